Context: an optimization exercise on an open-source flow, tuned for small area. The choices shown serve that exercise and are no tape-out recipe.
Where RTL was checked, it was by simulation tests only, not by an equivalence proof against the original.
Runs are listed by start time; runs that overlapped did not see each other's results, and the first one shown may already differ from the original design.
Not every run is shown, and edits may drop behaviour that the tests do not exercise.
For runs 3 to 11, 13, 14, 16 to 19, 21 and 23, only the layout was checked, not whether the RTL still works.
Power is estimated from default activity; no workload was simulated.

==> flow/design.v <==
module duty_clamp #(
    parameter integer W          = 32,
    parameter integer PWM_PERIOD = 32768
) (
    input  wire [W-1:0] x,
    output wire [15:0]  y
);
    localparam [W-1:0] SAFE_MAX_DUTY = PWM_PERIOD - 1;
    assign y = (x > SAFE_MAX_DUTY) ? SAFE_MAX_DUTY[15:0] : x[15:0];
endmodule
module cadence_gen #(
    parameter [31:0]  RNG_CONST = 32'hA5A5A5A5,
    parameter integer MIN_SPEED = 1,
    parameter integer MAX_SPEED = 5
) (
    input  wire [31:0] seed,
    output wire [31:0] seed1,
    output wire [7:0]  speed
);
    localparam [31:0] SPAN = MAX_SPEED - MIN_SPEED + 1;
    wire [31:0] seed_mod;
    assign seed1    = {seed[30:0], 1'b0} ^ {30'd0, seed[31:30]} ^ RNG_CONST;
    assign seed_mod = seed1 % SPAN;
    assign speed    = MIN_SPEED[7:0] + seed_mod[7:0];
endmodule
module hsv2duty #(
    parameter integer PWM_PERIOD = 32768,
    parameter integer CAL_R      = 100,
    parameter integer CAL_G      = 85,
    parameter integer CAL_B      = 110
) (
    input  wire [8:0]  h,    
    input  wire [7:0]  s,
    input  wire [7:0]  v,
    output reg  [15:0] r,
    output reg  [15:0] g,
    output reg  [15:0] b
);
    wire [8:0]  region_w = h / 9'd60;
    wire [8:0]  hmod_w   = h % 9'd60;
    wire [2:0]  region   = region_w[2:0];
    wire [5:0]  hmod     = hmod_w[5:0];
    wire [13:0] rem_num  = hmod * 8'd255;
    wire [13:0] rem_w    = rem_num / 14'd60;
    wire [7:0]  rem      = rem_w[7:0];
    wire [15:0] s_rem_num  = s * rem;
    wire [15:0] s_nrem_num = s * (8'd255 - rem);
    wire [15:0] s_rem_w    = s_rem_num / 16'd255;
    wire [15:0] s_nrem_w   = s_nrem_num / 16'd255;
    wire [7:0]  s_rem      = s_rem_w[7:0];
    wire [7:0]  s_nrem     = s_nrem_w[7:0];
    wire [15:0] p_num = v * (8'd255 - s);
    wire [15:0] q_num = v * (8'd255 - s_rem);
    wire [15:0] t_num = v * (8'd255 - s_nrem);
    wire [15:0] p_w   = p_num / 16'd255;
    wire [15:0] q_w   = q_num / 16'd255;
    wire [15:0] t_w   = t_num / 16'd255;
    wire [7:0]  p     = p_w[7:0];
    wire [7:0]  q     = q_w[7:0];
    wire [7:0]  t     = t_w[7:0];
    reg  [7:0]  r8, g8, b8;
    always @(*) begin
        case (region)
            3'd0:    begin r8 = v; g8 = t; b8 = p; end
            3'd1:    begin r8 = q; g8 = v; b8 = p; end
            3'd2:    begin r8 = p; g8 = v; b8 = t; end
            3'd3:    begin r8 = p; g8 = q; b8 = v; end
            3'd4:    begin r8 = t; g8 = p; b8 = v; end
            default: begin r8 = v; g8 = p; b8 = q; end
        endcase
    end
    localparam [16:0] PERIOD = PWM_PERIOD;
    wire [24:0] r_scl_num = r8 * PERIOD;
    wire [24:0] g_scl_num = g8 * PERIOD;
    wire [24:0] b_scl_num = b8 * PERIOD;
    wire [24:0] a_scl_num = v  * PERIOD;
    wire [24:0] r_scl_w   = r_scl_num / 25'd255;
    wire [24:0] g_scl_w   = g_scl_num / 25'd255;
    wire [24:0] b_scl_w   = b_scl_num / 25'd255;
    wire [24:0] a_scl_w   = a_scl_num / 25'd255;
    wire [24:0] r_cal_num = r_scl_w[16:0] * CAL_R[7:0];
    wire [24:0] g_cal_num = g_scl_w[16:0] * CAL_G[7:0];
    wire [24:0] b_cal_num = b_scl_w[16:0] * CAL_B[7:0];
    wire [24:0] r_cal     = r_cal_num / 25'd100;
    wire [24:0] g_cal     = g_cal_num / 25'd100;
    wire [24:0] b_cal     = b_cal_num / 25'd100;
    wire [15:0] r_clp, g_clp, b_clp, a_clp;
    duty_clamp #(.W(18), .PWM_PERIOD(PWM_PERIOD)) u_clp_r (.x(r_cal[17:0]),   .y(r_clp));
    duty_clamp #(.W(18), .PWM_PERIOD(PWM_PERIOD)) u_clp_g (.x(g_cal[17:0]),   .y(g_clp));
    duty_clamp #(.W(18), .PWM_PERIOD(PWM_PERIOD)) u_clp_b (.x(b_cal[17:0]),   .y(b_clp));
    duty_clamp #(.W(18), .PWM_PERIOD(PWM_PERIOD)) u_clp_a (.x(a_scl_w[17:0]), .y(a_clp));
    always @(*) begin
        if (s == 8'd0) begin
            r = a_clp; g = a_clp; b = a_clp;
        end else begin
            r = r_clp; g = g_clp; b = b_clp;
        end
    end
endmodule
module hsv_cycle_core (
    input  wire        clk,
    input  wire        rst,           
    input  wire        cmd_valid,
    output wire        cmd_ready,
    input  wire [63:0] cmd_data,
    output wire        rsp_valid,
    input  wire        rsp_ready,
    output wire [63:0] rsp_data,
    output wire        chw_valid,
    input  wire        chw_ready,
    output wire [17:0] chw_data
);
    localparam integer PWM_PERIOD = 32768;
    localparam integer MIN_SPEED  = 1;
    localparam integer MAX_SPEED  = 5;
    localparam integer CAL_R      = 100;
    localparam integer CAL_G      = 85;
    localparam integer CAL_B      = 110;
    localparam [31:0]  RNG_CONST  = 32'hA5A5A5A5;
    localparam [3:0] OP_INIT    = 4'h1;
    localparam [3:0] OP_ADVANCE = 4'h2;
    localparam [3:0] OP_NEXTSPD = 4'h3;
    localparam [3:0] OP_CONVERT = 4'h4;
    localparam [3:0] OP_CLAMP   = 4'h5;
    localparam [3:0] OP_RDREG   = 4'h6;
    localparam [3:0] RC_OK       = 4'd0;
    localparam [3:0] RC_ILLEGAL  = 4'd1;
    localparam [3:0] RC_DOMAIN   = 4'd2;
    localparam [3:0] RC_NOT_INIT = 4'd3;
    localparam [2:0] S_IDLE = 3'd0;
    localparam [2:0] S_EXEC = 3'd1;
    localparam [2:0] S_CHW0 = 3'd2;
    localparam [2:0] S_CHW1 = 3'd3;
    localparam [2:0] S_CHW2 = 3'd4;
    localparam [2:0] S_RSP  = 3'd5;
    reg [2:0]  state;
    reg        inited;
    reg [2:0]  err;               
    reg [31:0] seed_q;
    reg [8:0]  hue_q;
    reg [7:0]  stepc_q;
    reg [7:0]  speed_q;
    reg [7:0]  sat_q;
    reg [7:0]  val_q;
    reg [63:0] cmd_q;
    reg [63:0] rsp_q;
    reg [15:0] duty_r, duty_g, duty_b;
    wire [31:0] status = {28'd0, err, inited};
    wire [3:0] op    = cmd_q[63:60];
    wire [8:0] c_hue = cmd_q[24:16];
    wire [7:0] c_sat = cmd_q[15:8];
    wire [7:0] c_val = cmd_q[7:0];
    wire [3:0] c_reg = cmd_q[3:0];
    reg illegal;
    always @(*) begin
        case (op)
            OP_INIT:    illegal = (cmd_q[59:48] != 0);
            OP_ADVANCE: illegal = (cmd_q[59:0]  != 0);
            OP_NEXTSPD: illegal = (cmd_q[59:0]  != 0);
            OP_CONVERT: illegal = (cmd_q[59:25] != 0);
            OP_CLAMP:   illegal = (cmd_q[59:32] != 0);
            OP_RDREG:   illegal = (cmd_q[59:4]  != 0) || (c_reg >= 4'd7);
            default:    illegal = 1'b1;
        endcase
    end
    wire needs_init = (op == OP_ADVANCE) || (op == OP_NEXTSPD) ||
                      ((op == OP_RDREG) && (c_reg != 4'd0));
    wire not_init   = needs_init && !inited;
    wire domain     = (op == OP_CONVERT) && (c_hue >= 9'd360);
    wire [8:0] sc_inc  = {1'b0, stepc_q} + 9'd1;
    wire       hstep   = (sc_inc >= {1'b0, speed_q});
    wire [7:0] sc_next = hstep ? 8'd0 : sc_inc[7:0];
    wire [9:0] hs_inc  = {1'b0, hue_q} + (hstep ? 10'd1 : 10'd0);
    wire       wrap    = (hs_inc >= 10'd360);
    wire [8:0] hs_next = wrap ? 9'd0 : hs_inc[8:0];
    wire [31:0] gen_in = (op == OP_INIT) ? cmd_q[31:0] : seed_q;
    wire [31:0] gen_seed1;
    wire [7:0]  gen_speed;
    cadence_gen #(.RNG_CONST(RNG_CONST), .MIN_SPEED(MIN_SPEED), .MAX_SPEED(MAX_SPEED))
        u_gen (.seed(gen_in), .seed1(gen_seed1), .speed(gen_speed));
    wire       is_adv = (op == OP_ADVANCE);
    wire [8:0] cv_h   = is_adv ? hs_next : c_hue;
    wire [7:0] cv_s   = is_adv ? sat_q   : c_sat;
    wire [7:0] cv_v   = is_adv ? val_q   : c_val;
    wire [15:0] cv_r, cv_g, cv_b;
    hsv2duty #(.PWM_PERIOD(PWM_PERIOD), .CAL_R(CAL_R), .CAL_G(CAL_G), .CAL_B(CAL_B))
        u_conv (.h(cv_h), .s(cv_s), .v(cv_v), .r(cv_r), .g(cv_g), .b(cv_b));
    wire [15:0] adv_r, adv_g, adv_b, clamp_y;
    duty_clamp #(.W(16), .PWM_PERIOD(PWM_PERIOD)) u_oclp_r (.x(cv_r), .y(adv_r));
    duty_clamp #(.W(16), .PWM_PERIOD(PWM_PERIOD)) u_oclp_g (.x(cv_g), .y(adv_g));
    duty_clamp #(.W(16), .PWM_PERIOD(PWM_PERIOD)) u_oclp_b (.x(cv_b), .y(adv_b));
    duty_clamp #(.W(32), .PWM_PERIOD(PWM_PERIOD)) u_cmd_clp (.x(cmd_q[31:0]), .y(clamp_y));
    reg [31:0] rd_val;
    always @(*) begin
        case (c_reg)
            4'd0:    rd_val = status;
            4'd1:    rd_val = seed_q;
            4'd2:    rd_val = {23'd0, hue_q};
            4'd3:    rd_val = {24'd0, stepc_q};
            4'd4:    rd_val = {24'd0, speed_q};
            4'd5:    rd_val = {24'd0, sat_q};
            default: rd_val = {24'd0, val_q};
        endcase
    end
    always @(posedge clk) begin
        if (rst) begin
            state  <= S_IDLE;
            inited <= 1'b0;
            err    <= 3'b000;
        end else begin
            case (state)
                S_IDLE: begin
                    if (cmd_valid) begin
                        cmd_q <= cmd_data;
                        state <= S_EXEC;
                    end
                end
                S_EXEC: begin
                    state <= S_RSP;
                    if (illegal) begin
                        err[0] <= 1'b1;
                        rsp_q  <= {RC_ILLEGAL, 60'd0};
                    end else if (not_init) begin
                        err[2] <= 1'b1;
                        rsp_q  <= {RC_NOT_INIT, 60'd0};
                    end else if (domain) begin
                        err[1] <= 1'b1;
                        rsp_q  <= {RC_DOMAIN, 60'd0};
                    end else begin
                        case (op)
                            OP_INIT: begin
                                seed_q  <= gen_seed1;
                                speed_q <= gen_speed;
                                hue_q   <= 9'd0;
                                stepc_q <= 8'd0;
                                sat_q   <= cmd_q[47:40];
                                val_q   <= cmd_q[39:32];
                                inited  <= 1'b1;
                                rsp_q   <= 64'd0;
                            end
                            OP_ADVANCE: begin
                                stepc_q <= sc_next;
                                hue_q   <= hs_next;
                                if (wrap) begin
                                    seed_q  <= gen_seed1;
                                    speed_q <= gen_speed;
                                end
                                duty_r <= adv_r;
                                duty_g <= adv_g;
                                duty_b <= adv_b;
                                rsp_q  <= 64'd0;
                                state  <= S_CHW0;
                            end
                            OP_NEXTSPD: begin
                                seed_q <= gen_seed1;
                                rsp_q  <= {56'd0, gen_speed};
                            end
                            OP_CONVERT: rsp_q <= {16'd0, cv_r, cv_g, cv_b};
                            OP_CLAMP:   rsp_q <= {48'd0, clamp_y};
                            default:    rsp_q <= {32'd0, rd_val};    
                        endcase
                    end
                end
                S_CHW0: if (chw_ready) state <= S_CHW1;
                S_CHW1: if (chw_ready) state <= S_CHW2;
                S_CHW2: if (chw_ready) state <= S_RSP;
                S_RSP: if (rsp_ready) state <= S_IDLE;
                default: state <= S_IDLE;
            endcase
        end
    end
    assign cmd_ready = (state == S_IDLE);
    assign rsp_valid = (state == S_RSP);
    assign rsp_data  = rsp_q;
    assign chw_valid = (state == S_CHW0) || (state == S_CHW1) || (state == S_CHW2);
    assign chw_data  = (state == S_CHW0) ? {2'd0, duty_r} :
                       (state == S_CHW1) ? {2'd1, duty_g} :
                                           {2'd2, duty_b};
endmodule
==> flow/run.sh <==
#!/bin/bash
# synth_recipe.tcl (not shown) runs the flow's synth.tcl, then flattens the netlist and writes it again
# the make line also repeats each setting of config.mk as NAME=value (left out here)
make -C /OpenROAD-flow-scripts/flow DESIGN_CONFIG=/design/flow/config.mk WORK_HOME=/design/flow/orfs CLKGATE_MAP_FILE= SYNTH_SCRIPT=/design/flow/synth_recipe.tcl finish
==> flow/config.mk <==
export PLATFORM = sky130hd
export DESIGN_NAME = hsv_cycle_core
export DESIGN_NICKNAME = hsv_cycle_core
export VERILOG_FILES = /design/flow/design.v
export SDC_FILE = /design/flow/constraint.sdc
export NUM_CORES = 4
export LEC_CHECK = 0
export CAP_MARGIN = 20
export CORE_MARGIN = 2
export CORE_UTILIZATION = 40
export SLEW_MARGIN = 20
==> flow/constraint.sdc <==
create_clock -name core_clock -period 120.0 [get_ports {clk}]
set_input_delay 24.0000 -clock core_clock [delete_from_list [all_inputs] [get_ports {clk}]]
set_output_delay 24.0000 -clock core_clock [all_outputs]
set_load 0.01 [all_outputs]
==> results of run 1 <==
==> sequential cells by signal (all words and copies together), names as in the netlist <==
| signal | count |
|---|---|
| cmd_q | 64 |
| rsp_q | 50 |
| seed_q | 31 |
| duty_b | 16 |
| duty_g | 16 |
| duty_r | 16 |
| hue_q | 9 |
| sat_q | 8 |
| speed_q | 8 |
| stepc_q | 8 |
| val_q | 8 |
| err | 3 |
| state | 3 |
| inited | 1 |
==> routing by layer <==
metal  vias up  GRT usage
li1      42500          -
met1     43400      0.366
met2      3718      0.472
met3       666     0.0279
met4         4      0.136
met5         -          0
==> cells in the final DEF, fill, tap and decap left out, types with 129 or more instances in the layout <==
cell type and instances:
or3_1 151, nand2b_1 129, and2_1 188, o21ai_0 547
buf_4 139, nand2_1 1267, inv_1 714, and3_1 162
nor3_1 383, a21o_1 152, a211oi_1 171, xnor2_1 509
a31oi_1 192, mux2i_1 172, nor2_1 1125, xor2_1 231
nand3_1 394, a21oi_1 683, edfxtp_1 234, nand4_1 146
fa_1 267, o211ai_1 169, ha_1 456, clkdlybuf4s50_1 139
==> final cells by class <==
cell class	instances	area, um^2	share of cell area
multi-input cells	10100	70100	0.807
repair buffers	279	2440	0.0281
clock inverters	23	256	0.00295
flip-flops and latches	241	7170	0.0825
well taps	2672	3340	0.0385
inverters	740	2780	0.0320
diodes	6	15.0	0.000173
clock buffers	33	762	0.00877
==> through the flow <==
stage               setup WS [ps]  utilization  instances  hold slack, ps
floorplan                   50550            -      11500             427
global placement            38080        0.423      14000             450
detailed placement          36360        0.423      14000             441
CTS                         35850        0.428      14000             467
global route                27320        0.429      14000             484
finish                      34400        0.429      14000             470
==> critical path: cells and delay by family (launching register included) <==
family                     cells  cell delay, ps
muxes                          7            2560
buffers and inverters         20            3540
and+or+nand+nor               85           24440
adders and majority gates     32           12540
DFF                            1             490
AOI/OAI and AO/OA            113           36590
xor gates and xnor gates      10            4940
==> worst paths after layout <==
path,start,end,slack (ps),cells past startpoint
setup / recovery,stepc_q[0]$_SDFFCE_PP0P_,duty_b[13]$_SDFFCE_PN1P_,34400,267
hold / removal,cmd_q[46]$_DFFE_PP_,sat_q[6]$_DFFE_PP_,470,0
setup reg to reg,stepc_q[0]$_SDFFCE_PP0P_,duty_b[13]$_SDFFCE_PN1P_,34400,267
hold reg to reg,cmd_q[46]$_DFFE_PP_,sat_q[6]$_DFFE_PP_,470,0
==> kinds of logic after synthesis <==
| group | Yosys count | synth area share |
|---|---|---|
| compound gates | 3552 | 0.312 |
| other cells | 2 | 0.0000918 |
| flops | 241 | 0.0876 |
| mux | 254 | 0.0328 |
| simple gates | 4717 | 0.289 |
| fa+ha+maj | 747 | 0.138 |
| xor+xnor | 757 | 0.0822 |
| buf+inv | 1182 | 0.0581 |
==> impl_metrics.toml, run 1 <==
[cts]
holdBufCountCts = 0
cts_setup_buffers = 0
cts_made_buffers = 30
cts.sinks = 241
h-tree-depth = 1
cts_resized = 0
cts_tree = "built"
clock_latency_ps = 620
cts.clk_slew.worst_paths_ps = 70
root_buffer = "clkbuf_16"
cts_max_path_buffers = 3

[floorplan]
core_area_um2 = 203000
rows = 165
die-area_um2 = 208000
boundaryPins = 154
start_util = 0.403
die_x_um = 456
die_y_um = 456

[detailed_routing]
vias = 90400
ant_nets = 0
first_pass_iters = 10
dr_wl_met3_um = 19800
drc_errors = 0
wl_met1_um = 132000
routedWlPerCell_um = 22.2
top_layer = "met5"
viasPerCell = 6.43
wirelength_um = 312000
drt_iter0_markers = 9308
route.met2.wl_um = 143000

[global_route]
grt_pass1_wl_um = 484000
grt_max_degree = 65
track_usage = 0.283
grt_pass1_vias = 84500
grt-ovfl-total = 0
antenna_found_initial = 13

[cells_and_area]
area_growth_pct = 6.27
fin_nets = 12100
layout-drive-gt1-share = 0.0664
nFillCells = 21000
final_cell_area_um2 = 86900

[timing]
hold_violations = 0
relSlewSlack = 0.227
fin_crit_ps = 85600
timing.fmax_mhz = 11.7
fin_crit_sh = 0.713
rsz0062_at_grt = "false"
skew_ps = 19.0
slew_violations = 0
worst_pin_slew_ps = 1150
setup_viol = 0
finalSetupTns_ps = 0

[critical_path]
critical_path.slowest_cell = "o41ai_1"
start_kind = "flip-flop"
required_ps = 120330
cpMostUsedCell = "nand2_1"
cp_slowest_stage_delay_ps = 1000
critPathMaxFanout = 37
end_kind = "flip-flop"
cp.arrival_ps = 85930
critPathKind = "flip-flop to flip-flop"

[placed_design]
place_hpwl_um = 254000
dpl-instance-area_um2 = 85800
finalWeightedCongestion = 0.998
io_buffers = 139

[synthesis]
ys_ff_latch = 241
syn-instance-count = 11500
synth_top_area_frac = 0.0859
post-synth-top-count-cell = "nand2_1"
synth.avg_cell_area_um2 = 7.14
synth_area_um2 = 81800
ys_types = 166
ys.flop_type = "edfxtp_1"
synth_area_leader_cell = "edfxtp_1"
synthArstFlopShare = 0
synth_area_leaders = "edfxtp_1 (8.6%), ha_1 (7.0%), fa_1 (6.5%)"
ys_seq_area_frac = 0.0876
synth_edf_count = 234
yosys-top-cells-count = "nand2_1 (1267), nor2_1 (1127), inv_1 (714), a21oi_1 (683), o21ai_0 (547)"
yosysWarnings = 2

[hold_path]
hold_path_class = "flip-flop to flip-flop"

[outcome]
status = "no timing/DRC/antenna violations"

[run]
cap_violations = 0
Power of run 1 is not shown: default switching activity piles up to over one toggle a cycle in this logic, so the estimate is an artifact.
==> run 2, diff against run 1 <==
==> flow/design.v (replaced) <==
module hsv_cycle_core (
    input  wire        clk,
    input  wire        rst,           
    input  wire        cmd_valid,
    output wire        cmd_ready,
    input  wire [63:0] cmd_data,
    output wire        rsp_valid,
    input  wire        rsp_ready,
    output wire [63:0] rsp_data,
    output wire        chw_valid,
    input  wire        chw_ready,
    output wire [17:0] chw_data
);
    localparam [3:0] S_IDLE = 4'd0;
    localparam [3:0] S_STEP = 4'd1;    
    localparam [3:0] S_FILL = 4'd2;    
    localparam [3:0] S_LD   = 4'd3;    
    localparam [3:0] S_MUL  = 4'd4;    
    localparam [3:0] S_D1   = 4'd5;    
    localparam [3:0] S_D2   = 4'd6;    
    localparam [3:0] S_DR   = 4'd7;    
    localparam [3:0] S_MOD  = 4'd8;    
    localparam [3:0] S_DQ   = 4'd9;    
    localparam [3:0] S_CLP  = 4'd10;   
    localparam [3:0] S_SH   = 4'd11;   
    localparam [3:0] S_ACC  = 4'd12;   
    localparam [3:0] S_CHW  = 4'd13;   
    localparam [3:0] S_RSP  = 4'd14;   
    reg [3:0]  st;
    reg [3:0]  cnt;
    reg [1:0]  ch;
    reg        wph;               
    reg        post;              
    reg [1:0]  code;
    reg        inited;
    reg [2:0]  err;               
    reg [31:0] seed;
    reg [8:0]  hue;
    reg [2:0]  stepc;
    reg [2:0]  speed;
    reg [7:0]  sat;
    reg [7:0]  val;
    reg [47:0] P;
    reg [7:0]  H;
    reg [7:0]  C;
    reg [2:0]  S;
    reg        cy;
    reg [1:0]  kc;
    reg        bw;
    reg        cq;
    wire [3:0] op      = cmd_data[63:60];
    wire       is_init = (op == 4'h1);
    wire       is_adv  = (op == 4'h2);
    wire       is_ns   = (op == 4'h3);
    wire       is_conv = (op == 4'h4);
    wire       is_clmp = (op == 4'h5);
    wire       is_rd   = (op == 4'h6);
    wire [3:0] n       = cmd_data[3:0];
    wire zA = ~|cmd_data[59:48];
    wire zB = ~|cmd_data[47:32];
    wire zC = ~|cmd_data[31:25];
    wire zD = ~|cmd_data[24:4];
    wire zE = ~|cmd_data[3:0];
    reg illegal;
    always @(*) begin
        case (op)
            4'h1:       illegal = ~zA;
            4'h2, 4'h3: illegal = ~(zA & zB & zC & zD & zE);
            4'h4:       illegal = ~(zA & zB & zC);
            4'h5:       illegal = ~(zA & zB);
            4'h6:       illegal = ~(zA & zB & zC & zD) | (n >= 4'd7);
            default:    illegal = 1'b1;
        endcase
    end
    wire not_init = ~inited & (is_adv | is_ns | (is_rd & (n != 4'd0)));
    wire domain   = is_conv & (cmd_data[24:16] >= 9'd360);
    wire [8:0] h_src  = is_conv ? cmd_data[24:16] : hue;
    wire [7:0] s_src  = is_conv ? cmd_data[15:8]  : sat;
    wire [7:0] v_src  = is_conv ? cmd_data[7:0]   : val;
    wire       s_zero = (s_src == 8'd0);
    wire [2:0] ha     = h_src[8:6];
    wire [3:0] hb     = h_src[5:2];
    wire [4:0] hsum   = {2'b0, ha} + {1'b0, hb};
    wire       hge    = (hsum >= 5'd15);
    wire [2:0] region = ha + {2'b0, hge};
    wire [3:0] hm4    = hge ? (hsum[3:0] + 4'd1) : hsum[3:0];
    wire [7:0] rem    = {hm4, h_src[1:0], 2'b00} + {4'b0, hm4};
    wire [7:0] mval   = region[0] ? rem : ~rem;    
    wire [1:0] color = is_adv ? ch : (2'd2 - ch);
    reg [1:0] src;
    always @(*) begin
        case ({color, region})
            {2'd0, 3'd0}: src = 2'd0;
            {2'd0, 3'd1}: src = 2'd2;
            {2'd0, 3'd2}: src = 2'd1;
            {2'd0, 3'd3}: src = 2'd1;
            {2'd0, 3'd4}: src = 2'd2;
            {2'd1, 3'd0}: src = 2'd2;
            {2'd1, 3'd1}: src = 2'd0;
            {2'd1, 3'd2}: src = 2'd0;
            {2'd1, 3'd3}: src = 2'd2;
            {2'd1, 3'd4}: src = 2'd1;
            {2'd1, 3'd5}: src = 2'd1;
            {2'd2, 3'd0}: src = 2'd1;
            {2'd2, 3'd1}: src = 2'd1;
            {2'd2, 3'd2}: src = 2'd2;
            {2'd2, 3'd3}: src = 2'd0;
            {2'd2, 3'd4}: src = 2'd0;
            {2'd2, 3'd5}: src = 2'd2;
            default:      src = 2'd0;    
        endcase
    end
    wire src_v  = s_zero | (src == 2'd0);
    wire src_p  = ~s_zero & (src == 2'd1);
    wire kind_r = s_zero | (color == 2'd0);
    wire kind_g = ~kind_r & (color == 2'd1);
    wire kind_b = ~kind_r & ~kind_g;
    wire       in_ld  = (st == S_LD);
    wire       in_mul = (st == S_MUL);
    wire [7:0] A      = in_ld ? (src_v ? v_src : s_src)
                              : ((src_p | wph) ? v_src : mval);
    wire       gate_h = (in_mul & (cnt != 4'd0)) | (st == S_D1) | (st == S_D2);
    wire       gate_a = in_ld | (in_mul & C[0]);
    wire [7:0] aa     = gate_h ? H : 8'd0;
    wire [7:0] bb     = (st == S_D1) ? C : (gate_a ? A : 8'd0);
    wire       cin    = (st == S_D1) | ((st == S_D2) & cy);
    wire [8:0] asum   = {1'b0, aa} + {1'b0, bb} + {8'd0, cin};
    wire       inv_ld = in_ld ? src_p : (~src_p & ~wph);    
    wire [2:0] m     = cnt[2:0];
    wire       c255  = &C;
    reg  [3:0] t2, tm2, t0, tm1;
    integer k;
    always @(*) begin
        for (k = 0; k < 4; k = k + 1) begin
            t2[k]  = C[(k + 7) % 8] & ({m, 2'b00} + k >= 2) & ({m, 2'b00} + k <= 16);
            tm2[k] = C[k + 3] & ({m, 2'b00} + k <= 12);
            t0[k]  = C[k + 1] & ({m, 2'b00} + k <= 14);
            tm1[k] = C[k + 2] & ({m, 2'b00} + k <= 13);
        end
    end
    wire [3:0] op2   = kind_g ? tm2 : t0;
    wire [3:0] op3   = kind_g ? (((m == 3'd0) & c255) ? 4'd5 : 4'd0) : tm1;
    wire [1:0] kin   = (m == 3'd0) ? 2'd0 : kc;
    wire [5:0] xs    = {2'b0, t2} + {2'b0, op2} + {2'b0, op3} + {4'b0, kin};
    wire [3:0] xnib  = xs[3:0];
    wire [3:0] step_nib;
    wire [2:0] sbase = (m == 3'd0) ? 3'd0 : S;
    wire [4:0] sadd  = {2'b0, sbase} + {1'b0, (st == S_STEP) ? step_nib : xnib};
    wire [2:0] smod  = (sadd >= 5'd15) ? (sadd - 5'd15) :
                       (sadd >= 5'd10) ? (sadd - 5'd10) :
                       (sadd >= 5'd5)  ? (sadd - 5'd5)  : sadd[2:0];
    wire [2:0] rho   = (m == 3'd0) ? S : 3'd0;
    wire       bwin  = (m != 3'd0) & bw;
    wire [4:0] zd    = {1'b0, xnib} - {2'b0, rho} - {4'b0, bwin};
    wire [3:0] z     = zd[3:0];
    wire       qa    = (m != 3'd0) & P[46];
    wire       qbm   = (m != 3'd0) & P[47];
    wire       c0    = (m != 3'd0) & cq;
    wire       q0    = z[0] ^ qa ^ c0;
    wire       c1    = (q0 & qa) | (c0 & (q0 ^ qa));
    wire       q1    = z[1] ^ qbm ^ c1;
    wire       c2    = (q1 & qbm) | (c1 & (q1 ^ qbm));
    wire       q2    = z[2] ^ q0 ^ c2;
    wire       c3    = (q2 & q0) | (c2 & (q2 ^ q0));
    wire       q3    = z[3] ^ q1 ^ c3;
    wire       c4    = (q3 & q1) | (c3 & (q3 ^ q1));
    wire [3:0] cnib  = cmd_data[{m, 2'b00} +: 4];
    wire [3:0] gsrc  = is_init ? cnib : seed[3:0];
    wire       g30   = is_init ? cmd_data[30] : seed[30];
    wire       g31   = is_init ? cmd_data[31] : seed[31];
    assign step_nib  = {gsrc[2], gsrc[1], gsrc[0] ^ ((m == 3'd0) & g31),
                        (m == 3'd0) ? g30 : cy} ^ (m[0] ? 4'hA : 4'h5);
    wire       ovf   = |cmd_data[31:15];
    reg  [3:0] fnib;
    always @(*) begin
        fnib = 4'd0;
        if (code == 2'd0) begin
            if (is_clmp) begin
                if (cnt < 4'd4)
                    fnib = ovf ? ((cnt == 4'd3) ? 4'h7 : 4'hF) : cnib;
            end else if (is_ns) begin
                if (cnt == 4'd0) fnib = {1'b0, S + 3'd1};
            end else if (is_rd) begin
                case (n[2:0])
                    3'd0: if (cnt == 4'd0) fnib = {err, inited};
                    3'd1: if (cnt < 4'd8)  fnib = seed[3:0];
                    3'd2: case (cnt)
                              4'd0: fnib = hue[3:0];
                              4'd1: fnib = hue[7:4];
                              4'd2: fnib = {3'd0, hue[8]};
                              default: ;
                          endcase
                    3'd3: if (cnt == 4'd0) fnib = {1'b0, stepc};
                    3'd4: if (cnt == 4'd0) fnib = {1'b0, speed};
                    3'd5: if (cnt == 4'd0) fnib = sat[3:0]; else if (cnt == 4'd1) fnib = sat[7:4];
                    default: if (cnt == 4'd0) fnib = val[3:0]; else if (cnt == 4'd1) fnib = val[7:4];
                endcase
            end
        end
    end
    wire [2:0] sc_inc = stepc + 3'd1;
    wire       hstep  = (sc_inc >= speed);
    wire [8:0] hs_inc = hue + {8'd0, hstep};
    wire       wrap   = (hs_inc == 9'd360);
    reg        p_top, p_all;
    reg  [3:0] p_in;
    always @(*) begin
        p_top = 1'b0;
        p_all = 1'b0;
        p_in  = 4'd0;
        case (st)
            S_FILL: begin p_all = 1'b1; p_in = fnib; end
            S_SH:   p_all = 1'b1;
            S_DR:   begin p_top = 1'b1; p_in = t0; end
            S_DQ:   begin p_top = 1'b1; p_in = {q3, q2, q1, q0}; end
            S_CLP:  begin p_top = 1'b1; p_in = (cnt[1:0] == 2'd3) ? 4'h7 : 4'hF; end
            default: ;
        endcase
    end
    always @(posedge clk) begin
        if (p_top | p_all) begin
            P[47:44] <= p_in;
            P[43:32] <= P[47:36];
        end
        if (p_all)
            P[31:0]  <= P[35:4];
    end
    wire last_ch = (ch == 2'd2);
    always @(posedge clk) begin
        if (rst) begin
            st     <= S_IDLE;
            inited <= 1'b0;
            err    <= 3'b000;
        end else begin
            cnt <= cnt + 4'd1;
            case (st)
                S_IDLE: begin
                    cnt  <= 4'd0;
                    ch   <= 2'd0;
                    wph  <= 1'b0;
                    post <= 1'b0;
                    if (cmd_valid) begin
                        if (illegal) begin
                            err[0] <= 1'b1;
                            code   <= 2'd1;
                            st     <= S_FILL;
                        end else if (not_init) begin
                            err[2] <= 1'b1;
                            code   <= 2'd3;
                            st     <= S_FILL;
                        end else if (domain) begin
                            err[1] <= 1'b1;
                            code   <= 2'd2;
                            st     <= S_FILL;
                        end else begin
                            code <= 2'd0;
                            if (is_init) begin
                                sat    <= cmd_data[47:40];
                                val    <= cmd_data[39:32];
                                hue    <= 9'd0;
                                stepc  <= 3'd0;
                                inited <= 1'b1;
                                st     <= S_STEP;
                            end else if (is_adv) begin
                                stepc <= hstep ? 3'd0 : sc_inc;
                                hue   <= wrap ? 9'd0 : hs_inc;
                                st    <= wrap ? S_STEP : S_LD;
                            end else if (is_ns) begin
                                st <= S_STEP;
                            end else if (is_conv) begin
                                st <= S_LD;
                            end else begin
                                st <= S_FILL;
                            end
                        end
                    end
                end
                S_STEP: begin
                    seed <= {step_nib, seed[31:4]};
                    cy   <= gsrc[3];
                    S    <= smod;
                    if (cnt == 4'd7) begin
                        cnt <= 4'd0;
                        if (!is_ns)
                            speed <= smod + 3'd1;
                        st <= is_adv ? S_LD : S_FILL;
                    end
                end
                S_FILL: begin
                    if (is_rd && n[2:0] == 3'd1 && cnt < 4'd8)
                        seed <= {seed[3:0], seed[31:4]};
                    if (cnt == 4'd11) begin
                        cnt <= 4'd0;
                        st  <= S_ACC;
                    end
                end
                S_LD: begin
                    C   <= asum[7:0] ^ {8{inv_ld}};
                    cnt <= 4'd0;
                    st  <= src_v ? (kind_r ? S_DR : S_MOD) : S_MUL;
                end
                S_MUL: begin
                    H <= asum[8:1];
                    C <= {asum[0], C[7:1]};
                    if (cnt == 4'd7)
                        st <= S_D1;
                end
                S_D1: begin
                    cy <= asum[8];
                    st <= S_D2;
                end
                S_D2: begin
                    C   <= asum[7:0] ^ {8{inv_ld}};
                    cnt <= 4'd0;
                    if (!src_p && !wph) begin
                        wph <= 1'b1;
                        st  <= S_MUL;
                    end else begin
                        st <= kind_r ? S_DR : S_MOD;
                    end
                end
                S_DR: begin
                    C <= {C[3:0], C[7:4]};
                    if (cnt == 4'd3) begin
                        cnt <= 4'd0;
                        st  <= last_ch ? S_ACC : S_SH;
                    end
                end
                S_MOD: begin
                    C  <= {C[3:0], C[7:4]};
                    kc <= xs[5:4];
                    if (cnt <= 4'd4)
                        S <= smod;
                    if (cnt == 4'd5) begin
                        cnt <= 4'd0;
                        st  <= S_DQ;
                    end
                end
                S_DQ: begin
                    C  <= {C[3:0], C[7:4]};
                    kc <= xs[5:4];
                    bw <= zd[4];
                    cq <= c4;
                    if (cnt == 4'd3) begin
                        cnt <= 4'd0;
                        if (kind_b && q3)
                            st <= S_CLP;
                        else
                            st <= last_ch ? S_ACC : S_SH;
                    end
                end
                S_CLP: begin
                    if (cnt == 4'd3) begin
                        cnt <= 4'd0;
                        st  <= last_ch ? S_ACC : S_SH;
                    end
                end
                S_SH: begin
                    if (cnt == 4'd3) begin
                        cnt <= 4'd0;
                        ch  <= ch + 2'd1;
                        wph <= 1'b0;
                        st  <= post ? (last_ch ? S_RSP : S_CHW) : S_LD;
                    end
                end
                S_ACC: begin
                    ch   <= 2'd0;
                    post <= 1'b1;
                    st   <= (is_adv && code == 2'd0) ? S_CHW : S_RSP;
                end
                S_CHW: begin
                    cnt <= 4'd0;
                    if (chw_ready)
                        st <= S_SH;
                end
                S_RSP: begin
                    if (rsp_ready)
                        st <= S_IDLE;
                end
                default: st <= S_IDLE;
            endcase
        end
    end
    assign cmd_ready = (st == S_ACC);
    assign rsp_valid = (st == S_RSP);
    assign rsp_data  = {2'b00, code, 12'd0, P};
    assign chw_valid = (st == S_CHW);
    assign chw_data  = {ch, P[15:0]};
endmodule
==> run 2 against run 1 <==
Compared with the run above: critical endpoint is now C[7]$_DFFE_PP_; final area fell by 85%; sequential cell count is 88 lower; global-route usage down 6.2 points; largest cell class unchanged; critical path depth down 236; clock skew is 0.91 ps lower; still clean on timing, DRC and antenna; worst setup slack improved by 54000 ps; non-clock buffer count down 129; maximum frequency grew to 2.7 times the previous value; first-iteration DRC count decreased by 91%; final cell count decreased by 89%; register-to-register slack improved by 79000 ps.
==> impl_metrics.toml, run 2 <==
[outcome]
status = "no timing/DRC/antenna violations"

[synthesis]
synth_top_area_frac = 0.393
ys.flop_type = "edfxtp_1"
synth_area_leaders = "edfxtp_1 (39%), ha_1 (6.2%), nand2_1 (4.7%)"
synth_area_um2 = 11100
yosys-top-cells-count = "edfxtp_1 (145), nand2_1 (139), nor2_1 (81), a21oi_1 (67), ha_1 (55)"
synthArstFlopShare = 0
ys_seq_area_frac = 0.408
ys_ff_latch = 153
syn-instance-count = 1136
synth_edf_count = 145
ys_types = 96
post-synth-top-count-cell = "edfxtp_1"
yosysWarnings = 1
synth_area_leader_cell = "edfxtp_1"
synth.avg_cell_area_um2 = 9.75

[cells_and_area]
largest_register_ffs = 48
antenna_cells = 0
layout_common_cells = "edfxtp_1 (145), nand2_1 (139), clkdlybuf4s50_1 (139)"
largestRegisters = "P: 48 flops, seed: 32 flops, hue: 9 flops"
layout-drive-gt1-share = 0.0772
fin_nets = 1365
ff_latch_area_um2 = 4510
multiInputGateArea_um2 = 5970
final_common_cell = "edfxtp_1"
nFillCells = 2528
largest-register = "P"
area_growth_pct = 19.3

[cts]
cts_setup_buffers = 0
cts.clk_slew.worst_paths_ps = 80
cts_max_path_buffers = 2
cts_tree = "built"
cts.sinks = 153
cts_made_buffers = 17
cts_resized = 0
h-tree-depth = 4
root_buffer = "clkbuf_16"
holdBufCountCts = 0
clock_latency_ps = 440

[timing]
hold_violations = 0
setup_viol = 0
rsz0062_at_grt = "false"
worst_pin_slew_ps = 1030
timing.fmax_mhz = 31.9
slew_violations = 0
skew_ps = 18.0
relSlewSlack = 0.309
fin_crit_ps = 31370
fin_crit_sh = 0.261
finalSetupTns_ps = 0

[floorplan]
die_y_um = 170
die_x_um = 170
rows = 60
boundaryPins = 154
die-area_um2 = 29000
core_area_um2 = 27100
start_util = 0.409

[detailed_routing]
top_layer = "met4"
drt_iter0_markers = 873
routedWlPerCell_um = 19.7
route.met2.wl_um = 14900
wl_met1_um = 13800
ant_nets = 0
vias = 9230
dr_wl_met3_um = 2160
wirelength_um = 31700
first_pass_iters = 6
drc_errors = 0
viasPerCell = 5.72

[critical_path]
cp.arrival_ps = 31530
r2r_setup_slack_ps = 112980
required_ps = 120160
critical_path.slowest_cell = "or4b_4"
cpMostUsedCell = "ha_1"
critPathMaxFanout = 31
cp_slowest_stage_delay_ps = 850
critPathKind = "input port to flip-flop"
start_kind = "input port"
end_kind = "flip-flop"

[hold_path]
hold_path_class = "flip-flop to flip-flop"

[placed_design]
finalWeightedCongestion = 0.949
place_hpwl_um = 24700
io_buffers = 139

[global_route]
grt-ovfl-total = 0
grt_max_degree = 33
antenna_found_initial = 0
track_usage = 0.221
grt_pass1_vias = 8782
grt_pass1_wl_um = 49100

[run]
cap_violations = 0
[run 2: final cells by class]
class	instances	share of cell area
Multi-Input combinational cell	854	0.452
Sequential cell	153	0.342
Timing Repair Buffer	150	0.112
Tap cell	372	0.0352
Clock buffer	17	0.0322
Inverter	54	0.0153
Clock inverter	15	0.0125
[run 2: cell families after synthesis]
group / share of synthesized area
buffers and inverters: 0.0613
adder cells (fa/ha/maj): 0.0838
AO/OA/AOI/OAI: 0.172
other: 0.000339
AND/OR/NAND/NOR: 0.181
multiplexers: 0.0445
flip-flops: 0.408
XOR/XNOR: 0.0500
[run 2: per-layer routing]
metal  global-route usage  up-vias
met5                    0        -
met4               0.0773        0
met3               0.0388       53
met2                0.364      411
met1                0.294     4415
li1                     -     4351
[run 2: worst paths after layout]
path / depth (start not counted) / start / to
max: 31 / cmd_data[63] / C[7]$_DFFE_PP_
min: 0 / seed[27]$_DFFE_PP_ / seed[23]$_DFFE_PP_
min reg2reg: 0 / seed[27]$_DFFE_PP_ / seed[23]$_DFFE_PP_
max reg2reg: 26 / ch[0]$_SDFFCE_PN0P_ / speed[2]$_DFFE_PP_
[run 2: through the flow]
step / utilization / area [um^2] / setup slack, ps / instances / hold WS [ps]
4_1_cts: 0.487 / 13200 / 88720 / 1615 / 414
3_3_place_gp: 0.466 / 12600 / 88500 / 1583 / 401
3_5_place_dp: 0.466 / 12600 / 88290 / 1583 / 405
5_1_grt: 0.488 / 13200 / 87940 / 1615 / 418
2_1_floorplan: - / 11100 / 89360 / 1149 / 400
6_report: 0.488 / 13200 / 88630 / 1615 / 417
[run 2: worst max-delay path, delay by kind of cell]
kind | cells | cell delay [ps]
muxes | 1 | 300
xor gates and xnor gates | 2 | 360
buffers and inverters | 3 | 790
adders and majority gates | 5 | 1410
and+or+nand+nor | 3 | 1240
AOI/OAI and AO/OA | 17 | 3410
Power of run 2 is not shown: the default activity estimate is doubtful for this run.
==> run 3, diff against run 2 <==
--- a/flow/design.v
+++ b/flow/design.v
@@ -14,22 +14,24 @@
     localparam [3:0] S_IDLE = 4'd0;
     localparam [3:0] S_STEP = 4'd1;    
     localparam [3:0] S_FILL = 4'd2;    
-    localparam [3:0] S_LD   = 4'd3;    
-    localparam [3:0] S_MUL  = 4'd4;    
-    localparam [3:0] S_D1   = 4'd5;    
-    localparam [3:0] S_D2   = 4'd6;    
-    localparam [3:0] S_DR   = 4'd7;    
-    localparam [3:0] S_MOD  = 4'd8;    
-    localparam [3:0] S_DQ   = 4'd9;    
-    localparam [3:0] S_CLP  = 4'd10;   
-    localparam [3:0] S_SH   = 4'd11;   
-    localparam [3:0] S_ACC  = 4'd12;   
-    localparam [3:0] S_CHW  = 4'd13;   
-    localparam [3:0] S_RSP  = 4'd14;   
+    localparam [3:0] S_DIV  = 4'd3;    
+    localparam [3:0] S_LD   = 4'd4;    
+    localparam [3:0] S_MUL  = 4'd5;    
+    localparam [3:0] S_D1   = 4'd6;    
+    localparam [3:0] S_D2   = 4'd7;    
+    localparam [3:0] S_RHO  = 4'd8;    
+    localparam [3:0] S_DR   = 4'd9;    
+    localparam [3:0] S_DQ   = 4'd10;   
+    localparam [3:0] S_CLP  = 4'd11;   
+    localparam [3:0] S_SH   = 4'd12;   
+    localparam [3:0] S_ACC  = 4'd13;   
+    localparam [3:0] S_CHW  = 4'd14;   
+    localparam [3:0] S_RSP  = 4'd15;   
     reg [3:0]  st;
     reg [3:0]  cnt;
     reg [1:0]  ch;
     reg        wph;               
+    reg        fresh;             
     reg        post;              
     reg [1:0]  code;
     reg        inited;
@@ -43,6 +45,7 @@
     reg [47:0] P;
     reg [7:0]  H;
     reg [7:0]  C;
+    reg [2:0]  region;
     reg [2:0]  S;
     reg        cy;
     reg [1:0]  kc;
@@ -78,14 +81,6 @@
     wire [7:0] s_src  = is_conv ? cmd_data[15:8]  : sat;
     wire [7:0] v_src  = is_conv ? cmd_data[7:0]   : val;
     wire       s_zero = (s_src == 8'd0);
-    wire [2:0] ha     = h_src[8:6];
-    wire [3:0] hb     = h_src[5:2];
-    wire [4:0] hsum   = {2'b0, ha} + {1'b0, hb};
-    wire       hge    = (hsum >= 5'd15);
-    wire [2:0] region = ha + {2'b0, hge};
-    wire [3:0] hm4    = hge ? (hsum[3:0] + 4'd1) : hsum[3:0];
-    wire [7:0] rem    = {hm4, h_src[1:0], 2'b00} + {4'b0, hm4};
-    wire [7:0] mval   = region[0] ? rem : ~rem;    
     wire [1:0] color = is_adv ? ch : (2'd2 - ch);
     reg [1:0] src;
     always @(*) begin
@@ -112,64 +107,72 @@
     end
     wire src_v  = s_zero | (src == 2'd0);
     wire src_p  = ~s_zero & (src == 2'd1);
+    wire src_w  = ~src_v & ~src_p;
     wire kind_r = s_zero | (color == 2'd0);
     wire kind_g = ~kind_r & (color == 2'd1);
     wire kind_b = ~kind_r & ~kind_g;
+    wire       hbit = h_src[4'd8 - cnt];
+    wire [6:0] rr   = {((cnt == 4'd0) ? 6'd0 : C[5:0]), hbit};
+    wire       q60  = (rr >= 7'd60);
+    wire [6:0] rr2  = q60 ? (rr - 7'd60) : rr;
     wire       in_ld  = (st == S_LD);
     wire       in_mul = (st == S_MUL);
-    wire [7:0] A      = in_ld ? (src_v ? v_src : s_src)
-                              : ((src_p | wph) ? v_src : mval);
-    wire       gate_h = (in_mul & (cnt != 4'd0)) | (st == S_D1) | (st == S_D2);
-    wire       gate_a = in_ld | (in_mul & C[0]);
-    wire [7:0] aa     = gate_h ? H : 8'd0;
-    wire [7:0] bb     = (st == S_D1) ? C : (gate_a ? A : 8'd0);
-    wire       cin    = (st == S_D1) | ((st == S_D2) & cy);
+    wire       in_d1  = (st == S_D1);
+    wire       in_d2  = (st == S_D2);
+    wire       do_rem = in_ld & src_w;
+    wire       sel_s  = in_ld ? ~src_v : (~src_p & ~wph);
+    wire [7:0] A      = sel_s ? s_src : v_src;
+    wire       gate_a = (in_ld & ~src_w) | (in_mul & C[0]);
+    wire [7:0] aa     = do_rem ? {C[5:0], 2'b00} :
+                        (((in_mul & (cnt != 4'd0)) | in_d1 | in_d2) ? H : 8'd0);
+    wire [7:0] bb     = in_d1  ? C :
+                        do_rem ? {4'd0, C[5:2]} :
+                        (gate_a ? A : 8'd0);
+    wire       cin    = in_d1 | (in_d2 & cy);
     wire [8:0] asum   = {1'b0, aa} + {1'b0, bb} + {8'd0, cin};
-    wire       inv_ld = in_ld ? src_p : (~src_p & ~wph);    
-    wire [2:0] m     = cnt[2:0];
+    wire       inv_ld = in_ld ? (src_p | (src_w & ~region[0])) : (src_w & ~wph);
+    wire [4:0] j     = {1'b0, cnt} + 5'd2;
     wire       c255  = &C;
-    reg  [3:0] t2, tm2, t0, tm1;
-    integer k;
+    wire       ta    = kind_g ? (C[3] & (j <= 5'd14)) : (C[2] & (j >= 5'd1) & (j <= 5'd15));
+    wire       tb    = kind_g ? (C[7] & (j >= 5'd4) & (j <= 5'd18)) : (C[1] & (j >= 5'd2) & (j <= 5'd16));
+    wire       te    = kind_g ? (c255 & (j == 5'd4)) : (C[7] & (j >= 5'd4) & (j <= 5'd18));
+    wire [1:0] kin   = (cnt == 4'd0) ? {1'b0, kind_g & c255} : kc;
+    wire [2:0] xs    = {2'b0, ta} + {2'b0, tb} + {2'b0, te} + {1'b0, kin};
+    wire       xb    = xs[0];
+    wire       rho_t = (cnt < 4'd3) & S[cnt[1:0]];
+    wire       bwin  = (cnt != 4'd0) & bw;
+    wire       zb    = xb ^ rho_t ^ bwin;
+    wire       zbw   = (~xb & (rho_t | bwin)) | (rho_t & bwin);
+    wire       qm2   = (cnt >= 4'd2) & P[46];
+    wire       cqin  = (cnt != 4'd0) & cq;
+    wire       qb    = zb ^ qm2 ^ cqin;
+    wire       qcy   = (qb & qm2) | (cqin & (qb ^ qm2));
+    reg  [2:0] wgt;
     always @(*) begin
-        for (k = 0; k < 4; k = k + 1) begin
-            t2[k]  = C[(k + 7) % 8] & ({m, 2'b00} + k >= 2) & ({m, 2'b00} + k <= 16);
-            tm2[k] = C[k + 3] & ({m, 2'b00} + k <= 12);
-            t0[k]  = C[k + 1] & ({m, 2'b00} + k <= 14);
-            tm1[k] = C[k + 2] & ({m, 2'b00} + k <= 13);
-        end
+        case (cnt[2:0])
+            3'd0: wgt = 3'd4;
+            3'd1: wgt = kind_g ? 3'd2 : 3'd3;
+            3'd2: wgt = kind_g ? 3'd4 : 3'd2;
+            3'd3: wgt = 3'd4;
+            3'd4: wgt = 3'd3;
+            3'd5: wgt = 3'd1;
+            3'd6: wgt = 3'd2;
+            default: wgt = 3'd4;
+        endcase
     end
-    wire [3:0] op2   = kind_g ? tm2 : t0;
-    wire [3:0] op3   = kind_g ? (((m == 3'd0) & c255) ? 4'd5 : 4'd0) : tm1;
-    wire [1:0] kin   = (m == 3'd0) ? 2'd0 : kc;
-    wire [5:0] xs    = {2'b0, t2} + {2'b0, op2} + {2'b0, op3} + {4'b0, kin};
-    wire [3:0] xnib  = xs[3:0];
-    wire [3:0] step_nib;
-    wire [2:0] sbase = (m == 3'd0) ? 3'd0 : S;
-    wire [4:0] sadd  = {2'b0, sbase} + {1'b0, (st == S_STEP) ? step_nib : xnib};
-    wire [2:0] smod  = (sadd >= 5'd15) ? (sadd - 5'd15) :
-                       (sadd >= 5'd10) ? (sadd - 5'd10) :
-                       (sadd >= 5'd5)  ? (sadd - 5'd5)  : sadd[2:0];
-    wire [2:0] rho   = (m == 3'd0) ? S : 3'd0;
-    wire       bwin  = (m != 3'd0) & bw;
-    wire [4:0] zd    = {1'b0, xnib} - {2'b0, rho} - {4'b0, bwin};
-    wire [3:0] z     = zd[3:0];
-    wire       qa    = (m != 3'd0) & P[46];
-    wire       qbm   = (m != 3'd0) & P[47];
-    wire       c0    = (m != 3'd0) & cq;
-    wire       q0    = z[0] ^ qa ^ c0;
-    wire       c1    = (q0 & qa) | (c0 & (q0 ^ qa));
-    wire       q1    = z[1] ^ qbm ^ c1;
-    wire       c2    = (q1 & qbm) | (c1 & (q1 ^ qbm));
-    wire       q2    = z[2] ^ q0 ^ c2;
-    wire       c3    = (q2 & q0) | (c2 & (q2 ^ q0));
-    wire       q3    = z[3] ^ q1 ^ c3;
-    wire       c4    = (q3 & q1) | (c3 & (q3 ^ q1));
+    wire [2:0] m     = cnt[2:0];
     wire [3:0] cnib  = cmd_data[{m, 2'b00} +: 4];
     wire [3:0] gsrc  = is_init ? cnib : seed[3:0];
     wire       g30   = is_init ? cmd_data[30] : seed[30];
     wire       g31   = is_init ? cmd_data[31] : seed[31];
-    assign step_nib  = {gsrc[2], gsrc[1], gsrc[0] ^ ((m == 3'd0) & g31),
-                        (m == 3'd0) ? g30 : cy} ^ (m[0] ? 4'hA : 4'h5);
+    wire [3:0] step_nib = {gsrc[2], gsrc[1], gsrc[0] ^ ((m == 3'd0) & g31),
+                           (m == 3'd0) ? g30 : cy} ^ (m[0] ? 4'hA : 4'h5);
+    wire [2:0] sbase = (cnt == 4'd0) ? 3'd0 : S;
+    wire [3:0] sadd_in = (st == S_STEP) ? step_nib : (C[0] ? {1'b0, wgt} : 4'd0);
+    wire [4:0] sadd  = {2'b0, sbase} + {1'b0, sadd_in};
+    wire [2:0] smod  = (sadd >= 5'd15) ? (sadd - 5'd15) :
+                       (sadd >= 5'd10) ? (sadd - 5'd10) :
+                       (sadd >= 5'd5)  ? (sadd - 5'd5)  : sadd[2:0];
     wire       ovf   = |cmd_data[31:15];
     reg  [3:0] fnib;
     always @(*) begin
@@ -202,28 +205,28 @@
     wire       hstep  = (sc_inc >= speed);
     wire [8:0] hs_inc = hue + {8'd0, hstep};
     wire       wrap   = (hs_inc == 9'd360);
-    reg        p_top, p_all;
-    reg  [3:0] p_in;
+    reg        p_bit_en, p_nib_en, p_b;
     always @(*) begin
-        p_top = 1'b0;
-        p_all = 1'b0;
-        p_in  = 4'd0;
+        p_bit_en = 1'b0;
+        p_nib_en = 1'b0;
+        p_b      = 1'b0;
         case (st)
-            S_FILL: begin p_all = 1'b1; p_in = fnib; end
-            S_SH:   p_all = 1'b1;
-            S_DR:   begin p_top = 1'b1; p_in = t0; end
-            S_DQ:   begin p_top = 1'b1; p_in = {q3, q2, q1, q0}; end
-            S_CLP:  begin p_top = 1'b1; p_in = (cnt[1:0] == 2'd3) ? 4'h7 : 4'hF; end
+            S_FILL: p_nib_en = 1'b1;
+            S_SH:   p_nib_en = 1'b1;
+            S_DR:   begin p_bit_en = 1'b1; p_b = C[1] & (cnt != 4'd15); end
+            S_DQ:   begin p_bit_en = 1'b1; p_b = qb; end
+            S_CLP:  begin p_bit_en = 1'b1; p_b = (cnt != 4'd15); end
             default: ;
         endcase
     end
     always @(posedge clk) begin
-        if (p_top | p_all) begin
-            P[47:44] <= p_in;
-            P[43:32] <= P[47:36];
+        if (p_bit_en) begin
+            P[47]    <= p_b;
+            P[46:32] <= P[47:33];
+        end else if (p_nib_en) begin
+            P[47:44] <= (st == S_FILL) ? fnib : 4'd0;
+            P[43:0]  <= P[47:4];
         end
-        if (p_all)
-            P[31:0]  <= P[35:4];
     end
     wire last_ch = (ch == 2'd2);
     always @(posedge clk) begin
@@ -235,10 +238,10 @@
             cnt <= cnt + 4'd1;
             case (st)
                 S_IDLE: begin
-                    cnt  <= 4'd0;
-                    ch   <= 2'd0;
-                    wph  <= 1'b0;
-                    post <= 1'b0;
+                    cnt   <= 4'd0;
+                    ch    <= 2'd0;
+                    wph   <= 1'b0;
+                    post  <= 1'b0;
                     if (cmd_valid) begin
                         if (illegal) begin
                             err[0] <= 1'b1;
@@ -264,11 +267,11 @@
                             end else if (is_adv) begin
                                 stepc <= hstep ? 3'd0 : sc_inc;
                                 hue   <= wrap ? 9'd0 : hs_inc;
-                                st    <= wrap ? S_STEP : S_LD;
+                                st    <= wrap ? S_STEP : S_DIV;
                             end else if (is_ns) begin
                                 st <= S_STEP;
                             end else if (is_conv) begin
-                                st <= S_LD;
+                                st <= S_DIV;
                             end else begin
                                 st <= S_FILL;
                             end
@@ -283,7 +286,7 @@
                         cnt <= 4'd0;
                         if (!is_ns)
                             speed <= smod + 3'd1;
-                        st <= is_adv ? S_LD : S_FILL;
+                        st <= is_adv ? S_DIV : S_FILL;
                     end
                 end
                 S_FILL: begin
@@ -294,10 +297,25 @@
                         st  <= S_ACC;
                     end
                 end
+                S_DIV: begin
+                    if (cnt != 4'd9) begin
+                        C      <= {1'b0, rr2};
+                        region <= {region[1:0], q60};
+                    end else begin
+                        cnt   <= 4'd0;
+                        fresh <= 1'b1;
+                        st    <= S_LD;
+                    end
+                end
                 S_LD: begin
-                    C   <= asum[7:0] ^ {8{inv_ld}};
-                    cnt <= 4'd0;
-                    st  <= src_v ? (kind_r ? S_DR : S_MOD) : S_MUL;
+                    cnt   <= 4'd0;
+                    fresh <= 1'b0;
+                    if (src_w && !fresh) begin
+                        st <= S_DIV;
+                    end else begin
+                        C  <= asum[7:0] ^ {8{inv_ld}};
+                        st <= src_v ? (kind_r ? S_DR : S_RHO) : S_MUL;
+                    end
                 end
                 S_MUL: begin
                     H <= asum[8:1];
@@ -312,45 +330,43 @@
                 S_D2: begin
                     C   <= asum[7:0] ^ {8{inv_ld}};
                     cnt <= 4'd0;
-                    if (!src_p && !wph) begin
+                    if (src_w && !wph) begin
                         wph <= 1'b1;
                         st  <= S_MUL;
                     end else begin
-                        st <= kind_r ? S_DR : S_MOD;
+                        st <= kind_r ? S_DR : S_RHO;
                     end
                 end
-                S_DR: begin
-                    C <= {C[3:0], C[7:4]};
-                    if (cnt == 4'd3) begin
+                S_RHO: begin
+                    C <= {C[0], C[7:1]};
+                    S <= smod;
+                    if (cnt == 4'd7) begin
                         cnt <= 4'd0;
-                        st  <= last_ch ? S_ACC : S_SH;
+                        st  <= S_DQ;
                     end
                 end
-                S_MOD: begin
-                    C  <= {C[3:0], C[7:4]};
-                    kc <= xs[5:4];
-                    if (cnt <= 4'd4)
-                        S <= smod;
-                    if (cnt == 4'd5) begin
+                S_DR: begin
+                    C <= {C[0], C[7:1]};
+                    if (cnt == 4'd15) begin
                         cnt <= 4'd0;
-                        st  <= S_DQ;
+                        st  <= last_ch ? S_ACC : S_SH;
                     end
                 end
                 S_DQ: begin
-                    C  <= {C[3:0], C[7:4]};
-                    kc <= xs[5:4];
-                    bw <= zd[4];
-                    cq <= c4;
-                    if (cnt == 4'd3) begin
+                    C  <= {C[0], C[7:1]};
+                    kc <= xs[2:1];
+                    bw <= zbw;
+                    cq <= qcy;
+                    if (cnt == 4'd15) begin
                         cnt <= 4'd0;
-                        if (kind_b && q3)
+                        if (kind_b && qb)
                             st <= S_CLP;
                         else
                             st <= last_ch ? S_ACC : S_SH;
                     end
                 end
                 S_CLP: begin
-                    if (cnt == 4'd3) begin
+                    if (cnt == 4'd15) begin
                         cnt <= 4'd0;
                         st  <= last_ch ? S_ACC : S_SH;
                     end
==> run 3 against run 2 <==
Compared with the run above: global-route usage up 0.12 points; final cell count down 12%; critical path type unchanged; maximum frequency up 6.2%; worst setup slack better by 1800 ps; highest routed layer unchanged; routed wire length down 6.9%.
==> impl_metrics.toml, run 3 <==
[synthesis]
synth_edf_count = 149
ys.flop_type = "edfxtp_1"
syn-instance-count = 965
ys_types = 73
yosysWarnings = 1
synth_area_leader_cell = "edfxtp_1"
ys_seq_area_frac = 0.457
synth_area_um2 = 10100
synth_top_area_frac = 0.441
yosys-top-cells-count = "edfxtp_1 (149), nor2_1 (81), nand2_1 (79), o21ai_0 (44), ha_1 (43)"
synthArstFlopShare = 0
synth_area_leaders = "edfxtp_1 (44%), ha_1 (5.3%), mux2i_1 (3.6%)"
synth.avg_cell_area_um2 = 10.5
ys_ff_latch = 157
post-synth-top-count-cell = "edfxtp_1"

[critical_path]
cp_cell_sequence = "clkdlybuf4s50_1, or4b_1, o31ai_1, nor2_1, nand3_1, a21oi_1, o22ai_1, ha_1, inv_1, fa_1, xnor2_1, inv_1, ha_1, a21boi_0, o21ai_0, mux2i_1, a211oi_1, a311o_1, o21ai_0, ha_1, xor2_1"
critical_path.slowest_cell = "or4b_1"
r2r_end = "speed[2]$_DFFE_PP_"
cp_num_buf_inv = 3
cp_slowest_stage_delay_ps = 820
cpMostUsedCell = "ha_1"
rr_startpoint = "cnt[0]$_DFFE_PN_"
path_delay_family = "compound AO/OA/AOI/OAI gates"
critPathMaxFanout = 11
start_kind = "input port"
end_kind = "flip-flop"
critPathKind = "input port to flip-flop"
cp.arrival_ps = 29730
required_ps = 120180
r2r_setup_slack_ps = 114430
ff2ff_path_depth = 22

[cells_and_area]
stdcell_count = 1421
nFillCells = 2320
fin_nets = 1196
largestRegisters = "P: 48 flops, seed: 32 flops, hue: 9 flops"
largest_register_ffs = 48
final_common_cell = "edfxtp_1"
largest-register = "P"
layout_common_cells = "edfxtp_1 (149), clkdlybuf4s50_1 (139), nor2_1 (81)"
area_growth_pct = 21.5
layout-drive-gt1-share = 0.0843
antenna_cells = 0

[timing]
fin_crit_ps = 29550
fin_crit_sh = 0.246
rsz0062_at_grt = "false"
timing.fmax_mhz = 33.8
hold_violations = 0
relSlewSlack = 0.343
setup_viol = 0
worst_pin_slew_ps = 983
finalSetupTns_ps = 0
slew_violations = 0
skew_ps = 13.9

[floorplan]
start_util = 0.405
rows = 58
boundaryPins = 154
die-area_um2 = 26700
core_area_um2 = 25000
die_y_um = 163
die_x_um = 163

[global_route]
grt-ovfl-total = 0
track_usage = 0.222
grt_pass1_vias = 7944
grt_max_degree = 33
grt_pass1_wl_um = 45300
antenna_found_initial = 0

[power_and_ir_drop]
p_int_mw = 0.179
p_leak_nw = 4.42
power.switching_mw = 0.123
p_per_area_nw_per_um2 = 24.4
switching_share = 0.407
ir_drop_mv = 0.0121
power_frac_comb = 0.509
seq_power_share = 0.310
clkPwrFrac = 0.180
p_total_mw = 0.301

[detailed_routing]
routedWlPerCell_um = 20.8
drt_iter0_markers = 763
viasPerCell = 5.83
first_pass_iters = 5
ant_nets = 0
vias = 8281
wirelength_um = 29500
drc_errors = 0

[cts]
cts.sinks = 157
cts.clk_slew.worst_paths_ps = 70
clock_latency_ps = 440
cts_tree = "built"
cts_made_buffers = 17
root_buffer = "clkbuf_16"
cts_resized = 0
h-tree-depth = 4
cts_max_path_buffers = 2
cts_setup_buffers = 0
holdBufCountCts = 0

[hold_path]
holdPathStages = 0
hp-start = "seed[22]$_DFFE_PP_"
worstHoldEndpoint = "seed[18]$_DFFE_PP_"
hold_path_class = "flip-flop to flip-flop"

[placed_design]
io_buffers = 139
placed_cells = 1389
place_hpwl_um = 22200
finalWeightedCongestion = 0.961

[outcome]
status = "no timing/DRC/antenna violations"

[run]
cap_violations = 0
## run 3: changes by cell type after synthesis, moves of 10 or more
cell / change
nand2_1: -60
and2_1: -10
ha_1: -12
clkbuf_1: -12
inv_1: -13
xnor2_1: -10
a21oi_1: -25
o21ai_1: -11
mux2i_1: +17
## run 3: metal layers
metal | part of all wire | track usage | vias to the layer above
met1 | 0.42 | 0.294 | 3972
met5 | 0 | 0 | -
met2 | 0.46 | 0.355 | 403
met4 | 0.038 | 0.0877 | 0
li1 | - | - | 3828
met3 | 0.082 | 0.0508 | 78
## run 3: worst max-delay path by stage
stage / start / endpoint / slack, ps / cells past startpoint
2_1_floorplan: cmd_data[61] / st[1]$_SDFFE_PP0P_ / 91280 / 20
3_3_place_gp: cmd_data[60] / speed[2]$_DFFE_PP_ / 90360 / 21
3_5_place_dp: cmd_data[60] / speed[2]$_DFFE_PP_ / 90130 / 21
4_1_cts: cmd_data[60] / speed[2]$_DFFE_PP_ / 90530 / 21
5_1_grt: cmd_data[60] / speed[2]$_DFFE_PP_ / 90060 / 21
6_report: cmd_data[60] / speed[2]$_DFFE_PP_ / 90450 / 21
## run 3: layout make-up
| type | instances | area (um^2) | share of cell area |
|---|---|---|---|
| Multi-Input combinational cell | 701 | 5010 | 0.406 |
| Sequential cell | 157 | 4630 | 0.376 |
| Timing Repair Buffer | 156 | 1520 | 0.123 |
| Clock buffer | 18 | 429 | 0.0348 |
| Tap cell | 330 | 413 | 0.0335 |
| Inverter | 45 | 169 | 0.0137 |
| Clock inverter | 14 | 151 | 0.0123 |
## run 3: power groups by stage
stage	Clock [mW]	Combinational, mW	Sequential, mW
after global placement	0	0.151	0.0943
final	0.0543	0.153	0.0935
after floorplan	0	0.107	0.0909
after CTS	0.0556	0.153	0.0936
after detailed placement	0	0.152	0.0946
after global routing	0.0575	0.169	0.0953
## run 3: metrics by stage
step	util	cell area, um^2	setup WS, ps	hold slack, ps
after CTS	0.492	12300	90530	420
after global routing	0.492	12300	90060	425
final	0.492	12300	90450	418
after detailed placement	0.469	11700	90130	405
after floorplan	-	10200	91280	400
after global placement	0.469	11700	90360	403
## run 3: worst register-to-register path, cell delays in order, from the launching register on
cell and delay (ps):
edfxtp_1 330, buf_4 360, clkinv_1 390, ha_1 390, ha_1 260, nand3_1 100
o21ai_0 110, xnor2_1 180, o22ai_1 190, ha_1 190, inv_1 60, fa_1 390
xnor2_1 520, inv_1 200, ha_1 220, a21boi_0 130, o21ai_0 180, mux2i_1 160
a211oi_1 270, a311o_1 150, o21ai_0 130, ha_1 230, xor2_1 160
## run 3: logic make-up after synthesis
kind of cell,Yosys count,share of synthesized area
mux,64,0.0807
fa+ha+maj,50,0.0659
flops,157,0.457
buf+inv,120,0.0572
other cells,1,0.000370
xor+xnor,39,0.0350
simple gates,309,0.151
compound gates,225,0.153
==> run 4, diff against run 3 <==
--- a/flow/design.v
+++ b/flow/design.v
@@ -236,6 +236,11 @@
             err    <= 3'b000;
         end else begin
             cnt <= cnt + 4'd1;
+            C   <= {C[0], C[7:1]};
+            cy  <= (st == S_STEP) ? gsrc[3] : asum[8];
+            kc  <= xs[2:1];
+            bw  <= zbw;
+            cq  <= qcy;
             case (st)
                 S_IDLE: begin
                     cnt   <= 4'd0;
@@ -280,7 +285,6 @@
                 end
                 S_STEP: begin
                     seed <= {step_nib, seed[31:4]};
-                    cy   <= gsrc[3];
                     S    <= smod;
                     if (cnt == 4'd7) begin
                         cnt <= 4'd0;
@@ -298,10 +302,9 @@
                     end
                 end
                 S_DIV: begin
-                    if (cnt != 4'd9) begin
-                        C      <= {1'b0, rr2};
-                        region <= {region[1:0], q60};
-                    end else begin
+                    C      <= {1'b0, rr2};
+                    region <= {region[1:0], q60};
+                    if (cnt == 4'd8) begin
                         cnt   <= 4'd0;
                         fresh <= 1'b1;
                         st    <= S_LD;
@@ -324,7 +327,6 @@
                         st <= S_D1;
                 end
                 S_D1: begin
-                    cy <= asum[8];
                     st <= S_D2;
                 end
                 S_D2: begin
@@ -338,7 +340,6 @@
                     end
                 end
                 S_RHO: begin
-                    C <= {C[0], C[7:1]};
                     S <= smod;
                     if (cnt == 4'd7) begin
                         cnt <= 4'd0;
@@ -346,17 +347,12 @@
                     end
                 end
                 S_DR: begin
-                    C <= {C[0], C[7:1]};
                     if (cnt == 4'd15) begin
                         cnt <= 4'd0;
                         st  <= last_ch ? S_ACC : S_SH;
                     end
                 end
                 S_DQ: begin
-                    C  <= {C[0], C[7:1]};
-                    kc <= xs[2:1];
-                    bw <= zbw;
-                    cq <= qcy;
                     if (cnt == 4'd15) begin
                         cnt <= 4'd0;
                         if (kind_b && qb)
==> run 4 against run 3 <==
Compared with the run above: routed wire length rose by 2.1%; final cell count rose by 3.9%; worst hold slack improved by 3.5 ps; synthesized cell count rose by 7.3%; sequential cell count did not move; critical path depth fell by 2; maximum frequency fell by 0.82%; largest cell class unchanged; highest routed layer unchanged.
==> impl_metrics.toml, run 4 <==
[synthesis]
synth.avg_cell_area_um2 = 10.0
synth_area_um2 = 10400
synth_area_leader_cell = "edfxtp_1"
ys_ff_latch = 157
syn-instance-count = 1035
yosysWarnings = 1
synth_area_leaders = "edfxtp_1 (43%), ha_1 (5.2%), nand2_1 (4.3%)"
synth_edf_count = 149
yosys-top-cells-count = "edfxtp_1 (149), nand2_1 (119), nor2_1 (89), o21ai_0 (51), a21oi_1 (50)"
synth_top_area_frac = 0.432
post-synth-top-count-cell = "edfxtp_1"
synthArstFlopShare = 0
ys_seq_area_frac = 0.447
ys_types = 80
ys.flop_type = "edfxtp_1"

[floorplan]
rows = 58
core_area_um2 = 25300
die-area_um2 = 27200
start_util = 0.409
boundaryPins = 154
die_x_um = 165
die_y_um = 165

[power_and_ir_drop]
p_int_mw = 0.176
power.switching_mw = 0.125
switching_share = 0.415
p_leak_nw = 4.58
ir_drop_mv = 0.0127
p_per_area_nw_per_um2 = 24.2
p_total_mw = 0.301
seq_power_share = 0.300
power_frac_comb = 0.515
clkPwrFrac = 0.186

[detailed_routing]
wirelength_um = 30200
drt_iter0_markers = 811
first_pass_iters = 9
ant_nets = 0
routedWlPerCell_um = 20.4
drc_errors = 0
vias = 8618
viasPerCell = 5.83

[timing]
timing.fmax_mhz = 33.6
whs_ps = 422
finalSetupTns_ps = 0
relSlewSlack = 0.321
fin_crit_ps = 29790
hold_violations = 0
skew_ps = 15.0
fin_crit_sh = 0.248
worst_pin_slew_ps = 1010
setup_viol = 0
slew_violations = 0
rsz0062_at_grt = "false"

[critical_path]
cpMostUsedCell = "o21ai_0"
rr_startpoint = "ch[0]$_SDFFCE_PN0P_"
r2r_setup_slack_ps = 114110
cp_cell_sequence = "clkdlybuf4s50_1, nor4b_4, mux2i_1, mux2i_1, a21oi_1, a2111oi_0, nand2_1, o21ai_0, o22ai_1, fa_1, fa_1, nor2b_1, o21ai_0, a21boi_0, o21ai_0, nand2b_1, xor2_1, xnor2_1, o21ai_1"
critPathMaxFanout = 12
cp_slowest_stage_delay_ps = 840
required_ps = 120180
ff2ff_path_depth = 19
endpoint = "C[6]$_DFFE_PN_"
critPathKind = "input port to flip-flop"
cp.arrival_ps = 29970
r2r_end = "C[6]$_DFFE_PN_"
start_kind = "input port"
path_delay_family = "compound AO/OA/AOI/OAI gates"
critical_path.slowest_cell = "a2111oi_0"
crit_start = "cmd_data[61]"
cp.depth = 19
end_kind = "flip-flop"
cp_num_buf_inv = 1

[cells_and_area]
layout-drive-gt1-share = 0.0715
largest_register_ffs = 48
stdcell_count = 1477
largest-register = "P"
fin_nets = 1252
layout_common_cells = "edfxtp_1 (149), clkdlybuf4s50_1 (139), nand2_1 (119)"
largestRegisters = "P: 48 flops, seed: 32 flops, hue: 9 flops"
antenna_cells = 0
final_common_cell = "edfxtp_1"
area_growth_pct = 20.4
nFillCells = 2355

[global_route]
grt_pass1_vias = 8139
grt-ovfl-total = 0
antenna_found_initial = 0
track_usage = 0.225
grt_pass1_wl_um = 46300
grt_max_degree = 34

[cts]
cts.sinks = 157
root_buffer = "clkbuf_16"
holdBufCountCts = 0
cts.clk_slew.worst_paths_ps = 70
cts_resized = 0
cts_max_path_buffers = 2
h-tree-depth = 4
cts_setup_buffers = 0
cts_made_buffers = 17
cts_tree = "built"
clock_latency_ps = 440

[placed_design]
placed_cells = 1445
place_hpwl_um = 22700
finalWeightedCongestion = 0.928
io_buffers = 139

[hold_path]
hold_path_class = "flip-flop to flip-flop"
holdPathStages = 0

[run]
cap_violations = 0

[outcome]
status = "no timing/DRC/antenna violations"
==> run 4: cell count changes after synthesis, sizes merged, moves of 7 or more <==
cell | before | now
nor4 | 16 | 26
a21oi | 44 | 51
o21ai | 45 | 57
a22oi | 13 | 5
nor2 | 81 | 89
nand2 | 79 | 119
clkbuf | 30 | 45
o221ai | 14 | 4
mux2 | 16 | 6
==> run 4: power by group through the flow <==
stage | logic (mW) | registers (mW) | clock network [mW]
after global placement | 0.151 | 0.0914 | 0
after floorplan | 0.108 | 0.0900 | 0
after detailed placement | 0.153 | 0.0916 | 0
final | 0.155 | 0.0904 | 0.0560
after CTS | 0.153 | 0.0905 | 0.0570
after global routing | 0.170 | 0.0919 | 0.0585
==> run 4: cell type report <==
cell class,count,area [um^2],area share
clock buffers,17,425,0.0341
clock inverters,15,175,0.0140
inverters,43,161,0.0129
multi-input cells,763,5180,0.415
flip-flops and latches,157,4630,0.371
well taps,330,413,0.0331
repair buffers,152,1490,0.119
==> run 4: worst min-delay path by stage <==
stage	from	to	slack (ps)
final	seed[19]$_DFFE_PP_	seed[15]$_DFFE_PP_	420
after global routing	seed[22]$_DFFE_PP_	seed[18]$_DFFE_PP_	430
after CTS	seed[25]$_DFFE_PP_	seed[21]$_DFFE_PP_	420
after detailed placement	seed[10]$_DFFE_PP_	seed[6]$_DFFE_PP_	400
after global placement	seed[5]$_DFFE_PP_	seed[1]$_DFFE_PP_	400
after floorplan	seed[4]$_DFFE_PP_	seed[0]$_DFFE_PP_	400
==> run 4: per-layer routing <==
layer | global-route usage | up-vias | share of wire
li1 | - | 3998 | -
met1 | 0.308 | 4181 | 0.43
met2 | 0.361 | 393 | 0.46
met3 | 0.0429 | 46 | 0.080
met4 | 0.0731 | 0 | 0.024
met5 | 0 | - | 0
==> run 4: cells by family (layout without fill, tap and decap cells) <==
group,after synthesis,after routing,synth area share
and+or+nand+nor,374,374,0.177
AOI/OAI and AO/OA,233,233,0.151
DFF,157,157,0.447
buffers and inverters,128,227,0.0605
muxes,54,54,0.0677
adders and majority gates,51,51,0.0654
xor gates and xnor gates,37,37,0.0313
other,1,14,0.000362
==> run 4: through the flow <==
stage	utilization	instance area [um^2]	worst slack (ps)
6_report	0.493	12500	90210
5_1_grt	0.493	12500	89790
4_1_cts	0.492	12500	90300
3_5_place_dp	0.469	11900	89840
3_3_place_gp	0.469	11900	89990
2_1_floorplan	-	10400	91040
==> run 5, diff against run 4 <==
--- a/flow/design.v
+++ b/flow/design.v
@@ -34,6 +34,7 @@
     reg        fresh;             
     reg        post;              
     reg [1:0]  code;
+    reg [2:0]  ph;                
     reg        inited;
     reg [2:0]  err;               
     reg [31:0] seed;
@@ -43,7 +44,6 @@
     reg [7:0]  sat;
     reg [7:0]  val;
     reg [47:0] P;
-    reg [7:0]  H;
     reg [7:0]  C;
     reg [2:0]  region;
     reg [2:0]  S;
@@ -80,7 +80,7 @@
     wire [8:0] h_src  = is_conv ? cmd_data[24:16] : hue;
     wire [7:0] s_src  = is_conv ? cmd_data[15:8]  : sat;
     wire [7:0] v_src  = is_conv ? cmd_data[7:0]   : val;
-    wire       s_zero = (s_src == 8'd0);
+    wire       s_zero = is_conv ? (cmd_data[15:8] == 8'd0) : (sat == 8'd0);
     wire [1:0] color = is_adv ? ch : (2'd2 - ch);
     reg [1:0] src;
     always @(*) begin
@@ -123,6 +123,7 @@
     wire       sel_s  = in_ld ? ~src_v : (~src_p & ~wph);
     wire [7:0] A      = sel_s ? s_src : v_src;
     wire       gate_a = (in_ld & ~src_w) | (in_mul & C[0]);
+    wire [7:0] H      = P[47:40];   
     wire [7:0] aa     = do_rem ? {C[5:0], 2'b00} :
                         (((in_mul & (cnt != 4'd0)) | in_d1 | in_d2) ? H : 8'd0);
     wire [7:0] bb     = in_d1  ? C :
@@ -223,6 +224,8 @@
         if (p_bit_en) begin
             P[47]    <= p_b;
             P[46:32] <= P[47:33];
+        end else if (st == S_MUL) begin
+            P[47:40] <= asum[8:1];
         end else if (p_nib_en) begin
             P[47:44] <= (st == S_FILL) ? fnib : 4'd0;
             P[43:0]  <= P[47:4];
@@ -230,24 +233,23 @@
     end
     wire last_ch = (ch == 2'd2);
     always @(posedge clk) begin
+        seed <= {(st == S_STEP) ? step_nib : seed[3:0], seed[31:4]};
+        ph   <= rst ? 3'd0 : ph + 3'd1;
+    end
+    always @(posedge clk) begin
         if (rst) begin
             st     <= S_IDLE;
             inited <= 1'b0;
             err    <= 3'b000;
         end else begin
             cnt <= cnt + 4'd1;
-            C   <= {C[0], C[7:1]};
-            cy  <= (st == S_STEP) ? gsrc[3] : asum[8];
-            kc  <= xs[2:1];
-            bw  <= zbw;
-            cq  <= qcy;
             case (st)
                 S_IDLE: begin
                     cnt   <= 4'd0;
                     ch    <= 2'd0;
                     wph   <= 1'b0;
                     post  <= 1'b0;
-                    if (cmd_valid) begin
+                    if (cmd_valid && ph == 3'd7) begin
                         if (illegal) begin
                             err[0] <= 1'b1;
                             code   <= 2'd1;
@@ -284,7 +286,7 @@
                     end
                 end
                 S_STEP: begin
-                    seed <= {step_nib, seed[31:4]};
+                    cy   <= gsrc[3];
                     S    <= smod;
                     if (cnt == 4'd7) begin
                         cnt <= 4'd0;
@@ -294,17 +296,16 @@
                     end
                 end
                 S_FILL: begin
-                    if (is_rd && n[2:0] == 3'd1 && cnt < 4'd8)
-                        seed <= {seed[3:0], seed[31:4]};
                     if (cnt == 4'd11) begin
                         cnt <= 4'd0;
                         st  <= S_ACC;
                     end
                 end
                 S_DIV: begin
-                    C      <= {1'b0, rr2};
-                    region <= {region[1:0], q60};
-                    if (cnt == 4'd8) begin
+                    if (cnt != 4'd9) begin
+                        C      <= {1'b0, rr2};
+                        region <= {region[1:0], q60};
+                    end else begin
                         cnt   <= 4'd0;
                         fresh <= 1'b1;
                         st    <= S_LD;
@@ -321,12 +322,12 @@
                     end
                 end
                 S_MUL: begin
-                    H <= asum[8:1];
                     C <= {asum[0], C[7:1]};
                     if (cnt == 4'd7)
                         st <= S_D1;
                 end
                 S_D1: begin
+                    cy <= asum[8];
                     st <= S_D2;
                 end
                 S_D2: begin
@@ -340,6 +341,7 @@
                     end
                 end
                 S_RHO: begin
+                    C <= {C[0], C[7:1]};
                     S <= smod;
                     if (cnt == 4'd7) begin
                         cnt <= 4'd0;
@@ -347,12 +349,17 @@
                     end
                 end
                 S_DR: begin
+                    C <= {C[0], C[7:1]};
                     if (cnt == 4'd15) begin
                         cnt <= 4'd0;
                         st  <= last_ch ? S_ACC : S_SH;
                     end
                 end
                 S_DQ: begin
+                    C  <= {C[0], C[7:1]};
+                    kc <= xs[2:1];
+                    bw <= zbw;
+                    cq <= qcy;
                     if (cnt == 4'd15) begin
                         cnt <= 4'd0;
                         if (kind_b && qb)
@@ -395,7 +402,7 @@
     end
     assign cmd_ready = (st == S_ACC);
     assign rsp_valid = (st == S_RSP);
-    assign rsp_data  = {2'b00, code, 12'd0, P};
+    assign rsp_data  = {2'b00, code, 13'd0, P[46:0]};       
     assign chw_valid = (st == S_CHW);
-    assign chw_data  = {ch, P[15:0]};
+    assign chw_data  = {ch, 1'b0, P[14:0]};                 
 endmodule
==> run 5 against run 4 <==
Compared with the run above: highest routed layer unchanged; worst hold slack worse by 100 ps; critical path depth rose by 1; utilization grew 0.20 points; routed wire length is 0.58% lower; count of clock-buffer cells in the layout did not move; critical endpoint is now C[6]$_DFFE_PP_; final cell count down 0.95%; final area shrank 3.0%; still clean on timing, DRC and antenna; worst setup slack gained 670 ps; largest power group unchanged.
==> impl_metrics.toml, run 5 <==
[cells_and_area]
final_cell_area_um2 = 12100
layout_common_cells = "clkdlybuf4s50_1 (137), nand2_1 (110), edfxtp_1 (109)"
largest_register_ffs = 48
area_growth_pct = 20.9
utilization = 0.495
largest-register = "P"
antenna_cells = 0
final_common_cell = "clkdlybuf4s50_1"
largestRegisters = "P: 48 flops, seed: 32 flops, hue: 9 flops"
layout-drive-gt1-share = 0.0834
fin_nets = 1246

[synthesis]
synth_area_leader_cell = "edfxtp_1"
synth_top_area_frac = 0.327
yosys-top-cells-count = "nand2_1 (110), edfxtp_1 (109), nor2_1 (78), a21oi_1 (47), o21ai_0 (47)"
ys_types = 82
ys_ff_latch = 152
synth_edf_count = 109
syn-instance-count = 1028
synth.avg_cell_area_um2 = 9.73
synth_area_um2 = 10000
synth_area_leaders = "edfxtp_1 (33%), dfxtp_1 (8.6%), ha_1 (5.6%)"
synthArstFlopShare = 0
yosysWarnings = 1
ys_seq_area_frac = 0.413
ys.flop_type = "edfxtp_1"
post-synth-top-count-cell = "nand2_1"

[detailed_routing]
wirelength_um = 30000
drc_errors = 0
routedWlPerCell_um = 20.5
first_pass_iters = 5
ant_nets = 0
drt_iter0_markers = 761
viasPerCell = 5.77
vias = 8443

[cts]
cts.clk_slew.worst_paths_ps = 70
holdBufCountCts = 0
cts_tree = "built"
root_buffer = "clkbuf_16"
cts_max_path_buffers = 2
cts_setup_buffers = 0
cts_resized = 0
cts.sinks = 152
h-tree-depth = 4
clock_latency_ps = 440
cts_made_buffers = 17

[floorplan]
die_y_um = 162
rows = 57
core_area_um2 = 24500
die_x_um = 162
boundaryPins = 154
start_util = 0.409
die-area_um2 = 26300

[timing]
worst_pin_slew_ps = 1010
fin_crit_sh = 0.243
skew_ps = 11.2
setup_viol = 0
hold_violations = 0
slew_violations = 0
fin_crit_ps = 29120
finalSetupTns_ps = 0
timing.fmax_mhz = 34.3
relSlewSlack = 0.320
rsz0062_at_grt = "false"

[critical_path]
required_ps = 120170
crit_start = "cmd_data[60]"
critPathMaxFanout = 16
r2r_setup_slack_ps = 114360
start_kind = "input port"
path_delay_family = "compound AO/OA/AOI/OAI gates"
r2r_end = "speed[2]$_DFFE_PP_"
cp_slowest_stage_delay_ps = 680
end_kind = "flip-flop"
rr_startpoint = "cnt[1]$_DFFE_PN_"
cp_cell_sequence = "clkdlybuf4s50_1, or4b_4, mux2_4, mux2i_4, o211ai_1, a21oi_4, mux2i_1, o21ai_1, o22ai_1, fa_1, inv_1, fa_1, a21o_1, a21oi_1, o21bai_1, a21oi_1, xnor2_1, xor2_1, nand2_1, o311ai_2"
cp.arrival_ps = 29290
cp_num_buf_inv = 2
ff2ff_path_depth = 19
critical_path.slowest_cell = "or4b_4"
critPathKind = "input port to flip-flop"

[global_route]
met1_usage = 0.318
grt_max_degree = 34
globalRouteMet2Util = 0.351
grt_pass1_vias = 7966
track_usage = 0.229
grt_util_met3 = 0.0421
grt_pass1_wl_um = 46100
grt-ovfl-total = 0
busiest_layer = "met2"
antenna_found_initial = 0

[power_and_ir_drop]
p_leak_nw = 4.42
ir_drop_mv = 0.0261
p_per_area_nw_per_um2 = 24.6
p_total_mw = 0.298

[placed_design]
io_buffers = 137
finalWeightedCongestion = 0.919
dpl-instance-area_um2 = 11500
place_hpwl_um = 23100

[hold_path]
hold_path_class = "flip-flop to flip-flop"
hp-start = "seed[20]$_DFF_P_"
worstHoldEndpoint = "seed[16]$_DFF_P_"
holdPathStages = 0

[run]
cap_violations = 0

[outcome]
status = "no timing/DRC/antenna violations"
[run 5: changes by cell type in the layout (fill, tap and decap cells not counted), moves of 8 or more]
cell      delta
a22oi_1      +8
dfxtp_1     +35
edfxtp_1    -40
nand2_1      -9
nand4_1     +10
nor2_1      -11
[run 5: how the worst max path moves through the flow]
| stage | endpoint | slack, ps | cells past startpoint |
|---|---|---|---|
| floorplan | C[6]$_DFFE_PP_ | 91640 | 21 |
| global placement | C[6]$_DFFE_PP_ | 90540 | 20 |
| detailed placement | C[6]$_DFFE_PP_ | 90450 | 20 |
| CTS | C[6]$_DFFE_PP_ | 90910 | 20 |
| global route | speed[2]$_DFFE_PP_ | 90480 | 21 |
| finish | C[6]$_DFFE_PP_ | 90880 | 20 |
[run 5: cell type report]
| cell class | instances | area, um^2 |
|---|---|---|
| fillers | 2284 | 12400 |
| multi-input cells | 765 | 5320 |
| flip-flops and latches | 152 | 4130 |
| repair buffers | 152 | 1480 |
| clock buffers | 17 | 425 |
| well taps | 324 | 405 |
| clock inverters | 15 | 188 |
| inverters | 38 | 143 |
[run 5: per-stage QoR]
| stage | std cells | setup slack, ps | hold slack, ps |
|---|---|---|---|
| global placement | 1431 | 90540 | 310 |
| CTS | 1463 | 90910 | 322 |
| floorplan | 1043 | 91640 | 310 |
| finish | 1463 | 90880 | 319 |
| detailed placement | 1431 | 90450 | 312 |
| global route | 1463 | 90480 | 333 |
[run 5: kinds of logic after synthesis]
family / after synthesis / share of synthesized area
other: 1 / 0.000375
muxes: 51 / 0.0678
and+or+nand+nor: 374 / 0.189
buffers and inverters: 126 / 0.0643
AOI/OAI and AO/OA: 232 / 0.161
adders and majority gates: 52 / 0.0693
DFF: 152 / 0.413
xor gates and xnor gates: 40 / 0.0350
[run 5: report_power, final]
group          internal, mW  switching [mW]  leakage [nW]
Combinational        0.0653          0.0890          2.77
Clock                0.0297          0.0248         0.289
Sequential           0.0773          0.0118          1.36
[run 5: per-layer routing]
metal | routed length [um] | vias up
li1 | - | 3964
met3 | 2120 | 71
met1 | 13400 | 3994
met2 | 13400 | 414
met5 | 0 | -
met4 | 1120 | 0
==> run 6, diff against run 5 <==
--- a/flow/config.mk
+++ b/flow/config.mk
@@ -8,4 +8,6 @@
 export CAP_MARGIN = 20
 export CORE_MARGIN = 2
 export CORE_UTILIZATION = 40
+export CTS_CLUSTER_DIAMETER = 200
+export CTS_CLUSTER_SIZE = 40
 export SLEW_MARGIN = 20
==> run 6 against run 5 <==
Compared with the run above: largest cell class unchanged; worst hold slack unchanged; via count unchanged; still clean; sequential cell count is the same; critical endpoint unchanged; largest power group unchanged; utilization unchanged.
==> impl_metrics.toml, run 6 <==
[outcome]
status = "no timing/DRC/antenna violations"

[run]
cap_violations = 0

[synthesis]
ys_types = 82
synth_edf_count = 109
ys_seq_area_frac = 0.413
synth_top_area_frac = 0.327
synth.avg_cell_area_um2 = 9.73
ys_ff_latch = 152
synth_area_leader_cell = "edfxtp_1"
post-synth-top-count-cell = "nand2_1"
yosysWarnings = 1
yosys-top-cells-count = "nand2_1 (110), edfxtp_1 (109), nor2_1 (78), a21oi_1 (47), o21ai_0 (47)"
synthArstFlopShare = 0
ys.flop_type = "edfxtp_1"
synth_area_leaders = "edfxtp_1 (33%), dfxtp_1 (8.6%), ha_1 (5.6%)"
synth_area_um2 = 10000
syn-instance-count = 1028

[timing]
setup_viol = 0
slew_violations = 0
hold_violations = 0
worst_pin_slew_ps = 1010
whs_ps = 319
relSlewSlack = 0.320
rsz0062_at_grt = "false"
finalSetupTns_ps = 0
fin_crit_ps = 29120
fin_crit_sh = 0.243
skew_ps = 11.2
timing.fmax_mhz = 34.3

[detailed_routing]
vias = 8443
routedWlPerCell_um = 20.5
drt_iter0_markers = 761
wirelength_um = 30000
first_pass_iters = 5
viasPerCell = 5.77
ant_nets = 0
drc_errors = 0

[cells_and_area]
fin_nets = 1246
layout_common_cells = "clkdlybuf4s50_1 (137), nand2_1 (110), edfxtp_1 (109)"
nFillCells = 2284
largest_register_ffs = 48
antenna_cells = 0
final_cell_area_um2 = 12100
area_growth_pct = 20.9
layout-drive-gt1-share = 0.0834
final_common_cell = "clkdlybuf4s50_1"
largest-register = "P"
largestRegisters = "P: 48 flops, seed: 32 flops, hue: 9 flops"

[critical_path]
cp_num_buf_inv = 2
cp_cell_sequence = "clkdlybuf4s50_1, or4b_4, mux2_4, mux2i_4, o211ai_1, a21oi_4, mux2i_1, o21ai_1, o22ai_1, fa_1, inv_1, fa_1, a21o_1, a21oi_1, o21bai_1, a21oi_1, xnor2_1, xor2_1, nand2_1, o311ai_2"
path_delay_family = "compound AO/OA/AOI/OAI gates"
critPathKind = "input port to flip-flop"
critical_path.slowest_cell = "or4b_4"
critPathMaxFanout = 16
required_ps = 120170
end_kind = "flip-flop"
cp.arrival_ps = 29290
cp_slowest_stage_delay_ps = 680
start_kind = "input port"

[cts]
h-tree-depth = 4
cts.sinks = 152
holdBufCountCts = 0
cts_made_buffers = 17
cts.clk_slew.worst_paths_ps = 70
cts_tree = "built"
root_buffer = "clkbuf_16"
cts_setup_buffers = 0
cts_max_path_buffers = 2
clock_latency_ps = 440
cts_resized = 0

[hold_path]
hold_path_class = "flip-flop to flip-flop"

[power_and_ir_drop]
p_leak_nw = 4.42
p_per_area_nw_per_um2 = 24.6
p_total_mw = 0.298
ir_drop_mv = 0.0261

[global_route]
grt_pass1_wl_um = 46100
grt_pass1_vias = 7966
track_usage = 0.229
grt-ovfl-total = 0
antenna_found_initial = 0
grt_max_degree = 34

[floorplan]
die-area_um2 = 26300
boundaryPins = 154
start_util = 0.409
core_area_um2 = 24500
die_x_um = 162
die_y_um = 162
rows = 57

[placed_design]
finalWeightedCongestion = 0.919
io_buffers = 137
dpl-instance-area_um2 = 11500
place_hpwl_um = 23100
## run 6: routing by layer
layer / share of wire / wire [um] / GRT usage / vias up
met1: 0.45 / 13400 / 0.318 / 3994
met4: 0.037 / 1120 / 0.0994 / 0
met5: 0 / 0 / 0 / -
met2: 0.45 / 13400 / 0.351 / 414
met3: 0.071 / 2120 / 0.0421 / 71
li1: - / - / - / 3964
## run 6: area by class of cell
| type | instances | area (um^2) | area share |
|---|---|---|---|
| multi-input combinational | 765 | 5320 | 0.440 |
| tap | 324 | 405 | 0.0335 |
| sequential | 152 | 4130 | 0.342 |
| clock inverter | 15 | 188 | 0.0155 |
| timing repair buffer | 152 | 1480 | 0.123 |
| clock buffer | 17 | 425 | 0.0352 |
| inverter | 38 | 143 | 0.0118 |
## run 6: path summary, 6_finish.rpt
| kind | from | to | slack, ps | depth (start not counted) |
|---|---|---|---|---|
| hold / removal | seed[20]$_DFF_P_ | seed[16]$_DFF_P_ | 320 | 0 |
| setup reg to reg | cnt[1]$_DFFE_PN_ | speed[2]$_DFFE_PP_ | 114360 | 19 |
| setup / recovery | cmd_data[60] | C[6]$_DFFE_PP_ | 90880 | 20 |
| hold reg to reg | seed[20]$_DFF_P_ | seed[16]$_DFF_P_ | 320 | 0 |
## run 6: power breakdown
group          leakage (nW)  internal (mW)  total (mW)  switching, mW
Combinational          2.77         0.0653       0.154         0.0890
Clock                 0.289         0.0297      0.0546         0.0248
Sequential             1.36         0.0773      0.0891         0.0118
Total                  4.42          0.172       0.298          0.126
## run 6: worst register-to-register path, cell delays in order (launching register included)
cell and delay (ps):
edfxtp_1 920, inv_1 370, ha_1 380, ha_1 250, nand3_1 80, o21ai_0 100
xnor2_1 190, o22ai_1 280, ha_1 230, inv_1 60, fa_1 700, inv_1 160
ha_1 240, a21oi_1 360, nand2_1 120, or3_1 360, a21oi_1 150, a311oi_1 80
ha_1 220, xor2_1 150
## run 6: stage by stage
stage           util  setup slack (ps)  cells
2_1_floorplan      -             91640   1043
3_3_place_gp   0.469             90540   1431
3_5_place_dp   0.469             90450   1431
4_1_cts        0.494             90910   1463
5_1_grt        0.495             90480   1463
6_report       0.495             90880   1463
## run 6: logic make-up (layout without fill, tap and decap cells)
logic type | after synthesis | after routing | share of synthesized area
AND/OR/NAND/NOR | 374 | 374 | 0.189
AO/OA/AOI/OAI | 232 | 232 | 0.161
flip-flops | 152 | 152 | 0.413
buffers and inverters | 126 | 222 | 0.0643
adder cells (fa/ha/maj) | 52 | 52 | 0.0693
multiplexers | 51 | 51 | 0.0678
XOR/XNOR | 40 | 40 | 0.0350
other | 1 | 16 | 0.000375
==> run 7, diff against run 6 <==
--- a/flow/design.v
+++ b/flow/design.v
@@ -71,17 +71,17 @@
             4'h2, 4'h3: illegal = ~(zA & zB & zC & zD & zE);
             4'h4:       illegal = ~(zA & zB & zC);
             4'h5:       illegal = ~(zA & zB);
-            4'h6:       illegal = ~(zA & zB & zC & zD) | (n >= 4'd7);
+            4'h6:       illegal = ~(zA & zB & zC & zD) | (n[3] | (n[2] & n[1] & n[0]));
             default:    illegal = 1'b1;
         endcase
     end
     wire not_init = ~inited & (is_adv | is_ns | (is_rd & (n != 4'd0)));
-    wire domain   = is_conv & (cmd_data[24:16] >= 9'd360);
+    wire domain   = is_conv & cmd_data[24] & (cmd_data[23] | (cmd_data[22] & cmd_data[21] & (cmd_data[20] | cmd_data[19])));   
     wire [8:0] h_src  = is_conv ? cmd_data[24:16] : hue;
     wire [7:0] s_src  = is_conv ? cmd_data[15:8]  : sat;
     wire [7:0] v_src  = is_conv ? cmd_data[7:0]   : val;
     wire       s_zero = is_conv ? (cmd_data[15:8] == 8'd0) : (sat == 8'd0);
-    wire [1:0] color = is_adv ? ch : (2'd2 - ch);
+    wire [1:0] color = is_adv ? ch : {~ch[1] & ~ch[0], ch[0]};    
     reg [1:0] src;
     always @(*) begin
         case ({color, region})
@@ -111,10 +111,33 @@
     wire kind_r = s_zero | (color == 2'd0);
     wire kind_g = ~kind_r & (color == 2'd1);
     wire kind_b = ~kind_r & ~kind_g;
-    wire       hbit = h_src[4'd8 - cnt];
+    reg        hbit;
+    always @(*) begin
+        case (cnt)
+            4'd0: hbit = h_src[8];
+            4'd1: hbit = h_src[7];
+            4'd2: hbit = h_src[6];
+            4'd3: hbit = h_src[5];
+            4'd4: hbit = h_src[4];
+            4'd5: hbit = h_src[3];
+            4'd6: hbit = h_src[2];
+            4'd7: hbit = h_src[1];
+            default: hbit = h_src[0];
+        endcase
+    end
     wire [6:0] rr   = {((cnt == 4'd0) ? 6'd0 : C[5:0]), hbit};
-    wire       q60  = (rr >= 7'd60);
-    wire [6:0] rr2  = q60 ? (rr - 7'd60) : rr;
+    wire       q60  = rr[6] | (rr[5] & rr[4] & rr[3] & rr[2]);     
+    reg  [3:0] rq;                                                  
+    always @(*) begin
+        case (rr[6:2])
+            5'd15: rq = 4'd0;   5'd16: rq = 4'd1;   5'd17: rq = 4'd2;
+            5'd18: rq = 4'd3;   5'd19: rq = 4'd4;   5'd20: rq = 4'd5;
+            5'd21: rq = 4'd6;   5'd22: rq = 4'd7;   5'd23: rq = 4'd8;
+            5'd24: rq = 4'd9;   5'd25: rq = 4'd10;  5'd26: rq = 4'd11;
+            5'd27: rq = 4'd12;  5'd28: rq = 4'd13;  default: rq = 4'd14;
+        endcase
+    end
+    wire [6:0] rr2  = q60 ? {1'b0, rq, rr[1:0]} : rr;
     wire       in_ld  = (st == S_LD);
     wire       in_mul = (st == S_MUL);
     wire       in_d1  = (st == S_D1);
@@ -132,19 +155,21 @@
     wire       cin    = in_d1 | (in_d2 & cy);
     wire [8:0] asum   = {1'b0, aa} + {1'b0, bb} + {8'd0, cin};
     wire       inv_ld = in_ld ? (src_p | (src_w & ~region[0])) : (src_w & ~wph);
-    wire [4:0] j     = {1'b0, cnt} + 5'd2;
     wire       c255  = &C;
-    wire       ta    = kind_g ? (C[3] & (j <= 5'd14)) : (C[2] & (j >= 5'd1) & (j <= 5'd15));
-    wire       tb    = kind_g ? (C[7] & (j >= 5'd4) & (j <= 5'd18)) : (C[1] & (j >= 5'd2) & (j <= 5'd16));
-    wire       te    = kind_g ? (c255 & (j == 5'd4)) : (C[7] & (j >= 5'd4) & (j <= 5'd18));
+    wire       w12   = ~(cnt[3] & cnt[2] & (cnt[1] | cnt[0]));    
+    wire       w13   = ~(cnt[3] & cnt[2] & cnt[1]);               
+    wire       w2    = cnt[3] | cnt[2] | cnt[1];                  
+    wire       ta    = kind_g ? (C[3] & w12) : (C[2] & w13);
+    wire       tb    = kind_g ? (C[7] & w2) : (C[1] & (cnt != 4'd15));
+    wire       te    = kind_g ? (c255 & (cnt == 4'd2)) : (C[7] & w2);
     wire [1:0] kin   = (cnt == 4'd0) ? {1'b0, kind_g & c255} : kc;
     wire [2:0] xs    = {2'b0, ta} + {2'b0, tb} + {2'b0, te} + {1'b0, kin};
     wire       xb    = xs[0];
-    wire       rho_t = (cnt < 4'd3) & S[cnt[1:0]];
+    wire       rho_t = ~cnt[3] & ~cnt[2] & ~(cnt[1] & cnt[0]) & S[cnt[1:0]];
     wire       bwin  = (cnt != 4'd0) & bw;
     wire       zb    = xb ^ rho_t ^ bwin;
     wire       zbw   = (~xb & (rho_t | bwin)) | (rho_t & bwin);
-    wire       qm2   = (cnt >= 4'd2) & P[46];
+    wire       qm2   = w2 & P[46];
     wire       cqin  = (cnt != 4'd0) & cq;
     wire       qb    = zb ^ qm2 ^ cqin;
     wire       qcy   = (qb & qm2) | (cqin & (qb ^ qm2));
@@ -170,24 +195,60 @@
                            (m == 3'd0) ? g30 : cy} ^ (m[0] ? 4'hA : 4'h5);
     wire [2:0] sbase = (cnt == 4'd0) ? 3'd0 : S;
     wire [3:0] sadd_in = (st == S_STEP) ? step_nib : (C[0] ? {1'b0, wgt} : 4'd0);
-    wire [4:0] sadd  = {2'b0, sbase} + {1'b0, sadd_in};
-    wire [2:0] smod  = (sadd >= 5'd15) ? (sadd - 5'd15) :
-                       (sadd >= 5'd10) ? (sadd - 5'd10) :
-                       (sadd >= 5'd5)  ? (sadd - 5'd5)  : sadd[2:0];
+    reg  [2:0] amod;
+    always @(*) begin
+        case (sadd_in)
+            4'd0, 4'd5, 4'd10, 4'd15: amod = 3'd0;
+            4'd1, 4'd6, 4'd11:        amod = 3'd1;
+            4'd2, 4'd7, 4'd12:        amod = 3'd2;
+            4'd3, 4'd8, 4'd13:        amod = 3'd3;
+            default:                  amod = 3'd4;
+        endcase
+    end
+    reg  [2:0] smod;
+    always @(*) begin
+        case ({sbase, amod})
+            {3'd0, 3'd0}, {3'd1, 3'd4}, {3'd2, 3'd3}, {3'd3, 3'd2}, {3'd4, 3'd1}: smod = 3'd0;
+            {3'd0, 3'd1}, {3'd1, 3'd0}, {3'd2, 3'd4}, {3'd3, 3'd3}, {3'd4, 3'd2}: smod = 3'd1;
+            {3'd0, 3'd2}, {3'd1, 3'd1}, {3'd2, 3'd0}, {3'd3, 3'd4}, {3'd4, 3'd3}: smod = 3'd2;
+            {3'd0, 3'd3}, {3'd1, 3'd2}, {3'd2, 3'd1}, {3'd3, 3'd0}, {3'd4, 3'd4}: smod = 3'd3;
+            default:                                                            smod = 3'd4;
+        endcase
+    end
     wire       ovf   = |cmd_data[31:15];
+    reg  [2:0] spd_new;    
+    always @(*) begin
+        case (S)
+            3'd0: spd_new = 3'd1;
+            3'd1: spd_new = 3'd2;
+            3'd2: spd_new = 3'd3;
+            3'd3: spd_new = 3'd4;
+            default: spd_new = 3'd5;
+        endcase
+    end
+    reg  [2:0] spd_nxt;    
+    always @(*) begin
+        case (smod)
+            3'd0: spd_nxt = 3'd1;
+            3'd1: spd_nxt = 3'd2;
+            3'd2: spd_nxt = 3'd3;
+            3'd3: spd_nxt = 3'd4;
+            default: spd_nxt = 3'd5;
+        endcase
+    end
     reg  [3:0] fnib;
     always @(*) begin
         fnib = 4'd0;
         if (code == 2'd0) begin
             if (is_clmp) begin
-                if (cnt < 4'd4)
+                if (cnt[3:2] == 2'b00)
                     fnib = ovf ? ((cnt == 4'd3) ? 4'h7 : 4'hF) : cnib;
             end else if (is_ns) begin
-                if (cnt == 4'd0) fnib = {1'b0, S + 3'd1};
+                if (cnt == 4'd0) fnib = {1'b0, spd_new};
             end else if (is_rd) begin
                 case (n[2:0])
                     3'd0: if (cnt == 4'd0) fnib = {err, inited};
-                    3'd1: if (cnt < 4'd8)  fnib = seed[3:0];
+                    3'd1: if (!cnt[3])     fnib = seed[3:0];
                     3'd2: case (cnt)
                               4'd0: fnib = hue[3:0];
                               4'd1: fnib = hue[7:4];
@@ -202,10 +263,19 @@
             end
         end
     end
-    wire [2:0] sc_inc = stepc + 3'd1;
-    wire       hstep  = (sc_inc >= speed);
+    reg  [2:0] sc_inc;
+    always @(*) begin
+        case (stepc)
+            3'd0: sc_inc = 3'd1;
+            3'd1: sc_inc = 3'd2;
+            3'd2: sc_inc = 3'd3;
+            3'd3: sc_inc = 3'd4;
+            default: sc_inc = 3'd5;
+        endcase
+    end
+    wire       hstep  = (sc_inc == speed);
     wire [8:0] hs_inc = hue + {8'd0, hstep};
-    wire       wrap   = (hs_inc == 9'd360);
+    wire       wrap   = hstep & (hue == 9'd359);
     reg        p_bit_en, p_nib_en, p_b;
     always @(*) begin
         p_bit_en = 1'b0;
@@ -291,7 +361,7 @@
                     if (cnt == 4'd7) begin
                         cnt <= 4'd0;
                         if (!is_ns)
-                            speed <= smod + 3'd1;
+                            speed <= spd_nxt;
                         st <= is_adv ? S_DIV : S_FILL;
                     end
                 end
--- a/flow/config.mk
+++ b/flow/config.mk
@@ -8,6 +8,4 @@
 export CAP_MARGIN = 20
 export CORE_MARGIN = 2
 export CORE_UTILIZATION = 40
-export CTS_CLUSTER_DIAMETER = 200
-export CTS_CLUSTER_SIZE = 40
 export SLEW_MARGIN = 20
==> run 7 against run 6 <==
Compared with the run above: sequential power decreased by 3.6%; clock skew grew 4.3 ps; via count shrank 1.6%; register-to-register slack worse by 750 ps; clock power shrank 1%; still clean; synthesized cell count decreased by 3.7%; largest cell class unchanged; total power down 15%; final area decreased by 3.8%; final cell count shrank 3.4%; count of clock-buffer cells in the layout unchanged; critical path type unchanged; combinational power down 25%; sequential cell count did not move.
==> impl_metrics.toml, run 7 <==
[hold_path]
hold_path_class = "flip-flop to flip-flop"
hp-start = "seed[9]$_DFF_P_"

[global_route]
grt_pass1_vias = 7836
globalRouteMet2Util = 0.382
antenna_found_initial = 0
track_usage = 0.233
grt_pass1_wl_um = 46100
grt_max_degree = 34
busiest_layer = "met2"
grt_util_met3 = 0.0485
grt-ovfl-total = 0
met1_usage = 0.310

[critical_path]
r2r_end = "C[6]$_DFFE_PP_"
endpoint = "C[6]$_DFFE_PP_"
start_kind = "input port"
r2r_setup_slack_ps = 113610
critPathKind = "input port to flip-flop"
cp.arrival_ps = 30610
critPathMaxFanout = 14
ff2ff_path_depth = 21
end_kind = "flip-flop"
rr_startpoint = "ch[0]$_SDFFCE_PN0P_"
required_ps = 120170
crit_start = "cmd_data[61]"

[cts]
cts_setup_buffers = 0
cts_tree = "built"
h-tree-depth = 4
clock_latency_ps = 440
cts.sinks = 152
cts_max_path_buffers = 2
cts.clk_slew.worst_paths_ps = 70
root_buffer = "clkbuf_16"
cts_made_buffers = 17
cts_resized = 0
holdBufCountCts = 0

[timing]
fin_crit_ps = 30440
worst_pin_slew_ps = 1030
relSlewSlack = 0.304
slew_violations = 0
whs_ps = 326
hold_violations = 0
finalSetupTns_ps = 0
skew_ps = 15.6
timing.fmax_mhz = 32.9
rsz0062_at_grt = "false"
setup_viol = 0
fin_crit_sh = 0.254

[synthesis]
synth.avg_cell_area_um2 = 9.76
syn-instance-count = 990
synth_area_leaders = "edfxtp_1 (34%), dfxtp_1 (8.9%), ha_1 (4.3%)"
ys_ff_latch = 152
ys.flop_type = "edfxtp_1"
ys_types = 83
synth_edf_count = 109
yosysWarnings = 1
synth_area_leader_cell = "edfxtp_1"
synth_top_area_frac = 0.339
synthArstFlopShare = 0
post-synth-top-count-cell = "edfxtp_1"
ys_seq_area_frac = 0.428
synth_area_um2 = 9660
yosys-top-cells-count = "edfxtp_1 (109), nand2_1 (97), nor2_1 (83), a21oi_1 (52), o21ai_0 (49)"

[power_and_ir_drop]
ir_drop_mv = 0.0103
p_leak_nw = 4.25
p_per_area_nw_per_um2 = 21.9

[detailed_routing]
vias = 8308
drt_iter0_markers = 1016
routedWlPerCell_um = 21.1
drc_errors = 0
first_pass_iters = 8
viasPerCell = 5.88
ant_nets = 0
wirelength_um = 29900

[cells_and_area]
largest-register = "P"
utilization = 0.493
final_common_cell = "clkdlybuf4s50_1"
area_growth_pct = 20.5
layout-drive-gt1-share = 0.0832
layout_common_cells = "clkdlybuf4s50_1 (137), edfxtp_1 (109), nand2_1 (97)"
largest_register_ffs = 48
fin_nets = 1188
antenna_cells = 0
largestRegisters = "P: 48 flops, seed: 32 flops, hue: 9 flops"
nFillCells = 2175

[floorplan]
boundaryPins = 154
rows = 56
die-area_um2 = 25400
die_y_um = 159
core_area_um2 = 23600
die_x_um = 159
start_util = 0.409

[placed_design]
finalWeightedCongestion = 0.919
io_buffers = 137
place_hpwl_um = 22600

[run]
cap_violations = 0

[outcome]
status = "no timing/DRC/antenna violations"
==> run 7: cell types whose count changed in the layout (fill, tap and decap cells not counted), moves of 9 or more <==
cell and change:
xnor2_1 -9, ha_1 -12, nand2_1 -13, nand2b_1 -13
==> run 7: kinds of logic (layout without fill, tap and decap cells) <==
family                     after synthesis  in the layout  synth area share
buffers and inverters                  137            226            0.0707
DFF                                    152            152             0.428
muxes                                   46             46            0.0697
xor gates and xnor gates                30             30            0.0286
and+or+nand+nor                        339            339             0.172
adders and majority gates               38             38            0.0531
other                                    1             16          0.000388
AOI/OAI and AO/OA                      247            247             0.178
==> run 7: cell type report <==
cell class	count	area, um^2	share of cell area
Clock buffer	17	425	0.0365
Clock inverter	15	154	0.0132
Inverter	46	173	0.0148
Multi-Input combinational cell	716	4900	0.421
Sequential cell	152	4130	0.355
Tap cell	319	399	0.0343
Timing Repair Buffer	148	1450	0.125
==> run 7: worst max-delay path: stages <==
cell	delay (ps)
clkdlybuf4s50_1	770
nor4b_2	580
mux2i_1	880
mux2i_1	250
o21ai_0	140
o21ai_2	290
a21oi_1	200
a21oi_2	530
mux4_2	580
a222oi_1	280
inv_1	110
fa_1	440
fa_1	410
a21oi_1	170
nor2_1	50
nor2_1	160
o21bai_1	90
a21oi_1	220
xnor2_1	200
xor2_1	160
o21ai_0	80
==> run 7: how the worst min path moves through the flow <==
stage	to	slack, ps	cells past startpoint
2_1_floorplan	seed[0]$_DFF_P_	310	0
3_3_place_gp	seed[9]$_DFF_P_	310	0
5_1_grt	seed[5]$_DFF_P_	330	0
4_1_cts	seed[5]$_DFF_P_	330	0
3_5_place_dp	seed[25]$_DFF_P_	310	0
6_report	seed[5]$_DFF_P_	330	0
==> run 7: layer usage <==
metal  share of wire  vias up
met4           0.029        0
met1            0.43     3972
met5               0        -
met3           0.074       67
li1                -     3839
met2            0.47      430
==> run 7: per-stage QoR <==
step,std cells,power [mW],cell area (um^2),worst slack [ps]
after global routing,1413,0.269,11600,89040
after global placement,1381,0.199,11100,89300
final,1413,0.255,11600,89570
after floorplan,1005,0.161,9720,91030
after CTS,1413,0.254,11600,89630
after detailed placement,1381,0.200,11100,89190
==> run 7: power by group <==
group	total (mW)	leakage [nW]	internal [mW]	switching, mW
Clock	0.0539	0.283	0.0293	0.0245
Combinational	0.115	2.61	0.0469	0.0681
Sequential	0.0859	1.36	0.0735	0.0124
Total	0.255	4.25	0.150	0.105
==> run 8, diff against run 7 <==
==> flow/design.v: back to that of run 5 <==
--- a/flow/config.mk
+++ b/flow/config.mk
@@ -8,4 +8,5 @@
 export CAP_MARGIN = 20
 export CORE_MARGIN = 2
 export CORE_UTILIZATION = 40
+export CTS_BUF_LIST = sky130_fd_sc_hd__clkbuf_8
 export SLEW_MARGIN = 20
==> run 8 against run 7 <==
Compared with the run above: count of clock-buffer cells in the layout unchanged; still clean on timing, DRC and antenna; clock power decreased by 24%; utilization decreased by 0.62 points; synthesized cell count increased by 3.8%.
==> impl_metrics.toml, run 8 <==
[cells_and_area]
final_cell_area_um2 = 11900
largestRegisters = "P: 48 flops, seed: 32 flops, hue: 9 flops"
fin_nets = 1246
antenna_cells = 0
layout-drive-gt1-share = 0.0834
layout_common_cells = "clkdlybuf4s50_1 (137), nand2_1 (110), edfxtp_1 (109)"
area_growth_pct = 19.0
stdcell_count = 1463
utilization = 0.487
final_common_cell = "clkdlybuf4s50_1"
largest_register_ffs = 48
largest-register = "P"

[power_and_ir_drop]
clkPwrFrac = 0.143
p_leak_nw = 4.33
switching_share = 0.436
ir_drop_mv = 0.0259
p_per_area_nw_per_um2 = 23.8
seq_power_share = 0.314
power.switching_mw = 0.124
p_int_mw = 0.160
p_total_mw = 0.284
power_frac_comb = 0.543

[cts]
cts_tree = "built"
root_buffer = "clkbuf_8"
cts_resized = 0
cts_setup_buffers = 0
cts.clk_slew.worst_paths_ps = 100
clock_latency_ps = 470
cts_max_path_buffers = 2
cts_made_buffers = 17
holdBufCountCts = 0
h-tree-depth = 4
cts.sinks = 152

[outcome]
status = "no timing/DRC/antenna violations"

[synthesis]
synth_top_area_frac = 0.327
synth_edf_count = 109
ys_types = 82
yosys-top-cells-count = "nand2_1 (110), edfxtp_1 (109), nor2_1 (78), a21oi_1 (47), o21ai_0 (47)"
syn-instance-count = 1028
synthArstFlopShare = 0
synth_area_leader_cell = "edfxtp_1"
synth.avg_cell_area_um2 = 9.73
post-synth-top-count-cell = "nand2_1"
yosysWarnings = 1
ys_ff_latch = 152
synth_area_um2 = 10000
ys_seq_area_frac = 0.413
ys.flop_type = "edfxtp_1"
synth_area_leaders = "edfxtp_1 (33%), dfxtp_1 (8.6%), ha_1 (5.6%)"

[timing]
finalSetupTns_ps = 0
setup_viol = 0
fin_crit_ps = 29090
timing.fmax_mhz = 34.4
whs_ps = 324
slew_violations = 0
fin_crit_sh = 0.242
worst_pin_slew_ps = 1030
relSlewSlack = 0.311
skew_ps = 15.6
rsz0062_at_grt = "false"
setup_slack_ps = 90910
hold_violations = 0

[global_route]
met1_usage = 0.318
antenna_found_initial = 0
grt_max_degree = 34
grt_util_met3 = 0.0434
globalRouteMet2Util = 0.355
track_usage = 0.229
grt_pass1_vias = 7969
busiest_layer = "met2"
grt-ovfl-total = 0
grt_pass1_wl_um = 46200

[detailed_routing]
vias = 8436
drc_errors = 0
drt_iter0_markers = 724
routedWlPerCell_um = 20.5
wirelength_um = 30000
first_pass_iters = 7
viasPerCell = 5.77
ant_nets = 0

[floorplan]
core_area_um2 = 24500
rows = 57
boundaryPins = 154
die-area_um2 = 26300
die_y_um = 162
die_x_um = 162
start_util = 0.409

[critical_path]
rr_startpoint = "cnt[1]$_DFFE_PN_"
critPathKind = "input port to flip-flop"
r2r_end = "speed[2]$_DFFE_PP_"
path_delay_family = "compound AO/OA/AOI/OAI gates"
critPathMaxFanout = 16
cp_cell_sequence = "clkdlybuf4s50_1, or4b_4, mux2_4, mux2i_4, o211ai_1, a21oi_4, mux2i_1, o21ai_1, o22ai_1, fa_1, inv_1, fa_1, a21o_1, a21oi_1, o21bai_1, a21oi_1, xnor2_1, xor2_1, nand2_1, o311ai_2"
r2r_setup_slack_ps = 114380
ff2ff_path_depth = 19
critical_path.slowest_cell = "or4b_4"
start_kind = "input port"
cp.arrival_ps = 29300
end_kind = "flip-flop"
required_ps = 120210
cp_slowest_stage_delay_ps = 680
cp_num_buf_inv = 2

[run]
cap_violations = 0

[hold_path]
hold_path_class = "flip-flop to flip-flop"
hp-start = "seed[20]$_DFF_P_"
worstHoldEndpoint = "seed[16]$_DFF_P_"
holdPathStages = 0

[placed_design]
placed_cells = 1431
place_hpwl_um = 23100
io_buffers = 137
dpl-instance-area_um2 = 11500
finalWeightedCongestion = 0.919
pre_cts_ws_ps = 90450
[run 8: cell types whose count changed in the layout (fill, tap and decap cells not counted), sizes merged, moves of 8 or more]
cell / previous run / this run
xnor2: 18 / 27
nand2: 98 / 110
ha: 33 / 45
a22o: 13 / 5
inv: 51 / 40
mux2i: 20 / 29
nand2b: 9 / 22
a211oi: 12 / 4
and3: 9 / 1
[run 8: power groups by stage]
stage               registers, mW  logic, mW  clock network [mW]
CTS                        0.0889      0.153              0.0419
global placement           0.0898      0.151                   0
floorplan                  0.0859      0.111                   0
global route               0.0907      0.170              0.0437
detailed placement         0.0901      0.152                   0
finish                     0.0890      0.154              0.0407
[run 8: how the worst max path moves through the flow]
stage / from / endpoint / slack (ps) / cells past startpoint
floorplan: cmd_data[63] / C[6]$_DFFE_PP_ / 91640 / 21
global placement: cmd_data[60] / C[6]$_DFFE_PP_ / 90540 / 20
detailed placement: cmd_data[60] / C[6]$_DFFE_PP_ / 90450 / 20
CTS: cmd_data[60] / C[6]$_DFFE_PP_ / 90960 / 20
global route: cmd_data[60] / speed[2]$_DFFE_PP_ / 90520 / 21
finish: cmd_data[60] / C[6]$_DFFE_PP_ / 90910 / 20
[run 8: logic make-up after synthesis]
| group | Yosys count | share of synthesized area |
|---|---|---|
| flip-flops | 152 | 0.413 |
| other | 1 | 0.000375 |
| multiplexers | 51 | 0.0678 |
| AND/OR/NAND/NOR | 374 | 0.189 |
| XOR/XNOR | 40 | 0.0350 |
| AO/OA/AOI/OAI | 232 | 0.161 |
| buffers and inverters | 126 | 0.0643 |
| adder cells (fa/ha/maj) | 52 | 0.0693 |
[run 8: layout make-up]
class	instances	area, um^2
Tap cell	324	405
Sequential cell	152	4130
Inverter	38	143
Clock inverter	15	188
Timing Repair Buffer	152	1480
Clock buffer	17	234
Multi-Input combinational cell	765	5320
Fill cell	2310	12600
[run 8: layer usage]
| layer | vias up | routed length (um) |
|---|---|---|
| met4 | 0 | 948 |
| met5 | - | 0 |
| met1 | 4002 | 13100 |
| li1 | 3965 | - |
| met3 | 59 | 2360 |
| met2 | 410 | 13600 |
==> run 9, diff against run 8 <==
--- a/flow/design.v
+++ b/flow/design.v
@@ -43,7 +43,9 @@
     reg [2:0]  speed;
     reg [7:0]  sat;
     reg [7:0]  val;
-    reg [47:0] P;
+    reg [31:0] P;
+    reg [7:0]  r8;                
+    reg        fin;               
     reg [7:0]  C;
     reg [2:0]  region;
     reg [2:0]  S;
@@ -71,17 +73,19 @@
             4'h2, 4'h3: illegal = ~(zA & zB & zC & zD & zE);
             4'h4:       illegal = ~(zA & zB & zC);
             4'h5:       illegal = ~(zA & zB);
-            4'h6:       illegal = ~(zA & zB & zC & zD) | (n >= 4'd7);
+            4'h6:       illegal = ~(zA & zB & zC & zD) | (n[3] | (n[2] & n[1] & n[0]));
             default:    illegal = 1'b1;
         endcase
     end
     wire not_init = ~inited & (is_adv | is_ns | (is_rd & (n != 4'd0)));
-    wire domain   = is_conv & (cmd_data[24:16] >= 9'd360);
-    wire [8:0] h_src  = is_conv ? cmd_data[24:16] : hue;
-    wire [7:0] s_src  = is_conv ? cmd_data[15:8]  : sat;
-    wire [7:0] v_src  = is_conv ? cmd_data[7:0]   : val;
-    wire       s_zero = is_conv ? (cmd_data[15:8] == 8'd0) : (sat == 8'd0);
-    wire [1:0] color = is_adv ? ch : (2'd2 - ch);
+    wire domain   = is_conv & cmd_data[24] & (cmd_data[23] | (cmd_data[22] & cmd_data[21] & (cmd_data[20] | cmd_data[19])));   
+    wire       conv   = is_conv & ~post;        
+    wire       adv    = is_adv | post;          
+    wire [8:0] h_src  = conv ? cmd_data[24:16] : hue;
+    wire [7:0] s_src  = conv ? cmd_data[15:8]  : sat;
+    wire [7:0] v_src  = conv ? cmd_data[7:0]   : val;
+    wire       s_zero = conv ? (cmd_data[15:8] == 8'd0) : (sat == 8'd0);
+    wire [1:0] color = adv ? ch : {ch[0], ch[1]};    
     reg [1:0] src;
     always @(*) begin
         case ({color, region})
@@ -111,10 +115,33 @@
     wire kind_r = s_zero | (color == 2'd0);
     wire kind_g = ~kind_r & (color == 2'd1);
     wire kind_b = ~kind_r & ~kind_g;
-    wire       hbit = h_src[4'd8 - cnt];
+    reg        hbit;
+    always @(*) begin
+        case (cnt)
+            4'd0: hbit = h_src[8];
+            4'd1: hbit = h_src[7];
+            4'd2: hbit = h_src[6];
+            4'd3: hbit = h_src[5];
+            4'd4: hbit = h_src[4];
+            4'd5: hbit = h_src[3];
+            4'd6: hbit = h_src[2];
+            4'd7: hbit = h_src[1];
+            default: hbit = h_src[0];
+        endcase
+    end
     wire [6:0] rr   = {((cnt == 4'd0) ? 6'd0 : C[5:0]), hbit};
-    wire       q60  = (rr >= 7'd60);
-    wire [6:0] rr2  = q60 ? (rr - 7'd60) : rr;
+    wire       q60  = rr[6] | (rr[5] & rr[4] & rr[3] & rr[2]);     
+    reg  [3:0] rq;                                                  
+    always @(*) begin
+        case (rr[6:2])
+            5'd15: rq = 4'd0;   5'd16: rq = 4'd1;   5'd17: rq = 4'd2;
+            5'd18: rq = 4'd3;   5'd19: rq = 4'd4;   5'd20: rq = 4'd5;
+            5'd21: rq = 4'd6;   5'd22: rq = 4'd7;   5'd23: rq = 4'd8;
+            5'd24: rq = 4'd9;   5'd25: rq = 4'd10;  5'd26: rq = 4'd11;
+            5'd27: rq = 4'd12;  5'd28: rq = 4'd13;  default: rq = 4'd14;
+        endcase
+    end
+    wire [6:0] rr2  = q60 ? {1'b0, rq, rr[1:0]} : rr;
     wire       in_ld  = (st == S_LD);
     wire       in_mul = (st == S_MUL);
     wire       in_d1  = (st == S_D1);
@@ -123,7 +150,7 @@
     wire       sel_s  = in_ld ? ~src_v : (~src_p & ~wph);
     wire [7:0] A      = sel_s ? s_src : v_src;
     wire       gate_a = (in_ld & ~src_w) | (in_mul & C[0]);
-    wire [7:0] H      = P[47:40];   
+    wire [7:0] H      = P[31:24];   
     wire [7:0] aa     = do_rem ? {C[5:0], 2'b00} :
                         (((in_mul & (cnt != 4'd0)) | in_d1 | in_d2) ? H : 8'd0);
     wire [7:0] bb     = in_d1  ? C :
@@ -132,19 +159,21 @@
     wire       cin    = in_d1 | (in_d2 & cy);
     wire [8:0] asum   = {1'b0, aa} + {1'b0, bb} + {8'd0, cin};
     wire       inv_ld = in_ld ? (src_p | (src_w & ~region[0])) : (src_w & ~wph);
-    wire [4:0] j     = {1'b0, cnt} + 5'd2;
     wire       c255  = &C;
-    wire       ta    = kind_g ? (C[3] & (j <= 5'd14)) : (C[2] & (j >= 5'd1) & (j <= 5'd15));
-    wire       tb    = kind_g ? (C[7] & (j >= 5'd4) & (j <= 5'd18)) : (C[1] & (j >= 5'd2) & (j <= 5'd16));
-    wire       te    = kind_g ? (c255 & (j == 5'd4)) : (C[7] & (j >= 5'd4) & (j <= 5'd18));
+    wire       w12   = ~(cnt[3] & cnt[2] & (cnt[1] | cnt[0]));    
+    wire       w13   = ~(cnt[3] & cnt[2] & cnt[1]);               
+    wire       w2    = cnt[3] | cnt[2] | cnt[1];                  
+    wire       ta    = kind_g ? (C[3] & w12) : (C[2] & w13);
+    wire       tb    = kind_g ? (C[7] & w2) : (C[1] & (cnt != 4'd15));
+    wire       te    = kind_g ? (c255 & (cnt == 4'd2)) : (C[7] & w2);
     wire [1:0] kin   = (cnt == 4'd0) ? {1'b0, kind_g & c255} : kc;
     wire [2:0] xs    = {2'b0, ta} + {2'b0, tb} + {2'b0, te} + {1'b0, kin};
     wire       xb    = xs[0];
-    wire       rho_t = (cnt < 4'd3) & S[cnt[1:0]];
+    wire       rho_t = ~cnt[3] & ~cnt[2] & ~(cnt[1] & cnt[0]) & S[cnt[1:0]];
     wire       bwin  = (cnt != 4'd0) & bw;
     wire       zb    = xb ^ rho_t ^ bwin;
     wire       zbw   = (~xb & (rho_t | bwin)) | (rho_t & bwin);
-    wire       qm2   = (cnt >= 4'd2) & P[46];
+    wire       qm2   = w2 & P[30];
     wire       cqin  = (cnt != 4'd0) & cq;
     wire       qb    = zb ^ qm2 ^ cqin;
     wire       qcy   = (qb & qm2) | (cqin & (qb ^ qm2));
@@ -170,24 +199,60 @@
                            (m == 3'd0) ? g30 : cy} ^ (m[0] ? 4'hA : 4'h5);
     wire [2:0] sbase = (cnt == 4'd0) ? 3'd0 : S;
     wire [3:0] sadd_in = (st == S_STEP) ? step_nib : (C[0] ? {1'b0, wgt} : 4'd0);
-    wire [4:0] sadd  = {2'b0, sbase} + {1'b0, sadd_in};
-    wire [2:0] smod  = (sadd >= 5'd15) ? (sadd - 5'd15) :
-                       (sadd >= 5'd10) ? (sadd - 5'd10) :
-                       (sadd >= 5'd5)  ? (sadd - 5'd5)  : sadd[2:0];
+    reg  [2:0] amod;
+    always @(*) begin
+        case (sadd_in)
+            4'd0, 4'd5, 4'd10, 4'd15: amod = 3'd0;
+            4'd1, 4'd6, 4'd11:        amod = 3'd1;
+            4'd2, 4'd7, 4'd12:        amod = 3'd2;
+            4'd3, 4'd8, 4'd13:        amod = 3'd3;
+            default:                  amod = 3'd4;
+        endcase
+    end
+    reg  [2:0] smod;
+    always @(*) begin
+        case ({sbase, amod})
+            {3'd0, 3'd0}, {3'd1, 3'd4}, {3'd2, 3'd3}, {3'd3, 3'd2}, {3'd4, 3'd1}: smod = 3'd0;
+            {3'd0, 3'd1}, {3'd1, 3'd0}, {3'd2, 3'd4}, {3'd3, 3'd3}, {3'd4, 3'd2}: smod = 3'd1;
+            {3'd0, 3'd2}, {3'd1, 3'd1}, {3'd2, 3'd0}, {3'd3, 3'd4}, {3'd4, 3'd3}: smod = 3'd2;
+            {3'd0, 3'd3}, {3'd1, 3'd2}, {3'd2, 3'd1}, {3'd3, 3'd0}, {3'd4, 3'd4}: smod = 3'd3;
+            default:                                                            smod = 3'd4;
+        endcase
+    end
     wire       ovf   = |cmd_data[31:15];
+    reg  [2:0] spd_new;    
+    always @(*) begin
+        case (S)
+            3'd0: spd_new = 3'd1;
+            3'd1: spd_new = 3'd2;
+            3'd2: spd_new = 3'd3;
+            3'd3: spd_new = 3'd4;
+            default: spd_new = 3'd5;
+        endcase
+    end
+    reg  [2:0] spd_nxt;    
+    always @(*) begin
+        case (smod)
+            3'd0: spd_nxt = 3'd1;
+            3'd1: spd_nxt = 3'd2;
+            3'd2: spd_nxt = 3'd3;
+            3'd3: spd_nxt = 3'd4;
+            default: spd_nxt = 3'd5;
+        endcase
+    end
     reg  [3:0] fnib;
     always @(*) begin
         fnib = 4'd0;
         if (code == 2'd0) begin
             if (is_clmp) begin
-                if (cnt < 4'd4)
+                if (cnt[3:2] == 2'b00)
                     fnib = ovf ? ((cnt == 4'd3) ? 4'h7 : 4'hF) : cnib;
             end else if (is_ns) begin
-                if (cnt == 4'd0) fnib = {1'b0, S + 3'd1};
+                if (cnt == 4'd0) fnib = {1'b0, spd_new};
             end else if (is_rd) begin
                 case (n[2:0])
                     3'd0: if (cnt == 4'd0) fnib = {err, inited};
-                    3'd1: if (cnt < 4'd8)  fnib = seed[3:0];
+                    3'd1: if (!cnt[3])     fnib = seed[3:0];
                     3'd2: case (cnt)
                               4'd0: fnib = hue[3:0];
                               4'd1: fnib = hue[7:4];
@@ -202,10 +267,19 @@
             end
         end
     end
-    wire [2:0] sc_inc = stepc + 3'd1;
-    wire       hstep  = (sc_inc >= speed);
+    reg  [2:0] sc_inc;
+    always @(*) begin
+        case (stepc)
+            3'd0: sc_inc = 3'd1;
+            3'd1: sc_inc = 3'd2;
+            3'd2: sc_inc = 3'd3;
+            3'd3: sc_inc = 3'd4;
+            default: sc_inc = 3'd5;
+        endcase
+    end
+    wire       hstep  = (sc_inc == speed);
     wire [8:0] hs_inc = hue + {8'd0, hstep};
-    wire       wrap   = (hs_inc == 9'd360);
+    wire       wrap   = hstep & (hue == 9'd359);
     reg        p_bit_en, p_nib_en, p_b;
     always @(*) begin
         p_bit_en = 1'b0;
@@ -222,13 +296,13 @@
     end
     always @(posedge clk) begin
         if (p_bit_en) begin
-            P[47]    <= p_b;
-            P[46:32] <= P[47:33];
+            P[31]    <= p_b;
+            P[30:16] <= P[31:17];
         end else if (st == S_MUL) begin
-            P[47:40] <= asum[8:1];
+            P[31:24] <= asum[8:1];
         end else if (p_nib_en) begin
-            P[47:44] <= (st == S_FILL) ? fnib : 4'd0;
-            P[43:0]  <= P[47:4];
+            P[31:28] <= (st == S_FILL) ? fnib : 4'd0;
+            P[27:0]  <= P[31:4];
         end
     end
     wire last_ch = (ch == 2'd2);
@@ -249,7 +323,9 @@
                     ch    <= 2'd0;
                     wph   <= 1'b0;
                     post  <= 1'b0;
+                    fin   <= 1'b0;
                     if (cmd_valid && ph == 3'd7) begin
+                        r8 <= 8'd0;
                         if (illegal) begin
                             err[0] <= 1'b1;
                             code   <= 2'd1;
@@ -274,7 +350,7 @@
                             end else if (is_adv) begin
                                 stepc <= hstep ? 3'd0 : sc_inc;
                                 hue   <= wrap ? 9'd0 : hs_inc;
-                                st    <= wrap ? S_STEP : S_DIV;
+                                st    <= wrap ? S_STEP : S_ACC;
                             end else if (is_ns) begin
                                 st <= S_STEP;
                             end else if (is_conv) begin
@@ -291,12 +367,12 @@
                     if (cnt == 4'd7) begin
                         cnt <= 4'd0;
                         if (!is_ns)
-                            speed <= smod + 3'd1;
-                        st <= is_adv ? S_DIV : S_FILL;
+                            speed <= spd_nxt;
+                        st <= is_adv ? S_ACC : S_FILL;
                     end
                 end
                 S_FILL: begin
-                    if (cnt == 4'd11) begin
+                    if (cnt == 4'd7) begin
                         cnt <= 4'd0;
                         st  <= S_ACC;
                     end
@@ -318,7 +394,11 @@
                         st <= S_DIV;
                     end else begin
                         C  <= asum[7:0] ^ {8{inv_ld}};
-                        st <= src_v ? (kind_r ? S_DR : S_RHO) : S_MUL;
+                        if (src_v && !post && ch == 2'd0) begin
+                            r8 <= asum[7:0];
+                            ch <= 2'd1;
+                        end else
+                            st <= src_v ? (kind_r ? S_DR : S_RHO) : S_MUL;
                     end
                 end
                 S_MUL: begin
@@ -336,6 +416,10 @@
                     if (src_w && !wph) begin
                         wph <= 1'b1;
                         st  <= S_MUL;
+                    end else if (!post && ch == 2'd0) begin
+                        r8 <= asum[7:0];
+                        ch <= 2'd1;
+                        st <= S_LD;
                     end else begin
                         st <= kind_r ? S_DR : S_RHO;
                     end
@@ -352,7 +436,7 @@
                     C <= {C[0], C[7:1]};
                     if (cnt == 4'd15) begin
                         cnt <= 4'd0;
-                        st  <= last_ch ? S_ACC : S_SH;
+                        st  <= (!post && last_ch) ? S_ACC : S_SH;
                     end
                 end
                 S_DQ: begin
@@ -365,32 +449,45 @@
                         if (kind_b && qb)
                             st <= S_CLP;
                         else
-                            st <= last_ch ? S_ACC : S_SH;
+                            st <= (!post && last_ch) ? S_ACC : S_SH;
                     end
                 end
                 S_CLP: begin
                     if (cnt == 4'd15) begin
                         cnt <= 4'd0;
-                        st  <= last_ch ? S_ACC : S_SH;
+                        st  <= (!post && last_ch) ? S_ACC : S_SH;
                     end
                 end
                 S_SH: begin
                     if (cnt == 4'd3) begin
                         cnt <= 4'd0;
-                        ch  <= ch + 2'd1;
                         wph <= 1'b0;
-                        st  <= post ? (last_ch ? S_RSP : S_CHW) : S_LD;
+                        if (post) begin
+                            st <= fin ? S_RSP : S_CHW;
+                        end else begin
+                            ch <= ch + 2'd1;
+                            st <= S_LD;
+                        end
                     end
                 end
                 S_ACC: begin
+                    cnt  <= 4'd0;
                     ch   <= 2'd0;
                     post <= 1'b1;
-                    st   <= (is_adv && code == 2'd0) ? S_CHW : S_RSP;
+                    st   <= (is_adv && code == 2'd0) ? S_DIV : S_RSP;
                 end
                 S_CHW: begin
                     cnt <= 4'd0;
-                    if (chw_ready)
-                        st <= S_SH;
+                    wph <= 1'b0;
+                    if (chw_ready) begin
+                        if (last_ch) begin
+                            fin <= 1'b1;
+                            st  <= S_SH;
+                        end else begin
+                            ch <= ch + 2'd1;
+                            st <= S_LD;
+                        end
+                    end
                 end
                 S_RSP: begin
                     if (rsp_ready)
@@ -402,7 +499,7 @@
     end
     assign cmd_ready = (st == S_ACC);
     assign rsp_valid = (st == S_RSP);
-    assign rsp_data  = {2'b00, code, 13'd0, P[46:0]};       
+    assign rsp_data  = {2'b00, code, 13'd0, r8, r8[7:1], P};
     assign chw_valid = (st == S_CHW);
     assign chw_data  = {ch, 1'b0, P[14:0]};                 
 endmodule
--- a/flow/config.mk
+++ b/flow/config.mk
@@ -8,5 +8,4 @@
 export CAP_MARGIN = 20
 export CORE_MARGIN = 2
 export CORE_UTILIZATION = 40
-export CTS_BUF_LIST = sky130_fd_sc_hd__clkbuf_8
 export SLEW_MARGIN = 20
==> run 9 against run 8 <==
Compared with the run above: final area is 2.3% lower; highest routed layer unchanged; via count is 0.24% lower; first-iteration DRC count is 45% higher; largest cell class unchanged; combinational power is 18% lower.
==> impl_metrics.toml, run 9 <==
[timing]
fin_crit_sh = 0.250
slew_violations = 0
setup_viol = 0
fin_crit_ps = 29960
rsz0062_at_grt = "false"
skew_ps = 10.7
hold_violations = 0
worst_pin_slew_ps = 994
relSlewSlack = 0.335
finalSetupTns_ps = 0
timing.fmax_mhz = 33.4

[power_and_ir_drop]
p_per_area_nw_per_um2 = 22.8
clkPwrFrac = 0.209
p_int_mw = 0.155
switching_share = 0.416
seq_power_share = 0.318
ir_drop_mv = 0.00863
power.switching_mw = 0.110
p_leak_nw = 4.22
power_frac_comb = 0.474

[global_route]
track_usage = 0.232
grt_pass1_wl_um = 46000
grt-ovfl-total = 0
grt_max_degree = 29
grt_pass1_vias = 7915
antenna_found_initial = 0

[floorplan]
start_util = 0.410
die_y_um = 160
core_area_um2 = 23600
rows = 56
die-area_um2 = 25500
die_x_um = 160
boundaryPins = 154

[outcome]
status = "no timing/DRC/antenna violations"

[synthesis]
ys.flop_type = "edfxtp_1"
yosysWarnings = 1
synth_edf_count = 102
synth_compound_area_frac = 0.179
syn-instance-count = 1003
synth.avg_cell_area_um2 = 9.66
synth_top_area_frac = 0.316
post-synth-top-count-cell = "edfxtp_1"
yosys-top-cells-count = "edfxtp_1 (102), nor2_1 (95), nand2_1 (79), a21oi_1 (61), o21ai_0 (47)"
ys_ff_latch = 145
synthArstFlopShare = 0
ys_seq_area_frac = 0.405
synth_area_leaders = "edfxtp_1 (32%), dfxtp_1 (8.9%), ha_1 (4.3%)"
synth_mux_area_frac = 0.0678
yosys.area_share.adder = 0.0530
synth-simple-area-share = 0.187
ys_types = 97
synth_area_leader_cell = "edfxtp_1"
synth_xor_xnor_area_share = 0.0304
synth_comb_area_leader = "simple AND/OR/NAND/NOR gates"
synth_area_um2 = 9680

[cells_and_area]
layout-drive-gt1-share = 0.0997
ff_latch_area_um2 = 3920
layout_common_cells = "clkdlybuf4s50_1 (137), edfxtp_1 (102), nor2_1 (95)"
multiInputGateArea_um2 = 5070
final_common_cell = "clkdlybuf4s50_1"
nFillCells = 2182
largestRegisters = "P: 32 flops, seed: 32 flops, hue: 9 flops"
area_growth_pct = 20.2
antenna_cells = 0
fin_nets = 1197
utilization = 0.493

[detailed_routing]
dr_wl_met3_um = 2410
top_layer = "met4"
first_pass_iters = 8
ant_nets = 0
routedWlPerCell_um = 21.0
drc_errors = 0
vias = 8416
wirelength_um = 29800
drt_iter0_markers = 1048
wl_met1_um = 12800
route.met2.wl_um = 13500
viasPerCell = 5.92

[critical_path]
cp_num_buf_inv = 2
cp_slowest_stage_delay_ps = 750
path_delay_family = "compound AO/OA/AOI/OAI gates"
ff2ff_path_depth = 21
rr_startpoint = "post$_DFFE_PP_"
cp.arrival_ps = 30120
critical_path.slowest_cell = "clkdlybuf4s50_1"
end_kind = "flip-flop"
cp_cell_sequence = "clkdlybuf4s50_1, or4b_1, nand2_1, mux2i_1, a2bb2oi_1, nor2b_1, nor2_2, nor2_1, o21bai_4, mux4_2, a222oi_1, inv_1, fa_1, a21o_1, a21oi_1, o21bai_1, a21oi_1, o21bai_1, a21oi_1, xnor2_1, xnor2_1, o21ai_0"
start_kind = "input port"
critPathKind = "input port to flip-flop"
cpMostUsedCell = "a21oi_1"
crit_start = "cmd_data[61]"
cp.depth = 22
critPathMaxFanout = 14
required_ps = 120160

[placed_design]
place_hpwl_um = 22700
io_buffers = 137
finalWeightedCongestion = 0.968

[cts]
h-tree-depth = 4
cts.sinks = 145
cts_tree = "built"
root_buffer = "clkbuf_16"
holdBufCountCts = 0
cts_made_buffers = 17
clock_latency_ps = 430
cts_max_path_buffers = 2
cts.clk_slew.worst_paths_ps = 80
cts_resized = 0
cts_setup_buffers = 0

[hold_path]
hold_path_class = "flip-flop to flip-flop"
hp-start = "seed[9]$_DFF_P_"
holdPathStages = 0

[run]
cap_violations = 0
run 9: final timing paths:
path,end,slack (ps)
max,C[7]$_DFFE_PP_,90040
min,seed[5]$_DFF_P_,320
max reg2reg,C[7]$_DFFE_PP_,113880
min reg2reg,seed[5]$_DFF_P_,320
run 9: kinds of logic after synthesis:
group           after synthesis
xor+xnor                     32
flops                       145
other cells                   1
simple gates                350
fa+ha+maj                    38
compound gates              251
mux                          44
buf+inv                     142
run 9: final cells by class:
class                      count  area share
tap                          319      0.0343
inverter                      43      0.0139
multi-input combinational    731       0.435
timing repair buffer         152       0.127
sequential                   145       0.337
clock inverter                13      0.0112
clock buffer                  19      0.0408
run 9: worst register-to-register path, cell delays in order, from the launching register on:
cell and delay, ps:
edfxtp_1 650, clkinv_1 390, nand2_1 200, mux2i_1 200
a2bb2oi_1 650, nor2b_1 280, nor2_2 80, nor2_1 160
o21bai_4 240, mux4_2 580, a222oi_1 290, inv_1 110
fa_1 450, a21o_1 180, a21oi_1 240, o21bai_1 100
a21oi_1 260, o21bai_1 110, a21oi_1 220, xnor2_1 200
xnor2_1 150, o21ai_0 100
run 9: power groups by stage:
stage | clock [mW] | sequential, mW | combinational, mW
finish | 0.0553 | 0.0842 | 0.126
global route | 0.0582 | 0.0860 | 0.137
CTS | 0.0559 | 0.0841 | 0.124
detailed placement | 0 | 0.0851 | 0.124
global placement | 0 | 0.0848 | 0.123
floorplan | 0 | 0.0793 | 0.0900
run 9: stage by stage:
step	setup slack [ps]	total power [mW]	std cells	cell area (um^2)	hold WS, ps
final	90040	0.265	1422	11600	323
after floorplan	90920	0.169	1018	9740	310
after detailed placement	89680	0.209	1390	11000	312
after CTS	90090	0.264	1422	11600	323
after global routing	89620	0.281	1422	11600	330
after global placement	89860	0.208	1390	11000	310
run 9: layer usage:
layer	global-route usage	vias to the layer above
met5	0	-
met4	0.0946	0
met3	0.0396	74
met2	0.370	477
met1	0.314	4004
li1	-	3861
==> run 10, diff against run 9 <==
==> flow/design.v (replaced) <==
module hsv_cycle_core (
    input  wire        clk,
    input  wire        rst,           
    input  wire        cmd_valid,
    output wire        cmd_ready,
    input  wire [63:0] cmd_data,
    output wire        rsp_valid,
    input  wire        rsp_ready,
    output wire [63:0] rsp_data,
    output wire        chw_valid,
    input  wire        chw_ready,
    output wire [17:0] chw_data
);
    localparam [3:0] S_IDLE = 4'd0;
    localparam [3:0] S_STEP = 4'd1;    
    localparam [3:0] S_FILL = 4'd2;    
    localparam [3:0] S_DIV  = 4'd3;    
    localparam [3:0] S_LD   = 4'd4;    
    localparam [3:0] S_MUL  = 4'd5;    
    localparam [3:0] S_D1   = 4'd6;    
    localparam [3:0] S_D2   = 4'd7;    
    localparam [3:0] S_RHO  = 4'd8;    
    localparam [3:0] S_DR   = 4'd9;    
    localparam [3:0] S_DQ   = 4'd10;   
    localparam [3:0] S_CLP  = 4'd11;   
    localparam [3:0] S_SH   = 4'd12;   
    localparam [3:0] S_ACC  = 4'd13;   
    localparam [3:0] S_CHW  = 4'd14;   
    localparam [3:0] S_RSP  = 4'd15;   
    reg [3:0]  st;
    reg [4:0]  cnt;
    reg [4:0]  ph;                
    reg [1:0]  ch;
    reg        wph;               
    reg        fresh;             
    reg        post;              
    reg        fin;               
    reg [1:0]  code;
    reg        inited;
    reg [2:0]  err;               
    reg [31:0] seed;              
    reg [8:0]  hue;
    reg [2:0]  stepc;
    reg [2:0]  speed;
    reg [7:0]  sat;
    reg [7:0]  val;
    reg [31:0] P;
    reg [7:0]  r8;                
    reg [7:0]  C;
    reg [2:0]  region;
    reg [2:0]  S;
    reg        cy;
    reg [1:0]  kc;
    reg        bw;
    reg        cq;
    wire [3:0] op      = cmd_data[63:60];
    wire       is_init = (op == 4'h1);
    wire       is_adv  = (op == 4'h2);
    wire       is_ns   = (op == 4'h3);
    wire       is_conv = (op == 4'h4);
    wire       is_clmp = (op == 4'h5);
    wire       is_rd   = (op == 4'h6);
    wire [3:0] n       = cmd_data[3:0];
    wire zA = ~|cmd_data[59:48];
    wire zB = ~|cmd_data[47:32];
    wire zC = ~|cmd_data[31:25];
    wire zD = ~|cmd_data[24:4];
    wire zE = ~|cmd_data[3:0];
    reg illegal;
    always @(*) begin
        case (op)
            4'h1:       illegal = ~zA;
            4'h2, 4'h3: illegal = ~(zA & zB & zC & zD & zE);
            4'h4:       illegal = ~(zA & zB & zC);
            4'h5:       illegal = ~(zA & zB);
            4'h6:       illegal = ~(zA & zB & zC & zD) | (n[3] | (n[2] & n[1] & n[0]));
            default:    illegal = 1'b1;
        endcase
    end
    wire not_init = ~inited & (is_adv | is_ns | (is_rd & (n != 4'd0)));
    wire domain   = is_conv & cmd_data[24] &
                    (cmd_data[23] | (cmd_data[22] & cmd_data[21] & (cmd_data[20] | cmd_data[19])));
    wire       conv   = is_conv & ~post;        
    wire       adv    = is_adv | post;          
    wire [8:0] h_src  = conv ? cmd_data[24:16] : hue;
    wire [7:0] s_src  = conv ? cmd_data[15:8]  : sat;
    wire [7:0] v_src  = conv ? cmd_data[7:0]   : val;
    wire       s_zero = conv ? (cmd_data[15:8] == 8'd0) : (sat == 8'd0);
    wire [1:0] color = adv ? ch : {ch[0], ch[1]};    
    reg [1:0] src;
    always @(*) begin
        case ({color, region})
            {2'd0, 3'd0}: src = 2'd0;
            {2'd0, 3'd1}: src = 2'd2;
            {2'd0, 3'd2}: src = 2'd1;
            {2'd0, 3'd3}: src = 2'd1;
            {2'd0, 3'd4}: src = 2'd2;
            {2'd1, 3'd0}: src = 2'd2;
            {2'd1, 3'd1}: src = 2'd0;
            {2'd1, 3'd2}: src = 2'd0;
            {2'd1, 3'd3}: src = 2'd2;
            {2'd1, 3'd4}: src = 2'd1;
            {2'd1, 3'd5}: src = 2'd1;
            {2'd2, 3'd0}: src = 2'd1;
            {2'd2, 3'd1}: src = 2'd1;
            {2'd2, 3'd2}: src = 2'd2;
            {2'd2, 3'd3}: src = 2'd0;
            {2'd2, 3'd4}: src = 2'd0;
            {2'd2, 3'd5}: src = 2'd2;
            default:      src = 2'd0;    
        endcase
    end
    wire src_v  = s_zero | (src == 2'd0);
    wire src_p  = ~s_zero & (src == 2'd1);
    wire src_w  = ~src_v & ~src_p;
    wire kind_r = s_zero | (color == 2'd0);
    wire kind_g = ~kind_r & (color == 2'd1);
    wire kind_b = ~kind_r & ~kind_g;
    wire [3:0] hidx = (st == S_DIV) ? ~cnt[3:0] : cnt[3:0];    
    reg        hbit;
    always @(*) begin
        case (hidx)
            4'd0: hbit = h_src[0];
            4'd1: hbit = h_src[1];
            4'd2: hbit = h_src[2];
            4'd3: hbit = h_src[3];
            4'd4: hbit = h_src[4];
            4'd5: hbit = h_src[5];
            4'd6: hbit = h_src[6];
            4'd7: hbit = h_src[7];
            default: hbit = h_src[8];
        endcase
    end
    wire       cbit = cmd_data[cnt];
    wire [6:0] rr   = {((cnt[3:0] == 4'd7) ? 6'd0 : C[5:0]), hbit};
    wire       q60  = rr[6] | (rr[5] & rr[4] & rr[3] & rr[2]);     
    reg  [3:0] rq;                                                  
    always @(*) begin
        case (rr[6:2])
            5'd15: rq = 4'd0;   5'd16: rq = 4'd1;   5'd17: rq = 4'd2;
            5'd18: rq = 4'd3;   5'd19: rq = 4'd4;   5'd20: rq = 4'd5;
            5'd21: rq = 4'd6;   5'd22: rq = 4'd7;   5'd23: rq = 4'd8;
            5'd24: rq = 4'd9;   5'd25: rq = 4'd10;  5'd26: rq = 4'd11;
            5'd27: rq = 4'd12;  5'd28: rq = 4'd13;  default: rq = 4'd14;
        endcase
    end
    wire [6:0] rr2  = q60 ? {1'b0, rq, rr[1:0]} : rr;
    wire       in_ld  = (st == S_LD);
    wire       in_mul = (st == S_MUL);
    wire       in_d1  = (st == S_D1);
    wire       in_d2  = (st == S_D2);
    wire       do_rem = in_ld & src_w;
    wire       sel_s  = (st == S_FILL) ? n[0] : in_ld ? ~src_v : (~src_p & ~wph);
    wire [7:0] A      = sel_s ? s_src : v_src;
    wire       gate_a = (in_ld & ~src_w) | (in_mul & C[0]);
    wire [7:0] H      = P[31:24];   
    wire [7:0] aa     = do_rem ? {C[5:0], 2'b00} :
                        (((in_mul & (cnt != 5'd0)) | in_d1 | in_d2) ? H : 8'd0);
    wire [7:0] bb     = in_d1  ? C :
                        do_rem ? {4'd0, C[5:2]} :
                        (gate_a ? A : 8'd0);
    wire       cin    = in_d1 | (in_d2 & cy);
    wire [8:0] asum   = {1'b0, aa} + {1'b0, bb} + {8'd0, cin};
    wire       inv_ld = in_ld ? (src_p | (src_w & ~region[0])) : (src_w & ~wph);
    wire [3:0] t     = cnt[3:0];
    wire       c255  = &C;
    wire       w12   = ~(t[3] & t[2] & (t[1] | t[0]));    
    wire       w13   = ~(t[3] & t[2] & t[1]);             
    wire       w2    = t[3] | t[2] | t[1];                
    wire       ta    = kind_g ? (C[3] & w12) : (C[2] & w13);
    wire       tb    = kind_g ? (C[7] & w2) : (C[1] & (t != 4'd15));
    wire       te    = kind_g ? (c255 & (t == 4'd2)) : (C[7] & w2);
    wire [1:0] kin   = (t == 4'd0) ? {1'b0, kind_g & c255} : kc;
    wire [2:0] xs    = {2'b0, ta} + {2'b0, tb} + {2'b0, te} + {1'b0, kin};
    wire       xb    = xs[0];
    wire       rho_t = ~t[3] & ~t[2] & ~(t[1] & t[0]) & S[t[1:0]];
    wire       bwin  = (t != 4'd0) & bw;
    wire       zb    = xb ^ rho_t ^ bwin;
    wire       zbw   = (~xb & (rho_t | bwin)) | (rho_t & bwin);
    wire       qm2   = w2 & P[30];
    wire       cqin  = (t != 4'd0) & cq;
    wire       qb    = zb ^ qm2 ^ cqin;
    wire       qcy   = (qb & qm2) | (cqin & (qb ^ qm2));
    wire       gbit  = is_init ? cbit : seed[0];
    wire       g3x   = is_init ? (cnt[0] ? cmd_data[31] : cmd_data[30]) : seed[30];
    wire       step_bit = ((cnt != 5'd0) & cy) ^ ((cnt[4:1] == 4'd0) & g3x) ^ ~(cnt[0] ^ cnt[2]);
    reg  [2:0] ucoef;
    always @(*) begin
        case (t[2:0])
            3'd0:    ucoef = 3'd4;
            3'd1:    ucoef = kind_g ? 3'd1 : 3'd4;
            3'd2:    ucoef = kind_g ? 3'd1 : 3'd3;
            default: ucoef = 3'd3;
        endcase
    end
    wire [2:0] sbase = (cnt == 5'd0) ? 3'd0 : S;
    wire [2:0] sadd  = (st == S_STEP) ? {2'b0, step_bit} : (C[0] ? ucoef : 3'd0);
    reg  [2:0] smod;
    always @(*) begin
        case ({sbase, sadd})
            {3'd0, 3'd0}, {3'd1, 3'd4}, {3'd2, 3'd3}, {3'd3, 3'd2}, {3'd4, 3'd1}: smod = 3'd0;
            {3'd0, 3'd1}, {3'd1, 3'd0}, {3'd2, 3'd4}, {3'd3, 3'd3}, {3'd4, 3'd2}: smod = 3'd3;
            {3'd0, 3'd2}, {3'd1, 3'd1}, {3'd2, 3'd0}, {3'd3, 3'd4}, {3'd4, 3'd3}: smod = 3'd1;
            {3'd0, 3'd3}, {3'd1, 3'd2}, {3'd2, 3'd1}, {3'd3, 3'd0}, {3'd4, 3'd4}: smod = 3'd4;
            default:                                                            smod = 3'd2;
        endcase
    end
    reg  [2:0] spd_new;    
    always @(*) begin
        case (S)
            3'd0: spd_new = 3'd1;
            3'd1: spd_new = 3'd2;
            3'd2: spd_new = 3'd3;
            3'd3: spd_new = 3'd4;
            default: spd_new = 3'd5;
        endcase
    end
    reg  [2:0] spd_nxt;    
    always @(*) begin
        case (smod)
            3'd0: spd_nxt = 3'd1;
            3'd1: spd_nxt = 3'd2;
            3'd2: spd_nxt = 3'd3;
            3'd3: spd_nxt = 3'd4;
            default: spd_nxt = 3'd5;
        endcase
    end
    wire       ovf   = |cmd_data[31:15];
    wire       lt3   = (cnt[4:2] == 3'd0) & ~(cnt[1] & cnt[0]);
    wire       lt4   = (cnt[4:2] == 3'd0);
    wire [3:0] status = {err, inited};
    reg        fbit;
    always @(*) begin
        fbit = 1'b0;
        if (code == 2'd0) begin
            if (is_clmp)
                fbit = (cnt[4] == 1'b0) & (cnt[3:0] != 4'd15) & (ovf | cbit);
            else if (is_ns)
                fbit = lt3 & spd_new[cnt[1:0]];
            else if (is_rd) begin
                case (n[2:0])
                    3'd0:    fbit = lt4 & status[cnt[1:0]];
                    3'd1:    fbit = seed[0];
                    3'd2:    fbit = (cnt[4] == 1'b0) & (~cnt[3] | (cnt[2:0] == 3'd0)) & hbit;
                    3'd3:    fbit = lt3 & stepc[cnt[1:0]];
                    3'd4:    fbit = lt3 & speed[cnt[1:0]];
                    default: fbit = (cnt[4:3] == 2'd0) & A[cnt[2:0]];
                endcase
            end
        end
    end
    reg  [2:0] sc_inc;
    always @(*) begin
        case (stepc)
            3'd0: sc_inc = 3'd1;
            3'd1: sc_inc = 3'd2;
            3'd2: sc_inc = 3'd3;
            3'd3: sc_inc = 3'd4;
            default: sc_inc = 3'd5;
        endcase
    end
    wire       hstep  = (sc_inc == speed);
    wire [8:0] hs_inc = hue + {8'd0, hstep};
    wire       wrap   = hstep & (hue == 9'd359);
    wire       need_ph = is_init | is_ns | is_rd | (is_adv & wrap);
    reg        p_slot, p_all, p_b;
    always @(*) begin
        p_slot = 1'b0;
        p_all  = 1'b0;
        p_b    = 1'b0;
        case (st)
            S_FILL: begin p_all = 1'b1; p_b = fbit; end
            S_SH:   p_all = 1'b1;
            S_DR:   begin p_slot = 1'b1; p_b = C[1] & (t != 4'd15); end
            S_DQ:   begin p_slot = 1'b1; p_b = qb; end
            S_CLP:  begin p_slot = 1'b1; p_b = (t != 4'd15); end
            default: ;
        endcase
    end
    always @(posedge clk) begin
        if (in_mul) begin
            P[31:24] <= asum[8:1];
        end else if (p_slot | p_all) begin
            P[31]    <= p_b;
            P[30:16] <= P[31:17];
        end
        if (p_all)
            P[15:0]  <= P[16:1];
    end
    always @(posedge clk) begin
        seed <= {(st == S_STEP) ? step_bit : seed[0], seed[31:1]};
        ph   <= rst ? 5'd0 : ph + 5'd1;
    end
    wire last_ch = (ch == 2'd2);
    always @(posedge clk) begin
        if (rst) begin
            st     <= S_IDLE;
            inited <= 1'b0;
            err    <= 3'b000;
        end else begin
            cnt <= cnt + 5'd1;
            case (st)
                S_IDLE: begin
                    cnt   <= 5'd0;
                    ch    <= 2'd0;
                    wph   <= 1'b0;
                    post  <= 1'b0;
                    fin   <= 1'b0;
                    if (cmd_valid && (!need_ph || ph == 5'd31)) begin
                        r8 <= 8'd0;
                        if (illegal) begin
                            err[0] <= 1'b1;
                            code   <= 2'd1;
                            st     <= S_FILL;
                        end else if (not_init) begin
                            err[2] <= 1'b1;
                            code   <= 2'd3;
                            st     <= S_FILL;
                        end else if (domain) begin
                            err[1] <= 1'b1;
                            code   <= 2'd2;
                            st     <= S_FILL;
                        end else begin
                            code <= 2'd0;
                            if (is_init) begin
                                sat    <= cmd_data[47:40];
                                val    <= cmd_data[39:32];
                                hue    <= 9'd0;
                                stepc  <= 3'd0;
                                inited <= 1'b1;
                                st     <= S_STEP;
                            end else if (is_adv) begin
                                stepc <= hstep ? 3'd0 : sc_inc;
                                hue   <= wrap ? 9'd0 : hs_inc;
                                st    <= wrap ? S_STEP : S_ACC;
                            end else if (is_ns) begin
                                st <= S_STEP;
                            end else if (is_conv) begin
                                cnt <= 5'd7;
                                st  <= S_DIV;
                            end else begin
                                st <= S_FILL;
                            end
                        end
                    end
                end
                S_STEP: begin
                    cy <= gbit;
                    S  <= smod;
                    if (cnt == 5'd31) begin
                        if (!is_ns)
                            speed <= spd_nxt;
                        st <= is_adv ? S_ACC : S_FILL;
                    end
                end
                S_FILL: begin
                    if (cnt == 5'd31)
                        st <= S_ACC;
                end
                S_DIV: begin
                    C      <= {1'b0, rr2};
                    region <= {region[1:0], q60};
                    if (cnt == 5'd15) begin
                        cnt   <= 5'd0;
                        fresh <= 1'b1;
                        st    <= S_LD;
                    end
                end
                S_LD: begin
                    cnt   <= 5'd0;
                    fresh <= 1'b0;
                    if (src_w && !fresh) begin
                        cnt <= 5'd7;
                        st  <= S_DIV;
                    end else begin
                        C <= asum[7:0] ^ {8{inv_ld}};
                        if (src_v && !post && ch == 2'd0) begin
                            r8 <= asum[7:0];
                            ch <= 2'd1;
                        end else
                            st <= src_v ? (kind_r ? S_DR : S_RHO) : S_MUL;
                    end
                end
                S_MUL: begin
                    C <= {asum[0], C[7:1]};
                    if (cnt == 5'd7)
                        st <= S_D1;
                end
                S_D1: begin
                    cy <= asum[8];
                    st <= S_D2;
                end
                S_D2: begin
                    C   <= asum[7:0] ^ {8{inv_ld}};
                    cnt <= 5'd0;
                    if (src_w && !wph) begin
                        wph <= 1'b1;
                        st  <= S_MUL;
                    end else if (!post && ch == 2'd0) begin
                        r8 <= asum[7:0];
                        ch <= 2'd1;
                        st <= S_LD;
                    end else begin
                        st <= kind_r ? S_DR : S_RHO;
                    end
                end
                S_RHO: begin
                    C <= {C[0], C[7:1]};
                    S <= smod;
                    if (cnt == 5'd7) begin
                        cnt <= 5'd0;
                        st  <= S_DQ;
                    end
                end
                S_DR: begin
                    C <= {C[0], C[7:1]};
                    if (cnt == 5'd15) begin
                        cnt <= 5'd0;
                        st  <= (!post && last_ch) ? S_ACC : S_SH;
                    end
                end
                S_DQ: begin
                    C  <= {C[0], C[7:1]};
                    kc <= xs[2:1];
                    bw <= zbw;
                    cq <= qcy;
                    if (cnt == 5'd15) begin
                        cnt <= 5'd0;
                        if (kind_b && qb)
                            st <= S_CLP;
                        else
                            st <= (!post && last_ch) ? S_ACC : S_SH;
                    end
                end
                S_CLP: begin
                    if (cnt == 5'd15) begin
                        cnt <= 5'd0;
                        st  <= (!post && last_ch) ? S_ACC : S_SH;
                    end
                end
                S_SH: begin
                    if (cnt == 5'd15) begin
                        cnt <= 5'd0;
                        wph <= 1'b0;
                        if (post) begin
                            st <= fin ? S_RSP : S_CHW;
                        end else begin
                            ch <= ch + 2'd1;
                            st <= S_LD;
                        end
                    end
                end
                S_ACC: begin
                    cnt  <= 5'd7;
                    ch   <= 2'd0;
                    post <= 1'b1;
                    st   <= (is_adv && code == 2'd0) ? S_DIV : S_RSP;
                end
                S_CHW: begin
                    cnt <= 5'd0;
                    wph <= 1'b0;
                    if (chw_ready) begin
                        if (last_ch) begin
                            fin <= 1'b1;
                            st  <= S_SH;
                        end else begin
                            ch <= ch + 2'd1;
                            st <= S_LD;
                        end
                    end
                end
                S_RSP: begin
                    if (rsp_ready)
                        st <= S_IDLE;
                end
                default: st <= S_IDLE;
            endcase
        end
    end
    assign cmd_ready = (st == S_ACC);
    assign rsp_valid = (st == S_RSP);
    assign rsp_data  = {2'b00, code, 13'd0, r8, r8[7:1], P};
    assign chw_data  = {ch, 1'b0, P[14:0]};                 
    assign chw_valid = (st == S_CHW);
endmodule
--- a/flow/config.mk
+++ b/flow/config.mk
@@ -8,4 +8,5 @@
 export CAP_MARGIN = 20
 export CORE_MARGIN = 2
 export CORE_UTILIZATION = 40
+export CTS_BUF_LIST = sky130_fd_sc_hd__clkbuf_8
 export SLEW_MARGIN = 20
==> run 10 against run 9 <==
Compared with the run above: critical path type unchanged; combinational power hardly changed; count of clock-buffer cells in the layout fell by 1; clock power down 27%; critical path depth shrank 4; area after synthesis fell by 0.36%; highest routed layer unchanged; total power is 7.2% lower.
==> impl_metrics.toml, run 10 <==
[synthesis]
yosysWarnings = 1
syn-instance-count = 1042
synth_area_um2 = 9650
ys.flop_type = "edfxtp_1"
yosys.area_share.adder = 0.0532
ys_types = 78
ys_ff_latch = 148
synth_edf_count = 103
synth_mux_area_frac = 0.0532
synth_comb_area_leader = "simple AND/OR/NAND/NOR gates"
synth_area_leaders = "edfxtp_1 (32%), dfxtp_1 (9.3%), nand2_1 (4.4%)"
synth.avg_cell_area_um2 = 9.26
yosys-top-cells-count = "nand2_1 (114), nor2_1 (109), edfxtp_1 (103), o21ai_0 (61), a21oi_1 (55)"
synth_compound_area_frac = 0.170
synth_area_leader_cell = "edfxtp_1"
synth_xor_xnor_area_share = 0.0300
ys_seq_area_frac = 0.414
synthArstFlopShare = 0
post-synth-top-count-cell = "nand2_1"
synth-simple-area-share = 0.209
synth_top_area_frac = 0.321

[cells_and_area]
multiInputGateArea_um2 = 5050
final_common_cell = "clkdlybuf4s50_1"
fin_nets = 1241
nFillCells = 2283
largestRegisters = "P: 32 flops, seed: 32 flops, hue: 9 flops"
layout-drive-gt1-share = 0.0759
area_growth_pct = 19.1
antenna_cells = 0
layout_common_cells = "clkdlybuf4s50_1 (137), nand2_1 (114), nor2_1 (109)"
ff_latch_area_um2 = 3990

[outcome]
status = "no timing/DRC/antenna violations"

[timing]
worst_pin_slew_ps = 990
slew_violations = 0
timing.fmax_mhz = 34.0
setup_viol = 0
finalSetupTns_ps = 0
fin_crit_ps = 29450
skew_ps = 19.1
setup_slack_ps = 90550
relSlewSlack = 0.323
hold_violations = 0
fin_crit_sh = 0.245
rsz0062_at_grt = "false"

[power_and_ir_drop]
ir_drop_mv = 0.0112
p_per_area_nw_per_um2 = 21.4
p_leak_nw = 4.20

[critical_path]
cp.arrival_ps = 29860
cp_cell_sequence = "clkdlybuf4s50_1, or4b_1, a21oi_1, o2111ai_1, or4_1, nor2_1, a21oi_1, fa_1, inv_1, ha_1, inv_1, fa_1, xor2_1, o41ai_1, a21oi_1, nor4b_1, a311o_1, a21oi_1"
end_kind = "flip-flop"
r2r_setup_slack_ps = 114330
rr_startpoint = "st[2]$_SDFFE_PP0P_"
r2r_end = "C[7]$_DFFE_PP_"
cpMostUsedCell = "a21oi_1"
endpoint = "st[1]$_SDFFE_PP0P_"
required_ps = 120420
critPathKind = "input port to flip-flop"
critical_path.slowest_cell = "or4b_1"
ff2ff_path_depth = 21
crit_start = "cmd_data[60]"
start_kind = "input port"
critPathMaxFanout = 12
cp_slowest_stage_delay_ps = 780

[run]
cap_violations = 0

[floorplan]
die_y_um = 159
boundaryPins = 154
die-area_um2 = 25400
die_x_um = 159
core_area_um2 = 23500
rows = 56
start_util = 0.410

[hold_path]
hold_path_class = "flip-flop to flip-flop"
hp-start = "seed[24]$_DFF_P_"
holdPathStages = 0

[detailed_routing]
vias = 8423
ant_nets = 0
drc_errors = 0
routedWlPerCell_um = 19.9
viasPerCell = 5.75
first_pass_iters = 8
drt_iter0_markers = 769
wirelength_um = 29200

[global_route]
grt-ovfl-total = 0
antenna_found_initial = 0
grt_pass1_vias = 8013
grt_max_degree = 39
grt_pass1_wl_um = 45900
track_usage = 0.230

[placed_design]
place_hpwl_um = 21900
pre_cts_ws_ps = 90110
finalWeightedCongestion = 0.915
io_buffers = 137

[cts]
cts.clk_slew.worst_paths_ps = 100
cts_tree = "built"
cts_made_buffers = 17
root_buffer = "clkbuf_8"
cts_setup_buffers = 0
clock_latency_ps = 480
cts_max_path_buffers = 2
cts.sinks = 148
cts_resized = 0
holdBufCountCts = 0
h-tree-depth = 4
run 10: cell count changes in the layout (fill, tap and decap cells not counted), moves of 9 or more:
cell | before | now
a22oi_1 | 25 | 4
clkbuf_16 | 19 | 0
clkbuf_8 | 0 | 18
mux2_2 | 13 | 4
nand2_1 | 79 | 114
nor2_1 | 95 | 109
o21ai_0 | 47 | 61
xnor2_1 | 23 | 13
xor2_1 | 8 | 20
run 10: area by class of cell:
type / instances / share of cell area
Multi-Input combinational cell: 769 / 0.439
Sequential cell: 148 / 0.348
Timing Repair Buffer: 152 / 0.129
Tap cell: 319 / 0.0347
Clock buffer: 18 / 0.0216
Inverter: 46 / 0.0150
Clock inverter: 14 / 0.0127
run 10: per-layer routing:
| layer | GRT usage | wire length, um |
|---|---|---|
| met1 | 0.311 | 13000 |
| met2 | 0.376 | 13700 |
| met3 | 0.0451 | 1940 |
| met4 | 0.0657 | 632 |
| met5 | 0 | 0 |
run 10: worst min-delay path by stage:
| stage | endpoint |
|---|---|
| global placement | seed[26]$_DFF_P_ |
| global route | seed[28]$_DFF_P_ |
| detailed placement | seed[25]$_DFF_P_ |
| floorplan | seed[0]$_DFF_P_ |
| finish | seed[23]$_DFF_P_ |
| CTS | seed[28]$_DFF_P_ |
run 10: worst max-delay path, delay by kind of cell:
family / cells / cell delay, ps
AO/OA/AOI/OAI: 7 / 1910
AND/OR/NAND/NOR: 4 / 1700
adder cells (fa/ha/maj): 3 / 1290
buffers and inverters: 3 / 730
XOR/XNOR: 1 / 220
run 10: power breakdown:
group / switching (mW) / internal, mW
clock: 0.0213 / 0.0193
combinational: 0.0746 / 0.0498
sequential: 0.0111 / 0.0699
run 10: logic make-up (layout without fill, tap and decap cells):
kind of cell | after synthesis | count (layout)
adders and majority gates | 38 | 38
xor gates and xnor gates | 33 | 33
DFF | 148 | 148
and+or+nand+nor | 408 | 408
buffers and inverters | 140 | 230
other | 1 | 16
AOI/OAI and AO/OA | 242 | 242
muxes | 32 | 32
run 10: stage by stage:
step	cell area [um^2]	power, mW	util	std cells	hold WS [ps]
2_1_floorplan	9710	0.165	-	1057	310
3_3_place_gp	11100	0.203	0.471	1434	311
3_5_place_dp	11100	0.204	0.471	1434	312
4_1_cts	11500	0.245	0.488	1466	326
5_1_grt	11500	0.262	0.488	1466	330
6_report	11500	0.246	0.488	1466	326
==> run 11, diff against run 10 <==
--- a/flow/design.v
+++ b/flow/design.v
@@ -34,7 +34,6 @@
     reg        wph;               
     reg        fresh;             
     reg        post;              
-    reg        fin;               
     reg [1:0]  code;
     reg        inited;
     reg [2:0]  err;               
@@ -52,7 +51,6 @@
     reg        cy;
     reg [1:0]  kc;
     reg        bw;
-    reg        cq;
     wire [3:0] op      = cmd_data[63:60];
     wire       is_init = (op == 4'h1);
     wire       is_adv  = (op == 4'h2);
@@ -178,7 +176,7 @@
     wire       zb    = xb ^ rho_t ^ bwin;
     wire       zbw   = (~xb & (rho_t | bwin)) | (rho_t & bwin);
     wire       qm2   = w2 & P[30];
-    wire       cqin  = (t != 4'd0) & cq;
+    wire       cqin  = (t != 4'd0) & cy;
     wire       qb    = zb ^ qm2 ^ cqin;
     wire       qcy   = (qb & qm2) | (cqin & (qb ^ qm2));
     wire       gbit  = is_init ? cbit : seed[0];
@@ -305,7 +303,6 @@
                     ch    <= 2'd0;
                     wph   <= 1'b0;
                     post  <= 1'b0;
-                    fin   <= 1'b0;
                     if (cmd_valid && (!need_ph || ph == 5'd31)) begin
                         r8 <= 8'd0;
                         if (illegal) begin
@@ -397,11 +394,13 @@
                         wph <= 1'b1;
                         st  <= S_MUL;
                     end else if (!post && ch == 2'd0) begin
-                        r8 <= asum[7:0];
-                        ch <= 2'd1;
-                        st <= S_LD;
+                        r8  <= asum[7:0];
+                        ch  <= 2'd1;
+                        wph <= 1'b0;
+                        st  <= S_LD;
                     end else begin
-                        st <= kind_r ? S_DR : S_RHO;
+                        wph <= 1'b0;
+                        st  <= kind_r ? S_DR : S_RHO;
                     end
                 end
                 S_RHO: begin
@@ -423,7 +422,7 @@
                     C  <= {C[0], C[7:1]};
                     kc <= xs[2:1];
                     bw <= zbw;
-                    cq <= qcy;
+                    cy <= qcy;
                     if (cnt == 5'd15) begin
                         cnt <= 5'd0;
                         if (kind_b && qb)
@@ -441,9 +440,8 @@
                 S_SH: begin
                     if (cnt == 5'd15) begin
                         cnt <= 5'd0;
-                        wph <= 1'b0;
                         if (post) begin
-                            st <= fin ? S_RSP : S_CHW;
+                            st <= wph ? S_RSP : S_CHW;
                         end else begin
                             ch <= ch + 2'd1;
                             st <= S_LD;
@@ -461,7 +459,7 @@
                     wph <= 1'b0;
                     if (chw_ready) begin
                         if (last_ch) begin
-                            fin <= 1'b1;
+                            wph <= 1'b1;
                             st  <= S_SH;
                         end else begin
                             ch <= ch + 2'd1;
==> run 11 against run 10 <==
Compared with the run above: largest cell class unchanged; area after synthesis barely moved; critical path type unchanged; final area decreased by 0.31%; synthesized cell count fell by 2.2%.
==> impl_metrics.toml, run 11 <==
[outcome]
status = "no timing/DRC/antenna violations"

[cts]
cts_made_buffers = 17
cts.sinks = 146
clock_latency_ps = 470
root_buffer = "clkbuf_8"
cts.clk_slew.worst_paths_ps = 90
cts_tree = "built"
cts_setup_buffers = 0
cts_resized = 0
cts_max_path_buffers = 2
h-tree-depth = 4
holdBufCountCts = 0

[timing]
timing.fmax_mhz = 33.7
finalSetupTns_ps = 0
setup_viol = 0
skew_ps = 19.1
worst_pin_slew_ps = 1050
fin_crit_ps = 29710
relSlewSlack = 0.303
setup_slack_ps = 90290
rsz0062_at_grt = "false"
fin_crit_sh = 0.248
hold_violations = 0
slew_violations = 0

[synthesis]
synth_area_leader_cell = "edfxtp_1"
synthArstFlopShare = 0
ys_ff_latch = 146
post-synth-top-count-cell = "nand2_1"
ys_seq_area_frac = 0.408
synth.avg_cell_area_um2 = 9.46
synth_edf_count = 101
yosys-top-cells-count = "nand2_1 (111), edfxtp_1 (101), nor2_1 (86), o21ai_0 (55), a21oi_1 (51)"
synth_top_area_frac = 0.314
synth_area_um2 = 9640
synth_area_leaders = "edfxtp_1 (31%), dfxtp_1 (9.3%), nand2_1 (4.3%)"
yosysWarnings = 1
syn-instance-count = 1019
ys.flop_type = "edfxtp_1"
ys_types = 89

[floorplan]
die_y_um = 159
die_x_um = 159
boundaryPins = 154
start_util = 0.410
rows = 56
die-area_um2 = 25400
core_area_um2 = 23500

[global_route]
antenna_found_initial = 1
grt-ovfl-total = 0
track_usage = 0.233
grt_pass1_wl_um = 46400
grt_max_degree = 36
grt_pass1_vias = 7998

[critical_path]
required_ps = 120210
critPathKind = "input port to flip-flop"
end_kind = "flip-flop"
start_kind = "input port"
critPathMaxFanout = 14
cp.arrival_ps = 29920

[run]
cap_violations = 0

[cells_and_area]
final_common_cell = "clkdlybuf4s50_1"
stdcell_count = 1440
largestRegisters = "P: 32 flops, seed: 32 flops, hue: 9 flops"
antenna_cells = 0
nFillCells = 2329
utilization = 0.487
layout_common_cells = "clkdlybuf4s50_1 (137), nand2_1 (111), edfxtp_1 (101)"
layout-drive-gt1-share = 0.0910
ff_latch_area_um2 = 3930
area_growth_pct = 18.8
final_cell_area_um2 = 11500
multiInputGateArea_um2 = 5100
fin_nets = 1215

[placed_design]
finalWeightedCongestion = 0.939
pre_cts_ws_ps = 89920
io_buffers = 137
place_hpwl_um = 22300
dpl-instance-area_um2 = 11100
placed_cells = 1408

[detailed_routing]
viasPerCell = 5.83
drt_iter0_markers = 833
drc_errors = 0
ant_nets = 0
first_pass_iters = 5
wirelength_um = 29700
routedWlPerCell_um = 20.6
vias = 8397

[power_and_ir_drop]
p_per_area_nw_per_um2 = 21.0
ir_drop_mv = 0.00790
p_leak_nw = 4.14

[hold_path]
hold_path_class = "flip-flop to flip-flop"
-- run 11: cell count changes after synthesis, sizes merged, moves of 4 or more --
cell,change
a211oi,-5
a21oi,-4
a221oi,-6
a31oi,+9
a32oi,+5
clkbuf,+6
mux2i,+6
nand4b,+4
nor2,-23
nor3,-16
or2,+6
-- run 11: cells by family after synthesis --
logic type,count (synthesis),synth area share
other,1,0.000389
and+or+nand+nor,374,0.197
AOI/OAI and AO/OA,244,0.174
buffers and inverters,143,0.0719
adders and majority gates,38,0.0532
muxes,41,0.0664
DFF,146,0.408
xor gates and xnor gates,32,0.0291
-- run 11: power breakdown --
part / switching (mW) / total [mW] / leakage [nW] / internal [mW]
Sequential: 0.0122 / 0.0819 / 1.30 / 0.0697
Combinational: 0.0709 / 0.122 / 2.65 / 0.0515
Clock: 0.0210 / 0.0367 / 0.193 / 0.0157
Total: 0.104 / 0.241 / 4.14 / 0.137
-- run 11: layer usage --
layer	track usage	routed length (um)	vias to the layer above
met1	0.320	13200	4032
met5	0	12	-
met2	0.358	13300	394
met3	0.0440	2180	59
met4	0.103	1000	2
li1	-	-	3910
-- run 11: final timing paths --
kind / startpoint / endpoint / slack (ps) / cells past startpoint
worst max register to register: sat[5]$_DFFE_PP_ / P[31]$_DFFE_PP_ / 114210 / 22
worst min-delay path: seed[6]$_DFF_P_ / seed[5]$_DFF_P_ / 320 / 0
worst max-delay path: cmd_data[61] / P[31]$_DFFE_PP_ / 90290 / 23
worst min register to register: seed[6]$_DFF_P_ / seed[5]$_DFF_P_ / 320 / 0
-- run 11: layout make-up --
type                    count  share of cell area
inverters                  45              0.0147
repair buffers            153               0.130
multi-input cells         745               0.445
well taps                 319              0.0348
clock inverters            13             0.00874
clock buffers              19              0.0228
flip-flops and latches    146               0.343
-- run 11: critical path, stage by stage --
cell,delay (ps)
clkdlybuf4s50_1,830
or4b_1,650
nand3_1,200
a31oi_4,130
a2111oi_1,410
or4_1,290
and2_4,280
mux2i_1,320
a21bo_2,180
a21oi_1,40
a221oi_1,330
fa_1,230
inv_1,60
fa_1,400
a21o_1,170
a21oi_1,210
o21bai_1,80
a21oi_1,220
o2bb2ai_1,220
o211ai_1,180
and4b_1,270
o2111ai_1,80
nand3_1,110
-- run 11: metrics by stage --
step                      total power [mW]  hold slack, ps
after floorplan                      0.163             310
after CTS                            0.240             327
final                                0.241             322
after global placement               0.203             311
after detailed placement             0.203             312
after global routing                 0.256             325
==> run 12, diff against run 11 <==
--- a/flow/design.v
+++ b/flow/design.v
@@ -291,12 +291,12 @@
     end
     wire last_ch = (ch == 2'd2);
     always @(posedge clk) begin
-        if (rst) begin
-            st     <= S_IDLE;
-            inited <= 1'b0;
-            err    <= 3'b000;
-        end else begin
+        begin
             cnt <= cnt + 5'd1;
+            C   <= {C[0], C[7:1]};
+            cy  <= (st == S_STEP) ? gbit : (st == S_DQ) ? qcy : asum[8];
+            kc  <= xs[2:1];
+            bw  <= zbw;
             case (st)
                 S_IDLE: begin
                     cnt   <= 5'd0;
@@ -342,7 +342,6 @@
                     end
                 end
                 S_STEP: begin
-                    cy <= gbit;
                     S  <= smod;
                     if (cnt == 5'd31) begin
                         if (!is_ns)
@@ -384,7 +383,6 @@
                         st <= S_D1;
                 end
                 S_D1: begin
-                    cy <= asum[8];
                     st <= S_D2;
                 end
                 S_D2: begin
@@ -404,7 +402,6 @@
                     end
                 end
                 S_RHO: begin
-                    C <= {C[0], C[7:1]};
                     S <= smod;
                     if (cnt == 5'd7) begin
                         cnt <= 5'd0;
@@ -412,17 +409,12 @@
                     end
                 end
                 S_DR: begin
-                    C <= {C[0], C[7:1]};
                     if (cnt == 5'd15) begin
                         cnt <= 5'd0;
                         st  <= (!post && last_ch) ? S_ACC : S_SH;
                     end
                 end
                 S_DQ: begin
-                    C  <= {C[0], C[7:1]};
-                    kc <= xs[2:1];
-                    bw <= zbw;
-                    cy <= qcy;
                     if (cnt == 5'd15) begin
                         cnt <= 5'd0;
                         if (kind_b && qb)
@@ -474,6 +466,11 @@
                 default: st <= S_IDLE;
             endcase
         end
+        if (rst) begin
+            st     <= S_IDLE;
+            inited <= 1'b0;
+            err    <= 3'b000;
+        end
     end
     assign cmd_ready = (st == S_ACC);
     assign rsp_valid = (st == S_RSP);
==> run 12 against run 11 <==
Compared with the run above: still clean on timing, DRC and antenna; first-iteration DRC count decreased by 20%; worst setup slack got worse by 400 ps; sequential share of layout area down 1.4 points; via count rose by 2.1%; utilization fell by 0.31 points; clock power about the same; sequential power shrank 2.6%; non-clock buffer count down 5; maximum frequency fell by 1.3%; final cell count increased by 1.2%; worst hold slack got worse by 0.51 ps; total power up 2.7%; largest cell class unchanged; highest routed layer is now met4.
==> impl_metrics.toml, run 12 <==
[detailed_routing]
first_pass_iters = 5
viasPerCell = 5.88
wl_met1_um = 13500
route.met2.wl_um = 13100
dr_wl_met3_um = 2200
vias = 8574
ant_nets = 0
top_layer = "met4"
drc_errors = 0
wirelength_um = 29400
routedWlPerCell_um = 20.2
drt_iter0_markers = 670

[cells_and_area]
final_cell_area_um2 = 11400
layout_common_cells = "clkdlybuf4s50_1 (137), nor2_1 (107), nand2_1 (92)"
ff_latch_area_um2 = 3760
final_common_cell = "clkdlybuf4s50_1"
largestRegisters = "P: 32 flops, seed: 32 flops, hue: 9 flops"
multiInputGateArea_um2 = 5270
area_growth_pct = 18.3
nFillCells = 2251
layout-drive-gt1-share = 0.0861
utilization = 0.483
antenna_cells = 0
fin_nets = 1232

[timing]
setup_viol = 0
relSlewSlack = 0.443
hold_violations = 0
rsz0062_at_grt = "false"
fin_crit_sh = 0.251
fin_crit_ps = 30110
finalSetupTns_ps = 0
setup_slack_ps = 89890
worst_pin_slew_ps = 828
skew_ps = 12.5
slew_violations = 0
whs_ps = 322
timing.fmax_mhz = 33.2

[critical_path]
required_ps = 120220
cp.arrival_ps = 30320
ff2ff_path_depth = 24
start_kind = "input port"
endpoint = "P[31]$_DFFE_PP_"
critPathKind = "input port to flip-flop"
rr_startpoint = "st[2]$_SDFFE_PP0P_"
r2r_end = "P[31]$_DFFE_PP_"
critPathMaxFanout = 13
end_kind = "flip-flop"
crit_start = "cmd_data[63]"
r2r_setup_slack_ps = 113580

[hold_path]
hold_path_class = "flip-flop to flip-flop"

[floorplan]
die-area_um2 = 25400
die_y_um = 159
rows = 56
core_area_um2 = 23600
die_x_um = 159
boundaryPins = 154
start_util = 0.409

[synthesis]
ys_ff_latch = 146
synth_top_area_frac = 0.261
syn-instance-count = 1036
ys_seq_area_frac = 0.390
synth_area_um2 = 9650
yosysWarnings = 1
synth_edf_count = 84
yosys-top-cells-count = "nor2_1 (108), nand2_1 (92), edfxtp_1 (84), dfxtp_1 (62), o21ai_0 (55)"
synth_area_leaders = "edfxtp_1 (26%), dfxtp_1 (13%), ha_1 (4.3%)"
post-synth-top-count-cell = "nor2_1"
ys_types = 93
synth_area_leader_cell = "edfxtp_1"
ys.flop_type = "edfxtp_1"
synthArstFlopShare = 0
synth.avg_cell_area_um2 = 9.32

[power_and_ir_drop]
seq_power_share = 0.322
switching_share = 0.447
ir_drop_mv = 0.00840
power_frac_comb = 0.529
p_leak_nw = 4.19
p_per_area_nw_per_um2 = 21.7
power.switching_mw = 0.111
clkPwrFrac = 0.149
p_int_mw = 0.137

[placed_design]
pre_cts_ws_ps = 89490
finalWeightedCongestion = 1.02
place_hpwl_um = 22300
dpl-instance-area_um2 = 11000
io_buffers = 137

[global_route]
grt_pass1_vias = 7942
antenna_found_initial = 0
grt_pass1_wl_um = 46500
grt_max_degree = 35
track_usage = 0.230
grt-ovfl-total = 0

[cts]
holdBufCountCts = 0
cts_tree = "built"
root_buffer = "clkbuf_8"
cts_setup_buffers = 0
h-tree-depth = 4
cts_made_buffers = 17
cts_resized = 0
cts_max_path_buffers = 2
cts.clk_slew.worst_paths_ps = 90
cts.sinks = 146
clock_latency_ps = 460

[outcome]
status = "no timing/DRC/antenna violations"

[run]
cap_violations = 0
==> run 12: cell types whose count changed in the layout (fill, tap and decap cells not counted), moves of 5 or more <==
cell | previous run | this run
a21oi_1 | 51 | 45
a32o_1 | 2 | 10
buf_4 | 16 | 11
dfxtp_1 | 45 | 62
edfxtp_1 | 101 | 84
mux2i_1 | 19 | 26
nand2_1 | 111 | 92
nor2_1 | 84 | 107
nor2b_1 | 10 | 18
nor3_1 | 21 | 26
or2_2 | 10 | 3
or4_1 | 9 | 3
==> run 12: stage by stage <==
step	instances	power, mW
after floorplan	1051	0.167
after global placement	1425	0.209
after detailed placement	1425	0.210
after CTS	1457	0.247
after global routing	1457	0.264
final	1457	0.248
==> run 12: worst min path at each step <==
stage                     start  cells past startpoint               end
4_1_cts        seed[18]$_DFF_P_                      0  seed[17]$_DFF_P_
5_1_grt        seed[18]$_DFF_P_                      0  seed[17]$_DFF_P_
3_3_place_gp    seed[2]$_DFF_P_                      0   seed[1]$_DFF_P_
6_report       seed[16]$_DFF_P_                      0  seed[15]$_DFF_P_
2_1_floorplan   seed[1]$_DFF_P_                      0   seed[0]$_DFF_P_
3_5_place_dp    seed[2]$_DFF_P_                      0   seed[1]$_DFF_P_
==> run 12: cells by family after synthesis <==
| group | Yosys count | synth area share |
|---|---|---|
| buffers and inverters | 139 | 0.0713 |
| and+or+nand+nor | 381 | 0.197 |
| adders and majority gates | 38 | 0.0532 |
| other | 1 | 0.000389 |
| xor gates and xnor gates | 31 | 0.0281 |
| muxes | 49 | 0.0713 |
| AOI/OAI and AO/OA | 251 | 0.188 |
| DFF | 146 | 0.390 |
==> run 12: per-layer routing <==
metal	vias to the layer above	GRT usage
met5	-	0
met1	4100	0.335
met3	49	0.0425
met4	0	0.0682
li1	3987	-
met2	438	0.349
==> run 12: layout make-up <==
class / instances / area share
multi-input cells: 766 / 0.461
flip-flops and latches: 146 / 0.330
repair buffers: 148 / 0.127
well taps: 319 / 0.0350
clock buffers: 19 / 0.0229
inverters: 46 / 0.0151
clock inverters: 13 / 0.00866
==> run 12: power groups by stage <==
stage          Clock [mW]  Sequential (mW)  Combinational [mW]
2_1_floorplan           0           0.0776              0.0890
3_3_place_gp            0           0.0805               0.128
3_5_place_dp            0           0.0806               0.129
4_1_cts            0.0378           0.0797               0.130
5_1_grt            0.0398           0.0815               0.143
6_report           0.0369           0.0798               0.131
==> run 12: worst max-delay path, cell delays in order <==
cell and delay (ps):
clkdlybuf4s50_1 650, or4b_1 820, a2111oi_4 410, nor4_1 120
a211o_1 320, a21boi_4 180, o21ai_4 410, mux2i_1 310
a21oi_1 130, a222oi_1 450, fa_1 240, inv_1 60
fa_1 390, a21o_1 170, a21oi_1 210, o21bai_1 90
a21oi_1 210, nor2b_1 90, or3_1 320, a32o_1 230
a211o_1 230, a41oi_1 170, nand3_1 90
==> run 13, diff against run 12 <==
==> flow/design.v: back to that of run 10 <==
==> flow/flow/run.sh (new file) <==
#!/bin/bash
set -o pipefail
export CTS_ARGS="-sink_clustering_enable -repair_clock_nets -buf_list sky130_fd_sc_hd__clkbuf_8 -dont_use_dummy_load"
bash standard.sh > standard.log 2>&1
==> flow/standard.sh (new file) <==
#!/bin/bash
# synth_recipe.tcl (not shown) runs the flow's synth.tcl, then flattens the netlist and writes it again
# the make line also repeats each setting of config.mk as NAME=value (left out here)
make -C /OpenROAD-flow-scripts/flow DESIGN_CONFIG=/design/flow/config.mk WORK_HOME=/design/flow/orfs CLKGATE_MAP_FILE= SYNTH_SCRIPT=/design/flow/synth_recipe.tcl "${@:-finish}"
removed: flow/run.sh
==> run 13 against run 12 <==
Compared with the run above: synthesized cell count rose by 0.58%; total power fell by 5.0%; critical path type unchanged; clock skew grew 17 ps; critical path depth fell by 5; first-iteration DRC count up 13%; still clean; area after synthesis is essentially flat; sequential power increased by 2%; clock power down about 20%; final cell count fell by 0.41%; global-route usage shrank 0.13 points; via count down 2.3%.
==> impl_metrics.toml, run 13 <==
[timing]
whs_ps = 303
rsz0062_at_grt = "false"
skew_ps = 29.2
setup_viol = 0
slew_violations = 0
hold_violations = 0
fin_crit_sh = 0.246
timing.fmax_mhz = 33.9
relSlewSlack = 0.316
fin_crit_ps = 29490
finalSetupTns_ps = 0
worst_pin_slew_ps = 1000

[critical_path]
cp.arrival_ps = 29890
critical_path.slowest_cell = "or4b_1"
required_ps = 120390
cp_cell_sequence = "clkdlybuf4s50_1, or4b_1, a21oi_1, o2111ai_1, or4_1, nor2_1, a21oi_1, fa_1, inv_1, ha_1, inv_1, fa_1, xor2_1, o41ai_1, a21oi_1, nor4b_1, a311o_1, a21oi_1"
critPathKind = "input port to flip-flop"
end_kind = "flip-flop"
cp_slowest_stage_delay_ps = 790
cpMostUsedCell = "a21oi_1"
start_kind = "input port"
critPathMaxFanout = 12

[synthesis]
yosysWarnings = 1
synth_area_leaders = "edfxtp_1 (32%), dfxtp_1 (9.3%), nand2_1 (4.4%)"
synthArstFlopShare = 0
syn-instance-count = 1042
ys_types = 78
synth_area_leader_cell = "edfxtp_1"
ys.flop_type = "edfxtp_1"
post-synth-top-count-cell = "nand2_1"
synth.avg_cell_area_um2 = 9.26
synth_area_um2 = 9650
synth_edf_count = 103
synth_top_area_frac = 0.321
yosys-top-cells-count = "nand2_1 (114), nor2_1 (109), edfxtp_1 (103), o21ai_0 (61), a21oi_1 (55)"
ys_seq_area_frac = 0.414
ys_ff_latch = 148

[power_and_ir_drop]
p_int_mw = 0.132
power.switching_mw = 0.103
switching_share = 0.438
p_per_area_nw_per_um2 = 20.8
clkPwrFrac = 0.125
p_leak_nw = 4.12
p_total_mw = 0.235
ir_drop_mv = 0.0101
power_frac_comb = 0.530
seq_power_share = 0.344

[detailed_routing]
routedWlPerCell_um = 20.1
wirelength_um = 29200
drc_errors = 0
drt_iter0_markers = 759
viasPerCell = 5.77
first_pass_iters = 6
vias = 8373
ant_nets = 0

[cts]
cts.clk_slew.worst_paths_ps = 90
cts_made_buffers = 17
clock_latency_ps = 460
h-tree-depth = 4
cts_setup_buffers = 0
cts_max_path_buffers = 2
cts_tree = "built"
holdBufCountCts = 0
root_buffer = "clkbuf_8"
cts.sinks = 148
cts_resized = 0

[cells_and_area]
area_growth_pct = 17.4
layout_common_cells = "clkdlybuf4s50_1 (137), nand2_1 (114), nor2_1 (109)"
largestRegisters = "P: 32 flops, seed: 32 flops, hue: 9 flops"
utilization = 0.481
fin_nets = 1241
antenna_cells = 0
layout-drive-gt1-share = 0.0645
stdcell_count = 1451
final_common_cell = "clkdlybuf4s50_1"

[global_route]
antenna_found_initial = 0
grt-ovfl-total = 0
grt_pass1_vias = 7975
grt_pass1_wl_um = 45800
grt_max_degree = 39
track_usage = 0.229

[floorplan]
die_y_um = 159
core_area_um2 = 23500
die_x_um = 159
start_util = 0.410
boundaryPins = 154
die-area_um2 = 25400
rows = 56

[placed_design]
finalWeightedCongestion = 0.915
placed_cells = 1434
io_buffers = 137
place_hpwl_um = 21900

[outcome]
status = "no timing/DRC/antenna violations"

[hold_path]
hold_path_class = "flip-flop to flip-flop"

[run]
cap_violations = 0
==> run 13: cell types whose count changed in the layout (fill, tap and decap cells not counted), sizes merged, moves of 6 or more <==
cell	before	now
nor4	25	19
a21oi	48	56
edfxtp	84	103
mux2i	26	13
nor2b	18	11
inv	53	44
nor3	28	38
a31oi	15	7
nand2	95	114
a32o	10	2
nand3b	3	9
dfxtp	62	45
==> run 13: final cells by class <==
| type | instances | area [um^2] |
|---|---|---|
| fill | 2296 | 12200 |
| multi-input combinational | 769 | 5050 |
| sequential | 148 | 3990 |
| timing repair buffer | 152 | 1480 |
| tap | 319 | 399 |
| clock buffer | 17 | 234 |
| inverter | 46 | 173 |
==> run 13: per-layer routing <==
metal,vias up,track usage,wire length [um]
met5,-,0,0
met4,0,0.0632,615
met3,43,0.0435,1920
met2,347,0.376,13700
met1,4023,0.310,13000
li1,3960,-,-
==> run 13: final timing paths <==
path                           start            endpoint  slack, ps  depth (start not counted)
setup / recovery        cmd_data[60]  st[1]$_SDFFE_PP0P_      90510                         18
hold / removal      seed[29]$_DFF_P_    seed[28]$_DFF_P_        300                          0
setup reg to reg  st[2]$_SDFFE_PP0P_      C[7]$_DFFE_PP_     114320                         21
hold reg to reg     seed[29]$_DFF_P_    seed[28]$_DFF_P_        300                          0
==> run 13: power groups by stage <==
stage | logic [mW] | clock network [mW] | registers [mW]
6_report | 0.125 | 0.0295 | 0.0810
5_1_grt | 0.137 | 0.0321 | 0.0824
4_1_cts | 0.122 | 0.0304 | 0.0808
3_5_place_dp | 0.122 | 0 | 0.0818
3_3_place_gp | 0.121 | 0 | 0.0817
2_1_floorplan | 0.0876 | 0 | 0.0769
==> run 13: worst max-delay path, delay by kind of cell <==
family | cells | cell delay, ps
compound gates | 7 | 1940
simple gates | 4 | 1710
fa+ha+maj | 3 | 1280
buf+inv | 3 | 730
xor+xnor | 1 | 220
==> run 13: kinds of logic (layout without fill, tap and decap cells) <==
logic type / Yosys count / after routing / synth area share
multiplexers: 32 / 32 / 0.0532
AND/OR/NAND/NOR: 408 / 408 / 0.209
other: 1 / 16 / 0.000389
flip-flops: 148 / 148 / 0.414
adder cells (fa/ha/maj): 38 / 38 / 0.0532
XOR/XNOR: 33 / 33 / 0.0300
AO/OA/AOI/OAI: 242 / 242 / 0.170
buffers and inverters: 140 / 215 / 0.0709
==> run 13: per-stage QoR <==
stage               worst slack, ps  cell area, um^2
CTS                           90600            11300
global placement              90250            11100
global route                  90190            11300
floorplan                     91380             9710
finish                        90510            11300
detailed placement            90110            11100
==> run 14, diff against run 13 <==
--- a/flow/design.v
+++ b/flow/design.v
@@ -34,7 +34,6 @@
     reg        wph;               
     reg        fresh;             
     reg        post;              
-    reg        fin;               
     reg [1:0]  code;
     reg        inited;
     reg [2:0]  err;               
@@ -52,7 +51,6 @@
     reg        cy;
     reg [1:0]  kc;
     reg        bw;
-    reg        cq;
     wire [3:0] op      = cmd_data[63:60];
     wire       is_init = (op == 4'h1);
     wire       is_adv  = (op == 4'h2);
@@ -134,17 +132,6 @@
     wire       cbit = cmd_data[cnt];
     wire [6:0] rr   = {((cnt[3:0] == 4'd7) ? 6'd0 : C[5:0]), hbit};
     wire       q60  = rr[6] | (rr[5] & rr[4] & rr[3] & rr[2]);     
-    reg  [3:0] rq;                                                  
-    always @(*) begin
-        case (rr[6:2])
-            5'd15: rq = 4'd0;   5'd16: rq = 4'd1;   5'd17: rq = 4'd2;
-            5'd18: rq = 4'd3;   5'd19: rq = 4'd4;   5'd20: rq = 4'd5;
-            5'd21: rq = 4'd6;   5'd22: rq = 4'd7;   5'd23: rq = 4'd8;
-            5'd24: rq = 4'd9;   5'd25: rq = 4'd10;  5'd26: rq = 4'd11;
-            5'd27: rq = 4'd12;  5'd28: rq = 4'd13;  default: rq = 4'd14;
-        endcase
-    end
-    wire [6:0] rr2  = q60 ? {1'b0, rq, rr[1:0]} : rr;
     wire       in_ld  = (st == S_LD);
     wire       in_mul = (st == S_MUL);
     wire       in_d1  = (st == S_D1);
@@ -154,9 +141,12 @@
     wire [7:0] A      = sel_s ? s_src : v_src;
     wire       gate_a = (in_ld & ~src_w) | (in_mul & C[0]);
     wire [7:0] H      = P[31:24];   
-    wire [7:0] aa     = do_rem ? {C[5:0], 2'b00} :
+    wire       in_div = (st == S_DIV);
+    wire [7:0] aa     = in_div ? {1'b0, rr} :
+                        do_rem ? {C[5:0], 2'b00} :
                         (((in_mul & (cnt != 5'd0)) | in_d1 | in_d2) ? H : 8'd0);
-    wire [7:0] bb     = in_d1  ? C :
+    wire [7:0] bb     = in_div ? {q60, q60, 3'b000, q60, 2'b00} :
+                        in_d1  ? C :
                         do_rem ? {4'd0, C[5:2]} :
                         (gate_a ? A : 8'd0);
     wire       cin    = in_d1 | (in_d2 & cy);
@@ -178,7 +168,7 @@
     wire       zb    = xb ^ rho_t ^ bwin;
     wire       zbw   = (~xb & (rho_t | bwin)) | (rho_t & bwin);
     wire       qm2   = w2 & P[30];
-    wire       cqin  = (t != 4'd0) & cq;
+    wire       cqin  = (t != 4'd0) & cy;
     wire       qb    = zb ^ qm2 ^ cqin;
     wire       qcy   = (qb & qm2) | (cqin & (qb ^ qm2));
     wire       gbit  = is_init ? cbit : seed[0];
@@ -293,19 +283,18 @@
     end
     wire last_ch = (ch == 2'd2);
     always @(posedge clk) begin
-        if (rst) begin
-            st     <= S_IDLE;
-            inited <= 1'b0;
-            err    <= 3'b000;
-        end else begin
+        begin
             cnt <= cnt + 5'd1;
+            C   <= {C[0], C[7:1]};
+            cy  <= (st == S_STEP) ? gbit : (st == S_DQ) ? qcy : asum[8];
+            kc  <= xs[2:1];
+            bw  <= zbw;
             case (st)
                 S_IDLE: begin
                     cnt   <= 5'd0;
                     ch    <= 2'd0;
                     wph   <= 1'b0;
                     post  <= 1'b0;
-                    fin   <= 1'b0;
                     if (cmd_valid && (!need_ph || ph == 5'd31)) begin
                         r8 <= 8'd0;
                         if (illegal) begin
@@ -345,7 +334,6 @@
                     end
                 end
                 S_STEP: begin
-                    cy <= gbit;
                     S  <= smod;
                     if (cnt == 5'd31) begin
                         if (!is_ns)
@@ -358,7 +346,7 @@
                         st <= S_ACC;
                 end
                 S_DIV: begin
-                    C      <= {1'b0, rr2};
+                    C      <= asum[7:0];
                     region <= {region[1:0], q60};
                     if (cnt == 5'd15) begin
                         cnt   <= 5'd0;
@@ -387,7 +375,6 @@
                         st <= S_D1;
                 end
                 S_D1: begin
-                    cy <= asum[8];
                     st <= S_D2;
                 end
                 S_D2: begin
@@ -397,15 +384,16 @@
                         wph <= 1'b1;
                         st  <= S_MUL;
                     end else if (!post && ch == 2'd0) begin
-                        r8 <= asum[7:0];
-                        ch <= 2'd1;
-                        st <= S_LD;
+                        r8  <= asum[7:0];
+                        ch  <= 2'd1;
+                        wph <= 1'b0;
+                        st  <= S_LD;
                     end else begin
-                        st <= kind_r ? S_DR : S_RHO;
+                        wph <= 1'b0;
+                        st  <= kind_r ? S_DR : S_RHO;
                     end
                 end
                 S_RHO: begin
-                    C <= {C[0], C[7:1]};
                     S <= smod;
                     if (cnt == 5'd7) begin
                         cnt <= 5'd0;
@@ -413,17 +401,12 @@
                     end
                 end
                 S_DR: begin
-                    C <= {C[0], C[7:1]};
                     if (cnt == 5'd15) begin
                         cnt <= 5'd0;
                         st  <= (!post && last_ch) ? S_ACC : S_SH;
                     end
                 end
                 S_DQ: begin
-                    C  <= {C[0], C[7:1]};
-                    kc <= xs[2:1];
-                    bw <= zbw;
-                    cq <= qcy;
                     if (cnt == 5'd15) begin
                         cnt <= 5'd0;
                         if (kind_b && qb)
@@ -441,9 +424,8 @@
                 S_SH: begin
                     if (cnt == 5'd15) begin
                         cnt <= 5'd0;
-                        wph <= 1'b0;
                         if (post) begin
-                            st <= fin ? S_RSP : S_CHW;
+                            st <= wph ? S_RSP : S_CHW;
                         end else begin
                             ch <= ch + 2'd1;
                             st <= S_LD;
@@ -461,7 +443,7 @@
                     wph <= 1'b0;
                     if (chw_ready) begin
                         if (last_ch) begin
-                            fin <= 1'b1;
+                            wph <= 1'b1;
                             st  <= S_SH;
                         end else begin
                             ch <= ch + 2'd1;
@@ -476,6 +458,11 @@
                 default: st <= S_IDLE;
             endcase
         end
+        if (rst) begin
+            st     <= S_IDLE;
+            inited <= 1'b0;
+            err    <= 3'b000;
+        end
     end
     assign cmd_ready = (st == S_ACC);
     assign rsp_valid = (st == S_RSP);
==> flow/run.sh (new file) <==
#!/bin/bash
# synth_recipe.tcl (not shown) runs the flow's synth.tcl, then flattens the netlist and writes it again
# the make line also repeats each setting of config.mk as NAME=value (left out here)
make -C /OpenROAD-flow-scripts/flow DESIGN_CONFIG=/design/flow/config.mk WORK_HOME=/design/flow/orfs CLKGATE_MAP_FILE= SYNTH_SCRIPT=/design/flow/synth_recipe.tcl finish
removed: flow/flow/run.sh
removed: flow/standard.sh
==> run 14 against run 13 <==
Compared with the run above: non-clock buffer count rose by 1; synthesized cell count fell by 4.6%; total power rose by 2.1%; global-route usage fell by 0.39 points; sequential power fell by 3.8%; critical path type unchanged; largest cell class unchanged.
==> impl_metrics.toml, run 14 <==
[placed_design]
io_buffers = 137
dpl-instance-area_um2 = 10800
placed_cells = 1395
place_hpwl_um = 20900
finalWeightedCongestion = 0.970

[critical_path]
start_kind = "input port"
cp.arrival_ps = 29870
cp_cell_sequence = "clkdlybuf4s50_1, or4b_1, a21oi_1, nor2_1, a21oi_2, a31o_2, a31oi_1, a211o_1, nand2_1, a21oi_1, a221oi_1, fa_1, inv_1, fa_1, a21o_1, a21oi_1, nor2b_1, o31ai_1, a211oi_1, a211o_1, nand2b_1, o22ai_1, a221o_1, o211ai_1"
cp_slowest_stage_delay_ps = 780
critical_path.slowest_cell = "or4b_1"
cpMostUsedCell = "a21oi_1"
path_delay_family = "compound AO/OA/AOI/OAI gates"
end_kind = "flip-flop"
critPathKind = "input port to flip-flop"
critPathMaxFanout = 17
cp_num_buf_inv = 2
required_ps = 120230

[cells_and_area]
nFillCells = 2227
layout-drive-gt1-share = 0.0921
utilization = 0.484
stdcell_count = 1427
final_common_cell = "clkdlybuf4s50_1"
layout_common_cells = "clkdlybuf4s50_1 (137), nor2_1 (107), edfxtp_1 (84)"
final_cell_area_um2 = 11300
fin_nets = 1198
antenna_cells = 0
area_growth_pct = 20.1
largestRegisters = "P: 32 flops, seed: 32 flops, hue: 9 flops"

[power_and_ir_drop]
p_leak_nw = 4.20
p_per_area_nw_per_um2 = 21.3
p_total_mw = 0.240
ir_drop_mv = 0.0122

[synthesis]
yosysWarnings = 1
ys_types = 86
synth_edf_count = 84
synth_area_leader_cell = "edfxtp_1"
syn-instance-count = 994
post-synth-top-count-cell = "nor2_1"
ys.flop_type = "edfxtp_1"
ys_seq_area_frac = 0.402
ys_ff_latch = 146
synth.avg_cell_area_um2 = 9.43
synthArstFlopShare = 0
yosys-top-cells-count = "nor2_1 (108), edfxtp_1 (84), nand2_1 (74), dfxtp_1 (62), a21oi_1 (55)"
synth_area_um2 = 9370
synth_area_leaders = "edfxtp_1 (27%), dfxtp_1 (13%), mux4_2 (5.0%)"
synth_top_area_frac = 0.269

[detailed_routing]
ant_nets = 0
first_pass_iters = 7
drc_errors = 0
routedWlPerCell_um = 19.3
drt_iter0_markers = 868
wirelength_um = 27500
viasPerCell = 5.77
vias = 8228

[cts]
root_buffer = "clkbuf_8"
clock_latency_ps = 480
holdBufCountCts = 0
cts_tree = "built"
cts_max_path_buffers = 2
cts_made_buffers = 17
cts_resized = 0
cts_setup_buffers = 0
h-tree-depth = 4
cts.clk_slew.worst_paths_ps = 100
cts.sinks = 146

[global_route]
antenna_found_initial = 0
grt-ovfl-total = 0
track_usage = 0.225
grt_pass1_wl_um = 42600
grt_max_degree = 44
grt_pass1_vias = 7602

[floorplan]
core_area_um2 = 23300
die_y_um = 157
start_util = 0.403
rows = 56
die-area_um2 = 24700
die_x_um = 157
boundaryPins = 154

[timing]
setup_viol = 0
fin_crit_sh = 0.247
hold_violations = 0
skew_ps = 29.3
fin_crit_ps = 29640
relSlewSlack = 0.215
worst_pin_slew_ps = 1150
finalSetupTns_ps = 0
slew_violations = 0
rsz0062_at_grt = "false"
timing.fmax_mhz = 33.7

[outcome]
status = "no timing/DRC/antenna violations"

[hold_path]
hold_path_class = "flip-flop to flip-flop"

[run]
cap_violations = 0
run 14: changes by cell type in the layout (fill, tap and decap cells not counted), sizes merged, moves of 10 or more:
cell    delta
nor3      -10
o21ai     -19
inv       +13
xor2      -14
dfxtp     +17
a31oi     +15
edfxtp    -19
nand2     -40
run 14: cell families (layout without fill, tap and decap cells):
kind of cell / count (synthesis) / in the layout / synth area share
other: 1 / 16 / 0.000400
buffers and inverters: 137 / 236 / 0.0716
XOR/XNOR: 23 / 23 / 0.0215
adder cells (fa/ha/maj): 34 / 34 / 0.0494
AND/OR/NAND/NOR: 371 / 371 / 0.202
AO/OA/AOI/OAI: 238 / 238 / 0.178
multiplexers: 44 / 44 / 0.0756
flip-flops: 146 / 146 / 0.402
run 14: metrics by stage:
stage                     setup slack [ps]  hold slack (ps)
after floorplan                      91250              310
after global placement               90070              310
after detailed placement             89910              312
after CTS                            90430              311
after global routing                 89850              315
final                                90360              309
run 14: path summary, 6_finish.rpt:
check,slack [ps],from,depth (start not counted),endpoint
setup reg to reg,114310,st[3]$_SDFFE_PP0P_,24,P[31]$_DFFE_PP_
hold reg to reg,310,seed[31]$_DFF_P_,0,seed[30]$_DFF_P_
hold / removal,310,seed[31]$_DFF_P_,0,seed[30]$_DFF_P_
setup / recovery,90360,cmd_data[60],24,P[31]$_DFFE_PP_
run 14: metal layers:
layer / global-route usage / vias to the layer above / share of wire
met3: 0.0496 / 68 / 0.085
li1: - / 3840 / -
met2: 0.344 / 423 / 0.44
met5: 0 / - / 0
met4: 0.0883 / 0 / 0.033
met1: 0.311 / 3897 / 0.44
run 14: cell type report:
class	count	area, um^2	area share
inverter	51	191	0.0170
clock buffer	17	234	0.0208
timing repair buffer	153	1490	0.133
sequential	146	3760	0.334
tap	319	399	0.0355
clock inverter	15	181	0.0161
multi-input combinational	726	4990	0.444
run 14: report_power, final:
| part | leakage [nW] | switching [mW] | total (mW) | internal (mW) |
|---|---|---|---|---|
| sequential | 1.28 | 0.0105 | 0.0779 | 0.0674 |
| combinational | 2.70 | 0.0716 | 0.122 | 0.0505 |
| clock | 0.210 | 0.0239 | 0.0400 | 0.0161 |
==> run 15, diff against run 14 <==
--- a/flow/design.v
+++ b/flow/design.v
@@ -132,6 +132,17 @@
     wire       cbit = cmd_data[cnt];
     wire [6:0] rr   = {((cnt[3:0] == 4'd7) ? 6'd0 : C[5:0]), hbit};
     wire       q60  = rr[6] | (rr[5] & rr[4] & rr[3] & rr[2]);     
+    reg  [3:0] rq;                                                  
+    always @(*) begin
+        case (rr[6:2])
+            5'd15: rq = 4'd0;   5'd16: rq = 4'd1;   5'd17: rq = 4'd2;
+            5'd18: rq = 4'd3;   5'd19: rq = 4'd4;   5'd20: rq = 4'd5;
+            5'd21: rq = 4'd6;   5'd22: rq = 4'd7;   5'd23: rq = 4'd8;
+            5'd24: rq = 4'd9;   5'd25: rq = 4'd10;  5'd26: rq = 4'd11;
+            5'd27: rq = 4'd12;  5'd28: rq = 4'd13;  default: rq = 4'd14;
+        endcase
+    end
+    wire [6:0] rr2  = q60 ? {1'b0, rq, rr[1:0]} : rr;
     wire       in_ld  = (st == S_LD);
     wire       in_mul = (st == S_MUL);
     wire       in_d1  = (st == S_D1);
@@ -141,12 +152,9 @@
     wire [7:0] A      = sel_s ? s_src : v_src;
     wire       gate_a = (in_ld & ~src_w) | (in_mul & C[0]);
     wire [7:0] H      = P[31:24];   
-    wire       in_div = (st == S_DIV);
-    wire [7:0] aa     = in_div ? {1'b0, rr} :
-                        do_rem ? {C[5:0], 2'b00} :
+    wire [7:0] aa     = do_rem ? {C[5:0], 2'b00} :
                         (((in_mul & (cnt != 5'd0)) | in_d1 | in_d2) ? H : 8'd0);
-    wire [7:0] bb     = in_div ? {q60, q60, 3'b000, q60, 2'b00} :
-                        in_d1  ? C :
+    wire [7:0] bb     = in_d1  ? C :
                         do_rem ? {4'd0, C[5:2]} :
                         (gate_a ? A : 8'd0);
     wire       cin    = in_d1 | (in_d2 & cy);
@@ -346,7 +354,7 @@
                         st <= S_ACC;
                 end
                 S_DIV: begin
-                    C      <= asum[7:0];
+                    C      <= {1'b0, rr2};
                     region <= {region[1:0], q60};
                     if (cnt == 5'd15) begin
                         cnt   <= 5'd0;
==> flow/flow/run.sh (new file) <==
#!/bin/bash
# The standard layout (standard.sh, unchanged synthesis and steps) with two
# settings of its own:
#  - port buffers: buf_1 instead of the default choice (every input and output
#    port still gets its own buffer);
#  - clock tree: clkbuf_8 buffers, no dummy loads.
# Each tool's output is in standard.log (and ORFS's per-step logs under orfs/logs).
set -o pipefail
export BUFFER_PORTS_ARGS="-buffer_cell sky130_fd_sc_hd__buf_1"
export CTS_ARGS="-sink_clustering_enable -repair_clock_nets -buf_list sky130_fd_sc_hd__clkbuf_8 -dont_use_dummy_load"
bash standard.sh > standard.log 2>&1
==> flow/standard.sh (new file) <==
#!/bin/bash
# synth_recipe.tcl (not shown) runs the flow's synth.tcl, then flattens the netlist and writes it again
# the make line also repeats each setting of config.mk as NAME=value (left out here)
make -C /OpenROAD-flow-scripts/flow DESIGN_CONFIG=/design/flow/config.mk WORK_HOME=/design/flow/orfs CLKGATE_MAP_FILE= SYNTH_SCRIPT=/design/flow/synth_recipe.tcl "${@:-finish}"
removed: flow/run.sh
==> run 15 against run 14 <==
Compared with the run above: first-iteration DRC count shrank 9.4%; still clean; final area down 7.3%; die area grew 2.9%; highest routed layer unchanged.
==> impl_metrics.toml, run 15 <==
[outcome]
status = "no timing/DRC/antenna violations"

[cells_and_area]
area_growth_pct = 8.08
final_cell_area_um2 = 10400
largestRegisters = "P: 32 flops, seed: 32 flops, hue: 9 flops"
nFillCells = 2386
final_common_cell = "buf_1"
fin_nets = 1232
ff_latch_area_um2 = 3760
layout_common_cells = "buf_1 (137), nor2_1 (107), nand2_1 (92)"
antenna_cells = 0
layout-drive-gt1-share = 0.0748
multiInputGateArea_um2 = 5270

[critical_path]
r2r_setup_slack_ps = 113670
critPathMaxFanout = 13
cp.arrival_ps = 29940
end_kind = "flip-flop"
ff2ff_path_depth = 24
critPathKind = "input port to flip-flop"
start_kind = "input port"
required_ps = 120180

[run]
cap_violations = 0

[global_route]
grt-ovfl-total = 0
antenna_found_initial = 0
grt_max_degree = 35
track_usage = 0.229
grt_pass1_wl_um = 45900
grt_pass1_vias = 8060

[timing]
hold_violations = 0
skew_ps = 48.0
rsz0062_at_grt = "false"
slew_violations = 0
timing.fmax_mhz = 33.6
finalSetupTns_ps = 0
setup_viol = 0
fin_crit_ps = 29750
worst_pin_slew_ps = 855
fin_crit_sh = 0.248
relSlewSlack = 0.425
whs_ps = 296
setup_slack_ps = 90250

[floorplan]
die_x_um = 159
core_area_um2 = 23600
die-area_um2 = 25400
rows = 56
die_y_um = 159
start_util = 0.409
boundaryPins = 154

[power_and_ir_drop]
ir_drop_mv = 0.00898
p_leak_nw = 3.74
p_per_area_nw_per_um2 = 22.0

[synthesis]
ys_ff_latch = 146
synth_top_area_frac = 0.261
post-synth-top-count-cell = "nor2_1"
yosysWarnings = 1
synth_area_um2 = 9650
synth_edf_count = 84
ys.flop_type = "edfxtp_1"
synth_area_leader_cell = "edfxtp_1"
synth_area_leaders = "edfxtp_1 (26%), dfxtp_1 (13%), ha_1 (4.3%)"
synth.avg_cell_area_um2 = 9.32
ys_types = 93
synthArstFlopShare = 0
ys_seq_area_frac = 0.390
yosys-top-cells-count = "nor2_1 (108), nand2_1 (92), edfxtp_1 (84), dfxtp_1 (62), o21ai_0 (55)"
syn-instance-count = 1036

[detailed_routing]
vias = 8528
routedWlPerCell_um = 20.0
drc_errors = 0
viasPerCell = 5.91
wirelength_um = 28900
ant_nets = 0
drt_iter0_markers = 786
first_pass_iters = 5

[cts]
cts.sinks = 146
cts_resized = 0
cts_setup_buffers = 0
cts.clk_slew.worst_paths_ps = 100
h-tree-depth = 4
cts_made_buffers = 17
cts_max_path_buffers = 2
clock_latency_ps = 470
root_buffer = "clkbuf_8"
holdBufCountCts = 0
cts_tree = "built"

[hold_path]
hold_path_class = "flip-flop to flip-flop"
holdPathStages = 0

[placed_design]
dpl-instance-area_um2 = 10200
place_hpwl_um = 22000
io_buffers = 137
finalWeightedCongestion = 0.981
pre_cts_ws_ps = 89860
## run 15: cell types whose count changed after synthesis, sizes merged, moves of 6 or more
| cell | change |
|---|---|
| a32o | +7 |
| mux4 | -6 |
| a31oi | -7 |
| nand2b | -6 |
| o21ai | +15 |
| a21oi | -8 |
| nand2 | +21 |
| mux2i | +7 |
| o221ai | +6 |
| xor2 | +11 |
## run 15: worst paths after layout
check | from | endpoint
setup / recovery | cmd_data[61] | P[31]$_DFFE_PP_
hold / removal | seed[10]$_DFF_P_ | seed[9]$_DFF_P_
setup reg to reg | st[2]$_SDFFE_PP0P_ | P[31]$_DFFE_PP_
hold reg to reg | seed[10]$_DFF_P_ | seed[9]$_DFF_P_
## run 15: area by class of cell
class / count / share of cell area
clock buffers: 17 / 0.0224
inverters: 46 / 0.0166
multi-input cells: 766 / 0.505
flip-flops and latches: 146 / 0.361
well taps: 319 / 0.0383
repair buffers: 148 / 0.0572
## run 15: critical path, stage by stage
cell	delay (ps)
buf_1	360
or4b_1	690
a2111oi_4	400
nor4_1	120
a211o_1	330
a21boi_4	180
o21ai_4	410
mux2i_1	340
a21oi_1	160
a222oi_1	430
fa_1	240
inv_1	60
fa_1	400
a21o_1	170
a21oi_1	200
o21bai_1	80
a21oi_1	220
nor2b_1	90
or3_1	330
a32o_1	230
a211o_1	230
a41oi_1	170
nand3_1	100
## run 15: report_power, final
part,switching (mW),internal [mW],total (mW)
Combinational,0.0781,0.0421,0.120
Clock,0.0169,0.0125,0.0294
Sequential,0.0112,0.0690,0.0803
Total,0.106,0.124,0.230
## run 15: through the flow
stage,instances,utilization,power (mW)
floorplan,1051,-,0.167
global placement,1425,0.431,0.198
detailed placement,1425,0.432,0.199
CTS,1442,0.442,0.229
global route,1442,0.442,0.246
finish,1442,0.442,0.230
## run 15: logic make-up (layout without fill, tap and decap cells)
kind of cell	count (synthesis)	in the layout	share of synthesized area
flip-flops	146	146	0.390
XOR/XNOR	31	31	0.0281
AND/OR/NAND/NOR	381	381	0.197
AO/OA/AOI/OAI	251	251	0.188
adder cells (fa/ha/maj)	38	38	0.0532
other	1	16	0.000389
multiplexers	49	49	0.0713
buffers and inverters	139	211	0.0713
## run 15: per-layer routing
metal  wire length [um]  track usage
met1              13000        0.320
met2              12600        0.344
met3               2460       0.0581
met4                836       0.0781
met5                  0            0
==> run 16, diff against run 15 <==
--- a/flow/design.v
+++ b/flow/design.v
@@ -132,17 +132,6 @@
     wire       cbit = cmd_data[cnt];
     wire [6:0] rr   = {((cnt[3:0] == 4'd7) ? 6'd0 : C[5:0]), hbit};
     wire       q60  = rr[6] | (rr[5] & rr[4] & rr[3] & rr[2]);     
-    reg  [3:0] rq;                                                  
-    always @(*) begin
-        case (rr[6:2])
-            5'd15: rq = 4'd0;   5'd16: rq = 4'd1;   5'd17: rq = 4'd2;
-            5'd18: rq = 4'd3;   5'd19: rq = 4'd4;   5'd20: rq = 4'd5;
-            5'd21: rq = 4'd6;   5'd22: rq = 4'd7;   5'd23: rq = 4'd8;
-            5'd24: rq = 4'd9;   5'd25: rq = 4'd10;  5'd26: rq = 4'd11;
-            5'd27: rq = 4'd12;  5'd28: rq = 4'd13;  default: rq = 4'd14;
-        endcase
-    end
-    wire [6:0] rr2  = q60 ? {1'b0, rq, rr[1:0]} : rr;
     wire       in_ld  = (st == S_LD);
     wire       in_mul = (st == S_MUL);
     wire       in_d1  = (st == S_D1);
@@ -152,9 +141,12 @@
     wire [7:0] A      = sel_s ? s_src : v_src;
     wire       gate_a = (in_ld & ~src_w) | (in_mul & C[0]);
     wire [7:0] H      = P[31:24];   
-    wire [7:0] aa     = do_rem ? {C[5:0], 2'b00} :
+    wire       in_div = (st == S_DIV);
+    wire [7:0] aa     = in_div ? {1'b0, rr} :
+                        do_rem ? {C[5:0], 2'b00} :
                         (((in_mul & (cnt != 5'd0)) | in_d1 | in_d2) ? H : 8'd0);
-    wire [7:0] bb     = in_d1  ? C :
+    wire [7:0] bb     = in_div ? {q60, q60, 3'b000, q60, 2'b00} :
+                        in_d1  ? C :
                         do_rem ? {4'd0, C[5:2]} :
                         (gate_a ? A : 8'd0);
     wire       cin    = in_d1 | (in_d2 & cy);
@@ -354,7 +346,7 @@
                         st <= S_ACC;
                 end
                 S_DIV: begin
-                    C      <= {1'b0, rr2};
+                    C      <= asum[7:0];
                     region <= {region[1:0], q60};
                     if (cnt == 5'd15) begin
                         cnt   <= 5'd0;
==> run 16 against run 15 <==
Compared with the run above: total power is 4.2% lower; die area is 2.9% lower; combinational power is 6% lower; worst hold slack worse by 15 ps; clock power hardly changed; maximum frequency is 1.5% higher; first-iteration DRC count is 14% lower; register-to-register slack better by 410 ps; via count is 4.2% lower; synthesized cell count is 4.1% lower; final area is 2.3% lower; utilization is 0.36 points lower.
==> impl_metrics.toml, run 16 <==
[global_route]
grt-ovfl-total = 0
grt_util_met3 = 0.0526
grt_pass1_vias = 7344
antenna_found_initial = 0
grt_pass1_wl_um = 41300
globalRouteMet2Util = 0.339
grt_max_degree = 44
busiest_layer = "met2"
track_usage = 0.218
met1_usage = 0.301

[cts]
h-tree-depth = 4
cts_setup_buffers = 0
holdBufCountCts = 0
cts.sinks = 146
cts_tree = "built"
cts_made_buffers = 17
root_buffer = "clkbuf_8"
clock_latency_ps = 470
cts.clk_slew.worst_paths_ps = 110
cts_resized = 0
cts_max_path_buffers = 2

[synthesis]
ys_types = 86
synth_top_area_frac = 0.269
yosys.area_share.adder = 0.0494
ys_seq_area_frac = 0.402
synth_edf_count = 84
synth_xor_xnor_area_share = 0.0215
synth_compound_area_frac = 0.178
synth_mux_area_frac = 0.0756
synth_area_um2 = 9370
synth_area_leaders = "edfxtp_1 (27%), dfxtp_1 (13%), mux4_2 (5.0%)"
ys.flop_type = "edfxtp_1"
synth_comb_area_leader = "simple AND/OR/NAND/NOR gates"
yosysWarnings = 1
synth.avg_cell_area_um2 = 9.43
synth-simple-area-share = 0.202
post-synth-top-count-cell = "nor2_1"
yosys-top-cells-count = "nor2_1 (108), edfxtp_1 (84), nand2_1 (74), dfxtp_1 (62), a21oi_1 (55)"
synth_area_leader_cell = "edfxtp_1"
syn-instance-count = 994
synthArstFlopShare = 0
ys_ff_latch = 146

[timing]
skew_ps = 46.7
setup_slack_ps = 90680
setup_viol = 0
hold_violations = 0
whs_ps = 281
worst_pin_slew_ps = 1010
fin_crit_sh = 0.244
timing.fmax_mhz = 34.1
relSlewSlack = 0.323
rsz0062_at_grt = "false"
finalSetupTns_ps = 0
slew_violations = 0
fin_crit_ps = 29320

[detailed_routing]
wirelength_um = 26900
first_pass_iters = 8
routedWlPerCell_um = 19.1
drc_errors = 0
vias = 8169
ant_nets = 0
drt_iter0_markers = 675
viasPerCell = 5.80

[critical_path]
critPathKind = "input port to flip-flop"
start_kind = "input port"
end_kind = "flip-flop"
cp_slowest_stage_delay_ps = 750
critical_path.slowest_cell = "or4b_1"
cp_cell_sequence = "buf_1, or4b_1, nand2_1, mux2i_1, o22a_1, a31o_2, nand3_4, mux2i_1, a21oi_1, a221oi_1, fa_1, inv_1, fa_1, a21o_1, a21oi_1, nor2b_1, o31ai_1, a211oi_1, a211o_1, nand2b_1, o22ai_1, a221o_1, o211ai_1"
required_ps = 120170
cp.arrival_ps = 29490
critPathMaxFanout = 17

[floorplan]
rows = 56
start_util = 0.403
die-area_um2 = 24700
die_x_um = 157
core_area_um2 = 23300
die_y_um = 157
boundaryPins = 154

[power_and_ir_drop]
seq_power_share = 0.353
ir_drop_mv = 0.0123
p_per_area_nw_per_um2 = 21.6
clkPwrFrac = 0.133
p_leak_nw = 3.72
power_frac_comb = 0.514
p_int_mw = 0.122
switching_share = 0.446
p_total_mw = 0.220
power.switching_mw = 0.0982

[cells_and_area]
area_growth_pct = 8.80
final_common_cell = "buf_1"
layout_common_cells = "buf_1 (137), nor2_1 (107), edfxtp_1 (84)"
fin_nets = 1195
stdcell_count = 1409
largestRegisters = "P: 32 flops, seed: 32 flops, hue: 9 flops"
layout-drive-gt1-share = 0.0771
antenna_cells = 0

[placed_design]
pre_cts_ws_ps = 90330
io_buffers = 137
finalWeightedCongestion = 0.955
place_hpwl_um = 20400
placed_cells = 1392

[outcome]
status = "no timing/DRC/antenna violations"

[run]
cap_violations = 0

[hold_path]
hold_path_class = "flip-flop to flip-flop"
-- run 16: cell count changes in the layout (fill, tap and decap cells not counted), moves of 6 or more --
cell      previous run  this run
nand2_1             92        74
o21ai_0             54        42
xor2_1              17         6
a21oi_1             45        55
a32o_1              10         3
mux2i_1             26        19
a31oi_1             15        21
mux4_2              15        21
nand2b_1            16        22
o221ai_1             7         1
-- run 16: critical path, delay by kind of cell --
kind	cells	cell delay, ps
simple gates	5	1360
buf+inv	2	330
mux	2	530
compound gates	12	2560
fa+ha+maj	2	670
-- run 16: cells by family after synthesis --
logic type | after synthesis
compound gates | 238
mux | 44
simple gates | 371
buf+inv | 137
flops | 146
xor+xnor | 23
other cells | 1
fa+ha+maj | 34
-- run 16: cell type report --
type	count	area [um^2]
well taps	319	399
inverters	51	191
repair buffers	150	612
fillers	2349	13100
clock buffers	17	234
multi-input cells	726	4990
flip-flops and latches	146	3760
-- run 16: stage by stage --
stage           util  cell area, um^2
2_1_floorplan      -             9430
3_3_place_gp   0.428             9960
3_5_place_dp   0.428             9960
4_1_cts        0.438            10200
5_1_grt        0.438            10200
6_report       0.438            10200
-- run 16: worst paths after layout --
path / startpoint / endpoint / slack, ps / depth (start not counted)
setup / recovery: cmd_data[60] / P[31]$_DFFE_PP_ / 90680 / 23
setup reg to reg: st[0]$_SDFFE_PP0P_ / P[31]$_DFFE_PP_ / 114080 / 23
hold / removal: seed[28]$_DFF_P_ / seed[27]$_DFF_P_ / 280 / 0
hold reg to reg: seed[28]$_DFF_P_ / seed[27]$_DFF_P_ / 280 / 0
-- run 16: power by group through the flow --
| stage | logic, mW | registers [mW] | clock network (mW) |
|---|---|---|---|
| floorplan | 0.0833 | 0.0764 | 0 |
| global placement | 0.111 | 0.0786 | 0 |
| detailed placement | 0.112 | 0.0785 | 0 |
| CTS | 0.112 | 0.0776 | 0.0299 |
| global route | 0.124 | 0.0790 | 0.0321 |
| finish | 0.113 | 0.0777 | 0.0292 |
-- run 16: routing by layer --
metal / vias to the layer above / share of wire / wire (um)
li1: 3828 / - / -
met1: 3880 / 0.44 / 11800
met2: 406 / 0.45 / 12100
met3: 55 / 0.086 / 2300
met4: 0 / 0.025 / 671
met5: - / 0 / 0
==> run 17, diff against run 16 <==
--- a/flow/design.v
+++ b/flow/design.v
@@ -130,7 +130,8 @@
         endcase
     end
     wire       cbit = cmd_data[cnt];
-    wire [6:0] rr   = {((cnt[3:0] == 4'd7) ? 6'd0 : C[5:0]), hbit};
+    wire [5:0] rh   = ((st == S_DIV) && (cnt[3:0] == 4'd7)) ? 6'd0 : C[6:1];
+    wire [6:0] rr   = {rh, hbit};
     wire       q60  = rr[6] | (rr[5] & rr[4] & rr[3] & rr[2]);     
     wire       in_ld  = (st == S_LD);
     wire       in_mul = (st == S_MUL);
@@ -142,14 +143,15 @@
     wire       gate_a = (in_ld & ~src_w) | (in_mul & C[0]);
     wire [7:0] H      = P[31:24];   
     wire       in_div = (st == S_DIV);
-    wire [7:0] aa     = in_div ? {1'b0, rr} :
-                        do_rem ? {C[5:0], 2'b00} :
+    wire       in_idle = (st == S_IDLE);             
+    wire [7:0] aa     = (in_div | do_rem) ? {rh, hbit & in_div, 1'b0} :
+                        in_idle ? hue[7:0] :
                         (((in_mul & (cnt != 5'd0)) | in_d1 | in_d2) ? H : 8'd0);
-    wire [7:0] bb     = in_div ? {q60, q60, 3'b000, q60, 2'b00} :
+    wire [7:0] bb     = in_div ? {q60, 3'b000, q60, 3'b000} :
                         in_d1  ? C :
-                        do_rem ? {4'd0, C[5:2]} :
+                        do_rem ? {3'd0, C[7:3]} :
                         (gate_a ? A : 8'd0);
-    wire       cin    = in_d1 | (in_d2 & cy);
+    wire       cin    = in_d1 | (in_d2 & cy) | (in_idle & hstep);
     wire [8:0] asum   = {1'b0, aa} + {1'b0, bb} + {8'd0, cin};
     wire       inv_ld = in_ld ? (src_p | (src_w & ~region[0])) : (src_w & ~wph);
     wire [3:0] t     = cnt[3:0];
@@ -250,7 +252,7 @@
         endcase
     end
     wire       hstep  = (sc_inc == speed);
-    wire [8:0] hs_inc = hue + {8'd0, hstep};
+    wire [8:0] hs_inc = {hue[8] ^ asum[8], asum[7:0]};
     wire       wrap   = hstep & (hue == 9'd359);
     wire       need_ph = is_init | is_ns | is_rd | (is_adv & wrap);
     reg        p_slot, p_all, p_b;
==> run 17 against run 16 <==
Compared with the run above: final area fell by 3.3%; combinational power rose by 21%; non-clock buffer count did not move; sequential share of layout area rose by 1.3 points; final cell count fell by 6.7%; worst hold slack improved by 15 ps; critical path depth did not move; count of clock-buffer cells in the layout did not move; worst setup slack got worse by 190 ps; sequential cell count did not move; critical path type unchanged.
==> impl_metrics.toml, run 17 <==
[outcome]
status = "no timing/DRC/antenna violations"

[critical_path]
cpMostUsedCell = "a21oi_1"
critPathKind = "input port to flip-flop"
cp.arrival_ps = 29680
start_kind = "input port"
critical_path.slowest_cell = "nor4b_4"
r2r_setup_slack_ps = 113890
critPathMaxFanout = 11
cp_slowest_stage_delay_ps = 490
cp_cell_sequence = "buf_1, nor4b_4, o22ai_1, a31oi_1, nand2_1, o211a_2, a211oi_4, nand2b_1, a32oi_1, a222oi_1, inv_1, fa_1, fa_1, a21o_1, a21oi_1, o21bai_1, a21oi_1, o21bai_1, a21oi_1, o221ai_1, a31oi_1, o41ai_1, a21o_1"
cp_num_buf_inv = 2
path_delay_family = "compound AO/OA/AOI/OAI gates"
end_kind = "flip-flop"
required_ps = 120170

[floorplan]
core_area_um2 = 22400
start_util = 0.404
die-area_um2 = 23900
die_x_um = 155
boundaryPins = 154
die_y_um = 155
rows = 55

[detailed_routing]
top_layer = "met4"
dr_wl_met3_um = 2550
ant_nets = 0
first_pass_iters = 6
vias = 7819
drt_iter0_markers = 841
routedWlPerCell_um = 20.7
route.met2.wl_um = 12500
wirelength_um = 27200
wl_met1_um = 11600
viasPerCell = 5.95
drc_errors = 0

[cts]
cts_made_buffers = 17
cts_setup_buffers = 0
cts.clk_slew.worst_paths_ps = 100
cts_max_path_buffers = 2
cts.sinks = 146
cts_resized = 0
h-tree-depth = 4
root_buffer = "clkbuf_8"
cts_tree = "built"
clock_latency_ps = 450
holdBufCountCts = 0

[synthesis]
synth_area_um2 = 9060
synthArstFlopShare = 0
yosysWarnings = 1
post-synth-top-count-cell = "nor2_1"
yosys-top-cells-count = "nor2_1 (103), edfxtp_1 (84), nand2_1 (72), dfxtp_1 (62)"
ys_seq_area_frac = 0.415
synth_top_area_frac = 0.278
synth_area_leader_cell = "edfxtp_1"
syn-instance-count = 929
synth_edf_count = 84
ys_ff_latch = 146
ys_types = 91
synth.avg_cell_area_um2 = 9.76
ys.flop_type = "edfxtp_1"
synth_area_leaders = "edfxtp_1 (28%), dfxtp_1 (14%), nor2_1 (4.3%)"

[placed_design]
io_buffers = 137
place_hpwl_um = 20600
placed_cells = 1298
finalWeightedCongestion = 0.899

[cells_and_area]
stdcell_count = 1315
fin_nets = 1134
layout-drive-gt1-share = 0.0738
antenna_cells = 0
layout_common_cells = "buf_1 (137), nor2_1 (103), edfxtp_1 (84)"
largestRegisters = "P: 32 flops, seed: 32 flops, hue: 9 flops"
area_growth_pct = 8.74
nFillCells = 2229
final_common_cell = "buf_1"

[power_and_ir_drop]
ir_drop_mv = 0.00818
p_per_area_nw_per_um2 = 25.8
p_total_mw = 0.255
p_leak_nw = 3.61

[timing]
hold_violations = 0
skew_ps = 32.2
fin_crit_ps = 29510
fin_crit_sh = 0.246
worst_pin_slew_ps = 1040
relSlewSlack = 0.308
timing.fmax_mhz = 33.9
slew_violations = 0
finalSetupTns_ps = 0
rsz0062_at_grt = "false"
setup_viol = 0

[global_route]
grt_pass1_vias = 7216
antenna_found_initial = 0
grt_pass1_wl_um = 41600
grt-ovfl-total = 0
track_usage = 0.226
grt_max_degree = 34

[hold_path]
hold_path_class = "flip-flop to flip-flop"

[run]
cap_violations = 0
-- run 17: changes by cell type after synthesis, sizes merged, moves of 7 or more --
cell	before	now
nand4	13	5
nand3	34	20
xnor2	17	10
nor2b	20	10
a31oi	22	10
a21o	13	3
-- run 17: metal layers --
metal	track usage	vias up
met3	0.0471	48
met5	0	-
met2	0.357	377
li1	-	3614
met1	0.314	3780
met4	0.0661	0
-- run 17: per-stage QoR --
| step | hold slack, ps | instance area, um^2 | util | worst slack [ps] |
|---|---|---|---|---|
| 3_5_place_dp | 312 | 9620 | 0.429 | 90240 |
| 6_report | 296 | 9860 | 0.439 | 90490 |
| 4_1_cts | 295 | 9860 | 0.439 | 90650 |
| 2_1_floorplan | 310 | 9120 | - | 91170 |
| 3_3_place_gp | 310 | 9620 | 0.429 | 90380 |
| 5_1_grt | 299 | 9860 | 0.439 | 90070 |
-- run 17: final cells by class --
cell class                 instances  area (um^2)  share of cell area
clock buffer                      17          234              0.0237
inverter                          55          206              0.0209
multi-input combinational        662         4680               0.475
sequential                       146         3760               0.382
tap                              285          357              0.0362
timing repair buffer             150          612              0.0621
-- run 17: logic make-up after synthesis --
logic type | share of synthesized area
AO/OA/AOI/OAI | 0.171
XOR/XNOR | 0.0189
AND/OR/NAND/NOR | 0.188
adder cells (fa/ha/maj) | 0.0497
other | 0.000414
multiplexers | 0.0830
buffers and inverters | 0.0743
flip-flops | 0.415
-- run 17: worst paths after layout --
path                    start          endpoint  cells after the start
max              cmd_data[61]   P[31]$_DFFE_PP_                     23
min          seed[11]$_DFF_P_  seed[10]$_DFF_P_                      0
max reg2reg    post$_DFFE_PN_   P[31]$_DFFE_PP_                     22
min reg2reg  seed[11]$_DFF_P_  seed[10]$_DFF_P_                      0
-- run 17: report_power, final --
| part | internal, mW | switching (mW) |
|---|---|---|
| Clock | 0.0125 | 0.0163 |
| Sequential | 0.0736 | 0.0150 |
| Combinational | 0.0509 | 0.0864 |
==> run 18, diff against run 17 <==
--- a/flow/design.v
+++ b/flow/design.v
@@ -130,8 +130,7 @@
         endcase
     end
     wire       cbit = cmd_data[cnt];
-    wire [5:0] rh   = ((st == S_DIV) && (cnt[3:0] == 4'd7)) ? 6'd0 : C[6:1];
-    wire [6:0] rr   = {rh, hbit};
+    wire [6:0] rr   = {((cnt[3:0] == 4'd7) ? 6'd0 : C[5:0]), hbit};
     wire       q60  = rr[6] | (rr[5] & rr[4] & rr[3] & rr[2]);     
     wire       in_ld  = (st == S_LD);
     wire       in_mul = (st == S_MUL);
@@ -143,15 +142,14 @@
     wire       gate_a = (in_ld & ~src_w) | (in_mul & C[0]);
     wire [7:0] H      = P[31:24];   
     wire       in_div = (st == S_DIV);
-    wire       in_idle = (st == S_IDLE);             
-    wire [7:0] aa     = (in_div | do_rem) ? {rh, hbit & in_div, 1'b0} :
-                        in_idle ? hue[7:0] :
+    wire [7:0] aa     = in_div ? {1'b0, rr} :
+                        do_rem ? {C[5:0], 2'b00} :
                         (((in_mul & (cnt != 5'd0)) | in_d1 | in_d2) ? H : 8'd0);
-    wire [7:0] bb     = in_div ? {q60, 3'b000, q60, 3'b000} :
+    wire [7:0] bb     = in_div ? {q60, q60, 3'b000, q60, 2'b00} :
                         in_d1  ? C :
-                        do_rem ? {3'd0, C[7:3]} :
+                        do_rem ? {4'd0, C[5:2]} :
                         (gate_a ? A : 8'd0);
-    wire       cin    = in_d1 | (in_d2 & cy) | (in_idle & hstep);
+    wire       cin    = in_d1 | (in_d2 & cy);
     wire [8:0] asum   = {1'b0, aa} + {1'b0, bb} + {8'd0, cin};
     wire       inv_ld = in_ld ? (src_p | (src_w & ~region[0])) : (src_w & ~wph);
     wire [3:0] t     = cnt[3:0];
@@ -252,7 +250,7 @@
         endcase
     end
     wire       hstep  = (sc_inc == speed);
-    wire [8:0] hs_inc = {hue[8] ^ asum[8], asum[7:0]};
+    wire [8:0] hs_inc = hue + {8'd0, hstep};
     wire       wrap   = hstep & (hue == 9'd359);
     wire       need_ph = is_init | is_ns | is_rd | (is_adv & wrap);
     reg        p_slot, p_all, p_b;
--- a/flow/flow/run.sh
+++ b/flow/flow/run.sh
@@ -7,5 +7,5 @@
 # Each tool's output is in standard.log (and ORFS's per-step logs under orfs/logs).
 set -o pipefail
 export BUFFER_PORTS_ARGS="-buffer_cell sky130_fd_sc_hd__buf_1"
-export CTS_ARGS="-sink_clustering_enable -repair_clock_nets -buf_list sky130_fd_sc_hd__clkbuf_8 -dont_use_dummy_load"
+export CTS_ARGS="-sink_clustering_enable -repair_clock_nets -buf_list sky130_fd_sc_hd__clkbuf_16 -dont_use_dummy_load -sink_clustering_size 40 -sink_clustering_max_diameter 200 -sink_buffer_max_cap_derate 1.0"
 bash standard.sh > standard.log 2>&1
==> run 18 against run 17 <==
Compared with the run above: routed wire length decreased by 0.75%; utilization increased by 0.71 points; final area increased by 5.4%; first-iteration DRC count decreased by 9.2%; worst setup slack improved by 180 ps; register-to-register slack improved by 180 ps; sequential cell count unchanged; non-clock buffer count unchanged; largest cell class unchanged; highest routed layer unchanged.
==> impl_metrics.toml, run 18 <==
[timing]
setup_slack_ps = 90670
rsz0062_at_grt = "false"
setup_viol = 0
finalSetupTns_ps = 0
timing.fmax_mhz = 34.1
fin_crit_sh = 0.244
hold_violations = 0
slew_violations = 0
worst_pin_slew_ps = 1060
fin_crit_ps = 29330
relSlewSlack = 0.293
skew_ps = 27.9

[power_and_ir_drop]
p_per_area_nw_per_um2 = 22.5
seq_power_share = 0.332
ir_drop_mv = 0.0125
p_int_mw = 0.134
switching_share = 0.427
p_total_mw = 0.234
power.switching_mw = 0.0998
power_frac_comb = 0.485
p_leak_nw = 3.81
clkPwrFrac = 0.183

[synthesis]
ys.flop_type = "edfxtp_1"
yosys-top-cells-count = "nor2_1 (108), edfxtp_1 (84), nand2_1 (74), dfxtp_1 (62), a21oi_1 (55)"
synth_top_area_frac = 0.269
syn-instance-count = 994
synth_area_leader_cell = "edfxtp_1"
synthArstFlopShare = 0
ys_types = 86
post-synth-top-count-cell = "nor2_1"
ys_seq_area_frac = 0.402
yosysWarnings = 1
synth_edf_count = 84
synth_area_um2 = 9370
synth_area_leaders = "edfxtp_1 (27%), dfxtp_1 (13%), mux4_2 (5.0%)"
synth.avg_cell_area_um2 = 9.43
ys_ff_latch = 146

[detailed_routing]
routedWlPerCell_um = 19.1
viasPerCell = 5.82
wirelength_um = 27000
drt_iter0_markers = 764
first_pass_iters = 8
ant_nets = 0
drc_errors = 0
vias = 8206

[cts]
clock_latency_ps = 430
h-tree-depth = 4
cts.sinks = 146
holdBufCountCts = 0
cts_setup_buffers = 0
cts_tree = "built"
root_buffer = "clkbuf_16"
cts_made_buffers = 17
cts_resized = 0
cts.clk_slew.worst_paths_ps = 70
cts_max_path_buffers = 2

[cells_and_area]
antenna_cells = 0
nFillCells = 2329
layout-drive-gt1-share = 0.0771
final_cell_area_um2 = 10400
fin_nets = 1195
area_growth_pct = 10.8
utilization = 0.446
final_common_cell = "buf_1"
layout_common_cells = "buf_1 (137), nor2_1 (107), edfxtp_1 (84)"
largestRegisters = "P: 32 flops, seed: 32 flops, hue: 9 flops"

[critical_path]
end_kind = "flip-flop"
cp_cell_sequence = "buf_1, nor4b_2, nor4_1, o41ai_1, a21oi_2, a31o_2, nand3_4, mux2i_1, a21oi_1, a221oi_1, fa_1, inv_1, fa_1, a21o_1, a21oi_1, nor2b_1, o31ai_1, a211oi_1, a211o_1, nand2b_1, o22ai_1, a221o_1, o211ai_1"
critical_path.slowest_cell = "nor4b_2"
cp_slowest_stage_delay_ps = 590
required_ps = 120140
start_kind = "input port"
critPathMaxFanout = 15
cp.arrival_ps = 29470
critPathKind = "input port to flip-flop"

[placed_design]
pre_cts_ws_ps = 90330
dpl-instance-area_um2 = 9960
io_buffers = 137
finalWeightedCongestion = 0.955
place_hpwl_um = 20400

[hold_path]
hold_path_class = "flip-flop to flip-flop"

[floorplan]
die_y_um = 157
core_area_um2 = 23300
start_util = 0.403
boundaryPins = 154
rows = 56
die_x_um = 157
die-area_um2 = 24700

[run]
cap_violations = 0

[global_route]
grt-ovfl-total = 0
grt_max_degree = 44
antenna_found_initial = 0
grt_pass1_vias = 7363
grt_pass1_wl_um = 41400
track_usage = 0.219

[outcome]
status = "no timing/DRC/antenna violations"
==> run 18: cell type report <==
type	instances	area, um^2	area share
Inverter	51	191	0.0184
Clock buffer	17	425	0.0410
Sequential cell	146	3760	0.362
Timing Repair Buffer	150	612	0.0589
Tap cell	319	399	0.0384
Multi-Input combinational cell	726	4990	0.481
==> run 18: layer usage <==
metal / global-route usage / vias up / part of all wire / wire [um]
li1: - / 3826 / - / -
met1: 0.299 / 3923 / 0.44 / 11900
met2: 0.342 / 411 / 0.45 / 12200
met3: 0.0529 / 46 / 0.084 / 2280
met4: 0.0719 / 0 / 0.023 / 617
met5: 0 / - / 0 / 0
==> run 18: power groups by stage <==
| stage | combinational, mW | sequential (mW) | clock [mW] |
|---|---|---|---|
| 3_5_place_dp | 0.112 | 0.0785 | 0 |
| 4_1_cts | 0.112 | 0.0777 | 0.0437 |
| 3_3_place_gp | 0.111 | 0.0786 | 0 |
| 5_1_grt | 0.124 | 0.0791 | 0.0455 |
| 2_1_floorplan | 0.0833 | 0.0764 | 0 |
| 6_report | 0.113 | 0.0777 | 0.0428 |
==> run 18: cells by family (layout without fill, tap and decap cells) <==
family / Yosys count / count (layout) / synth area share
simple gates: 371 / 371 / 0.202
fa+ha+maj: 34 / 34 / 0.0494
buf+inv: 137 / 218 / 0.0716
other cells: 1 / 16 / 0.000400
xor+xnor: 23 / 23 / 0.0215
compound gates: 238 / 238 / 0.178
flops: 146 / 146 / 0.402
mux: 44 / 44 / 0.0756
==> run 18: stage by stage <==
step	hold slack, ps	cells
2_1_floorplan	310	1009
3_3_place_gp	312	1392
3_5_place_dp	312	1392
4_1_cts	304	1409
5_1_grt	312	1409
6_report	305	1409
==> run 18: final timing paths <==
| check | from | endpoint | slack, ps | cells past startpoint |
|---|---|---|---|---|
| setup / recovery | cmd_data[61] | P[31]$_DFFE_PP_ | 90670 | 23 |
| hold / removal | seed[28]$_DFF_P_ | seed[27]$_DFF_P_ | 310 | 0 |
| setup reg to reg | st[0]$_SDFFE_PP0P_ | P[31]$_DFFE_PP_ | 114070 | 23 |
| hold reg to reg | seed[28]$_DFF_P_ | seed[27]$_DFF_P_ | 310 | 0 |
==> run 18: worst max-delay path: cells and delay by family <==
kind | cells | cell delay [ps]
AO/OA/AOI/OAI | 13 | 2930
adder cells (fa/ha/maj) | 2 | 680
buffers and inverters | 2 | 440
multiplexers | 1 | 240
AND/OR/NAND/NOR | 5 | 1150
==> run 19, diff against run 18 <==
--- a/flow/design.v
+++ b/flow/design.v
@@ -130,7 +130,8 @@
         endcase
     end
     wire       cbit = cmd_data[cnt];
-    wire [6:0] rr   = {((cnt[3:0] == 4'd7) ? 6'd0 : C[5:0]), hbit};
+    wire [5:0] rh   = ((st == S_DIV) && (cnt[3:0] == 4'd7)) ? 6'd0 : C[6:1];
+    wire [6:0] rr   = {rh, hbit};
     wire       q60  = rr[6] | (rr[5] & rr[4] & rr[3] & rr[2]);     
     wire       in_ld  = (st == S_LD);
     wire       in_mul = (st == S_MUL);
@@ -142,14 +143,15 @@
     wire       gate_a = (in_ld & ~src_w) | (in_mul & C[0]);
     wire [7:0] H      = P[31:24];   
     wire       in_div = (st == S_DIV);
-    wire [7:0] aa     = in_div ? {1'b0, rr} :
-                        do_rem ? {C[5:0], 2'b00} :
+    wire       in_idle = (st == S_IDLE);             
+    wire [7:0] aa     = (in_div | do_rem) ? {rh, hbit & in_div, 1'b0} :
+                        in_idle ? hue[7:0] :
                         (((in_mul & (cnt != 5'd0)) | in_d1 | in_d2) ? H : 8'd0);
-    wire [7:0] bb     = in_div ? {q60, q60, 3'b000, q60, 2'b00} :
+    wire [7:0] bb     = in_div ? {q60, 3'b000, q60, 3'b000} :
                         in_d1  ? C :
-                        do_rem ? {4'd0, C[5:2]} :
+                        do_rem ? {3'd0, C[7:3]} :
                         (gate_a ? A : 8'd0);
-    wire       cin    = in_d1 | (in_d2 & cy);
+    wire       cin    = in_d1 | (in_d2 & cy) | (in_idle & hstep);
     wire [8:0] asum   = {1'b0, aa} + {1'b0, bb} + {8'd0, cin};
     wire       inv_ld = in_ld ? (src_p | (src_w & ~region[0])) : (src_w & ~wph);
     wire [3:0] t     = cnt[3:0];
@@ -250,7 +252,7 @@
         endcase
     end
     wire       hstep  = (sc_inc == speed);
-    wire [8:0] hs_inc = hue + {8'd0, hstep};
+    wire [8:0] hs_inc = {hue[8] ^ asum[8], asum[7:0]};
     wire       wrap   = hstep & (hue == 9'd359);
     wire       need_ph = is_init | is_ns | is_rd | (is_adv & wrap);
     reg        p_slot, p_all, p_b;
--- a/flow/flow/run.sh
+++ b/flow/flow/run.sh
@@ -7,5 +7,5 @@
 # Each tool's output is in standard.log (and ORFS's per-step logs under orfs/logs).
 set -o pipefail
 export BUFFER_PORTS_ARGS="-buffer_cell sky130_fd_sc_hd__buf_1"
-export CTS_ARGS="-sink_clustering_enable -repair_clock_nets -buf_list sky130_fd_sc_hd__clkbuf_16 -dont_use_dummy_load -sink_clustering_size 40 -sink_clustering_max_diameter 200 -sink_buffer_max_cap_derate 1.0"
+export CTS_ARGS="-sink_clustering_enable -repair_clock_nets -buf_list sky130_fd_sc_hd__clkbuf_8 -dont_use_dummy_load"
 bash standard.sh > standard.log 2>&1
--- a/flow/config.mk
+++ b/flow/config.mk
@@ -5,8 +5,8 @@
 export SDC_FILE = /design/flow/constraint.sdc
 export NUM_CORES = 4
 export LEC_CHECK = 0
-export CAP_MARGIN = 20
+export CAP_MARGIN = 0
 export CORE_MARGIN = 2
 export CORE_UTILIZATION = 40
 export CTS_BUF_LIST = sky130_fd_sc_hd__clkbuf_8
-export SLEW_MARGIN = 20
+export SLEW_MARGIN = 0
==> run 19 against run 18 <==
Compared with the run above: worst setup slack got worse by 180 ps; largest cell class unchanged; via count fell by 4.7%; clock skew rose by 4.3 ps; still clean.
==> impl_metrics.toml, run 19 <==
[critical_path]
cp_num_buf_inv = 2
critical_path.slowest_cell = "nor4b_4"
r2r_setup_slack_ps = 113890
rr_startpoint = "post$_DFFE_PN_"
required_ps = 120170
cp_slowest_stage_delay_ps = 490
path_delay_family = "compound AO/OA/AOI/OAI gates"
r2r_end = "P[31]$_DFFE_PP_"
critPathMaxFanout = 11
cp_cell_sequence = "buf_1, nor4b_4, o22ai_1, a31oi_1, nand2_1, o211a_2, a211oi_4, nand2b_1, a32oi_1, a222oi_1, inv_1, fa_1, fa_1, a21o_1, a21oi_1, o21bai_1, a21oi_1, o21bai_1, a21oi_1, o221ai_1, a31oi_1, o41ai_1, a21o_1"
end_kind = "flip-flop"
crit_start = "cmd_data[61]"
ff2ff_path_depth = 22
endpoint = "P[31]$_DFFE_PP_"
start_kind = "input port"
cpMostUsedCell = "a21oi_1"
cp.depth = 23
critPathKind = "input port to flip-flop"
cp.arrival_ps = 29680

[detailed_routing]
routedWlPerCell_um = 20.7
drt_iter0_markers = 841
vias = 7819
first_pass_iters = 6
viasPerCell = 5.95
drc_errors = 0
wirelength_um = 27200
ant_nets = 0

[global_route]
grt_max_degree = 34
antenna_found_initial = 0
track_usage = 0.226
grt-ovfl-total = 0
grt_pass1_vias = 7216
grt_pass1_wl_um = 41600

[synthesis]
yosys-top-cells-count = "nor2_1 (103), edfxtp_1 (84), nand2_1 (72), dfxtp_1 (62)"
ys_ff_latch = 146
synth_area_leader_cell = "edfxtp_1"
synthArstFlopShare = 0
synth_comb_area_leader = "simple AND/OR/NAND/NOR gates"
synth.avg_cell_area_um2 = 9.76
yosys.area_share.adder = 0.0497
ys_seq_area_frac = 0.415
synth_compound_area_frac = 0.171
synth_mux_area_frac = 0.0830
ys_types = 91
yosysWarnings = 1
synth_area_leaders = "edfxtp_1 (28%), dfxtp_1 (14%), nor2_1 (4.3%)"
synth_xor_xnor_area_share = 0.0189
post-synth-top-count-cell = "nor2_1"
syn-instance-count = 929
synth-simple-area-share = 0.188
synth_area_um2 = 9060
synth_edf_count = 84
ys.flop_type = "edfxtp_1"
synth_top_area_frac = 0.278

[cells_and_area]
fin_nets = 1134
antenna_cells = 0
largestRegisters = "P: 32 flops, seed: 32 flops, hue: 9 flops"
layout-drive-gt1-share = 0.0738
stdcell_count = 1315
nFillCells = 2229
layout_common_cells = "buf_1 (137), nor2_1 (103), edfxtp_1 (84)"
ff_latch_area_um2 = 3760
final_cell_area_um2 = 9860
final_common_cell = "buf_1"
area_growth_pct = 8.74
multiInputGateArea_um2 = 4680

[cts]
cts_tree = "built"
cts.sinks = 146
h-tree-depth = 4
cts_resized = 0
cts_max_path_buffers = 2
root_buffer = "clkbuf_8"
cts.clk_slew.worst_paths_ps = 100
holdBufCountCts = 0
clock_latency_ps = 450
cts_setup_buffers = 0
cts_made_buffers = 17

[timing]
worst_pin_slew_ps = 1040
slew_violations = 0
timing.fmax_mhz = 33.9
fin_crit_sh = 0.246
rsz0062_at_grt = "false"
setup_viol = 0
fin_crit_ps = 29510
skew_ps = 32.2
hold_violations = 0
relSlewSlack = 0.308
finalSetupTns_ps = 0

[placed_design]
placed_cells = 1298
place_hpwl_um = 20600
dpl-instance-area_um2 = 9620
finalWeightedCongestion = 0.899
io_buffers = 137

[run]
cap_violations = 0

[power_and_ir_drop]
p_leak_nw = 3.61
p_per_area_nw_per_um2 = 25.8
ir_drop_mv = 0.00818
p_total_mw = 0.255

[floorplan]
die_x_um = 155
die-area_um2 = 23900
core_area_um2 = 22400
rows = 55
start_util = 0.404
boundaryPins = 154
die_y_um = 155

[hold_path]
hold_path_class = "flip-flop to flip-flop"
holdPathStages = 0
hp-start = "seed[11]$_DFF_P_"

[outcome]
status = "no timing/DRC/antenna violations"
-- run 19: cell types whose count changed in the layout (fill, tap and decap cells not counted), sizes merged, moves of 5 or more --
cell / previous run / this run
o21ai: 43 / 49
nand4: 13 / 5
a21o: 13 / 3
o21bai: 1 / 6
o22ai: 9 / 4
o211ai: 8 / 3
a21oi: 56 / 50
xnor2: 17 / 10
nor2b: 20 / 10
a222oi: 6 / 11
a31oi: 22 / 10
nand3: 34 / 20
-- run 19: worst min-delay path by stage --
stage | end | slack (ps)
after detailed placement | seed[10]$_DFF_P_ | 310
after global routing | seed[10]$_DFF_P_ | 300
after global placement | seed[19]$_DFF_P_ | 310
after CTS | seed[10]$_DFF_P_ | 300
after floorplan | seed[0]$_DFF_P_ | 310
final | seed[10]$_DFF_P_ | 300
-- run 19: cell families after synthesis --
kind of cell               Yosys count
and+or+nand+nor                    331
AOI/OAI and AO/OA                  220
DFF                                146
buffers and inverters              136
muxes                               44
adders and majority gates           33
xor gates and xnor gates            18
other                                1
-- run 19: layout make-up --
cell class	instances	area share
clock buffers	17	0.0237
inverters	55	0.0209
multi-input cells	662	0.475
flip-flops and latches	146	0.382
well taps	285	0.0362
repair buffers	150	0.0621
-- run 19: metrics by stage --
| stage | hold WS (ps) | util | setup slack, ps |
|---|---|---|---|
| 2_1_floorplan | 310 | - | 91170 |
| 3_3_place_gp | 310 | 0.429 | 90380 |
| 3_5_place_dp | 312 | 0.429 | 90240 |
| 4_1_cts | 295 | 0.439 | 90650 |
| 5_1_grt | 299 | 0.439 | 90070 |
| 6_report | 296 | 0.439 | 90490 |
-- run 19: metal layers --
layer	share of wire	track usage	up-vias	wire, um
met2	0.46	0.357	377	12500
met5	0	0	-	0
met4	0.021	0.0661	0	562
li1	-	-	3614	-
met1	0.43	0.314	3780	11600
met3	0.094	0.0471	48	2550
-- run 19: worst reg2reg max path, cell delays in order (launching register included) --
cell and delay [ps]:
edfxtp_1 680, clkinv_1 470, a21boi_2 330, nor3b_2 100
nor2_4 180, a311oi_4 130, a211oi_4 450, nand2b_1 210
a32oi_1 140, a222oi_1 370, inv_1 100, fa_1 450
fa_1 420, a21o_1 180, a21oi_1 210, o21bai_1 90
a21oi_1 220, o21bai_1 90, a21oi_1 340, o221ai_1 220
a31oi_1 200, o41ai_1 100, a21o_1 180
-- run 19: report_power, final --
group          switching, mW  internal (mW)  total [mW]  leakage [nW]
clock                 0.0163         0.0125      0.0288         0.122
combinational         0.0864         0.0509       0.137          2.20
sequential            0.0150         0.0736      0.0886          1.29
==> run 20, diff against run 19 <==
--- a/flow/design.v
+++ b/flow/design.v
@@ -62,7 +62,8 @@
     wire zA = ~|cmd_data[59:48];
     wire zB = ~|cmd_data[47:32];
     wire zC = ~|cmd_data[31:25];
-    wire zD = ~|cmd_data[24:4];
+    wire zD1 = ~|cmd_data[24:15];
+    wire zD = zD1 & ~|cmd_data[14:4];
     wire zE = ~|cmd_data[3:0];
     reg illegal;
     always @(*) begin
@@ -114,7 +115,7 @@
     wire kind_r = s_zero | (color == 2'd0);
     wire kind_g = ~kind_r & (color == 2'd1);
     wire kind_b = ~kind_r & ~kind_g;
-    wire [3:0] hidx = (st == S_DIV) ? ~cnt[3:0] : cnt[3:0];    
+    wire [3:0] hidx = ~cnt[3:0];                
     reg        hbit;
     always @(*) begin
         case (hidx)
@@ -138,20 +139,21 @@
     wire       in_d1  = (st == S_D1);
     wire       in_d2  = (st == S_D2);
     wire       do_rem = in_ld & src_w;
-    wire       sel_s  = (st == S_FILL) ? n[0] : in_ld ? ~src_v : (~src_p & ~wph);
+    wire       rd_hsv = is_rd & ((n[2:0] == 3'd2) | (n[2:0] == 3'd5) | (n[2:0] == 3'd6));
+    wire       sel_s  = in_idle ? n[0] : in_ld ? ~src_v : (~src_p & ~wph);
     wire [7:0] A      = sel_s ? s_src : v_src;
-    wire       gate_a = (in_ld & ~src_w) | (in_mul & C[0]);
+    wire       gate_a = (in_ld & ~src_w) | (in_mul & C[0]) | (in_idle & is_rd & n[2]);
     wire [7:0] H      = P[31:24];   
     wire       in_div = (st == S_DIV);
     wire       in_idle = (st == S_IDLE);             
     wire [7:0] aa     = (in_div | do_rem) ? {rh, hbit & in_div, 1'b0} :
-                        in_idle ? hue[7:0] :
+                        in_idle ? (is_rd & n[2] ? 8'd0 : hue[7:0]) :
                         (((in_mul & (cnt != 5'd0)) | in_d1 | in_d2) ? H : 8'd0);
     wire [7:0] bb     = in_div ? {q60, 3'b000, q60, 3'b000} :
                         in_d1  ? C :
                         do_rem ? {3'd0, C[7:3]} :
                         (gate_a ? A : 8'd0);
-    wire       cin    = in_d1 | (in_d2 & cy) | (in_idle & hstep);
+    wire       cin    = in_d1 | (in_d2 & cy) | (in_idle & ~is_rd & hstep);
     wire [8:0] asum   = {1'b0, aa} + {1'b0, bb} + {8'd0, cin};
     wire       inv_ld = in_ld ? (src_p | (src_w & ~region[0])) : (src_w & ~wph);
     wire [3:0] t     = cnt[3:0];
@@ -217,7 +219,7 @@
             default: spd_nxt = 3'd5;
         endcase
     end
-    wire       ovf   = |cmd_data[31:15];
+    wire       ovf   = ~(zC & zD1);             
     wire       lt3   = (cnt[4:2] == 3'd0) & ~(cnt[1] & cnt[0]);
     wire       lt4   = (cnt[4:2] == 3'd0);
     wire [3:0] status = {err, inited};
@@ -233,10 +235,10 @@
                 case (n[2:0])
                     3'd0:    fbit = lt4 & status[cnt[1:0]];
                     3'd1:    fbit = seed[0];
-                    3'd2:    fbit = (cnt[4] == 1'b0) & (~cnt[3] | (cnt[2:0] == 3'd0)) & hbit;
+                    3'd2:    fbit = (cnt[4:3] == 2'b00) ? C[0] : ((cnt[4:0] == 5'd8) & hue[8]);
                     3'd3:    fbit = lt3 & stepc[cnt[1:0]];
                     3'd4:    fbit = lt3 & speed[cnt[1:0]];
-                    default: fbit = (cnt[4:3] == 2'd0) & A[cnt[2:0]];
+                    default: fbit = (cnt[4:3] == 2'd0) & C[0];
                 endcase
             end
         end
@@ -299,6 +301,7 @@
                     post  <= 1'b0;
                     if (cmd_valid && (!need_ph || ph == 5'd31)) begin
                         r8 <= 8'd0;
+                        C  <= asum[7:0];             
                         if (illegal) begin
                             err[0] <= 1'b1;
                             code   <= 2'd1;
--- a/flow/config.mk
+++ b/flow/config.mk
@@ -5,8 +5,8 @@
 export SDC_FILE = /design/flow/constraint.sdc
 export NUM_CORES = 4
 export LEC_CHECK = 0
-export CAP_MARGIN = 0
+export CAP_MARGIN = 20
 export CORE_MARGIN = 2
 export CORE_UTILIZATION = 40
 export CTS_BUF_LIST = sky130_fd_sc_hd__clkbuf_8
-export SLEW_MARGIN = 0
+export SLEW_MARGIN = 20
==> run 20 against run 19 <==
Compared with the run above: sequential share of layout area is 0.068 points higher; sequential cell count stayed put; critical path depth is 4 lower; total power is 7.6% lower; die area hardly changed; clock power is 2% higher; first-iteration DRC count is 27% higher; count of clock-buffer cells in the layout stayed put; maximum frequency is 2.2% higher; final area is 0.18% lower; critical endpoint unchanged; largest cell class unchanged; highest routed layer unchanged.
==> impl_metrics.toml, run 20 <==
[outcome]
status = "no timing/DRC/antenna violations"

[power_and_ir_drop]
p_leak_nw = 3.48
p_per_area_nw_per_um2 = 23.9
ir_drop_mv = 0.0106

[synthesis]
synth.avg_cell_area_um2 = 9.65
ys_types = 97
synth_area_leaders = "edfxtp_1 (28%), dfxtp_1 (14%), mux4_2 (4.7%)"
syn-instance-count = 939
synth_area_leader_cell = "edfxtp_1"
synth_area_um2 = 9060
ys.flop_type = "edfxtp_1"
ys_ff_latch = 146
synth_top_area_frac = 0.278
post-synth-top-count-cell = "nor2_1"
synthArstFlopShare = 0
synth_edf_count = 84
ys_seq_area_frac = 0.415
yosys-top-cells-count = "nor2_1 (91), edfxtp_1 (84), nand2_1 (71), dfxtp_1 (62), a21oi_1 (49)"
yosysWarnings = 1

[timing]
worst_pin_slew_ps = 935
finalSetupTns_ps = 0
skew_ps = 24.5
rsz0062_at_grt = "false"
timing.fmax_mhz = 34.6
relSlewSlack = 0.368
setup_viol = 0
whs_ps = 312
hold_violations = 0
slew_violations = 0
fin_crit_ps = 28890
fin_crit_sh = 0.241

[cells_and_area]
layout_common_cells = "buf_1 (137), nor2_1 (90), edfxtp_1 (84)"
largestRegisters = "P: 32 flops, seed: 32 flops, hue: 9 flops"
layout-drive-gt1-share = 0.0861
fin_nets = 1138
utilization = 0.439
final_common_cell = "buf_1"
antenna_cells = 0
area_growth_pct = 8.56
nFillCells = 2192

[detailed_routing]
drc_errors = 0
routedWlPerCell_um = 21.4
first_pass_iters = 9
drt_iter0_markers = 1064
wirelength_um = 28300
vias = 8069
ant_nets = 0
viasPerCell = 6.12

[placed_design]
finalWeightedCongestion = 0.955
io_buffers = 137
place_hpwl_um = 21400

[cts]
root_buffer = "clkbuf_8"
cts_tree = "built"
cts.clk_slew.worst_paths_ps = 90
cts_setup_buffers = 0
cts_max_path_buffers = 2
h-tree-depth = 4
holdBufCountCts = 0
cts_made_buffers = 17
clock_latency_ps = 460
cts.sinks = 146
cts_resized = 0

[floorplan]
die_x_um = 155
rows = 55
start_util = 0.404
die-area_um2 = 23900
core_area_um2 = 22400
die_y_um = 155
boundaryPins = 154

[hold_path]
hold_path_class = "flip-flop to flip-flop"

[critical_path]
critPathKind = "input port to flip-flop"
critical_path.slowest_cell = "o31ai_4"
end_kind = "flip-flop"
cp_cell_sequence = "buf_1, nor4b_2, a211oi_2, nor3_1, nor2_1, o31ai_4, mux4_2, a222oi_1, fa_1, inv_1, fa_1, nand2_1, nand2_1, a21oi_1, o21bai_1, a21oi_1, o21ai_0, a32oi_1, o21ai_0"
required_ps = 120200
cp.arrival_ps = 29080
start_kind = "input port"
critPathMaxFanout = 16
cp_slowest_stage_delay_ps = 560

[global_route]
antenna_found_initial = 0
grt-ovfl-total = 0
grt_pass1_wl_um = 43400
track_usage = 0.237
grt_pass1_vias = 7363
grt_max_degree = 33

[run]
cap_violations = 0
-- run 20: cell count changes after synthesis, sizes merged, moves of 6 or more --
cell	delta
mux2i	-12
nand2b	-8
inv	-9
a22oi	+12
or4	+7
and2	-6
clkbuf	+10
nor2	-13
o21ai	+14
a221o	-6
mux2	+8
-- run 20: critical path: cells and delay by family --
| kind | cells | cell delay (ps) |
|---|---|---|
| AOI/OAI and AO/OA | 9 | 2300 |
| buffers and inverters | 2 | 520 |
| and+or+nand+nor | 5 | 1140 |
| muxes | 1 | 400 |
| adders and majority gates | 2 | 700 |
-- run 20: worst paths after layout --
path	from	slack, ps	cells after the start	end
setup / recovery	cmd_data[62]	91110	19	P[31]$_DFFE_PP_
hold / removal	seed[14]$_DFF_P_	310	0	seed[13]$_DFF_P_
setup reg to reg	st[2]$_SDFFE_PP0P_	114400	20	P[31]$_DFFE_PP_
hold reg to reg	seed[14]$_DFF_P_	310	0	seed[13]$_DFF_P_
-- run 20: cell families after synthesis --
group           share of synthesized area
buf+inv                            0.0726
compound gates                      0.195
mux                                0.0672
flops                               0.415
simple gates                        0.184
xor+xnor                           0.0155
fa+ha+maj                          0.0497
other cells                      0.000414
-- run 20: area by class of cell --
type / instances / area (um^2) / area share
timing repair buffer: 150 / 612 / 0.0622
sequential: 146 / 3760 / 0.383
multi-input combinational: 676 / 4700 / 0.478
clock buffer: 17 / 234 / 0.0238
inverter: 45 / 169 / 0.0172
tap: 285 / 357 / 0.0362
-- run 20: through the flow --
step	total power, mW	cells	cell area [um^2]	setup slack, ps
after floorplan	0.169	954	9120	91790
after global placement	0.202	1302	9600	90880
after global routing	0.250	1319	9840	90770
after CTS	0.234	1319	9840	91170
after detailed placement	0.204	1302	9600	90710
final	0.235	1319	9840	91110
-- run 20: metal layers --
layer | wire, um | vias to the layer above | share of wire | GRT usage
met4 | 589 | 0 | 0.021 | 0.0644
met1 | 12200 | 3879 | 0.43 | 0.330
met2 | 13000 | 477 | 0.46 | 0.372
li1 | - | 3674 | - | -
met5 | 0 | - | 0 | 0
met3 | 2560 | 39 | 0.090 | 0.0532
-- run 20: report_power, final --
part | leakage, nW | switching [mW] | internal [mW]
clock network | 0.122 | 0.0169 | 0.0125
registers | 1.29 | 0.0119 | 0.0706
logic | 2.08 | 0.0789 | 0.0443
==> run 21, diff against run 20 <==
--- a/flow/design.v
+++ b/flow/design.v
@@ -22,7 +22,6 @@
     localparam [3:0] S_RHO  = 4'd8;    
     localparam [3:0] S_DR   = 4'd9;    
     localparam [3:0] S_DQ   = 4'd10;   
-    localparam [3:0] S_CLP  = 4'd11;   
     localparam [3:0] S_SH   = 4'd12;   
     localparam [3:0] S_ACC  = 4'd13;   
     localparam [3:0] S_CHW  = 4'd14;   
@@ -32,7 +31,6 @@
     reg [4:0]  ph;                
     reg [1:0]  ch;
     reg        wph;               
-    reg        fresh;             
     reg        post;              
     reg [1:0]  code;
     reg        inited;
@@ -51,6 +49,7 @@
     reg        cy;
     reg [1:0]  kc;
     reg        bw;
+    reg        clp;               
     wire [3:0] op      = cmd_data[63:60];
     wire       is_init = (op == 4'h1);
     wire       is_adv  = (op == 4'h2);
@@ -127,11 +126,12 @@
             4'd5: hbit = h_src[5];
             4'd6: hbit = h_src[6];
             4'd7: hbit = h_src[7];
-            default: hbit = h_src[8];
+            4'd8: hbit = h_src[8];
+            default: hbit = 1'b0;
         endcase
     end
     wire       cbit = cmd_data[cnt];
-    wire [5:0] rh   = ((st == S_DIV) && (cnt[3:0] == 4'd7)) ? 6'd0 : C[6:1];
+    wire [5:0] rh   = ((st == S_DIV) && (cnt[3:0] == 4'd0)) ? 6'd0 : C[6:1];
     wire [6:0] rr   = {rh, hbit};
     wire       q60  = rr[6] | (rr[5] & rr[4] & rr[3] & rr[2]);     
     wire       in_ld  = (st == S_LD);
@@ -266,8 +266,7 @@
             S_FILL: begin p_all = 1'b1; p_b = fbit; end
             S_SH:   p_all = 1'b1;
             S_DR:   begin p_slot = 1'b1; p_b = C[1] & (t != 4'd15); end
-            S_DQ:   begin p_slot = 1'b1; p_b = qb; end
-            S_CLP:  begin p_slot = 1'b1; p_b = (t != 4'd15); end
+            S_DQ:   begin p_slot = 1'b1; p_b = clp ? (t != 4'd15) : qb; end
             default: ;
         endcase
     end
@@ -330,7 +329,7 @@
                             end else if (is_ns) begin
                                 st <= S_STEP;
                             end else if (is_conv) begin
-                                cnt <= 5'd7;
+                                cnt <= 5'd0;
                                 st  <= S_DIV;
                             end else begin
                                 st <= S_FILL;
@@ -355,21 +354,18 @@
                     region <= {region[1:0], q60};
                     if (cnt == 5'd15) begin
                         cnt   <= 5'd0;
-                        fresh <= 1'b1;
                         st    <= S_LD;
                     end
                 end
                 S_LD: begin
                     cnt   <= 5'd0;
-                    fresh <= 1'b0;
-                    if (src_w && !fresh) begin
-                        cnt <= 5'd7;
-                        st  <= S_DIV;
-                    end else begin
+                    begin
                         C <= asum[7:0] ^ {8{inv_ld}};
                         if (src_v && !post && ch == 2'd0) begin
-                            r8 <= asum[7:0];
-                            ch <= 2'd1;
+                            r8  <= asum[7:0];
+                            ch  <= 2'd1;
+                            cnt <= 5'd0;
+                            st  <= S_DIV;
                         end else
                             st <= src_v ? (kind_r ? S_DR : S_RHO) : S_MUL;
                     end
@@ -392,7 +388,8 @@
                         r8  <= asum[7:0];
                         ch  <= 2'd1;
                         wph <= 1'b0;
-                        st  <= S_LD;
+                        cnt <= 5'd0;
+                        st  <= S_DIV;
                     end else begin
                         wph <= 1'b0;
                         st  <= kind_r ? S_DR : S_RHO;
@@ -400,6 +397,8 @@
                 end
                 S_RHO: begin
                     S <= smod;
+                    if (cnt == 5'd0)    
+                        clp <= kind_b & C[7] & C[6] & C[5] & (C[4] | C[3]);
                     if (cnt == 5'd7) begin
                         cnt <= 5'd0;
                         st  <= S_DQ;
@@ -414,15 +413,6 @@
                 S_DQ: begin
                     if (cnt == 5'd15) begin
                         cnt <= 5'd0;
-                        if (kind_b && qb)
-                            st <= S_CLP;
-                        else
-                            st <= (!post && last_ch) ? S_ACC : S_SH;
-                    end
-                end
-                S_CLP: begin
-                    if (cnt == 5'd15) begin
-                        cnt <= 5'd0;
                         st  <= (!post && last_ch) ? S_ACC : S_SH;
                     end
                 end
@@ -432,13 +422,14 @@
                         if (post) begin
                             st <= wph ? S_RSP : S_CHW;
                         end else begin
-                            ch <= ch + 2'd1;
-                            st <= S_LD;
+                            ch  <= ch + 2'd1;
+                            cnt <= 5'd0;
+                            st  <= S_DIV;
                         end
                     end
                 end
                 S_ACC: begin
-                    cnt  <= 5'd7;
+                    cnt  <= 5'd0;
                     ch   <= 2'd0;
                     post <= 1'b1;
                     st   <= (is_adv && code == 2'd0) ? S_DIV : S_RSP;
@@ -451,8 +442,9 @@
                             wph <= 1'b1;
                             st  <= S_SH;
                         end else begin
-                            ch <= ch + 2'd1;
-                            st <= S_LD;
+                            ch  <= ch + 2'd1;
+                            cnt <= 5'd0;
+                            st  <= S_DIV;
                         end
                     end
                 end
==> run 21 against run 20 <==
Compared with the run above: combinational power is 3% lower; clock power hardly changed; global-route usage is 1.1 points lower; critical path depth is 1 higher; sequential cell count stayed put; still clean; critical endpoint is now hue[8]$_SDFFCE_PP0P_; routed wire length is 6.4% lower; count of clock-buffer cells in the layout stayed put; final cell count is 3.3% lower; worst hold slack worse by 2.3 ps.
==> impl_metrics.toml, run 21 <==
[synthesis]
post-synth-top-count-cell = "nor2_1"
synth_area_um2 = 8840
synth_edf_count = 84
synth.avg_cell_area_um2 = 9.89
synth_area_leaders = "edfxtp_1 (29%), dfxtp_1 (14%), nor2_1 (4.3%)"
ys_seq_area_frac = 0.426
ys_ff_latch = 146
yosys-top-cells-count = "nor2_1 (102), edfxtp_1 (84), nand2_1 (63), dfxtp_1 (62), o21ai_0 (44)"
syn-instance-count = 894
ys.flop_type = "edfxtp_1"
yosysWarnings = 1
synth_area_leader_cell = "edfxtp_1"
synth_top_area_frac = 0.285
synthArstFlopShare = 0
ys_types = 89

[critical_path]
end_kind = "flip-flop"
critical_path.slowest_cell = "or4b_1"
critPathMaxFanout = 13
critPathKind = "input port to flip-flop"
r2r_end = "hue[8]$_SDFFCE_PP0P_"
cpMostUsedCell = "a21oi_1"
cp_cell_sequence = "buf_1, or4b_1, a21oi_4, a21oi_2, a21bo_1, or4b_4, a32oi_4, mux4_1, a222oi_1, fa_1, inv_1, fa_1, a21o_1, a21oi_1, o21bai_1, a21oi_1, o21bai_1, a21oi_1, xor2_1, nor2_1"
cp_slowest_stage_delay_ps = 680
rr_startpoint = "post$_DFFE_PN_"
cp_num_buf_inv = 2
cp.depth = 20
ff2ff_path_depth = 19
path_delay_family = "compound AO/OA/AOI/OAI gates"
r2r_setup_slack_ps = 114420
crit_start = "cmd_data[61]"
start_kind = "input port"
required_ps = 120170
endpoint = "hue[8]$_SDFFCE_PP0P_"
cp.arrival_ps = 29470

[global_route]
globalRouteMet2Util = 0.339
grt_pass1_wl_um = 40900
grt_util_met3 = 0.0543
grt_pass1_vias = 7010
busiest_layer = "met2"
grt-ovfl-total = 0
antenna_found_initial = 0
grt_max_degree = 37
track_usage = 0.226
met1_usage = 0.321

[cells_and_area]
antenna_cells = 0
layout_common_cells = "buf_1 (137), nor2_1 (102), edfxtp_1 (84)"
fin_nets = 1101
utilization = 0.444
stdcell_count = 1276
final_cell_area_um2 = 9650
final_common_cell = "buf_1"
largestRegisters = "P: 32 flops, seed: 32 flops, hue: 9 flops"
layout-drive-gt1-share = 0.0733
area_growth_pct = 9.16

[run]
cap_violations = 0

[detailed_routing]
drt_iter0_markers = 648
routedWlPerCell_um = 20.7
ant_nets = 0
viasPerCell = 5.99
vias = 7642
drc_errors = 0
first_pass_iters = 6
wirelength_um = 26500

[cts]
cts_resized = 0
holdBufCountCts = 0
cts.clk_slew.worst_paths_ps = 90
clock_latency_ps = 450
cts_tree = "built"
root_buffer = "clkbuf_8"
cts_max_path_buffers = 2
h-tree-depth = 4
cts_made_buffers = 17
cts.sinks = 146
cts_setup_buffers = 0

[hold_path]
hold_path_class = "flip-flop to flip-flop"

[timing]
hold_violations = 0
timing.fmax_mhz = 34.1
setup_viol = 0
fin_crit_ps = 29300
slew_violations = 0
setup_slack_ps = 90700
finalSetupTns_ps = 0
fin_crit_sh = 0.244
relSlewSlack = 0.301
worst_pin_slew_ps = 1020
rsz0062_at_grt = "false"
skew_ps = 24.2

[power_and_ir_drop]
ir_drop_mv = 0.00680
p_per_area_nw_per_um2 = 23.9
p_leak_nw = 3.46

[placed_design]
place_hpwl_um = 20200
io_buffers = 137
dpl-instance-area_um2 = 9420
placed_cells = 1259
finalWeightedCongestion = 0.928
pre_cts_ws_ps = 90280

[floorplan]
start_util = 0.406
boundaryPins = 154
rows = 54
die-area_um2 = 23300
core_area_um2 = 21800
die_y_um = 153
die_x_um = 153

[outcome]
status = "no timing/DRC/antenna violations"
-- run 21: how the worst min path moves through the flow --
stage / start / endpoint / slack [ps] / depth (start not counted)
final: seed[14]$_DFF_P_ / seed[13]$_DFF_P_ / 310 / 0
after floorplan: seed[1]$_DFF_P_ / seed[0]$_DFF_P_ / 310 / 0
after global routing: seed[14]$_DFF_P_ / seed[13]$_DFF_P_ / 320 / 0
after CTS: seed[14]$_DFF_P_ / seed[13]$_DFF_P_ / 310 / 0
after detailed placement: seed[27]$_DFF_P_ / seed[26]$_DFF_P_ / 310 / 0
after global placement: seed[31]$_DFF_P_ / seed[30]$_DFF_P_ / 310 / 0
-- run 21: per-layer routing --
metal | wire [um] | up-vias | part of all wire
li1 | - | 3514 | -
met3 | 2420 | 49 | 0.091
met5 | 0 | - | 0
met2 | 11500 | 444 | 0.44
met1 | 11800 | 3635 | 0.45
met4 | 724 | 0 | 0.027
-- run 21: kinds of logic after synthesis --
kind of cell | synth area share
multiplexers | 0.0729
adder cells (fa/ha/maj) | 0.0524
buffers and inverters | 0.0726
other | 0.000424
AO/OA/AOI/OAI | 0.184
AND/OR/NAND/NOR | 0.173
flip-flops | 0.426
XOR/XNOR | 0.0188
-- run 21: through the flow --
| step | hold WS, ps | power (mW) |
|---|---|---|
| floorplan | 310 | 0.165 |
| global placement | 311 | 0.200 |
| detailed placement | 312 | 0.200 |
| CTS | 313 | 0.230 |
| global route | 323 | 0.247 |
| finish | 310 | 0.231 |
-- run 21: area by class of cell --
cell class,count,area [um^2]
Sequential cell,146,3760
Tap cell,280,350
Inverter,43,161
Clock buffer,17,234
Timing Repair Buffer,155,649
Fill cell,2172,12100
Multi-Input combinational cell,635,4490
-- run 21: power by group --
| part | switching, mW | total (mW) | internal [mW] |
|---|---|---|---|
| Combinational | 0.0759 | 0.119 | 0.0431 |
| Sequential | 0.0122 | 0.0824 | 0.0702 |
| Clock | 0.0168 | 0.0292 | 0.0125 |
-- run 21: worst register-to-register path, cell delays in order, from the launching register on --
cell and delay, ps:
edfxtp_1 670, nor4_4 80, buf_4 250, o31ai_1 720, mux2_2 290, nor2_1 60
a32oi_4 430, mux4_1 400, a222oi_1 400, fa_1 250, inv_1 70, fa_1 410
a21o_1 180, a21oi_1 220, o21bai_1 90, a21oi_1 220, o21bai_1 90, a21oi_1 270
xor2_1 170, nor2_1 50
==> run 22, diff against run 21 <==
--- a/flow/design.v
+++ b/flow/design.v
@@ -22,6 +22,7 @@
     localparam [3:0] S_RHO  = 4'd8;    
     localparam [3:0] S_DR   = 4'd9;    
     localparam [3:0] S_DQ   = 4'd10;   
+    localparam [3:0] S_CLP  = 4'd11;   
     localparam [3:0] S_SH   = 4'd12;   
     localparam [3:0] S_ACC  = 4'd13;   
     localparam [3:0] S_CHW  = 4'd14;   
@@ -49,7 +50,6 @@
     reg        cy;
     reg [1:0]  kc;
     reg        bw;
-    reg        clp;               
     wire [3:0] op      = cmd_data[63:60];
     wire       is_init = (op == 4'h1);
     wire       is_adv  = (op == 4'h2);
@@ -126,12 +126,11 @@
             4'd5: hbit = h_src[5];
             4'd6: hbit = h_src[6];
             4'd7: hbit = h_src[7];
-            4'd8: hbit = h_src[8];
-            default: hbit = 1'b0;
+            default: hbit = h_src[8];
         endcase
     end
     wire       cbit = cmd_data[cnt];
-    wire [5:0] rh   = ((st == S_DIV) && (cnt[3:0] == 4'd0)) ? 6'd0 : C[6:1];
+    wire [5:0] rh   = ((st == S_DIV) && (cnt[3:0] == 4'd7)) ? 6'd0 : C[6:1];
     wire [6:0] rr   = {rh, hbit};
     wire       q60  = rr[6] | (rr[5] & rr[4] & rr[3] & rr[2]);     
     wire       in_ld  = (st == S_LD);
@@ -266,7 +265,8 @@
             S_FILL: begin p_all = 1'b1; p_b = fbit; end
             S_SH:   p_all = 1'b1;
             S_DR:   begin p_slot = 1'b1; p_b = C[1] & (t != 4'd15); end
-            S_DQ:   begin p_slot = 1'b1; p_b = clp ? (t != 4'd15) : qb; end
+            S_DQ:   begin p_slot = 1'b1; p_b = qb; end
+            S_CLP:  begin p_slot = 1'b1; p_b = (t != 4'd15); end
             default: ;
         endcase
     end
@@ -329,7 +329,7 @@
                             end else if (is_ns) begin
                                 st <= S_STEP;
                             end else if (is_conv) begin
-                                cnt <= 5'd0;
+                                cnt <= 5'd7;
                                 st  <= S_DIV;
                             end else begin
                                 st <= S_FILL;
@@ -364,7 +364,7 @@
                         if (src_v && !post && ch == 2'd0) begin
                             r8  <= asum[7:0];
                             ch  <= 2'd1;
-                            cnt <= 5'd0;
+                            cnt <= 5'd7;
                             st  <= S_DIV;
                         end else
                             st <= src_v ? (kind_r ? S_DR : S_RHO) : S_MUL;
@@ -388,7 +388,7 @@
                         r8  <= asum[7:0];
                         ch  <= 2'd1;
                         wph <= 1'b0;
-                        cnt <= 5'd0;
+                        cnt <= 5'd7;
                         st  <= S_DIV;
                     end else begin
                         wph <= 1'b0;
@@ -397,8 +397,6 @@
                 end
                 S_RHO: begin
                     S <= smod;
-                    if (cnt == 5'd0)    
-                        clp <= kind_b & C[7] & C[6] & C[5] & (C[4] | C[3]);
                     if (cnt == 5'd7) begin
                         cnt <= 5'd0;
                         st  <= S_DQ;
@@ -413,6 +411,15 @@
                 S_DQ: begin
                     if (cnt == 5'd15) begin
                         cnt <= 5'd0;
+                        if (kind_b && qb)
+                            st <= S_CLP;
+                        else
+                            st <= (!post && last_ch) ? S_ACC : S_SH;
+                    end
+                end
+                S_CLP: begin
+                    if (cnt == 5'd15) begin
+                        cnt <= 5'd0;
                         st  <= (!post && last_ch) ? S_ACC : S_SH;
                     end
                 end
@@ -423,13 +430,13 @@
                             st <= wph ? S_RSP : S_CHW;
                         end else begin
                             ch  <= ch + 2'd1;
-                            cnt <= 5'd0;
+                            cnt <= 5'd7;
                             st  <= S_DIV;
                         end
                     end
                 end
                 S_ACC: begin
-                    cnt  <= 5'd0;
+                    cnt  <= 5'd7;
                     ch   <= 2'd0;
                     post <= 1'b1;
                     st   <= (is_adv && code == 2'd0) ? S_DIV : S_RSP;
@@ -443,7 +450,7 @@
                             st  <= S_SH;
                         end else begin
                             ch  <= ch + 2'd1;
-                            cnt <= 5'd0;
+                            cnt <= 5'd7;
                             st  <= S_DIV;
                         end
                     end
==> run 22 against run 21 <==
Compared with the run above: still clean on timing, DRC and antenna; worst hold slack gained 2.5 ps; maximum frequency grew 1.4%; die area grew 0.54%; count of clock-buffer cells in the layout is the same; critical path depth is the same; sequential share of layout area shrank 0.31 points; critical path type unchanged.
==> impl_metrics.toml, run 22 <==
[placed_design]
pre_cts_ws_ps = 90750
dpl-instance-area_um2 = 9410
placed_cells = 1331
place_hpwl_um = 22000
io_buffers = 137
finalWeightedCongestion = 0.944

[synthesis]
synth_comb_area_leader = "simple AND/OR/NAND/NOR gates"
yosys-top-cells-count = "nand2_1 (120), nor2_1 (107), edfxtp_1 (83), dfxtp_1 (62), a21oi_1 (58)"
ys_ff_latch = 145
ys_seq_area_frac = 0.420
ys_types = 83
synth_top_area_frac = 0.280
synth_edf_count = 83
synth_compound_area_frac = 0.184
synth.avg_cell_area_um2 = 9.09
synth_mux_area_frac = 0.0474
yosysWarnings = 1
synth_area_um2 = 8890
synthArstFlopShare = 0
ys.flop_type = "edfxtp_1"
yosys.area_share.adder = 0.0521
syn-instance-count = 978
synth-simple-area-share = 0.206
synth_xor_xnor_area_share = 0.0187
post-synth-top-count-cell = "nand2_1"
synth_area_leader_cell = "edfxtp_1"
synth_area_leaders = "edfxtp_1 (28%), dfxtp_1 (14%), nand2_1 (5.1%)"

[global_route]
grt-ovfl-total = 0
grt_pass1_vias = 7612
grt_pass1_wl_um = 44400
track_usage = 0.243
antenna_found_initial = 0
grt_max_degree = 37

[run]
cap_violations = 0

[timing]
fin_crit_ps = 28910
skew_ps = 32.6
setup_slack_ps = 91090
finalSetupTns_ps = 0
rsz0062_at_grt = "false"
timing.fmax_mhz = 34.6
slew_violations = 0
worst_pin_slew_ps = 1230
relSlewSlack = 0.159
setup_viol = 0
whs_ps = 312
fin_crit_sh = 0.241
hold_violations = 0

[floorplan]
core_area_um2 = 21800
die_x_um = 153
die-area_um2 = 23400
boundaryPins = 154
start_util = 0.407
rows = 54
die_y_um = 153

[critical_path]
ff2ff_path_depth = 18
rr_startpoint = "st[0]$_SDFFE_PP0P_"
r2r_end = "C[7]$_DFF_P_"
cp.arrival_ps = 29210
critPathKind = "input port to flip-flop"
r2r_setup_slack_ps = 114580
required_ps = 120310
critPathMaxFanout = 16
end_kind = "flip-flop"
crit_start = "cmd_data[61]"
endpoint = "C[7]$_DFF_P_"
start_kind = "input port"

[cells_and_area]
largestRegisters = "P: 32 flops, seed: 32 flops, hue: 9 flops"
fin_nets = 1174
layout-drive-gt1-share = 0.0571
layout_common_cells = "buf_1 (137), nand2_1 (120), nor2_1 (107)"
final_common_cell = "buf_1"
final_cell_area_um2 = 9650
stdcell_count = 1349
utilization = 0.442
antenna_cells = 0
nFillCells = 2177
area_growth_pct = 8.56

[cts]
holdBufCountCts = 0
cts.sinks = 145
root_buffer = "clkbuf_8"
clock_latency_ps = 460
cts_made_buffers = 17
cts_max_path_buffers = 2
h-tree-depth = 4
cts_resized = 0
cts.clk_slew.worst_paths_ps = 100
cts_setup_buffers = 0
cts_tree = "built"

[detailed_routing]
drt_iter0_markers = 868
drc_errors = 0
viasPerCell = 5.88
ant_nets = 0
first_pass_iters = 8
vias = 7938
routedWlPerCell_um = 21.4
wirelength_um = 28900

[hold_path]
hold_path_class = "flip-flop to flip-flop"
hp-start = "seed[14]$_DFF_P_"

[power_and_ir_drop]
ir_drop_mv = 0.00776
p_leak_nw = 3.57
p_per_area_nw_per_um2 = 25.3
p_total_mw = 0.245

[outcome]
status = "no timing/DRC/antenna violations"
[run 22: final cells by class]
| class | count | area, um^2 | share of cell area |
|---|---|---|---|
| flip-flops and latches | 145 | 3730 | 0.387 |
| repair buffers | 148 | 597 | 0.0619 |
| inverters | 40 | 150 | 0.0156 |
| multi-input cells | 719 | 4580 | 0.475 |
| well taps | 280 | 350 | 0.0363 |
| clock buffers | 17 | 234 | 0.0242 |
[run 22: kinds of logic after synthesis]
logic type / after synthesis
buffers and inverters: 129
DFF: 145
adders and majority gates: 34
and+or+nand+nor: 383
other: 1
xor gates and xnor gates: 19
AOI/OAI and AO/OA: 237
muxes: 30
[run 22: how the worst min path moves through the flow]
stage / endpoint / slack, ps / cells after the start
after floorplan: seed[0]$_DFF_P_ / 310 / 0
after global placement: seed[28]$_DFF_P_ / 310 / 0
after detailed placement: seed[30]$_DFF_P_ / 310 / 0
after CTS: seed[5]$_DFF_P_ / 320 / 0
after global routing: seed[13]$_DFF_P_ / 320 / 0
final: seed[13]$_DFF_P_ / 310 / 0
[run 22: critical path: stages]
cell       delay (ps)
buf_1             460
or4b_1            650
a211oi_2          340
nor2_1            130
a21oi_1           320
a211o_1           200
o311a_1           490
nand3_1           130
o211ai_1          130
nand2_1           120
ha_1              280
nor2b_1           130
o21ai_0           210
a21oi_1           140
o41ai_1           380
xor2_1            430
inv_1             130
a22oi_1           210
o221ai_1          160
a2bb2oi_1         160
[run 22: metal layers]
layer,global-route usage,wire length (um),up-vias
li1,-,-,3711
met1,0.322,12500,3738
met2,0.392,13200,419
met3,0.0448,2060,70
met4,0.0983,1140,0
met5,0,0,-
[run 22: where the power goes]
group	switching, mW	internal [mW]
clock network	0.0168	0.0125
logic	0.0832	0.0463
registers	0.0142	0.0717
total	0.114	0.130
==> run 23, diff against run 22 <==
--- a/flow/design.v
+++ b/flow/design.v
@@ -39,7 +39,7 @@
     reg [31:0] seed;              
     reg [8:0]  hue;
     reg [2:0]  stepc;
-    reg [2:0]  speed;
+    reg [2:0]  speed;             
     reg [7:0]  sat;
     reg [7:0]  val;
     reg [31:0] P;
@@ -198,9 +198,10 @@
             default:                                                            smod = 3'd2;
         endcase
     end
+    wire [2:0] spd_in = is_ns ? S : speed;
     reg  [2:0] spd_new;    
     always @(*) begin
-        case (S)
+        case (spd_in)
             3'd0: spd_new = 3'd1;
             3'd1: spd_new = 3'd2;
             3'd2: spd_new = 3'd3;
@@ -208,16 +209,6 @@
             default: spd_new = 3'd5;
         endcase
     end
-    reg  [2:0] spd_nxt;    
-    always @(*) begin
-        case (smod)
-            3'd0: spd_nxt = 3'd1;
-            3'd1: spd_nxt = 3'd2;
-            3'd2: spd_nxt = 3'd3;
-            3'd3: spd_nxt = 3'd4;
-            default: spd_nxt = 3'd5;
-        endcase
-    end
     wire       ovf   = ~(zC & zD1);             
     wire       lt3   = (cnt[4:2] == 3'd0) & ~(cnt[1] & cnt[0]);
     wire       lt4   = (cnt[4:2] == 3'd0);
@@ -236,7 +227,7 @@
                     3'd1:    fbit = seed[0];
                     3'd2:    fbit = (cnt[4:3] == 2'b00) ? C[0] : ((cnt[4:0] == 5'd8) & hue[8]);
                     3'd3:    fbit = lt3 & stepc[cnt[1:0]];
-                    3'd4:    fbit = lt3 & speed[cnt[1:0]];
+                    3'd4:    fbit = lt3 & spd_new[cnt[1:0]];
                     default: fbit = (cnt[4:3] == 2'd0) & C[0];
                 endcase
             end
@@ -252,7 +243,7 @@
             default: sc_inc = 3'd5;
         endcase
     end
-    wire       hstep  = (sc_inc == speed);
+    wire       hstep  = (stepc == speed);
     wire [8:0] hs_inc = {hue[8] ^ asum[8], asum[7:0]};
     wire       wrap   = hstep & (hue == 9'd359);
     wire       need_ph = is_init | is_ns | is_rd | (is_adv & wrap);
@@ -341,7 +332,7 @@
                     S  <= smod;
                     if (cnt == 5'd31) begin
                         if (!is_ns)
-                            speed <= spd_nxt;
+                            speed <= smod;
                         st <= is_adv ? S_ACC : S_FILL;
                     end
                 end
==> run 23 against run 22 <==
Compared with the run above: sequential cell count did not move; combinational power barely moved; worst setup slack got worse by 230 ps; maximum frequency fell by 0.79%; die area rose by 2.6%; sequential power fell by 5.6%; global-route usage rose by 0.72 points; critical path depth did not move; worst hold slack got worse by 5.5 ps; critical path type unchanged.
==> impl_metrics.toml, run 23 <==
[critical_path]
cp.arrival_ps = 29340
cpMostUsedCell = "a21oi_1"
cp_cell_sequence = "buf_1, nor4b_2, nor3_1, a311o_1, a211oi_2, a31o_2, a221o_1, a21oi_1, a31oi_1, fa_1, inv_1, fa_1, a21o_1, a21oi_1, nor2b_1, nor3_1, o21bai_1, a21oi_1, o21ai_0, a41o_1"
start_kind = "input port"
path_delay_family = "compound AO/OA/AOI/OAI gates"
required_ps = 120210
critPathMaxFanout = 12
cp_num_buf_inv = 2
critical_path.slowest_cell = "nor4b_2"
cp_slowest_stage_delay_ps = 930
critPathKind = "input port to flip-flop"
end_kind = "flip-flop"

[synthesis]
yosys-top-cells-count = "nor2_1 (97), nand2_1 (94), edfxtp_1 (83), dfxtp_1 (62), o21ai_0 (56)"
synth_top_area_frac = 0.273
synth.avg_cell_area_um2 = 9.14
post-synth-top-count-cell = "nor2_1"
ys_seq_area_frac = 0.409
ys_ff_latch = 145
syn-instance-count = 998
synth_area_leader_cell = "edfxtp_1"
yosysWarnings = 1
synthArstFlopShare = 0
synth_edf_count = 83
ys_types = 90
synth_area_leaders = "edfxtp_1 (27%), dfxtp_1 (14%), nor2_1 (4.0%)"
ys.flop_type = "edfxtp_1"
synth_area_um2 = 9120

[outcome]
status = "no timing/DRC/antenna violations"

[floorplan]
rows = 55
die-area_um2 = 24000
core_area_um2 = 22500
die_y_um = 155
start_util = 0.405
die_x_um = 155
boundaryPins = 154

[power_and_ir_drop]
ir_drop_mv = 0.0112
seq_power_share = 0.341
switching_share = 0.470
p_leak_nw = 3.62
p_int_mw = 0.126
power.switching_mw = 0.112
p_per_area_nw_per_um2 = 23.9
power_frac_comb = 0.535
p_total_mw = 0.237
clkPwrFrac = 0.124

[timing]
fin_crit_ps = 29140
fin_crit_sh = 0.243
finalSetupTns_ps = 0
slew_violations = 0
relSlewSlack = 0.295
setup_viol = 0
setup_slack_ps = 90860
hold_violations = 0
worst_pin_slew_ps = 1050
rsz0062_at_grt = "false"
skew_ps = 47.9
timing.fmax_mhz = 34.3

[detailed_routing]
ant_nets = 0
drc_errors = 0
vias = 8342
dr_wl_met3_um = 2630
drt_iter0_markers = 908
first_pass_iters = 6
wl_met1_um = 13100
wirelength_um = 30100
top_layer = "met5"
route.met2.wl_um = 13700
viasPerCell = 6.04
routedWlPerCell_um = 21.8

[cells_and_area]
antenna_cells = 0
utilization = 0.441
fin_nets = 1199
largestRegisters = "P: 32 flops, seed: 32 flops, hue: 9 flops"
layout_common_cells = "buf_1 (137), nor2_1 (96), nand2_1 (94)"
area_growth_pct = 8.71
final_common_cell = "buf_1"
layout-drive-gt1-share = 0.0721

[global_route]
grt_max_degree = 32
antenna_found_initial = 1
grt_pass1_vias = 7721
grt_pass1_wl_um = 45800
track_usage = 0.250
grt-ovfl-total = 0

[cts]
root_buffer = "clkbuf_8"
cts.clk_slew.worst_paths_ps = 80
h-tree-depth = 4
cts_tree = "built"
clock_latency_ps = 470
cts.sinks = 145
cts_max_path_buffers = 2
cts_setup_buffers = 0
cts_made_buffers = 17
cts_resized = 0
holdBufCountCts = 0

[placed_design]
io_buffers = 137
place_hpwl_um = 22900
finalWeightedCongestion = 0.999
pre_cts_ws_ps = 90570

[run]
cap_violations = 0

[hold_path]
hold_path_class = "flip-flop to flip-flop"
[run 23: stage by stage]
stage	hold slack (ps)	instance area [um^2]	cells
2_1_floorplan	310	9180	1013
3_3_place_gp	310	9680	1363
3_5_place_dp	312	9680	1363
4_1_cts	299	9920	1380
5_1_grt	302	9920	1380
6_report	306	9920	1380
[run 23: power by group through the flow]
stage                     Sequential, mW  Clock, mW  Combinational, mW
after CTS                         0.0809     0.0304              0.124
after global routing              0.0824     0.0323              0.139
after global placement            0.0817          0              0.124
final                             0.0810     0.0294              0.127
after floorplan                   0.0774          0             0.0919
after detailed placement          0.0818          0              0.124
[run 23: kinds of logic after synthesis]
kind of cell | count (synthesis) | synth area share
multiplexers | 38 | 0.0520
other | 1 | 0.000411
buffers and inverters | 138 | 0.0742
adder cells (fa/ha/maj) | 35 | 0.0516
AO/OA/AOI/OAI | 255 | 0.193
flip-flops | 145 | 0.409
XOR/XNOR | 19 | 0.0182
AND/OR/NAND/NOR | 367 | 0.201
[run 23: path summary, 6_finish.rpt]
check	startpoint	to	slack (ps)	depth (start not counted)
worst min-delay path	seed[24]$_DFF_P_	seed[23]$_DFF_P_	310	0
worst max register to register	post$_DFFE_PN_	P[31]$_DFFE_PP_	114390	19
worst min register to register	seed[24]$_DFF_P_	seed[23]$_DFF_P_	310	0
worst max-delay path	cmd_data[61]	P[31]$_DFFE_PP_	90860	20
[run 23: layout make-up]
class,instances,area (um^2)
Fill cell,2263,12600
Multi-Input combinational cell,730,4770
Sequential cell,145,3730
Timing Repair Buffer,153,634
Tap cell,285,357
Clock buffer,17,234
Inverter,50,188
[run 23: layer usage]
metal	up-vias	global-route usage
met4	2	0.0833
met5	-	0
met3	53	0.0529
met2	446	0.387
li1	3823	-
met1	4018	0.349
==> run 24, diff against run 23 <==
--- a/flow/design.v
+++ b/flow/design.v
@@ -39,7 +39,7 @@
     reg [31:0] seed;              
     reg [8:0]  hue;
     reg [2:0]  stepc;
-    reg [2:0]  speed;             
+    reg [2:0]  speed;
     reg [7:0]  sat;
     reg [7:0]  val;
     reg [31:0] P;
@@ -198,10 +198,9 @@
             default:                                                            smod = 3'd2;
         endcase
     end
-    wire [2:0] spd_in = is_ns ? S : speed;
     reg  [2:0] spd_new;    
     always @(*) begin
-        case (spd_in)
+        case (S)
             3'd0: spd_new = 3'd1;
             3'd1: spd_new = 3'd2;
             3'd2: spd_new = 3'd3;
@@ -209,6 +208,16 @@
             default: spd_new = 3'd5;
         endcase
     end
+    reg  [2:0] spd_nxt;    
+    always @(*) begin
+        case (smod)
+            3'd0: spd_nxt = 3'd1;
+            3'd1: spd_nxt = 3'd2;
+            3'd2: spd_nxt = 3'd3;
+            3'd3: spd_nxt = 3'd4;
+            default: spd_nxt = 3'd5;
+        endcase
+    end
     wire       ovf   = ~(zC & zD1);             
     wire       lt3   = (cnt[4:2] == 3'd0) & ~(cnt[1] & cnt[0]);
     wire       lt4   = (cnt[4:2] == 3'd0);
@@ -227,7 +236,7 @@
                     3'd1:    fbit = seed[0];
                     3'd2:    fbit = (cnt[4:3] == 2'b00) ? C[0] : ((cnt[4:0] == 5'd8) & hue[8]);
                     3'd3:    fbit = lt3 & stepc[cnt[1:0]];
-                    3'd4:    fbit = lt3 & spd_new[cnt[1:0]];
+                    3'd4:    fbit = lt3 & speed[cnt[1:0]];
                     default: fbit = (cnt[4:3] == 2'd0) & C[0];
                 endcase
             end
@@ -243,7 +252,7 @@
             default: sc_inc = 3'd5;
         endcase
     end
-    wire       hstep  = (stepc == speed);
+    wire       hstep  = (sc_inc == speed);
     wire [8:0] hs_inc = {hue[8] ^ asum[8], asum[7:0]};
     wire       wrap   = hstep & (hue == 9'd359);
     wire       need_ph = is_init | is_ns | is_rd | (is_adv & wrap);
@@ -332,7 +341,7 @@
                     S  <= smod;
                     if (cnt == 5'd31) begin
                         if (!is_ns)
-                            speed <= smod;
+                            speed <= spd_nxt;
                         st <= is_adv ? S_ACC : S_FILL;
                     end
                 end
--- a/flow/config.mk
+++ b/flow/config.mk
@@ -7,6 +7,7 @@
 export LEC_CHECK = 0
 export CAP_MARGIN = 20
 export CORE_MARGIN = 2
-export CORE_UTILIZATION = 40
+export CORE_UTILIZATION = 70
 export CTS_BUF_LIST = sky130_fd_sc_hd__clkbuf_8
+export PLACE_DENSITY = 0.85
 export SLEW_MARGIN = 20
==> run 24 against run 23 <==
Compared with the run above: still clean on timing, DRC and antenna; critical path depth stayed put; total power is 2.9% higher; final cell count is 10% lower; largest cell class unchanged.
==> impl_metrics.toml, run 24 <==
[outcome]
status = "no timing/DRC/antenna violations"

[synthesis]
synthArstFlopShare = 0
synth_comb_area_leader = "simple AND/OR/NAND/NOR gates"
post-synth-top-count-cell = "nand2_1"
yosys-top-cells-count = "nand2_1 (120), nor2_1 (107), edfxtp_1 (83), dfxtp_1 (62), a21oi_1 (58)"
synth-simple-area-share = 0.206
synth.avg_cell_area_um2 = 9.09
synth_top_area_frac = 0.280
synth_xor_xnor_area_share = 0.0187
ys_ff_latch = 145
yosys.area_share.adder = 0.0521
synth_area_um2 = 8890
synth_area_leader_cell = "edfxtp_1"
synth_area_leaders = "edfxtp_1 (28%), dfxtp_1 (14%), nand2_1 (5.1%)"
synth_compound_area_frac = 0.184
ys_seq_area_frac = 0.420
yosysWarnings = 1
syn-instance-count = 978
ys_types = 83
ys.flop_type = "edfxtp_1"
synth_mux_area_frac = 0.0474
synth_edf_count = 83

[timing]
worst_pin_slew_ps = 1060
fin_crit_ps = 28910
setup_slack_ps = 91100
timing.fmax_mhz = 34.6
relSlewSlack = 0.290
slew_violations = 0
setup_viol = 0
finalSetupTns_ps = 0
fin_crit_sh = 0.241
hold_violations = 0
rsz0062_at_grt = "false"
skew_ps = 36.0

[cts]
cts_setup_buffers = 0
cts.sinks = 145
cts.clk_slew.worst_paths_ps = 70
root_buffer = "clkbuf_8"
holdBufCountCts = 0
h-tree-depth = 4
clock_latency_ps = 470
cts_made_buffers = 17
cts_resized = 0
cts_max_path_buffers = 2
cts_tree = "built"

[detailed_routing]
wirelength_um = 26200
drt_iter0_markers = 1242
ant_nets = 0
vias = 8284
routedWlPerCell_um = 21.2
viasPerCell = 6.68
drc_errors = 0
first_pass_iters = 8

[cells_and_area]
layout-drive-gt1-share = 0.0552
antenna_cells = 0
nFillCells = 924
final_common_cell = "buf_1"
layout_common_cells = "buf_1 (137), nand2_1 (120), nor2_1 (107)"
utilization = 0.759
fin_nets = 1173
largestRegisters = "P: 32 flops, seed: 32 flops, hue: 9 flops"
stdcell_count = 1240
area_growth_pct = 6.91

[critical_path]
cp.arrival_ps = 29100
start_kind = "input port"
cp_slowest_stage_delay_ps = 660
required_ps = 120200
critPathKind = "input port to flip-flop"
cp_cell_sequence = "buf_1, nor4b_2, o21ai_0, a31oi_1, or2_0, nor3b_2, nor2_1, o211ai_1, and3_1, fa_1, inv_1, fa_1, a21o_1, a21oi_1, o21bai_1, a21oi_1, o21bai_1, a21oi_1, xor2_1, nor2_1"
critical_path.slowest_cell = "nor4b_2"
cpMostUsedCell = "a21oi_1"
critPathMaxFanout = 16
end_kind = "flip-flop"

[floorplan]
die_y_um = 117
die-area_um2 = 13600
die_x_um = 117
rows = 41
boundaryPins = 154
core_area_um2 = 12500
start_util = 0.710

[power_and_ir_drop]
ir_drop_mv = 0.0113
p_per_area_nw_per_um2 = 25.7
p_leak_nw = 3.57

[placed_design]
place_hpwl_um = 19700
placed_cells = 1223
pre_cts_ws_ps = 90880
finalWeightedCongestion = 1.01
io_buffers = 137

[global_route]
grt_pass1_wl_um = 40100
track_usage = 0.392
grt-ovfl-total = 0
grt_pass1_vias = 7571
antenna_found_initial = 0
grt_max_degree = 37

[hold_path]
hold_path_class = "flip-flop to flip-flop"

[run]
cap_violations = 0
[run 24: changes by cell type in the layout (fill, tap and decap cells not counted), sizes merged, moves of 8 or more]
cell   delta
nor2      +9
nor3      -9
mux2      -8
nand2    +24
inv      -11
o21ai     -8
[run 24: power by group]
part	total, mW	switching, mW	leakage, nW	internal [mW]
combinational	0.130	0.0842	2.16	0.0458
sequential	0.0857	0.0139	1.28	0.0718
clock	0.0286	0.0161	0.122	0.0125
[run 24: cells by family (layout without fill, tap and decap cells)]
| group | after synthesis | count (layout) |
|---|---|---|
| multiplexers | 30 | 30 |
| XOR/XNOR | 19 | 19 |
| other | 1 | 16 |
| adder cells (fa/ha/maj) | 34 | 34 |
| AND/OR/NAND/NOR | 383 | 383 |
| AO/OA/AOI/OAI | 237 | 237 |
| buffers and inverters | 129 | 204 |
| flip-flops | 145 | 145 |
[run 24: layout make-up]
cell class,count,area [um^2],share of cell area
Multi-Input combinational cell,719,4580,0.482
Sequential cell,145,3730,0.393
Timing Repair Buffer,147,589,0.0620
Clock buffer,17,234,0.0246
Tap cell,172,215,0.0226
Inverter,40,150,0.0158
[run 24: path summary, 6_finish.rpt]
| check | cells past startpoint | startpoint | end | slack [ps] |
|---|---|---|---|---|
| min | 0 | seed[28]$_DFF_P_ | seed[27]$_DFF_P_ | 310 |
| min reg2reg | 0 | seed[28]$_DFF_P_ | seed[27]$_DFF_P_ | 310 |
| max reg2reg | 19 | post$_DFFE_PN_ | hue[8]$_SDFFCE_PP0P_ | 114780 |
| max | 20 | cmd_data[61] | hue[8]$_SDFFCE_PP0P_ | 91100 |
[run 24: metrics by stage]
stage | area, um^2 | hold WS, ps | total power, mW
CTS | 9500 | 304 | 0.239
detailed placement | 9270 | 312 | 0.211
global placement | 9270 | 310 | 0.208
floorplan | 8940 | 310 | 0.176
global route | 9500 | 314 | 0.258
finish | 9500 | 307 | 0.244
[run 24: layer usage]
| layer | global-route usage | wire, um |
|---|---|---|
| met1 | 0.515 | 9780 |
| met2 | 0.595 | 11600 |
| met3 | 0.107 | 3470 |
| met4 | 0.207 | 1410 |
| met5 | 0 | 0 |
[run 24: worst max-delay path, delay by kind of cell]
family                     cells  cell delay, ps
AOI/OAI and AO/OA              9            1770
xor gates and xnor gates       1             180
adders and majority gates      2             580
buffers and inverters          2             550
and+or+nand+nor                6            2020

## what the ideal ports hide
How much do the figures lean on ideal ports? The routed layouts below were timed once more, with nothing changed but the port constraints. Step 1, drivers: a clkbuf_16 drives clk and a buf_2 each remaining input, both assumed. Step 2 adds t to the input delays and takes it off the output delays; t is the mean of the earliest and latest rising clock arrival at the registers after step 1. Input paths then give back, and output paths get back, about the clock's delay inside the block. Slacks: no drivers / after step 1 / after step 2; pairs: no drivers / after step 1.
| run | t, ns | setup slack, ns | worst hold slack (ns) | worst data-port slew with drivers (ns) |
|---|---|---|---|---|
| run 1 | 0.675 | 34.403 / 34.403 / 34.403 | 0.470 / 0.470 / 0.470 | 0.26 |
| run 2 | 0.479 | 88.628 / 88.654 / 88.175 | 0.417 / 0.417 / 0.417 | 0.07 |
| run 3 | 0.476 | 90.452 / 90.474 / 89.998 | 0.418 / 0.418 / 0.418 | 0.05 |
| run 4 | 0.481 | 90.207 / 90.223 / 89.742 | 0.422 / 0.422 / 0.422 | 0.05 |
| run 5 | 0.476 | 90.879 / 90.904 / 90.428 | 0.319 / 0.319 / 0.319 | 0.05 |
| run 6 | 0.476 | 90.879 / 90.904 / 90.428 | 0.319 / 0.319 / 0.319 | 0.05 |
| run 7 | 0.476 | 89.565 / 89.584 / 89.108 | 0.326 / 0.326 / 0.326 | 0.04 |
| run 8 | 0.509 | 90.911 / 90.935 / 90.426 | 0.324 / 0.324 / 0.324 | 0.05 |
| run 9 | 0.476 | 90.045 / 90.069 / 89.593 | 0.323 / 0.323 / 0.323 | 0.05 |
| run 10 | 0.512 | 90.553 / 90.567 / 90.054 | 0.326 / 0.326 / 0.326 | 0.05 |
| run 11 | 0.504 | 90.291 / 90.316 / 89.812 | 0.322 / 0.322 / 0.322 | 0.05 |
| run 12 | 0.498 | 89.893 / 89.911 / 89.413 | 0.322 / 0.322 / 0.322 | 0.04 |
| run 13 | 0.489 | 90.507 / 90.519 / 90.029 | 0.303 / 0.303 / 0.303 | 0.05 |
| run 14 | 0.504 | 90.358 / 90.371 / 89.867 | 0.309 / 0.309 / 0.309 | 0.06 |
| run 15 | 0.484 | 90.248 / 90.267 / 89.784 | 0.296 / 0.296 / 0.296 | 0.06 |
| run 16 | 0.485 | 90.679 / 90.695 / 90.210 | 0.281 / 0.281 / 0.281 | 0.05 |
| run 17 | 0.482 | 90.491 / 90.505 / 90.023 | 0.296 / 0.296 / 0.296 | 0.04 |
| run 18 | 0.463 | 90.669 / 90.692 / 90.229 | 0.305 / 0.305 / 0.305 | 0.05 |
| run 19 | 0.482 | 90.491 / 90.505 / 90.023 | 0.296 / 0.296 / 0.296 | 0.04 |
| run 20 | 0.493 | 91.115 / 91.119 / 90.626 | 0.312 / 0.312 / 0.312 | 0.05 |
| run 21 | 0.494 | 90.698 / 90.712 / 90.218 | 0.310 / 0.310 / 0.310 | 0.04 |
| run 22 | 0.490 | 91.093 / 91.098 / 90.608 | 0.312 / 0.312 / 0.312 | 0.06 |
| run 23 | 0.491 | 90.863 / 90.875 / 90.384 | 0.306 / 0.306 / 0.306 | 0.05 |
| run 24 | 0.491 | 91.095 / 91.102 / 90.611 | 0.307 / 0.307 / 0.307 | 0.04 |
After both steps setup and hold are still met in every run listed. The setup slack of run 10, which loses most, moves by +0.014 ns with the drivers and by -0.499 ns with both steps.
